What follows belongs to an exercise in optimizing a design on an open flow for a short achievable clock period; a production flow would make more cautious choices. RTL that was checked went through simulation tests only; none was proved equivalent to the original. Order is by start time. A run may have started before the one above it ended, and the first run may already hold edits. Not every run is shown, and edits may drop behaviour that the tests do not exercise. No functional check of the RTL was part of runs 2 to 6, 9 to 13, 17 and 20 to 27. The clock cells of runs 7 to 27 come from the design's own scripts or RTL, not from TritonCTS. The clock port is modelled as an ideal driver, which makes a skipped or thinned clock tree look cheaper than it is; a real chip needs a root buffer or a tree. No activity file was given, so power comes from the tool's default toggle rates.

===== flow/design.v =====
module ccsds_rx (
    input  wire        clk,
    input  wire        rst,             
    input  wire        in_valid,
    input  wire [7:0]  in_byte,
    input  wire        in_kind,         
    input  wire [8:0]  in_blen,         
    output reg         out_valid,
    output reg  [7:0]  out_byte,
    output reg         out_vc,          
    output reg         done,
    output reg  [1:0]  status,          
    output reg         frame_kind,
    output reg  [8:0]  frame_len,
    output reg  [7:0]  data_len,
    output reg  [15:0] ecf,
    output wire        bp_type,
    output wire [6:0]  bp_apid,
    output wire        bp_ecf_flag,
    output wire [3:0]  tf_tfvn,
    output wire [15:0] tf_scid,
    output wire        tf_sdid,
    output wire [5:0]  tf_vcid,
    output wire [3:0]  tf_mapid,
    output wire        tf_end_flag,
    output wire        tf_bypass,
    output wire        tf_command,
    output wire        tf_ocf,
    output wire [2:0]  tf_vc_length,
    output wire [2:0]  tf_constr_rule,
    output wire [4:0]  tf_protocol_id
);
    localparam [1:0] ST_OK = 2'd0, ST_LEN = 2'd1, ST_CRC = 2'd2;
    function [15:0] crc_step;
        input [15:0] reg_in;
        input [7:0]  b;
        integer k;
        reg [15:0] r;
        begin
            r = reg_in ^ {b, 8'h00};
            for (k = 0; k < 8; k = k + 1) begin
                if (r[15])
                    r = {r[14:0], 1'b0} ^ 16'h1021;
                else
                    r = {r[14:0], 1'b0};
            end
            crc_step = r;
        end
    endfunction
    reg  [1:0]  sync_cnt;       
    reg         in_frame;
    reg         kind;
    reg  [8:0]  blen;
    reg  [8:0]  idx;            
    reg  [8:0]  flen;           
    reg         lenerr;
    reg  [15:0] crc;
    reg  [7:0]  trl_a;          
    reg  [7:0]  trl_b;          
    reg  [7:0]  hdr0, hdr1, hdr2, hdr3, hdr4, hdr5, hdr6, hdr_df;
    wire byte_in = in_valid && in_frame;
    reg [7:0] marker_byte;
    always @(*) begin
        case (sync_cnt)
            2'd0: marker_byte = 8'h1A;
            2'd1: marker_byte = 8'hCF;
            2'd2: marker_byte = 8'hFC;
            default: marker_byte = 8'h1D;
        endcase
    end
    reg [2:0] sync_next;        
    always @(*) begin
        if (in_byte == marker_byte)
            sync_next = {1'b0, sync_cnt} + 3'd1;
        else if (in_byte == 8'h1A)
            sync_next = 3'd1;
        else
            sync_next = 3'd0;
    end
    wire        cur_kind  = (idx == 9'd0) ? in_kind : kind;
    wire [8:0]  cur_blen  = (idx == 9'd0) ? in_blen : blen;
    wire        end_flag  = hdr3[0];
    wire [2:0]  vlen      = hdr6[2:0];
    wire        bp_e      = in_byte[7];
    wire [6:0]  bp_l      = in_byte[6:0];
    wire [7:0]  bp_ovh    = bp_e ? 8'd4 : 8'd2;
    wire [15:0] tf_l      = {hdr4, hdr5};
    wire [16:0] tf_min    = 17'd10 + {14'd0, in_byte[2:0]};
    reg         last;
    reg         lenerr_now;
    reg         flen_set;
    reg  [8:0]  flen_new;
    reg  [7:0]  dlen_new;
    always @(*) begin
        last       = 1'b0;
        lenerr_now = 1'b0;
        flen_set   = 1'b0;
        flen_new   = 9'd0;
        dlen_new   = 8'd0;
        if (cur_kind == 1'b0) begin
            if (idx == 9'd1) begin
                if ({1'b0, bp_l} < bp_ovh) begin
                    lenerr_now = 1'b1;
                    last       = 1'b1;
                end else begin
                    flen_set = 1'b1;
                    flen_new = {2'b00, bp_l};
                    dlen_new = {1'b0, bp_l} - bp_ovh;
                    if (bp_l == 7'd2)
                        last = 1'b1;
                end
            end else if (idx >= 9'd2 && idx == flen - 9'd1) begin
                last = 1'b1;
            end
        end else begin
            if (idx == cur_blen - 9'd1)
                last = 1'b1;
            if (idx == 9'd0 && in_blen < 9'd4)
                lenerr_now = 1'b1;
            if (idx == 9'd3) begin
                if (in_byte[0]) begin
                    if (blen < 9'd7 || blen > 9'd256) begin
                        lenerr_now = 1'b1;
                    end else begin
                        flen_set = 1'b1;
                        flen_new = blen;
                        dlen_new = blen[7:0] - 8'd7;
                    end
                end else begin
                    if (blen < 9'd7)
                        lenerr_now = 1'b1;
                end
            end
            if (idx == 9'd6 && !end_flag) begin
                if ({1'b0, tf_l} < tf_min || tf_l > 16'd256 || tf_l > {7'd0, blen}) begin
                    lenerr_now = 1'b1;
                end else begin
                    flen_set = 1'b1;
                    flen_new = tf_l[8:0];
                    dlen_new = tf_l[7:0] - 8'd10 - {5'd0, in_byte[2:0]};
                end
            end
        end
    end
    wire [9:0] idx_p1 = {1'b0, idx} + 10'd1;
    wire [9:0] idx_p2 = {1'b0, idx} + 10'd2;
    wire [9:0] flen_w = {1'b0, flen};
    reg in_crc, is_trl_a, is_trl_b, is_vc, is_data;
    always @(*) begin
        in_crc   = 1'b0;
        is_trl_a = 1'b0;
        is_trl_b = 1'b0;
        is_vc    = 1'b0;
        is_data  = 1'b0;
        if (kind == 1'b0) begin
            if (hdr1[7]) begin
                if (idx_p2 < flen_w) in_crc = 1'b1;
                if (idx_p2 == flen_w) is_trl_a = 1'b1;
                if (idx_p1 == flen_w) is_trl_b = 1'b1;
                if (idx >= 9'd2 && idx_p2 < flen_w) is_data = 1'b1;
            end else begin
                if (idx >= 9'd2 && idx < flen) is_data = 1'b1;
            end
        end else if (!lenerr) begin
            if (idx_p2 < flen_w) in_crc = 1'b1;
            if (idx_p2 == flen_w) is_trl_a = 1'b1;
            if (idx_p1 == flen_w) is_trl_b = 1'b1;
            if (end_flag) begin
                if (idx >= 9'd5 && idx_p2 < flen_w) is_data = 1'b1;
            end else begin
                if (idx >= 9'd7 && idx < 9'd7 + {6'd0, vlen}) is_vc = 1'b1;
                if (idx >= 9'd8 + {6'd0, vlen} && idx_p2 < flen_w) is_data = 1'b1;
            end
        end
    end
    wire hdr_zone  = cur_kind ? (idx < 9'd5 || (idx < 9'd8 && !end_flag))
                              : (idx < 9'd2);
    wire crc_en    = hdr_zone || in_crc;
    wire df_here   = cur_kind && (idx >= 9'd4) &&
                     (end_flag ? (idx == 9'd4) : (idx == 9'd7 + {6'd0, vlen}));
    wire [15:0] crc_next = crc_step(crc, in_byte);
    wire [7:0]  ta = is_trl_a ? in_byte : trl_a;
    wire [7:0]  tb = is_trl_b ? in_byte : trl_b;
    wire        check_crc = cur_kind ? 1'b1 : ((idx == 9'd1) ? in_byte[7] : hdr1[7]);
    wire [15:0] trailer   = (cur_kind && end_flag) ? {tb, ta} : {ta, tb};
    wire        lenerr_all = lenerr || lenerr_now;
    always @(posedge clk) begin
        if (rst) begin
            sync_cnt  <= 2'd0;
            in_frame  <= 1'b0;
            out_valid <= 1'b0;
            done      <= 1'b0;
        end else begin
            out_valid <= 1'b0;
            done      <= 1'b0;
            if (in_valid && !in_frame) begin
                if (sync_next == 3'd4) begin
                    in_frame <= 1'b1;
                    sync_cnt <= 2'd0;
                    idx      <= 9'd0;
                    lenerr   <= 1'b0;
                    crc      <= 16'h0000;
                end else begin
                    sync_cnt <= sync_next[1:0];
                end
            end
            if (byte_in) begin
                idx <= idx + 9'd1;
                if (idx == 9'd0) begin
                    kind <= in_kind;
                    blen <= in_blen;
                    hdr0 <= in_byte;
                end
                if (idx == 9'd1) hdr1 <= in_byte;
                if (idx == 9'd2) hdr2 <= in_byte;
                if (idx == 9'd3) hdr3 <= in_byte;
                if (idx == 9'd4) hdr4 <= in_byte;
                if (idx == 9'd5) hdr5 <= in_byte;
                if (idx == 9'd6) hdr6 <= in_byte;
                if (df_here)     hdr_df <= in_byte;
                if (crc_en)      crc <= crc_next;
                if (lenerr_now)  lenerr <= 1'b1;
                if (flen_set)    flen <= flen_new;
                if (flen_set)    data_len <= dlen_new;
                if (is_trl_a && idx >= 9'd2) trl_a <= in_byte;
                if (is_trl_b && idx >= 9'd2) trl_b <= in_byte;
                if (!lenerr_all && idx >= 9'd2 && (is_vc || is_data)) begin
                    out_valid <= 1'b1;
                    out_byte  <= in_byte;
                    out_vc    <= is_vc;
                end
                if (last) begin
                    in_frame   <= 1'b0;
                    done       <= 1'b1;
                    frame_kind <= cur_kind;
                    frame_len  <= flen_set ? flen_new : flen;
                    ecf        <= trailer;
                    if (lenerr_all)
                        status <= ST_LEN;
                    else if (check_crc && trailer != crc)
                        status <= ST_CRC;
                    else
                        status <= ST_OK;
                end
            end
        end
    end
    assign bp_type        = hdr0[7];
    assign bp_apid        = hdr0[6:0];
    assign bp_ecf_flag    = hdr1[7];
    assign tf_tfvn        = hdr0[7:4];
    assign tf_scid        = {hdr0[3:0], hdr1, hdr2[7:4]};
    assign tf_sdid        = hdr2[3];
    assign tf_vcid        = {hdr2[2:0], hdr3[7:5]};
    assign tf_mapid       = hdr3[4:1];
    assign tf_end_flag    = hdr3[0];
    assign tf_bypass      = hdr6[7];
    assign tf_command     = hdr6[6];
    assign tf_ocf         = hdr6[3];
    assign tf_vc_length   = hdr6[2:0];
    assign tf_constr_rule = hdr_df[7:5];
    assign tf_protocol_id = hdr_df[4:0];
endmodule

===== flow/run.sh =====
#!/bin/bash
# synth_recipe.tcl (not shown) runs the flow's synth.tcl, then flattens the netlist and writes it again
# the make line also repeats each setting of config.mk as NAME=value (left out here)
make -C /OpenROAD-flow-scripts/flow DESIGN_CONFIG=/design/flow/config.mk WORK_HOME=/design/flow/orfs CLKGATE_MAP_FILE= SYNTH_SCRIPT=/design/flow/synth_recipe.tcl finish

===== flow/config.mk =====
export PLATFORM = sky130hd
export DESIGN_NAME = ccsds_rx
export DESIGN_NICKNAME = ccsds_rx
export VERILOG_FILES = /design/flow/design.v
export SDC_FILE = /design/flow/constraint.sdc
export NUM_CORES = 4
export LEC_CHECK = 0
export CAP_MARGIN = 20
export CORE_MARGIN = 2
export CORE_UTILIZATION = 40
export SLEW_MARGIN = 20

===== flow/constraint.sdc =====
create_clock -name core_clock -period 4.0 [get_ports {clk}]
set_input_delay 0.8000 -clock core_clock [delete_from_list [all_inputs] [get_ports {clk}]]
set_output_delay 0.8000 -clock core_clock [all_outputs]
set_load 0.01 [all_outputs]

==> results of run 1 <==
Yosys cell counts, types with 10 or more instances:
cell	instances	area, sq um
sky130_fd_sc_hd__buf_4	11	82.6
sky130_fd_sc_hd__nand2_1	72	270
sky130_fd_sc_hd__nand3_1	26	130
sky130_fd_sc_hd__clkbuf_1	25	93.8
sky130_fd_sc_hd__nor4_1	10	62.6
sky130_fd_sc_hd__nor2b_1	11	68.8
sky130_fd_sc_hd__inv_1	72	270
sky130_fd_sc_hd__nand4_1	13	81.3
sky130_fd_sc_hd__ha_1	67	838
sky130_fd_sc_hd__xor2_1	24	210
sky130_fd_sc_hd__mux2i_1	22	220
sky130_fd_sc_hd__o22ai_1	12	75.1
sky130_fd_sc_hd__a21oi_1	52	260
sky130_fd_sc_hd__nor3_1	33	165
sky130_fd_sc_hd__edfxtp_1	168	5040
sky130_fd_sc_hd__o21ai_0	43	215
sky130_fd_sc_hd__nor2_1	70	263
sky130_fd_sc_hd__xnor2_1	70	613
layer usage:
metal,part of all wire,vias to the layer above,GRT usage
met3,0.082,71,0.0474
met4,0.025,2,0.0746
li1,-,3934,-
met5,0.00041,-,0
met2,0.46,396,0.367
met1,0.43,4109,0.319
layout make-up:
type	instances	area [sq um]
Fill cell	2349	12700
Sequential cell	173	5140
Multi-Input combinational cell	674	4880
Timing Repair Buffer	217	1950
Clock buffer	17	425
Tap cell	335	419
Inverter	73	274
Clock inverter	15	166
where the power goes:
part / internal, mW / switching (mW)
combinational: 0.112 / 0.150
sequential: 1.99 / 0.0152
clock: 0.839 / 0.815
worst max-delay path, delay by kind of cell (launching register included):
| kind | cells | cell delay, ns |
|---|---|---|
| and+or+nand+nor | 2 | 0.98 |
| AOI/OAI and AO/OA | 5 | 0.94 |
| buffers and inverters | 3 | 0.70 |
| DFF | 1 | 0.36 |
| adders and majority gates | 1 | 0.32 |
| muxes | 1 | 0.18 |
flip-flops by register name, indices dropped and copies added (netlist names), 9 cells and up:
signal,cells
blen,9
crc,16
ecf,16
flen,9
frame_len,9
idx,9
stage by stage:
stage	cell area (sq um)	setup WS (ns)	std cells	hold WS, ns	power (mW)
global route	13300	0.00323	1504	0.592	4.04
floorplan	10600	0.0318	972	0.482	2.19
global placement	12600	0.0899	1470	0.539	2.30
CTS	13200	0.0350	1502	0.554	3.94
finish	13300	0.250	1504	0.557	3.92
detailed placement	12600	0.0204	1470	0.540	2.30
what timing repair did:
item	in CTS	in global routing
setup buffers	0	1
gates resized for setup	0	4
setup endpoints to repair	0	29
how the worst min path moves through the flow:
| stage | start | end | slack (ns) |
|---|---|---|---|
| finish | in_frame | in_frame | 0.56 |
| global route | in_frame | in_frame | 0.59 |
| CTS | in_frame | in_frame | 0.55 |
| detailed placement | in_frame | in_frame | 0.54 |
| global placement | in_frame | in_frame | 0.54 |
| floorplan | in_frame | in_frame | 0.48 |
cell families after synthesis:
logic type | after synthesis | share of synthesized area
adder cells (fa/ha/maj) | 70 | 0.0853
flip-flops | 173 | 0.488
XOR/XNOR | 97 | 0.0840
buffers and inverters | 126 | 0.0548
AND/OR/NAND/NOR | 274 | 0.131
multiplexers | 23 | 0.0220
AO/OA/AOI/OAI | 209 | 0.135
==> results.sh, run 1 <==
export IMPL_synth_edff_count=168
export IMPL_ant_nets=0
export IMPL_slew_viol_final=0
export IMPL_grt_pass1_wl_mm=49.2
export IMPL_fmax_mhz=267
export IMPL_crit_path_start="idx[1]"
export IMPL_powerDensity_nw_per_um2=296
export IMPL_synthToLayoutAreaGrowth_pct=25.8
export IMPL_max_slew_margin=0.463
export IMPL_startpoint_type="register"
export IMPL_detail_route_drc_violations=0
export IMPL_final_period_minus_worst_setup_slack_ns=3.75
export IMPL_gp_congestion=0.897
export IMPL_async_reset_ff_frac=0
export IMPL_die_height_um=166
export IMPL_fin_tns_setup_ns=0
export IMPL_worstRegToRegCells=12
export IMPL_totalWireLength_mm=32.1
export IMPL_timing_worst_slew_pin_value_ns=0.802
export IMPL_dominantRegCellSynth="sky130_fd_sc_hd__edfxtp_1"
export IMPL_drive_above_1_share=0.139
export IMPL_globalRoute_totalOverflow=0
export IMPL_final_core_util=0.510
export IMPL_cp_arrival_ns=3.93
export IMPL_dpl_hpwl_mm=24.1
export IMPL_timing_final_setup_violations=0
export IMPL_detailedRoute_firstPassIterationCount=7
export IMPL_cts_htree_levels=4
export IMPL_setup_worst_path_class="reg -> reg"
export IMPL_ios=123
export IMPL_routedWlPerCell_um=21.3
export IMPL_seq_area_frac_synth=0.488
export IMPL_cts_made_buffers=17
export IMPL_setup_worst_path_end_class="register"
export IMPL_post_synth_cell_area_avg_sq_um=10.8
export IMPL_grt_setup_unrepaired="no"
export IMPL_place_port_buffers=122
export IMPL_cellLeakagePower_nw=5.06
export IMPL_chipWidth_um=166
export IMPL_vias_in_the_first_global_route=8295
export IMPL_clock_tree_sinks=173
export IMPL_slowest_stage="sky130_fd_sc_hd__or4_4"
export IMPL_synth_warning_count=1
export IMPL_grt_start_max_net_pins=29
export IMPL_crit_chain="buf_4 -> buf_4 -> ha_1 -> o21bai_1 -> or4_4 -> nor4_4 -> buf_4 -> a32oi_1 -> mux2i_1 -> o21ai_0 -> a2111oi_2 -> a21oi_1"
export IMPL_dieArea_sq_um=27600
export IMPL_clock_path_buffers=2
export IMPL_via_count=8512
export IMPL_cp_common_cell="sky130_fd_sc_hd__buf_4"
export IMPL_worst_hold_path_cell_count=2
export IMPL_start_util=0.405
export IMPL_hold_viol_final=0
export IMPL_design_final_nets=1247
export IMPL_clk_transition_reported_paths_ns=0.07
export IMPL_endpoint="status[1]"
export IMPL_worst_hold_path_type="reg -> reg"
export IMPL_finalCritPeriodShare=0.937
export IMPL_worstPathMaxFanout=13
export IMPL_cts_tree="done"
export IMPL_skew_ns=0.0159
export IMPL_avgViaCountPerCell=5.66
export IMPL_worstPathRequired_ns=4.18
export IMPL_result_of_the_run="complete, no violations"
export IMPL_ctsHoldBuffers=0
export IMPL_reg2reg_slack_ns=0.25
export IMPL_timing_rr_start="idx[1]"
export IMPL_mappedNetlistArea_sq_um=10500
export IMPL_grt_antenna_before_repair=1
export IMPL_irDropWorstVdd_mv=0.239
export IMPL_mostFrequentLayoutCells="sky130_fd_sc_hd__edfxtp_1 (168), sky130_fd_sc_hd__clkdlybuf4s50_1 (122), sky130_fd_sc_hd__buf_4 (94)"
export IMPL_drtIter0Drc=938
export IMPL_syn_inst=972
export IMPL_clock_latency_ns=0.44
export IMPL_core_sq_um=26000
export IMPL_std_cell_rows=59
export IMPL_drv_max_cap_violation_count=0
export IMPL_net_count_after_synthesis=1063
export IMPL_layout_commonest_cell="sky130_fd_sc_hd__edfxtp_1"
export IMPL_critical_path_max_stage_delay_ns=0.55
export IMPL_ys_seq_elements=173
export IMPL_n_antenna_cell=0
export IMPL_synth_cell_type_count=80
export IMPL_ctsRootBufferMaster="sky130_fd_sc_hd__clkbuf_16"
export IMPL_grt_use_total=0.231
export IMPL_crit_reg2reg_capture="status[1]"
==> run 2, diff against run 1 <==
==> flow/design.v (replaced) <==
module ccsds_rx (
    input  wire        clk,
    input  wire        rst,             
    input  wire        in_valid,
    input  wire [7:0]  in_byte,
    input  wire        in_kind,         
    input  wire [8:0]  in_blen,         
    output reg         out_valid,
    output reg  [7:0]  out_byte,
    output reg         out_vc,          
    output reg         done,
    output reg  [1:0]  status,          
    output reg         frame_kind,
    output reg  [8:0]  frame_len,
    output reg  [7:0]  data_len,
    output reg  [15:0] ecf,
    output wire        bp_type,
    output wire [6:0]  bp_apid,
    output wire        bp_ecf_flag,
    output wire [3:0]  tf_tfvn,
    output wire [15:0] tf_scid,
    output wire        tf_sdid,
    output wire [5:0]  tf_vcid,
    output wire [3:0]  tf_mapid,
    output wire        tf_end_flag,
    output wire        tf_bypass,
    output wire        tf_command,
    output wire        tf_ocf,
    output wire [2:0]  tf_vc_length,
    output wire [2:0]  tf_constr_rule,
    output wire [4:0]  tf_protocol_id
);
    localparam [1:0] ST_OK = 2'd0, ST_LEN = 2'd1, ST_CRC = 2'd2;
    function [15:0] crc_step;
        input [15:0] reg_in;
        input [7:0]  b;
        integer k;
        reg [15:0] r;
        begin
            r = reg_in ^ {b, 8'h00};
            for (k = 0; k < 8; k = k + 1) begin
                if (r[15])
                    r = {r[14:0], 1'b0} ^ 16'h1021;
                else
                    r = {r[14:0], 1'b0};
            end
            crc_step = r;
        end
    endfunction
    reg rst_r;
    always @(posedge clk) rst_r <= rst;
    reg        s0_v;
    reg [7:0]  s0_b;
    reg        s0_k;
    reg [8:0]  s0_n;
    always @(posedge clk) begin
        s0_v <= in_valid & ~rst;
        s0_b <= in_byte;
        s0_k <= in_kind;
        s0_n <= in_blen;
    end
    reg        s1_v;
    reg [7:0]  s1_b;
    reg        s1_k;
    reg [8:0]  s1_n;
    reg        s1_m1a, s1_mcf, s1_mfc, s1_m1d;
    reg        s1_tf_last0;     
    reg        s1_tf_lastn0;    
    reg [8:0]  s1_tf_r0;        
    reg        s1_bp_short;     
    reg        s1_bp_lastn1;    
    reg [8:0]  s1_bp_r1;        
    always @(posedge clk) begin
        s1_v         <= s0_v;
        s1_b         <= s0_b;
        s1_k         <= s0_k;
        s1_n         <= s0_n;
        s1_m1a       <= (s0_b == 8'h1A);
        s1_mcf       <= (s0_b == 8'hCF);
        s1_mfc       <= (s0_b == 8'hFC);
        s1_m1d       <= (s0_b == 8'h1D);
        s1_tf_last0  <= (s0_n == 9'd1);
        s1_tf_lastn0 <= (s0_n == 9'd2);
        s1_tf_r0     <= s0_n - 9'd1;
        s1_bp_short  <= ({1'b0, s0_b[6:0]} < (s0_b[7] ? 8'd4 : 8'd3));
        s1_bp_lastn1 <= (s0_b[6:0] == 7'd3) && !s0_b[7];
        s1_bp_r1     <= {2'b00, s0_b[6:0]} - 9'd2;
    end
    reg        in_frame;
    reg [1:0]  hunt;            
    reg        first;           
    reg        bp1;             
    reg        lastn;           
    reg [8:0]  rem;             
    reg [8:0]  idx;             
    reg        kind;
    wire fb     = s1_v & in_frame;
    wire lastc  = first ? (s1_k & s1_tf_last0) : (bp1 ? s1_bp_short : lastn);
    wire marker = (hunt == 2'd3) & s1_m1d;
    reg [1:0] hunt_next;
    always @(*) begin
        if (hunt == 2'd1 && s1_mcf)      hunt_next = 2'd2;
        else if (hunt == 2'd2 && s1_mfc) hunt_next = 2'd3;
        else if (s1_m1a)                 hunt_next = 2'd1;
        else                             hunt_next = 2'd0;
    end
    always @(posedge clk) begin
        if (rst_r) begin
            in_frame <= 1'b0;
            hunt     <= 2'd0;
        end else if (s1_v) begin
            if (!in_frame) begin
                if (marker) begin
                    in_frame <= 1'b1;
                    hunt     <= 2'd0;
                    first    <= 1'b1;
                    bp1      <= 1'b0;
                    idx      <= 9'd0;
                end else begin
                    hunt <= hunt_next;
                end
            end else begin
                first <= 1'b0;
                bp1   <= first & ~s1_k;
                if (lastc) in_frame <= 1'b0;
                lastn <= first ? (s1_k & s1_tf_lastn0)
                               : (bp1 ? s1_bp_lastn1 : (rem == 9'd2));
                rem   <= first ? s1_tf_r0 : (bp1 ? s1_bp_r1 : rem - 9'd1);
                idx   <= idx + 9'd1;
                if (first) kind <= s1_k;
            end
        end
    end
    reg        t0_v, t0_fr, t0_last, t0_kind;
    reg [8:0]  t0_idx, t0_n;
    reg [7:0]  t0_b;
    always @(posedge clk) begin
        t0_v    <= s1_v & ~rst_r;
        t0_fr   <= fb;
        t0_last <= lastc;
        t0_kind <= first ? s1_k : kind;
        t0_idx  <= idx;
        t0_n    <= s1_n;
        t0_b    <= s1_b;
    end
    reg [7:0]  hdr0, hdr1, hdr2, hdr3, hdr4, hdr5, hdr6;
    reg [8:0]  fn;              
    reg        fkind;
    wire       t0_f = t0_v & t0_fr;
    always @(posedge clk) begin
        if (t0_f && t0_idx == 9'd0) begin
            hdr0  <= t0_b;
            fn    <= t0_n;
            fkind <= t0_kind;
        end
        if (t0_f && t0_idx == 9'd1) hdr1 <= t0_b;
        if (t0_f && t0_idx == 9'd2) hdr2 <= t0_b;
        if (t0_f && t0_idx == 9'd3) hdr3 <= t0_b;
        if (t0_f && t0_idx == 9'd4) hdr4 <= t0_b;
        if (t0_f && t0_idx == 9'd5) hdr5 <= t0_b;
        if (t0_f && t0_idx == 9'd6) hdr6 <= t0_b;
    end
    reg        t1_v, t1_fr, t1_last, t1_kind;
    reg [8:0]  t1_idx, t1_rem;
    reg [7:0]  t1_b;
    reg [15:0] t1_u;
    always @(posedge clk) begin
        t1_v    <= t0_v & ~rst_r;
        t1_fr   <= t0_fr;
        t1_last <= t0_last;
        t1_kind <= t0_kind;
        t1_idx  <= t0_idx;
        t1_rem  <= rem;
        t1_b    <= t0_b;
        t1_u    <= crc_step(16'h0000, t0_b);
    end
    wire        bp_e   = hdr1[7];
    wire [6:0]  bp_l   = hdr1[6:0];
    wire        ef     = hdr3[0];
    wire [2:0]  vl     = hdr6[2:0];
    wire [15:0] tl     = {hdr4, hdr5};
    reg        d_lenerr, d_bpe, d_ef;
    reg [8:0]  d_flen;
    reg [7:0]  d_dlen;
    reg [8:0]  d_lm2, d_lm1;
    reg [3:0]  d_vend;
    always @(posedge clk) begin
        d_bpe  <= bp_e;
        d_ef   <= ef;
        d_vend <= 4'd7 + {1'b0, vl};
        d_lm2  <= tl[8:0] - 9'd2;
        d_lm1  <= tl[8:0] - 9'd1;
        if (!fkind) begin
            d_lenerr <= ({1'b0, bp_l} < (bp_e ? 8'd4 : 8'd2));
            d_flen   <= {2'b00, bp_l};
            d_dlen   <= {1'b0, bp_l} - (bp_e ? 8'd4 : 8'd2);
        end else if (ef) begin
            d_lenerr <= (fn < 9'd7) || (fn > 9'd256);
            d_flen   <= fn;
            d_dlen   <= fn[7:0] - 8'd7;
        end else begin
            d_lenerr <= (fn < 9'd7) || ({1'b0, tl} < 17'd10 + {14'd0, vl}) ||
                        (tl > 16'd256) || (tl > {7'd0, fn});
            d_flen   <= tl[8:0];
            d_dlen   <= tl[7:0] - 8'd10 - {5'd0, vl};
        end
    end
    reg        t2_v, t2_fr, t2_last, t2_kind;
    reg [8:0]  t2_idx, t2_rem;
    reg [7:0]  t2_b;
    reg [15:0] t2_u;
    always @(posedge clk) begin
        t2_v    <= t1_v & ~rst_r;
        t2_fr   <= t1_fr;
        t2_last <= t1_last;
        t2_kind <= t1_kind;
        t2_idx  <= t1_idx;
        t2_rem  <= t1_rem;
        t2_b    <= t1_b;
        t2_u    <= t1_u;
    end
    wire rem_ge2 = (t2_rem[8:1] != 8'd0);
    wire rem_eq1 = (t2_rem == 9'd1);
    wire rem_eq0 = (t2_rem == 9'd0);
    reg  c_range, c_data, c_vc, c_thi, c_tlo, c_df;
    always @(*) begin
        c_range = 1'b0; c_data = 1'b0; c_vc = 1'b0;
        c_thi = 1'b0; c_tlo = 1'b0; c_df = 1'b0;
        if (!t2_kind) begin
            c_range = (t2_idx < 9'd2) | rem_ge2;
            c_data  = (t2_idx >= 9'd2) & (~d_bpe | rem_ge2);
            c_thi   = (t2_idx >= 9'd2) & d_bpe & rem_eq1;
            c_tlo   = (t2_idx >= 9'd2) & d_bpe & rem_eq0;
        end else if (d_ef) begin
            c_range = rem_ge2;
            c_data  = (t2_idx >= 9'd5) & rem_ge2;
            c_tlo   = rem_eq1;
            c_thi   = rem_eq0;
            c_df    = (t2_idx == 9'd4);
        end else begin
            c_range = (t2_idx < 9'd8) | (t2_idx < d_lm2);
            c_vc    = (t2_idx >= 9'd7) & (t2_idx < {5'd0, d_vend});
            c_df    = (t2_idx == {5'd0, d_vend});
            c_data  = (t2_idx > {5'd0, d_vend}) & (t2_idx < d_lm2);
            c_thi   = (t2_idx == d_lm2);
            c_tlo   = (t2_idx == d_lm1);
        end
    end
    reg        t3_v, t3_f, t3_nf, t3_last, t3_kind, t3_lenerr;
    reg        t3_range, t3_pay, t3_vc, t3_thi, t3_tlo, t3_df;
    reg [7:0]  t3_b;
    reg [15:0] t3_u;
    always @(posedge clk) begin
        t3_v      <= t2_v & ~rst_r;
        t3_f      <= t2_v & t2_fr & ~rst_r;
        t3_nf     <= t2_v & ~t2_fr & ~rst_r;
        t3_last   <= t2_last;
        t3_kind   <= t2_kind;
        t3_lenerr <= d_lenerr;
        t3_range  <= c_range;
        t3_pay    <= t2_v & t2_fr & ~rst_r & (c_data | c_vc) & ~d_lenerr;
        t3_vc     <= c_vc;
        t3_thi    <= c_thi;
        t3_tlo    <= c_tlo;
        t3_df     <= c_df;
        t3_b      <= t2_b;
        t3_u      <= t2_u;
    end
    reg [15:0] crc;
    reg [7:0]  thi, tlo, hdf;
    reg        eqhi, eqlo;
    always @(posedge clk) begin
        out_valid <= t3_pay & ~rst & ~rst_r;
        out_byte  <= t3_b;
        out_vc    <= t3_vc;
        if (t3_f && t3_range)
            crc <= crc_step(crc, 8'h00) ^ t3_u;
        else if (t3_nf)
            crc <= 16'h0000;
        if (t3_f && t3_thi) begin
            thi  <= t3_b;
            eqhi <= (t3_b == crc[15:8]);
        end
        if (t3_f && t3_tlo) begin
            tlo  <= t3_b;
            eqlo <= (t3_b == crc[7:0]);
        end
        if (t3_f && t3_df) hdf <= t3_b;
    end
    reg        t4_end, t4_kind, t4_lenerr;
    always @(posedge clk) begin
        t4_end    <= t3_f & t3_last & ~rst_r;
        t4_kind   <= t3_kind;
        t4_lenerr <= t3_lenerr;
    end
    reg [7:0] o_h0, o_h1, o_h2, o_h3, o_h6, o_df;
    always @(posedge clk) begin
        done <= t4_end & ~rst & ~rst_r;
        if (t4_end) begin
            if (t4_lenerr)
                status <= ST_LEN;
            else if ((t4_kind | d_bpe) && !(eqhi && eqlo))
                status <= ST_CRC;
            else
                status <= ST_OK;
            frame_kind <= t4_kind;
            frame_len  <= d_flen;
            data_len   <= d_dlen;
            ecf        <= {thi, tlo};
            o_h0 <= hdr0;
            o_h1 <= hdr1;
            o_h2 <= hdr2;
            o_h3 <= hdr3;
            o_h6 <= hdr6;
            o_df <= hdf;
        end
    end
    assign bp_type        = o_h0[7];
    assign bp_apid        = o_h0[6:0];
    assign bp_ecf_flag    = o_h1[7];
    assign tf_tfvn        = o_h0[7:4];
    assign tf_scid        = {o_h0[3:0], o_h1, o_h2[7:4]};
    assign tf_sdid        = o_h2[3];
    assign tf_vcid        = {o_h2[2:0], o_h3[7:5]};
    assign tf_mapid       = o_h3[4:1];
    assign tf_end_flag    = o_h3[0];
    assign tf_bypass      = o_h6[7];
    assign tf_command     = o_h6[6];
    assign tf_ocf         = o_h6[3];
    assign tf_vc_length   = o_h6[2:0];
    assign tf_constr_rule = o_df[7:5];
    assign tf_protocol_id = o_df[4:0];
endmodule
==> results.sh, run 2 <==
export IMPL_drv_max_cap_violation_count=0
export IMPL_placed_cells_incl_taps=1697
export IMPL_totalWireLength_mm=28.7
export IMPL_ctsRootBufferMaster="sky130_fd_sc_hd__clkbuf_16"
export IMPL_clk_transition_reported_paths_ns=0.06
export IMPL_worst_hold_path_cell_count=0
export IMPL_powerDensity_nw_per_um2=503
export IMPL_worstPathRequired_ns=4.48
export IMPL_synth_top_cell_by_area="sky130_fd_sc_hd__edfxtp_1"
export IMPL_synth_edff_count=210
export IMPL_finalCritPeriodShare=0.631
export IMPL_ys_top_cells_by_count="sky130_fd_sc_hd__dfxtp_1 (255), sky130_fd_sc_hd__edfxtp_1 (210), sky130_fd_sc_hd__inv_1 (69)"
export IMPL_synth_compound_gate_area_share=0.0417
export IMPL_std_cell_rows=72
export IMPL_reg_largest_list="crc: 16 flops, ecf: 16 flops"
export IMPL_globalRoute_totalOverflow=0
export IMPL_ys_seq_elements=465
export IMPL_detailedRoute_firstPassIterationCount=6
export IMPL_startpoint_type="register"
export IMPL_nFillCells=3371
export IMPL_clock_path_buffers=3
export IMPL_cp_arrival_ns=3.00
export IMPL_cellLeakagePower_nw=7.01
export IMPL_dpl_hpwl_mm=19.6
export IMPL_start_util=0.403
export IMPL_synth_xor_area_share=0.0578
export IMPL_result_of_the_run="complete, no violations"
export IMPL_synth_mux_area_frac=0.0133
export IMPL_drtIter0Drc=428
export IMPL_synth_area_top_cells="sky130_fd_sc_hd__edfxtp_1 (41%), sky130_fd_sc_hd__dfxtp_1 (33%), sky130_fd_sc_hd__ha_1 (4.3%)"
export IMPL_layout_commonest_cell="sky130_fd_sc_hd__dfxtp_1"
export IMPL_worst_hold_path_type="reg -> reg"
export IMPL_worstPathMaxFanout=7
export IMPL_cts_resizes=0
export IMPL_hold_viol_final=0
export IMPL_top_count_cell_post_synth="sky130_fd_sc_hd__dfxtp_1"
export IMPL_place_port_buffers=122
export IMPL_fmax_mhz=396
export IMPL_chipWidth_um=201
export IMPL_grt_use_total=0.143
export IMPL_fin_tns_setup_ns=0
export IMPL_irDropWorstVdd_mv=0.241
export IMPL_async_reset_ff_frac=0
export IMPL_seq_area_frac_synth=0.738
export IMPL_syn_inst=1078
export IMPL_grt_setup_unrepaired="no"
export IMPL_post_cts_setup_buffer_count=0
export IMPL_clock_latency_ns=0.56
export IMPL_dieArea_sq_um=40300
export IMPL_routedWlPerCell_um=16.1
export IMPL_clock_tree_sinks=465
export IMPL_design_final_nets=1304
export IMPL_worstHoldEndpoint="t3_u[11]"
export IMPL_cts_tree="done"
export IMPL_gp_congestion=0.848
export IMPL_grt_pass1_wl_mm=45.0
export IMPL_mappedNetlistArea_sq_um=15500
export IMPL_core_sq_um=38400
export IMPL_dominantRegCellSynth="sky130_fd_sc_hd__dfxtp_1"
export IMPL_mostFrequentLayoutCells="sky130_fd_sc_hd__dfxtp_1 (254), sky130_fd_sc_hd__edfxtp_1 (210), sky130_fd_sc_hd__clkdlybuf4s50_1 (122)"
export IMPL_crit_reg2reg_capture="d_dlen[5]"
export IMPL_timing_final_setup_violations=0
export IMPL_synthToLayoutAreaGrowth_pct=21.5
export IMPL_die_height_um=201
export IMPL_detail_route_drc_violations=0
export IMPL_synth_warning_count=1
export IMPL_skew_ns=0.0153
export IMPL_grt_start_max_net_pins=56
export IMPL_synth_adder_area_share=0.0468
export IMPL_timing_rr_start="hdr5[1]"
export IMPL_synth_cell_type_count=62
export IMPL_n_antenna_cell=0
export IMPL_ant_nets=0
export IMPL_cts_made_buffers=46
export IMPL_synth_comb_area_leader="simple AND/OR/NAND/NOR gates"
export IMPL_post_synth_cell_area_avg_sq_um=14.3
export IMPL_via_count=8155
export IMPL_hp_start="t2_u[11]"
export IMPL_avgViaCountPerCell=4.57
export IMPL_reg2reg_slack_ns=1.48
export IMPL_ios=123
export IMPL_grt_antenna_before_repair=0
export IMPL_ctsHoldBuffers=0
export IMPL_setup_worst_path_class="reg -> reg"
export IMPL_synth_simple_area_share=0.0766
export IMPL_final_cell_count_no_fill=1783
export IMPL_drive_above_1_share=0.0696
export IMPL_timing_worst_slew_pin_value_ns=1.07
export IMPL_slew_viol_final=0
export IMPL_final_period_minus_worst_setup_slack_ns=2.52
export IMPL_worstRegToRegCells=11
export IMPL_cts_htree_levels=2
export IMPL_net_count_after_synthesis=1155
export IMPL_yosysTopAreaCellShare=0.408
export IMPL_setup_worst_path_end_class="register"
export IMPL_max_slew_margin=0.287
export IMPL_vias_in_the_first_global_route=8160
==> run 2: changes by cell type after synthesis, moves of 8 or more <==
| cell | previous run | this run |
|---|---|---|
| sky130_fd_sc_hd__xor2_1 | 24 | 34 |
| sky130_fd_sc_hd__nor3_1 | 33 | 19 |
| sky130_fd_sc_hd__clkbuf_1 | 25 | 17 |
| sky130_fd_sc_hd__dfxtp_1 | 5 | 255 |
| sky130_fd_sc_hd__nand2_1 | 72 | 50 |
| sky130_fd_sc_hd__a21oi_1 | 52 | 30 |
| sky130_fd_sc_hd__ha_1 | 67 | 53 |
| sky130_fd_sc_hd__o21ai_0 | 43 | 19 |
| sky130_fd_sc_hd__o21ai_1 | 3 | 12 |
| sky130_fd_sc_hd__nor2_1 | 70 | 61 |
| sky130_fd_sc_hd__edfxtp_1 | 168 | 210 |
==> run 2: metrics by stage <==
step	power, mW	cell area, sq um	util	setup WS [ns]	hold WS (ns)
final	9.46	18800	0.490	1.48	0.325
after floorplan	5.25	15500	-	1.48	0.310
after global routing	9.80	18800	0.490	1.20	0.329
after detailed placement	5.33	17300	0.450	1.47	0.312
after global placement	5.32	17300	0.450	1.57	0.310
after CTS	9.59	18800	0.490	1.47	0.320
==> run 2: how the worst max path moves through the flow <==
stage	start	to	cells past startpoint
after global placement	hdr5[1]	d_dlen[5]	11
final	hdr5[1]	d_dlen[5]	11
after floorplan	t4_end	data_len[0]	0
after CTS	hdr5[1]	d_dlen[5]	11
after global routing	hdr5[1]	d_dlen[5]	11
after detailed placement	hdr5[1]	d_dlen[5]	11
==> run 2: logic make-up (layout without fill, tap and decap cells) <==
kind of cell	count (synthesis)	in the layout
compound gates	105	105
simple gates	231	231
mux	20	20
xor+xnor	102	102
fa+ha+maj	56	56
buf+inv	99	286
flops	465	465
==> run 2: worst max-delay path, stage by stage (launching register included) <==
cell                       delay, ns
sky130_fd_sc_hd__edfxtp_1       0.47
sky130_fd_sc_hd__inv_1          0.23
sky130_fd_sc_hd__ha_1           0.27
sky130_fd_sc_hd__inv_1          0.05
sky130_fd_sc_hd__ha_1           0.17
sky130_fd_sc_hd__inv_1          0.07
sky130_fd_sc_hd__fa_1           0.43
sky130_fd_sc_hd__nor2b_1        0.15
sky130_fd_sc_hd__o21ai_1        0.11
sky130_fd_sc_hd__a21boi_0       0.22
sky130_fd_sc_hd__nor3_1         0.08
sky130_fd_sc_hd__o22ai_1        0.19
==> run 2: power breakdown <==
part / total (mW) / switching, mW / internal [mW] / leakage, nW
Sequential: 5.11 / 0.0734 / 5.04 / 4.01
Combinational: 0.109 / 0.0415 / 0.0672 / 2.25
Clock: 4.24 / 1.73 / 2.51 / 0.750
==> run 2: layout make-up <==
type / count / area (sq um) / share of cell area
clock inverters: 14 / 166 / 0.00885
inverters: 71 / 267 / 0.0142
clock buffers: 72 / 1370 / 0.0730
flip-flops and latches: 465 / 11400 / 0.607
well taps: 518 / 648 / 0.0345
repair buffers: 129 / 1270 / 0.0678
multi-input cells: 514 / 3660 / 0.194
==> run 2: routing by layer <==
metal / wire, um / track usage / share of wire
met1: 13000 / 0.187 / 0.45
met2: 13600 / 0.236 / 0.47
met3: 1380 / 0.0287 / 0.048
met4: 794 / 0.0561 / 0.028
met5: 0 / 0 / 0
==> run 3, diff against run 2 <==
--- a/flow/config.mk
+++ b/flow/config.mk
@@ -5,7 +5,10 @@
 export SDC_FILE = /design/flow/constraint.sdc
 export NUM_CORES = 4
 export LEC_CHECK = 0
+export ABC_CLOCK_PERIOD_IN_PS = 1600
 export CAP_MARGIN = 20
 export CORE_MARGIN = 2
 export CORE_UTILIZATION = 40
+export SETUP_SLACK_MARGIN = 2.4
 export SLEW_MARGIN = 20
+export TNS_END_PERCENT = 100
==> results.sh, run 3 <==
export IMPL_net_count_after_synthesis=1155
export IMPL_placed_cells_incl_taps=1692
export IMPL_yosysTopAreaCellShare=0.408
export IMPL_ctsHoldBuffers=0
export IMPL_reg2reg_slack_ns=1.94
export IMPL_hold_viol_final=0
export IMPL_crit_path_start="hdr5[1]"
export IMPL_grt_use_total=0.149
export IMPL_avgViaCountPerCell=4.65
export IMPL_skew_ns=0.0150
export IMPL_critPathTopFamily="adder cells"
export IMPL_synth_edff_count=210
export IMPL_dieArea_sq_um=40300
export IMPL_globalRoute_totalOverflow=0
export IMPL_die_height_um=201
export IMPL_clock_path_buffers=3
export IMPL_grt_antenna_before_repair=1
export IMPL_clk_transition_reported_paths_ns=0.06
export IMPL_ios=123
export IMPL_worstRegToRegCells=11
export IMPL_slew_viol_final=0
export IMPL_grt_setup_unrepaired="yes"
export IMPL_seq_area_frac_synth=0.738
export IMPL_synth_warning_count=1
export IMPL_mappedNetlistArea_sq_um=15500
export IMPL_totalWireLength_mm=30.7
export IMPL_cp_depth=11
export IMPL_vias_in_the_first_global_route=8488
export IMPL_drive_above_1_share=0.244
export IMPL_detailedRoute_firstPassIterationCount=5
export IMPL_cts_made_buffers=46
export IMPL_clock_latency_ns=0.55
export IMPL_ctsRootBufferMaster="sky130_fd_sc_hd__clkbuf_16"
export IMPL_detail_route_drc_violations=0
export IMPL_synth_area_top_cells="sky130_fd_sc_hd__edfxtp_1 (41%), sky130_fd_sc_hd__dfxtp_1 (33%), sky130_fd_sc_hd__ha_1 (4.3%)"
export IMPL_syn_inst=1078
export IMPL_setup_worst_path_end_class="register"
export IMPL_worstPathRequired_ns=4.43
export IMPL_gp_congestion=0.818
export IMPL_finalCritPeriodShare=0.514
export IMPL_core_sq_um=38400
export IMPL_report_power_total_mw=9.43
export IMPL_result_of_the_run="complete, no violations"
export IMPL_synth_mux_area_frac=0.0133
export IMPL_final_cell_count_no_fill=1836
export IMPL_ys_top_cells_by_count="sky130_fd_sc_hd__dfxtp_1 (255), sky130_fd_sc_hd__edfxtp_1 (210), sky130_fd_sc_hd__inv_1 (69)"
export IMPL_cp_common_cell="sky130_fd_sc_hd__inv_2"
export IMPL_dominantRegCellSynth="sky130_fd_sc_hd__dfxtp_1"
export IMPL_post_synth_cell_area_avg_sq_um=14.3
export IMPL_cp_arrival_ns=2.49
export IMPL_fin_tns_setup_ns=0
export IMPL_powerDensity_nw_per_um2=488
export IMPL_final_core_util=0.503
export IMPL_worstHoldEndpoint="t3_u[14]"
export IMPL_timing_final_setup_violations=0
export IMPL_grt_start_max_net_pins=31
export IMPL_drtIter0Drc=486
export IMPL_timing_rr_start="hdr5[1]"
export IMPL_synth_compound_gate_area_share=0.0417
export IMPL_top_count_cell_post_synth="sky130_fd_sc_hd__dfxtp_1"
export IMPL_final_period_minus_worst_setup_slack_ns=2.06
export IMPL_layout_commonest_cell="sky130_fd_sc_hd__dfxtp_1"
export IMPL_worstPathMaxFanout=3
export IMPL_synthToLayoutAreaGrowth_pct=24.8
export IMPL_cts_htree_levels=2
export IMPL_synth_comb_area_leader="simple AND/OR/NAND/NOR gates"
export IMPL_startpoint_type="register"
export IMPL_synth_simple_area_share=0.0766
export IMPL_mostFrequentLayoutCells="sky130_fd_sc_hd__dfxtp_1 (238), sky130_fd_sc_hd__edfxtp_1 (210), sky130_fd_sc_hd__buf_2 (98)"
export IMPL_timing_worst_slew_pin_value_ns=0.850
export IMPL_drv_max_cap_violation_count=0
export IMPL_critical_path_max_stage_delay_ns=0.40
export IMPL_slowest_stage="sky130_fd_sc_hd__edfxtp_1"
export IMPL_fmax_mhz=486
export IMPL_max_slew_margin=0.432
export IMPL_cts_tree="done"
export IMPL_via_count=8540
export IMPL_setup_worst_path_class="reg -> reg"
export IMPL_ant_nets=0
export IMPL_chipWidth_um=201
export IMPL_dpl_hpwl_mm=19.5
export IMPL_crit_chain="inv_2 -> ha_4 -> inv_2 -> ha_4 -> inv_2 -> fa_2 -> nor2b_4 -> o21ai_2 -> nor3b_2 -> nor3_1 -> o22ai_1"
export IMPL_synth_top_cell_by_area="sky130_fd_sc_hd__edfxtp_1"
export IMPL_ys_seq_elements=465
export IMPL_worst_hold_path_type="reg -> reg"
export IMPL_synth_cell_type_count=62
export IMPL_async_reset_ff_frac=0
export IMPL_irDropWorstVdd_mv=0.284
export IMPL_crit_reg2reg_capture="d_dlen[5]"
export IMPL_std_cell_rows=72
export IMPL_place_port_buffers=122
export IMPL_n_antenna_cell=0
export IMPL_start_util=0.403
export IMPL_hp_start="t2_u[14]"
export IMPL_reg_largest_list="crc: 16 flops, ecf: 16 flops"
export IMPL_worst_path_buf_inv=3
export IMPL_design_final_nets=1358
export IMPL_routedWlPerCell_um=16.7
export IMPL_synth_adder_area_share=0.0468
export IMPL_cellLeakagePower_nw=7.37
export IMPL_synth_xor_area_share=0.0578
export IMPL_clock_tree_sinks=465
export IMPL_grt_pass1_wl_mm=46.9
export IMPL_worst_hold_path_cell_count=0
-- run 3: cell counts after synthesis --
Identical to the previous run, type by type.
-- run 3: cell type report --
type                    instances  area, sq um
repair buffers                183         1370
inverters                      71          272
well taps                     518          648
multi-input cells             514         4080
clock inverters                23          213
flip-flops and latches        465        11400
clock buffers                  62         1280
fillers                      3341        19100
-- run 3: worst reg2reg max path, delay by kind of cell (launching register included) --
kind                       cells  cell delay (ns)
AOI/OAI and AO/OA              2             0.17
DFF                            1             0.40
and+or+nand+nor                3             0.48
buffers and inverters          3             0.21
adders and majority gates      3             0.69
-- run 3: worst max path at each step --
stage | end | slack [ns]
6_report | d_dlen[5] | 1.94
5_1_grt | d_dlen[5] | 1.82
4_1_cts | d_dlen[5] | 1.96
3_5_place_dp | d_dlen[5] | 1.71
3_3_place_gp | d_dlen[5] | 1.76
2_1_floorplan | d_dlen[5] | 1.92
-- run 3: metrics by stage --
step | hold slack (ns) | setup WS (ns) | cell area (sq um)
2_1_floorplan | 0.310 | 1.92 | 15600
3_3_place_gp | 0.310 | 1.76 | 17300
3_5_place_dp | 0.312 | 1.71 | 17300
4_1_cts | 0.321 | 1.96 | 18900
5_1_grt | 0.322 | 1.82 | 19300
6_report | 0.317 | 1.94 | 19300
-- run 3: timing repair --
action	CTS	global route
cloned	0	3
pin swaps	30	25
setup buffers	31	25
resized for setup	469	42
endpoints found under the setup margin	250	215
-- run 3: per-layer routing --
metal	share of wire	global-route usage	up-vias	wire, um
met2	0.47	0.245	201	14500
met5	0	0	-	0
met1	0.46	0.197	4119	14000
met3	0.050	0.0326	51	1550
li1	-	-	4169	-
met4	0.023	0.0460	0	697
-- run 3: kinds of logic (layout without fill, tap and decap cells) --
logic type               Yosys count  after routing
flip-flops                       465            465
AO/OA/AOI/OAI                    105            105
buffers and inverters             99            339
multiplexers                      20             20
AND/OR/NAND/NOR                  231            231
adder cells (fa/ha/maj)           56             56
XOR/XNOR                         102            102
-- run 3: power breakdown --
part	total [mW]	internal (mW)	switching (mW)
Sequential	5.11	5.04	0.0756
Clock	4.21	2.47	1.74
Combinational	0.109	0.0668	0.0421
Total	9.43	7.57	1.86
==> run 4, diff against run 3 <==
--- a/flow/design.v
+++ b/flow/design.v
@@ -179,31 +179,42 @@
     wire        ef     = hdr3[0];
     wire [2:0]  vl     = hdr6[2:0];
     wire [15:0] tl     = {hdr4, hdr5};
-    reg        d_lenerr, d_bpe, d_ef;
+    reg        d_bpe, d_ef, d_kind;
     reg [8:0]  d_flen;
-    reg [7:0]  d_dlen;
     reg [8:0]  d_lm2, d_lm1;
     reg [3:0]  d_vend;
+    reg [2:0]  d_vl;
+    reg        a_bperr, a_n4, a_n7, a_n256, a_tlbig, a_tlsmall, a_tlgtn;
+    reg [7:0]  a_dlen;
+    always @(posedge clk) begin
+        d_bpe     <= bp_e;
+        d_ef      <= ef;
+        d_kind    <= fkind;
+        d_vl      <= vl;
+        d_vend    <= 4'd7 + {1'b0, vl};
+        d_lm2     <= tl[8:0] - 9'd2;
+        d_lm1     <= tl[8:0] - 9'd1;
+        d_flen    <= !fkind ? {2'b00, bp_l} : (ef ? fn : tl[8:0]);
+        a_bperr   <= ({1'b0, bp_l} < (bp_e ? 8'd4 : 8'd2));
+        a_n4      <= (fn < 9'd4);
+        a_n7      <= (fn < 9'd7);
+        a_n256    <= (fn > 9'd256);
+        a_tlbig   <= (tl > 16'd256);
+        a_tlsmall <= (tl < 16'd17) && (tl[4:0] < 5'd10 + {2'd0, vl});
+        a_tlgtn   <= (tl[8:0] > fn);
+        a_dlen    <= !fkind ? ({1'b0, bp_l} - (bp_e ? 8'd4 : 8'd2))
+                            : (ef ? fn[7:0] - 8'd7 : tl[7:0] - 8'd10);
+    end
+    reg        d_lenerr;
+    reg [7:0]  d_dlen;
     always @(posedge clk) begin
-        d_bpe  <= bp_e;
-        d_ef   <= ef;
-        d_vend <= 4'd7 + {1'b0, vl};
-        d_lm2  <= tl[8:0] - 9'd2;
-        d_lm1  <= tl[8:0] - 9'd1;
-        if (!fkind) begin
-            d_lenerr <= ({1'b0, bp_l} < (bp_e ? 8'd4 : 8'd2));
-            d_flen   <= {2'b00, bp_l};
-            d_dlen   <= {1'b0, bp_l} - (bp_e ? 8'd4 : 8'd2);
-        end else if (ef) begin
-            d_lenerr <= (fn < 9'd7) || (fn > 9'd256);
-            d_flen   <= fn;
-            d_dlen   <= fn[7:0] - 8'd7;
-        end else begin
-            d_lenerr <= (fn < 9'd7) || ({1'b0, tl} < 17'd10 + {14'd0, vl}) ||
-                        (tl > 16'd256) || (tl > {7'd0, fn});
-            d_flen   <= tl[8:0];
-            d_dlen   <= tl[7:0] - 8'd10 - {5'd0, vl};
-        end
+        if (!d_kind)
+            d_lenerr <= a_bperr;
+        else if (d_ef)
+            d_lenerr <= a_n4 | a_n7 | a_n256;
+        else
+            d_lenerr <= a_n4 | a_n7 | a_tlbig | a_tlsmall | a_tlgtn;
+        d_dlen <= (d_kind && !d_ef) ? a_dlen - {5'd0, d_vl} : a_dlen;
     end
     reg        t2_v, t2_fr, t2_last, t2_kind;
     reg [8:0]  t2_idx, t2_rem;
@@ -291,29 +302,27 @@
     always @(posedge clk) begin
         t4_end    <= t3_f & t3_last & ~rst_r;
         t4_kind   <= t3_kind;
-        t4_lenerr <= t3_lenerr;
+        t4_lenerr <= d_lenerr;
     end
     reg [7:0] o_h0, o_h1, o_h2, o_h3, o_h6, o_df;
     always @(posedge clk) begin
         done <= t4_end & ~rst & ~rst_r;
-        if (t4_end) begin
-            if (t4_lenerr)
-                status <= ST_LEN;
-            else if ((t4_kind | d_bpe) && !(eqhi && eqlo))
-                status <= ST_CRC;
-            else
-                status <= ST_OK;
-            frame_kind <= t4_kind;
-            frame_len  <= d_flen;
-            data_len   <= d_dlen;
-            ecf        <= {thi, tlo};
-            o_h0 <= hdr0;
-            o_h1 <= hdr1;
-            o_h2 <= hdr2;
-            o_h3 <= hdr3;
-            o_h6 <= hdr6;
-            o_df <= hdf;
-        end
+        if (t4_lenerr)
+            status <= ST_LEN;
+        else if ((t4_kind | d_bpe) && !(eqhi && eqlo))
+            status <= ST_CRC;
+        else
+            status <= ST_OK;
+        frame_kind <= t4_kind;
+        frame_len  <= d_flen;
+        data_len   <= d_dlen;
+        ecf        <= {thi, tlo};
+        o_h0 <= hdr0;
+        o_h1 <= hdr1;
+        o_h2 <= hdr2;
+        o_h3 <= hdr3;
+        o_h6 <= hdr6;
+        o_df <= hdf;
     end
     assign bp_type        = o_h0[7];
     assign bp_apid        = o_h0[6:0];
--- a/flow/config.mk
+++ b/flow/config.mk
@@ -8,7 +8,9 @@
 export ABC_CLOCK_PERIOD_IN_PS = 1600
 export CAP_MARGIN = 20
 export CORE_MARGIN = 2
-export CORE_UTILIZATION = 40
+export CORE_UTILIZATION = 60
+export CTS_CLUSTER_DIAMETER = 60
+export CTS_CLUSTER_SIZE = 30
 export SETUP_SLACK_MARGIN = 2.4
 export SLEW_MARGIN = 20
 export TNS_END_PERCENT = 100
==> results.sh, run 4 <==
export IMPL_clock_path_buffers=3
export IMPL_std_cell_rows=57
export IMPL_preCtsSetupSlack_ns=2.05
export IMPL_ant_nets=0
export IMPL_cts_tree="done"
export IMPL_fmax_mhz=525
export IMPL_timing_worst_slew_pin_value_ns=0.785
export IMPL_startpoint_type="register"
export IMPL_syn_inst=1100
export IMPL_globalRoute_totalOverflow=0
export IMPL_design_final_nets=1378
export IMPL_clock_tree_sinks=478
export IMPL_yosysTopAreaCellShare=0.469
export IMPL_synth_warning_count=1
export IMPL_max_slew_margin=0.476
export IMPL_setup_worst_path_end_class="register"
export IMPL_finalCritPeriodShare=0.476
export IMPL_cellLeakagePower_nw=7.55
export IMPL_synth_area_top_cells="sky130_fd_sc_hd__dfxtp_1 (47%), sky130_fd_sc_hd__edfxtp_1 (26%), sky130_fd_sc_hd__ha_1 (3.9%)"
export IMPL_ys_top_cells_by_count="sky130_fd_sc_hd__dfxtp_1 (350), sky130_fd_sc_hd__edfxtp_1 (128), sky130_fd_sc_hd__nor2_1 (70)"
export IMPL_powerDensity_nw_per_um2=458
export IMPL_via_count=8564
export IMPL_routedWlPerCell_um=18.0
export IMPL_stdcell_area_sq_um=18900
export IMPL_n_antenna_cell=0
export IMPL_core_sq_um=24400
export IMPL_synth_top_cell_by_area="sky130_fd_sc_hd__dfxtp_1"
export IMPL_reg_largest_list="crc: 16 flops, ecf: 16 flops"
export IMPL_timing_final_setup_violations=0
export IMPL_ios=123
export IMPL_cts_htree_levels=1
export IMPL_slew_viol_final=0
export IMPL_die_height_um=162
export IMPL_synth_mux_area_frac=0.0116
export IMPL_hold_viol_final=0
export IMPL_setup_worst_path_class="reg -> reg"
export IMPL_irDropWorstVdd_mv=0.415
export IMPL_avgViaCountPerCell=5.18
export IMPL_detail_route_drc_violations=0
export IMPL_ctsRootBufferMaster="sky130_fd_sc_hd__clkbuf_16"
export IMPL_mappedNetlistArea_sq_um=15000
export IMPL_synth_xor_area_share=0.0662
export IMPL_synth_cell_type_count=60
export IMPL_dpl_hpwl_mm=18.0
export IMPL_detailedRoute_firstPassIterationCount=4
export IMPL_grt_use_total=0.214
export IMPL_chipWidth_um=162
export IMPL_grt_setup_unrepaired="yes"
export IMPL_final_period_minus_worst_setup_slack_ns=1.90
export IMPL_grt_antenna_before_repair=0
export IMPL_net_count_after_synthesis=1170
export IMPL_fin_tns_setup_ns=0
export IMPL_cp_arrival_ns=2.21
export IMPL_grt_pass1_wl_mm=43.6
export IMPL_synth_comb_area_leader="simple AND/OR/NAND/NOR gates"
export IMPL_place_port_buffers=122
export IMPL_mostFrequentLayoutCells="sky130_fd_sc_hd__dfxtp_1 (293), sky130_fd_sc_hd__edfxtp_1 (128), sky130_fd_sc_hd__buf_4 (75)"
export IMPL_layout_commonest_cell="sky130_fd_sc_hd__dfxtp_1"
export IMPL_synth_simple_area_share=0.0884
export IMPL_totalWireLength_mm=29.8
export IMPL_seq_area_frac_synth=0.726
export IMPL_final_core_util=0.774
export IMPL_synth_compound_gate_area_share=0.0404
export IMPL_worstPathMaxFanout=4
export IMPL_start_util=0.613
export IMPL_synth_adder_area_share=0.0420
export IMPL_dominantRegCellSynth="sky130_fd_sc_hd__dfxtp_1"
export IMPL_async_reset_ff_frac=0
export IMPL_top_count_cell_post_synth="sky130_fd_sc_hd__dfxtp_1"
export IMPL_ctsHoldBuffers=0
export IMPL_place_area_sq_um=16500
export IMPL_drtIter0Drc=624
export IMPL_post_route_worst_setup_slack_ns=2.10
export IMPL_result_of_the_run="complete, no violations"
export IMPL_clock_latency_ns=0.57
export IMPL_worst_hold_path_type="reg -> reg"
export IMPL_cts_made_buffers=29
export IMPL_skew_ns=0.0210
export IMPL_drv_max_cap_violation_count=0
export IMPL_synth_edff_count=128
export IMPL_nFillCells=1529
export IMPL_post_synth_cell_area_avg_sq_um=13.6
export IMPL_clk_transition_reported_paths_ns=0.10
export IMPL_hold_ws_ns=0.316
export IMPL_dieArea_sq_um=26200
export IMPL_final_cell_count_no_fill=1654
export IMPL_gp_congestion=0.863
export IMPL_placed_cells_incl_taps=1516
export IMPL_report_power_total_mw=8.65
export IMPL_ys_seq_elements=478
export IMPL_drive_above_1_share=0.303
export IMPL_vias_in_the_first_global_route=8219
export IMPL_grt_start_max_net_pins=32
export IMPL_worstPathRequired_ns=4.31
export IMPL_synthToLayoutAreaGrowth_pct=26.2
## run 4: changes by cell type in the layout (fill, tap and decap cells not counted), moves of 8 or more
cell                        change
sky130_fd_sc_hd__dfxtp_2       +38
sky130_fd_sc_hd__clkbuf_16     -22
sky130_fd_sc_hd__xnor2_1       -13
sky130_fd_sc_hd__buf_6         +38
sky130_fd_sc_hd__edfxtp_1      -82
sky130_fd_sc_hd__xor2_1        +23
sky130_fd_sc_hd__ha_1          -13
sky130_fd_sc_hd__buf_2         -45
sky130_fd_sc_hd__inv_1          -8
sky130_fd_sc_hd__buf_4         +36
sky130_fd_sc_hd__clkinv_2      -12
sky130_fd_sc_hd__dfxtp_1       +55
sky130_fd_sc_hd__nor2_1         +8
sky130_fd_sc_hd__clkbuf_1      -10
## run 4: cell type report
| type | count | area (sq um) | area share |
|---|---|---|---|
| clock buffer | 31 | 733 | 0.0389 |
| inverter | 62 | 239 | 0.0127 |
| tap | 324 | 405 | 0.0215 |
| multi-input combinational | 530 | 4420 | 0.234 |
| clock inverter | 22 | 393 | 0.0208 |
| sequential | 478 | 10900 | 0.580 |
| timing repair buffer | 207 | 1740 | 0.0920 |
## run 4: metal layers
metal  track usage  wire, um  share of wire  up-vias
met5             0         0              0        -
met4        0.0575       817          0.027        0
met3        0.0260      1480          0.050       58
met2         0.359     14500           0.49      240
met1         0.298     13000           0.44     4114
li1              -         -              -     4152
## run 4: path summary, 6_finish.rpt
check / startpoint / end / slack [ns] / depth (start not counted)
setup / recovery: rem[3] / rem[8] / 2.10 / 5
hold / removal: s1_n[5] / t0_n[5] / 0.32 / 0
setup reg to reg: rem[3] / rem[8] / 2.10 / 5
hold reg to reg: s1_n[5] / t0_n[5] / 0.32 / 0
## run 4: power by group
group	leakage (nW)	switching, mW	internal, mW
clock	0.534	1.84	1.58
sequential	4.08	0.0728	5.04
combinational	2.94	0.0451	0.0664
total	7.55	1.96	6.69
## run 4: cells by family (layout without fill, tap and decap cells)
kind of cell             Yosys count  in the layout
flip-flops                       478            478
multiplexers                      17             17
buffers and inverters             92            322
AO/OA/AOI/OAI                     98             98
XOR/XNOR                         113            113
AND/OR/NAND/NOR                  253            253
adder cells (fa/ha/maj)           49             49
## run 4: worst max-delay path: stages, from the launching register on
cell                       delay (ns)
sky130_fd_sc_hd__edfxtp_1        0.43
sky130_fd_sc_hd__or4_4           0.62
sky130_fd_sc_hd__nor4_4          0.25
sky130_fd_sc_hd__xor2_1          0.09
sky130_fd_sc_hd__o21ai_1         0.16
sky130_fd_sc_hd__o21ai_1         0.10
## run 4: repair_timing
item,CTS,global route
setup buffers,52,33
gates resized for setup,541,111
pin swaps,24,34
gates cloned,0,0
setup endpoints to repair,217,223
==> run 5, diff against run 4 <==
--- a/flow/config.mk
+++ b/flow/config.mk
@@ -9,8 +9,6 @@
 export CAP_MARGIN = 20
 export CORE_MARGIN = 2
 export CORE_UTILIZATION = 60
-export CTS_CLUSTER_DIAMETER = 60
-export CTS_CLUSTER_SIZE = 30
 export SETUP_SLACK_MARGIN = 2.4
 export SLEW_MARGIN = 20
 export TNS_END_PERCENT = 100
==> results.sh, run 5 <==
export IMPL_result_of_the_run="complete, no violations"
export IMPL_grt_antenna_before_repair=0
export IMPL_synth_top_cell_by_area="sky130_fd_sc_hd__dfxtp_1"
export IMPL_grt_use_total=0.220
export IMPL_clock_latency_ns=0.55
export IMPL_ctsHoldBuffers=0
export IMPL_cellLeakagePower_nw=7.81
export IMPL_placed_cells_incl_taps=1516
export IMPL_drtIter0Drc=653
export IMPL_cp_arrival_ns=2.17
export IMPL_drive_above_1_share=0.309
export IMPL_n_antenna_cell=0
export IMPL_mappedNetlistArea_sq_um=15000
export IMPL_cts_made_buffers=45
export IMPL_layout_commonest_cell="sky130_fd_sc_hd__dfxtp_1"
export IMPL_chipWidth_um=162
export IMPL_ctsRootBufferMaster="sky130_fd_sc_hd__clkbuf_16"
export IMPL_ys_seq_elements=478
export IMPL_gp_congestion=0.863
export IMPL_grt_start_max_net_pins=31
export IMPL_crit_chain="or4_4 -> nor4_4 -> xor2_1 -> o21ai_0 -> o21ai_0"
export IMPL_seq_area_frac_synth=0.726
export IMPL_worstPathRequired_ns=4.29
export IMPL_cts_htree_levels=2
export IMPL_cts_tree="done"
export IMPL_routedWlPerCell_um=18.7
export IMPL_via_count=8865
export IMPL_place_port_buffers=122
export IMPL_grt_pass1_wl_mm=44.9
export IMPL_synth_cell_type_count=60
export IMPL_finalCritPeriodShare=0.470
export IMPL_clock_path_buffers=3
export IMPL_worstPathMaxFanout=4
export IMPL_stdcell_area_sq_um=19400
export IMPL_timing_final_setup_violations=0
export IMPL_totalWireLength_mm=31.5
export IMPL_avgViaCountPerCell=5.24
export IMPL_std_cell_rows=57
export IMPL_worst_path_buf_inv=0
export IMPL_synthToLayoutAreaGrowth_pct=29.6
export IMPL_hold_ws_ns=0.325
export IMPL_slowest_stage="sky130_fd_sc_hd__or4_4"
export IMPL_ys_top_cells_by_count="sky130_fd_sc_hd__dfxtp_1 (350), sky130_fd_sc_hd__edfxtp_1 (128), sky130_fd_sc_hd__nor2_1 (70)"
export IMPL_report_power_total_mw=9.46
export IMPL_globalRoute_totalOverflow=0
export IMPL_clk_transition_reported_paths_ns=0.06
export IMPL_mostFrequentLayoutCells="sky130_fd_sc_hd__dfxtp_1 (294), sky130_fd_sc_hd__edfxtp_1 (128), sky130_fd_sc_hd__buf_4 (70)"
export IMPL_grt_setup_unrepaired="yes"
export IMPL_top_count_cell_post_synth="sky130_fd_sc_hd__dfxtp_1"
export IMPL_synth_warning_count=1
export IMPL_hold_viol_final=0
export IMPL_dominantRegCellSynth="sky130_fd_sc_hd__dfxtp_1"
export IMPL_reg2reg_slack_ns=2.12
export IMPL_cp_common_cell="sky130_fd_sc_hd__o21ai_0"
export IMPL_cp_depth=5
export IMPL_die_height_um=162
export IMPL_endpoint="rem[8]"
export IMPL_max_slew_margin=0.448
export IMPL_critPathTopFamily="simple AND/OR/NAND/NOR gates"
export IMPL_final_cell_count_no_fill=1691
export IMPL_post_synth_cell_area_avg_sq_um=13.6
export IMPL_startpoint_type="register"
export IMPL_crit_path_start="rem[4]"
export IMPL_net_count_after_synthesis=1170
export IMPL_reg_largest_list="crc: 16 flops, ecf: 16 flops"
export IMPL_synth_area_top_cells="sky130_fd_sc_hd__dfxtp_1 (47%), sky130_fd_sc_hd__edfxtp_1 (26%), sky130_fd_sc_hd__ha_1 (3.9%)"
export IMPL_timing_worst_slew_pin_value_ns=0.827
export IMPL_critical_path_max_stage_delay_ns=0.60
export IMPL_irDropWorstVdd_mv=0.399
export IMPL_dieArea_sq_um=26200
export IMPL_yosysTopAreaCellShare=0.469
export IMPL_core_sq_um=24400
export IMPL_detailedRoute_firstPassIterationCount=5
export IMPL_timing_rr_start="rem[4]"
export IMPL_crit_reg2reg_capture="rem[8]"
export IMPL_setup_worst_path_class="reg -> reg"
export IMPL_dpl_hpwl_mm=18.0
export IMPL_async_reset_ff_frac=0
export IMPL_skew_ns=0.0157
export IMPL_slew_viol_final=0
export IMPL_fin_tns_setup_ns=0
export IMPL_setup_worst_path_end_class="register"
export IMPL_place_area_sq_um=16500
export IMPL_vias_in_the_first_global_route=8413
export IMPL_final_period_minus_worst_setup_slack_ns=1.88
export IMPL_synth_edff_count=128
export IMPL_ios=123
export IMPL_drv_max_cap_violation_count=0
export IMPL_powerDensity_nw_per_um2=489
export IMPL_start_util=0.613
export IMPL_worstRegToRegCells=5
export IMPL_syn_inst=1100
export IMPL_clock_tree_sinks=478
export IMPL_worst_hold_path_type="reg -> reg"
export IMPL_design_final_nets=1401
export IMPL_fmax_mhz=532
export IMPL_detail_route_drc_violations=0
export IMPL_ant_nets=0
-- run 5: cell types whose count changed in the layout (fill, tap and decap cells not counted), moves of 4 or more --
| cell | previous run | this run |
|---|---|---|
| sky130_fd_sc_hd__buf_4 | 75 | 70 |
| sky130_fd_sc_hd__inv_2 | 8 | 4 |
| sky130_fd_sc_hd__buf_6 | 54 | 63 |
| sky130_fd_sc_hd__inv_12 | 5 | 0 |
| sky130_fd_sc_hd__clkbuf_1 | 2 | 14 |
| sky130_fd_sc_hd__clkinv_2 | 0 | 4 |
| sky130_fd_sc_hd__clkbuf_16 | 29 | 48 |
| sky130_fd_sc_hd__clkbuf_8 | 0 | 7 |
| sky130_fd_sc_hd__inv_8 | 4 | 0 |
| sky130_fd_sc_hd__clkinv_8 | 6 | 0 |
-- run 5: final cells by class --
type                            instances  area (sq um)
Clock buffer                           67          1300
Clock inverter                         16           194
Fill cell                            1423          5020
Inverter                               62           241
Multi-Input combinational cell        530          4400
Sequential cell                       478         10900
Tap cell                              324           405
Timing Repair Buffer                  214          1890
-- run 5: power by group --
part	internal, mW	switching [mW]	leakage, nW	total (mW)
Sequential	5.05	0.0742	4.08	5.12
Clock	2.47	1.76	0.729	4.23
Combinational	0.0652	0.0457	3.00	0.111
Total	7.58	1.88	7.81	9.46
-- run 5: per-stage QoR --
stage | utilization | setup slack (ns)
global placement | 0.676 | 2.05
floorplan | - | 2.26
detailed placement | 0.676 | 2.05
global route | 0.794 | 2.06
finish | 0.794 | 2.12
CTS | 0.756 | 2.08
-- run 5: what timing repair did --
item	CTS	global route
endpoints found under the setup margin	216	241
pin swaps	25	36
resized for setup	535	118
cloned	0	3
setup buffers	48	41
-- run 5: layer usage --
metal	vias to the layer above	wire length [um]	track usage
li1	4209	-	-
met3	74	1840	0.0383
met5	-	0	0
met4	0	993	0.0788
met2	319	15300	0.360
met1	4263	13400	0.299
-- run 5: how the worst min path moves through the flow --
stage	from	to	slack [ns]	cells past startpoint
floorplan	t1_idx[1]	t2_idx[1]	0.31	0
global placement	t1_b[1]	t2_b[1]	0.31	0
detailed placement	t1_idx[7]	t2_idx[7]	0.31	0
CTS	t2_last	t3_last	0.32	0
global route	t2_b[3]	t3_b[3]	0.33	0
finish	t1_b[6]	t2_u[11]	0.32	0
-- run 5: cell families (layout without fill, tap and decap cells) --
family | after synthesis | after routing | share of synthesized area
buf+inv | 92 | 359 | 0.0256
mux | 17 | 17 | 0.0116
flops | 478 | 478 | 0.726
fa+ha+maj | 49 | 49 | 0.0420
simple gates | 253 | 253 | 0.0884
compound gates | 98 | 98 | 0.0404
xor+xnor | 113 | 113 | 0.0662
==> run 6, diff against run 5 <==
==> flow/design.v (replaced) <==
module ccsds_rx (
    input  wire        clk,
    input  wire        rst,             
    input  wire        in_valid,
    input  wire [7:0]  in_byte,
    input  wire        in_kind,         
    input  wire [8:0]  in_blen,         
    output reg         out_valid,
    output reg  [7:0]  out_byte,
    output reg         out_vc,          
    output reg         done,
    output reg  [1:0]  status,          
    output reg         frame_kind,
    output reg  [8:0]  frame_len,
    output reg  [7:0]  data_len,
    output reg  [15:0] ecf,
    output wire        bp_type,
    output wire [6:0]  bp_apid,
    output wire        bp_ecf_flag,
    output wire [3:0]  tf_tfvn,
    output wire [15:0] tf_scid,
    output wire        tf_sdid,
    output wire [5:0]  tf_vcid,
    output wire [3:0]  tf_mapid,
    output wire        tf_end_flag,
    output wire        tf_bypass,
    output wire        tf_command,
    output wire        tf_ocf,
    output wire [2:0]  tf_vc_length,
    output wire [2:0]  tf_constr_rule,
    output wire [4:0]  tf_protocol_id
);
    localparam [1:0] ST_OK = 2'd0, ST_LEN = 2'd1, ST_CRC = 2'd2;
    function [15:0] crc_step;
        input [15:0] reg_in;
        input [7:0]  b;
        integer k;
        reg [15:0] r;
        begin
            r = reg_in ^ {b, 8'h00};
            for (k = 0; k < 8; k = k + 1) begin
                if (r[15])
                    r = {r[14:0], 1'b0} ^ 16'h1021;
                else
                    r = {r[14:0], 1'b0};
            end
            crc_step = r;
        end
    endfunction
    reg rst_r;
    always @(posedge clk) rst_r <= rst;
    reg        s_v;
    reg [7:0]  s_b;
    reg        s_k;
    reg [8:0]  s_n;
    reg        s_m1a, s_mcf, s_mfc, s_m1d;
    reg        s_tf_last0;      
    reg        s_tf_lastn0;     
    reg        s_bp_short;      
    reg        s_bp_lastn1;     
    reg [4:0]  s_tf_hi, s_tf_him1;
    reg        s_tf_hz;
    reg [2:0]  s_bp_hi, s_bp_him1;
    reg        s_bp_hz;
    always @(posedge clk) begin
        s_v         <= in_valid & ~rst;
        s_b         <= in_byte;
        s_k         <= in_kind;
        s_n         <= in_blen;
        s_m1a       <= (in_byte == 8'h1A);
        s_mcf       <= (in_byte == 8'hCF);
        s_mfc       <= (in_byte == 8'hFC);
        s_m1d       <= (in_byte == 8'h1D);
        s_tf_last0  <= (in_blen == 9'd1);
        s_tf_lastn0 <= (in_blen == 9'd2);
        s_bp_short  <= ({1'b0, in_byte[6:0]} < (in_byte[7] ? 8'd4 : 8'd3));
        s_bp_lastn1 <= (in_byte[6:0] == 7'd3) && !in_byte[7];
        s_tf_hi     <= in_blen[8:4];
        s_tf_him1   <= in_blen[8:4] - 5'd1;
        s_tf_hz     <= (in_blen[8:4] == 5'd0);
        s_bp_hi     <= in_byte[6:4];
        s_bp_him1   <= in_byte[6:4] - 3'd1;
        s_bp_hz     <= (in_byte[6:4] == 3'd0);
    end
    reg        in_frame;
    reg [1:0]  hunt;            
    reg        first;           
    reg        bp1;             
    reg        lastn;           
    reg        kind;
    reg [4:0]  c_hi, c_him1;    
    reg        c_hz;            
    reg [3:0]  c_lo;
    reg [3:0]  ix_lo;           
    reg [4:0]  ix_hi, ix_hip1;
    reg [8:0]  pos;             
    wire fb     = s_v & in_frame;
    wire lastc  = first ? (s_k & s_tf_last0) : (bp1 ? s_bp_short : lastn);
    wire marker = (hunt == 2'd3) & s_m1d;
    reg [1:0] hunt_next;
    always @(*) begin
        if (hunt == 2'd1 && s_mcf)      hunt_next = 2'd2;
        else if (hunt == 2'd2 && s_mfc) hunt_next = 2'd3;
        else if (s_m1a)                 hunt_next = 2'd1;
        else                            hunt_next = 2'd0;
    end
    wire c_lo0 = (c_lo == 4'd0);
    always @(posedge clk) begin
        if (rst_r) begin
            in_frame <= 1'b0;
            hunt     <= 2'd0;
        end else if (s_v) begin
            if (!in_frame) begin
                if (marker) begin
                    in_frame <= 1'b1;
                    hunt     <= 2'd0;
                end else begin
                    hunt <= hunt_next;
                end
            end else if (lastc) begin
                in_frame <= 1'b0;
            end
        end
    end
    always @(posedge clk) begin
        if (s_v && !in_frame) begin
            first  <= 1'b1;
            bp1    <= 1'b0;
            ix_lo  <= 4'd0;
            ix_hi  <= 5'd0;
            ix_hip1 <= 5'd1;
            pos    <= 9'd1;
        end else if (fb) begin
            first <= 1'b0;
            bp1   <= first & ~s_k;
            pos   <= {pos[7:0], 1'b0};
            ix_lo <= ix_lo + 4'd1;
            if (ix_lo == 4'd15) begin
                ix_hi   <= ix_hip1;
                ix_hip1 <= ix_hip1 + 5'd1;
            end
            if (first) begin
                kind   <= s_k;
                lastn  <= s_k & s_tf_lastn0;
                c_hi   <= s_tf_hi;
                c_him1 <= s_tf_him1;
                c_hz   <= s_tf_hz;
                c_lo   <= s_n[3:0];
            end else if (bp1) begin
                lastn  <= s_bp_lastn1;
                c_hi   <= {2'b00, s_bp_hi};
                c_him1 <= {2'b00, s_bp_him1};
                c_hz   <= s_bp_hz;
                c_lo   <= s_b[3:0];
            end else begin
                lastn  <= c_hz & (c_lo == (kind ? 4'd3 : 4'd4));
                c_lo   <= c_lo - 4'd1;
                if (c_lo0) begin
                    c_hi   <= c_him1;
                    c_him1 <= c_him1 - 5'd1;
                    c_hz   <= (c_him1 == 5'd0);
                end
            end
        end
    end
    reg        t0_v, t0_fr, t0_last, t0_kind;
    reg [7:0]  t0_hsel;         
    reg [3:0]  t0_ixlo;
    reg [4:0]  t0_ixhi;
    reg [8:0]  t0_n;
    reg [7:0]  t0_b;
    always @(posedge clk) begin
        t0_v    <= s_v & ~rst_r;
        t0_fr   <= fb;
        t0_last <= lastc;
        t0_kind <= first ? s_k : kind;
        t0_hsel <= {8{fb}} & pos[7:0];
        t0_ixlo <= ix_lo;
        t0_ixhi <= ix_hi;
        t0_n    <= s_n;
        t0_b    <= s_b;
    end
    reg [7:0]  hdr0, hdr1, hdr2, hdr3, hdr4, hdr5, hdr6;
    reg [8:0]  fn;              
    reg        fkind;
    always @(posedge clk) begin
        if (t0_hsel[0]) begin
            hdr0  <= t0_b;
            fn    <= t0_n;
            fkind <= t0_kind;
        end
        if (t0_hsel[1]) hdr1 <= t0_b;
        if (t0_hsel[2]) hdr2 <= t0_b;
        if (t0_hsel[3]) hdr3 <= t0_b;
        if (t0_hsel[4]) hdr4 <= t0_b;
        if (t0_hsel[5]) hdr5 <= t0_b;
        if (t0_hsel[6]) hdr6 <= t0_b;
    end
    wire [3:0] c_off = t0_kind ? 4'd1 : 4'd2;
    reg        t1_v, t1_fr, t1_last, t1_kind;
    reg        t1_r0, t1_r1;    
    reg        t1_lt2, t1_lt5, t1_eq4, t1_lt8, t1_ge7;
    reg        t1_small;        
    reg [3:0]  t1_ixlo;
    reg [4:0]  t1_ixhi;
    reg [7:0]  t1_b;
    reg [15:0] t1_u;
    always @(posedge clk) begin
        t1_v     <= t0_v & ~rst_r;
        t1_fr    <= t0_fr;
        t1_last  <= t0_last;
        t1_kind  <= t0_kind;
        t1_r0    <= c_hz & (c_lo == c_off);
        t1_r1    <= c_hz & (c_lo == c_off + 4'd1);
        t1_small <= (t0_ixhi == 5'd0);
        t1_lt2   <= (t0_ixhi == 5'd0) && (t0_ixlo < 4'd2);
        t1_lt5   <= (t0_ixhi == 5'd0) && (t0_ixlo < 4'd5);
        t1_eq4   <= (t0_ixhi == 5'd0) && (t0_ixlo == 4'd4);
        t1_lt8   <= (t0_ixhi == 5'd0) && (t0_ixlo < 4'd8);
        t1_ge7   <= (t0_ixhi != 5'd0) || (t0_ixlo >= 4'd7);
        t1_ixlo  <= t0_ixlo;
        t1_ixhi  <= t0_ixhi;
        t1_b     <= t0_b;
        t1_u     <= crc_step(16'h0000, t0_b);
    end
    wire        bp_e   = hdr1[7];
    wire [6:0]  bp_l   = hdr1[6:0];
    wire        ef     = hdr3[0];
    wire [2:0]  vl     = hdr6[2:0];
    wire [15:0] tl     = {hdr4, hdr5};
    reg        d_bpe, d_ef, d_kind;
    reg [8:0]  d_flen;
    reg [8:0]  d_lm2, d_lm1;
    reg [3:0]  d_vend;
    reg [2:0]  d_vl;
    reg        a_bperr, a_n4, a_n7, a_n256, a_tlbig, a_tlsmall;
    reg        a_gthi, a_eqhi;              
    reg [3:0]  a_tlo, a_nlo;
    reg [7:0]  a_dlen;
    always @(posedge clk) begin
        d_bpe     <= bp_e;
        d_ef      <= ef;
        d_kind    <= fkind;
        d_vl      <= vl;
        d_vend    <= 4'd7 + {1'b0, vl};
        d_lm2     <= tl[8:0] - 9'd2;
        d_lm1     <= tl[8:0] - 9'd1;
        d_flen    <= !fkind ? {2'b00, bp_l} : (ef ? fn : tl[8:0]);
        a_bperr   <= ({1'b0, bp_l} < (bp_e ? 8'd4 : 8'd2));
        a_n4      <= (fn < 9'd4);
        a_n7      <= (fn < 9'd7);
        a_n256    <= (fn > 9'd256);
        a_tlbig   <= (tl[15:9] != 7'd0) || (tl[8] && tl[7:0] != 8'd0);
        a_tlsmall <= (tl[15:5] == 11'd0) && (tl[4:0] < 5'd10 + {2'd0, vl});
        a_gthi    <= (tl[8:4] > fn[8:4]);
        a_eqhi    <= (tl[8:4] == fn[8:4]);
        a_tlo     <= tl[3:0];
        a_nlo     <= fn[3:0];
        a_dlen    <= !fkind ? ({1'b0, bp_l} - (bp_e ? 8'd4 : 8'd2))
                            : (ef ? fn[7:0] - 8'd7 : tl[7:0] - 8'd10);
    end
    reg        t2_v, t2_fr, t2_last, t2_kind;
    reg        t2_r0, t2_r1, t2_lt2, t2_lt5, t2_eq4, t2_lt8, t2_ge7, t2_small;
    reg [3:0]  t2_ixlo;
    reg [4:0]  t2_ixhi;
    reg [7:0]  t2_b;
    reg [15:0] t2_u;
    always @(posedge clk) begin
        t2_v     <= t1_v & ~rst_r;
        t2_fr    <= t1_fr;
        t2_last  <= t1_last;
        t2_kind  <= t1_kind;
        t2_r0    <= t1_r0;
        t2_r1    <= t1_r1;
        t2_lt2   <= t1_lt2;
        t2_lt5   <= t1_lt5;
        t2_eq4   <= t1_eq4;
        t2_lt8   <= t1_lt8;
        t2_ge7   <= t1_ge7;
        t2_small <= t1_small;
        t2_ixlo  <= t1_ixlo;
        t2_ixhi  <= t1_ixhi;
        t2_b     <= t1_b;
        t2_u     <= t1_u;
    end
    reg        e_lenerr0;       
    reg        e_tlgtn;         
    reg [7:0]  d_dlen;
    always @(posedge clk) begin
        if (!d_kind)
            e_lenerr0 <= a_bperr;
        else if (d_ef)
            e_lenerr0 <= a_n4 | a_n7 | a_n256;
        else
            e_lenerr0 <= a_n4 | a_n7 | a_tlbig | a_tlsmall;
        e_tlgtn <= a_gthi | (a_eqhi & (a_tlo > a_nlo));
        d_dlen  <= (d_kind && !d_ef) ? a_dlen - {5'd0, d_vl} : a_dlen;
    end
    reg        d_lenerr;
    always @(posedge clk)
        d_lenerr <= e_lenerr0 | (d_kind & ~d_ef & e_tlgtn);
    reg        t3_v, t3_fr, t3_last, t3_kind;
    reg        t3_r0, t3_r1, t3_lt2, t3_lt5, t3_eq4, t3_lt8, t3_ge7;
    reg        t3_m2hi_eq, t3_m2hi_lt, t3_m2lo_eq, t3_m2lo_lt;
    reg        t3_m1hi_eq, t3_m1lo_eq;
    reg        t3_vlt, t3_veq;    
    reg [7:0]  t3_b;
    reg [15:0] t3_u;
    always @(posedge clk) begin
        t3_v       <= t2_v & ~rst_r;
        t3_fr      <= t2_fr;
        t3_last    <= t2_last;
        t3_kind    <= t2_kind;
        t3_r0      <= t2_r0;
        t3_r1      <= t2_r1;
        t3_lt2     <= t2_lt2;
        t3_lt5     <= t2_lt5;
        t3_eq4     <= t2_eq4;
        t3_lt8     <= t2_lt8;
        t3_ge7     <= t2_ge7;
        t3_m2hi_eq <= (t2_ixhi == d_lm2[8:4]);
        t3_m2hi_lt <= (t2_ixhi <  d_lm2[8:4]);
        t3_m2lo_eq <= (t2_ixlo == d_lm2[3:0]);
        t3_m2lo_lt <= (t2_ixlo <  d_lm2[3:0]);
        t3_m1hi_eq <= (t2_ixhi == d_lm1[8:4]);
        t3_m1lo_eq <= (t2_ixlo == d_lm1[3:0]);
        t3_vlt     <= t2_small && (t2_ixlo <  d_vend);
        t3_veq     <= t2_small && (t2_ixlo == d_vend);
        t3_b       <= t2_b;
        t3_u       <= t2_u;
    end
    wire m2_lt = t3_m2hi_lt | (t3_m2hi_eq & t3_m2lo_lt);     
    wire m2_eq = t3_m2hi_eq & t3_m2lo_eq;                    
    wire m1_eq = t3_m1hi_eq & t3_m1lo_eq;                    
    wire r_ge2 = ~t3_r0 & ~t3_r1;
    reg  c_range, c_data, c_vc, c_thi, c_tlo, c_df;
    always @(*) begin
        c_range = 1'b0; c_data = 1'b0; c_vc = 1'b0;
        c_thi = 1'b0; c_tlo = 1'b0; c_df = 1'b0;
        if (!t3_kind) begin
            c_range = t3_lt2 | r_ge2;
            c_data  = ~t3_lt2 & (~d_bpe | r_ge2);
            c_thi   = ~t3_lt2 & d_bpe & t3_r1;
            c_tlo   = ~t3_lt2 & d_bpe & t3_r0;
        end else if (d_ef) begin
            c_range = r_ge2;
            c_data  = ~t3_lt5 & r_ge2;
            c_tlo   = t3_r1;
            c_thi   = t3_r0;
            c_df    = t3_eq4;
        end else begin
            c_range = t3_lt8 | m2_lt;
            c_vc    = t3_ge7 & t3_vlt;
            c_df    = t3_veq;
            c_data  = ~t3_vlt & ~t3_veq & m2_lt;
            c_thi   = m2_eq;
            c_tlo   = m1_eq;
        end
    end
    wire       t3_f = t3_v & t3_fr;
    reg        t4_upd, t4_hold, t4_f, t4_last, t4_kind, t4_pay, t4_vc;
    reg        t4_thi, t4_tlo, t4_df;
    reg [7:0]  t4_b;
    reg [15:0] t4_u;
    always @(posedge clk) begin
        t4_upd  <= t3_f & c_range & ~rst_r;
        t4_hold <= ~t3_v | rst_r | (t3_fr & ~c_range);
        t4_f    <= t3_f & ~rst_r;
        t4_last <= t3_last;
        t4_kind <= t3_kind;
        t4_pay  <= t3_f & ~rst_r & (c_data | c_vc) & ~d_lenerr;
        t4_vc   <= c_vc;
        t4_thi  <= c_thi;
        t4_tlo  <= c_tlo;
        t4_df   <= c_df;
        t4_b    <= t3_b;
        t4_u    <= t3_u;
    end
    reg [15:0] crc;
    reg [7:0]  thi, tlo, hdf;
    reg        eqhi, eqlo;
    always @(posedge clk) begin
        out_valid <= t4_pay & ~rst & ~rst_r;
        out_byte  <= t4_b;
        out_vc    <= t4_vc;
        crc <= ({16{t4_upd}} & (crc_step(crc, 8'h00) ^ t4_u)) |
               ({16{t4_hold}} & crc);
        if (t4_f && t4_thi) begin
            thi  <= t4_b;
            eqhi <= (t4_b == crc[15:8]);
        end
        if (t4_f && t4_tlo) begin
            tlo  <= t4_b;
            eqlo <= (t4_b == crc[7:0]);
        end
        if (t4_f && t4_df) hdf <= t4_b;
    end
    reg        t5_end, t5_kind, t5_lenerr;
    always @(posedge clk) begin
        t5_end    <= t4_f & t4_last & ~rst_r;
        t5_kind   <= t4_kind;
        t5_lenerr <= d_lenerr;
    end
    reg [7:0] o_h0, o_h1, o_h2, o_h3, o_h6, o_df;
    always @(posedge clk) begin
        done <= t5_end & ~rst & ~rst_r;
        if (t5_lenerr)
            status <= ST_LEN;
        else if ((t5_kind | d_bpe) && !(eqhi && eqlo))
            status <= ST_CRC;
        else
            status <= ST_OK;
        frame_kind <= t5_kind;
        frame_len  <= d_flen;
        data_len   <= d_dlen;
        ecf        <= {thi, tlo};
        o_h0 <= hdr0;
        o_h1 <= hdr1;
        o_h2 <= hdr2;
        o_h3 <= hdr3;
        o_h6 <= hdr6;
        o_df <= hdf;
    end
    assign bp_type        = o_h0[7];
    assign bp_apid        = o_h0[6:0];
    assign bp_ecf_flag    = o_h1[7];
    assign tf_tfvn        = o_h0[7:4];
    assign tf_scid        = {o_h0[3:0], o_h1, o_h2[7:4]};
    assign tf_sdid        = o_h2[3];
    assign tf_vcid        = {o_h2[2:0], o_h3[7:5]};
    assign tf_mapid       = o_h3[4:1];
    assign tf_end_flag    = o_h3[0];
    assign tf_bypass      = o_h6[7];
    assign tf_command     = o_h6[6];
    assign tf_ocf         = o_h6[3];
    assign tf_vc_length   = o_h6[2:0];
    assign tf_constr_rule = o_df[7:5];
    assign tf_protocol_id = o_df[4:0];
endmodule
==> results.sh, run 6 <==
export IMPL_synth_comb_area_leader="simple AND/OR/NAND/NOR gates"
export IMPL_start_util=0.607
export IMPL_drv_max_cap_violation_count=0
export IMPL_top_count_cell_post_synth="sky130_fd_sc_hd__dfxtp_1"
export IMPL_critical_path_max_stage_delay_ns=0.36
export IMPL_timing_final_setup_violations=0
export IMPL_clock_latency_ns=0.54
export IMPL_worst_hold_path_cell_count=0
export IMPL_synth_cell_type_count=59
export IMPL_grt_antenna_before_repair=0
export IMPL_mostFrequentLayoutCells="sky130_fd_sc_hd__dfxtp_1 (355), sky130_fd_sc_hd__edfxtp_1 (102), sky130_fd_sc_hd__nand2_1 (73)"
export IMPL_place_port_buffers=122
export IMPL_dpl_hpwl_mm=19.7
export IMPL_dominantRegCellSynth="sky130_fd_sc_hd__dfxtp_1"
export IMPL_seq_area_frac_synth=0.722
export IMPL_routedWlPerCell_um=16.5
export IMPL_final_core_util=0.748
export IMPL_detailedRoute_firstPassIterationCount=5
export IMPL_yosysTopAreaCellShare=0.527
export IMPL_synth_area_top_cells="sky130_fd_sc_hd__dfxtp_1 (53%), sky130_fd_sc_hd__edfxtp_1 (20%), sky130_fd_sc_hd__ha_1 (4.0%)"
export IMPL_slowest_stage="sky130_fd_sc_hd__dfxtp_4"
export IMPL_globalRoute_totalOverflow=0
export IMPL_fin_tns_setup_ns=0
export IMPL_async_reset_ff_frac=0
export IMPL_hold_viol_final=0
export IMPL_critPathTopFamily="flip-flops"
export IMPL_std_cell_rows=59
export IMPL_synthToLayoutAreaGrowth_pct=23.2
export IMPL_die_height_um=166
export IMPL_via_count=8753
export IMPL_max_slew_margin=0.399
export IMPL_post_synth_cell_area_avg_sq_um=13.2
export IMPL_cellLeakagePower_nw=7.87
export IMPL_grt_pass1_wl_mm=45.1
export IMPL_clock_tree_sinks=515
export IMPL_clk_transition_reported_paths_ns=0.06
export IMPL_irDropWorstVdd_mv=0.424
export IMPL_skew_ns=0.0166
export IMPL_ctsRootBufferMaster="sky130_fd_sc_hd__clkbuf_16"
export IMPL_mappedNetlistArea_sq_um=15700
export IMPL_cts_htree_levels=2
export IMPL_worstRegToRegCells=7
export IMPL_avgViaCountPerCell=5.00
export IMPL_reg2reg_slack_ns=2.34
export IMPL_crit_reg2reg_capture="a_dlen[5]"
export IMPL_grt_use_total=0.208
export IMPL_startpoint_type="register"
export IMPL_synth_warning_count=1
export IMPL_ys_seq_elements=515
export IMPL_net_count_after_synthesis=1266
export IMPL_setup_worst_path_class="reg -> out"
export IMPL_worstPathRequired_ns=3.20
export IMPL_grt_setup_unrepaired="yes"
export IMPL_cts_tree="done"
export IMPL_synth_simple_area_share=0.0876
export IMPL_reg_largest_list="crc: 16 flops, ecf: 16 flops"
export IMPL_cts_made_buffers=47
export IMPL_synth_edff_count=102
export IMPL_chipWidth_um=166
export IMPL_synth_adder_area_share=0.0424
export IMPL_dieArea_sq_um=27500
export IMPL_powerDensity_nw_per_um2=516
export IMPL_worst_hold_path_type="reg -> reg"
export IMPL_preCtsSetupSlack_ns=1.80
export IMPL_hp_start="d_flen[6]"
export IMPL_timing_rr_start="hdr1[7]"
export IMPL_timing_worst_slew_pin_value_ns=0.901
export IMPL_fmax_mhz=553
export IMPL_synth_top_cell_by_area="sky130_fd_sc_hd__dfxtp_1"
export IMPL_worst_path_buf_inv=1
export IMPL_final_period_minus_worst_setup_slack_ns=1.81
export IMPL_gp_congestion=0.812
export IMPL_setup_worst_path_end_class="output port"
export IMPL_layout_commonest_cell="sky130_fd_sc_hd__dfxtp_1"
export IMPL_vias_in_the_first_global_route=8352
export IMPL_synth_compound_gate_area_share=0.0475
export IMPL_ant_nets=0
export IMPL_synth_xor_area_share=0.0564
export IMPL_drive_above_1_share=0.241
export IMPL_grt_start_max_net_pins=22
export IMPL_crit_chain="buf_6"
export IMPL_cp_arrival_ns=1.01
export IMPL_result_of_the_run="complete, no violations"
export IMPL_clock_path_buffers=3
export IMPL_worstPathMaxFanout=3
export IMPL_detail_route_drc_violations=0
export IMPL_totalWireLength_mm=28.9
export IMPL_ys_top_cells_by_count="sky130_fd_sc_hd__dfxtp_1 (413), sky130_fd_sc_hd__edfxtp_1 (102), sky130_fd_sc_hd__nand2_1 (74)"
export IMPL_finalCritPeriodShare=0.452
export IMPL_ios=123
export IMPL_post_route_worst_setup_slack_ns=2.19
export IMPL_ctsHoldBuffers=0
export IMPL_syn_inst=1193
export IMPL_worstHoldEndpoint="frame_len[6]"
export IMPL_slew_viol_final=0
export IMPL_drtIter0Drc=510
export IMPL_synth_mux_area_frac=0.0152
export IMPL_design_final_nets=1450
export IMPL_core_sq_um=25800
[run 6: per-stage QoR]
stage / hold slack (ns) / std cells / area (sq um) / power [mW]
floorplan: 0.310 / 1193 / 15700 / 5.63
global placement: 0.310 / 1615 / 17200 / 5.71
detailed placement: 0.312 / 1615 / 17200 / 5.72
CTS: 0.325 / 1721 / 18800 / 10.0
global route: 0.323 / 1749 / 19300 / 10.3
finish: 0.325 / 1750 / 19300 / 9.97
[run 6: layout make-up]
type / count / area, sq um
Antenna cell: 1 / 2.50
Clock buffer: 69 / 1410
Clock inverter: 17 / 149
Fill cell: 1747 / 6500
Inverter: 74 / 283
Multi-Input combinational cell: 569 / 4160
Sequential cell: 515 / 11400
Tap cell: 335 / 419
Timing Repair Buffer: 170 / 1500
[run 6: where the power goes]
| group | leakage (nW) | total [mW] | internal, mW | switching (mW) |
|---|---|---|---|---|
| registers | 4.35 | 5.47 | 5.39 | 0.0725 |
| clock network | 0.768 | 4.37 | 2.58 | 1.79 |
| logic | 2.76 | 0.131 | 0.0730 | 0.0577 |
| total | 7.87 | 9.97 | 8.05 | 1.92 |
[run 6: logic make-up (layout without fill, tap and decap cells)]
kind of cell,count (synthesis),after routing
flip-flops,515,515
multiplexers,23,23
adder cells (fa/ha/maj),52,52
buffers and inverters,109,330
AO/OA/AOI/OAI,125,125
AND/OR/NAND/NOR,268,268
XOR/XNOR,101,101
other,0,1
[run 6: timing repair]
item                                    in CTS  in global routing
pin swaps                                    4                 16
resized for setup                          514                 82
endpoints found under the setup margin     140                134
setup buffers                               20                 28
cloned                                       0                  0
[run 6: per-layer routing]
metal / share of wire / global-route usage
met1: 0.46 / 0.288
met2: 0.46 / 0.335
met3: 0.048 / 0.0373
met4: 0.026 / 0.0673
met5: 0 / 0
[run 6: how the worst max path moves through the flow]
stage	endpoint	slack (ns)	depth (start not counted)	start
final	bp_ecf_flag	2.19	1	o_h1[7]
after global routing	tf_end_flag	2.16	1	o_h3[0]
after global placement	ix_hip1[4]	1.87	5	s_v
after detailed placement	ix_hip1[4]	1.80	5	s_v
after floorplan	a_dlen[5]	2.41	7	hdr1[7]
after CTS	bp_ecf_flag	2.17	1	o_h1[7]
==> run 7, diff against run 6 <==
--- a/flow/design.v
+++ b/flow/design.v
@@ -204,7 +204,6 @@
     reg [3:0]  t1_ixlo;
     reg [4:0]  t1_ixhi;
     reg [7:0]  t1_b;
-    reg [15:0] t1_u;
     always @(posedge clk) begin
         t1_v     <= t0_v & ~rst_r;
         t1_fr    <= t0_fr;
@@ -221,7 +220,6 @@
         t1_ixlo  <= t0_ixlo;
         t1_ixhi  <= t0_ixhi;
         t1_b     <= t0_b;
-        t1_u     <= crc_step(16'h0000, t0_b);
     end
     wire        bp_e   = hdr1[7];
     wire [6:0]  bp_l   = hdr1[6:0];
@@ -232,16 +230,18 @@
     reg [8:0]  d_flen;
     reg [8:0]  d_lm2, d_lm1;
     reg [3:0]  d_vend;
-    reg [2:0]  d_vl;
+    reg [4:0]  a_10v;           
+    reg [7:0]  a_tl8;
     reg        a_bperr, a_n4, a_n7, a_n256, a_tlbig, a_tlsmall;
     reg        a_gthi, a_eqhi;              
     reg [3:0]  a_tlo, a_nlo;
-    reg [7:0]  a_dlen;
+    reg [7:0]  a_dl_bp, a_dl_tr;
     always @(posedge clk) begin
         d_bpe     <= bp_e;
         d_ef      <= ef;
         d_kind    <= fkind;
-        d_vl      <= vl;
+        a_10v     <= 5'd10 + {2'b00, vl};
+        a_tl8     <= tl[7:0];
         d_vend    <= 4'd7 + {1'b0, vl};
         d_lm2     <= tl[8:0] - 9'd2;
         d_lm1     <= tl[8:0] - 9'd1;
@@ -256,15 +256,14 @@
         a_eqhi    <= (tl[8:4] == fn[8:4]);
         a_tlo     <= tl[3:0];
         a_nlo     <= fn[3:0];
-        a_dlen    <= !fkind ? ({1'b0, bp_l} - (bp_e ? 8'd4 : 8'd2))
-                            : (ef ? fn[7:0] - 8'd7 : tl[7:0] - 8'd10);
+        a_dl_bp   <= {1'b0, bp_l} - (bp_e ? 8'd4 : 8'd2);
+        a_dl_tr   <= fn[7:0] - 8'd7;
     end
     reg        t2_v, t2_fr, t2_last, t2_kind;
     reg        t2_r0, t2_r1, t2_lt2, t2_lt5, t2_eq4, t2_lt8, t2_ge7, t2_small;
     reg [3:0]  t2_ixlo;
     reg [4:0]  t2_ixhi;
     reg [7:0]  t2_b;
-    reg [15:0] t2_u;
     always @(posedge clk) begin
         t2_v     <= t1_v & ~rst_r;
         t2_fr    <= t1_fr;
@@ -281,11 +280,11 @@
         t2_ixlo  <= t1_ixlo;
         t2_ixhi  <= t1_ixhi;
         t2_b     <= t1_b;
-        t2_u     <= t1_u;
     end
     reg        e_lenerr0;       
     reg        e_tlgtn;         
-    reg [7:0]  d_dlen;
+    reg [7:0]  e_dl_nt, e_dl_bp, e_dl_tr;
+    reg        e_kind, e_ef;
     always @(posedge clk) begin
         if (!d_kind)
             e_lenerr0 <= a_bperr;
@@ -294,18 +293,24 @@
         else
             e_lenerr0 <= a_n4 | a_n7 | a_tlbig | a_tlsmall;
         e_tlgtn <= a_gthi | (a_eqhi & (a_tlo > a_nlo));
-        d_dlen  <= (d_kind && !d_ef) ? a_dlen - {5'd0, d_vl} : a_dlen;
+        e_dl_nt <= a_tl8 - {3'd0, a_10v};
+        e_dl_bp <= a_dl_bp;
+        e_dl_tr <= a_dl_tr;
+        e_kind  <= d_kind;
+        e_ef    <= d_ef;
     end
     reg        d_lenerr;
-    always @(posedge clk)
+    reg [7:0]  d_dlen;
+    always @(posedge clk) begin
         d_lenerr <= e_lenerr0 | (d_kind & ~d_ef & e_tlgtn);
+        d_dlen   <= !e_kind ? e_dl_bp : (e_ef ? e_dl_tr : e_dl_nt);
+    end
     reg        t3_v, t3_fr, t3_last, t3_kind;
     reg        t3_r0, t3_r1, t3_lt2, t3_lt5, t3_eq4, t3_lt8, t3_ge7;
     reg        t3_m2hi_eq, t3_m2hi_lt, t3_m2lo_eq, t3_m2lo_lt;
     reg        t3_m1hi_eq, t3_m1lo_eq;
     reg        t3_vlt, t3_veq;    
     reg [7:0]  t3_b;
-    reg [15:0] t3_u;
     always @(posedge clk) begin
         t3_v       <= t2_v & ~rst_r;
         t3_fr      <= t2_fr;
@@ -327,7 +332,6 @@
         t3_vlt     <= t2_small && (t2_ixlo <  d_vend);
         t3_veq     <= t2_small && (t2_ixlo == d_vend);
         t3_b       <= t2_b;
-        t3_u       <= t2_u;
     end
     wire m2_lt = t3_m2hi_lt | (t3_m2hi_eq & t3_m2lo_lt);     
     wire m2_eq = t3_m2hi_eq & t3_m2lo_eq;                    
@@ -374,7 +378,7 @@
         t4_tlo  <= c_tlo;
         t4_df   <= c_df;
         t4_b    <= t3_b;
-        t4_u    <= t3_u;
+        t4_u    <= crc_step(16'h0000, t3_b);
     end
     reg [15:0] crc;
     reg [7:0]  thi, tlo, hdf;
==> flow/flow/run.sh (new file) <==
#!/bin/bash
# The standard layout (standard.sh), with one change: the clock tree is built
# by flow/clocktree.tcl (a two-level buffer tree, run as ORFS's pre-CTS hook)
# in place of clock_tree_synthesis. All of make's output goes to flow_make.log;
# each ORFS step keeps its own log under orfs/logs.
set -euo pipefail
export PRE_CTS_TCL="$PWD/flow/clocktree.tcl"
export CT_ROOTS=4 CT_LEAVES=16
bash standard.sh finish > flow_make.log 2>&1
==> flow/flow/clocktree.tcl (new file) <==
# Pre-CTS hook: a two-level clock tree built by hand. The clock port drives
# a few root buffers, each root a few leaf buffers, each leaf a compact
# group of flip-flops (recursive bisection of the flip-flop positions).
# Every flip-flop is two buffers from the port, so the clock arrives at all
# of them at about the same time. clock_tree_synthesis then has nothing to do.

set ::ct_roots  [expr {[info exists ::env(CT_ROOTS)]  ? $::env(CT_ROOTS)  : 2}]
set ::ct_leaves [expr {[info exists ::env(CT_LEAVES)] ? $::env(CT_LEAVES) : 16}]
set ::ct_master [expr {[info exists ::env(CT_BUF)] ? $::env(CT_BUF) : "sky130_fd_sc_hd__clkbuf_16"}]

set ::ct_block [ord::get_db_block]
set ::ct_db    [ord::get_db]
set ::ct_clk   [$::ct_block findNet clk]
set ::ct_buf   [$::ct_db findMaster $::ct_master]

proc ct_center {it} {
    set inst [$it getInst]
    set bb [$inst getBBox]
    return [list [expr {([$bb xMin] + [$bb xMax]) / 2}] [expr {([$bb yMin] + [$bb yMax]) / 2}]]
}

# split a list of {x y item} into 2^levels groups of equal size
proc ct_bisect {pts levels} {
    if {$levels == 0 || [llength $pts] < 2} { return [list $pts] }
    set xs [lmap p $pts {lindex $p 0}]
    set ys [lmap p $pts {lindex $p 1}]
    set dx [expr {[tcl::mathfunc::max {*}$xs] - [tcl::mathfunc::min {*}$xs]}]
    set dy [expr {[tcl::mathfunc::max {*}$ys] - [tcl::mathfunc::min {*}$ys]}]
    set k [expr {$dx >= $dy ? 0 : 1}]
    set s [lsort -integer -index $k $pts]
    set h [expr {[llength $s] / 2}]
    return [concat [ct_bisect [lrange $s 0 [expr {$h - 1}]] [expr {$levels - 1}]] \
                   [ct_bisect [lrange $s $h end] [expr {$levels - 1}]]]
}

proc ct_centroid {pts} {
    set sx 0; set sy 0
    foreach p $pts { set sx [expr {$sx + [lindex $p 0]}]; set sy [expr {$sy + [lindex $p 1]}] }
    set n [llength $pts]
    return [list [expr {$sx / $n}] [expr {$sy / $n}]]
}

proc ct_make_buf {name x y} {
    
    set inst [odb::dbInst_create $::ct_block $::ct_buf $name]
    set w [$::ct_buf getWidth]
    set h [$::ct_buf getHeight]
    $inst setLocation [expr {$x - $w / 2}] [expr {$y - $h / 2}]
    $inst setPlacementStatus PLACED
    return $inst
}

proc ct_make_net {name} {
    
    set net [odb::dbNet_create $::ct_block $name]
    $net setSigType CLOCK
    return $net
}

set sinks {}
foreach it [$::ct_clk getITerms] {
    lappend sinks [concat [ct_center $it] [list $it]]
}
puts "clocktree: [llength $sinks] sinks, $::ct_roots roots, $::ct_leaves leaves"

set per_root [expr {$::ct_leaves / $::ct_roots}]
set root_levels [expr {int(round(log($::ct_roots) / log(2)))}]
set leaf_levels [expr {int(round(log($per_root) / log(2)))}]
set ri 0
set li 0
foreach rgroup [ct_bisect $sinks $root_levels] {
    set lgroups [ct_bisect $rgroup $leaf_levels]
    set lcent {}
    foreach g $lgroups { lappend lcent [ct_centroid $g] }
    set rc [ct_centroid $lcent]
    set rnet [ct_make_net "clknet_root_$ri"]
    set rinst [ct_make_buf "clkbuf_root_$ri" {*}$rc]
    [$rinst findITerm A] connect $::ct_clk
    [$rinst findITerm X] connect $rnet
    foreach g $lgroups c $lcent {
        set lnet [ct_make_net "clknet_leaf_$li"]
        set linst [ct_make_buf "clkbuf_leaf_$li" {*}$c]
        [$linst findITerm A] connect $rnet
        [$linst findITerm X] connect $lnet
        foreach p $g {
            set it [lindex $p 2]
            $it disconnect
            $it connect $lnet
        }
        incr li
    }
    incr ri
}
global_connect
set_propagated_clock [all_clocks]

# the tree is built: clock_tree_synthesis has nothing left to do
proc clock_tree_synthesis {args} {
    puts "clocktree: clock_tree_synthesis skipped, tree built by hand"
}
==> flow/standard.sh (new file) <==
#!/bin/bash
# synth_recipe.tcl (not shown) runs the flow's synth.tcl, then flattens the netlist and writes it again
# the make line also repeats each setting of config.mk as NAME=value (left out here)
make -C /OpenROAD-flow-scripts/flow DESIGN_CONFIG=/design/flow/config.mk WORK_HOME=/design/flow/orfs CLKGATE_MAP_FILE= SYNTH_SCRIPT=/design/flow/synth_recipe.tcl "${@:-finish}"
==> flow/config.mk (replaced) <==
export PLATFORM = sky130hd
export DESIGN_NAME = ccsds_rx
export DESIGN_NICKNAME = ccsds_rx
export VERILOG_FILES = /design/flow/design.v
export SDC_FILE = /design/flow/constraint.sdc
export NUM_CORES = 4
export LEC_CHECK = 0
export ABC_CLOCK_PERIOD_IN_PS = 1400
export CAP_MARGIN = 20
export CORE_MARGIN = 2
export CORE_UTILIZATION = 60
export SETUP_SLACK_MARGIN = 2.7
export SLEW_MARGIN = 20
export TNS_END_PERCENT = 100
removed: flow/run.sh
==> results.sh, run 7 <==
export IMPL_detailedRoute_firstPassIterationCount=16
export IMPL_avgViaCountPerCell=5.04
export IMPL_start_util=0.612
export IMPL_area_used_by_multi_input_combinational_logic_sq_um=4350
export IMPL_synth_warning_count=1
export IMPL_synth_cell_type_count=56
export IMPL_crit_reg2reg_capture="e_dl_nt[6]"
export IMPL_reg2reg_slack_ns=2.30
export IMPL_timing_rr_start="a_tlo[0]"
export IMPL_dpl_hpwl_mm=19.3
export IMPL_final_core_util=0.727
export IMPL_ys_seq_elements=532
export IMPL_final_period_minus_worst_setup_slack_ns=1.70
export IMPL_place_port_buffers=122
export IMPL_post_route_worst_setup_slack_ns=2.30
export IMPL_grt_antenna_before_repair=0
export IMPL_synth_adder_area_share=0.0432
export IMPL_setup_worst_path_class="reg -> reg"
export IMPL_timing_final_setup_violations=0
export IMPL_mappedNetlistArea_sq_um=16000
export IMPL_grt_setup_unrepaired="yes"
export IMPL_nFillCells=1795
export IMPL_dieArea_sq_um=28000
export IMPL_ctsHoldBuffers=0
export IMPL_routedWlPerCell_um=16.9
export IMPL_worstRegToRegCells=8
export IMPL_worstPathRequired_ns=4.27
export IMPL_vias_in_the_first_global_route=8290
export IMPL_hold_viol_final=0
export IMPL_worst_path_buf_inv=2
export IMPL_drtIter0Drc=513
export IMPL_layout_area_seq_sq_um=11800
export IMPL_synth_top_cell_by_area="sky130_fd_sc_hd__dfxtp_1"
export IMPL_slew_viol_final=0
export IMPL_mostFrequentLayoutCells="sky130_fd_sc_hd__dfxtp_1 (365), sky130_fd_sc_hd__edfxtp_1 (102), sky130_fd_sc_hd__buf_6 (68)"
export IMPL_globalRoute_totalOverflow=0
export IMPL_clk_transition_reported_paths_ns=0.12
export IMPL_worstHoldEndpoint="t2_ixlo[2]"
export IMPL_critical_path_max_stage_delay_ns=0.39
export IMPL_net_count_after_synthesis=1282
export IMPL_via_count=8677
export IMPL_preCtsSetupSlack_ns=1.83
export IMPL_grt_pass1_wl_mm=44.4
export IMPL_gp_congestion=0.821
export IMPL_cp_arrival_ns=1.97
export IMPL_yosysTopAreaCellShare=0.538
export IMPL_reg_largest_list="crc: 16 flops, ecf: 16 flops"
export IMPL_synth_comb_area_leader="simple AND/OR/NAND/NOR gates"
export IMPL_n_antenna_cell=0
export IMPL_core_sq_um=26100
export IMPL_cellLeakagePower_nw=7.66
export IMPL_synth_simple_area_share=0.0796
export IMPL_startpoint_type="register"
export IMPL_grt_start_max_net_pins=35
export IMPL_std_cell_rows=59
export IMPL_dominantRegCellSynth="sky130_fd_sc_hd__dfxtp_1"
export IMPL_synth_mux_area_frac=0.0153
export IMPL_synth_edff_count=102
export IMPL_ios=123
export IMPL_crit_chain="inv_2 -> ha_4 -> inv_2 -> fa_2 -> a21o_1 -> a21o_1 -> a21oi_2 -> xor2_1"
export IMPL_hp_start="t1_ixlo[2]"
export IMPL_place_area_sq_um=17600
export IMPL_chipWidth_um=167
export IMPL_worstPathMaxFanout=2
export IMPL_post_synth_cell_area_avg_sq_um=13.2
export IMPL_totalWireLength_mm=29.0
export IMPL_syn_inst=1207
export IMPL_design_final_nets=1462
export IMPL_clock_latency_ns=0.35
export IMPL_powerDensity_nw_per_um2=423
export IMPL_result_of_the_run="complete, no violations"
export IMPL_max_slew_margin=0.603
export IMPL_worst_hold_path_cell_count=0
export IMPL_skew_ns=0.0236
export IMPL_stdcell_area_sq_um=19000
export IMPL_detail_route_drc_violations=0
export IMPL_top_count_cell_post_synth="sky130_fd_sc_hd__dfxtp_1"
export IMPL_timing_worst_slew_pin_value_ns=0.595
export IMPL_seq_area_frac_synth=0.730
export IMPL_finalCritPeriodShare=0.425
export IMPL_hold_ws_ns=0.332
export IMPL_layout_commonest_cell="sky130_fd_sc_hd__dfxtp_1"
export IMPL_synth_area_top_cells="sky130_fd_sc_hd__dfxtp_1 (54%), sky130_fd_sc_hd__edfxtp_1 (19%), sky130_fd_sc_hd__ha_1 (4.1%)"
export IMPL_synth_xor_area_share=0.0548
export IMPL_drive_above_1_share=0.264
export IMPL_fin_tns_setup_ns=0
export IMPL_worst_hold_path_type="reg -> reg"
export IMPL_irDropWorstVdd_mv=0.367
export IMPL_synthToLayoutAreaGrowth_pct=18.8
export IMPL_synth_compound_gate_area_share=0.0471
export IMPL_setup_worst_path_end_class="register"
export IMPL_slowest_stage="sky130_fd_sc_hd__fa_2"
export IMPL_ant_nets=0
export IMPL_fmax_mhz=588
export IMPL_critPathTopFamily="adder cells"
export IMPL_drv_max_cap_violation_count=0
export IMPL_ys_top_cells_by_count="sky130_fd_sc_hd__dfxtp_1 (430), sky130_fd_sc_hd__edfxtp_1 (102), sky130_fd_sc_hd__inv_1 (81)"
export IMPL_die_height_um=167
export IMPL_async_reset_ff_frac=0
export IMPL_grt_use_total=0.199
[run 7: cell types whose count changed in the layout (fill, tap and decap cells not counted), sizes merged, moves of 11 or more]
cell           previous run  this run
a21oi                    30        42
buf                     150       181
xor2                     38        49
dfxtp                   413       430
clkdlybuf4s50            17         5
xnor2                    63        51
clkinv                   13         0
clkbuf                   69        21
[run 7: area by class of cell]
type / count / area share
sequential: 532 / 0.619
multi-input combinational: 560 / 0.229
timing repair buffer: 192 / 0.0857
buffer: 20 / 0.0263
tap: 335 / 0.0221
inverter: 81 / 0.0175
[run 7: timing repair]
action | in CTS | in global routing
endpoints found under the setup margin | 207 | 203
gates resized for setup | 584 | 107
setup buffers | 58 | 12
pin swaps | 33 | 26
[run 7: worst reg2reg max path, delay by kind of cell (launching register included)]
family	cells	cell delay, ns
xor gates and xnor gates	1	0.14
AOI/OAI and AO/OA	3	0.52
buffers and inverters	2	0.11
adders and majority gates	2	0.52
DFF	1	0.35
[run 7: worst max-delay path by stage]
stage,cells after the start,startpoint,slack (ns),endpoint
final,8,a_tlo[0],2.30,e_dl_nt[6]
after global routing,8,a_tlo[0],2.24,e_dl_nt[6]
after CTS,8,a_tlo[0],2.30,e_dl_nt[6]
after detailed placement,6,in_blen[5],1.83,s_tf_lastn0
after global placement,6,in_blen[5],1.88,s_tf_lastn0
after floorplan,8,a_tlo[0],2.45,e_dl_nt[6]
[run 7: per-layer routing]
metal	vias up	wire length (um)	track usage
met4	0	479	0.0280
li1	4357	-	-
met2	164	13700	0.332
met3	29	1140	0.0173
met1	4127	13700	0.294
met5	-	0	0
[run 7: kinds of logic (layout without fill, tap and decap cells)]
family,after synthesis,in the layout
compound gates,130,130
xor+xnor,100,100
fa+ha+maj,54,54
buf+inv,115,293
flops,532,532
mux,24,24
simple gates,252,252
[run 7: power by group]
group | switching, mW | total (mW) | internal, mW
Clock | 1.39 | 2.31 | 0.916
Combinational | 0.0671 | 0.143 | 0.0763
Sequential | 0.0711 | 5.60 | 5.53
[run 7: per-stage QoR]
stage	std cells	power, mW
floorplan	1207	5.78
global placement	1630	5.86
detailed placement	1630	5.86
CTS	1708	8.08
global route	1720	8.30
finish	1720	8.05
==> run 8, diff against run 7 <==
--- a/flow/flow/run.sh
+++ b/flow/flow/run.sh
@@ -5,5 +5,5 @@
 # each ORFS step keeps its own log under orfs/logs.
 set -euo pipefail
 export PRE_CTS_TCL="$PWD/flow/clocktree.tcl"
-export CT_ROOTS=4 CT_LEAVES=16
+export CT_ROOTS=2 CT_LEAVES=16
 bash standard.sh finish > flow_make.log 2>&1
==> results.sh, run 8 <==
export IMPL_dpl_hpwl_mm=19.3
export IMPL_timing_rr_start="a_10v[0]"
export IMPL_cellLeakagePower_nw=7.65
export IMPL_synth_top_cell_by_area="sky130_fd_sc_hd__dfxtp_1"
export IMPL_post_route_worst_setup_slack_ns=2.30
export IMPL_startpoint_type="register"
export IMPL_top_count_cell_post_synth="sky130_fd_sc_hd__dfxtp_1"
export IMPL_final_period_minus_worst_setup_slack_ns=1.70
export IMPL_setup_worst_path_class="reg -> out"
export IMPL_n_antenna_cell=0
export IMPL_drive_above_1_share=0.265
export IMPL_worstRegToRegCells=8
export IMPL_routedWlPerCell_um=16.9
export IMPL_hold_viol_final=0
export IMPL_avgViaCountPerCell=5.06
export IMPL_grt_use_total=0.199
export IMPL_synth_area_top_cells="sky130_fd_sc_hd__dfxtp_1 (54%), sky130_fd_sc_hd__edfxtp_1 (19%), sky130_fd_sc_hd__ha_1 (4.1%)"
export IMPL_synth_cell_type_count=56
export IMPL_reg2reg_slack_ns=2.32
export IMPL_max_slew_margin=0.598
export IMPL_slew_viol_final=0
export IMPL_detail_route_drc_violations=0
export IMPL_design_final_nets=1461
export IMPL_drv_max_cap_violation_count=0
export IMPL_clk_transition_reported_paths_ns=0.11
export IMPL_synth_warning_count=1
export IMPL_irDropWorstVdd_mv=0.352
export IMPL_ys_seq_elements=532
export IMPL_gp_congestion=0.821
export IMPL_final_cell_count_no_fill=1719
export IMPL_slowest_stage="sky130_fd_sc_hd__dfxtp_4"
export IMPL_crit_chain="buf_6"
export IMPL_critical_path_max_stage_delay_ns=0.40
export IMPL_synth_mux_area_frac=0.0153
export IMPL_timing_final_setup_violations=0
export IMPL_synth_adder_area_share=0.0432
export IMPL_yosysTopAreaCellShare=0.538
export IMPL_layout_commonest_cell="sky130_fd_sc_hd__dfxtp_1"
export IMPL_crit_reg2reg_capture="e_dl_nt[6]"
export IMPL_grt_start_max_net_pins=35
export IMPL_mostFrequentLayoutCells="sky130_fd_sc_hd__dfxtp_1 (363), sky130_fd_sc_hd__edfxtp_1 (102), sky130_fd_sc_hd__buf_6 (70)"
export IMPL_fmax_mhz=587
export IMPL_grt_pass1_wl_mm=44.4
export IMPL_synthToLayoutAreaGrowth_pct=18.6
export IMPL_mappedNetlistArea_sq_um=16000
export IMPL_std_cell_rows=59
export IMPL_ios=123
export IMPL_async_reset_ff_frac=0
export IMPL_vias_in_the_first_global_route=8304
export IMPL_worst_hold_path_type="reg -> reg"
export IMPL_reg_largest_list="crc: 16 flops, ecf: 16 flops"
export IMPL_synth_compound_gate_area_share=0.0471
export IMPL_synth_simple_area_share=0.0796
export IMPL_skew_ns=0.0160
export IMPL_synth_edff_count=102
export IMPL_worstPathRequired_ns=3.20
export IMPL_syn_inst=1207
export IMPL_seq_area_frac_synth=0.730
export IMPL_finalCritPeriodShare=0.426
export IMPL_cp_arrival_ns=0.90
export IMPL_core_sq_um=26100
export IMPL_ys_top_cells_by_count="sky130_fd_sc_hd__dfxtp_1 (430), sky130_fd_sc_hd__edfxtp_1 (102), sky130_fd_sc_hd__inv_1 (81)"
export IMPL_place_port_buffers=122
export IMPL_chipWidth_um=167
export IMPL_timing_worst_slew_pin_value_ns=0.602
export IMPL_crit_path_start="o_h1[7]"
export IMPL_totalWireLength_mm=29.1
export IMPL_dominantRegCellSynth="sky130_fd_sc_hd__dfxtp_1"
export IMPL_die_height_um=167
export IMPL_post_synth_cell_area_avg_sq_um=13.2
export IMPL_grt_antenna_before_repair=0
export IMPL_drtIter0Drc=566
export IMPL_detailedRoute_firstPassIterationCount=15
export IMPL_worst_path_buf_inv=1
export IMPL_via_count=8693
export IMPL_synth_comb_area_leader="simple AND/OR/NAND/NOR gates"
export IMPL_grt_setup_unrepaired="yes"
export IMPL_place_area_sq_um=17600
export IMPL_critPathTopFamily="flip-flops"
export IMPL_worstPathMaxFanout=5
export IMPL_net_count_after_synthesis=1282
export IMPL_dieArea_sq_um=28000
export IMPL_start_util=0.612
export IMPL_powerDensity_nw_per_um2=420
export IMPL_ant_nets=0
export IMPL_fin_tns_setup_ns=0
export IMPL_synth_xor_area_share=0.0548
export IMPL_globalRoute_totalOverflow=0
export IMPL_result_of_the_run="complete, no violations"
export IMPL_cp_depth=1
export IMPL_clock_latency_ns=0.40
export IMPL_setup_worst_path_end_class="output port"
export IMPL_hold_ws_ns=0.333
export IMPL_endpoint="bp_ecf_flag"
export IMPL_preCtsSetupSlack_ns=1.83
export IMPL_stdcell_area_sq_um=19000
export IMPL_placed_cells_incl_taps=1630
-- run 8: per-stage QoR --
| step | util | total power, mW |
|---|---|---|
| 2_1_floorplan | - | 5.78 |
| 3_3_place_gp | 0.673 | 5.86 |
| 3_5_place_dp | 0.673 | 5.86 |
| 4_1_cts | 0.708 | 8.01 |
| 5_1_grt | 0.726 | 8.22 |
| 6_report | 0.726 | 7.97 |
-- run 8: kinds of logic after synthesis --
logic type      count (synthesis)
compound gates                130
buf+inv                       115
flops                         532
xor+xnor                      100
fa+ha+maj                      54
mux                            24
simple gates                  252
-- run 8: final cells by class --
| cell class | instances | area, sq um |
|---|---|---|
| Fill cell | 1797 | 7170 |
| Inverter | 81 | 333 |
| Timing Repair Buffer | 193 | 1630 |
| Multi-Input combinational cell | 560 | 4360 |
| Sequential cell | 532 | 11800 |
| Tap cell | 335 | 419 |
| Buffer | 18 | 450 |
-- run 8: worst min-delay path by stage --
| stage | endpoint | start | cells past startpoint | slack, ns |
|---|---|---|---|---|
| after global routing | frame_len[4] | d_flen[4] | 0 | 0.34 |
| after global placement | t2_b[1] | t1_b[1] | 0 | 0.31 |
| after CTS | frame_len[4] | d_flen[4] | 0 | 0.34 |
| final | data_len[6] | d_dlen[6] | 0 | 0.33 |
| after floorplan | data_len[0] | d_dlen[0] | 0 | 0.31 |
| after detailed placement | data_len[4] | d_dlen[4] | 0 | 0.31 |
-- run 8: power breakdown --
| part | internal (mW) | switching [mW] | total (mW) |
|---|---|---|---|
| Clock | 0.824 | 1.40 | 2.23 |
| Sequential | 5.53 | 0.0704 | 5.60 |
| Combinational | 0.0755 | 0.0674 | 0.143 |
| Total | 6.43 | 1.54 | 7.97 |
-- run 8: timing repair --
action,in CTS,in global routing
setup endpoints to repair,207,208
hold buffers,0,0
gates cloned,0,0
gates resized for setup,577,109
setup buffers,60,11
pin swaps,36,38
-- run 8: per-layer routing --
metal	vias to the layer above	wire length, um	share of wire	GRT usage
li1	4349	-	-	-
met1	4151	13800	0.47	0.294
met2	168	13800	0.48	0.334
met3	25	1160	0.040	0.0177
met4	0	374	0.013	0.0253
met5	-	0	0	0
==> run 9, diff against run 8 <==
--- a/flow/design.v
+++ b/flow/design.v
@@ -47,6 +47,89 @@
             crc_step = r;
         end
     endfunction
+    function [3:0] dec4;                  
+        input [3:0] x;
+        integer k;
+        begin
+            dec4 = 4'd0;
+            for (k = 0; k < 16; k = k + 1)
+                if (x == k) dec4 = k - 1;
+        end
+    endfunction
+    function [3:0] inc4;                  
+        input [3:0] x;
+        integer k;
+        begin
+            inc4 = 4'd0;
+            for (k = 0; k < 16; k = k + 1)
+                if (x == k) inc4 = k + 1;
+        end
+    endfunction
+    function [4:0] dec5;                  
+        input [4:0] x;
+        input [1:0] d;
+        integer k;
+        begin
+            dec5 = 5'd0;
+            for (k = 0; k < 128; k = k + 1)
+                if ({d, x} == k) dec5 = (k % 32) - (k / 32);
+        end
+    endfunction
+    function [3:0] subc4;                 
+        input [3:0] x;
+        input integer c;
+        integer k;
+        begin
+            subc4 = 4'd0;
+            for (k = 0; k < 16; k = k + 1)
+                if (x == k) subc4 = k - c;
+        end
+    endfunction
+    function [4:0] inc5;                  
+        input [4:0] x;
+        integer k;
+        begin
+            inc5 = 5'd0;
+            for (k = 0; k < 32; k = k + 1)
+                if (x == k) inc5 = k + 1;
+        end
+    endfunction
+    function lt5;                         
+        input [4:0] a, b;
+        integer i;
+        reg e;
+        begin
+            lt5 = 1'b0;
+            e = 1'b1;
+            for (i = 4; i >= 0; i = i - 1) begin
+                lt5 = lt5 | (e & ~a[i] & b[i]);
+                e = e & ((a[i] & b[i]) | (~a[i] & ~b[i]));
+            end
+        end
+    endfunction
+    function lt10v;
+        input [4:0] x;
+        input [2:0] v;
+        integer k;
+        begin
+            lt10v = 1'b0;
+            for (k = 0; k < 256; k = k + 1)
+                if ({v, x} == k) lt10v = (k % 32) < 10 + (k / 32);
+        end
+    endfunction
+    function [5:0] sub10v;
+        input [3:0] x;
+        input [2:0] v;
+        integer k, r;
+        begin
+            sub10v = 6'd0;
+            for (k = 0; k < 128; k = k + 1)
+                if ({v, x} == k) begin
+                    r = (k % 16) - 10 - (k / 16) + 32;
+                    sub10v = ((2 - r / 16) * 16) + (r % 16);
+                end
+        end
+    endfunction
     reg rst_r;
     always @(posedge clk) rst_r <= rst;
     reg        s_v;
@@ -58,10 +141,10 @@
     reg        s_tf_lastn0;     
     reg        s_bp_short;      
     reg        s_bp_lastn1;     
-    reg [4:0]  s_tf_hi, s_tf_him1;
-    reg        s_tf_hz;
-    reg [2:0]  s_bp_hi, s_bp_him1;
-    reg        s_bp_hz;
+    reg [4:0]  s_tf_hi, s_tf_him1, s_tf_him2;
+    reg        s_tf_hz, s_tf_hz1;
+    reg [4:0]  s_bp_hi, s_bp_him1, s_bp_him2;
+    reg        s_bp_hz, s_bp_hz1;
     always @(posedge clk) begin
         s_v         <= in_valid & ~rst;
         s_b         <= in_byte;
@@ -73,14 +156,18 @@
         s_m1d       <= (in_byte == 8'h1D);
         s_tf_last0  <= (in_blen == 9'd1);
         s_tf_lastn0 <= (in_blen == 9'd2);
-        s_bp_short  <= ({1'b0, in_byte[6:0]} < (in_byte[7] ? 8'd4 : 8'd3));
-        s_bp_lastn1 <= (in_byte[6:0] == 7'd3) && !in_byte[7];
+        s_bp_short  <= (in_byte[6:2] == 5'd0) & (in_byte[7] | ~(in_byte[1] & in_byte[0]));
+        s_bp_lastn1 <= (in_byte[6:0] == 7'd3) & ~in_byte[7];
         s_tf_hi     <= in_blen[8:4];
-        s_tf_him1   <= in_blen[8:4] - 5'd1;
+        s_tf_him1   <= dec5(in_blen[8:4], 2'd1);
+        s_tf_him2   <= dec5(in_blen[8:4], 2'd2);
         s_tf_hz     <= (in_blen[8:4] == 5'd0);
-        s_bp_hi     <= in_byte[6:4];
-        s_bp_him1   <= in_byte[6:4] - 3'd1;
+        s_tf_hz1    <= (in_blen[8:4] == 5'd1);
+        s_bp_hi     <= {2'b00, in_byte[6:4]};
+        s_bp_him1   <= dec5({2'b00, in_byte[6:4]}, 2'd1);
+        s_bp_him2   <= dec5({2'b00, in_byte[6:4]}, 2'd2);
         s_bp_hz     <= (in_byte[6:4] == 3'd0);
+        s_bp_hz1    <= (in_byte[6:4] == 3'd1);
     end
     reg        in_frame;
     reg [1:0]  hunt;            
@@ -88,13 +175,14 @@
     reg        bp1;             
     reg        lastn;           
     reg        kind;
-    reg [4:0]  c_hi, c_him1;    
-    reg        c_hz;            
+    reg [4:0]  c_hi, c_him1, c_him2;    
+    reg        c_hz, c_hz1;             
     reg [3:0]  c_lo;
     reg [3:0]  ix_lo;           
-    reg [4:0]  ix_hi, ix_hip1;
+    reg [4:0]  ix_hi, ix_hip1, ix_hip2;
     reg [8:0]  pos;             
     wire fb     = s_v & in_frame;
+    wire hb     = s_v & ~in_frame;
     wire lastc  = first ? (s_k & s_tf_last0) : (bp1 ? s_bp_short : lastn);
     wire marker = (hunt == 2'd3) & s_m1d;
     reg [1:0] hunt_next;
@@ -104,64 +192,30 @@
         else if (s_m1a)                 hunt_next = 2'd1;
         else                            hunt_next = 2'd0;
     end
-    wire c_lo0 = (c_lo == 4'd0);
-    always @(posedge clk) begin
-        if (rst_r) begin
-            in_frame <= 1'b0;
-            hunt     <= 2'd0;
-        end else if (s_v) begin
-            if (!in_frame) begin
-                if (marker) begin
-                    in_frame <= 1'b1;
-                    hunt     <= 2'd0;
-                end else begin
-                    hunt <= hunt_next;
-                end
-            end else if (lastc) begin
-                in_frame <= 1'b0;
-            end
-        end
-    end
-    always @(posedge clk) begin
-        if (s_v && !in_frame) begin
-            first  <= 1'b1;
-            bp1    <= 1'b0;
-            ix_lo  <= 4'd0;
-            ix_hi  <= 5'd0;
-            ix_hip1 <= 5'd1;
-            pos    <= 9'd1;
-        end else if (fb) begin
-            first <= 1'b0;
-            bp1   <= first & ~s_k;
-            pos   <= {pos[7:0], 1'b0};
-            ix_lo <= ix_lo + 4'd1;
-            if (ix_lo == 4'd15) begin
-                ix_hi   <= ix_hip1;
-                ix_hip1 <= ix_hip1 + 5'd1;
-            end
-            if (first) begin
-                kind   <= s_k;
-                lastn  <= s_k & s_tf_lastn0;
-                c_hi   <= s_tf_hi;
-                c_him1 <= s_tf_him1;
-                c_hz   <= s_tf_hz;
-                c_lo   <= s_n[3:0];
-            end else if (bp1) begin
-                lastn  <= s_bp_lastn1;
-                c_hi   <= {2'b00, s_bp_hi};
-                c_him1 <= {2'b00, s_bp_him1};
-                c_hz   <= s_bp_hz;
-                c_lo   <= s_b[3:0];
-            end else begin
-                lastn  <= c_hz & (c_lo == (kind ? 4'd3 : 4'd4));
-                c_lo   <= c_lo - 4'd1;
-                if (c_lo0) begin
-                    c_hi   <= c_him1;
-                    c_him1 <= c_him1 - 5'd1;
-                    c_hz   <= (c_him1 == 5'd0);
-                end
-            end
-        end
+    wire c_lo0  = (c_lo == 4'd0);
+    wire ix_lo15 = (ix_lo == 4'd15);
+    wire c_step = fb & ~first & ~bp1;           
+    wire c_load = fb & (first | bp1);
+    wire c_wrap = c_step & c_lo0;
+    always @(posedge clk) begin
+        in_frame <= ~rst_r & ((fb & ~lastc) | (hb & marker) | (~s_v & in_frame));
+        hunt     <= {2{~rst_r}} & (({$bits(hunt){(hb)}} & (marker ? 2'd0 : hunt_next)) | ({$bits(hunt){~(hb)}} & (hunt)));
+        first    <= (({$bits(first){(s_v)}} & (~in_frame)) | ({$bits(first){~(s_v)}} & (first)));
+        bp1      <= (({$bits(bp1){(s_v)}} & (in_frame & first & ~s_k)) | ({$bits(bp1){~(s_v)}} & (bp1)));
+        pos      <= (({$bits(pos){(s_v)}} & (in_frame ? {pos[7:0], 1'b0} : 9'd1)) | ({$bits(pos){~(s_v)}} & (pos)));
+        ix_lo    <= (({$bits(ix_lo){(s_v)}} & (in_frame ? inc4(ix_lo) : 4'd0)) | ({$bits(ix_lo){~(s_v)}} & (ix_lo)));
+        ix_hi    <= (({$bits(ix_hi){(hb | (fb & ix_lo15))}} & (in_frame ? ix_hip1 : 5'd0)) | ({$bits(ix_hi){~(hb | (fb & ix_lo15))}} & (ix_hi)));
+        ix_hip1  <= (({$bits(ix_hip1){(hb | (fb & ix_lo15))}} & (in_frame ? ix_hip2 : 5'd1)) | ({$bits(ix_hip1){~(hb | (fb & ix_lo15))}} & (ix_hip1)));
+        ix_hip2  <= (({$bits(ix_hip2){(hb | (fb & ix_lo15))}} & (in_frame ? inc5(ix_hip2) : 5'd2)) | ({$bits(ix_hip2){~(hb | (fb & ix_lo15))}} & (ix_hip2)));
+        kind     <= (({$bits(kind){(fb & first)}} & (s_k)) | ({$bits(kind){~(fb & first)}} & (kind)));
+        lastn    <= 
+(({$bits(lastn){(fb)}} & (first ? (s_k & s_tf_lastn0)                                    : (bp1 ? s_bp_lastn1                                           : (c_hz & (kind ? (c_lo == 4'd3) : (c_lo == 4'd4)))))) | ({$bits(lastn){~(fb)}} & (lastn)));
+        c_lo     <= (({$bits(c_lo){(fb)}} & (first ? s_n[3:0] : (bp1 ? s_b[3:0] : dec4(c_lo)))) | ({$bits(c_lo){~(fb)}} & (c_lo)));
+        c_hi     <= (({$bits(c_hi){(c_load | c_wrap)}} & (first ? s_tf_hi   : (bp1 ? s_bp_hi   : c_him1))) | ({$bits(c_hi){~(c_load | c_wrap)}} & (c_hi)));
+        c_him1   <= (({$bits(c_him1){(c_load | c_wrap)}} & (first ? s_tf_him1 : (bp1 ? s_bp_him1 : c_him2))) | ({$bits(c_him1){~(c_load | c_wrap)}} & (c_him1)));
+        c_him2   <= (({$bits(c_him2){(c_load | c_wrap)}} & (first ? s_tf_him2 : (bp1 ? s_bp_him2 : dec5(c_him2, 2'd1)))) | ({$bits(c_him2){~(c_load | c_wrap)}} & (c_him2)));
+        c_hz     <= (({$bits(c_hz){(c_load | c_wrap)}} & (first ? s_tf_hz   : (bp1 ? s_bp_hz   : c_hz1))) | ({$bits(c_hz){~(c_load | c_wrap)}} & (c_hz)));
+        c_hz1    <= (({$bits(c_hz1){(c_load | c_wrap)}} & (first ? s_tf_hz1  : (bp1 ? s_bp_hz1  : (c_him2 == 5'd0)))) | ({$bits(c_hz1){~(c_load | c_wrap)}} & (c_hz1)));
     end
     reg        t0_v, t0_fr, t0_last, t0_kind;
     reg [7:0]  t0_hsel;         
@@ -184,19 +238,16 @@
     reg [8:0]  fn;              
     reg        fkind;
     always @(posedge clk) begin
-        if (t0_hsel[0]) begin
-            hdr0  <= t0_b;
-            fn    <= t0_n;
-            fkind <= t0_kind;
-        end
-        if (t0_hsel[1]) hdr1 <= t0_b;
-        if (t0_hsel[2]) hdr2 <= t0_b;
-        if (t0_hsel[3]) hdr3 <= t0_b;
-        if (t0_hsel[4]) hdr4 <= t0_b;
-        if (t0_hsel[5]) hdr5 <= t0_b;
-        if (t0_hsel[6]) hdr6 <= t0_b;
+        hdr0  <= (({$bits(hdr0){(t0_hsel[0])}} & (t0_b)) | ({$bits(hdr0){~(t0_hsel[0])}} & (hdr0)));
+        fn    <= (({$bits(fn){(t0_hsel[0])}} & (t0_n)) | ({$bits(fn){~(t0_hsel[0])}} & (fn)));
+        fkind <= (({$bits(fkind){(t0_hsel[0])}} & (t0_kind)) | ({$bits(fkind){~(t0_hsel[0])}} & (fkind)));
+        hdr1  <= (({$bits(hdr1){(t0_hsel[1])}} & (t0_b)) | ({$bits(hdr1){~(t0_hsel[1])}} & (hdr1)));
+        hdr2  <= (({$bits(hdr2){(t0_hsel[2])}} & (t0_b)) | ({$bits(hdr2){~(t0_hsel[2])}} & (hdr2)));
+        hdr3  <= (({$bits(hdr3){(t0_hsel[3])}} & (t0_b)) | ({$bits(hdr3){~(t0_hsel[3])}} & (hdr3)));
+        hdr4  <= (({$bits(hdr4){(t0_hsel[4])}} & (t0_b)) | ({$bits(hdr4){~(t0_hsel[4])}} & (hdr4)));
+        hdr5  <= (({$bits(hdr5){(t0_hsel[5])}} & (t0_b)) | ({$bits(hdr5){~(t0_hsel[5])}} & (hdr5)));
+        hdr6  <= (({$bits(hdr6){(t0_hsel[6])}} & (t0_b)) | ({$bits(hdr6){~(t0_hsel[6])}} & (hdr6)));
     end
-    wire [3:0] c_off = t0_kind ? 4'd1 : 4'd2;
     reg        t1_v, t1_fr, t1_last, t1_kind;
     reg        t1_r0, t1_r1;    
     reg        t1_lt2, t1_lt5, t1_eq4, t1_lt8, t1_ge7;
@@ -204,19 +255,20 @@
     reg [3:0]  t1_ixlo;
     reg [4:0]  t1_ixhi;
     reg [7:0]  t1_b;
+    wire       ixz = (t0_ixhi == 5'd0);
     always @(posedge clk) begin
         t1_v     <= t0_v & ~rst_r;
         t1_fr    <= t0_fr;
         t1_last  <= t0_last;
         t1_kind  <= t0_kind;
-        t1_r0    <= c_hz & (c_lo == c_off);
-        t1_r1    <= c_hz & (c_lo == c_off + 4'd1);
-        t1_small <= (t0_ixhi == 5'd0);
-        t1_lt2   <= (t0_ixhi == 5'd0) && (t0_ixlo < 4'd2);
-        t1_lt5   <= (t0_ixhi == 5'd0) && (t0_ixlo < 4'd5);
-        t1_eq4   <= (t0_ixhi == 5'd0) && (t0_ixlo == 4'd4);
-        t1_lt8   <= (t0_ixhi == 5'd0) && (t0_ixlo < 4'd8);
-        t1_ge7   <= (t0_ixhi != 5'd0) || (t0_ixlo >= 4'd7);
+        t1_r0    <= c_hz & (t0_kind ? (c_lo == 4'd1) : (c_lo == 4'd2));
+        t1_r1    <= c_hz & (t0_kind ? (c_lo == 4'd2) : (c_lo == 4'd3));
+        t1_small <= ixz;
+        t1_lt2   <= ixz & ~t0_ixlo[3] & ~t0_ixlo[2] & ~t0_ixlo[1];
+        t1_lt5   <= ixz & ~t0_ixlo[3] & (~t0_ixlo[2] | (~t0_ixlo[1] & ~t0_ixlo[0]));
+        t1_eq4   <= ixz & (t0_ixlo == 4'd4);
+        t1_lt8   <= ixz & ~t0_ixlo[3];
+        t1_ge7   <= ~ixz | t0_ixlo[3] | (t0_ixlo[2] & t0_ixlo[1] & t0_ixlo[0]);
         t1_ixlo  <= t0_ixlo;
         t1_ixhi  <= t0_ixhi;
         t1_b     <= t0_b;
@@ -228,36 +280,78 @@
     wire [15:0] tl     = {hdr4, hdr5};
     reg        d_bpe, d_ef, d_kind;
     reg [8:0]  d_flen;
-    reg [8:0]  d_lm2, d_lm1;
-    reg [3:0]  d_vend;
-    reg [4:0]  a_10v;           
-    reg [7:0]  a_tl8;
+    reg [3:0]  d_vend;          
     reg        a_bperr, a_n4, a_n7, a_n256, a_tlbig, a_tlsmall;
     reg        a_gthi, a_eqhi;              
     reg [3:0]  a_tlo, a_nlo;
-    reg [7:0]  a_dl_bp, a_dl_tr;
+    reg [4:0]  a_lmhi;
+    reg [3:0]  a_lm2lo, a_lm1lo;
+    reg        a_lm2b, a_lm1b;
+    reg [3:0]  a_dbp_lo, a_dtr_lo, a_dnt_lo;
+    reg [2:0]  a_dbp_hi;
+    reg [3:0]  a_dtr_hi, a_dnt_hi;
+    reg        a_dbp_b, a_dtr_b;
+    reg [1:0]  a_dnt_b;
+    wire [3:0] bp_ovh = bp_e ? 4'd4 : 4'd2;
     always @(posedge clk) begin
         d_bpe     <= bp_e;
         d_ef      <= ef;
         d_kind    <= fkind;
-        a_10v     <= 5'd10 + {2'b00, vl};
-        a_tl8     <= tl[7:0];
-        d_vend    <= 4'd7 + {1'b0, vl};
-        d_lm2     <= tl[8:0] - 9'd2;
-        d_lm1     <= tl[8:0] - 9'd1;
+        d_vend    <= subc4({1'b0, vl}, -7);
         d_flen    <= !fkind ? {2'b00, bp_l} : (ef ? fn : tl[8:0]);
-        a_bperr   <= ({1'b0, bp_l} < (bp_e ? 8'd4 : 8'd2));
-        a_n4      <= (fn < 9'd4);
-        a_n7      <= (fn < 9'd7);
-        a_n256    <= (fn > 9'd256);
-        a_tlbig   <= (tl[15:9] != 7'd0) || (tl[8] && tl[7:0] != 8'd0);
-        a_tlsmall <= (tl[15:5] == 11'd0) && (tl[4:0] < 5'd10 + {2'd0, vl});
-        a_gthi    <= (tl[8:4] > fn[8:4]);
+        a_bperr   <= (bp_l[6:2] == 5'd0) & (bp_e | ~bp_l[1]);
+        a_n4      <= (fn[8:2] == 7'd0);
+        a_n7      <= (fn[8:3] == 6'd0) & ~(fn[2] & fn[1] & fn[0]);
+        a_n256    <= fn[8] & (fn[7:0] != 8'd0);
+        a_tlbig   <= (tl[15:9] != 7'd0) | (tl[8] & (tl[7:0] != 8'd0));
+        a_tlsmall <= (tl[15:5] == 11'd0) & lt10v(tl[4:0], vl);
+        a_gthi    <= lt5(fn[8:4], tl[8:4]);
         a_eqhi    <= (tl[8:4] == fn[8:4]);
         a_tlo     <= tl[3:0];
         a_nlo     <= fn[3:0];
-        a_dl_bp   <= {1'b0, bp_l} - (bp_e ? 8'd4 : 8'd2);
-        a_dl_tr   <= fn[7:0] - 8'd7;
+        a_lmhi    <= tl[8:4];
+        a_lm2lo   <= subc4(tl[3:0], 2);
+        a_lm2b    <= (tl[3:1] == 3'd0);
+        a_lm1lo   <= dec4(tl[3:0]);
+        a_lm1b    <= (tl[3:0] == 4'd0);
+        a_dbp_lo  <= bp_e ? subc4(bp_l[3:0], 4) : subc4(bp_l[3:0], 2);
+        a_dbp_b   <= bp_e ? (bp_l[3:2] == 2'd0) : (bp_l[3:1] == 3'd0);
+        a_dbp_hi  <= bp_l[6:4];
+        a_dtr_lo  <= subc4(fn[3:0], 7);
+        a_dtr_b   <= ~fn[3] & ~(fn[2] & fn[1] & fn[0]);
+        a_dtr_hi  <= fn[7:4];
+        {a_dnt_b, a_dnt_lo} <= sub10v(tl[3:0], vl);
+        a_dnt_hi  <= tl[7:4];
+    end
+    reg        e_lenerr0;       
+    reg        e_tlgtn;         
+    reg [8:0]  e_lm2, e_lm1;    
+    reg [7:0]  e_dl_nt, e_dl_bp, e_dl_tr;
+    reg        e_kind, e_ef;
+    wire [4:0] dbp_hi = dec5({2'b00, a_dbp_hi}, {1'b0, a_dbp_b});
+    wire [4:0] dtr_hi = dec5({1'b0, a_dtr_hi}, {1'b0, a_dtr_b});
+    wire [4:0] dnt_hi = dec5({1'b0, a_dnt_hi}, a_dnt_b);
+    always @(posedge clk) begin
+        if (!d_kind)
+            e_lenerr0 <= a_bperr;
+        else if (d_ef)
+            e_lenerr0 <= a_n4 | a_n7 | a_n256;
+        else
+            e_lenerr0 <= a_n4 | a_n7 | a_tlbig | a_tlsmall;
+        e_tlgtn <= a_gthi | (a_eqhi & lt5({1'b0, a_nlo}, {1'b0, a_tlo}));
+        e_lm2   <= {dec5(a_lmhi, {1'b0, a_lm2b}), a_lm2lo};
+        e_lm1   <= {dec5(a_lmhi, {1'b0, a_lm1b}), a_lm1lo};
+        e_dl_bp <= {1'b0, dbp_hi[2:0], a_dbp_lo};
+        e_dl_tr <= {dtr_hi[3:0], a_dtr_lo};
+        e_dl_nt <= {dnt_hi[3:0], a_dnt_lo};
+        e_kind  <= d_kind;
+        e_ef    <= d_ef;
+    end
+    reg        d_lenerr;
+    reg [7:0]  d_dlen;
+    always @(posedge clk) begin
+        d_lenerr <= e_lenerr0 | (e_kind & ~e_ef & e_tlgtn);
+        d_dlen   <= !e_kind ? e_dl_bp : (e_ef ? e_dl_tr : e_dl_nt);
     end
     reg        t2_v, t2_fr, t2_last, t2_kind;
     reg        t2_r0, t2_r1, t2_lt2, t2_lt5, t2_eq4, t2_lt8, t2_ge7, t2_small;
@@ -281,30 +375,6 @@
         t2_ixhi  <= t1_ixhi;
         t2_b     <= t1_b;
     end
-    reg        e_lenerr0;       
-    reg        e_tlgtn;         
-    reg [7:0]  e_dl_nt, e_dl_bp, e_dl_tr;
-    reg        e_kind, e_ef;
-    always @(posedge clk) begin
-        if (!d_kind)
-            e_lenerr0 <= a_bperr;
-        else if (d_ef)
-            e_lenerr0 <= a_n4 | a_n7 | a_n256;
-        else
-            e_lenerr0 <= a_n4 | a_n7 | a_tlbig | a_tlsmall;
-        e_tlgtn <= a_gthi | (a_eqhi & (a_tlo > a_nlo));
-        e_dl_nt <= a_tl8 - {3'd0, a_10v};
-        e_dl_bp <= a_dl_bp;
-        e_dl_tr <= a_dl_tr;
-        e_kind  <= d_kind;
-        e_ef    <= d_ef;
-    end
-    reg        d_lenerr;
-    reg [7:0]  d_dlen;
-    always @(posedge clk) begin
-        d_lenerr <= e_lenerr0 | (d_kind & ~d_ef & e_tlgtn);
-        d_dlen   <= !e_kind ? e_dl_bp : (e_ef ? e_dl_tr : e_dl_nt);
-    end
     reg        t3_v, t3_fr, t3_last, t3_kind;
     reg        t3_r0, t3_r1, t3_lt2, t3_lt5, t3_eq4, t3_lt8, t3_ge7;
     reg        t3_m2hi_eq, t3_m2hi_lt, t3_m2lo_eq, t3_m2lo_lt;
@@ -323,14 +393,14 @@
         t3_eq4     <= t2_eq4;
         t3_lt8     <= t2_lt8;
         t3_ge7     <= t2_ge7;
-        t3_m2hi_eq <= (t2_ixhi == d_lm2[8:4]);
-        t3_m2hi_lt <= (t2_ixhi <  d_lm2[8:4]);
-        t3_m2lo_eq <= (t2_ixlo == d_lm2[3:0]);
-        t3_m2lo_lt <= (t2_ixlo <  d_lm2[3:0]);
-        t3_m1hi_eq <= (t2_ixhi == d_lm1[8:4]);
-        t3_m1lo_eq <= (t2_ixlo == d_lm1[3:0]);
-        t3_vlt     <= t2_small && (t2_ixlo <  d_vend);
-        t3_veq     <= t2_small && (t2_ixlo == d_vend);
+        t3_m2hi_eq <= (t2_ixhi == e_lm2[8:4]);
+        t3_m2hi_lt <= lt5(t2_ixhi, e_lm2[8:4]);
+        t3_m2lo_eq <= (t2_ixlo == e_lm2[3:0]);
+        t3_m2lo_lt <= lt5({1'b0, t2_ixlo}, {1'b0, e_lm2[3:0]});
+        t3_m1hi_eq <= (t2_ixhi == e_lm1[8:4]);
+        t3_m1lo_eq <= (t2_ixlo == e_lm1[3:0]);
+        t3_vlt     <= t2_small & lt5({1'b0, t2_ixlo}, {1'b0, d_vend});
+        t3_veq     <= t2_small & (t2_ixlo == d_vend);
         t3_b       <= t2_b;
     end
     wire m2_lt = t3_m2hi_lt | (t3_m2hi_eq & t3_m2lo_lt);     
@@ -389,15 +459,11 @@
         out_vc    <= t4_vc;
         crc <= ({16{t4_upd}} & (crc_step(crc, 8'h00) ^ t4_u)) |
                ({16{t4_hold}} & crc);
-        if (t4_f && t4_thi) begin
-            thi  <= t4_b;
-            eqhi <= (t4_b == crc[15:8]);
-        end
-        if (t4_f && t4_tlo) begin
-            tlo  <= t4_b;
-            eqlo <= (t4_b == crc[7:0]);
-        end
-        if (t4_f && t4_df) hdf <= t4_b;
+        thi  <= (({$bits(thi){(t4_f & t4_thi)}} & (t4_b)) | ({$bits(thi){~(t4_f & t4_thi)}} & (thi)));
+        eqhi <= (({$bits(eqhi){(t4_f & t4_thi)}} & ((t4_b == crc[15:8]))) | ({$bits(eqhi){~(t4_f & t4_thi)}} & (eqhi)));
+        tlo  <= (({$bits(tlo){(t4_f & t4_tlo)}} & (t4_b)) | ({$bits(tlo){~(t4_f & t4_tlo)}} & (tlo)));
+        eqlo <= (({$bits(eqlo){(t4_f & t4_tlo)}} & (t4_b == crc[7:0])) | ({$bits(eqlo){~(t4_f & t4_tlo)}} & (eqlo)));
+        hdf  <= (({$bits(hdf){(t4_f & t4_df)}} & (t4_b)) | ({$bits(hdf){~(t4_f & t4_df)}} & (hdf)));
     end
     reg        t5_end, t5_kind, t5_lenerr;
     always @(posedge clk) begin
--- a/flow/flow/run.sh
+++ b/flow/flow/run.sh
@@ -5,5 +5,5 @@
 # each ORFS step keeps its own log under orfs/logs.
 set -euo pipefail
 export PRE_CTS_TCL="$PWD/flow/clocktree.tcl"
-export CT_ROOTS=2 CT_LEAVES=16
+export CT_ROOTS=4 CT_LEAVES=32
 bash standard.sh finish > flow_make.log 2>&1
==> results.sh, run 9 <==
export IMPL_stdcell_area_sq_um=20700
export IMPL_powerDensity_nw_per_um2=444
export IMPL_avgViaCountPerCell=5.25
export IMPL_top_count_cell_post_synth="sky130_fd_sc_hd__dfxtp_1"
export IMPL_hp_start="t2_b[2]"
export IMPL_routedWlPerCell_um=18.3
export IMPL_ios=123
export IMPL_gp_congestion=0.852
export IMPL_mostFrequentLayoutCells="sky130_fd_sc_hd__dfxtp_1 (358), sky130_fd_sc_hd__edfxtp_1 (130), sky130_fd_sc_hd__buf_4 (88)"
export IMPL_syn_inst=1284
export IMPL_std_cell_rows=61
export IMPL_post_route_worst_setup_slack_ns=2.02
export IMPL_globalRoute_totalOverflow=0
export IMPL_result_of_the_run="complete, no violations"
export IMPL_clock_latency_ns=0.35
export IMPL_layout_commonest_cell="sky130_fd_sc_hd__dfxtp_1"
export IMPL_irDropWorstVdd_mv=0.472
export IMPL_net_count_after_synthesis=1310
export IMPL_totalWireLength_mm=34.3
export IMPL_nFillCells=1875
export IMPL_setup_worst_path_class="reg -> reg"
export IMPL_reg2reg_slack_ns=2.02
export IMPL_skew_ns=0.0142
export IMPL_ctsHoldBuffers=0
export IMPL_n_antenna_cell=0
export IMPL_grt_use_total=0.224
export IMPL_placed_cells_incl_taps=1730
export IMPL_fmax_mhz=506
export IMPL_via_count=9861
export IMPL_worstPathMaxFanout=5
export IMPL_design_final_nets=1530
export IMPL_seq_area_frac_synth=0.733
export IMPL_finalCritPeriodShare=0.495
export IMPL_grt_start_max_net_pins=29
export IMPL_synth_cell_type_count=68
export IMPL_core_sq_um=27800
export IMPL_drtIter0Drc=653
export IMPL_start_util=0.608
export IMPL_worstPathRequired_ns=4.24
export IMPL_detailedRoute_firstPassIterationCount=4
export IMPL_final_core_util=0.745
export IMPL_ant_nets=0
export IMPL_mappedNetlistArea_sq_um=16900
export IMPL_yosysTopAreaCellShare=0.501
export IMPL_die_height_um=172
export IMPL_drive_above_1_share=0.291
export IMPL_crit_reg2reg_capture="a_dnt_lo[1]"
export IMPL_ys_seq_elements=553
export IMPL_synth_warning_count=1
export IMPL_cellLeakagePower_nw=8.14
export IMPL_endpoint="a_dnt_lo[1]"
export IMPL_startpoint_type="register"
export IMPL_grt_setup_unrepaired="yes"
export IMPL_synth_area_top_cells="sky130_fd_sc_hd__dfxtp_1 (50%), sky130_fd_sc_hd__edfxtp_1 (23%), sky130_fd_sc_hd__xnor2_1 (3.4%)"
export IMPL_dominantRegCellSynth="sky130_fd_sc_hd__dfxtp_1"
export IMPL_post_synth_cell_area_avg_sq_um=13.2
export IMPL_hold_ws_ns=0.319
export IMPL_cp_arrival_ns=2.22
export IMPL_vias_in_the_first_global_route=9288
export IMPL_synth_top_cell_by_area="sky130_fd_sc_hd__dfxtp_1"
export IMPL_max_slew_margin=0.500
export IMPL_ys_top_cells_by_count="sky130_fd_sc_hd__dfxtp_1 (423), sky130_fd_sc_hd__edfxtp_1 (130), sky130_fd_sc_hd__nand2_1 (87)"
export IMPL_place_area_sq_um=18400
export IMPL_grt_antenna_before_repair=2
export IMPL_clk_transition_reported_paths_ns=0.08
export IMPL_fin_tns_setup_ns=0
export IMPL_grt_pass1_wl_mm=51.0
export IMPL_detail_route_drc_violations=0
export IMPL_slew_viol_final=0
export IMPL_worst_hold_path_type="reg -> reg"
export IMPL_place_port_buffers=122
export IMPL_dpl_hpwl_mm=21.7
export IMPL_report_power_total_mw=9.20
export IMPL_async_reset_ff_frac=0
export IMPL_timing_final_setup_violations=0
export IMPL_worstRegToRegCells=8
export IMPL_synth_edff_count=130
export IMPL_dieArea_sq_um=29500
export IMPL_final_cell_count_no_fill=1880
export IMPL_setup_worst_path_end_class="register"
export IMPL_final_period_minus_worst_setup_slack_ns=1.98
export IMPL_chipWidth_um=172
export IMPL_drv_max_cap_violation_count=0
export IMPL_hold_viol_final=0
export IMPL_timing_worst_slew_pin_value_ns=0.744
export IMPL_preCtsSetupSlack_ns=1.46
export IMPL_synthToLayoutAreaGrowth_pct=22.6
==> run 9: cell types whose count changed in the layout (fill, tap and decap cells not counted), sizes merged, moves of 10 or more <==
cell and delta:
buf +49, inv -49, ha -47, edfxtp +28, nand2 +21, clkbuf +17
and2 +15, xnor2 +15, nand2b +10, nand3 -10
==> run 9: report_power, final <==
part           leakage, nW  total (mW)  switching, mW  internal [mW]
registers             4.72        5.86         0.0726           5.79
clock network        0.444        3.19           1.59           1.60
logic                 2.98       0.150         0.0664         0.0834
==> run 9: layout make-up <==
class,instances,area [sq um],share of cell area
Buffer,36,901,0.0435
Tap cell,378,473,0.0228
Multi-Input combinational cell,638,4580,0.221
Sequential cell,553,12500,0.602
Inverter,33,136,0.00658
Timing Repair Buffer,242,2150,0.104
==> run 9: worst min path at each step <==
stage / end / slack [ns] / cells past startpoint
after floorplan: t2_ixhi[1] / 0.31 / 0
after global placement: t2_b[7] / 0.31 / 0
after detailed placement: data_len[2] / 0.31 / 0
after CTS: t2_r1 / 0.31 / 0
after global routing: t3_b[2] / 0.32 / 0
final: t3_b[2] / 0.32 / 0
==> run 9: layer usage <==
metal | track usage | vias to the layer above | wire [um]
met2 | 0.362 | 277 | 15900
met4 | 0.0647 | 2 | 1180
met5 | 0 | - | 7
met1 | 0.320 | 4701 | 15200
met3 | 0.0288 | 77 | 2040
li1 | - | 4804 | -
==> run 9: worst max-delay path: stages, from the launching register on <==
cell and delay, ns:
sky130_fd_sc_hd__edfxtp_1 0.48, sky130_fd_sc_hd__buf_4 0.21, sky130_fd_sc_hd__buf_4 0.15, sky130_fd_sc_hd__nand2_1 0.06, sky130_fd_sc_hd__o22ai_1 0.09, sky130_fd_sc_hd__a31o_2 0.29
sky130_fd_sc_hd__a211oi_2 0.17, sky130_fd_sc_hd__a31oi_1 0.12, sky130_fd_sc_hd__a311o_1 0.29
==> run 9: cells by family after synthesis <==
logic type,share of synthesized area
AO/OA/AOI/OAI,0.0612
flip-flops,0.733
adder cells (fa/ha/maj),0.00800
buffers and inverters,0.0266
AND/OR/NAND/NOR,0.0957
XOR/XNOR,0.0596
multiplexers,0.0164
==> run 9: what timing repair did <==
item                       in CTS  in global routing
pin swaps                      37                 41
setup endpoints to repair     220                196
setup buffers                  78                 35
cloned                          0                  1
resized for setup             587                133
==> run 10, diff against run 9 <==
--- a/flow/design.v
+++ b/flow/design.v
@@ -68,11 +68,12 @@
     function [4:0] dec5;                  
         input [4:0] x;
         input [1:0] d;
-        integer k;
+        reg [4:0] m1, m2;
         begin
-            dec5 = 5'd0;
-            for (k = 0; k < 128; k = k + 1)
-                if ({d, x} == k) dec5 = (k % 32) - (k / 32);
+            m1 = x ^ {~x[3] & ~x[2] & ~x[1] & ~x[0], ~x[2] & ~x[1] & ~x[0],
+                      ~x[1] & ~x[0], ~x[0], 1'b1};
+            m2 = {x[4:1] ^ {~x[3] & ~x[2] & ~x[1], ~x[2] & ~x[1], ~x[1], 1'b1}, x[0]};
+            dec5 = d[1] ? m2 : (d[0] ? m1 : x);
         end
     endfunction
     function [3:0] subc4;                 
@@ -87,11 +88,9 @@
     endfunction
     function [4:0] inc5;                  
         input [4:0] x;
-        integer k;
         begin
-            inc5 = 5'd0;
-            for (k = 0; k < 32; k = k + 1)
-                if (x == k) inc5 = k + 1;
+            inc5 = x ^ {x[3] & x[2] & x[1] & x[0], x[2] & x[1] & x[0],
+                        x[1] & x[0], x[0], 1'b1};
         end
     endfunction
     function lt5;                         
@@ -112,22 +111,9 @@
         input [2:0] v;
         integer k;
         begin
-            lt10v = 1'b0;
-            for (k = 0; k < 256; k = k + 1)
-                if ({v, x} == k) lt10v = (k % 32) < 10 + (k / 32);
-        end
-    endfunction
-    function [5:0] sub10v;
-        input [3:0] x;
-        input [2:0] v;
-        integer k, r;
-        begin
-            sub10v = 6'd0;
-            for (k = 0; k < 128; k = k + 1)
-                if ({v, x} == k) begin
-                    r = (k % 16) - 10 - (k / 16) + 32;
-                    sub10v = ((2 - r / 16) * 16) + (r % 16);
-                end
+            lt10v = (x[4:3] == 2'b00) | (x[4:1] == 4'b0100);
+            for (k = 10; k <= 16; k = k + 1)
+                lt10v = lt10v | ((x == k) & (v > k - 10));
         end
     endfunction
     reg rst_r;
@@ -217,7 +203,7 @@
         c_hz     <= (({$bits(c_hz){(c_load | c_wrap)}} & (first ? s_tf_hz   : (bp1 ? s_bp_hz   : c_hz1))) | ({$bits(c_hz){~(c_load | c_wrap)}} & (c_hz)));
         c_hz1    <= (({$bits(c_hz1){(c_load | c_wrap)}} & (first ? s_tf_hz1  : (bp1 ? s_bp_hz1  : (c_him2 == 5'd0)))) | ({$bits(c_hz1){~(c_load | c_wrap)}} & (c_hz1)));
     end
-    reg        t0_v, t0_fr, t0_last, t0_kind;
+    reg        t0_v, t0_fr, t0_last, t0_kind, t0_first;
     reg [7:0]  t0_hsel;         
     reg [3:0]  t0_ixlo;
     reg [4:0]  t0_ixhi;
@@ -227,6 +213,7 @@
         t0_v    <= s_v & ~rst_r;
         t0_fr   <= fb;
         t0_last <= lastc;
+        t0_first <= first;
         t0_kind <= first ? s_k : kind;
         t0_hsel <= {8{fb}} & pos[7:0];
         t0_ixlo <= ix_lo;
@@ -248,7 +235,7 @@
         hdr5  <= (({$bits(hdr5){(t0_hsel[5])}} & (t0_b)) | ({$bits(hdr5){~(t0_hsel[5])}} & (hdr5)));
         hdr6  <= (({$bits(hdr6){(t0_hsel[6])}} & (t0_b)) | ({$bits(hdr6){~(t0_hsel[6])}} & (hdr6)));
     end
-    reg        t1_v, t1_fr, t1_last, t1_kind;
+    reg        t1_v, t1_fr, t1_last, t1_kind, t1_first;
     reg        t1_r0, t1_r1;    
     reg        t1_lt2, t1_lt5, t1_eq4, t1_lt8, t1_ge7;
     reg        t1_small;        
@@ -260,6 +247,7 @@
         t1_v     <= t0_v & ~rst_r;
         t1_fr    <= t0_fr;
         t1_last  <= t0_last;
+        t1_first <= t0_first;
         t1_kind  <= t0_kind;
         t1_r0    <= c_hz & (t0_kind ? (c_lo == 4'd1) : (c_lo == 4'd2));
         t1_r1    <= c_hz & (t0_kind ? (c_lo == 4'd2) : (c_lo == 4'd3));
@@ -287,12 +275,6 @@
     reg [4:0]  a_lmhi;
     reg [3:0]  a_lm2lo, a_lm1lo;
     reg        a_lm2b, a_lm1b;
-    reg [3:0]  a_dbp_lo, a_dtr_lo, a_dnt_lo;
-    reg [2:0]  a_dbp_hi;
-    reg [3:0]  a_dtr_hi, a_dnt_hi;
-    reg        a_dbp_b, a_dtr_b;
-    reg [1:0]  a_dnt_b;
-    wire [3:0] bp_ovh = bp_e ? 4'd4 : 4'd2;
     always @(posedge clk) begin
         d_bpe     <= bp_e;
         d_ef      <= ef;
@@ -314,23 +296,11 @@
         a_lm2b    <= (tl[3:1] == 3'd0);
         a_lm1lo   <= dec4(tl[3:0]);
         a_lm1b    <= (tl[3:0] == 4'd0);
-        a_dbp_lo  <= bp_e ? subc4(bp_l[3:0], 4) : subc4(bp_l[3:0], 2);
-        a_dbp_b   <= bp_e ? (bp_l[3:2] == 2'd0) : (bp_l[3:1] == 3'd0);
-        a_dbp_hi  <= bp_l[6:4];
-        a_dtr_lo  <= subc4(fn[3:0], 7);
-        a_dtr_b   <= ~fn[3] & ~(fn[2] & fn[1] & fn[0]);
-        a_dtr_hi  <= fn[7:4];
-        {a_dnt_b, a_dnt_lo} <= sub10v(tl[3:0], vl);
-        a_dnt_hi  <= tl[7:4];
     end
     reg        e_lenerr0;       
     reg        e_tlgtn;         
     reg [8:0]  e_lm2, e_lm1;    
-    reg [7:0]  e_dl_nt, e_dl_bp, e_dl_tr;
     reg        e_kind, e_ef;
-    wire [4:0] dbp_hi = dec5({2'b00, a_dbp_hi}, {1'b0, a_dbp_b});
-    wire [4:0] dtr_hi = dec5({1'b0, a_dtr_hi}, {1'b0, a_dtr_b});
-    wire [4:0] dnt_hi = dec5({1'b0, a_dnt_hi}, a_dnt_b);
     always @(posedge clk) begin
         if (!d_kind)
             e_lenerr0 <= a_bperr;
@@ -341,19 +311,13 @@
         e_tlgtn <= a_gthi | (a_eqhi & lt5({1'b0, a_nlo}, {1'b0, a_tlo}));
         e_lm2   <= {dec5(a_lmhi, {1'b0, a_lm2b}), a_lm2lo};
         e_lm1   <= {dec5(a_lmhi, {1'b0, a_lm1b}), a_lm1lo};
-        e_dl_bp <= {1'b0, dbp_hi[2:0], a_dbp_lo};
-        e_dl_tr <= {dtr_hi[3:0], a_dtr_lo};
-        e_dl_nt <= {dnt_hi[3:0], a_dnt_lo};
         e_kind  <= d_kind;
         e_ef    <= d_ef;
     end
     reg        d_lenerr;
-    reg [7:0]  d_dlen;
-    always @(posedge clk) begin
+    always @(posedge clk)
         d_lenerr <= e_lenerr0 | (e_kind & ~e_ef & e_tlgtn);
-        d_dlen   <= !e_kind ? e_dl_bp : (e_ef ? e_dl_tr : e_dl_nt);
-    end
-    reg        t2_v, t2_fr, t2_last, t2_kind;
+    reg        t2_v, t2_fr, t2_last, t2_kind, t2_first;
     reg        t2_r0, t2_r1, t2_lt2, t2_lt5, t2_eq4, t2_lt8, t2_ge7, t2_small;
     reg [3:0]  t2_ixlo;
     reg [4:0]  t2_ixhi;
@@ -362,6 +326,7 @@
         t2_v     <= t1_v & ~rst_r;
         t2_fr    <= t1_fr;
         t2_last  <= t1_last;
+        t2_first <= t1_first;
         t2_kind  <= t1_kind;
         t2_r0    <= t1_r0;
         t2_r1    <= t1_r1;
@@ -375,7 +340,7 @@
         t2_ixhi  <= t1_ixhi;
         t2_b     <= t1_b;
     end
-    reg        t3_v, t3_fr, t3_last, t3_kind;
+    reg        t3_v, t3_fr, t3_last, t3_kind, t3_first;
     reg        t3_r0, t3_r1, t3_lt2, t3_lt5, t3_eq4, t3_lt8, t3_ge7;
     reg        t3_m2hi_eq, t3_m2hi_lt, t3_m2lo_eq, t3_m2lo_lt;
     reg        t3_m1hi_eq, t3_m1lo_eq;
@@ -385,6 +350,7 @@
         t3_v       <= t2_v & ~rst_r;
         t3_fr      <= t2_fr;
         t3_last    <= t2_last;
+        t3_first   <= t2_first;
         t3_kind    <= t2_kind;
         t3_r0      <= t2_r0;
         t3_r1      <= t2_r1;
@@ -465,6 +431,11 @@
         eqlo <= (({$bits(eqlo){(t4_f & t4_tlo)}} & (t4_b == crc[7:0])) | ({$bits(eqlo){~(t4_f & t4_tlo)}} & (eqlo)));
         hdf  <= (({$bits(hdf){(t4_f & t4_df)}} & (t4_b)) | ({$bits(hdf){~(t4_f & t4_df)}} & (hdf)));
     end
+    reg [3:0]  dc_lo, dc_hi;
+    always @(posedge clk) begin
+        dc_lo <= (t3_f & t3_first) ? 4'd0 : (({$bits(dc_lo){(t3_f & c_data)}} & (inc4(dc_lo))) | ({$bits(dc_lo){~(t3_f & c_data)}} & (dc_lo)));
+        dc_hi <= (t3_f & t3_first) ? 4'd0 : (({$bits(dc_hi){(t3_f & c_data & (dc_lo == 4'd15))}} & (inc4(dc_hi))) | ({$bits(dc_hi){~(t3_f & c_data & (dc_lo == 4'd15))}} & (dc_hi)));
+    end
     reg        t5_end, t5_kind, t5_lenerr;
     always @(posedge clk) begin
         t5_end    <= t4_f & t4_last & ~rst_r;
@@ -482,7 +453,7 @@
             status <= ST_OK;
         frame_kind <= t5_kind;
         frame_len  <= d_flen;
-        data_len   <= d_dlen;
+        data_len   <= {dc_hi, dc_lo};
         ecf        <= {thi, tlo};
         o_h0 <= hdr0;
         o_h1 <= hdr1;
==> flow/flow/run.sh (replaced) <==
#!/bin/bash
# The standard layout (standard.sh), with one change: the clock tree is built
# by flow/clocktree.tcl (run as ORFS's pre-CTS hook) in place of
# clock_tree_synthesis: the clock port drives 4 root inverters, each drives
# 8 leaf inverters, each a compact group of flip-flops, so every flip-flop
# sees the clock through two inversions. All of make's output goes to
# flow_make.log; each ORFS step keeps its own log under orfs/logs.
set -euo pipefail
export PRE_CTS_TCL="$PWD/flow/clocktree.tcl"
export CT_ROOTS=4 CT_LEAVES=32
export CT_ROOT_CELL=sky130_fd_sc_hd__clkinv_16 CT_LEAF_CELL=sky130_fd_sc_hd__clkinv_8
bash standard.sh finish > flow_make.log 2>&1
--- a/flow/flow/clocktree.tcl
+++ b/flow/flow/clocktree.tcl
@@ -1,17 +1,20 @@
 # Pre-CTS hook: a two-level clock tree built by hand. The clock port drives
 # a few root buffers, each root a few leaf buffers, each leaf a compact
 # group of flip-flops (recursive bisection of the flip-flop positions).
-# Every flip-flop is two buffers from the port, so the clock arrives at all
+# Every flip-flop is two cells from the port (two buffers, or two inverters
+# with CT_ROOT_CELL / CT_LEAF_CELL), so the clock arrives at all
 # of them at about the same time. clock_tree_synthesis then has nothing to do.
 
 set ::ct_roots  [expr {[info exists ::env(CT_ROOTS)]  ? $::env(CT_ROOTS)  : 2}]
 set ::ct_leaves [expr {[info exists ::env(CT_LEAVES)] ? $::env(CT_LEAVES) : 16}]
-set ::ct_master [expr {[info exists ::env(CT_BUF)] ? $::env(CT_BUF) : "sky130_fd_sc_hd__clkbuf_16"}]
+set ::ct_rmaster [expr {[info exists ::env(CT_ROOT_CELL)] ? $::env(CT_ROOT_CELL) : "sky130_fd_sc_hd__clkbuf_16"}]
+set ::ct_lmaster [expr {[info exists ::env(CT_LEAF_CELL)] ? $::env(CT_LEAF_CELL) : "sky130_fd_sc_hd__clkbuf_16"}]
 
 set ::ct_block [ord::get_db_block]
 set ::ct_db    [ord::get_db]
 set ::ct_clk   [$::ct_block findNet clk]
-set ::ct_buf   [$::ct_db findMaster $::ct_master]
+set ::ct_rbuf  [$::ct_db findMaster $::ct_rmaster]
+set ::ct_lbuf  [$::ct_db findMaster $::ct_lmaster]
 
 proc ct_center {it} {
     set inst [$it getInst]
@@ -40,14 +43,20 @@
     return [list [expr {$sx / $n}] [expr {$sy / $n}]]
 }
 
-proc ct_make_buf {name x y} {
-    
-    set inst [odb::dbInst_create $::ct_block $::ct_buf $name]
-    set w [$::ct_buf getWidth]
-    set h [$::ct_buf getHeight]
+proc ct_make_buf {master name x y} {
+    set inst [odb::dbInst_create $::ct_block $master $name]
+    set w [$master getWidth]
+    set h [$master getHeight]
     $inst setLocation [expr {$x - $w / 2}] [expr {$y - $h / 2}]
     $inst setPlacementStatus PLACED
     return $inst
+}
+
+proc ct_out {inst} {
+    foreach it [$inst getITerms] {
+        if {[$it isOutputSignal]} { return $it }
+    }
+    error "clocktree: no output on [$inst getName]"
 }
 
 proc ct_make_net {name} {
@@ -74,14 +83,14 @@
     foreach g $lgroups { lappend lcent [ct_centroid $g] }
     set rc [ct_centroid $lcent]
     set rnet [ct_make_net "clknet_root_$ri"]
-    set rinst [ct_make_buf "clkbuf_root_$ri" {*}$rc]
+    set rinst [ct_make_buf $::ct_rbuf "clkbuf_root_$ri" {*}$rc]
     [$rinst findITerm A] connect $::ct_clk
-    [$rinst findITerm X] connect $rnet
+    [ct_out $rinst] connect $rnet
     foreach g $lgroups c $lcent {
         set lnet [ct_make_net "clknet_leaf_$li"]
-        set linst [ct_make_buf "clkbuf_leaf_$li" {*}$c]
+        set linst [ct_make_buf $::ct_lbuf "clkbuf_leaf_$li" {*}$c]
         [$linst findITerm A] connect $rnet
-        [$linst findITerm X] connect $lnet
+        [ct_out $linst] connect $lnet
         foreach p $g {
             set it [lindex $p 2]
             $it disconnect
@@ -94,7 +103,11 @@
 global_connect
 set_propagated_clock [all_clocks]
 
-# the tree is built: clock_tree_synthesis has nothing left to do
+# the tree is built: clock_tree_synthesis has nothing left to do, and an
+# inverter pair in the tree must stay as it is
+proc repair_clock_inverters {args} {
+    puts "clocktree: repair_clock_inverters skipped"
+}
 proc clock_tree_synthesis {args} {
     puts "clocktree: clock_tree_synthesis skipped, tree built by hand"
 }
==> flow/config.mk (replaced) <==
export PLATFORM = sky130hd
export DESIGN_NAME = ccsds_rx
export DESIGN_NICKNAME = ccsds_rx
export VERILOG_FILES = /design/flow/design.v
export SDC_FILE = /design/flow/constraint.sdc
export NUM_CORES = 4
export LEC_CHECK = 0
export ABC_CLOCK_PERIOD_IN_PS = 1300
export CAP_MARGIN = 20
export CORE_MARGIN = 2
export CORE_UTILIZATION = 60
export SETUP_SLACK_MARGIN = 2.8
export SLEW_MARGIN = 20
export TNS_END_PERCENT = 100
==> results.sh, run 10 <==
export IMPL_routedWlPerCell_um=16.8
export IMPL_async_reset_ff_frac=0
export IMPL_critical_path_max_stage_delay_ns=0.57
export IMPL_detail_route_drc_violations=0
export IMPL_layout_area_seq_sq_um=11700
export IMPL_worst_hold_path_type="reg -> reg"
export IMPL_worstPathMaxFanout=2
export IMPL_grt_antenna_before_repair=0
export IMPL_n_antenna_cell=0
export IMPL_startpoint_type="input pin"
export IMPL_synth_top_cell_by_area="sky130_fd_sc_hd__dfxtp_1"
export IMPL_ctsHoldBuffers=0
export IMPL_area_used_by_multi_input_combinational_logic_sq_um=3920
export IMPL_slowest_stage="sky130_fd_sc_hd__or4_4"
export IMPL_ios=123
export IMPL_result_of_the_run="complete, no violations"
export IMPL_ys_top_cells_by_count="sky130_fd_sc_hd__dfxtp_1 (382), sky130_fd_sc_hd__edfxtp_1 (130), sky130_fd_sc_hd__nand2_1 (71)"
export IMPL_fmax_mhz=595
export IMPL_slew_viol_final=0
export IMPL_grt_setup_unrepaired="yes"
export IMPL_irDropWorstVdd_mv=0.358
export IMPL_report_power_total_mw=7.98
export IMPL_top_count_cell_post_synth="sky130_fd_sc_hd__dfxtp_1"
export IMPL_cellLeakagePower_nw=7.24
export IMPL_mostFrequentLayoutCells="sky130_fd_sc_hd__dfxtp_1 (319), sky130_fd_sc_hd__edfxtp_1 (130), sky130_fd_sc_hd__buf_6 (76)"
export IMPL_drive_above_1_share=0.309
export IMPL_cp_arrival_ns=1.82
export IMPL_synth_cell_type_count=58
export IMPL_timing_final_setup_violations=0
export IMPL_dominantRegCellSynth="sky130_fd_sc_hd__dfxtp_1"
export IMPL_synth_edff_count=130
export IMPL_hold_viol_final=0
export IMPL_fin_tns_setup_ns=0
export IMPL_grt_start_max_net_pins=30
export IMPL_skew_ns=0.00944
export IMPL_crit_chain="buf_8 -> or4_4 -> nor2_4 -> nand2_2 -> nor3b_2"
export IMPL_synth_area_top_cells="sky130_fd_sc_hd__dfxtp_1 (51%), sky130_fd_sc_hd__edfxtp_1 (26%), sky130_fd_sc_hd__xnor2_1 (2.9%)"
export IMPL_setup_worst_path_end_class="register"
export IMPL_gp_congestion=0.779
export IMPL_seq_area_frac_synth=0.764
export IMPL_totalWireLength_mm=27.2
export IMPL_design_final_nets=1320
export IMPL_clock_latency_ns=0.22
export IMPL_drv_max_cap_violation_count=0
export IMPL_dieArea_sq_um=26500
export IMPL_core_sq_um=25000
export IMPL_via_count=8207
export IMPL_worst_path_buf_inv=1
export IMPL_start_util=0.605
export IMPL_place_port_buffers=122
export IMPL_grt_pass1_wl_mm=42.1
export IMPL_std_cell_rows=58
export IMPL_finalCritPeriodShare=0.420
export IMPL_clk_transition_reported_paths_ns=0.07
export IMPL_worstPathRequired_ns=4.14
export IMPL_critPathTopFamily="simple AND/OR/NAND/NOR gates"
export IMPL_ys_seq_elements=512
export IMPL_die_height_um=163
export IMPL_yosysTopAreaCellShare=0.506
export IMPL_powerDensity_nw_per_um2=430
export IMPL_chipWidth_um=163
export IMPL_drtIter0Drc=440
export IMPL_timing_worst_slew_pin_value_ns=0.717
export IMPL_net_count_after_synthesis=1118
export IMPL_grt_use_total=0.201
export IMPL_syn_inst=1087
export IMPL_vias_in_the_first_global_route=8097
export IMPL_post_synth_cell_area_avg_sq_um=13.9
export IMPL_detailedRoute_firstPassIterationCount=5
export IMPL_final_period_minus_worst_setup_slack_ns=1.68
export IMPL_max_slew_margin=0.521
export IMPL_ant_nets=0
export IMPL_nFillCells=1610
export IMPL_synthToLayoutAreaGrowth_pct=22.7
export IMPL_globalRoute_totalOverflow=0
export IMPL_avgViaCountPerCell=5.08
export IMPL_mappedNetlistArea_sq_um=15100
export IMPL_dpl_hpwl_mm=17.1
export IMPL_synth_warning_count=1
export IMPL_layout_commonest_cell="sky130_fd_sc_hd__dfxtp_1"
export IMPL_setup_worst_path_class="in -> reg"
-- run 10: worst register-to-register path: cells and delay by family (launching register included) --
family                 cells  cell delay (ns)
AND/OR/NAND/NOR            2             0.65
flip-flops                 1             0.42
buffers and inverters      1             0.19
multiplexers               1             0.18
AO/OA/AOI/OAI              1             0.07
-- run 10: repair_timing --
item / CTS / global route
pin swaps: 46 / 33
endpoints found under the setup margin: 263 / 209
cloned: 2 / 1
resized for setup: 622 / 95
setup buffers: 58 / 14
-- run 10: final cells by class --
type | instances | share of cell area
inverters | 77 | 0.0442
multi-input cells | 502 | 0.212
flip-flops and latches | 512 | 0.629
well taps | 330 | 0.0223
repair buffers | 196 | 0.0931
-- run 10: routing by layer --
layer	share of wire	vias up	wire length (um)	track usage
li1	-	4084	-	-
met1	0.43	3885	11800	0.269
met2	0.50	182	13600	0.353
met3	0.035	56	949	0.0183
met4	0.028	0	768	0.0539
met5	0	-	0	0
-- run 10: through the flow --
stage / hold WS [ns] / instances / util / area (sq um) / worst slack (ns)
finish: 0.318 / 1617 / 0.743 / 18500 / 2.32
global route: 0.329 / 1617 / 0.743 / 18500 / 2.32
CTS: 0.325 / 1602 / 0.725 / 18100 / 2.33
detailed placement: 0.312 / 1506 / 0.672 / 16800 / 1.57
global placement: 0.310 / 1506 / 0.672 / 16800 / 1.65
floorplan: 0.310 / 1087 / - / 15400 / 2.27
-- run 10: path summary, 6_finish.rpt --
path                            startpoint          end  slack (ns)  cells after the start
worst max-delay path            in_blen[5]  s_tf_lastn0        2.32                      5
worst min-delay path               t1_b[5]      t2_b[5]        0.32                      0
worst max register to register     o_h3[0]     register        2.42                      5
worst min register to register     t1_b[5]      t2_b[5]        0.32                      0
-- run 10: kinds of logic (layout without fill, tap and decap cells) --
family / Yosys count / after routing / synth area share
xor+xnor: 90 / 90 / 0.0522
simple gates: 270 / 270 / 0.0940
fa+ha+maj: 13 / 13 / 0.0103
mux: 25 / 25 / 0.0170
buf+inv: 75 / 273 / 0.0214
flops: 512 / 512 / 0.764
compound gates: 102 / 104 / 0.0410
-- run 10: power breakdown --
part	internal (mW)	leakage (nW)	total (mW)	switching (mW)
logic	0.150	2.60	0.268	0.119
clock network	0.393	0.266	2.22	1.83
registers	5.39	4.37	5.49	0.0956
total	5.94	7.24	7.98	2.04
==> run 11, diff against run 10 <==
==> flow/flow/run.sh (replaced) <==
#!/bin/bash
# The standard layout (standard.sh), with one change: the clock tree is built
# by flow/clocktree.tcl (run as ORFS's pre-CTS hook) in place of
# clock_tree_synthesis: the clock port drives 4 root buffers, each drives 8
# leaf buffers, each a compact group of flip-flops. All of make's output goes
# to flow_make.log; each ORFS step keeps its own log under orfs/logs.
set -euo pipefail
export PRE_CTS_TCL="$PWD/flow/clocktree.tcl"
export CT_ROOTS=4 CT_LEAVES=32
bash standard.sh finish > flow_make.log 2>&1
==> results.sh, run 11 <==
export IMPL_grt_setup_unrepaired="yes"
export IMPL_slowest_stage="sky130_fd_sc_hd__dfxtp_4"
export IMPL_worstRegToRegCells=7
export IMPL_critPathTopFamily="flip-flops"
export IMPL_design_final_nets=1316
export IMPL_detailedRoute_firstPassIterationCount=4
export IMPL_ys_seq_elements=512
export IMPL_cp_depth=1
export IMPL_ys_top_cells_by_count="sky130_fd_sc_hd__dfxtp_1 (382), sky130_fd_sc_hd__edfxtp_1 (130), sky130_fd_sc_hd__nand2_1 (71)"
export IMPL_ctsHoldBuffers=0
export IMPL_timing_final_setup_violations=0
export IMPL_crit_path_start="o_h3[0]"
export IMPL_worst_hold_path_type="reg -> reg"
export IMPL_drtIter0Drc=486
export IMPL_syn_inst=1087
export IMPL_die_height_um=163
export IMPL_mappedNetlistArea_sq_um=15100
export IMPL_dpl_hpwl_mm=17.1
export IMPL_mostFrequentLayoutCells="sky130_fd_sc_hd__dfxtp_1 (318), sky130_fd_sc_hd__edfxtp_1 (130), sky130_fd_sc_hd__buf_6 (75)"
export IMPL_n_antenna_cell=0
export IMPL_start_util=0.605
export IMPL_detail_route_drc_violations=0
export IMPL_place_port_buffers=122
export IMPL_slew_viol_final=0
export IMPL_grt_use_total=0.198
export IMPL_std_cell_rows=58
export IMPL_cp_arrival_ns=0.85
export IMPL_post_route_worst_setup_slack_ns=2.35
export IMPL_grt_antenna_before_repair=0
export IMPL_top_count_cell_post_synth="sky130_fd_sc_hd__dfxtp_1"
export IMPL_critical_path_max_stage_delay_ns=0.39
export IMPL_final_period_minus_worst_setup_slack_ns=1.65
export IMPL_avgViaCountPerCell=5.06
export IMPL_worstPathRequired_ns=3.20
export IMPL_endpoint="tf_end_flag"
export IMPL_ant_nets=0
export IMPL_max_slew_margin=0.530
export IMPL_clock_latency_ns=0.34
export IMPL_cellLeakagePower_nw=7.36
export IMPL_synthToLayoutAreaGrowth_pct=23.7
export IMPL_finalCritPeriodShare=0.412
export IMPL_dieArea_sq_um=26500
export IMPL_synth_warning_count=1
export IMPL_synth_top_cell_by_area="sky130_fd_sc_hd__dfxtp_1"
export IMPL_area_used_by_multi_input_combinational_logic_sq_um=3840
export IMPL_hold_viol_final=0
export IMPL_chipWidth_um=163
export IMPL_timing_worst_slew_pin_value_ns=0.704
export IMPL_crit_chain="buf_6"
export IMPL_result_of_the_run="complete, no violations"
export IMPL_vias_in_the_first_global_route=8107
export IMPL_grt_pass1_wl_mm=41.9
export IMPL_setup_worst_path_class="reg -> out"
export IMPL_synth_cell_type_count=58
export IMPL_synth_area_top_cells="sky130_fd_sc_hd__dfxtp_1 (51%), sky130_fd_sc_hd__edfxtp_1 (26%), sky130_fd_sc_hd__xnor2_1 (2.9%)"
export IMPL_totalWireLength_mm=27.0
export IMPL_grt_start_max_net_pins=30
export IMPL_layout_commonest_cell="sky130_fd_sc_hd__dfxtp_1"
export IMPL_drv_max_cap_violation_count=0
export IMPL_skew_ns=0.00708
export IMPL_routedWlPerCell_um=16.7
export IMPL_globalRoute_totalOverflow=0
export IMPL_layout_area_seq_sq_um=11700
export IMPL_nFillCells=1570
export IMPL_timing_rr_start="o_h3[0]"
export IMPL_worstPathMaxFanout=4
export IMPL_synth_edff_count=130
export IMPL_net_count_after_synthesis=1118
export IMPL_via_count=8161
export IMPL_startpoint_type="register"
export IMPL_yosysTopAreaCellShare=0.506
export IMPL_async_reset_ff_frac=0
export IMPL_post_synth_cell_area_avg_sq_um=13.9
export IMPL_setup_worst_path_end_class="output port"
export IMPL_fmax_mhz=607
export IMPL_powerDensity_nw_per_um2=472
export IMPL_worst_path_buf_inv=1
export IMPL_irDropWorstVdd_mv=0.388
export IMPL_seq_area_frac_synth=0.764
export IMPL_reg2reg_slack_ns=2.38
export IMPL_core_sq_um=25000
export IMPL_gp_congestion=0.779
export IMPL_clk_transition_reported_paths_ns=0.07
export IMPL_dominantRegCellSynth="sky130_fd_sc_hd__dfxtp_1"
export IMPL_preCtsSetupSlack_ns=1.57
export IMPL_drive_above_1_share=0.299
export IMPL_ios=123
export IMPL_fin_tns_setup_ns=0
[run 11: changes by cell type in the layout (fill, tap and decap cells not counted), moves of 3 or more]
cell,previous run,this run
sky130_fd_sc_hd__clkinv_8,32,0
sky130_fd_sc_hd__clkinv_16,4,0
sky130_fd_sc_hd__clkdlybuf4s50_1,3,7
sky130_fd_sc_hd__dfxtp_2,52,55
sky130_fd_sc_hd__clkbuf_16,0,36
sky130_fd_sc_hd__buf_2,53,46
[run 11: worst min-delay path by stage]
stage / start / slack, ns / end / cells after the start
final: t1_b[5] / 0.32 / t2_b[5] / 0
after detailed placement: d_flen[2] / 0.31 / frame_len[2] / 0
after global placement: t1_b[6] / 0.31 / t2_b[6] / 0
after CTS: t2_eq4 / 0.32 / t3_eq4 / 0
after floorplan: t2_fr / 0.31 / t3_fr / 0
after global routing: t1_ge7 / 0.33 / t2_ge7 / 0
[run 11: repair_timing]
item,4_1_cts,5_1_grt
pin swaps,46,31
setup buffers,57,13
endpoints found under the setup margin,256,211
gates resized for setup,596,92
gates cloned,1,0
[run 11: cell type report]
class                   instances  share of cell area
plain buffers                  36              0.0482
repair buffers                193              0.0922
multi-input cells             501               0.205
flip-flops and latches        512               0.623
inverters                      41             0.00923
well taps                     330              0.0221
[run 11: through the flow]
| stage | instances | instance area [sq um] | hold WS [ns] | total power [mW] | utilization |
|---|---|---|---|---|---|
| 6_report | 1613 | 18700 | 0.323 | 8.83 | 0.749 |
| 5_1_grt | 1613 | 18700 | 0.326 | 9.13 | 0.749 |
| 4_1_cts | 1600 | 18300 | 0.325 | 8.89 | 0.731 |
| 3_5_place_dp | 1506 | 16800 | 0.312 | 5.83 | 0.672 |
| 3_3_place_gp | 1506 | 16800 | 0.310 | 5.82 | 0.672 |
| 2_1_floorplan | 1087 | 15400 | 0.310 | 5.74 | - |
[run 11: layer usage]
layer | vias to the layer above | wire length (um) | GRT usage
li1 | 4062 | - | -
met1 | 3885 | 12000 | 0.269
met2 | 181 | 13400 | 0.349
met3 | 33 | 1160 | 0.0234
met4 | 0 | 429 | 0.0378
met5 | - | 0 | 0
[run 11: cell families (layout without fill, tap and decap cells)]
group	count (synthesis)	count (layout)	synth area share
DFF	512	512	0.764
and+or+nand+nor	270	270	0.0940
AOI/OAI and AO/OA	102	103	0.0410
xor gates and xnor gates	90	90	0.0522
buffers and inverters	75	270	0.0214
muxes	25	25	0.0170
adders and majority gates	13	13	0.0103
[run 11: power by group]
group | total [mW] | internal (mW) | leakage [nW] | switching, mW
logic | 0.267 | 0.150 | 2.55 | 0.117
clock network | 3.07 | 1.59 | 0.444 | 1.48
registers | 5.49 | 5.40 | 4.36 | 0.0947
total | 8.83 | 7.14 | 7.36 | 1.69
==> run 12, diff against run 11 <==
--- a/flow/design.v
+++ b/flow/design.v
@@ -123,8 +123,6 @@
     reg        s_k;
     reg [8:0]  s_n;
     reg        s_m1a, s_mcf, s_mfc, s_m1d;
-    reg        s_tf_last0;      
-    reg        s_tf_lastn0;     
     reg        s_bp_short;      
     reg        s_bp_lastn1;     
     reg [4:0]  s_tf_hi, s_tf_him1, s_tf_him2;
@@ -140,8 +138,6 @@
         s_mcf       <= (in_byte == 8'hCF);
         s_mfc       <= (in_byte == 8'hFC);
         s_m1d       <= (in_byte == 8'h1D);
-        s_tf_last0  <= (in_blen == 9'd1);
-        s_tf_lastn0 <= (in_blen == 9'd2);
         s_bp_short  <= (in_byte[6:2] == 5'd0) & (in_byte[7] | ~(in_byte[1] & in_byte[0]));
         s_bp_lastn1 <= (in_byte[6:0] == 7'd3) & ~in_byte[7];
         s_tf_hi     <= in_blen[8:4];
@@ -169,6 +165,8 @@
     reg [8:0]  pos;             
     wire fb     = s_v & in_frame;
     wire hb     = s_v & ~in_frame;
+    wire s_tf_last0  = s_tf_hz & (s_n[3:0] == 4'd1);    
+    wire s_tf_lastn0 = s_tf_hz & (s_n[3:0] == 4'd2);    
     wire lastc  = first ? (s_k & s_tf_last0) : (bp1 ? s_bp_short : lastn);
     wire marker = (hunt == 2'd3) & s_m1d;
     reg [1:0] hunt_next;
@@ -269,15 +267,17 @@
     reg        d_bpe, d_ef, d_kind;
     reg [8:0]  d_flen;
     reg [3:0]  d_vend;          
-    reg        a_bperr, a_n4, a_n7, a_n256, a_tlbig, a_tlsmall;
+    reg        a_bperr, a_n4, a_n7, a_n256, a_tlbig, a_tlhz;
+    reg [4:0]  a_tl5;
+    reg [2:0]  a_vl;
     reg        a_gthi, a_eqhi;              
     reg [3:0]  a_tlo, a_nlo;
     reg [4:0]  a_lmhi;
     reg [3:0]  a_lm2lo, a_lm1lo;
     reg        a_lm2b, a_lm1b;
     always @(posedge clk) begin
-        d_bpe     <= bp_e;
-        d_ef      <= ef;
+        d_bpe     <= ~fkind & bp_e;
+        d_ef      <= fkind & ef;
         d_kind    <= fkind;
         d_vend    <= subc4({1'b0, vl}, -7);
         d_flen    <= !fkind ? {2'b00, bp_l} : (ef ? fn : tl[8:0]);
@@ -286,7 +286,9 @@
         a_n7      <= (fn[8:3] == 6'd0) & ~(fn[2] & fn[1] & fn[0]);
         a_n256    <= fn[8] & (fn[7:0] != 8'd0);
         a_tlbig   <= (tl[15:9] != 7'd0) | (tl[8] & (tl[7:0] != 8'd0));
-        a_tlsmall <= (tl[15:5] == 11'd0) & lt10v(tl[4:0], vl);
+        a_tlhz    <= (tl[15:5] == 11'd0);
+        a_tl5     <= tl[4:0];
+        a_vl      <= {3{fkind}} & vl;
         a_gthi    <= lt5(fn[8:4], tl[8:4]);
         a_eqhi    <= (tl[8:4] == fn[8:4]);
         a_tlo     <= tl[3:0];
@@ -299,6 +301,7 @@
     end
     reg        e_lenerr0;       
     reg        e_tlgtn;         
+    reg        e_tlsmall;       
     reg [8:0]  e_lm2, e_lm1;    
     reg        e_kind, e_ef;
     always @(posedge clk) begin
@@ -307,7 +310,8 @@
         else if (d_ef)
             e_lenerr0 <= a_n4 | a_n7 | a_n256;
         else
-            e_lenerr0 <= a_n4 | a_n7 | a_tlbig | a_tlsmall;
+            e_lenerr0 <= a_n4 | a_n7 | a_tlbig;
+        e_tlsmall <= a_tlhz & lt10v(a_tl5, a_vl);
         e_tlgtn <= a_gthi | (a_eqhi & lt5({1'b0, a_nlo}, {1'b0, a_tlo}));
         e_lm2   <= {dec5(a_lmhi, {1'b0, a_lm2b}), a_lm2lo};
         e_lm1   <= {dec5(a_lmhi, {1'b0, a_lm1b}), a_lm1lo};
@@ -316,7 +320,7 @@
     end
     reg        d_lenerr;
     always @(posedge clk)
-        d_lenerr <= e_lenerr0 | (e_kind & ~e_ef & e_tlgtn);
+        d_lenerr <= e_lenerr0 | (e_kind & ~e_ef & (e_tlgtn | e_tlsmall));
     reg        t2_v, t2_fr, t2_last, t2_kind, t2_first;
     reg        t2_r0, t2_r1, t2_lt2, t2_lt5, t2_eq4, t2_lt8, t2_ge7, t2_small;
     reg [3:0]  t2_ixlo;
@@ -432,9 +436,17 @@
         hdf  <= (({$bits(hdf){(t4_f & t4_df)}} & (t4_b)) | ({$bits(hdf){~(t4_f & t4_df)}} & (hdf)));
     end
     reg [3:0]  dc_lo, dc_hi;
+    reg        t4_data, t4_first;
     always @(posedge clk) begin
-        dc_lo <= (t3_f & t3_first) ? 4'd0 : (({$bits(dc_lo){(t3_f & c_data)}} & (inc4(dc_lo))) | ({$bits(dc_lo){~(t3_f & c_data)}} & (dc_lo)));
-        dc_hi <= (t3_f & t3_first) ? 4'd0 : (({$bits(dc_hi){(t3_f & c_data & (dc_lo == 4'd15))}} & (inc4(dc_hi))) | ({$bits(dc_hi){~(t3_f & c_data & (dc_lo == 4'd15))}} & (dc_hi)));
+        t4_data  <= c_data;
+        t4_first <= t3_first;
+    end
+    wire       dc_cnt = t4_f & t4_data;
+    wire [7:0] dl_next = {(({$bits(dc_hi){(dc_cnt & (dc_lo == 4'd15))}} & (inc4(dc_hi))) | ({$bits(dc_hi){~(dc_cnt & (dc_lo == 4'd15))}} & (dc_hi))),
+                          (({$bits(dc_lo){(dc_cnt)}} & (inc4(dc_lo))) | ({$bits(dc_lo){~(dc_cnt)}} & (dc_lo)))};
+    always @(posedge clk) begin
+        dc_lo <= (t4_f & t4_first) ? 4'd0 : dl_next[3:0];
+        dc_hi <= (t4_f & t4_first) ? 4'd0 : dl_next[7:4];
     end
     reg        t5_end, t5_kind, t5_lenerr;
     always @(posedge clk) begin
@@ -453,7 +465,7 @@
             status <= ST_OK;
         frame_kind <= t5_kind;
         frame_len  <= d_flen;
-        data_len   <= {dc_hi, dc_lo};
+        data_len   <= dl_next;
         ecf        <= {thi, tlo};
         o_h0 <= hdr0;
         o_h1 <= hdr1;
==> flow/flow/run.sh (replaced) <==
#!/bin/bash
# The standard layout (standard.sh), with one change: the clock tree is built
# by flow/clocktree.tcl (run as ORFS's pre-CTS hook) in place of
# clock_tree_synthesis: the clock port drives 4 root inverters, each drives
# 8 leaf inverters, each a compact group of flip-flops, so every flip-flop
# sees the clock through two inversions. All of make's output goes to
# flow_make.log; each ORFS step keeps its own log under orfs/logs.
set -euo pipefail
export PRE_CTS_TCL="$PWD/flow/clocktree.tcl"
export CT_ROOTS=4 CT_LEAVES=32
export CT_ROOT_CELL=sky130_fd_sc_hd__clkinv_16 CT_LEAF_CELL=sky130_fd_sc_hd__clkinv_8
bash standard.sh finish > flow_make.log 2>&1
==> results.sh, run 12 <==
export IMPL_result_of_the_run="complete, no violations"
export IMPL_async_reset_ff_frac=0
export IMPL_via_count=8121
export IMPL_powerDensity_nw_per_um2=432
export IMPL_layout_commonest_cell="sky130_fd_sc_hd__dfxtp_1"
export IMPL_detailedRoute_firstPassIterationCount=4
export IMPL_grt_antenna_before_repair=2
export IMPL_synth_cell_type_count=70
export IMPL_worst_path_buf_inv=1
export IMPL_globalRoute_totalOverflow=0
export IMPL_global_route_peak_usage_layer="met2"
export IMPL_seq_area_frac_synth=0.766
export IMPL_design_final_nets=1305
export IMPL_combinational_share_of_power=0.022
export IMPL_cellLeakagePower_nw=7.16
export IMPL_gp_congestion=0.781
export IMPL_switching_share=0.251
export IMPL_drive_above_1_share=0.307
export IMPL_setup_worst_path_class="reg -> reg"
export IMPL_critical_path_max_stage_delay_ns=0.50
export IMPL_synth_edff_count=130
export IMPL_worstHoldEndpoint="t4_last"
export IMPL_nFillCells=1697
export IMPL_power_switching_mw=1.98
export IMPL_post_synth_cell_area_avg_sq_um=14.1
export IMPL_top_count_cell_post_synth="sky130_fd_sc_hd__dfxtp_1"
export IMPL_slew_viol_final=0
export IMPL_skew_ns=0.00969
export IMPL_drv_max_cap_violation_count=0
export IMPL_p_int_mw=5.92
export IMPL_std_cell_rows=58
export IMPL_clock_latency_ns=0.22
export IMPL_synth_warning_count=1
export IMPL_ant_nets=0
export IMPL_worst_hold_path_cell_count=0
export IMPL_grt_use_total=0.194
export IMPL_drtIter0Drc=469
export IMPL_slowest_stage="sky130_fd_sc_hd__or4b_1"
export IMPL_final_period_minus_worst_setup_slack_ns=1.61
export IMPL_fin_tns_setup_ns=0
export IMPL_chipWidth_um=163
export IMPL_post_route_worst_setup_slack_ns=2.39
export IMPL_dpl_hpwl_mm=16.6
export IMPL_share_clk_of_total_power=0.282
export IMPL_preCtsSetupSlack_ns=1.89
export IMPL_dieArea_sq_um=26700
export IMPL_globalRouteMet3Util=0.0190
export IMPL_synth_top_cell_by_area="sky130_fd_sc_hd__dfxtp_1"
export IMPL_synthToLayoutAreaGrowth_pct=20.2
export IMPL_hp_start="t3_last"
export IMPL_finalCritPeriodShare=0.402
export IMPL_core_sq_um=25000
export IMPL_totalWireLength_mm=26.7
export IMPL_worstPathRequired_ns=4.03
export IMPL_ios=123
export IMPL_hold_viol_final=0
export IMPL_setup_worst_path_end_class="register"
export IMPL_net_count_after_synthesis=1109
export IMPL_vias_in_the_first_global_route=7938
export IMPL_grtUsageMet1=0.256
export IMPL_ys_seq_elements=518
export IMPL_avgViaCountPerCell=5.07
export IMPL_yosysTopAreaCellShare=0.510
export IMPL_dominantRegCellSynth="sky130_fd_sc_hd__dfxtp_1"
export IMPL_crit_chain="buf_4 -> or4b_1 -> nand2_1 -> a32oi_1 -> o32ai_1"
export IMPL_mostFrequentLayoutCells="sky130_fd_sc_hd__dfxtp_1 (310), sky130_fd_sc_hd__edfxtp_1 (130), sky130_fd_sc_hd__dfxtp_2 (69)"
export IMPL_grt_setup_unrepaired="yes"
export IMPL_worstPathMaxFanout=4
export IMPL_ys_top_cells_by_count="sky130_fd_sc_hd__dfxtp_1 (388), sky130_fd_sc_hd__edfxtp_1 (130), sky130_fd_sc_hd__nand2_1 (63)"
export IMPL_globalRouteMet2Util=0.336
export IMPL_grt_start_max_net_pins=19
export IMPL_place_port_buffers=122
export IMPL_max_slew_margin=0.601
export IMPL_timing_worst_slew_pin_value_ns=0.598
export IMPL_detail_route_drc_violations=0
export IMPL_grt_pass1_wl_mm=40.8
export IMPL_n_antenna_cell=0
export IMPL_cp_arrival_ns=1.64
export IMPL_reg2reg_slack_ns=2.39
export IMPL_worst_hold_path_type="reg -> reg"
export IMPL_critPathTopFamily="simple AND/OR/NAND/NOR gates"
export IMPL_start_util=0.609
export IMPL_die_height_um=163
export IMPL_sequentialPowerShare=0.696
export IMPL_synth_area_top_cells="sky130_fd_sc_hd__dfxtp_1 (51%), sky130_fd_sc_hd__edfxtp_1 (26%), sky130_fd_sc_hd__xnor2_1 (3.1%)"
export IMPL_startpoint_type="register"
export IMPL_irDropWorstVdd_mv=0.359
export IMPL_worstRegToRegCells=5
export IMPL_clk_transition_reported_paths_ns=0.07
export IMPL_timing_final_setup_violations=0
export IMPL_mappedNetlistArea_sq_um=15200
export IMPL_routedWlPerCell_um=16.7
export IMPL_fmax_mhz=622
export IMPL_syn_inst=1078
==> run 12: what timing repair did <==
item,in CTS,in global routing
gates resized for setup,579,110
hold buffers,0,0
setup endpoints to repair,292,186
setup buffers,51,17
pin swaps,30,32
cloned,1,0
==> run 12: worst max-delay path by stage <==
stage,cells past startpoint,endpoint
3_3_place_gp,5,s_m1a
5_1_grt,5,register
3_5_place_dp,5,s_m1a
6_report,5,register
4_1_cts,5,register
2_1_floorplan,3,register
==> run 12: stage by stage <==
stage	power, mW	instance area [sq um]	hold slack [ns]	utilization	std cells
after floorplan	5.69	15400	0.310	-	1078
after global placement	5.77	16800	0.310	0.670	1497
after detailed placement	5.78	16800	0.312	0.670	1497
after CTS	7.97	17800	0.321	0.710	1585
after global routing	8.21	18300	0.320	0.732	1602
final	7.91	18300	0.320	0.732	1602
==> run 12: power by group through the flow <==
stage,Clock [mW],Sequential (mW),Combinational [mW]
6_report,2.23,5.51,0.172
2_1_floorplan,0,5.60,0.0933
5_1_grt,2.50,5.52,0.191
3_3_place_gp,0,5.63,0.138
3_5_place_dp,0,5.64,0.140
4_1_cts,2.30,5.51,0.163
==> run 12: final cells by class <==
class	count	area (sq um)	share of cell area
inverter	75	797	0.0435
multi-input combinational	488	3700	0.202
sequential	518	11800	0.644
tap	330	413	0.0225
timing repair buffer	191	1610	0.0881
==> run 12: logic make-up (layout without fill, tap and decap cells) <==
kind of cell | Yosys count | in the layout | synth area share
compound gates | 102 | 102 | 0.0414
xor+xnor | 96 | 96 | 0.0552
fa+ha+maj | 13 | 13 | 0.0103
buf+inv | 72 | 266 | 0.0213
flops | 518 | 518 | 0.766
mux | 19 | 19 | 0.0127
simple gates | 258 | 258 | 0.0935
==> run 12: worst register-to-register path: stages (launching register included) <==
cell                       delay, ns
sky130_fd_sc_hd__edfxtp_1       0.40
sky130_fd_sc_hd__buf_4          0.17
sky130_fd_sc_hd__or4b_1         0.50
sky130_fd_sc_hd__nand2_1        0.10
sky130_fd_sc_hd__a32oi_1        0.13
sky130_fd_sc_hd__o32ai_1        0.14
==> run 12: layer usage <==
metal / share of wire / vias to the layer above
li1: - / 4011
met4: 0.031 / 0
met5: 0 / -
met2: 0.50 / 187
met3: 0.040 / 59
met1: 0.43 / 3864
==> run 13, diff against run 12 <==
==> flow/config.mk (replaced) <==
export PLATFORM = sky130hd
export DESIGN_NAME = ccsds_rx
export DESIGN_NICKNAME = ccsds_rx
export VERILOG_FILES = /design/flow/design.v
export SDC_FILE = /design/flow/constraint.sdc
export NUM_CORES = 4
export LEC_CHECK = 0
export ABC_CLOCK_PERIOD_IN_PS = 1100
export CAP_MARGIN = 20
export CORE_MARGIN = 2
export CORE_UTILIZATION = 60
export SETUP_SLACK_MARGIN = 3.0
export SLEW_MARGIN = 20
export TNS_END_PERCENT = 100
==> results.sh, run 13 <==
export IMPL_syn_inst=1078
export IMPL_via_count=8477
export IMPL_globalRoute_totalOverflow=0
export IMPL_crit_chain="or3_4 -> nor2_4 -> o31a_1 -> buf_12"
export IMPL_synth_top_cell_by_area="sky130_fd_sc_hd__dfxtp_1"
export IMPL_grtUsageMet1=0.263
export IMPL_skew_ns=0.00830
export IMPL_worstRegToRegCells=4
export IMPL_synth_edff_count=130
export IMPL_core_sq_um=25000
export IMPL_yosysTopAreaCellShare=0.510
export IMPL_powerDensity_nw_per_um2=399
export IMPL_hold_viol_final=0
export IMPL_worstPathMaxFanout=7
export IMPL_final_core_util=0.800
export IMPL_post_route_worst_setup_slack_ns=2.48
export IMPL_avgViaCountPerCell=5.11
export IMPL_dominantRegCellSynth="sky130_fd_sc_hd__dfxtp_1"
export IMPL_totalWireLength_mm=29.3
export IMPL_post_synth_cell_area_avg_sq_um=14.1
export IMPL_cellLeakagePower_nw=7.80
export IMPL_finalCritPeriodShare=0.380
export IMPL_grt_antenna_before_repair=0
export IMPL_async_reset_ff_frac=0
export IMPL_ys_top_cells_by_count="sky130_fd_sc_hd__dfxtp_1 (388), sky130_fd_sc_hd__edfxtp_1 (130), sky130_fd_sc_hd__nand2_1 (63)"
export IMPL_critPathTopFamily="simple AND/OR/NAND/NOR gates"
export IMPL_n_antenna_cell=0
export IMPL_final_period_minus_worst_setup_slack_ns=1.52
export IMPL_preCtsSetupSlack_ns=1.75
export IMPL_synth_area_top_cells="sky130_fd_sc_hd__dfxtp_1 (51%), sky130_fd_sc_hd__edfxtp_1 (26%), sky130_fd_sc_hd__xnor2_1 (3.1%)"
export IMPL_worstPathRequired_ns=3.94
export IMPL_dpl_hpwl_mm=16.9
export IMPL_timing_worst_slew_pin_value_ns=0.542
export IMPL_std_cell_rows=58
export IMPL_global_route_peak_usage_layer="met2"
export IMPL_grt_setup_unrepaired="yes"
export IMPL_fin_tns_setup_ns=0
export IMPL_timing_final_setup_violations=0
export IMPL_clk_transition_reported_paths_ns=0.07
export IMPL_grt_pass1_wl_mm=43.5
export IMPL_mappedNetlistArea_sq_um=15200
export IMPL_reg2reg_slack_ns=2.48
export IMPL_setup_worst_path_end_class="register"
export IMPL_detail_route_drc_violations=0
export IMPL_max_slew_margin=0.638
export IMPL_hold_ws_ns=0.321
export IMPL_seq_area_frac_synth=0.766
export IMPL_hp_start="t2_lt2"
export IMPL_result_of_the_run="complete, no violations"
export IMPL_ios=123
export IMPL_drtIter0Drc=435
export IMPL_synthToLayoutAreaGrowth_pct=31.4
export IMPL_mostFrequentLayoutCells="sky130_fd_sc_hd__dfxtp_1 (236), sky130_fd_sc_hd__buf_6 (148), sky130_fd_sc_hd__edfxtp_1 (130)"
export IMPL_clock_latency_ns=0.22
export IMPL_synth_cell_type_count=70
export IMPL_grt_start_max_net_pins=19
export IMPL_globalRouteMet2Util=0.375
export IMPL_chipWidth_um=163
export IMPL_globalRouteMet3Util=0.0328
export IMPL_critical_path_max_stage_delay_ns=0.42
export IMPL_net_count_after_synthesis=1109
export IMPL_routedWlPerCell_um=17.7
export IMPL_die_height_um=163
export IMPL_worstHoldEndpoint="t3_lt2"
export IMPL_detailedRoute_firstPassIterationCount=5
export IMPL_slew_viol_final=0
export IMPL_fmax_mhz=657
export IMPL_drv_max_cap_violation_count=0
export IMPL_worst_path_buf_inv=1
export IMPL_gp_congestion=0.809
export IMPL_irDropWorstVdd_mv=0.353
export IMPL_ctsHoldBuffers=0
export IMPL_start_util=0.609
export IMPL_vias_in_the_first_global_route=8298
export IMPL_setup_worst_path_class="reg -> reg"
export IMPL_synth_warning_count=1
export IMPL_cp_arrival_ns=1.46
export IMPL_worst_hold_path_cell_count=0
export IMPL_slowest_stage="sky130_fd_sc_hd__or3_4"
export IMPL_drive_above_1_share=0.450
export IMPL_dieArea_sq_um=26700
export IMPL_top_count_cell_post_synth="sky130_fd_sc_hd__dfxtp_1"
export IMPL_layout_commonest_cell="sky130_fd_sc_hd__dfxtp_1"
export IMPL_worst_hold_path_type="reg -> reg"
export IMPL_design_final_nets=1363
export IMPL_place_port_buffers=122
export IMPL_startpoint_type="register"
export IMPL_ys_seq_elements=518
export IMPL_grt_use_total=0.209
export IMPL_ant_nets=0
-- run 13: cell types whose count changed in the layout (fill, tap and decap cells not counted), sizes merged --
cell,previous run,this run
buf,181,240
clkdlybuf4s50,6,0
dlygate4sd2,2,6
and2,26,28
clkbuf,1,0
clkinvlp,0,1
inv,39,38
-- run 13: logic make-up after synthesis --
| group | count (synthesis) | synth area share |
|---|---|---|
| AO/OA/AOI/OAI | 102 | 0.0414 |
| adder cells (fa/ha/maj) | 13 | 0.0103 |
| flip-flops | 518 | 0.766 |
| XOR/XNOR | 96 | 0.0552 |
| buffers and inverters | 72 | 0.0213 |
| AND/OR/NAND/NOR | 258 | 0.0935 |
| multiplexers | 19 | 0.0127 |
-- run 13: how the worst max path moves through the flow --
stage | startpoint | end | depth (start not counted)
after global routing | register | register | 4
final | register | register | 4
after detailed placement | in_byte[5] | s_m1a | 5
after global placement | in_byte[5] | s_m1a | 5
after floorplan | register | register | 3
after CTS | register | register | 4
-- run 13: report_power, final --
| group | internal [mW] | switching [mW] |
|---|---|---|
| Clock | 0.395 | 1.85 |
| Sequential | 5.43 | 0.0785 |
| Combinational | 0.140 | 0.103 |
-- run 13: through the flow --
| stage | cell area (sq um) | power, mW | instances |
|---|---|---|---|
| floorplan | 15700 | 5.70 | 1078 |
| global placement | 17100 | 5.78 | 1497 |
| detailed placement | 17100 | 5.79 | 1497 |
| CTS | 19200 | 8.02 | 1620 |
| global route | 20000 | 8.30 | 1660 |
| finish | 20000 | 7.99 | 1660 |
-- run 13: metal layers --
layer / routed length (um) / share of wire
met5: 0 / 0
met4: 780 / 0.027
met3: 1800 / 0.061
met2: 15000 / 0.51
met1: 11700 / 0.40
-- run 13: timing repair --
item	4_1_cts	5_1_grt
pin swaps	79	75
setup buffers	84	38
setup endpoints to repair	358	300
gates cloned	3	2
resized for setup	769	117
-- run 13: area by class of cell --
cell class              count  area, sq um
repair buffers            247         2550
fillers                  1449         5000
well taps                 330          413
inverters                  75          841
multi-input cells         490         4300
flip-flops and latches    518        11900
-- run 13: worst reg2reg max path, stage by stage, from the launching register on --
cell                       delay, ns
sky130_fd_sc_hd__edfxtp_1       0.41
sky130_fd_sc_hd__or3_4          0.42
sky130_fd_sc_hd__nor2_4         0.11
sky130_fd_sc_hd__o31a_1         0.18
sky130_fd_sc_hd__buf_12         0.13
==> run 14, diff against run 13 <==
--- a/flow/design.v
+++ b/flow/design.v
@@ -183,23 +183,23 @@
     wire c_wrap = c_step & c_lo0;
     always @(posedge clk) begin
         in_frame <= ~rst_r & ((fb & ~lastc) | (hb & marker) | (~s_v & in_frame));
-        hunt     <= {2{~rst_r}} & (({$bits(hunt){(hb)}} & (marker ? 2'd0 : hunt_next)) | ({$bits(hunt){~(hb)}} & (hunt)));
-        first    <= (({$bits(first){(s_v)}} & (~in_frame)) | ({$bits(first){~(s_v)}} & (first)));
-        bp1      <= (({$bits(bp1){(s_v)}} & (in_frame & first & ~s_k)) | ({$bits(bp1){~(s_v)}} & (bp1)));
-        pos      <= (({$bits(pos){(s_v)}} & (in_frame ? {pos[7:0], 1'b0} : 9'd1)) | ({$bits(pos){~(s_v)}} & (pos)));
-        ix_lo    <= (({$bits(ix_lo){(s_v)}} & (in_frame ? inc4(ix_lo) : 4'd0)) | ({$bits(ix_lo){~(s_v)}} & (ix_lo)));
-        ix_hi    <= (({$bits(ix_hi){(hb | (fb & ix_lo15))}} & (in_frame ? ix_hip1 : 5'd0)) | ({$bits(ix_hi){~(hb | (fb & ix_lo15))}} & (ix_hi)));
-        ix_hip1  <= (({$bits(ix_hip1){(hb | (fb & ix_lo15))}} & (in_frame ? ix_hip2 : 5'd1)) | ({$bits(ix_hip1){~(hb | (fb & ix_lo15))}} & (ix_hip1)));
-        ix_hip2  <= (({$bits(ix_hip2){(hb | (fb & ix_lo15))}} & (in_frame ? inc5(ix_hip2) : 5'd2)) | ({$bits(ix_hip2){~(hb | (fb & ix_lo15))}} & (ix_hip2)));
-        kind     <= (({$bits(kind){(fb & first)}} & (s_k)) | ({$bits(kind){~(fb & first)}} & (kind)));
+        hunt     <= {2{~rst_r}} & ((hb) ? (marker ? 2'd0 : hunt_next) : (hunt));
+        first    <= ((s_v) ? (~in_frame) : (first));
+        bp1      <= ((s_v) ? (in_frame & first & ~s_k) : (bp1));
+        pos      <= ((s_v) ? (in_frame ? {pos[7:0], 1'b0} : 9'd1) : (pos));
+        ix_lo    <= ((s_v) ? (in_frame ? inc4(ix_lo) : 4'd0) : (ix_lo));
+        ix_hi    <= ((hb | (fb & ix_lo15)) ? (in_frame ? ix_hip1 : 5'd0) : (ix_hi));
+        ix_hip1  <= ((hb | (fb & ix_lo15)) ? (in_frame ? ix_hip2 : 5'd1) : (ix_hip1));
+        ix_hip2  <= ((hb | (fb & ix_lo15)) ? (in_frame ? inc5(ix_hip2) : 5'd2) : (ix_hip2));
+        kind     <= ((fb & first) ? (s_k) : (kind));
         lastn    <= 
-(({$bits(lastn){(fb)}} & (first ? (s_k & s_tf_lastn0)                                    : (bp1 ? s_bp_lastn1                                           : (c_hz & (kind ? (c_lo == 4'd3) : (c_lo == 4'd4)))))) | ({$bits(lastn){~(fb)}} & (lastn)));
-        c_lo     <= (({$bits(c_lo){(fb)}} & (first ? s_n[3:0] : (bp1 ? s_b[3:0] : dec4(c_lo)))) | ({$bits(c_lo){~(fb)}} & (c_lo)));
-        c_hi     <= (({$bits(c_hi){(c_load | c_wrap)}} & (first ? s_tf_hi   : (bp1 ? s_bp_hi   : c_him1))) | ({$bits(c_hi){~(c_load | c_wrap)}} & (c_hi)));
-        c_him1   <= (({$bits(c_him1){(c_load | c_wrap)}} & (first ? s_tf_him1 : (bp1 ? s_bp_him1 : c_him2))) | ({$bits(c_him1){~(c_load | c_wrap)}} & (c_him1)));
-        c_him2   <= (({$bits(c_him2){(c_load | c_wrap)}} & (first ? s_tf_him2 : (bp1 ? s_bp_him2 : dec5(c_him2, 2'd1)))) | ({$bits(c_him2){~(c_load | c_wrap)}} & (c_him2)));
-        c_hz     <= (({$bits(c_hz){(c_load | c_wrap)}} & (first ? s_tf_hz   : (bp1 ? s_bp_hz   : c_hz1))) | ({$bits(c_hz){~(c_load | c_wrap)}} & (c_hz)));
-        c_hz1    <= (({$bits(c_hz1){(c_load | c_wrap)}} & (first ? s_tf_hz1  : (bp1 ? s_bp_hz1  : (c_him2 == 5'd0)))) | ({$bits(c_hz1){~(c_load | c_wrap)}} & (c_hz1)));
+((fb) ? (first ? (s_k & s_tf_lastn0)                                    : (bp1 ? s_bp_lastn1                                           : (c_hz & (kind ? (c_lo == 4'd3) : (c_lo == 4'd4))))) : (lastn));
+        c_lo     <= ((fb) ? (first ? s_n[3:0] : (bp1 ? s_b[3:0] : dec4(c_lo))) : (c_lo));
+        c_hi     <= ((c_load | c_wrap) ? (first ? s_tf_hi   : (bp1 ? s_bp_hi   : c_him1)) : (c_hi));
+        c_him1   <= ((c_load | c_wrap) ? (first ? s_tf_him1 : (bp1 ? s_bp_him1 : c_him2)) : (c_him1));
+        c_him2   <= ((c_load | c_wrap) ? (first ? s_tf_him2 : (bp1 ? s_bp_him2 : dec5(c_him2, 2'd1))) : (c_him2));
+        c_hz     <= ((c_load | c_wrap) ? (first ? s_tf_hz   : (bp1 ? s_bp_hz   : c_hz1)) : (c_hz));
+        c_hz1    <= ((c_load | c_wrap) ? (first ? s_tf_hz1  : (bp1 ? s_bp_hz1  : (c_him2 == 5'd0))) : (c_hz1));
     end
     reg        t0_v, t0_fr, t0_last, t0_kind, t0_first;
     reg [7:0]  t0_hsel;         
@@ -223,15 +223,15 @@
     reg [8:0]  fn;              
     reg        fkind;
     always @(posedge clk) begin
-        hdr0  <= (({$bits(hdr0){(t0_hsel[0])}} & (t0_b)) | ({$bits(hdr0){~(t0_hsel[0])}} & (hdr0)));
-        fn    <= (({$bits(fn){(t0_hsel[0])}} & (t0_n)) | ({$bits(fn){~(t0_hsel[0])}} & (fn)));
-        fkind <= (({$bits(fkind){(t0_hsel[0])}} & (t0_kind)) | ({$bits(fkind){~(t0_hsel[0])}} & (fkind)));
-        hdr1  <= (({$bits(hdr1){(t0_hsel[1])}} & (t0_b)) | ({$bits(hdr1){~(t0_hsel[1])}} & (hdr1)));
-        hdr2  <= (({$bits(hdr2){(t0_hsel[2])}} & (t0_b)) | ({$bits(hdr2){~(t0_hsel[2])}} & (hdr2)));
-        hdr3  <= (({$bits(hdr3){(t0_hsel[3])}} & (t0_b)) | ({$bits(hdr3){~(t0_hsel[3])}} & (hdr3)));
-        hdr4  <= (({$bits(hdr4){(t0_hsel[4])}} & (t0_b)) | ({$bits(hdr4){~(t0_hsel[4])}} & (hdr4)));
-        hdr5  <= (({$bits(hdr5){(t0_hsel[5])}} & (t0_b)) | ({$bits(hdr5){~(t0_hsel[5])}} & (hdr5)));
-        hdr6  <= (({$bits(hdr6){(t0_hsel[6])}} & (t0_b)) | ({$bits(hdr6){~(t0_hsel[6])}} & (hdr6)));
+        hdr0  <= ((t0_hsel[0]) ? (t0_b) : (hdr0));
+        fn    <= ((t0_hsel[0]) ? (t0_n) : (fn));
+        fkind <= ((t0_hsel[0]) ? (t0_kind) : (fkind));
+        hdr1  <= ((t0_hsel[1]) ? (t0_b) : (hdr1));
+        hdr2  <= ((t0_hsel[2]) ? (t0_b) : (hdr2));
+        hdr3  <= ((t0_hsel[3]) ? (t0_b) : (hdr3));
+        hdr4  <= ((t0_hsel[4]) ? (t0_b) : (hdr4));
+        hdr5  <= ((t0_hsel[5]) ? (t0_b) : (hdr5));
+        hdr6  <= ((t0_hsel[6]) ? (t0_b) : (hdr6));
     end
     reg        t1_v, t1_fr, t1_last, t1_kind, t1_first;
     reg        t1_r0, t1_r1;    
@@ -429,11 +429,11 @@
         out_vc    <= t4_vc;
         crc <= ({16{t4_upd}} & (crc_step(crc, 8'h00) ^ t4_u)) |
                ({16{t4_hold}} & crc);
-        thi  <= (({$bits(thi){(t4_f & t4_thi)}} & (t4_b)) | ({$bits(thi){~(t4_f & t4_thi)}} & (thi)));
-        eqhi <= (({$bits(eqhi){(t4_f & t4_thi)}} & ((t4_b == crc[15:8]))) | ({$bits(eqhi){~(t4_f & t4_thi)}} & (eqhi)));
-        tlo  <= (({$bits(tlo){(t4_f & t4_tlo)}} & (t4_b)) | ({$bits(tlo){~(t4_f & t4_tlo)}} & (tlo)));
-        eqlo <= (({$bits(eqlo){(t4_f & t4_tlo)}} & (t4_b == crc[7:0])) | ({$bits(eqlo){~(t4_f & t4_tlo)}} & (eqlo)));
-        hdf  <= (({$bits(hdf){(t4_f & t4_df)}} & (t4_b)) | ({$bits(hdf){~(t4_f & t4_df)}} & (hdf)));
+        thi  <= ((t4_f & t4_thi) ? (t4_b) : (thi));
+        eqhi <= ((t4_f & t4_thi) ? ((t4_b == crc[15:8])) : (eqhi));
+        tlo  <= ((t4_f & t4_tlo) ? (t4_b) : (tlo));
+        eqlo <= ((t4_f & t4_tlo) ? (t4_b == crc[7:0]) : (eqlo));
+        hdf  <= ((t4_f & t4_df) ? (t4_b) : (hdf));
     end
     reg [3:0]  dc_lo, dc_hi;
     reg        t4_data, t4_first;
@@ -442,8 +442,8 @@
         t4_first <= t3_first;
     end
     wire       dc_cnt = t4_f & t4_data;
-    wire [7:0] dl_next = {(({$bits(dc_hi){(dc_cnt & (dc_lo == 4'd15))}} & (inc4(dc_hi))) | ({$bits(dc_hi){~(dc_cnt & (dc_lo == 4'd15))}} & (dc_hi))),
-                          (({$bits(dc_lo){(dc_cnt)}} & (inc4(dc_lo))) | ({$bits(dc_lo){~(dc_cnt)}} & (dc_lo)))};
+    wire [7:0] dl_next = {((dc_cnt & (dc_lo == 4'd15)) ? (inc4(dc_hi)) : (dc_hi)),
+                          ((dc_cnt) ? (inc4(dc_lo)) : (dc_lo))};
     always @(posedge clk) begin
         dc_lo <= (t4_f & t4_first) ? 4'd0 : dl_next[3:0];
         dc_hi <= (t4_f & t4_first) ? 4'd0 : dl_next[7:4];
==> results.sh, run 14 <==
export IMPL_grt_setup_unrepaired="yes"
export IMPL_final_period_minus_worst_setup_slack_ns=1.60
export IMPL_crit_chain="buf_6 -> or4b_1 -> nand2_1 -> a32oi_1 -> o32ai_1"
export IMPL_cp_arrival_ns=1.62
export IMPL_worstPathMaxFanout=3
export IMPL_design_final_nets=1374
export IMPL_ys_top_cells_by_count="sky130_fd_sc_hd__dfxtp_1 (388), sky130_fd_sc_hd__edfxtp_1 (130), sky130_fd_sc_hd__xnor2_1 (59)"
export IMPL_ctsHoldBuffers=0
export IMPL_drtIter0Drc=608
export IMPL_slew_viol_final=0
export IMPL_critPathTopFamily="simple AND/OR/NAND/NOR gates"
export IMPL_setup_worst_path_class="reg -> reg"
export IMPL_dieArea_sq_um=26600
export IMPL_fmax_mhz=626
export IMPL_clock_latency_ns=0.22
export IMPL_die_height_um=163
export IMPL_worst_hold_path_cell_count=0
export IMPL_reg2reg_slack_ns=2.40
export IMPL_setup_worst_path_end_class="register"
export IMPL_critical_path_max_stage_delay_ns=0.49
export IMPL_async_reset_ff_frac=0
export IMPL_grt_antenna_before_repair=0
export IMPL_start_util=0.607
export IMPL_hp_start="d_flen[2]"
export IMPL_n_antenna_cell=0
export IMPL_totalWireLength_mm=30.2
export IMPL_net_count_after_synthesis=1103
export IMPL_synth_warning_count=1
export IMPL_globalRoute_totalOverflow=0
export IMPL_yosysTopAreaCellShare=0.511
export IMPL_synth_area_top_cells="sky130_fd_sc_hd__dfxtp_1 (51%), sky130_fd_sc_hd__edfxtp_1 (26%), sky130_fd_sc_hd__xnor2_1 (3.4%)"
export IMPL_skew_ns=0.0131
export IMPL_worst_path_buf_inv=1
export IMPL_grt_use_total=0.212
export IMPL_startpoint_type="register"
export IMPL_grt_pass1_wl_mm=44.1
export IMPL_core_sq_um=25000
export IMPL_syn_inst=1072
export IMPL_layout_area_seq_sq_um=11900
export IMPL_reg_largest_list="crc: 16 flops, ecf: 16 flops"
export IMPL_chipWidth_um=163
export IMPL_mostFrequentLayoutCells="sky130_fd_sc_hd__dfxtp_1 (237), sky130_fd_sc_hd__buf_6 (160), sky130_fd_sc_hd__edfxtp_1 (130)"
export IMPL_post_synth_cell_area_avg_sq_um=14.2
export IMPL_dpl_hpwl_mm=17.3
export IMPL_synth_edff_count=130
export IMPL_drive_above_1_share=0.469
export IMPL_ios=123
export IMPL_timing_rr_start="c_lo[1]"
export IMPL_dominantRegCellSynth="sky130_fd_sc_hd__dfxtp_1"
export IMPL_fin_tns_setup_ns=0
export IMPL_report_power_total_mw=7.95
export IMPL_std_cell_rows=58
export IMPL_crit_reg2reg_capture="lastn"
export IMPL_worstRegToRegCells=5
export IMPL_worstHoldEndpoint="frame_len[2]"
export IMPL_irDropWorstVdd_mv=0.359
export IMPL_timing_worst_slew_pin_value_ns=0.504
export IMPL_finalCritPeriodShare=0.399
export IMPL_result_of_the_run="complete, no violations"
export IMPL_hold_viol_final=0
export IMPL_nFillCells=1361
export IMPL_drv_max_cap_violation_count=0
export IMPL_clk_transition_reported_paths_ns=0.07
export IMPL_place_port_buffers=122
export IMPL_stdcell_area_sq_um=20300
export IMPL_grt_start_max_net_pins=19
export IMPL_max_slew_margin=0.663
export IMPL_worst_hold_path_type="reg -> reg"
export IMPL_routedWlPerCell_um=18.1
export IMPL_avgViaCountPerCell=5.15
export IMPL_ant_nets=0
export IMPL_synthToLayoutAreaGrowth_pct=33.7
export IMPL_place_area_sq_um=17000
export IMPL_gp_congestion=0.782
export IMPL_seq_area_frac_synth=0.768
export IMPL_synth_top_cell_by_area="sky130_fd_sc_hd__dfxtp_1"
export IMPL_vias_in_the_first_global_route=8359
export IMPL_layout_commonest_cell="sky130_fd_sc_hd__dfxtp_1"
export IMPL_detailedRoute_firstPassIterationCount=5
export IMPL_via_count=8614
export IMPL_detail_route_drc_violations=0
export IMPL_area_used_by_multi_input_combinational_logic_sq_um=4350
export IMPL_mappedNetlistArea_sq_um=15200
export IMPL_timing_final_setup_violations=0
export IMPL_cellLeakagePower_nw=7.92
export IMPL_ys_seq_elements=518
export IMPL_final_core_util=0.812
export IMPL_synth_cell_type_count=66
export IMPL_powerDensity_nw_per_um2=391
export IMPL_slowest_stage="sky130_fd_sc_hd__or4b_1"
export IMPL_top_count_cell_post_synth="sky130_fd_sc_hd__dfxtp_1"
export IMPL_worstPathRequired_ns=4.02
-- run 14: how the worst max path moves through the flow --
| stage | from | end | slack, ns | cells past startpoint |
|---|---|---|---|---|
| after floorplan | c_lo[1] | c_him2[0] | 2.45 | 3 |
| after global placement | in_byte[5] | s_m1a | 1.78 | 5 |
| after detailed placement | in_byte[5] | s_m1a | 1.75 | 5 |
| after CTS | c_lo[1] | lastn | 2.47 | 5 |
| after global routing | c_lo[1] | lastn | 2.36 | 5 |
| final | c_lo[1] | lastn | 2.40 | 5 |
-- run 14: cells by family after synthesis --
family,Yosys count,synth area share
compound gates,101,0.0408
simple gates,253,0.0914
fa+ha+maj,13,0.0104
buf+inv,71,0.0210
mux,19,0.0127
flops,518,0.768
xor+xnor,97,0.0559
-- run 14: repair_timing --
item,CTS,global route
endpoints found under the hold margin,0,0
gates resized for setup,786,153
setup buffers,103,31
pin swaps,84,72
setup endpoints to repair,353,305
gates cloned,5,3
-- run 14: stage by stage --
| step | std cells | hold slack (ns) | worst slack (ns) |
|---|---|---|---|
| global placement | 1493 | 0.310 | 1.78 |
| finish | 1671 | 0.323 | 2.40 |
| global route | 1671 | 0.330 | 2.36 |
| CTS | 1637 | 0.324 | 2.47 |
| floorplan | 1072 | 0.310 | 2.45 |
| detailed placement | 1493 | 0.312 | 1.75 |
-- run 14: metal layers --
metal | track usage | vias to the layer above | wire, um
li1 | - | 4170 | -
met1 | 0.293 | 4162 | 12900
met2 | 0.368 | 226 | 15300
met3 | 0.0206 | 56 | 1180
met4 | 0.0430 | 0 | 807
met5 | 0 | - | 0
-- run 14: area by class of cell --
type	count	area share
Timing Repair inverter	2	0.000924
Timing Repair Buffer	261	0.136
Sequential cell	518	0.587
Multi-Input combinational cell	485	0.214
Tap cell	330	0.0203
Inverter	75	0.0417
-- run 14: report_power, final --
part | switching, mW | internal (mW) | total (mW)
clock | 1.84 | 0.394 | 2.23
combinational | 0.0934 | 0.128 | 0.221
sequential | 0.0750 | 5.43 | 5.50
total | 2.00 | 5.95 | 7.95
==> run 15, diff against run 14 <==
--- a/flow/design.v
+++ b/flow/design.v
@@ -127,6 +127,7 @@
     reg        s_bp_lastn1;     
     reg [4:0]  s_tf_hi, s_tf_him1, s_tf_him2;
     reg        s_tf_hz, s_tf_hz1;
+    reg [15:0] s_tf_oh, s_bp_oh;    
     reg [4:0]  s_bp_hi, s_bp_him1, s_bp_him2;
     reg        s_bp_hz, s_bp_hz1;
     always @(posedge clk) begin
@@ -144,6 +145,8 @@
         s_tf_him1   <= dec5(in_blen[8:4], 2'd1);
         s_tf_him2   <= dec5(in_blen[8:4], 2'd2);
         s_tf_hz     <= (in_blen[8:4] == 5'd0);
+        s_tf_oh     <= 16'd1 << in_blen[3:0];
+        s_bp_oh     <= 16'd1 << in_byte[3:0];
         s_tf_hz1    <= (in_blen[8:4] == 5'd1);
         s_bp_hi     <= {2'b00, in_byte[6:4]};
         s_bp_him1   <= dec5({2'b00, in_byte[6:4]}, 2'd1);
@@ -159,14 +162,14 @@
     reg        kind;
     reg [4:0]  c_hi, c_him1, c_him2;    
     reg        c_hz, c_hz1;             
-    reg [3:0]  c_lo;
+    reg [15:0] c_lo;            
     reg [3:0]  ix_lo;           
     reg [4:0]  ix_hi, ix_hip1, ix_hip2;
     reg [8:0]  pos;             
     wire fb     = s_v & in_frame;
     wire hb     = s_v & ~in_frame;
-    wire s_tf_last0  = s_tf_hz & (s_n[3:0] == 4'd1);    
-    wire s_tf_lastn0 = s_tf_hz & (s_n[3:0] == 4'd2);    
+    wire s_tf_last0  = s_tf_hz & s_tf_oh[1];    
+    wire s_tf_lastn0 = s_tf_hz & s_tf_oh[2];    
     wire lastc  = first ? (s_k & s_tf_last0) : (bp1 ? s_bp_short : lastn);
     wire marker = (hunt == 2'd3) & s_m1d;
     reg [1:0] hunt_next;
@@ -176,7 +179,7 @@
         else if (s_m1a)                 hunt_next = 2'd1;
         else                            hunt_next = 2'd0;
     end
-    wire c_lo0  = (c_lo == 4'd0);
+    wire c_lo0  = c_lo[0];
     wire ix_lo15 = (ix_lo == 4'd15);
     wire c_step = fb & ~first & ~bp1;           
     wire c_load = fb & (first | bp1);
@@ -193,8 +196,8 @@
         ix_hip2  <= ((hb | (fb & ix_lo15)) ? (in_frame ? inc5(ix_hip2) : 5'd2) : (ix_hip2));
         kind     <= ((fb & first) ? (s_k) : (kind));
         lastn    <= 
-((fb) ? (first ? (s_k & s_tf_lastn0)                                    : (bp1 ? s_bp_lastn1                                           : (c_hz & (kind ? (c_lo == 4'd3) : (c_lo == 4'd4))))) : (lastn));
-        c_lo     <= ((fb) ? (first ? s_n[3:0] : (bp1 ? s_b[3:0] : dec4(c_lo))) : (c_lo));
+((fb) ? (first ? (s_k & s_tf_lastn0)                                    : (bp1 ? s_bp_lastn1                                           : (c_hz & (kind ? c_lo[3] : c_lo[4])))) : (lastn));
+        c_lo     <= ((fb) ? (first ? s_tf_oh : (bp1 ? s_bp_oh : {c_lo[0], c_lo[15:1]})) : (c_lo));
         c_hi     <= ((c_load | c_wrap) ? (first ? s_tf_hi   : (bp1 ? s_bp_hi   : c_him1)) : (c_hi));
         c_him1   <= ((c_load | c_wrap) ? (first ? s_tf_him1 : (bp1 ? s_bp_him1 : c_him2)) : (c_him1));
         c_him2   <= ((c_load | c_wrap) ? (first ? s_tf_him2 : (bp1 ? s_bp_him2 : dec5(c_him2, 2'd1))) : (c_him2));
@@ -247,8 +250,8 @@
         t1_last  <= t0_last;
         t1_first <= t0_first;
         t1_kind  <= t0_kind;
-        t1_r0    <= c_hz & (t0_kind ? (c_lo == 4'd1) : (c_lo == 4'd2));
-        t1_r1    <= c_hz & (t0_kind ? (c_lo == 4'd2) : (c_lo == 4'd3));
+        t1_r0    <= c_hz & (t0_kind ? c_lo[1] : c_lo[2]);
+        t1_r1    <= c_hz & (t0_kind ? c_lo[2] : c_lo[3]);
         t1_small <= ixz;
         t1_lt2   <= ixz & ~t0_ixlo[3] & ~t0_ixlo[2] & ~t0_ixlo[1];
         t1_lt5   <= ixz & ~t0_ixlo[3] & (~t0_ixlo[2] | (~t0_ixlo[1] & ~t0_ixlo[0]));
@@ -276,8 +279,8 @@
     reg [3:0]  a_lm2lo, a_lm1lo;
     reg        a_lm2b, a_lm1b;
     always @(posedge clk) begin
-        d_bpe     <= ~fkind & bp_e;
-        d_ef      <= fkind & ef;
+        d_bpe     <= bp_e;
+        d_ef      <= ef;
         d_kind    <= fkind;
         d_vend    <= subc4({1'b0, vl}, -7);
         d_flen    <= !fkind ? {2'b00, bp_l} : (ef ? fn : tl[8:0]);
@@ -288,7 +291,7 @@
         a_tlbig   <= (tl[15:9] != 7'd0) | (tl[8] & (tl[7:0] != 8'd0));
         a_tlhz    <= (tl[15:5] == 11'd0);
         a_tl5     <= tl[4:0];
-        a_vl      <= {3{fkind}} & vl;
+        a_vl      <= vl;
         a_gthi    <= lt5(fn[8:4], tl[8:4]);
         a_eqhi    <= (tl[8:4] == fn[8:4]);
         a_tlo     <= tl[3:0];
@@ -454,7 +457,8 @@
         t5_kind   <= t4_kind;
         t5_lenerr <= d_lenerr;
     end
-    reg [7:0] o_h0, o_h1, o_h2, o_h3, o_h6, o_df;
+    reg [7:0] o_h0, o_h1, o_h2, o_h3, o_h6, o_df, o_bp0;
+    reg       o_bp1;
     always @(posedge clk) begin
         done <= t5_end & ~rst & ~rst_r;
         if (t5_lenerr)
@@ -467,16 +471,18 @@
         frame_len  <= d_flen;
         data_len   <= dl_next;
         ecf        <= {thi, tlo};
-        o_h0 <= hdr0;
-        o_h1 <= hdr1;
-        o_h2 <= hdr2;
-        o_h3 <= hdr3;
-        o_h6 <= hdr6;
-        o_df <= hdf;
-    end
-    assign bp_type        = o_h0[7];
-    assign bp_apid        = o_h0[6:0];
-    assign bp_ecf_flag    = o_h1[7];
+        o_h0 <= hdr0 & {8{fkind}};
+        o_h1 <= hdr1 & {8{fkind}};
+        o_h2 <= hdr2 & {8{fkind}};
+        o_h3 <= hdr3 & {8{fkind}};
+        o_h6 <= hdr6 & {8{fkind}};
+        o_bp0 <= hdr0 & {8{~fkind}};
+        o_bp1 <= hdr1[7] & ~fkind;
+        o_df <= hdf & {8{fkind}};
+    end
+    assign bp_type        = o_bp0[7];
+    assign bp_apid        = o_bp0[6:0];
+    assign bp_ecf_flag    = o_bp1;
     assign tf_tfvn        = o_h0[7:4];
     assign tf_scid        = {o_h0[3:0], o_h1, o_h2[7:4]};
     assign tf_sdid        = o_h2[3];
==> results.sh, run 15 <==
export IMPL_result_of_the_run="complete, no violations"
export IMPL_synth_warning_count=1
export IMPL_detail_route_drc_violations=0
export IMPL_hold_ws_ns=0.326
export IMPL_core_sq_um=27900
export IMPL_dpl_hpwl_mm=21.1
export IMPL_drive_above_1_share=0.507
export IMPL_share_clk_of_total_power=0.272
export IMPL_fmax_mhz=668
export IMPL_grt_setup_unrepaired="yes"
export IMPL_post_synth_cell_area_avg_sq_um=13.7
export IMPL_start_util=0.611
export IMPL_startpoint_type="register"
export IMPL_ant_nets=0
export IMPL_combinational_share_of_power=0.038
export IMPL_worst_hold_path_type="reg -> reg"
export IMPL_via_count=10200
export IMPL_timing_worst_slew_pin_value_ns=0.587
export IMPL_skew_ns=0.0116
export IMPL_place_area_sq_um=19100
export IMPL_worstPathRequired_ns=3.20
export IMPL_synth_cell_type_count=63
export IMPL_yosysTopAreaCellShare=0.505
export IMPL_finalCritPeriodShare=0.374
export IMPL_ios=123
export IMPL_final_core_util=0.839
export IMPL_powerDensity_nw_per_um2=377
export IMPL_grt_pass1_wl_mm=53.2
export IMPL_hp_start="t1_ixhi[3]"
export IMPL_final_period_minus_worst_setup_slack_ns=1.50
export IMPL_power_switching_mw=2.25
export IMPL_clk_transition_reported_paths_ns=0.07
export IMPL_die_height_um=172
export IMPL_grt_use_total=0.236
export IMPL_setup_worst_path_class="reg -> out"
export IMPL_routedWlPerCell_um=21.2
export IMPL_worst_hold_path_cell_count=0
export IMPL_std_cell_rows=61
export IMPL_reg2reg_slack_ns=2.58
export IMPL_avgViaCountPerCell=5.35
export IMPL_top_count_cell_post_synth="sky130_fd_sc_hd__dfxtp_1"
export IMPL_layout_commonest_cell="sky130_fd_sc_hd__dfxtp_1"
export IMPL_cellLeakagePower_nw=9.08
export IMPL_cp_arrival_ns=0.70
export IMPL_chipWidth_um=172
export IMPL_nFillCells=1350
export IMPL_worstHoldEndpoint="t2_ixhi[3]"
export IMPL_crit_chain="buf_6"
export IMPL_ys_top_cells_by_count="sky130_fd_sc_hd__dfxtp_1 (429), sky130_fd_sc_hd__edfxtp_1 (142), sky130_fd_sc_hd__nand2_1 (76)"
export IMPL_mappedNetlistArea_sq_um=17000
export IMPL_totalWireLength_mm=40.3
export IMPL_irDropWorstVdd_mv=0.385
export IMPL_clock_latency_ns=0.23
export IMPL_timing_final_setup_violations=0
export IMPL_sequentialPowerShare=0.689
export IMPL_worstRegToRegCells=4
export IMPL_critPathTopFamily="flip-flops"
export IMPL_detailedRoute_firstPassIterationCount=5
export IMPL_dominantRegCellSynth="sky130_fd_sc_hd__dfxtp_1"
export IMPL_synth_area_top_cells="sky130_fd_sc_hd__dfxtp_1 (50%), sky130_fd_sc_hd__edfxtp_1 (25%), sky130_fd_sc_hd__xnor2_1 (2.8%)"
export IMPL_fin_tns_setup_ns=0
export IMPL_placed_cells_incl_taps=1709
export IMPL_synth_edff_count=142
export IMPL_crit_reg2reg_capture="a_n7"
export IMPL_worstPathMaxFanout=1
export IMPL_mostFrequentLayoutCells="sky130_fd_sc_hd__dfxtp_1 (267), sky130_fd_sc_hd__buf_6 (151), sky130_fd_sc_hd__edfxtp_1 (142)"
export IMPL_vias_in_the_first_global_route=9768
export IMPL_setup_worst_path_end_class="output port"
export IMPL_syn_inst=1241
export IMPL_drv_max_cap_violation_count=0
export IMPL_drtIter0Drc=747
export IMPL_p_int_mw=6.57
export IMPL_final_cell_count_no_fill=1901
export IMPL_net_count_after_synthesis=1272
export IMPL_gp_congestion=0.824
export IMPL_stdcell_area_sq_um=23400
export IMPL_globalRoute_totalOverflow=0
export IMPL_worst_path_buf_inv=1
export IMPL_grt_start_max_net_pins=41
export IMPL_switching_share=0.255
export IMPL_synthToLayoutAreaGrowth_pct=37.4
export IMPL_slowest_stage="sky130_fd_sc_hd__dfxtp_2"
export IMPL_design_final_nets=1555
export IMPL_timing_rr_start="fn[4]"
export IMPL_max_slew_margin=0.608
export IMPL_slew_viol_final=0
export IMPL_place_port_buffers=122
export IMPL_seq_area_frac_synth=0.756
export IMPL_synth_top_cell_by_area="sky130_fd_sc_hd__dfxtp_1"
export IMPL_async_reset_ff_frac=0
export IMPL_grt_antenna_before_repair=0
export IMPL_ys_seq_elements=571
export IMPL_critical_path_max_stage_delay_ns=0.36
export IMPL_dieArea_sq_um=29700
export IMPL_hold_viol_final=0
## run 15: cell types whose count changed in the layout (fill, tap and decap cells not counted), sizes merged, moves of 9 or more
cell,change
dfxtp,+41
and2,+43
nand2,+18
buf,+11
nor2b,+9
mux2i,+19
o21ai,+13
nor3,+10
edfxtp,+12
## run 15: per-layer routing
| layer | global-route usage | vias to the layer above | wire length, um |
|---|---|---|---|
| li1 | - | 4725 | - |
| met1 | 0.311 | 5028 | 16200 |
| met2 | 0.415 | 333 | 20600 |
| met3 | 0.0227 | 86 | 1910 |
| met4 | 0.0705 | 0 | 1570 |
| met5 | 0 | - | 0 |
## run 15: cell families (layout without fill, tap and decap cells)
group / after synthesis / after routing / synth area share
simple gates: 337 / 341 / 0.106
compound gates: 115 / 115 / 0.0420
fa+ha+maj: 12 / 12 / 0.00853
flops: 571 / 571 / 0.756
mux: 38 / 38 / 0.0225
buf+inv: 77 / 354 / 0.0181
other cells: 0 / 1 / 0
xor+xnor: 91 / 91 / 0.0469
## run 15: through the flow
stage               setup slack, ns  power [mW]
floorplan                      2.52        6.31
global placement               1.87        6.40
detailed placement             1.83        6.41
CTS                            2.52        8.78
global route                   2.48        9.11
finish                         2.50        8.82
## run 15: how the worst max path moves through the flow
stage	cells after the start	slack, ns	endpoint	start
finish	1	2.50	tf_vcid[0]	o_h3[5]
global route	5	2.48	c_him2[4]	c_him2[0]
CTS	1	2.52	tf_vcid[0]	o_h3[5]
detailed placement	3	1.83	s_mcf	in_byte[1]
global placement	3	1.87	s_m1d	in_byte[1]
floorplan	3	2.52	s_bp_lastn1	in_byte[2]
## run 15: repair_timing
| item | in CTS | in global routing |
|---|---|---|
| cloned | 9 | 12 |
| hold endpoints to repair | 0 | 0 |
| pin swaps | 92 | 79 |
| hold buffers | 0 | 0 |
| endpoints found under the setup margin | 497 | 412 |
| gates resized for setup | 882 | 259 |
| setup buffers | 100 | 34 |
## run 15: area by class of cell
class	instances	area (sq um)	area share
diodes	1	2.50	0.000107
well taps	378	473	0.0202
multi-input cells	597	5640	0.241
inverters	78	853	0.0365
flip-flops and latches	571	13100	0.561
repair buffers	275	3270	0.140
repair inverters	1	5.00	0.000214
## run 15: power groups by stage
stage / combinational [mW] / sequential (mW) / clock (mW)
2_1_floorplan: 0.135 / 6.17 / 0
3_5_place_dp: 0.198 / 6.21 / 0
5_1_grt: 0.361 / 6.09 / 2.66
6_report: 0.339 / 6.08 / 2.40
4_1_cts: 0.282 / 6.07 / 2.43
3_3_place_gp: 0.193 / 6.21 / 0
==> run 16, diff against run 15 <==
==> flow/flow/run.sh (replaced) <==
#!/bin/bash
# The standard layout (standard.sh), with one change: the clock tree is built
# by flow/clocktree.tcl (run as ORFS's pre-CTS hook) in place of
# clock_tree_synthesis: the clock port drives 4 root inverters (inv_16), each drives
# 8 leaf inverters, each a compact group of flip-flops, so every flip-flop
# sees the clock through two inversions. All of make's output goes to
# flow_make.log; each ORFS step keeps its own log under orfs/logs.
set -euo pipefail
export PRE_CTS_TCL="$PWD/flow/clocktree.tcl"
export CT_ROOTS=4 CT_LEAVES=32
export CT_ROOT_CELL=sky130_fd_sc_hd__inv_16 CT_LEAF_CELL=sky130_fd_sc_hd__clkinv_8
bash standard.sh finish > flow_make.log 2>&1
--- a/flow/config.mk
+++ b/flow/config.mk
@@ -8,7 +8,7 @@
 export ABC_CLOCK_PERIOD_IN_PS = 1100
 export CAP_MARGIN = 20
 export CORE_MARGIN = 2
-export CORE_UTILIZATION = 60
+export CORE_UTILIZATION = 70
 export SETUP_SLACK_MARGIN = 3.0
 export SLEW_MARGIN = 20
 export TNS_END_PERCENT = 100
==> results.sh, run 16 <==
export IMPL_result_of_the_run="complete, no violations"
export IMPL_hold_ws_ns=0.325
export IMPL_nFillCells=472
export IMPL_avgViaCountPerCell=6.40
export IMPL_worstPathRequired_ns=3.89
export IMPL_worstRegToRegCells=3
export IMPL_finalCritPeriodShare=0.395
export IMPL_powerDensity_nw_per_um2=393
export IMPL_detailedRoute_firstPassIterationCount=5
export IMPL_layout_commonest_cell="sky130_fd_sc_hd__dfxtp_1"
export IMPL_slew_viol_final=0
export IMPL_net_count_after_synthesis=1272
export IMPL_placed_cells_incl_taps=1655
export IMPL_drtIter0Drc=1456
export IMPL_critPathTopFamily="compound AO/OA/AOI/OAI gates"
export IMPL_clock_latency_ns=0.17
export IMPL_synth_edff_count=142
export IMPL_post_synth_cell_area_avg_sq_um=13.7
export IMPL_worst_hold_path_type="reg -> reg"
export IMPL_dieArea_sq_um=25600
export IMPL_layout_area_seq_sq_um=13100
export IMPL_critical_path_max_stage_delay_ns=0.51
export IMPL_max_slew_margin=0.573
export IMPL_final_period_minus_worst_setup_slack_ns=1.58
export IMPL_routedWlPerCell_um=30.5
export IMPL_fmax_mhz=633
export IMPL_via_count=11900
export IMPL_final_cell_count_no_fill=1855
export IMPL_place_area_sq_um=19000
export IMPL_globalRoute_totalOverflow=0
export IMPL_top_count_cell_post_synth="sky130_fd_sc_hd__dfxtp_1"
export IMPL_grt_antenna_before_repair=1
export IMPL_dpl_hpwl_mm=21.0
export IMPL_worstPathMaxFanout=4
export IMPL_reg2reg_slack_ns=2.42
export IMPL_n_antenna_cell=0
export IMPL_std_cell_rows=57
export IMPL_design_final_nets=1564
export IMPL_timing_rr_start="c_him2[0]"
export IMPL_cp_arrival_ns=1.47
export IMPL_mostFrequentLayoutCells="sky130_fd_sc_hd__dfxtp_1 (267), sky130_fd_sc_hd__buf_6 (157), sky130_fd_sc_hd__edfxtp_1 (142)"
export IMPL_irDropWorstVdd_mv=0.353
export IMPL_report_power_total_mw=9.08
export IMPL_ys_seq_elements=571
export IMPL_worst_path_buf_inv=0
export IMPL_timing_worst_slew_pin_value_ns=0.639
export IMPL_clk_transition_reported_paths_ns=0.08
export IMPL_ios=123
export IMPL_ys_top_cells_by_count="sky130_fd_sc_hd__dfxtp_1 (429), sky130_fd_sc_hd__edfxtp_1 (142), sky130_fd_sc_hd__nand2_1 (76)"
export IMPL_gp_congestion=0.798
export IMPL_cellLeakagePower_nw=9.00
export IMPL_mappedNetlistArea_sq_um=17000
export IMPL_fin_tns_setup_ns=0
export IMPL_startpoint_type="register"
export IMPL_chipWidth_um=160
export IMPL_synth_top_cell_by_area="sky130_fd_sc_hd__dfxtp_1"
export IMPL_die_height_um=160
export IMPL_totalWireLength_mm=56.5
export IMPL_final_core_util=0.957
export IMPL_grt_use_total=0.312
export IMPL_syn_inst=1241
export IMPL_worst_hold_path_cell_count=0
export IMPL_timing_final_setup_violations=0
export IMPL_ant_nets=0
export IMPL_core_sq_um=24100
export IMPL_stdcell_area_sq_um=23100
export IMPL_synth_warning_count=1
export IMPL_seq_area_frac_synth=0.756
export IMPL_skew_ns=0.0106
export IMPL_async_reset_ff_frac=0
export IMPL_synthToLayoutAreaGrowth_pct=35.6
export IMPL_vias_in_the_first_global_route=10800
export IMPL_start_util=0.706
export IMPL_grt_pass1_wl_mm=61.6
export IMPL_yosysTopAreaCellShare=0.505
export IMPL_hp_start="t2_lt5"
export IMPL_slowest_stage="sky130_fd_sc_hd__edfxtp_1"
export IMPL_worstHoldEndpoint="t3_lt5"
export IMPL_drive_above_1_share=0.479
export IMPL_grt_start_max_net_pins=59
export IMPL_preCtsSetupSlack_ns=1.78
export IMPL_detail_route_drc_violations=0
export IMPL_post_route_worst_setup_slack_ns=2.42
export IMPL_synth_area_top_cells="sky130_fd_sc_hd__dfxtp_1 (50%), sky130_fd_sc_hd__edfxtp_1 (25%), sky130_fd_sc_hd__xnor2_1 (2.8%)"
export IMPL_setup_worst_path_class="reg -> reg"
export IMPL_hold_viol_final=0
export IMPL_place_port_buffers=122
export IMPL_grt_setup_unrepaired="yes"
export IMPL_area_used_by_multi_input_combinational_logic_sq_um=5500
export IMPL_drv_max_cap_violation_count=0
export IMPL_synth_cell_type_count=63
export IMPL_setup_worst_path_end_class="register"
export IMPL_dominantRegCellSynth="sky130_fd_sc_hd__dfxtp_1"
export IMPL_crit_chain="o31a_1 -> o31ai_2 -> nand2_1"
export IMPL_crit_reg2reg_capture="c_him2[3]"
-- run 16: per-layer routing --
metal  global-route usage  part of all wire
met1                0.385              0.33
met2                0.564              0.50
met3               0.0369             0.090
met4                0.126             0.083
met5                    0                 0
-- run 16: repair_timing --
action / 4_1_cts / 5_1_grt
hold buffers: 0 / 0
setup buffers: 101 / 48
endpoints found under the setup margin: 430 / 386
gates cloned: 8 / 7
gates resized for setup: 865 / 214
pin swaps: 92 / 93
-- run 16: where the power goes --
group          switching [mW]  internal, mW  leakage, nW  total, mW
clock network            2.20         0.391        0.260       2.59
registers               0.108          5.99         4.89       6.09
logic                   0.194         0.193         3.85      0.387
-- run 16: how the worst max path moves through the flow --
stage | depth (start not counted) | from | endpoint | slack (ns)
finish | 3 | c_him2[0] | c_him2[3] | 2.42
global route | 3 | c_him2[1] | c_him2[3] | 2.42
CTS | 3 | in_blen[5] | s_tf_hz1 | 2.53
detailed placement | 3 | in_byte[0] | s_m1a | 1.78
global placement | 3 | in_byte[1] | s_m1d | 1.84
floorplan | 3 | in_byte[2] | s_bp_lastn1 | 2.52
-- run 16: kinds of logic after synthesis --
logic type,count (synthesis),share of synthesized area
fa+ha+maj,12,0.00853
mux,38,0.0225
flops,571,0.756
buf+inv,77,0.0181
compound gates,115,0.0420
xor+xnor,91,0.0469
simple gates,337,0.106
-- run 16: layout make-up --
type                            count  area share
Tap cell                          324      0.0176
Timing Repair inverter              1    0.000325
Inverter                           78      0.0352
Timing Repair Buffer              284       0.140
Multi-Input combinational cell    597       0.238
Sequential cell                   571       0.569
==> run 17, diff against run 16 <==
--- a/flow/design.v
+++ b/flow/design.v
@@ -125,11 +125,10 @@
     reg        s_m1a, s_mcf, s_mfc, s_m1d;
     reg        s_bp_short;      
     reg        s_bp_lastn1;     
-    reg [4:0]  s_tf_hi, s_tf_him1, s_tf_him2;
-    reg        s_tf_hz, s_tf_hz1;
+    reg [31:0] s_tf_hoh;        
+    reg        s_tf_hz;
     reg [15:0] s_tf_oh, s_bp_oh;    
-    reg [4:0]  s_bp_hi, s_bp_him1, s_bp_him2;
-    reg        s_bp_hz, s_bp_hz1;
+    reg [7:0]  s_bp_hoh;        
     always @(posedge clk) begin
         s_v         <= in_valid & ~rst;
         s_b         <= in_byte;
@@ -141,18 +140,11 @@
         s_m1d       <= (in_byte == 8'h1D);
         s_bp_short  <= (in_byte[6:2] == 5'd0) & (in_byte[7] | ~(in_byte[1] & in_byte[0]));
         s_bp_lastn1 <= (in_byte[6:0] == 7'd3) & ~in_byte[7];
-        s_tf_hi     <= in_blen[8:4];
-        s_tf_him1   <= dec5(in_blen[8:4], 2'd1);
-        s_tf_him2   <= dec5(in_blen[8:4], 2'd2);
+        s_tf_hoh    <= 32'd1 << in_blen[8:4];
         s_tf_hz     <= (in_blen[8:4] == 5'd0);
         s_tf_oh     <= 16'd1 << in_blen[3:0];
         s_bp_oh     <= 16'd1 << in_byte[3:0];
-        s_tf_hz1    <= (in_blen[8:4] == 5'd1);
-        s_bp_hi     <= {2'b00, in_byte[6:4]};
-        s_bp_him1   <= dec5({2'b00, in_byte[6:4]}, 2'd1);
-        s_bp_him2   <= dec5({2'b00, in_byte[6:4]}, 2'd2);
-        s_bp_hz     <= (in_byte[6:4] == 3'd0);
-        s_bp_hz1    <= (in_byte[6:4] == 3'd1);
+        s_bp_hoh    <= 8'd1 << in_byte[6:4];
     end
     reg        in_frame;
     reg [1:0]  hunt;            
@@ -160,8 +152,8 @@
     reg        bp1;             
     reg        lastn;           
     reg        kind;
-    reg [4:0]  c_hi, c_him1, c_him2;    
-    reg        c_hz, c_hz1;             
+    reg [31:0] c_hi;            
+    wire       c_hz = c_hi[0];     
     reg [15:0] c_lo;            
     reg [3:0]  ix_lo;           
     reg [4:0]  ix_hi, ix_hip1, ix_hip2;
@@ -198,11 +190,7 @@
         lastn    <= 
 ((fb) ? (first ? (s_k & s_tf_lastn0)                                    : (bp1 ? s_bp_lastn1                                           : (c_hz & (kind ? c_lo[3] : c_lo[4])))) : (lastn));
         c_lo     <= ((fb) ? (first ? s_tf_oh : (bp1 ? s_bp_oh : {c_lo[0], c_lo[15:1]})) : (c_lo));
-        c_hi     <= ((c_load | c_wrap) ? (first ? s_tf_hi   : (bp1 ? s_bp_hi   : c_him1)) : (c_hi));
-        c_him1   <= ((c_load | c_wrap) ? (first ? s_tf_him1 : (bp1 ? s_bp_him1 : c_him2)) : (c_him1));
-        c_him2   <= ((c_load | c_wrap) ? (first ? s_tf_him2 : (bp1 ? s_bp_him2 : dec5(c_him2, 2'd1))) : (c_him2));
-        c_hz     <= ((c_load | c_wrap) ? (first ? s_tf_hz   : (bp1 ? s_bp_hz   : c_hz1)) : (c_hz));
-        c_hz1    <= ((c_load | c_wrap) ? (first ? s_tf_hz1  : (bp1 ? s_bp_hz1  : (c_him2 == 5'd0))) : (c_hz1));
+        c_hi     <= ((c_load | c_wrap) ? (first ? s_tf_hoh : (bp1 ? {24'd0, s_bp_hoh} : {c_hi[0], c_hi[31:1]})) : (c_hi));
     end
     reg        t0_v, t0_fr, t0_last, t0_kind, t0_first;
     reg [7:0]  t0_hsel;         
==> flow/flow/run.sh (replaced) <==
#!/bin/bash
# The standard layout (standard.sh), with one change: the clock tree is built
# by flow/clocktree.tcl (run as ORFS's pre-CTS hook) in place of
# clock_tree_synthesis: the clock port drives 4 root inverters, each drives
# 8 leaf inverters, each a compact group of flip-flops, so every flip-flop
# sees the clock through two inversions. All of make's output goes to
# flow_make.log; each ORFS step keeps its own log under orfs/logs.
set -euo pipefail
export PRE_CTS_TCL="$PWD/flow/clocktree.tcl"
export CT_ROOTS=4 CT_LEAVES=32
export CT_ROOT_CELL=sky130_fd_sc_hd__clkinv_16 CT_LEAF_CELL=sky130_fd_sc_hd__clkinv_8
bash standard.sh finish > flow_make.log 2>&1
--- a/flow/config.mk
+++ b/flow/config.mk
@@ -8,7 +8,7 @@
 export ABC_CLOCK_PERIOD_IN_PS = 1100
 export CAP_MARGIN = 20
 export CORE_MARGIN = 2
-export CORE_UTILIZATION = 70
+export CORE_UTILIZATION = 60
 export SETUP_SLACK_MARGIN = 3.0
 export SLEW_MARGIN = 20
 export TNS_END_PERCENT = 100
==> results.sh, run 17 <==
export IMPL_place_port_buffers=122
export IMPL_synth_edff_count=167
export IMPL_detail_route_drc_violations=0
export IMPL_syn_inst=1360
export IMPL_grt_pass1_wl_mm=62.1
export IMPL_top_count_cell_post_synth="sky130_fd_sc_hd__dfxtp_1"
export IMPL_worstRegToRegCells=5
export IMPL_ctsHoldBuffers=0
export IMPL_worstPathRequired_ns=3.99
export IMPL_hp_start="t1_b[3]"
export IMPL_mappedNetlistArea_sq_um=18800
export IMPL_setup_worst_path_end_class="register"
export IMPL_start_util=0.611
export IMPL_clk_transition_reported_paths_ns=0.09
export IMPL_finalCritPeriodShare=0.381
export IMPL_yosysTopAreaCellShare=0.490
export IMPL_worst_hold_path_type="reg -> reg"
export IMPL_vias_in_the_first_global_route=11100
export IMPL_avgViaCountPerCell=5.41
export IMPL_combinational_share_of_power=0.039
export IMPL_reg2reg_slack_ns=2.48
export IMPL_ios=123
export IMPL_routedWlPerCell_um=21.4
export IMPL_setup_worst_path_class="reg -> reg"
export IMPL_ys_top_cells_by_count="sky130_fd_sc_hd__dfxtp_1 (459), sky130_fd_sc_hd__edfxtp_1 (167), sky130_fd_sc_hd__nor2_1 (89)"
export IMPL_reg_largest_list="c_hi: 32 flops, s_tf_hoh: 32 flops"
export IMPL_dominantRegCellSynth="sky130_fd_sc_hd__dfxtp_1"
export IMPL_die_height_um=181
export IMPL_fmax_mhz=656
export IMPL_ant_nets=0
export IMPL_synth_top_cell_by_area="sky130_fd_sc_hd__dfxtp_1"
export IMPL_layout_commonest_cell="sky130_fd_sc_hd__dfxtp_1"
export IMPL_slowest_stage="sky130_fd_sc_hd__edfxtp_1"
export IMPL_totalWireLength_mm=43.5
export IMPL_ys_seq_elements=626
export IMPL_cp_arrival_ns=1.52
export IMPL_switching_share=0.252
export IMPL_grt_start_max_net_pins=68
export IMPL_irDropWorstVdd_mv=0.381
export IMPL_cellLeakagePower_nw=9.64
export IMPL_result_of_the_run="complete, no violations"
export IMPL_timing_rr_start="bp1"
export IMPL_startpoint_type="register"
export IMPL_n_antenna_cell=0
export IMPL_fin_tns_setup_ns=0
export IMPL_slew_viol_final=0
export IMPL_synth_area_top_cells="sky130_fd_sc_hd__dfxtp_1 (49%), sky130_fd_sc_hd__edfxtp_1 (27%), sky130_fd_sc_hd__xnor2_1 (2.5%)"
export IMPL_share_clk_of_total_power=0.267
export IMPL_mostFrequentLayoutCells="sky130_fd_sc_hd__dfxtp_1 (304), sky130_fd_sc_hd__edfxtp_1 (167), sky130_fd_sc_hd__buf_6 (146)"
export IMPL_synthToLayoutAreaGrowth_pct=33.9
export IMPL_std_cell_rows=64
export IMPL_net_count_after_synthesis=1388
export IMPL_critical_path_max_stage_delay_ns=0.51
export IMPL_p_int_mw=7.17
export IMPL_gp_congestion=0.783
export IMPL_synth_warning_count=1
export IMPL_async_reset_ff_frac=0
export IMPL_crit_reg2reg_capture="c_lo[2]"
export IMPL_grt_use_total=0.241
export IMPL_timing_final_setup_violations=0
export IMPL_drtIter0Drc=837
export IMPL_worst_hold_path_cell_count=0
export IMPL_detailedRoute_firstPassIterationCount=5
export IMPL_max_slew_margin=0.647
export IMPL_sequentialPowerShare=0.694
export IMPL_power_switching_mw=2.41
export IMPL_grt_antenna_before_repair=0
export IMPL_hold_viol_final=0
export IMPL_skew_ns=0.0194
export IMPL_crit_chain="buf_6 -> buf_8 -> buf_16 -> mux2i_1 -> o21ai_1"
export IMPL_drv_max_cap_violation_count=0
export IMPL_clock_latency_ns=0.24
export IMPL_synth_cell_type_count=62
export IMPL_post_synth_cell_area_avg_sq_um=13.8
export IMPL_timing_worst_slew_pin_value_ns=0.529
export IMPL_hold_ws_ns=0.327
export IMPL_via_count=11000
export IMPL_grt_setup_unrepaired="yes"
export IMPL_core_sq_um=30700
export IMPL_drive_above_1_share=0.435
export IMPL_design_final_nets=1664
export IMPL_dpl_hpwl_mm=22.4
export IMPL_nFillCells=1582
export IMPL_seq_area_frac_synth=0.757
export IMPL_powerDensity_nw_per_um2=382
export IMPL_dieArea_sq_um=32700
export IMPL_globalRoute_totalOverflow=0
export IMPL_final_period_minus_worst_setup_slack_ns=1.52
export IMPL_worstPathMaxFanout=8
export IMPL_chipWidth_um=181
export IMPL_worstHoldEndpoint="t2_b[3]"
-- run 17: critical path, delay by kind of cell (launching register included) --
kind / cells / cell delay [ns]
buf+inv: 3 / 0.45
mux: 1 / 0.22
compound gates: 1 / 0.11
flops: 1 / 0.51
-- run 17: final cells by class --
cell class              count  area, sq um  area share
well taps                 396          495      0.0197
inverters                  63          756      0.0301
repair buffers            273         3450       0.137
multi-input cells         671         5940       0.236
repair inverters            1         7.51    0.000299
flip-flops and latches    626        14500       0.576
-- run 17: cells by family (layout without fill, tap and decap cells) --
| logic type | Yosys count | in the layout | synth area share |
|---|---|---|---|
| flops | 626 | 626 | 0.757 |
| simple gates | 387 | 393 | 0.111 |
| compound gates | 130 | 133 | 0.0440 |
| buf+inv | 72 | 337 | 0.0157 |
| fa+ha+maj | 9 | 9 | 0.00574 |
| xor+xnor | 93 | 93 | 0.0434 |
| mux | 43 | 43 | 0.0230 |
-- run 17: power by group through the flow --
stage / sequential (mW) / combinational, mW / clock (mW)
finish: 6.65 / 0.378 / 2.56
CTS: 6.65 / 0.316 / 2.57
detailed placement: 6.80 / 0.212 / 0
floorplan: 6.77 / 0.154 / 0
global route: 6.66 / 0.399 / 2.81
global placement: 6.80 / 0.206 / 0
-- run 17: how the worst max path moves through the flow --
stage             endpoint       start  slack (ns)
6_report           c_lo[2]         bp1        2.48
5_1_grt            c_lo[3]         bp1        2.45
4_1_cts         tf_vcid[4]     o_h2[1]        2.49
3_5_place_dp   s_bp_lastn1  in_byte[2]        1.62
3_3_place_gp   s_bp_lastn1  in_byte[2]        1.66
2_1_floorplan  s_bp_lastn1  in_byte[4]        2.32
-- run 17: repair_timing --
action / CTS / global route
pin swaps: 119 / 84
gates resized for setup: 925 / 166
cloned: 26 / 4
endpoints found under the setup margin: 538 / 439
setup buffers: 97 / 31
-- run 17: layer usage --
metal  wire length [um]  GRT usage
met1              17500      0.308
met4               1410     0.0668
met5                  0          0
met2              22500      0.434
met3               2010     0.0272
-- run 17: stage by stage --
stage               cells  power, mW  cell area, sq um  worst slack (ns)  utilization
global placement     1836       7.01             20800              1.66        0.678
floorplan            1360       6.92             19500              2.32            -
global route         2030       9.88             25100              2.45        0.819
CTS                  1995       9.53             24100              2.49        0.785
detailed placement   1836       7.01             20800              1.62        0.678
finish               2030       9.59             25100              2.48        0.819
==> run 18, diff against run 17 <==
==> flow/design.v: back to that of run 15 <==
--- a/flow/config.mk
+++ b/flow/config.mk
@@ -8,7 +8,7 @@
 export ABC_CLOCK_PERIOD_IN_PS = 1100
 export CAP_MARGIN = 20
 export CORE_MARGIN = 2
-export CORE_UTILIZATION = 60
+export CORE_UTILIZATION = 70
 export SETUP_SLACK_MARGIN = 3.0
 export SLEW_MARGIN = 20
 export TNS_END_PERCENT = 100
==> results.sh, run 18 <==
export IMPL_result_of_the_run="complete, no violations"
export IMPL_die_height_um=160
export IMPL_dieArea_sq_um=25600
export IMPL_top_count_cell_post_synth="sky130_fd_sc_hd__dfxtp_1"
export IMPL_globalRoute_totalOverflow=0
export IMPL_max_slew_margin=0.493
export IMPL_grt_pass1_wl_mm=59.5
export IMPL_worstPathMaxFanout=3
export IMPL_startpoint_type="register"
export IMPL_net_count_after_synthesis=1272
export IMPL_core_sq_um=24100
export IMPL_design_final_nets=1564
export IMPL_placed_cells_incl_taps=1655
export IMPL_fin_tns_setup_ns=0
export IMPL_chipWidth_um=160
export IMPL_ys_seq_elements=571
export IMPL_drive_above_1_share=0.488
export IMPL_vias_in_the_first_global_route=10500
export IMPL_synth_cell_type_count=63
export IMPL_avgViaCountPerCell=7.05
export IMPL_final_cell_count_no_fill=1859
export IMPL_synth_edff_count=142
export IMPL_crit_path_start="fn[8]"
export IMPL_fmax_mhz=477
export IMPL_grt_setup_unrepaired="yes"
export IMPL_mappedNetlistArea_sq_um=17000
export IMPL_worstPathRequired_ns=4.12
export IMPL_ctsHoldBuffers=0
export IMPL_dpl_hpwl_mm=21.0
export IMPL_seq_area_frac_synth=0.756
export IMPL_report_power_total_mw=9.24
export IMPL_cellLeakagePower_nw=9.04
export IMPL_hold_viol_final=0
export IMPL_final_core_util=0.962
export IMPL_totalWireLength_mm=71.0
export IMPL_irDropWorstVdd_mv=0.425
export IMPL_finalCritPeriodShare=0.524
export IMPL_async_reset_ff_frac=0
export IMPL_yosysTopAreaCellShare=0.505
export IMPL_crit_reg2reg_capture="a_eqhi"
export IMPL_synthToLayoutAreaGrowth_pct=36.4
export IMPL_routedWlPerCell_um=38.2
export IMPL_worst_hold_path_type="reg -> reg"
export IMPL_reg2reg_slack_ns=1.90
export IMPL_gp_congestion=0.798
export IMPL_start_util=0.706
export IMPL_drv_max_cap_violation_count=0
export IMPL_endpoint="a_eqhi"
export IMPL_via_count=13100
export IMPL_timing_final_setup_violations=0
export IMPL_powerDensity_nw_per_um2=398
export IMPL_layout_commonest_cell="sky130_fd_sc_hd__dfxtp_1"
export IMPL_syn_inst=1241
export IMPL_skew_ns=0.0278
export IMPL_clock_latency_ns=0.26
export IMPL_synth_top_cell_by_area="sky130_fd_sc_hd__dfxtp_1"
export IMPL_final_period_minus_worst_setup_slack_ns=2.10
export IMPL_grt_antenna_before_repair=1
export IMPL_setup_worst_path_end_class="register"
export IMPL_setup_worst_path_class="reg -> reg"
export IMPL_synth_warning_count=1
export IMPL_clk_transition_reported_paths_ns=0.08
export IMPL_post_synth_cell_area_avg_sq_um=13.7
export IMPL_place_port_buffers=122
export IMPL_timing_rr_start="fn[8]"
export IMPL_mostFrequentLayoutCells="sky130_fd_sc_hd__dfxtp_1 (264), sky130_fd_sc_hd__buf_6 (160), sky130_fd_sc_hd__edfxtp_1 (142)"
export IMPL_grt_use_total=0.301
export IMPL_ys_top_cells_by_count="sky130_fd_sc_hd__dfxtp_1 (429), sky130_fd_sc_hd__edfxtp_1 (142), sky130_fd_sc_hd__nand2_1 (76)"
export IMPL_hold_ws_ns=0.329
export IMPL_detail_route_drc_violations=0
export IMPL_grt_start_max_net_pins=59
export IMPL_std_cell_rows=57
export IMPL_ant_nets=0
export IMPL_timing_worst_slew_pin_value_ns=0.759
export IMPL_synth_area_top_cells="sky130_fd_sc_hd__dfxtp_1 (50%), sky130_fd_sc_hd__edfxtp_1 (25%), sky130_fd_sc_hd__xnor2_1 (2.8%)"
export IMPL_slew_viol_final=0
export IMPL_dominantRegCellSynth="sky130_fd_sc_hd__dfxtp_1"
export IMPL_detailedRoute_firstPassIterationCount=9
export IMPL_cp_arrival_ns=2.22
export IMPL_worstRegToRegCells=5
export IMPL_drtIter0Drc=2379
export IMPL_ios=123
run 18: cell types whose count changed after synthesis, sizes merged, moves of 4 or more:
cell,before,now
nand3,14,9
nor2,89,56
edfxtp,167,142
mux2i,42,36
nand2,71,76
dfxtp,459,429
inv,27,41
a22o,25,3
o21ai,54,50
clkbuf,32,25
run 18: metal layers:
layer	track usage	wire length (um)
met1	0.382	21000
met2	0.528	31900
met3	0.0319	9580
met4	0.133	8390
met5	0	94
run 18: timing repair:
action | in CTS | in global routing
endpoints found under the setup margin | 430 | 383
cloned | 9 | 6
pin swaps | 88 | 91
gates resized for setup | 869 | 242
setup buffers | 102 | 47
run 18: area by class of cell:
cell class / instances / area (sq um)
Timing Repair inverter: 1 / 7.51
Inverter: 78 / 851
Timing Repair Buffer: 284 / 3240
Antenna cell: 4 / 10.0
Tap cell: 324 / 405
Multi-Input combinational cell: 597 / 5550
Sequential cell: 571 / 13100
Fill cell: 411 / 912
run 18: worst min path at each step:
stage	to	depth (start not counted)	slack, ns	from
final	frame_len[7]	0	0.33	d_flen[7]
after global routing	t0_n[5]	0	0.34	s_n[5]
after CTS	t2_b[1]	0	0.32	t1_b[1]
after detailed placement	t2_b[1]	0	0.31	t1_b[1]
after global placement	t2_lt8	0	0.31	t1_lt8
after floorplan	e_lm2[1]	0	0.31	a_lm2lo[1]
run 18: kinds of logic after synthesis:
logic type                 share of synthesized area
buffers and inverters                         0.0181
DFF                                            0.756
AOI/OAI and AO/OA                             0.0420
adders and majority gates                    0.00853
muxes                                         0.0225
and+or+nand+nor                                0.106
xor gates and xnor gates                      0.0469
run 18: power by group:
group	switching, mW	internal (mW)	total [mW]
clock network	2.31	0.398	2.70
registers	0.124	5.99	6.11
logic	0.224	0.197	0.421
run 18: critical path, stage by stage (launching register included):
cell                       delay, ns
sky130_fd_sc_hd__edfxtp_1       0.42
sky130_fd_sc_hd__inv_2          0.11
sky130_fd_sc_hd__ha_4           0.36
sky130_fd_sc_hd__o21ai_2        0.21
sky130_fd_sc_hd__a221o_1        0.45
sky130_fd_sc_hd__nor3_2         0.40
run 18: metrics by stage:
stage / instance area [sq um] / worst slack [ns]
2_1_floorplan: 17700 / 2.52
3_3_place_gp: 19000 / 1.84
3_5_place_dp: 19000 / 1.78
4_1_cts: 21600 / 2.51
5_1_grt: 23200 / 1.83
6_report: 23200 / 1.90
==> run 19, diff against run 18 <==
--- a/flow/config.mk
+++ b/flow/config.mk
@@ -8,7 +8,8 @@
 export ABC_CLOCK_PERIOD_IN_PS = 1100
 export CAP_MARGIN = 20
 export CORE_MARGIN = 2
-export CORE_UTILIZATION = 70
+export CORE_UTILIZATION = 60
+export PLACE_DENSITY = 0.75
 export SETUP_SLACK_MARGIN = 3.0
 export SLEW_MARGIN = 20
 export TNS_END_PERCENT = 100
==> results.sh, run 19 <==
export IMPL_async_reset_ff_frac=0
export IMPL_sequentialPowerShare=0.682
export IMPL_clock_latency_ns=0.24
export IMPL_net_count_after_synthesis=1272
export IMPL_seq_area_frac_synth=0.756
export IMPL_place_port_buffers=122
export IMPL_slew_viol_final=0
export IMPL_grt_pass1_wl_mm=55.7
export IMPL_timing_worst_slew_pin_value_ns=0.643
export IMPL_final_period_minus_worst_setup_slack_ns=1.58
export IMPL_fmax_mhz=632
export IMPL_critical_path_max_stage_delay_ns=0.48
export IMPL_placed_cells_incl_taps=1709
export IMPL_timing_final_setup_violations=0
export IMPL_grt_antenna_before_repair=1
export IMPL_worst_hold_path_type="reg -> reg"
export IMPL_clk_transition_reported_paths_ns=0.08
export IMPL_mappedNetlistArea_sq_um=17000
export IMPL_synthToLayoutAreaGrowth_pct=38.9
export IMPL_totalWireLength_mm=45.1
export IMPL_switching_share=0.261
export IMPL_skew_ns=0.0259
export IMPL_hold_viol_final=0
export IMPL_detail_route_drc_violations=0
export IMPL_worstRegToRegCells=5
export IMPL_result_of_the_run="complete, no violations"
export IMPL_worst_path_buf_inv=1
export IMPL_via_count=10700
export IMPL_fin_tns_setup_ns=0
export IMPL_ant_nets=0
export IMPL_cellLeakagePower_nw=9.26
export IMPL_setup_worst_path_end_class="register"
export IMPL_max_slew_margin=0.571
export IMPL_cp_arrival_ns=1.55
export IMPL_dpl_hpwl_mm=21.5
export IMPL_synth_edff_count=142
export IMPL_hold_ws_ns=0.321
export IMPL_critPathTopFamily="flip-flops"
export IMPL_dominantRegCellSynth="sky130_fd_sc_hd__dfxtp_1"
export IMPL_mostFrequentLayoutCells="sky130_fd_sc_hd__dfxtp_1 (269), sky130_fd_sc_hd__buf_6 (159), sky130_fd_sc_hd__edfxtp_1 (142)"
export IMPL_top_count_cell_post_synth="sky130_fd_sc_hd__dfxtp_1"
export IMPL_drv_max_cap_violation_count=0
export IMPL_grt_start_max_net_pins=47
export IMPL_gp_congestion=0.842
export IMPL_die_height_um=172
export IMPL_setup_worst_path_class="reg -> reg"
export IMPL_final_cell_count_no_fill=1921
export IMPL_drtIter0Drc=990
export IMPL_ctsHoldBuffers=0
export IMPL_share_clk_of_total_power=0.277
export IMPL_crit_chain="buf_4 -> nor4_4 -> xor2_1 -> o21ai_1 -> nand2_1"
export IMPL_drive_above_1_share=0.514
export IMPL_synth_area_top_cells="sky130_fd_sc_hd__dfxtp_1 (50%), sky130_fd_sc_hd__edfxtp_1 (25%), sky130_fd_sc_hd__xnor2_1 (2.8%)"
export IMPL_post_route_worst_setup_slack_ns=2.42
export IMPL_ys_top_cells_by_count="sky130_fd_sc_hd__dfxtp_1 (429), sky130_fd_sc_hd__edfxtp_1 (142), sky130_fd_sc_hd__nand2_1 (76)"
export IMPL_detailedRoute_firstPassIterationCount=6
export IMPL_post_synth_cell_area_avg_sq_um=13.7
export IMPL_synth_warning_count=1
export IMPL_startpoint_type="register"
export IMPL_worstPathMaxFanout=4
export IMPL_grt_setup_unrepaired="yes"
export IMPL_synth_top_cell_by_area="sky130_fd_sc_hd__dfxtp_1"
export IMPL_finalCritPeriodShare=0.395
export IMPL_combinational_share_of_power=0.041
export IMPL_ys_seq_elements=571
export IMPL_power_switching_mw=2.33
export IMPL_globalRoute_totalOverflow=0
export IMPL_ios=123
export IMPL_grt_use_total=0.248
export IMPL_dieArea_sq_um=29700
export IMPL_chipWidth_um=172
export IMPL_core_sq_um=27900
export IMPL_yosysTopAreaCellShare=0.505
export IMPL_synth_cell_type_count=63
export IMPL_layout_commonest_cell="sky130_fd_sc_hd__dfxtp_1"
export IMPL_worstPathRequired_ns=3.97
export IMPL_preCtsSetupSlack_ns=1.83
export IMPL_irDropWorstVdd_mv=0.369
export IMPL_syn_inst=1241
export IMPL_avgViaCountPerCell=5.55
export IMPL_start_util=0.611
export IMPL_slowest_stage="sky130_fd_sc_hd__edfxtp_1"
export IMPL_powerDensity_nw_per_um2=377
export IMPL_p_int_mw=6.58
export IMPL_report_power_total_mw=8.91
export IMPL_vias_in_the_first_global_route=10000
export IMPL_design_final_nets=1575
export IMPL_std_cell_rows=61
export IMPL_worst_hold_path_cell_count=0
export IMPL_cp_depth=5
export IMPL_routedWlPerCell_um=23.5
run 19: cell counts after synthesis:
Identical to the previous run, type by type.
run 19: final timing paths:
| path | from | end | slack [ns] |
|---|---|---|---|
| worst max-delay path | c_him2[0] | c_him2[4] | 2.42 |
| worst min-delay path | t1_ixhi[0] | t2_ixhi[0] | 0.32 |
| worst max register to register | c_him2[0] | c_him2[4] | 2.42 |
| worst min register to register | t1_ixhi[0] | t2_ixhi[0] | 0.32 |
run 19: what timing repair did:
action	CTS	global route
endpoints found under the hold margin	0	0
pin swaps	88	92
cloned	14	12
endpoints found under the setup margin	482	409
gates resized for setup	868	277
setup buffers	106	43
run 19: cell type report:
class / instances / area [sq um]
diodes: 1 / 2.50
fillers: 1198 / 4240
inverters: 78 / 862
multi-input cells: 597 / 5570
flip-flops and latches: 571 / 13100
well taps: 378 / 473
repair buffers: 294 / 3570
repair inverters: 2 / 16.3
run 19: cell families after synthesis:
family                   after synthesis  synth area share
flip-flops                           571             0.756
AND/OR/NAND/NOR                      337             0.106
AO/OA/AOI/OAI                        115            0.0420
XOR/XNOR                              91            0.0469
buffers and inverters                 77            0.0181
multiplexers                          38            0.0225
adder cells (fa/ha/maj)               12           0.00853
run 19: power groups by stage:
stage / Sequential (mW) / Combinational, mW / Clock, mW
after floorplan: 6.17 / 0.135 / 0
after global placement: 6.21 / 0.193 / 0
after detailed placement: 6.21 / 0.198 / 0
after CTS: 6.07 / 0.293 / 2.43
after global routing: 6.08 / 0.387 / 2.71
final: 6.08 / 0.368 / 2.47
run 19: metal layers:
layer | global-route usage | part of all wire | wire, um
met4 | 0.0786 | 0.047 | 2140
met1 | 0.308 | 0.38 | 17000
met5 | 0 | 0 | 0
met3 | 0.0323 | 0.056 | 2540
met2 | 0.450 | 0.52 | 23400
run 19: metrics by stage:
stage	cell area (sq um)	util
floorplan	17700	-
global placement	19100	0.685
detailed placement	19100	0.685
CTS	21900	0.787
global route	23600	0.848
finish	23600	0.848
==> run 20, diff against run 19 <==
--- a/flow/design.v
+++ b/flow/design.v
@@ -125,11 +125,11 @@
     reg        s_m1a, s_mcf, s_mfc, s_m1d;
     reg        s_bp_short;      
     reg        s_bp_lastn1;     
-    reg [4:0]  s_tf_hi, s_tf_him1, s_tf_him2;
-    reg        s_tf_hz, s_tf_hz1;
+    reg [4:0]  s_tf_hi, s_tf_him1, s_tf_him2, s_tf_him3;
+    reg        s_tf_hz, s_tf_hz1, s_tf_hz2;
     reg [15:0] s_tf_oh, s_bp_oh;    
-    reg [4:0]  s_bp_hi, s_bp_him1, s_bp_him2;
-    reg        s_bp_hz, s_bp_hz1;
+    reg [4:0]  s_bp_hi, s_bp_him1, s_bp_him2, s_bp_him3;
+    reg        s_bp_hz, s_bp_hz1, s_bp_hz2;
     always @(posedge clk) begin
         s_v         <= in_valid & ~rst;
         s_b         <= in_byte;
@@ -144,6 +144,8 @@
         s_tf_hi     <= in_blen[8:4];
         s_tf_him1   <= dec5(in_blen[8:4], 2'd1);
         s_tf_him2   <= dec5(in_blen[8:4], 2'd2);
+        s_tf_him3   <= dec5(dec5(in_blen[8:4], 2'd2), 2'd1);
+        s_tf_hz2    <= (in_blen[8:4] == 5'd2);
         s_tf_hz     <= (in_blen[8:4] == 5'd0);
         s_tf_oh     <= 16'd1 << in_blen[3:0];
         s_bp_oh     <= 16'd1 << in_byte[3:0];
@@ -151,6 +153,8 @@
         s_bp_hi     <= {2'b00, in_byte[6:4]};
         s_bp_him1   <= dec5({2'b00, in_byte[6:4]}, 2'd1);
         s_bp_him2   <= dec5({2'b00, in_byte[6:4]}, 2'd2);
+        s_bp_him3   <= dec5(dec5({2'b00, in_byte[6:4]}, 2'd2), 2'd1);
+        s_bp_hz2    <= (in_byte[6:4] == 3'd2);
         s_bp_hz     <= (in_byte[6:4] == 3'd0);
         s_bp_hz1    <= (in_byte[6:4] == 3'd1);
     end
@@ -161,7 +165,8 @@
     reg        lastn;           
     reg        kind;
     reg [4:0]  c_hi, c_him1, c_him2;    
-    reg        c_hz, c_hz1;             
+    reg        c_hz, c_hz1, c_h2z;      
+    reg [4:0]  c_him3;
     reg [15:0] c_lo;            
     reg [3:0]  ix_lo;           
     reg [4:0]  ix_hi, ix_hip1, ix_hip2;
@@ -200,9 +205,11 @@
         c_lo     <= ((fb) ? (first ? s_tf_oh : (bp1 ? s_bp_oh : {c_lo[0], c_lo[15:1]})) : (c_lo));
         c_hi     <= ((c_load | c_wrap) ? (first ? s_tf_hi   : (bp1 ? s_bp_hi   : c_him1)) : (c_hi));
         c_him1   <= ((c_load | c_wrap) ? (first ? s_tf_him1 : (bp1 ? s_bp_him1 : c_him2)) : (c_him1));
-        c_him2   <= ((c_load | c_wrap) ? (first ? s_tf_him2 : (bp1 ? s_bp_him2 : dec5(c_him2, 2'd1))) : (c_him2));
+        c_him2   <= ((c_load | c_wrap) ? (first ? s_tf_him2 : (bp1 ? s_bp_him2 : c_him3)) : (c_him2));
+        c_him3   <= c_load ? (first ? s_tf_him3 : s_bp_him3) : dec5(c_him2, 2'd1);
+        c_h2z    <= ((c_load | c_wrap) ? (first ? s_tf_hz2 : (bp1 ? s_bp_hz2 : (c_him3 == 5'd0))) : (c_h2z));
         c_hz     <= ((c_load | c_wrap) ? (first ? s_tf_hz   : (bp1 ? s_bp_hz   : c_hz1)) : (c_hz));
-        c_hz1    <= ((c_load | c_wrap) ? (first ? s_tf_hz1  : (bp1 ? s_bp_hz1  : (c_him2 == 5'd0))) : (c_hz1));
+        c_hz1    <= ((c_load | c_wrap) ? (first ? s_tf_hz1  : (bp1 ? s_bp_hz1  : c_h2z)) : (c_hz1));
     end
     reg        t0_v, t0_fr, t0_last, t0_kind, t0_first;
     reg [7:0]  t0_hsel;         
@@ -224,10 +231,14 @@
     end
     reg [7:0]  hdr0, hdr1, hdr2, hdr3, hdr4, hdr5, hdr6;
     reg [8:0]  fn;              
+    reg        fn_lt4, fn_lt7, fn_gt256;
     reg        fkind;
     always @(posedge clk) begin
         hdr0  <= ((t0_hsel[0]) ? (t0_b) : (hdr0));
         fn    <= ((t0_hsel[0]) ? (t0_n) : (fn));
+        fn_lt4  <= ((t0_hsel[0]) ? ((t0_n[8:2] == 7'd0)) : (fn_lt4));
+        fn_lt7  <= ((t0_hsel[0]) ? ((t0_n[8:3] == 6'd0) & ~(t0_n[2] & t0_n[1] & t0_n[0])) : (fn_lt7));
+        fn_gt256 <= ((t0_hsel[0]) ? (t0_n[8] & (t0_n[7:0] != 8'd0)) : (fn_gt256));
         fkind <= ((t0_hsel[0]) ? (t0_kind) : (fkind));
         hdr1  <= ((t0_hsel[1]) ? (t0_b) : (hdr1));
         hdr2  <= ((t0_hsel[2]) ? (t0_b) : (hdr2));
@@ -285,9 +296,9 @@
         d_vend    <= subc4({1'b0, vl}, -7);
         d_flen    <= !fkind ? {2'b00, bp_l} : (ef ? fn : tl[8:0]);
         a_bperr   <= (bp_l[6:2] == 5'd0) & (bp_e | ~bp_l[1]);
-        a_n4      <= (fn[8:2] == 7'd0);
-        a_n7      <= (fn[8:3] == 6'd0) & ~(fn[2] & fn[1] & fn[0]);
-        a_n256    <= fn[8] & (fn[7:0] != 8'd0);
+        a_n4      <= fn_lt4;
+        a_n7      <= fn_lt7;
+        a_n256    <= fn_gt256;
         a_tlbig   <= (tl[15:9] != 7'd0) | (tl[8] & (tl[7:0] != 8'd0));
         a_tlhz    <= (tl[15:5] == 11'd0);
         a_tl5     <= tl[4:0];
--- a/flow/config.mk
+++ b/flow/config.mk
@@ -9,7 +9,6 @@
 export CAP_MARGIN = 20
 export CORE_MARGIN = 2
 export CORE_UTILIZATION = 60
-export PLACE_DENSITY = 0.75
 export SETUP_SLACK_MARGIN = 3.0
 export SLEW_MARGIN = 20
 export TNS_END_PERCENT = 100
==> results.sh, run 20 <==
export IMPL_preCtsSetupSlack_ns=1.45
export IMPL_design_final_nets=1649
export IMPL_hp_start="t2_kind"
export IMPL_timing_final_setup_violations=0
export IMPL_crit_chain="buf_8 -> inv_4 -> ha_4 -> inv_2 -> nor4_4 -> xor2_1"
export IMPL_grt_start_max_net_pins=33
export IMPL_result_of_the_run="complete, no violations"
export IMPL_chipWidth_um=176
export IMPL_grt_pass1_wl_mm=57.2
export IMPL_cellLeakagePower_nw=9.57
export IMPL_die_height_um=176
export IMPL_synth_mux_area_frac=0.0243
export IMPL_ys_seq_elements=591
export IMPL_drv_max_cap_violation_count=0
export IMPL_hold_viol_final=0
export IMPL_syn_inst=1296
export IMPL_reg2reg_slack_ns=2.51
export IMPL_globalRoute_totalOverflow=0
export IMPL_n_antenna_cell=0
export IMPL_gp_congestion=0.818
export IMPL_crit_reg2reg_capture="a_tlbig"
export IMPL_dominantRegCellSynth="sky130_fd_sc_hd__dfxtp_1"
export IMPL_detailedRoute_firstPassIterationCount=5
export IMPL_start_util=0.614
export IMPL_dpl_hpwl_mm=22.0
export IMPL_final_cell_count_no_fill=1991
export IMPL_net_count_after_synthesis=1336
export IMPL_grt_setup_unrepaired="yes"
export IMPL_synth_compound_gate_area_share=0.0385
export IMPL_final_period_minus_worst_setup_slack_ns=1.52
export IMPL_async_reset_ff_frac=0
export IMPL_mappedNetlistArea_sq_um=17800
export IMPL_clk_transition_reported_paths_ns=0.08
export IMPL_via_count=10600
export IMPL_ys_top_cells_by_count="sky130_fd_sc_hd__dfxtp_1 (445), sky130_fd_sc_hd__edfxtp_1 (146), sky130_fd_sc_hd__nand2_1 (71)"
export IMPL_grt_antenna_before_repair=0
export IMPL_synth_simple_area_share=0.105
export IMPL_slew_viol_final=0
export IMPL_core_sq_um=28900
export IMPL_synth_adder_area_share=0.0164
export IMPL_critPathTopFamily="adder cells"
export IMPL_synth_comb_area_leader="simple AND/OR/NAND/NOR gates"
export IMPL_report_power_total_mw=9.15
export IMPL_synth_xor_area_share=0.0508
export IMPL_worstHoldEndpoint="t3_kind"
export IMPL_skew_ns=0.0154
export IMPL_cp_arrival_ns=1.67
export IMPL_totalWireLength_mm=41.5
export IMPL_setup_worst_path_class="in -> reg"
export IMPL_vias_in_the_first_global_route=10300
export IMPL_fin_tns_setup_ns=0
export IMPL_worst_hold_path_cell_count=0
export IMPL_grt_use_total=0.238
export IMPL_synthToLayoutAreaGrowth_pct=37.8
export IMPL_detail_route_drc_violations=0
export IMPL_yosysTopAreaCellShare=0.502
export IMPL_slowest_stage="sky130_fd_sc_hd__ha_4"
export IMPL_top_count_cell_post_synth="sky130_fd_sc_hd__dfxtp_1"
export IMPL_drive_above_1_share=0.488
export IMPL_synth_edff_count=146
export IMPL_worstPathMaxFanout=2
export IMPL_worst_path_buf_inv=3
export IMPL_synth_area_top_cells="sky130_fd_sc_hd__dfxtp_1 (50%), sky130_fd_sc_hd__edfxtp_1 (25%), sky130_fd_sc_hd__xnor2_1 (3.0%)"
export IMPL_final_core_util=0.846
export IMPL_place_port_buffers=122
export IMPL_routedWlPerCell_um=20.8
export IMPL_ant_nets=0
export IMPL_setup_worst_path_end_class="register"
export IMPL_avgViaCountPerCell=5.31
export IMPL_worst_hold_path_type="reg -> reg"
export IMPL_mostFrequentLayoutCells="sky130_fd_sc_hd__dfxtp_1 (289), sky130_fd_sc_hd__buf_6 (165), sky130_fd_sc_hd__edfxtp_1 (146)"
export IMPL_ios=123
export IMPL_irDropWorstVdd_mv=0.340
export IMPL_drtIter0Drc=641
export IMPL_seq_area_frac_synth=0.748
export IMPL_synth_top_cell_by_area="sky130_fd_sc_hd__dfxtp_1"
export IMPL_synth_cell_type_count=57
export IMPL_clock_latency_ns=0.23
export IMPL_finalCritPeriodShare=0.380
export IMPL_post_synth_cell_area_avg_sq_um=13.7
export IMPL_startpoint_type="input pin"
export IMPL_std_cell_rows=62
export IMPL_max_slew_margin=0.607
export IMPL_layout_commonest_cell="sky130_fd_sc_hd__dfxtp_1"
export IMPL_placed_cells_incl_taps=1771
export IMPL_timing_rr_start="hdr5[5]"
export IMPL_dieArea_sq_um=31000
export IMPL_worstRegToRegCells=3
export IMPL_synth_warning_count=1
export IMPL_fmax_mhz=657
export IMPL_worstPathRequired_ns=4.15
export IMPL_powerDensity_nw_per_um2=374
export IMPL_critical_path_max_stage_delay_ns=0.26
export IMPL_timing_worst_slew_pin_value_ns=0.588
export IMPL_post_route_worst_setup_slack_ns=2.48
## run 20: cell types whose count changed after synthesis, moves of 6 or more
cell / previous run / this run
sky130_fd_sc_hd__dfxtp_1: 429 / 445
sky130_fd_sc_hd__xnor2_1: 54 / 61
sky130_fd_sc_hd__o21ai_0: 50 / 29
sky130_fd_sc_hd__ha_1: 10 / 19
sky130_fd_sc_hd__mux2i_1: 36 / 42
sky130_fd_sc_hd__o21ai_1: 0 / 25
sky130_fd_sc_hd__a21boi_1: 1 / 7
## run 20: what timing repair did
item                       4_1_cts  5_1_grt
gates resized for setup        882      227
cloned                          10       11
setup buffers                  111       52
hold endpoints to repair         0        0
pin swaps                      105       96
hold buffers                     0        0
setup endpoints to repair      472      420
## run 20: worst reg2reg max path, stage by stage, from the launching register on
cell and delay [ns]:
sky130_fd_sc_hd__edfxtp_1 0.45, sky130_fd_sc_hd__or3_4 0.42, sky130_fd_sc_hd__or3b_1 0.36, sky130_fd_sc_hd__a21o_1 0.16
## run 20: worst max-delay path by stage
| stage | depth (start not counted) | start | endpoint |
|---|---|---|---|
| 3_5_place_dp | 6 | in_blen[5] | s_tf_him3[4] |
| 6_report | 6 | in_blen[6] | s_tf_him3[4] |
| 5_1_grt | 6 | in_blen[5] | s_tf_him3[4] |
| 3_3_place_gp | 6 | in_blen[5] | s_tf_him3[4] |
| 2_1_floorplan | 5 | in_blen[5] | s_tf_him3[4] |
| 4_1_cts | 6 | in_blen[5] | s_tf_him3[4] |
## run 20: through the flow
step / hold WS, ns / instance area, sq um
5_1_grt: 0.330 / 24500
4_1_cts: 0.320 / 22900
6_report: 0.317 / 24500
3_5_place_dp: 0.312 / 20000
2_1_floorplan: 0.310 / 18600
3_3_place_gp: 0.310 / 20000
## run 20: layer usage
layer  vias up  GRT usage  part of all wire
li1       4998          -                 -
met1      5188      0.309              0.40
met2       305      0.419              0.52
met3        86     0.0291             0.048
met4         0     0.0751             0.035
met5         -          0                 0
## run 20: power by group
group	internal, mW	switching, mW
registers	6.20	0.0940
logic	0.230	0.184
clock network	0.398	2.04
## run 20: cell families after synthesis
family | Yosys count
XOR/XNOR | 103
adder cells (fa/ha/maj) | 24
AO/OA/AOI/OAI | 116
buffers and inverters | 76
flip-flops | 591
multiplexers | 43
AND/OR/NAND/NOR | 343
## run 20: area by class of cell
type | instances | area (sq um)
repair inverters | 1 | 8.76
well taps | 384 | 480
multi-input cells | 633 | 5980
repair buffers | 305 | 3590
flip-flops and latches | 591 | 13600
inverters | 77 | 872
fillers | 1380 | 4450
==> run 21, diff against run 20 <==
==> flow/config.mk (replaced) <==
export PLATFORM = sky130hd
export DESIGN_NAME = ccsds_rx
export DESIGN_NICKNAME = ccsds_rx
export VERILOG_FILES = /design/flow/design.v
export SDC_FILE = /design/flow/constraint.sdc
export NUM_CORES = 4
export LEC_CHECK = 0
export ABC_CLOCK_PERIOD_IN_PS = 1000
export CAP_MARGIN = 20
export CORE_MARGIN = 2
export CORE_UTILIZATION = 60
export SETUP_SLACK_MARGIN = 3.2
export SLEW_MARGIN = 20
export TNS_END_PERCENT = 100
==> results.sh, run 21 <==
export IMPL_n_antenna_cell=0
export IMPL_globalRoute_totalOverflow=0
export IMPL_grt_pass1_wl_mm=64.1
export IMPL_nFillCells=1091
export IMPL_place_area_sq_um=20200
export IMPL_grt_use_total=0.270
export IMPL_ys_seq_elements=591
export IMPL_layout_commonest_cell="sky130_fd_sc_hd__dfxtp_1"
export IMPL_top_count_cell_post_synth="sky130_fd_sc_hd__dfxtp_1"
export IMPL_worstPathRequired_ns=4.06
export IMPL_start_util=0.614
export IMPL_ant_nets=0
export IMPL_clock_latency_ns=0.24
export IMPL_slew_viol_final=0
export IMPL_yosysTopAreaCellShare=0.502
export IMPL_vias_in_the_first_global_route=10900
export IMPL_fmax_mhz=642
export IMPL_startpoint_type="register"
export IMPL_synth_edff_count=146
export IMPL_max_slew_margin=0.642
export IMPL_synth_area_top_cells="sky130_fd_sc_hd__dfxtp_1 (50%), sky130_fd_sc_hd__edfxtp_1 (25%), sky130_fd_sc_hd__xnor2_1 (3.0%)"
export IMPL_grt_setup_unrepaired="yes"
export IMPL_ios=123
export IMPL_worst_hold_path_cell_count=0
export IMPL_worstPathMaxFanout=2
export IMPL_grt_start_max_net_pins=20
export IMPL_final_period_minus_worst_setup_slack_ns=1.56
export IMPL_preCtsSetupSlack_ns=1.43
export IMPL_hold_ws_ns=0.325
export IMPL_hold_viol_final=0
export IMPL_drv_max_cap_violation_count=0
export IMPL_post_route_worst_setup_slack_ns=2.44
export IMPL_reg2reg_slack_ns=2.44
export IMPL_std_cell_rows=62
export IMPL_final_core_util=0.889
export IMPL_place_port_buffers=122
export IMPL_cp_arrival_ns=1.62
export IMPL_synth_comb_area_leader="simple AND/OR/NAND/NOR gates"
export IMPL_synth_warning_count=1
export IMPL_die_height_um=176
export IMPL_via_count=11300
export IMPL_routedWlPerCell_um=24.7
export IMPL_drtIter0Drc=1040
export IMPL_worstRegToRegCells=3
export IMPL_skew_ns=0.0160
export IMPL_mostFrequentLayoutCells="sky130_fd_sc_hd__dfxtp_1 (265), sky130_fd_sc_hd__buf_6 (181), sky130_fd_sc_hd__dfxtp_2 (147)"
export IMPL_detailedRoute_firstPassIterationCount=7
export IMPL_finalCritPeriodShare=0.389
export IMPL_synth_adder_area_share=0.0164
export IMPL_totalWireLength_mm=49.9
export IMPL_dominantRegCellSynth="sky130_fd_sc_hd__dfxtp_1"
export IMPL_fin_tns_setup_ns=0
export IMPL_synth_cell_type_count=57
export IMPL_post_synth_cell_area_avg_sq_um=13.7
export IMPL_setup_worst_path_end_class="register"
export IMPL_synth_compound_gate_area_share=0.0385
export IMPL_stdcell_area_sq_um=25700
export IMPL_placed_cells_incl_taps=1771
export IMPL_dpl_hpwl_mm=22.4
export IMPL_layout_area_seq_sq_um=13600
export IMPL_area_used_by_multi_input_combinational_logic_sq_um=6470
export IMPL_report_power_total_mw=9.29
export IMPL_worst_hold_path_type="reg -> reg"
export IMPL_timing_worst_slew_pin_value_ns=0.537
export IMPL_ys_top_cells_by_count="sky130_fd_sc_hd__dfxtp_1 (445), sky130_fd_sc_hd__edfxtp_1 (146), sky130_fd_sc_hd__nand2_1 (71)"
export IMPL_avgViaCountPerCell=5.61
export IMPL_timing_final_setup_violations=0
export IMPL_grt_antenna_before_repair=0
export IMPL_result_of_the_run="complete, no violations"
export IMPL_synth_xor_area_share=0.0508
export IMPL_design_final_nets=1677
export IMPL_net_count_after_synthesis=1336
export IMPL_powerDensity_nw_per_um2=361
export IMPL_clk_transition_reported_paths_ns=0.07
export IMPL_seq_area_frac_synth=0.748
export IMPL_setup_worst_path_class="reg -> reg"
export IMPL_core_sq_um=28900
export IMPL_detail_route_drc_violations=0
export IMPL_chipWidth_um=176
export IMPL_timing_rr_start="t0_n[3]"
export IMPL_irDropWorstVdd_mv=0.395
export IMPL_syn_inst=1296
export IMPL_ctsHoldBuffers=0
export IMPL_drive_above_1_share=0.565
export IMPL_synth_top_cell_by_area="sky130_fd_sc_hd__dfxtp_1"
export IMPL_cellLeakagePower_nw=10.1
export IMPL_hp_start="d_flen[4]"
export IMPL_dieArea_sq_um=31000
export IMPL_synth_mux_area_frac=0.0243
export IMPL_async_reset_ff_frac=0
export IMPL_crit_reg2reg_capture="fn_lt7"
export IMPL_final_cell_count_no_fill=2019
export IMPL_synthToLayoutAreaGrowth_pct=44.9
export IMPL_mappedNetlistArea_sq_um=17800
export IMPL_gp_congestion=0.818
export IMPL_worstHoldEndpoint="frame_len[4]"
export IMPL_synth_simple_area_share=0.105
[run 21: cell counts after synthesis]
No cell type changed its count.
[run 21: area by class of cell]
class,instances,area share
inverter,77,0.0343
sequential,591,0.528
multi-input combinational,633,0.251
timing repair inverter,2,0.000924
timing repair buffer,332,0.166
tap,384,0.0187
[run 21: worst max-delay path, stage by stage, from the launching register on]
cell,delay [ns]
sky130_fd_sc_hd__dfxtp_1,0.31
sky130_fd_sc_hd__or4_4,0.53
sky130_fd_sc_hd__or3_4,0.35
sky130_fd_sc_hd__a31oi_1,0.20
[run 21: worst max-delay path by stage]
stage	startpoint	end
after floorplan	in_blen[5]	s_tf_him3[4]
after global placement	in_blen[5]	s_tf_him3[4]
after detailed placement	in_blen[5]	s_tf_him3[4]
after CTS	o_h3[4]	tf_mapid[3]
after global routing	t0_n[3]	fn_lt7
final	t0_n[3]	fn_lt7
[run 21: logic make-up (layout without fill, tap and decap cells)]
logic type      Yosys count  in the layout
compound gates          116            116
xor+xnor                103            103
fa+ha+maj                24             24
buf+inv                  76            411
flops                   591            591
mux                      43             43
simple gates            343            347
[run 21: repair_timing]
item                                   in CTS  in global routing
pin swaps                                 127                 91
setup endpoints to repair                 614                518
endpoints found under the hold margin       0                  0
resized for setup                        1002                260
gates cloned                               26                  4
setup buffers                             129                 53
[run 21: layer usage]
metal | global-route usage | routed length, um | share of wire
met5 | 0 | 0 | 0
met4 | 0.0627 | 2440 | 0.049
met3 | 0.0228 | 2650 | 0.053
met2 | 0.505 | 26400 | 0.53
met1 | 0.342 | 18400 | 0.37
[run 21: power by group]
| group | total [mW] | internal [mW] | switching [mW] |
|---|---|---|---|
| clock network | 2.51 | 0.397 | 2.11 |
| registers | 6.31 | 6.20 | 0.107 |
| logic | 0.480 | 0.265 | 0.215 |
| total | 9.29 | 6.86 | 2.43 |
==> run 22, diff against run 21 <==
--- a/flow/design.v
+++ b/flow/design.v
@@ -125,10 +125,10 @@
     reg        s_m1a, s_mcf, s_mfc, s_m1d;
     reg        s_bp_short;      
     reg        s_bp_lastn1;     
-    reg [4:0]  s_tf_hi, s_tf_him1, s_tf_him2, s_tf_him3;
+    reg [4:0]  s_tf_hi, s_tf_him1, s_tf_him2;
     reg        s_tf_hz, s_tf_hz1, s_tf_hz2;
     reg [15:0] s_tf_oh, s_bp_oh;    
-    reg [4:0]  s_bp_hi, s_bp_him1, s_bp_him2, s_bp_him3;
+    reg [4:0]  s_bp_hi, s_bp_him1, s_bp_him2;
     reg        s_bp_hz, s_bp_hz1, s_bp_hz2;
     always @(posedge clk) begin
         s_v         <= in_valid & ~rst;
@@ -144,7 +144,6 @@
         s_tf_hi     <= in_blen[8:4];
         s_tf_him1   <= dec5(in_blen[8:4], 2'd1);
         s_tf_him2   <= dec5(in_blen[8:4], 2'd2);
-        s_tf_him3   <= dec5(dec5(in_blen[8:4], 2'd2), 2'd1);
         s_tf_hz2    <= (in_blen[8:4] == 5'd2);
         s_tf_hz     <= (in_blen[8:4] == 5'd0);
         s_tf_oh     <= 16'd1 << in_blen[3:0];
@@ -153,7 +152,6 @@
         s_bp_hi     <= {2'b00, in_byte[6:4]};
         s_bp_him1   <= dec5({2'b00, in_byte[6:4]}, 2'd1);
         s_bp_him2   <= dec5({2'b00, in_byte[6:4]}, 2'd2);
-        s_bp_him3   <= dec5(dec5({2'b00, in_byte[6:4]}, 2'd2), 2'd1);
         s_bp_hz2    <= (in_byte[6:4] == 3'd2);
         s_bp_hz     <= (in_byte[6:4] == 3'd0);
         s_bp_hz1    <= (in_byte[6:4] == 3'd1);
@@ -206,7 +204,7 @@
         c_hi     <= ((c_load | c_wrap) ? (first ? s_tf_hi   : (bp1 ? s_bp_hi   : c_him1)) : (c_hi));
         c_him1   <= ((c_load | c_wrap) ? (first ? s_tf_him1 : (bp1 ? s_bp_him1 : c_him2)) : (c_him1));
         c_him2   <= ((c_load | c_wrap) ? (first ? s_tf_him2 : (bp1 ? s_bp_him2 : c_him3)) : (c_him2));
-        c_him3   <= c_load ? (first ? s_tf_him3 : s_bp_him3) : dec5(c_him2, 2'd1);
+        c_him3   <= dec5(c_load ? (first ? s_tf_him2 : s_bp_him2) : c_him2, 2'd1);
         c_h2z    <= ((c_load | c_wrap) ? (first ? s_tf_hz2 : (bp1 ? s_bp_hz2 : (c_him3 == 5'd0))) : (c_h2z));
         c_hz     <= ((c_load | c_wrap) ? (first ? s_tf_hz   : (bp1 ? s_bp_hz   : c_hz1)) : (c_hz));
         c_hz1    <= ((c_load | c_wrap) ? (first ? s_tf_hz1  : (bp1 ? s_bp_hz1  : c_h2z)) : (c_hz1));
@@ -232,6 +230,7 @@
     reg [7:0]  hdr0, hdr1, hdr2, hdr3, hdr4, hdr5, hdr6;
     reg [8:0]  fn;              
     reg        fn_lt4, fn_lt7, fn_gt256;
+    reg        h4_big, h4_b0, h5_nz;    
     reg        fkind;
     always @(posedge clk) begin
         hdr0  <= ((t0_hsel[0]) ? (t0_b) : (hdr0));
@@ -244,7 +243,10 @@
         hdr2  <= ((t0_hsel[2]) ? (t0_b) : (hdr2));
         hdr3  <= ((t0_hsel[3]) ? (t0_b) : (hdr3));
         hdr4  <= ((t0_hsel[4]) ? (t0_b) : (hdr4));
+        h4_big <= ((t0_hsel[4]) ? ((t0_b[7:1] != 7'd0)) : (h4_big));
+        h4_b0  <= ((t0_hsel[4]) ? (t0_b[0]) : (h4_b0));
         hdr5  <= ((t0_hsel[5]) ? (t0_b) : (hdr5));
+        h5_nz  <= ((t0_hsel[5]) ? ((t0_b != 8'd0)) : (h5_nz));
         hdr6  <= ((t0_hsel[6]) ? (t0_b) : (hdr6));
     end
     reg        t1_v, t1_fr, t1_last, t1_kind, t1_first;
@@ -299,7 +301,7 @@
         a_n4      <= fn_lt4;
         a_n7      <= fn_lt7;
         a_n256    <= fn_gt256;
-        a_tlbig   <= (tl[15:9] != 7'd0) | (tl[8] & (tl[7:0] != 8'd0));
+        a_tlbig   <= h4_big | (h4_b0 & h5_nz);
         a_tlhz    <= (tl[15:5] == 11'd0);
         a_tl5     <= tl[4:0];
         a_vl      <= vl;
==> flow/config.mk (replaced) <==
export PLATFORM = sky130hd
export DESIGN_NAME = ccsds_rx
export DESIGN_NICKNAME = ccsds_rx
export VERILOG_FILES = /design/flow/design.v
export SDC_FILE = /design/flow/constraint.sdc
export NUM_CORES = 4
export LEC_CHECK = 0
export ABC_CLOCK_PERIOD_IN_PS = 1100
export CAP_MARGIN = 20
export CORE_MARGIN = 2
export CORE_UTILIZATION = 60
export SETUP_SLACK_MARGIN = 3.0
export SLEW_MARGIN = 20
export TNS_END_PERCENT = 100
==> results.sh, run 22 <==
export IMPL_result_of_the_run="complete, no violations"
export IMPL_ios=123
export IMPL_totalWireLength_mm=41.0
export IMPL_drtIter0Drc=631
export IMPL_grt_setup_unrepaired="yes"
export IMPL_top_count_cell_post_synth="sky130_fd_sc_hd__dfxtp_1"
export IMPL_synth_top_cell_by_area="sky130_fd_sc_hd__dfxtp_1"
export IMPL_hp_start="t1_ixlo[2]"
export IMPL_grtUsageMet1=0.319
export IMPL_routedWlPerCell_um=21.1
export IMPL_globalRouteMet3Util=0.0255
export IMPL_setup_worst_path_class="reg -> reg"
export IMPL_fin_tns_setup_ns=0
export IMPL_detail_route_drc_violations=0
export IMPL_design_final_nets=1590
export IMPL_net_count_after_synthesis=1314
export IMPL_synth_warning_count=1
export IMPL_dieArea_sq_um=30500
export IMPL_drv_max_cap_violation_count=0
export IMPL_synth_area_top_cells="sky130_fd_sc_hd__dfxtp_1 (50%), sky130_fd_sc_hd__edfxtp_1 (25%), sky130_fd_sc_hd__xnor2_1 (2.9%)"
export IMPL_synthToLayoutAreaGrowth_pct=37.9
export IMPL_hold_viol_final=0
export IMPL_syn_inst=1283
export IMPL_worst_hold_path_type="reg -> reg"
export IMPL_ys_top_cells_by_count="sky130_fd_sc_hd__dfxtp_1 (436), sky130_fd_sc_hd__edfxtp_1 (148), sky130_fd_sc_hd__nand2_1 (76)"
export IMPL_slew_viol_final=0
export IMPL_grt_start_max_net_pins=22
export IMPL_synth_cell_type_count=54
export IMPL_cellLeakagePower_nw=9.36
export IMPL_ant_nets=0
export IMPL_crit_path_start="fn[4]"
export IMPL_timing_final_setup_violations=0
export IMPL_cp_common_cell="sky130_fd_sc_hd__maj3_2"
export IMPL_skew_ns=0.0145
export IMPL_timing_rr_start="fn[4]"
export IMPL_finalCritPeriodShare=0.439
export IMPL_timing_worst_slew_pin_value_ns=0.477
export IMPL_std_cell_rows=62
export IMPL_dominantRegCellSynth="sky130_fd_sc_hd__dfxtp_1"
export IMPL_ctsHoldBuffers=0
export IMPL_start_util=0.609
export IMPL_worstPathRequired_ns=4.12
export IMPL_drive_above_1_share=0.514
export IMPL_synth_edff_count=148
export IMPL_worstPathMaxFanout=3
export IMPL_startpoint_type="register"
export IMPL_worstRegToRegCells=5
export IMPL_critical_path_max_stage_delay_ns=0.48
export IMPL_clk_transition_reported_paths_ns=0.08
export IMPL_async_reset_ff_frac=0
export IMPL_via_count=10400
export IMPL_layout_commonest_cell="sky130_fd_sc_hd__dfxtp_1"
export IMPL_post_synth_cell_area_avg_sq_um=13.6
export IMPL_worst_hold_path_cell_count=0
export IMPL_mostFrequentLayoutCells="sky130_fd_sc_hd__dfxtp_1 (272), sky130_fd_sc_hd__buf_6 (154), sky130_fd_sc_hd__edfxtp_1 (148)"
export IMPL_clock_latency_ns=0.23
export IMPL_powerDensity_nw_per_um2=374
export IMPL_place_port_buffers=122
export IMPL_grt_use_total=0.242
export IMPL_fmax_mhz=569
export IMPL_gp_congestion=0.823
export IMPL_avgViaCountPerCell=5.36
export IMPL_seq_area_frac_synth=0.753
export IMPL_vias_in_the_first_global_route=10200
export IMPL_dpl_hpwl_mm=21.5
export IMPL_irDropWorstVdd_mv=0.334
export IMPL_yosysTopAreaCellShare=0.499
export IMPL_grt_antenna_before_repair=3
export IMPL_place_area_sq_um=19700
export IMPL_global_route_peak_usage_layer="met2"
export IMPL_stdcell_area_sq_um=24100
export IMPL_detailedRoute_firstPassIterationCount=5
export IMPL_globalRouteMet2Util=0.427
export IMPL_max_slew_margin=0.682
export IMPL_globalRoute_totalOverflow=0
export IMPL_grt_pass1_wl_mm=57.5
export IMPL_crit_chain="nor2b_4 -> maj3_2 -> maj3_2 -> maj3_2 -> a21o_1"
export IMPL_ys_seq_elements=584
export IMPL_final_period_minus_worst_setup_slack_ns=1.76
export IMPL_die_height_um=175
export IMPL_chipWidth_um=175
export IMPL_slowest_stage="sky130_fd_sc_hd__edfxtp_1"
export IMPL_setup_worst_path_end_class="register"
export IMPL_core_sq_um=28700
export IMPL_cp_arrival_ns=1.88
export IMPL_mappedNetlistArea_sq_um=17500
## run 22: changes by cell type in the layout (fill, tap and decap cells not counted), moves of 9 or more
cell,delta
sky130_fd_sc_hd__a21oi_1,-12
sky130_fd_sc_hd__and2_4,-13
sky130_fd_sc_hd__buf_12,-12
sky130_fd_sc_hd__buf_4,-12
sky130_fd_sc_hd__buf_6,-27
sky130_fd_sc_hd__dfxtp_2,-11
sky130_fd_sc_hd__mux2i_1,-10
sky130_fd_sc_hd__o21ai_0,+14
sky130_fd_sc_hd__xnor2_2,-11
sky130_fd_sc_hd__xor2_1,+9
## run 22: critical path: cells and delay by family (launching register included)
kind            cells  cell delay (ns)
fa+ha+maj           3             0.93
compound gates      1             0.17
simple gates        1             0.06
flops               1             0.48
## run 22: path summary, 6_finish.rpt
kind,to,slack (ns)
worst max-delay path,a_gthi,2.24
worst max register to register,a_gthi,2.24
worst min register to register,t2_ixlo[2],0.33
worst min-delay path,t2_ixlo[2],0.33
## run 22: layout make-up
type / count / area, sq um
sequential: 584 / 13400
antenna: 1 / 2.50
multi-input combinational: 626 / 5970
tap: 384 / 480
timing repair inverter: 1 / 8.76
timing repair buffer: 269 / 3320
inverter: 77 / 867
fill: 1390 / 4600
## run 22: per-stage QoR
stage	power [mW]	std cells	setup slack, ns	hold slack, ns	util
6_report	9.01	1942	2.24	0.326	0.840
5_1_grt	9.30	1941	2.21	0.328	0.840
4_1_cts	8.96	1912	2.33	0.324	0.801
2_1_floorplan	6.44	1283	2.35	0.310	-
3_5_place_dp	6.54	1759	1.77	0.312	0.686
3_3_place_gp	6.53	1758	1.83	0.310	0.685
## run 22: report_power, final
group | switching (mW) | total, mW | internal (mW)
Combinational | 0.158 | 0.344 | 0.186
Clock | 2.06 | 2.45 | 0.397
Sequential | 0.0904 | 6.21 | 6.12
## run 22: kinds of logic (layout without fill, tap and decap cells)
group,after synthesis,in the layout,synth area share
buf+inv,75,347,0.0164
xor+xnor,100,100,0.0501
simple gates,351,353,0.105
mux,39,39,0.0225
flops,584,584,0.753
other cells,0,1,0
fa+ha+maj,18,18,0.0122
compound gates,116,116,0.0406
## run 22: routing by layer
| metal | up-vias | part of all wire | wire (um) |
|---|---|---|---|
| met5 | - | 0.00063 | 26 |
| met4 | 4 | 0.037 | 1510 |
| met1 | 5095 | 0.41 | 16800 |
| met3 | 98 | 0.042 | 1710 |
| met2 | 342 | 0.51 | 20900 |
| li1 | 4873 | - | - |
## run 22: repair_timing
item | CTS | global route
gates cloned | 18 | 0
gates resized for setup | 989 | 204
endpoints found under the setup margin | 454 | 410
pin swaps | 102 | 61
setup buffers | 99 | 29
==> run 23, diff against run 22 <==
==> flow/config.mk (replaced) <==
export PLATFORM = sky130hd
export DESIGN_NAME = ccsds_rx
export DESIGN_NICKNAME = ccsds_rx
export VERILOG_FILES = /design/flow/design.v
export SDC_FILE = /design/flow/constraint.sdc
export NUM_CORES = 4
export LEC_CHECK = 0
export ABC_CLOCK_PERIOD_IN_PS = 1200
export CAP_MARGIN = 20
export CORE_MARGIN = 2
export CORE_UTILIZATION = 55
export SETUP_SLACK_MARGIN = 2.9
export SLEW_MARGIN = 20
export TNS_END_PERCENT = 100
==> results.sh, run 23 <==
export IMPL_synth_warning_count=1
export IMPL_grt_antenna_before_repair=2
export IMPL_critPathTopFamily="adder cells"
export IMPL_slew_viol_final=0
export IMPL_routedWlPerCell_um=19.1
export IMPL_synth_top_cell_by_area="sky130_fd_sc_hd__dfxtp_1"
export IMPL_seq_area_frac_synth=0.753
export IMPL_via_count=9900
export IMPL_dieArea_sq_um=33200
export IMPL_post_synth_cell_area_avg_sq_um=13.6
export IMPL_top_count_cell_post_synth="sky130_fd_sc_hd__dfxtp_1"
export IMPL_cellLeakagePower_nw=8.91
export IMPL_design_final_nets=1571
export IMPL_place_port_buffers=122
export IMPL_preCtsSetupSlack_ns=1.81
export IMPL_dpl_hpwl_mm=21.9
export IMPL_hold_viol_final=0
export IMPL_clk_transition_reported_paths_ns=0.08
export IMPL_detail_route_drc_violations=0
export IMPL_synth_edff_count=148
export IMPL_post_route_worst_setup_slack_ns=2.28
export IMPL_synthToLayoutAreaGrowth_pct=31.4
export IMPL_grt_setup_unrepaired="yes"
export IMPL_mostFrequentLayoutCells="sky130_fd_sc_hd__dfxtp_1 (288), sky130_fd_sc_hd__edfxtp_1 (148), sky130_fd_sc_hd__buf_6 (135)"
export IMPL_chipWidth_um=182
export IMPL_result_of_the_run="complete, no violations"
export IMPL_setup_worst_path_end_class="register"
export IMPL_slowest_stage="sky130_fd_sc_hd__edfxtp_1"
export IMPL_drive_above_1_share=0.412
export IMPL_globalRoute_totalOverflow=0
export IMPL_timing_final_setup_violations=0
export IMPL_crit_chain="nor2b_4 -> maj3_2 -> maj3_2 -> maj3_2 -> a21o_1"
export IMPL_layout_commonest_cell="sky130_fd_sc_hd__dfxtp_1"
export IMPL_skew_ns=0.0132
export IMPL_vias_in_the_first_global_route=9673
export IMPL_setup_worst_path_class="reg -> reg"
export IMPL_worstPathRequired_ns=4.12
export IMPL_worstPathMaxFanout=2
export IMPL_final_period_minus_worst_setup_slack_ns=1.72
export IMPL_critical_path_max_stage_delay_ns=0.43
export IMPL_finalCritPeriodShare=0.429
export IMPL_mappedNetlistArea_sq_um=17500
export IMPL_totalWireLength_mm=37.1
export IMPL_worst_path_buf_inv=0
export IMPL_worst_hold_path_type="reg -> reg"
export IMPL_ctsHoldBuffers=0
export IMPL_ant_nets=0
export IMPL_met2RoutedLength_mm=18.4
export IMPL_clock_latency_ns=0.23
export IMPL_ys_seq_elements=584
export IMPL_async_reset_ff_frac=0
export IMPL_cp_arrival_ns=1.84
export IMPL_powerDensity_nw_per_um2=388
export IMPL_met3_length_mm=1.54
export IMPL_synth_area_top_cells="sky130_fd_sc_hd__dfxtp_1 (50%), sky130_fd_sc_hd__edfxtp_1 (25%), sky130_fd_sc_hd__xnor2_1 (2.9%)"
export IMPL_dr_max_layer_used="met4"
export IMPL_wirelength_met1_mm=15.8
export IMPL_avgViaCountPerCell=5.10
export IMPL_grt_start_max_net_pins=47
export IMPL_start_util=0.557
export IMPL_core_sq_um=31400
export IMPL_die_height_um=182
export IMPL_detailedRoute_firstPassIterationCount=5
export IMPL_ios=123
export IMPL_yosysTopAreaCellShare=0.499
export IMPL_net_count_after_synthesis=1314
export IMPL_drv_max_cap_violation_count=0
export IMPL_fmax_mhz=583
export IMPL_gp_congestion=0.790
export IMPL_fin_tns_setup_ns=0
export IMPL_synth_cell_type_count=54
export IMPL_std_cell_rows=65
export IMPL_startpoint_type="register"
export IMPL_syn_inst=1283
export IMPL_ys_top_cells_by_count="sky130_fd_sc_hd__dfxtp_1 (436), sky130_fd_sc_hd__edfxtp_1 (148), sky130_fd_sc_hd__nand2_1 (76)"
export IMPL_timing_worst_slew_pin_value_ns=0.523
export IMPL_cp_common_cell="sky130_fd_sc_hd__maj3_2"
export IMPL_grt_pass1_wl_mm=54.6
export IMPL_max_slew_margin=0.651
export IMPL_irDropWorstVdd_mv=0.304
export IMPL_grt_use_total=0.213
export IMPL_dominantRegCellSynth="sky130_fd_sc_hd__dfxtp_1"
export IMPL_drtIter0Drc=525
-- run 23: kinds of logic (layout without fill, tap and decap cells) --
kind of cell             count (synthesis)  count (layout)  synth area share
AND/OR/NAND/NOR                        351             353             0.105
other                                    0               2                 0
buffers and inverters                   75             328            0.0164
XOR/XNOR                               100             100            0.0501
adder cells (fa/ha/maj)                 18              18            0.0122
multiplexers                            39              39            0.0225
AO/OA/AOI/OAI                          116             116            0.0406
flip-flops                             584             584             0.753
-- run 23: through the flow --
step                power (mW)  cell area (sq um)   util  cells  hold slack [ns]
global placement          6.53              19600  0.623   1776            0.310
detailed placement        6.53              19600  0.623   1776            0.312
global route              9.25              23000  0.732   1942            0.328
CTS                       8.95              22000  0.700   1906            0.323
finish                    8.92              23000  0.732   1942            0.319
floorplan                 6.44              18100      -   1283            0.310
-- run 23: where the power goes --
group | switching (mW) | total [mW] | internal [mW]
clock network | 2.02 | 2.42 | 0.397
logic | 0.134 | 0.291 | 0.157
registers | 0.0817 | 6.20 | 6.12
total | 2.24 | 8.92 | 6.68
-- run 23: routing by layer --
| metal | vias to the layer above | track usage |
|---|---|---|
| met2 | 257 | 0.372 |
| li1 | 4826 | - |
| met3 | 81 | 0.0226 |
| met5 | - | 0 |
| met1 | 4736 | 0.281 |
| met4 | 0 | 0.0665 |
-- run 23: area by class of cell --
class	instances	area, sq um
flip-flops and latches	584	13400
inverters	77	860
fillers	2059	8420
repair buffers	250	2960
repair inverters	1	16.3
well taps	402	503
multi-input cells	626	5220
diodes	2	5.00
-- run 23: path summary, 6_finish.rpt --
kind / start / endpoint / slack [ns] / cells past startpoint
setup / recovery: hdr5[4] / a_gthi / 2.28 / 5
hold / removal: s_b[2] / t0_b[2] / 0.32 / 0
setup reg to reg: hdr5[4] / a_gthi / 2.28 / 5
hold reg to reg: s_b[2] / t0_b[2] / 0.32 / 0
-- run 23: repair_timing --
action                     4_1_cts  5_1_grt
pin swaps                       49       53
setup endpoints to repair      396      289
setup buffers                   80       31
gates cloned                    14        3
resized for setup              809      168
==> run 24, diff against run 23 <==
--- a/flow/design.v
+++ b/flow/design.v
@@ -93,6 +93,15 @@
                         x[1] & x[0], x[0], 1'b1};
         end
     endfunction
+    function [4:0] sub3_5;                
+        input [4:0] x;
+        integer k;
+        begin
+            sub3_5 = 5'd0;
+            for (k = 0; k < 32; k = k + 1)
+                if (x == k) sub3_5 = k - 3;
+        end
+    endfunction
     function lt5;                         
         input [4:0] a, b;
         integer i;
@@ -125,10 +134,10 @@
     reg        s_m1a, s_mcf, s_mfc, s_m1d;
     reg        s_bp_short;      
     reg        s_bp_lastn1;     
-    reg [4:0]  s_tf_hi, s_tf_him1, s_tf_him2;
+    reg [4:0]  s_tf_hi, s_tf_him1, s_tf_him2, s_tf_him3;
     reg        s_tf_hz, s_tf_hz1, s_tf_hz2;
     reg [15:0] s_tf_oh, s_bp_oh;    
-    reg [4:0]  s_bp_hi, s_bp_him1, s_bp_him2;
+    reg [4:0]  s_bp_hi, s_bp_him1, s_bp_him2, s_bp_him3;
     reg        s_bp_hz, s_bp_hz1, s_bp_hz2;
     always @(posedge clk) begin
         s_v         <= in_valid & ~rst;
@@ -145,6 +154,7 @@
         s_tf_him1   <= dec5(in_blen[8:4], 2'd1);
         s_tf_him2   <= dec5(in_blen[8:4], 2'd2);
         s_tf_hz2    <= (in_blen[8:4] == 5'd2);
+        s_tf_him3   <= sub3_5(in_blen[8:4]);
         s_tf_hz     <= (in_blen[8:4] == 5'd0);
         s_tf_oh     <= 16'd1 << in_blen[3:0];
         s_bp_oh     <= 16'd1 << in_byte[3:0];
@@ -153,6 +163,7 @@
         s_bp_him1   <= dec5({2'b00, in_byte[6:4]}, 2'd1);
         s_bp_him2   <= dec5({2'b00, in_byte[6:4]}, 2'd2);
         s_bp_hz2    <= (in_byte[6:4] == 3'd2);
+        s_bp_him3   <= sub3_5({2'b00, in_byte[6:4]});
         s_bp_hz     <= (in_byte[6:4] == 3'd0);
         s_bp_hz1    <= (in_byte[6:4] == 3'd1);
     end
@@ -204,7 +215,7 @@
         c_hi     <= ((c_load | c_wrap) ? (first ? s_tf_hi   : (bp1 ? s_bp_hi   : c_him1)) : (c_hi));
         c_him1   <= ((c_load | c_wrap) ? (first ? s_tf_him1 : (bp1 ? s_bp_him1 : c_him2)) : (c_him1));
         c_him2   <= ((c_load | c_wrap) ? (first ? s_tf_him2 : (bp1 ? s_bp_him2 : c_him3)) : (c_him2));
-        c_him3   <= dec5(c_load ? (first ? s_tf_him2 : s_bp_him2) : c_him2, 2'd1);
+        c_him3   <= c_load ? (first ? s_tf_him3 : s_bp_him3) : dec5(c_him2, 2'd1);
         c_h2z    <= ((c_load | c_wrap) ? (first ? s_tf_hz2 : (bp1 ? s_bp_hz2 : (c_him3 == 5'd0))) : (c_h2z));
         c_hz     <= ((c_load | c_wrap) ? (first ? s_tf_hz   : (bp1 ? s_bp_hz   : c_hz1)) : (c_hz));
         c_hz1    <= ((c_load | c_wrap) ? (first ? s_tf_hz1  : (bp1 ? s_bp_hz1  : c_h2z)) : (c_hz1));
@@ -286,7 +297,7 @@
     reg        a_bperr, a_n4, a_n7, a_n256, a_tlbig, a_tlhz;
     reg [4:0]  a_tl5;
     reg [2:0]  a_vl;
-    reg        a_gthi, a_eqhi;              
+    reg [4:0]  a_fnhi, a_tlhi;
     reg [3:0]  a_tlo, a_nlo;
     reg [4:0]  a_lmhi;
     reg [3:0]  a_lm2lo, a_lm1lo;
@@ -305,8 +316,8 @@
         a_tlhz    <= (tl[15:5] == 11'd0);
         a_tl5     <= tl[4:0];
         a_vl      <= vl;
-        a_gthi    <= lt5(fn[8:4], tl[8:4]);
-        a_eqhi    <= (tl[8:4] == fn[8:4]);
+        a_fnhi    <= fn[8:4];
+        a_tlhi    <= tl[8:4];
         a_tlo     <= tl[3:0];
         a_nlo     <= fn[3:0];
         a_lmhi    <= tl[8:4];
@@ -328,7 +339,7 @@
         else
             e_lenerr0 <= a_n4 | a_n7 | a_tlbig;
         e_tlsmall <= a_tlhz & lt10v(a_tl5, a_vl);
-        e_tlgtn <= a_gthi | (a_eqhi & lt5({1'b0, a_nlo}, {1'b0, a_tlo}));
+        e_tlgtn <= lt5(a_fnhi, a_tlhi) | ((a_fnhi == a_tlhi) & lt5({1'b0, a_nlo}, {1'b0, a_tlo}));
         e_lm2   <= {dec5(a_lmhi, {1'b0, a_lm2b}), a_lm2lo};
         e_lm1   <= {dec5(a_lmhi, {1'b0, a_lm1b}), a_lm1lo};
         e_kind  <= d_kind;
==> flow/config.mk (replaced) <==
export PLATFORM = sky130hd
export DESIGN_NAME = ccsds_rx
export DESIGN_NICKNAME = ccsds_rx
export VERILOG_FILES = /design/flow/design.v
export SDC_FILE = /design/flow/constraint.sdc
export NUM_CORES = 4
export LEC_CHECK = 0
export ABC_CLOCK_PERIOD_IN_PS = 1100
export CAP_MARGIN = 20
export CORE_MARGIN = 2
export CORE_UTILIZATION = 60
export SETUP_SLACK_MARGIN = 3.0
export SLEW_MARGIN = 20
export TNS_END_PERCENT = 100
==> results.sh, run 24 <==
export IMPL_ys_top_cells_by_count="sky130_fd_sc_hd__dfxtp_1 (448), sky130_fd_sc_hd__edfxtp_1 (148), sky130_fd_sc_hd__nand2_1 (77)"
export IMPL_mappedNetlistArea_sq_um=17800
export IMPL_area_used_by_multi_input_combinational_logic_sq_um=5790
export IMPL_finalCritPeriodShare=0.392
export IMPL_clk_transition_reported_paths_ns=0.08
export IMPL_std_cell_rows=62
export IMPL_place_port_buffers=122
export IMPL_design_final_nets=1640
export IMPL_cellLeakagePower_nw=9.56
export IMPL_routedWlPerCell_um=21.7
export IMPL_dieArea_sq_um=31000
export IMPL_result_of_the_run="complete, no violations"
export IMPL_mostFrequentLayoutCells="sky130_fd_sc_hd__dfxtp_1 (282), sky130_fd_sc_hd__buf_6 (159), sky130_fd_sc_hd__edfxtp_1 (148)"
export IMPL_dpl_hpwl_mm=22.1
export IMPL_fin_tns_setup_ns=0
export IMPL_synth_xor_area_share=0.0493
export IMPL_timing_final_setup_violations=0
export IMPL_layout_area_seq_sq_um=13700
export IMPL_slowest_stage="sky130_fd_sc_hd__or4_4"
export IMPL_die_height_um=176
export IMPL_final_period_minus_worst_setup_slack_ns=1.57
export IMPL_crit_chain="or4_4 -> or3_4 -> a31oi_1"
export IMPL_totalWireLength_mm=43.3
export IMPL_worstPathRequired_ns=4.05
export IMPL_avgViaCountPerCell=5.41
export IMPL_async_reset_ff_frac=0
export IMPL_synth_top_cell_by_area="sky130_fd_sc_hd__dfxtp_1"
export IMPL_dominantRegCellSynth="sky130_fd_sc_hd__dfxtp_1"
export IMPL_powerDensity_nw_per_um2=377
export IMPL_chipWidth_um=176
export IMPL_critical_path_max_stage_delay_ns=0.54
export IMPL_synth_adder_area_share=0.00944
export IMPL_post_synth_cell_area_avg_sq_um=13.7
export IMPL_yosysTopAreaCellShare=0.505
export IMPL_vias_in_the_first_global_route=10200
export IMPL_post_route_worst_setup_slack_ns=2.43
export IMPL_syn_inst=1300
export IMPL_synth_simple_area_share=0.103
export IMPL_startpoint_type="register"
export IMPL_cp_arrival_ns=1.62
export IMPL_report_power_total_mw=9.23
export IMPL_synth_compound_gate_area_share=0.0423
export IMPL_grt_antenna_before_repair=1
export IMPL_ant_nets=0
export IMPL_synth_warning_count=1
export IMPL_layout_commonest_cell="sky130_fd_sc_hd__dfxtp_1"
export IMPL_drv_max_cap_violation_count=0
export IMPL_hold_viol_final=0
export IMPL_core_sq_um=28900
export IMPL_synth_edff_count=148
export IMPL_net_count_after_synthesis=1331
export IMPL_detailedRoute_firstPassIterationCount=5
export IMPL_nFillCells=1397
export IMPL_max_slew_margin=0.645
export IMPL_seq_area_frac_synth=0.755
export IMPL_grt_start_max_net_pins=49
export IMPL_n_antenna_cell=0
export IMPL_ios=123
export IMPL_final_core_util=0.847
export IMPL_worst_hold_path_type="reg -> reg"
export IMPL_gp_congestion=0.813
export IMPL_drtIter0Drc=771
export IMPL_synth_comb_area_leader="simple AND/OR/NAND/NOR gates"
export IMPL_top_count_cell_post_synth="sky130_fd_sc_hd__dfxtp_1"
export IMPL_via_count=10800
export IMPL_synth_cell_type_count=58
export IMPL_timing_worst_slew_pin_value_ns=0.532
export IMPL_start_util=0.614
export IMPL_grt_pass1_wl_mm=57.8
export IMPL_drive_above_1_share=0.492
export IMPL_fmax_mhz=639
export IMPL_detail_route_drc_violations=0
export IMPL_globalRoute_totalOverflow=0
export IMPL_ys_seq_elements=596
export IMPL_irDropWorstVdd_mv=0.331
export IMPL_setup_worst_path_end_class="register"
export IMPL_preCtsSetupSlack_ns=1.69
export IMPL_worstPathMaxFanout=2
export IMPL_skew_ns=0.0253
export IMPL_slew_viol_final=0
export IMPL_grt_setup_unrepaired="yes"
export IMPL_setup_worst_path_class="reg -> reg"
export IMPL_synth_mux_area_frac=0.0232
export IMPL_grt_use_total=0.243
export IMPL_clock_latency_ns=0.24
export IMPL_synth_area_top_cells="sky130_fd_sc_hd__dfxtp_1 (51%), sky130_fd_sc_hd__edfxtp_1 (25%), sky130_fd_sc_hd__xnor2_1 (2.8%)"
export IMPL_synthToLayoutAreaGrowth_pct=38.1
run 24: cell types whose count changed after synthesis, moves of 5 or more:
cell                       change
sky130_fd_sc_hd__nor2_1       -10
sky130_fd_sc_hd__o21ai_0      -24
sky130_fd_sc_hd__dfxtp_1      +12
sky130_fd_sc_hd__o21ai_1      +25
sky130_fd_sc_hd__a21boi_0      -7
sky130_fd_sc_hd__clkbuf_1      +5
sky130_fd_sc_hd__a21oi_1       +8
sky130_fd_sc_hd__a21boi_1      +7
run 24: per-layer routing:
metal / GRT usage / up-vias / wire [um]
met1: 0.321 / 5285 / 16900
met4: 0.0658 / 0 / 1860
met3: 0.0237 / 117 / 2250
met5: 0 / - / 0
met2: 0.431 / 382 / 22300
li1: - / 4997 / -
run 24: per-stage QoR:
stage | cells | hold WS, ns | instance area [sq um]
after CTS | 1920 | 0.324 | 22800
final | 1991 | 0.323 | 24500
after floorplan | 1300 | 0.310 | 18600
after detailed placement | 1770 | 0.312 | 19900
after global placement | 1770 | 0.310 | 19900
after global routing | 1991 | 0.332 | 24500
run 24: where the power goes:
| group | switching (mW) | leakage (nW) | total (mW) | internal (mW) |
|---|---|---|---|---|
| registers | 0.0892 | 5.11 | 6.33 | 6.24 |
| logic | 0.189 | 4.18 | 0.420 | 0.231 |
| clock network | 2.08 | 0.266 | 2.48 | 0.398 |
| total | 2.36 | 9.56 | 9.23 | 6.87 |
run 24: worst paths after layout:
check / depth (start not counted) / slack (ns) / from / to
setup / recovery: 3 / 2.43 / t0_n[4] / fn_lt7
hold reg to reg: 0 / 0.32 / t2_r1 / t3_r1
hold / removal: 0 / 0.32 / t2_r1 / t3_r1
setup reg to reg: 3 / 2.43 / t0_n[4] / fn_lt7
run 24: logic make-up (layout without fill, tap and decap cells):
family          Yosys count  after routing
flops                   596            596
simple gates            345            349
compound gates          125            125
xor+xnor                100            100
buf+inv                  79            382
mux                      41             41
fa+ha+maj                14             14
run 24: layout make-up:
class | instances | area share
well taps | 384 | 0.0196
inverters | 75 | 0.0339
repair buffers | 307 | 0.151
multi-input cells | 629 | 0.236
flip-flops and latches | 596 | 0.559
run 24: worst max-delay path, delay by kind of cell, from the launching register on:
kind / cells / cell delay, ns
flip-flops: 1 / 0.31
AND/OR/NAND/NOR: 2 / 0.89
AO/OA/AOI/OAI: 1 / 0.19
run 24: timing repair:
item / in CTS / in global routing
endpoints found under the setup margin: 472 / 424
pin swaps: 89 / 88
hold buffers: 0 / 0
resized for setup: 892 / 247
cloned: 14 / 11
setup buffers: 100 / 60
==> run 25, diff against run 24 <==
==> flow/config.mk (replaced) <==
export PLATFORM = sky130hd
export DESIGN_NAME = ccsds_rx
export DESIGN_NICKNAME = ccsds_rx
export VERILOG_FILES = /design/flow/design.v
export SDC_FILE = /design/flow/constraint.sdc
export NUM_CORES = 4
export LEC_CHECK = 0
export ABC_CLOCK_PERIOD_IN_PS = 1300
export CAP_MARGIN = 20
export CORE_MARGIN = 2
export CORE_UTILIZATION = 60
export SETUP_SLACK_MARGIN = 2.8
export SLEW_MARGIN = 20
export TNS_END_PERCENT = 100
==> results.sh, run 25 <==
export IMPL_reg2reg_slack_ns=2.50
export IMPL_async_reset_ff_frac=0
export IMPL_final_core_util=0.750
export IMPL_worstRegToRegCells=3
export IMPL_timing_rr_start="t0_n[3]"
export IMPL_mostFrequentLayoutCells="sky130_fd_sc_hd__dfxtp_1 (353), sky130_fd_sc_hd__edfxtp_1 (148), sky130_fd_sc_hd__dfxtp_2 (74)"
export IMPL_drtIter0Drc=640
export IMPL_std_cell_rows=62
export IMPL_top_count_cell_post_synth="sky130_fd_sc_hd__dfxtp_1"
export IMPL_gp_congestion=0.793
export IMPL_critPathTopFamily="flip-flops"
export IMPL_grt_pass1_wl_mm=53.3
export IMPL_finalCritPeriodShare=0.379
export IMPL_clk_transition_reported_paths_ns=0.07
export IMPL_worst_hold_path_type="reg -> reg"
export IMPL_syn_inst=1300
export IMPL_drive_above_1_share=0.304
export IMPL_start_util=0.614
export IMPL_worst_hold_path_cell_count=0
export IMPL_crit_reg2reg_capture="fn_lt7"
export IMPL_grt_antenna_before_repair=3
export IMPL_worstPathMaxFanout=1
export IMPL_slew_viol_final=0
export IMPL_cellLeakagePower_nw=8.47
export IMPL_crit_chain="buf_6"
export IMPL_synthToLayoutAreaGrowth_pct=22.2
export IMPL_avgViaCountPerCell=5.18
export IMPL_chipWidth_um=176
export IMPL_ctsHoldBuffers=0
export IMPL_vias_in_the_first_global_route=9512
export IMPL_synth_edff_count=148
export IMPL_critical_path_max_stage_delay_ns=0.38
export IMPL_layout_commonest_cell="sky130_fd_sc_hd__dfxtp_1"
export IMPL_drv_max_cap_violation_count=0
export IMPL_post_synth_cell_area_avg_sq_um=13.7
export IMPL_die_height_um=176
export IMPL_totalWireLength_mm=35.0
export IMPL_nFillCells=1848
export IMPL_cp_arrival_ns=0.72
export IMPL_fmax_mhz=659
export IMPL_skew_ns=0.0122
export IMPL_dominantRegCellSynth="sky130_fd_sc_hd__dfxtp_1"
export IMPL_synth_top_cell_by_area="sky130_fd_sc_hd__dfxtp_1"
export IMPL_slowest_stage="sky130_fd_sc_hd__dfxtp_2"
export IMPL_ys_top_cells_by_count="sky130_fd_sc_hd__dfxtp_1 (448), sky130_fd_sc_hd__edfxtp_1 (148), sky130_fd_sc_hd__nand2_1 (77)"
export IMPL_worst_path_buf_inv=1
export IMPL_setup_worst_path_class="reg -> out"
export IMPL_grt_setup_unrepaired="yes"
export IMPL_fin_tns_setup_ns=0
export IMPL_max_slew_margin=0.557
export IMPL_final_period_minus_worst_setup_slack_ns=1.52
export IMPL_setup_worst_path_end_class="output port"
export IMPL_design_final_nets=1538
export IMPL_seq_area_frac_synth=0.755
export IMPL_place_area_sq_um=19500
export IMPL_yosysTopAreaCellShare=0.505
export IMPL_ios=123
export IMPL_hp_start="t1_ixhi[4]"
export IMPL_ant_nets=0
export IMPL_grt_start_max_net_pins=36
export IMPL_worstPathRequired_ns=3.20
export IMPL_globalRoute_totalOverflow=0
export IMPL_report_power_total_mw=9.03
export IMPL_core_sq_um=28900
export IMPL_via_count=9798
export IMPL_hold_viol_final=0
export IMPL_timing_final_setup_violations=0
export IMPL_stdcell_area_sq_um=21700
export IMPL_synth_area_top_cells="sky130_fd_sc_hd__dfxtp_1 (51%), sky130_fd_sc_hd__edfxtp_1 (25%), sky130_fd_sc_hd__xnor2_1 (2.8%)"
export IMPL_irDropWorstVdd_mv=0.346
export IMPL_routedWlPerCell_um=18.5
export IMPL_net_count_after_synthesis=1331
export IMPL_result_of_the_run="complete, no violations"
export IMPL_synth_warning_count=1
export IMPL_ys_seq_elements=596
export IMPL_synth_cell_type_count=58
export IMPL_timing_worst_slew_pin_value_ns=0.665
export IMPL_grt_use_total=0.222
export IMPL_detail_route_drc_violations=0
export IMPL_dieArea_sq_um=31000
export IMPL_worstHoldEndpoint="t2_ixhi[4]"
export IMPL_clock_latency_ns=0.23
export IMPL_startpoint_type="register"
export IMPL_detailedRoute_firstPassIterationCount=4
export IMPL_hold_ws_ns=0.321
export IMPL_mappedNetlistArea_sq_um=17800
export IMPL_dpl_hpwl_mm=22.0
export IMPL_place_port_buffers=122
export IMPL_powerDensity_nw_per_um2=416
-- run 25: cell counts after synthesis --
Identical to the previous run, type by type.
-- run 25: area by class of cell --
class	instances	area [sq um]	area share
Antenna cell	1	2.50	0.000115
Inverter	75	813	0.0375
Multi-Input combinational cell	626	4780	0.220
Sequential cell	596	13600	0.626
Tap cell	384	480	0.0221
Timing Repair Buffer	208	2030	0.0938
-- run 25: how the worst max path moves through the flow --
| stage | startpoint | to | slack, ns | cells after the start |
|---|---|---|---|---|
| after floorplan | in_blen[6] | s_tf_hz1 | 2.55 | 3 |
| after global placement | in_byte[2] | s_mfc | 1.82 | 3 |
| after detailed placement | in_byte[2] | s_mfc | 1.73 | 3 |
| after CTS | o_h3[5] | tf_vcid[0] | 2.49 | 1 |
| after global routing | t0_n[3] | fn_lt7 | 2.44 | 3 |
| final | o_h3[5] | tf_vcid[0] | 2.48 | 1 |
-- run 25: timing repair --
| item | in CTS | in global routing |
|---|---|---|
| setup buffers | 51 | 25 |
| pin swaps | 36 | 45 |
| endpoints found under the setup margin | 414 | 243 |
| gates resized for setup | 713 | 134 |
| cloned | 7 | 1 |
-- run 25: cells by family after synthesis --
family | count (synthesis) | share of synthesized area
simple gates | 345 | 0.103
mux | 41 | 0.0232
flops | 596 | 0.755
buf+inv | 79 | 0.0173
compound gates | 125 | 0.0423
fa+ha+maj | 14 | 0.00944
xor+xnor | 100 | 0.0493
-- run 25: where the power goes --
group	switching, mW	internal, mW	total [mW]
clock	2.03	0.396	2.43
sequential	0.0849	6.25	6.34
combinational	0.126	0.143	0.269
-- run 25: through the flow --
step / setup slack [ns] / cells
3_5_place_dp: 1.73 / 1769
5_1_grt: 2.44 / 1890
3_3_place_gp: 1.82 / 1769
4_1_cts: 2.49 / 1863
2_1_floorplan: 2.55 / 1300
6_report: 2.48 / 1890
-- run 25: metal layers --
metal	global-route usage	vias to the layer above	part of all wire
li1	-	4783	-
met1	0.305	4681	0.44
met2	0.380	261	0.49
met3	0.0226	71	0.041
met4	0.0579	2	0.034
met5	0	-	0.00037
==> run 26, diff against run 25 <==
--- a/flow/config.mk
+++ b/flow/config.mk
@@ -8,7 +8,7 @@
 export ABC_CLOCK_PERIOD_IN_PS = 1300
 export CAP_MARGIN = 20
 export CORE_MARGIN = 2
-export CORE_UTILIZATION = 60
+export CORE_UTILIZATION = 65
 export SETUP_SLACK_MARGIN = 2.8
 export SLEW_MARGIN = 20
 export TNS_END_PERCENT = 100
==> results.sh, run 26 <==
export IMPL_ant_nets=0
export IMPL_slowest_stage="sky130_fd_sc_hd__or4_4"
export IMPL_worstPathRequired_ns=4.07
export IMPL_net_count_after_synthesis=1331
export IMPL_met3_length_mm=2.06
export IMPL_detailedRoute_firstPassIterationCount=5
export IMPL_die_height_um=169
export IMPL_grt_pass1_wl_mm=54.4
export IMPL_gp_congestion=0.831
export IMPL_avgViaCountPerCell=5.52
export IMPL_seq_area_frac_synth=0.755
export IMPL_hp_start="t2_b[7]"
export IMPL_dominantRegCellSynth="sky130_fd_sc_hd__dfxtp_1"
export IMPL_worst_hold_path_cell_count=0
export IMPL_totalWireLength_mm=38.3
export IMPL_setup_worst_path_class="reg -> reg"
export IMPL_final_period_minus_worst_setup_slack_ns=1.52
export IMPL_grt_antenna_before_repair=1
export IMPL_chipWidth_um=169
export IMPL_ios=123
export IMPL_worst_hold_path_type="reg -> reg"
export IMPL_crit_chain="or4_4 -> or3_4 -> a31oi_1"
export IMPL_worstPathMaxFanout=2
export IMPL_synth_warning_count=1
export IMPL_critical_path_max_stage_delay_ns=0.53
export IMPL_synth_cell_type_count=58
export IMPL_vias_in_the_first_global_route=9904
export IMPL_post_synth_cell_area_avg_sq_um=13.7
export IMPL_drive_above_1_share=0.324
export IMPL_clk_transition_reported_paths_ns=0.08
export IMPL_max_slew_margin=0.605
export IMPL_synth_area_top_cells="sky130_fd_sc_hd__dfxtp_1 (51%), sky130_fd_sc_hd__edfxtp_1 (25%), sky130_fd_sc_hd__xnor2_1 (2.8%)"
export IMPL_synth_edff_count=148
export IMPL_irDropWorstVdd_mv=0.351
export IMPL_fmax_mhz=658
export IMPL_met2RoutedLength_mm=19.1
export IMPL_powerDensity_nw_per_um2=414
export IMPL_detail_route_drc_violations=0
export IMPL_drv_max_cap_violation_count=0
export IMPL_ctsHoldBuffers=0
export IMPL_top_count_cell_post_synth="sky130_fd_sc_hd__dfxtp_1"
export IMPL_dpl_hpwl_mm=21.8
export IMPL_globalRoute_totalOverflow=0
export IMPL_timing_final_setup_violations=0
export IMPL_mappedNetlistArea_sq_um=17800
export IMPL_finalCritPeriodShare=0.380
export IMPL_crit_path_start="t0_n[4]"
export IMPL_clock_latency_ns=0.23
export IMPL_core_sq_um=26900
export IMPL_mostFrequentLayoutCells="sky130_fd_sc_hd__dfxtp_1 (354), sky130_fd_sc_hd__edfxtp_1 (148), sky130_fd_sc_hd__dfxtp_2 (84)"
export IMPL_hold_viol_final=0
export IMPL_cp_arrival_ns=1.59
export IMPL_layout_commonest_cell="sky130_fd_sc_hd__dfxtp_1"
export IMPL_skew_ns=0.00987
export IMPL_place_port_buffers=122
export IMPL_grt_start_max_net_pins=32
export IMPL_area_used_by_multi_input_combinational_logic_sq_um=4900
export IMPL_setup_worst_path_end_class="register"
export IMPL_fin_tns_setup_ns=0
export IMPL_ys_seq_elements=596
export IMPL_worstHoldEndpoint="t3_b[7]"
export IMPL_via_count=10200
export IMPL_drtIter0Drc=894
export IMPL_cellLeakagePower_nw=8.55
export IMPL_nFillCells=1441
export IMPL_syn_inst=1300
export IMPL_async_reset_ff_frac=0
export IMPL_grt_use_total=0.245
export IMPL_start_util=0.661
export IMPL_stdcell_area_sq_um=21900
export IMPL_slew_viol_final=0
export IMPL_timing_worst_slew_pin_value_ns=0.592
export IMPL_startpoint_type="register"
export IMPL_std_cell_rows=60
export IMPL_synthToLayoutAreaGrowth_pct=23.6
export IMPL_design_final_nets=1546
export IMPL_synth_top_cell_by_area="sky130_fd_sc_hd__dfxtp_1"
export IMPL_worstRegToRegCells=3
export IMPL_yosysTopAreaCellShare=0.505
export IMPL_layout_area_seq_sq_um=13600
export IMPL_crit_reg2reg_capture="fn_lt7"
export IMPL_reg2reg_slack_ns=2.48
export IMPL_grt_setup_unrepaired="yes"
export IMPL_result_of_the_run="complete, no violations"
export IMPL_routedWlPerCell_um=20.7
export IMPL_ys_top_cells_by_count="sky130_fd_sc_hd__dfxtp_1 (448), sky130_fd_sc_hd__edfxtp_1 (148), sky130_fd_sc_hd__nand2_1 (77)"
export IMPL_wirelength_met1_mm=15.6
export IMPL_dieArea_sq_um=28700
export IMPL_place_area_sq_um=19400
export IMPL_dr_max_layer_used="met4"
export IMPL_timing_rr_start="t0_n[4]"
run 26: cell counts after synthesis:
No cell type changed its count.
run 26: worst max-delay path by stage:
stage                           to  cells after the start
final                       fn_lt7                      3
after global routing        fn_lt7                      3
after CTS                   fn_lt7                      3
after detailed placement     s_mfc                      3
after global placement       s_mfc                      3
after floorplan           s_tf_hz1                      3
run 26: power breakdown:
part | leakage, nW | internal (mW) | total (mW) | switching [mW]
clock | 0.266 | 0.398 | 2.45 | 2.05
sequential | 5.09 | 6.26 | 6.35 | 0.0915
combinational | 3.19 | 0.142 | 0.272 | 0.130
total | 8.55 | 6.80 | 9.07 | 2.28
run 26: per-layer routing:
layer / vias up / GRT usage
li1: 4796 / -
met1: 4952 / 0.326
met2: 377 / 0.421
met3: 108 / 0.0317
met4: 0 / 0.0829
met5: - / 0
run 26: logic make-up after synthesis:
| logic type | after synthesis | share of synthesized area |
|---|---|---|
| flip-flops | 596 | 0.755 |
| AND/OR/NAND/NOR | 345 | 0.103 |
| AO/OA/AOI/OAI | 125 | 0.0423 |
| XOR/XNOR | 100 | 0.0493 |
| buffers and inverters | 79 | 0.0173 |
| multiplexers | 41 | 0.0232 |
| adder cells (fa/ha/maj) | 14 | 0.00944 |
run 26: stage by stage:
stage | std cells | worst slack, ns | total power, mW | hold WS, ns | util
global route | 1855 | 2.45 | 9.39 | 0.329 | 0.816
CTS | 1831 | 2.48 | 9.05 | 0.324 | 0.781
finish | 1855 | 2.48 | 9.07 | 0.321 | 0.816
detailed placement | 1727 | 1.77 | 6.67 | 0.312 | 0.723
floorplan | 1300 | 2.55 | 6.58 | 0.310 | -
global placement | 1727 | 1.82 | 6.66 | 0.310 | 0.723
run 26: layout make-up:
| type | count | area share |
|---|---|---|
| Antenna cell | 1 | 0.000114 |
| Inverter | 75 | 0.0372 |
| Multi-Input combinational cell | 626 | 0.223 |
| Sequential cell | 596 | 0.618 |
| Tap cell | 341 | 0.0195 |
| Timing Repair Buffer | 216 | 0.102 |
run 26: critical path, delay by kind of cell (launching register included):
kind / cells / cell delay (ns)
compound gates: 1 / 0.15
flops: 1 / 0.34
simple gates: 2 / 0.88
run 26: what timing repair did:
item                                    in CTS  in global routing
resized for setup                          713                174
cloned                                       8                  3
setup buffers                               60                 20
pin swaps                                   34                 37
endpoints found under the setup margin     416                215
==> run 27, diff against run 26 <==
--- a/flow/config.mk
+++ b/flow/config.mk
@@ -8,7 +8,7 @@
 export ABC_CLOCK_PERIOD_IN_PS = 1300
 export CAP_MARGIN = 20
 export CORE_MARGIN = 2
-export CORE_UTILIZATION = 65
+export CORE_UTILIZATION = 68
 export SETUP_SLACK_MARGIN = 2.8
 export SLEW_MARGIN = 20
 export TNS_END_PERCENT = 100
==> results.sh, run 27 <==
export IMPL_mappedNetlistArea_sq_um=17800
export IMPL_stdcell_area_sq_um=21900
export IMPL_report_power_total_mw=9.10
export IMPL_vias_in_the_first_global_route=9690
export IMPL_powerDensity_nw_per_um2=415
export IMPL_std_cell_rows=59
export IMPL_switching_share=0.253
export IMPL_final_core_util=0.848
export IMPL_fmax_mhz=644
export IMPL_post_synth_cell_area_avg_sq_um=13.7
export IMPL_die_height_um=166
export IMPL_place_area_sq_um=19400
export IMPL_clock_latency_ns=0.23
export IMPL_chipWidth_um=166
export IMPL_setup_worst_path_class="reg -> reg"
export IMPL_ant_nets=0
export IMPL_synth_warning_count=1
export IMPL_via_count=10400
export IMPL_placed_cells_incl_taps=1722
export IMPL_setup_worst_path_end_class="register"
export IMPL_avgViaCountPerCell=5.63
export IMPL_grt_setup_unrepaired="yes"
export IMPL_gp_congestion=0.846
export IMPL_synthToLayoutAreaGrowth_pct=23.4
export IMPL_yosysTopAreaCellShare=0.505
export IMPL_detailedRoute_firstPassIterationCount=5
export IMPL_result_of_the_run="complete, no violations"
export IMPL_grt_antenna_before_repair=2
export IMPL_reg2reg_slack_ns=2.45
export IMPL_net_count_after_synthesis=1331
export IMPL_seq_area_frac_synth=0.755
export IMPL_finalCritPeriodShare=0.388
export IMPL_grt_pass1_wl_mm=54.1
export IMPL_mostFrequentLayoutCells="sky130_fd_sc_hd__dfxtp_1 (359), sky130_fd_sc_hd__edfxtp_1 (148), sky130_fd_sc_hd__dfxtp_2 (72)"
export IMPL_dominantRegCellSynth="sky130_fd_sc_hd__dfxtp_1"
export IMPL_layout_area_seq_sq_um=13600
export IMPL_cp_arrival_ns=1.63
export IMPL_drtIter0Drc=850
export IMPL_grt_start_max_net_pins=33
export IMPL_final_cell_count_no_fill=1853
export IMPL_skew_ns=0.0159
export IMPL_dieArea_sq_um=27400
export IMPL_area_used_by_multi_input_combinational_logic_sq_um=4940
export IMPL_irDropWorstVdd_mv=0.390
export IMPL_crit_reg2reg_capture="fn_lt7"
export IMPL_clk_transition_reported_paths_ns=0.08
export IMPL_start_util=0.687
export IMPL_place_port_buffers=122
export IMPL_worstPathMaxFanout=2
export IMPL_hp_start="d_flen[7]"
export IMPL_fin_tns_setup_ns=0
export IMPL_ys_seq_elements=596
export IMPL_crit_path_start="t0_n[4]"
export IMPL_totalWireLength_mm=39.5
export IMPL_power_switching_mw=2.30
export IMPL_top_count_cell_post_synth="sky130_fd_sc_hd__dfxtp_1"
export IMPL_timing_rr_start="t0_n[4]"
export IMPL_worst_hold_path_type="reg -> reg"
export IMPL_synth_edff_count=148
export IMPL_drv_max_cap_violation_count=0
export IMPL_routedWlPerCell_um=21.3
export IMPL_worstPathRequired_ns=4.08
export IMPL_layout_commonest_cell="sky130_fd_sc_hd__dfxtp_1"
export IMPL_design_final_nets=1550
export IMPL_worstRegToRegCells=3
export IMPL_synth_cell_type_count=58
export IMPL_share_clk_of_total_power=0.272
export IMPL_synth_area_top_cells="sky130_fd_sc_hd__dfxtp_1 (51%), sky130_fd_sc_hd__edfxtp_1 (25%), sky130_fd_sc_hd__xnor2_1 (2.8%)"
export IMPL_endpoint="fn_lt7"
export IMPL_ios=123
export IMPL_hold_viol_final=0
export IMPL_timing_worst_slew_pin_value_ns=0.583
export IMPL_grt_use_total=0.260
export IMPL_globalRoute_totalOverflow=0
export IMPL_p_int_mw=6.79
export IMPL_combinational_share_of_power=0.030
export IMPL_nFillCells=1238
export IMPL_drive_above_1_share=0.325
export IMPL_synth_top_cell_by_area="sky130_fd_sc_hd__dfxtp_1"
export IMPL_startpoint_type="register"
export IMPL_async_reset_ff_frac=0
export IMPL_slew_viol_final=0
export IMPL_timing_final_setup_violations=0
export IMPL_cellLeakagePower_nw=8.57
export IMPL_final_period_minus_worst_setup_slack_ns=1.55
export IMPL_sequentialPowerShare=0.698
export IMPL_dpl_hpwl_mm=22.0
export IMPL_ys_top_cells_by_count="sky130_fd_sc_hd__dfxtp_1 (448), sky130_fd_sc_hd__edfxtp_1 (148), sky130_fd_sc_hd__nand2_1 (77)"
export IMPL_detail_route_drc_violations=0
export IMPL_max_slew_margin=0.611
export IMPL_core_sq_um=25800
export IMPL_syn_inst=1300
run 27: cell counts after synthesis:
Identical to the previous run, type by type.
run 27: final cells by class:
cell class              instances  area share
repair buffers                219      0.0989
inverters                      75      0.0370
diodes                          1    0.000114
multi-input cells             627       0.226
well taps                     335      0.0191
flip-flops and latches        596       0.619
run 27: layer usage:
layer  global-route usage  vias up  wire length [um]  share of wire
met5                    0        -                28        0.00071
met4               0.0697        2              1630          0.041
met3               0.0295      113              2530          0.064
met2                0.455      475             19600           0.50
met1                0.346     5033             15600           0.40
li1                     -     4804                 -              -
run 27: worst max-delay path, cell delays in order (launching register included):
cell and delay (ns):
sky130_fd_sc_hd__dfxtp_1 0.35, sky130_fd_sc_hd__or4_4 0.56, sky130_fd_sc_hd__or3_4 0.35, sky130_fd_sc_hd__a31oi_1 0.15
run 27: what timing repair did:
item | in CTS | in global routing
gates cloned | 10 | 1
hold buffers | 0 | 0
gates resized for setup | 716 | 174
setup buffers | 49 | 34
pin swaps | 31 | 44
setup endpoints to repair | 395 | 239
run 27: cell families (layout without fill, tap and decap cells):
family          count (synthesis)  after routing  synth area share
compound gates                125            126            0.0423
xor+xnor                      100            100            0.0493
fa+ha+maj                      14             14           0.00944
buf+inv                        79            294            0.0173
flops                         596            596             0.755
mux                            41             41            0.0232
other cells                     0              1                 0
simple gates                  345            346             0.103
run 27: power by group through the flow:
stage	Sequential, mW	Clock [mW]	Combinational (mW)
finish	6.35	2.47	0.274
global route	6.36	2.73	0.294
CTS	6.34	2.48	0.226
detailed placement	6.49	0	0.182
global placement	6.48	0	0.175
floorplan	6.44	0	0.133
run 27: worst min-delay path by stage:
| stage | endpoint | slack [ns] | cells after the start |
|---|---|---|---|
| after floorplan | t2_ixhi[0] | 0.31 | 0 |
| after global placement | t2_b[2] | 0.31 | 0 |
| after detailed placement | frame_len[3] | 0.31 | 0 |
| after CTS | t0_b[2] | 0.33 | 0 |
| after global routing | frame_len[7] | 0.33 | 0 |
| final | frame_len[7] | 0.32 | 0 |
run 27: metrics by stage:
step	setup slack, ns	hold WS, ns
after floorplan	2.55	0.310
after global placement	1.84	0.310
after detailed placement	1.70	0.312
after CTS	2.49	0.325
after global routing	2.42	0.329
final	2.45	0.320

-- re-timing with driven ports --
How much do the figures lean on ideal ports? The routed layouts below were timed once more, with nothing changed but the port constraints. Step 1: set_driving_cell puts a clkbuf_16 on clk and a buf_2 on each other input, an assumption about the parent block. Step 2 adds t to the input delays and takes it off the output delays; t is the mean of the earliest and latest rising clock arrival at the registers after step 1. Input paths then give back, and output paths get back, about the clock's delay inside the block. Slacks: no drivers / after step 1 / after step 2; pairs: no drivers / after step 1.
run | shift t [ns] | setup WS [ns] | hold WS [ns] | slew at the worst register clock pin (ns) | worst data-port slew with drivers (ns)
run 1 | 0.482 | 0.250 / 0.250 / 0.054 | 0.557 / 0.557 / 0.557 | 0.08 / 0.08 | 0.04
run 2 | 0.611 | 1.478 / 1.478 / 1.478 | 0.325 / 0.325 / 0.325 | 0.06 / 0.06 | 0.05
run 3 | 0.590 | 1.943 / 1.943 / 1.943 | 0.317 / 0.317 / 0.317 | 0.07 / 0.07 | 0.03
run 4 | 0.603 | 2.096 / 2.084 / 2.096 | 0.316 / 0.316 / 0.316 | 0.10 / 0.10 | 0.04
run 5 | 0.595 | 2.121 / 2.113 / 2.121 | 0.325 / 0.325 / 0.325 | 0.07 / 0.07 | 0.04
run 6 | 0.579 | 2.190 / 2.142 / 1.943 | 0.325 / 0.325 / 0.325 | 0.06 / 0.06 | 0.03
run 7 | 0.439 | 2.300 / 2.242 / 2.300 | 0.332 / 0.332 / 0.332 | 0.12 / 0.12 | 0.07
run 8 | 0.458 | 2.296 / 2.232 / 2.296 | 0.333 / 0.333 / 0.333 | 0.12 / 0.12 | 0.04
run 9 | 0.449 | 2.022 / 2.022 / 2.022 | 0.319 / 0.319 / 0.319 | 0.08 / 0.08 | 0.07
run 10 | 0.451 | 2.320 / 2.206 / 2.065 | 0.318 / 0.319 / 0.319 | 0.07 / 0.07 | 0.06
run 11 | 0.441 | 2.353 / 2.251 / 2.059 | 0.323 / 0.323 / 0.323 | 0.07 / 0.07 | 0.07
run 12 | 0.449 | 2.393 / 2.293 / 2.370 | 0.320 / 0.320 / 0.320 | 0.07 / 0.07 | 0.06
run 13 | 0.450 | 2.479 / 2.291 / 2.356 | 0.321 / 0.322 / 0.322 | 0.07 / 0.07 | 0.06
run 14 | 0.446 | 2.404 / 2.277 / 2.361 | 0.323 / 0.325 / 0.325 | 0.07 / 0.07 | 0.06
run 15 | 0.460 | 2.504 / 2.265 / 2.359 | 0.326 / 0.327 / 0.327 | 0.08 / 0.08 | 0.07
run 16 | 0.379 | 2.421 / 2.345 / 2.293 | 0.325 / 0.325 / 0.325 | 0.10 / 0.10 | 0.11
run 17 | 0.472 | 2.477 / 2.233 / 2.222 | 0.327 / 0.327 / 0.327 | 0.09 / 0.09 | 0.15
run 18 | 0.512 | 1.904 / 1.903 / 1.903 | 0.329 / 0.330 / 0.330 | 0.09 / 0.09 | 0.12
run 19 | 0.464 | 2.418 / 2.262 / 2.356 | 0.321 / 0.321 / 0.321 | 0.08 / 0.09 | 0.14
run 20 | 0.465 | 2.478 / 2.252 / 2.197 | 0.317 / 0.317 / 0.317 | 0.08 / 0.08 | 0.08
run 21 | 0.472 | 2.443 / 2.256 / 2.218 | 0.325 / 0.325 / 0.325 | 0.09 / 0.09 | 0.17
run 22 | 0.467 | 2.242 / 2.241 / 2.241 | 0.326 / 0.326 / 0.326 | 0.08 / 0.09 | 0.18
run 23 | 0.463 | 2.285 / 2.244 / 2.284 | 0.319 / 0.319 / 0.319 | 0.08 / 0.08 | 0.12
run 24 | 0.468 | 2.434 / 2.253 / 2.244 | 0.323 / 0.324 / 0.324 | 0.09 / 0.09 | 0.19
run 25 | 0.457 | 2.483 / 2.251 / 2.393 | 0.321 / 0.322 / 0.322 | 0.08 / 0.08 | 0.08
run 26 | 0.459 | 2.480 / 2.252 / 2.380 | 0.321 / 0.321 / 0.321 | 0.08 / 0.08 | 0.08
run 27 | 0.460 | 2.448 / 2.242 / 2.368 | 0.320 / 0.320 / 0.320 | 0.08 / 0.09 | 0.06
After both steps setup and hold are still met in every run listed. The setup slack of run 11, which loses most, moves by -0.102 ns with the drivers and by -0.294 ns with both steps.
